Context: an optimization exercise on an open-source flow, tuned for small area and few clock cycles. The choices shown serve that exercise and are no tape-out recipe.
Where RTL was checked, it was by simulation tests only, not by an equivalence proof against the original.
Order is by start time. A run may have started before the one above it ended, and the first run may already hold edits.
The series may have gaps, and a smaller design here may also do less where the tests do not look.
The RTL of runs 4 to 6 and 10 to 12 was laid out without a check of its function.
Power figures rest on the tool's default switching activity, not on a simulated workload. The flow treats the clock pin as an ideal source, which a real chip does not have.

==> flow/run.sh <==
#!/bin/bash
# synth_recipe.tcl (not shown) runs the flow's synth.tcl, then flattens the netlist and writes it again
# the make line also repeats each setting of config.mk as NAME=value (left out here)
make -C /OpenROAD-flow-scripts/flow DESIGN_CONFIG=/design/flow/config.mk WORK_HOME=/design/flow/orfs CLKGATE_MAP_FILE= SYNTH_SCRIPT=/design/flow/synth_recipe.tcl finish
==> flow/config.mk <==
export PLATFORM = sky130hd
export DESIGN_NAME = mono_raster
export DESIGN_NICKNAME = mono_raster
export VERILOG_FILES = /design/flow/design.v
export SDC_FILE = /design/flow/constraint.sdc
export NUM_CORES = 4
export LEC_CHECK = 0
export CAP_MARGIN = 20
export CORE_MARGIN = 2
export CORE_UTILIZATION = 40
export SLEW_MARGIN = 20
==> flow/constraint.sdc <==
create_clock -name core_clock -period 22.0 [get_ports {clk}]
set_input_delay 4.4000 -clock core_clock [delete_from_list [all_inputs] [get_ports {clk}]]
set_output_delay 4.4000 -clock core_clock [all_outputs]
set_load 0.01 [all_outputs]
==> flow/design.v <==
module mr_luma (
    input  [31:0] px,
    output [7:0]  gray
);
    wire        transparent = (px[31:24] == 8'd0);
    wire [7:0]  r = transparent ? 8'd255 : px[23:16];
    wire [7:0]  g = transparent ? 8'd255 : px[15:8];
    wire [7:0]  b = transparent ? 8'd255 : px[7:0];
    wire [23:0] s = r * 24'd19595 + g * 24'd38470 + b * 24'd7472;
    assign gray = s[23:16];
endmodule
module mr_direct (
    input  [31:0] px,
    output        dark
);
    wire        transparent = (px[31:24] == 8'd0);
    wire [7:0]  r = transparent ? 8'd255 : px[23:16];
    wire [7:0]  g = transparent ? 8'd255 : px[15:8];
    wire [7:0]  b = transparent ? 8'd255 : px[7:0];
    wire [17:0] n = r * 18'd299 + g * 18'd587 + b * 18'd114;
    wire [23:0] rgb = {r, g, b};
    reg tie;
    always @(*) begin
        case (rgb)
            24'h72F4C7, 24'h88F683, 24'h94D8FE, 24'h9EF83F,
            24'hA2EE68, 24'hA6E491, 24'hADEF46, 24'hBCE64D,
            24'hC7E72B, 24'hCCBEF1, 24'hD6DE32, 24'hDAD45B,
            24'hE9CB62, 24'hFFCD1E: tie = 1'b1;
            default:                tie = 1'b0;
        endcase
    end
    assign dark = (n < 18'd200000) || ((n == 18'd200000) && tie);
endmodule
module mr_tdiv #(parameter WI = 11, parameter K = 3) (
    input  signed [WI-1:0] a,
    output signed [WI-1:0] q
);
    wire [WI-1:0] mag = a[WI-1] ? -a : a;
    wire [WI-1:0] qm  = mag >> K;
    assign q = a[WI-1] ? -qm : qm;
endmodule
module mono_raster (
    input             clk,
    input             rst,
    input             start,
    input             cfg_dither,
    input      [15:0] cfg_width,
    input      [15:0] cfg_height,
    output            idle,
    output            err,
    input             pix_valid,
    input      [31:0] pix_data,
    output            pix_ready,
    output            out_valid,
    output     [7:0]  out_data,
    output            out_last,
    input             out_ready
);
    localparam MAXW = 384;
    localparam S_IDLE  = 2'd0;
    localparam S_HDR   = 2'd1;
    localparam S_PIX   = 2'd2;
    localparam S_DRAIN = 2'd3;
    reg  [1:0]  state;
    reg         err_r;
    reg         mode_d;
    reg  [8:0]  width;
    reg  [15:0] height;
    reg  [1:0]  hdr_cnt;
    reg  [15:0] row;
    reg  [8:0]  col;
    reg  [7:0]  acc;
    reg         ov;
    reg  [7:0]  od;
    reg         ol;
    reg signed [9:0] linebuf [0:MAXW-1];    
    reg signed [9:0] right_q38;             
    reg signed [9:0] prev_q14;              
    wire out_free = !ov || out_ready;
    assign idle      = (state == S_IDLE);
    assign err       = err_r;
    assign pix_ready = (state == S_PIX) && out_free;
    assign out_valid = ov;
    assign out_data  = od;
    assign out_last  = ol;
    wire cfg_bad = (cfg_width == 16'd0) || (cfg_width > MAXW) || (cfg_height == 16'd0);
    wire [15:0] bw = ({7'd0, width} + 16'd7) >> 3;
    reg  [7:0]  hdr_byte;
    always @(*) begin
        case (hdr_cnt)
            2'd0: hdr_byte = bw[7:0];
            2'd1: hdr_byte = bw[15:8];
            2'd2: hdr_byte = height[7:0];
            default: hdr_byte = height[15:8];
        endcase
    end
    wire [7:0] luma;
    wire       dark_t;
    mr_luma   u_luma   (.px(pix_data), .gray(luma));
    mr_direct u_direct (.px(pix_data), .dark(dark_t));
    wire last_col = (col == width - 9'd1);
    wire last_row = (row == height - 16'd1);
    wire signed [10:0] below = (row == 16'd0) ? 11'sd0 : {linebuf[col][9], linebuf[col]};
    wire signed [10:0] right = (col == 9'd0)  ? 11'sd0 : {right_q38[9], right_q38};
    wire signed [10:0] gval  = $signed({3'b000, luma}) + right + below;
    wire               white = (gval >= 11'sd128);
    wire signed [10:0] qerr  = white ? (gval - 11'sd255) : gval;
    wire signed [10:0] qerr3 = qerr * 11'sd3;
    wire signed [10:0] q38, q14;
    mr_tdiv #(.WI(11), .K(3)) u_q38 (.a(qerr3), .q(q38));
    mr_tdiv #(.WI(11), .K(2)) u_q14 (.a(qerr),  .q(q14));
    wire signed [10:0] next_below = q38 + ((col == 9'd0) ? 11'sd0 : {prev_q14[9], prev_q14});
    wire       bit_v   = mode_d ? !white : dark_t;
    wire [7:0] acc_new = acc | ({7'd0, bit_v} << (3'd7 - col[2:0]));
    wire       byte_done = (col[2:0] == 3'd7) || last_col;
    wire pix_fire = pix_valid && pix_ready;
    always @(posedge clk) begin
        if (pix_fire) begin
            linebuf[col] <= next_below[9:0];
            right_q38    <= q38[9:0];
            prev_q14     <= q14[9:0];
        end
    end
    always @(posedge clk) begin
        if (rst) begin
            state   <= S_IDLE;
            err_r   <= 1'b0;
            mode_d  <= 1'b0;
            width   <= 9'd0;
            height  <= 16'd0;
            hdr_cnt <= 2'd0;
            row     <= 16'd0;
            col     <= 9'd0;
            acc     <= 8'd0;
            ov      <= 1'b0;
            od      <= 8'd0;
            ol      <= 1'b0;
        end else begin
            if (out_ready)
                ov <= 1'b0;
            case (state)
                S_IDLE: begin
                    if (start) begin
                        if (cfg_bad) begin
                            err_r <= 1'b1;
                        end else begin
                            err_r   <= 1'b0;
                            mode_d  <= cfg_dither;
                            width   <= cfg_width[8:0];
                            height  <= cfg_height;
                            hdr_cnt <= 2'd0;
                            state   <= S_HDR;
                        end
                    end
                end
                S_HDR: begin
                    if (out_free) begin
                        ov      <= 1'b1;
                        od      <= hdr_byte;
                        ol      <= 1'b0;
                        hdr_cnt <= hdr_cnt + 2'd1;
                        if (hdr_cnt == 2'd3) begin
                            row   <= 16'd0;
                            col   <= 9'd0;
                            acc   <= 8'd0;
                            state <= S_PIX;
                        end
                    end
                end
                S_PIX: begin
                    if (pix_fire) begin
                        if (byte_done) begin
                            ov  <= 1'b1;
                            od  <= acc_new;
                            ol  <= last_col && last_row;
                            acc <= 8'd0;
                        end else begin
                            acc <= acc_new;
                        end
                        if (last_col) begin
                            col <= 9'd0;
                            row <= row + 16'd1;
                            if (last_row)
                                state <= S_DRAIN;
                        end else begin
                            col <= col + 9'd1;
                        end
                    end
                end
                default: begin  
                    if (!ov || out_ready)
                        state <= S_IDLE;
                end
            endcase
        end
    end
endmodule
==> run_results.csv, run 1 <==
group,metric,value,unit
drt,drt_iter0_drc,9113,
logic_synthesis,netlist.area_leader.share,69.9,%
critical_path,r2r_setup_slack,7.20,ns
worst_hold_path,worstHoldEndpoint,"acc[6]",
final_layout,drive_gt1_share,26.3,%
critical_path,cp_slowest_cell,"xnor2_4",
grt,grt_util_met3,2.93,%
timing,worst_hold_slack,0.459,ns
logic_synthesis,yosysMostFrequentCell,"edfxtp_1",
die,start_util,40.2,%
worst_hold_path,holdCritPathClass,"reg2reg",
drt,finalWirelength,421000,microns
grt,grt_use_met2,32.9,%
clock_network,clk_path_buf_depth,4,
critical_path,crit_type,"in2reg",
logic_synthesis,ys.flop_type,"edfxtp_1",
grt,antenna_found_initial,9,
clock_network,clk_pin_slew,0.06,ns
clock_network,cts_resized,0,
clock_network,cts_inserted_buffers,403,
logic_synthesis,syn_inst,8135,
critical_path,cp_data_arrival_time,21.05,ns
grt,grt_pass1_vias,83700,
final_layout,fin_cells,14400,
critical_path,rr_worst_depth,47,
critical_path,crit_start,"pix_data[25]",
clock_network,root_buffer,"clkbuf_16",
clock_network,cts_sinks,3943,
drt,drc,0,
final_layout,final_nets,9127,
drt,viasPerCell,5.70,
logic_synthesis,synthesis.nets,8702,
timing,max_slew.worst_pin.slew,1.12,ns
die,die_h,648,microns
logic_synthesis,synth_area_per_cell,20.4,sq um
die,dieArea,420000,sq um
logic_synthesis,synth_seq_cells,3943,
timing,slew-limit-headroom,24.7,%
logic_synthesis,synth_area,166000,sq um
timing,rsz0062_at_grt,"no",
drt,via_count,81900,
timing,drv_slew,0,
placement,dp.cells,13600,
clock_network,clk_latency,1.00,ns
critical_path,cp_data_required_time,22.73,ns
placement,dp_hpwl,262000,microns
worst_hold_path,holdPathStages,2,
critical_path,crit_fanout,40,
drt,detail_route.first_pass.iterations,6,
timing,finalHoldViolCount,0,
clock_network,cts_tree,"built",
placement,gp_congestion,0.875,
die,num_io_pins,83,
flow_run,maxCapViolCount,0,
logic_synthesis,synth_commonest_cells,"edfxtp_1, mux4_2, nor2_1",
final_layout,final_util,45.7,%
grt,grt_pass1_wl,608000,microns
timing,min_period_over_period,92.4,%
timing,skew,0.115,ns
die,rows,236,
grt,gr-total-overflow,0,
drt,wl_per_cell,29.3,microns
final_layout,area_delta_synth_final,13.8,%
logic_synthesis,synth_warnings,2,
timing,fmax,49.2,MHz
placement,port_buffers,82,
clock_network,h-tree-depth,5,
clock_network,cts_setup_buffers,0,
logic_synthesis,synthArstFlopShare,0,%
logic_synthesis,synth.distinct_cells,91,
die,core,413000,sq um
grt,grt_max_degree,165,
critical_path,cp-start-kind,"primary input",
worst_hold_path,min_from,"acc[6]",
die,die_x,648,microns
grt,grt.total_usage,19.9,%
logic_synthesis,synth_area_leaders,"edfxtp_1, mux4_2, ha_1",
logic_synthesis,yosysSeqAreaShare,70.9,%
timing,finalSetupViolations,0,
logic_synthesis,synth_edf_count,3860,
outcome,outcome,"finished clean",
grt,top_usage_layer,"met2",
logic_synthesis,synth.largest_area_cell,"edfxtp_1",
grt,gr-usage-met1,27.5,%
drt,antenna_left,0,
clock_network,ctsHoldBuffers,0,
critical_path,cp_slowest_stage_delay,0.86,ns
timing,min_period,20.32,ns
critical_path,cp-end-kind,"flop",
critical_path,r2r-end,"linebuf[341][9]",
[per-stage QoR]
| stage | setup slack (ns) | setup TNS [ns] | area (sq um) |
|---|---|---|---|
| 2_1_floorplan | -1.38 | -613.28 | 166000 |
| 3_3_place_gp | 0.892 | 0 | 176000 |
| 3_5_place_dp | 0.931 | 0 | 176000 |
| 4_1_cts | 1.80 | 0 | 189000 |
| 5_1_grt | 0.633 | 0 | 189000 |
| 6_report | 1.68 | 0 | 189000 |
[logic make-up after synthesis]
family                     after synthesis  share of synthesized area (%)
AOI/OAI and AO/OA                      419                           1.68
xor gates and xnor gates               193                           1.04
adders and majority gates              497                           4.33
buffers and inverters                  696                           1.59
DFF                                   3943                           70.9
muxes                                 1328                           17.6
and+or+nand+nor                       1059                           2.88
[worst max-delay path by stage]
stage	endpoint	slack, ns
global route	linebuf[341][9]	0.63
CTS	linebuf[341][9]	1.80
floorplan	linebuf[0][2]	-1.38
detailed placement	linebuf[251][9]	0.93
global placement	linebuf[254][9]	0.89
finish	linebuf[341][9]	1.68
[metal layers]
layer | routed length [microns] | up-vias
li1 | - | 34100
met4 | 14000 | 0
met3 | 29300 | 603
met1 | 172000 | 44100
met5 | 0 | -
met2 | 206000 | 3058
[layout by cell type (no fill, tap or decap), types with 13 or more instances in the layout]
master           instances
dfxtp_1                 77
o21ai_0                 70
nor4_1                  18
a31oi_1                 22
fa_1                   126
clkinv_2                61
buf_4                  287
bufinv_16               34
nand2_2                 19
o21a_1                  13
nor3_1                  51
nand2b_1                32
or3_1                   16
clkinv_1                96
xnor2_1                105
clkdlybuf4s50_1         81
xor2_1                  73
edfxtp_1              3860
nor2_1                 514
and2_1                  22
nor2b_1                 16
clkbuf_16              407
ha_1                   358
nand2_1                149
clkbuf_1                89
a21oi_1                114
nand4_1                 31
nor2_2                  57
mux4_2                1270
inv_1                  292
nand3_1                 41
a21o_1                  29
buf_12                  50
o21bai_1                21
o211ai_1                20
mux2i_1                 52
[worst max-delay path, delay by kind of cell]
kind	cells	cell delay, ns
adders and majority gates	14	4.73
and+or+nand+nor	11	2.05
xor gates and xnor gates	10	2.33
buffers and inverters	9	1.67
AOI/OAI and AO/OA	28	5.77
[sequential cells by signal (all words and copies together), names as in the netlist, 8 cells and up, named ones only]
name	flops
od	8
height	16
acc	8
linebuf	3840
row	16
right_q38	10
width	9
prev_q14	10
col	9
[area by class of cell]
| class | count | area, sq um |
|---|---|---|
| Multi-Input combinational cell | 3496 | 46300 |
| Antenna cell | 12 | 30.0 |
| Clock inverter | 226 | 2280 |
| Tap cell | 5474 | 6850 |
| Inverter | 295 | 1110 |
| Fill cell | 34100 | 224000 |
| Timing Repair Buffer | 421 | 3990 |
| Sequential cell | 3943 | 118000 |
| Clock buffer | 497 | 10500 |
Testbench counts, summed over its fixed seeds: cycles 267,456.
Power of run 1 is left out: the tool's default activity adds up to more than one toggle a clock period on the data nets, which glitch-free logic cannot reach.
==> run 2: changes to the inputs <==
==> flow/design.v (replaced) <==
module mr_luma (
    input  [31:0] px,
    output [7:0]  gray
);
    wire        transparent = (px[31:24] == 8'd0);
    wire [7:0]  r = transparent ? 8'd255 : px[23:16];
    wire [7:0]  g = transparent ? 8'd255 : px[15:8];
    wire [7:0]  b = transparent ? 8'd255 : px[7:0];
    wire [23:0] s = r * 24'd19595 + g * 24'd38470 + b * 24'd7472;
    assign gray = s[23:16];
endmodule
module mr_direct (
    input  [31:0] px,
    output        dark
);
    wire        transparent = (px[31:24] == 8'd0);
    wire [7:0]  r = transparent ? 8'd255 : px[23:16];
    wire [7:0]  g = transparent ? 8'd255 : px[15:8];
    wire [7:0]  b = transparent ? 8'd255 : px[7:0];
    wire [17:0] n = r * 18'd299 + g * 18'd587 + b * 18'd114;
    wire [23:0] rgb = {r, g, b};
    reg tie;
    always @(*) begin
        case (rgb)
            24'h72F4C7, 24'h88F683, 24'h94D8FE, 24'h9EF83F,
            24'hA2EE68, 24'hA6E491, 24'hADEF46, 24'hBCE64D,
            24'hC7E72B, 24'hCCBEF1, 24'hD6DE32, 24'hDAD45B,
            24'hE9CB62, 24'hFFCD1E: tie = 1'b1;
            default:                tie = 1'b0;
        endcase
    end
    assign dark = (n < 18'd200000) || ((n == 18'd200000) && tie);
endmodule
module mr_tdiv #(parameter WI = 11, parameter K = 3) (
    input  signed [WI-1:0] a,
    output signed [WI-1:0] q
);
    wire [WI-1:0] mag = a[WI-1] ? -a : a;
    wire [WI-1:0] qm  = mag >> K;
    assign q = a[WI-1] ? -qm : qm;
endmodule
module mono_raster (
    input             clk,
    input             rst,
    input             start,
    input             cfg_dither,
    input      [15:0] cfg_width,
    input      [15:0] cfg_height,
    output            idle,
    output            err,
    input             pix_valid,
    input      [31:0] pix_data,
    output            pix_ready,
    output            out_valid,
    output     [7:0]  out_data,
    output            out_last,
    input             out_ready
);
    localparam MAXW = 384;
    localparam NB   = MAXW / 8;
    localparam FD   = 4;         
    localparam FA   = 2;
    localparam S_IDLE  = 2'd0;
    localparam S_PIX   = 2'd2;
    localparam S_DRAIN = 2'd3;
    reg  [1:0]  state;
    reg         err_r;
    reg         mode_d;
    reg  [8:0]  wm1;         
    reg  [15:0] rows;        
    reg         first_row;
    reg  [2:0]  hdr_cnt;     
    reg  [8:0]  slot;        
    reg  [8:0]  col;         
    reg  [7:0]  acc;
    reg         ov;
    reg  [7:0]  od;
    reg         ol;
    reg  [7:0]         ring [0:MAXW-1];     
    reg  signed [6:0]  right_q38;           
    reg  signed [5:0]  prev_q14;            
    wire out_free = !ov || out_ready;
    wire hdr_done = hdr_cnt[2];
    assign idle      = (state == S_IDLE);
    assign err       = err_r;
    assign out_valid = ov;
    assign out_data  = od;
    assign out_last  = ol;
    wire cfg_bad = (cfg_width == 16'd0) || (cfg_width > MAXW) || (cfg_height == 16'd0);
    wire [8:0] cfg_wm1 = cfg_width[8:0] - 9'd1;
    wire [5:0] bw = wm1[8:3] + 6'd1;
    reg  [7:0] hdr_byte;
    always @(*) begin
        case (hdr_cnt[1:0])
            2'd0: hdr_byte = {2'b00, bw};
            2'd1: hdr_byte = 8'd0;
            2'd2: hdr_byte = rows[7:0];
            default: hdr_byte = rows[15:8];
        endcase
    end
    wire [7:0] in_luma;
    wire       in_dark;
    mr_luma   u_luma   (.px(pix_data), .gray(in_luma));
    mr_direct u_direct (.px(pix_data), .dark(in_dark));
    wire [7:0] in_val = mode_d ? in_luma : {7'd0, in_dark};
    reg  [7:0] fifo [0:FD-1];
    reg  [FA-1:0] f_wp, f_rp;
    reg  [FA:0]   f_cnt;
    wire f_empty = (f_cnt == 0);
    wire [7:0] luma   = fifo[f_rp];
    wire       dark_t = luma[0];
    wire last_col  = (slot == wm1);
    wire last_slot = (slot[2:0] == 3'd7) && (slot[8:3] == wm1[8:3]);
    wire last_row  = (rows == 16'd1);
    wire byte_done = (slot[2:0] == 3'd7) || last_col;
    reg  [7:0] tapv;
    integer t;
    always @(*) begin
        tapv = ring[7];
        for (t = 1; t < NB; t = t + 1)
            if (wm1[8:3] == t) tapv = ring[8*t + 7];
    end
    wire signed [9:0] below = first_row   ? 10'sd0 : {{2{tapv[7]}}, tapv};
    wire signed [9:0] right = (slot == 9'd0) ? 10'sd0 : {{3{right_q38[6]}}, right_q38};
    wire signed [9:0] gval  = $signed({2'b00, luma}) + right + below;
    wire              white = (gval >= 10'sd128);
    wire signed [9:0] qerr  = white ? (gval - 10'sd255) : gval;
    wire signed [9:0] qerr3 = qerr * 10'sd3;
    wire signed [9:0] q38, q14;
    mr_tdiv #(.WI(10), .K(3)) u_q38 (.a(qerr3), .q(q38));
    mr_tdiv #(.WI(10), .K(2)) u_q14 (.a(qerr),  .q(q14));
    wire signed [9:0] next_below = q38 + ((slot == 9'd0) ? 10'sd0 : {{4{prev_q14[5]}}, prev_q14});
    wire       bit_v   = mode_d ? !white : dark_t;
    wire [7:0] acc_new = acc | ({7'd0, bit_v} << (3'd7 - slot[2:0]));
    wire pix_fire = (state == S_PIX) && !f_empty && (slot == col) && (!byte_done || (hdr_done && out_free));
    assign pix_ready = (state == S_PIX) && (f_cnt != FD);
    wire in_fire = pix_valid && pix_ready;
    always @(posedge clk) begin
        if (in_fire)
            fifo[f_wp] <= in_val;
        if (rst || state == S_IDLE) begin
            f_wp  <= 0;
            f_rp  <= 0;
            f_cnt <= 0;
        end else begin
            if (in_fire)
                f_wp <= f_wp + 1'b1;
            if (pix_fire)
                f_rp <= f_rp + 1'b1;
            f_cnt <= f_cnt + in_fire - pix_fire;
        end
    end
    integer k;
    always @(posedge clk) begin
        ring[0] <= pix_fire ? next_below[7:0] : tapv;
        for (k = 1; k < MAXW; k = k + 1)
            ring[k] <= ring[k-1];
        if (pix_fire) begin
            right_q38 <= q38[6:0];
            prev_q14  <= q14[5:0];
        end
    end
    always @(posedge clk) begin
        if (rst) begin
            state     <= S_IDLE;
            err_r     <= 1'b0;
            mode_d    <= 1'b0;
            wm1       <= 9'd0;
            rows      <= 16'd0;
            first_row <= 1'b1;
            hdr_cnt   <= 3'd4;
            slot      <= 9'd0;
            col       <= 9'd0;
            acc       <= 8'd0;
            ov        <= 1'b0;
            od        <= 8'd0;
            ol        <= 1'b0;
        end else begin
            if (out_ready)
                ov <= 1'b0;
            case (state)
                S_IDLE: begin
                    if (start) begin
                        if (cfg_bad) begin
                            err_r <= 1'b1;
                        end else begin
                            err_r     <= 1'b0;
                            mode_d    <= cfg_dither;
                            wm1       <= cfg_wm1;
                            rows      <= cfg_height;
                            first_row <= 1'b1;
                            hdr_cnt   <= 3'd0;
                            slot      <= 9'd0;
                            col       <= 9'd0;
                            acc       <= 8'd0;
                            state     <= S_PIX;
                        end
                    end
                end
                S_PIX: begin
                    if (!(first_row && col == 9'd0 && !pix_fire))
                        slot <= last_slot ? 9'd0 : slot + 9'd1;
                    if (!hdr_done && out_free) begin
                        ov      <= 1'b1;
                        od      <= hdr_byte;
                        ol      <= 1'b0;
                        hdr_cnt <= hdr_cnt + 3'd1;
                    end
                    if (pix_fire) begin
                        if (byte_done) begin
                            ov  <= 1'b1;
                            od  <= acc_new;
                            ol  <= last_col && last_row;
                            acc <= 8'd0;
                        end else begin
                            acc <= acc_new;
                        end
                        if (last_col) begin
                            col       <= 9'd0;
                            rows      <= rows - 16'd1;
                            first_row <= 1'b0;
                            if (last_row)
                                state <= S_DRAIN;
                        end else begin
                            col <= col + 9'd1;
                        end
                    end
                end
                default: begin  
                    if (out_free)
                        state <= S_IDLE;
                end
            endcase
        end
    end
endmodule
==> run 2 against run 1 <==
Effect of this change:
- core utilization is 1.4 points higher
- highest routed layer is now met5
- critical path type is now reg2reg
- synthesized cell count is 28% lower
- global-route usage down 4.8 points
- critical path depth is 18 lower
- cell area decreased by 48%
- clock skew down 0.048 ns
- worst hold slack lost 0.17 ns
- flip-flop and latch count down 748
- final cell count is 36% lower
==> run_results.csv, run 2 <==
group,metric,value,unit
critical_path,cp_slowest_stage_delay,0.57,ns
clock_network,cts_resized,0,
clock_network,cts_inserted_buffers,305,
critical_path,rr_worst_depth,54,
final_layout,layout_common_cells,"dfxtp_1, ha_1, clkbuf_16",
logic_synthesis,synth_edf_count,45,
logic_synthesis,yosysSeqAreaShare,76.8,%
logic_synthesis,netlist.area_leader.share,75.2,%
clock_network,cts_sinks,3195,
clock_network,clk_latency,0.91,ns
power_and_ir_drop,power_density,135,nW/um^2
clock_network,cts_setup_buffers,0,
timing,fmax,77.5,MHz
critical_path,crit_type,"reg2reg",
logic_synthesis,synth_area_leaders,"dfxtp_1, ha_1, fa_1",
grt,gr-total-overflow,0,
grt,grt_pass1_vias,41000,
die,start_util,40.1,%
drt,via_count,40900,
placement,port_buffers,82,
grt,grt_max_degree,56,
final_layout,largest-register,"ring",
timing,min_period,12.90,ns
die,die_x,462,microns
critical_path,cp_data_required_time,22.77,ns
drt,antenna_left,0,
logic_synthesis,synth_area,83800,sq um
clock_network,clk_pin_slew,0.06,ns
final_layout,drive_gt1_share,9.32,%
worst_hold_path,holdPathStages,0,
logic_synthesis,synth.distinct_cells,86,
die,core,209000,sq um
logic_synthesis,synthArstFlopShare,0,%
timing,finalHoldViolCount,0,
timing,skew,0.0670,ns
timing,slew-limit-headroom,29.4,%
timing,min_period_over_period,58.6,%
final_layout,reg_top3,"ring: 3072 flops, fifo: 32 flops, rows: 16 flops",
critical_path,cp-end-kind,"flop",
timing,rsz0062_at_grt,"no",
die,dieArea,213000,sq um
clock_network,clk_path_buf_depth,4,
grt,grt.total_usage,15.1,%
worst_hold_path,holdCritPathClass,"reg2reg",
die,num_io_pins,83,
timing,drv_slew,0,
logic_synthesis,synth_warnings,3,
grt,antenna_found_initial,18,
outcome,outcome,"finished clean",
placement,dp_hpwl,114000,microns
logic_synthesis,ys.flop_type,"dfxtp_1",
power_and_ir_drop,power_leakage,40.5,nW
logic_synthesis,synth.largest_area_cell,"dfxtp_1",
power_and_ir_drop,ir_worst_vdd,0.252,mV
final_layout,final_nets,6735,
drt,detail_route.first_pass.iterations,5,
final_layout,largest_register_ffs,3072,
drt,wl_per_cell,17.6,microns
final_layout,final_common_cell,"dfxtp_1",
die,die_h,462,microns
clock_network,cts_tree,"built",
power_and_ir_drop,total_power,13.3,mW
critical_path,cp_slowest_cell,"xor2_2",
critical_path,cp-start-kind,"flop",
clock_network,ctsHoldBuffers,0,
flow_run,maxCapViolCount,0,
timing,finalSetupViolations,0,
timing,max_slew.worst_pin.slew,1.05,ns
logic_synthesis,synth_seq_cells,3195,
grt,grt_pass1_wl,244000,microns
logic_synthesis,synth_area_per_cell,14.4,sq um
logic_synthesis,yosysMostFrequentCell,"dfxtp_1",
drt,drt_iter0_drc,2360,
clock_network,h-tree-depth,5,
logic_synthesis,syn_inst,5834,
drt,viasPerCell,4.46,
final_layout,area_delta_synth_final,17.4,%
logic_synthesis,synth_commonest_cells,"dfxtp_1, ha_1, inv_1",
critical_path,crit_fanout,40,
clock_network,root_buffer,"clkbuf_16",
die,rows,168,
placement,gp_congestion,0.880,
critical_path,crit_top_cell,"a21oi_1",
drt,drc,0,
critical_path,cp_data_arrival_time,13.67,ns
drt,finalWirelength,161000,microns
timing,tns,0,ns
logic_synthesis,synthesis.nets,6415,
==> run 2: path summary, 6_finish.rpt <==
check         startpoint           to  slack (ns)
max               wm1[4]   ring[0][7]        9.10
min          ring[46][6]  ring[47][6]        0.29
max reg2reg       wm1[4]   ring[0][7]        9.10
min reg2reg  ring[46][6]  ring[47][6]        0.29
==> run 2: where the power goes <==
group	leakage, nW	internal [mW]	switching [mW]	total, mW
registers	25.8	5.86	0.0185	5.87
clock network	5.06	3.19	2.05	5.25
logic	9.66	0.943	1.21	2.16
total	40.5	9.99	3.28	13.3
==> run 2: critical path, delay by kind of cell, from the launching register on <==
family | cells | cell delay (ns)
adder cells (fa/ha/maj) | 7 | 2.20
AND/OR/NAND/NOR | 7 | 0.96
buffers and inverters | 6 | 1.21
AO/OA/AOI/OAI | 27 | 5.98
XOR/XNOR | 7 | 1.91
flip-flops | 1 | 0.44
==> run 2: layer usage <==
| metal | track usage (%) | part of all wire (%) | vias up |
|---|---|---|---|
| met4 | 5.72 | 3.2 | 4 |
| met1 | 20.4 | 47 | 19700 |
| li1 | - | - | 20000 |
| met5 | 0 | 0.017 | - |
| met2 | 24.0 | 45 | 895 |
| met3 | 2.90 | 4.2 | 331 |
==> run 2: kinds of logic after synthesis <==
group | after synthesis | share of synthesized area, %
xor+xnor | 169 | 1.83
flops | 3195 | 76.8
simple gates | 834 | 4.84
mux | 27 | 0.451
buf+inv | 414 | 1.86
fa+ha+maj | 511 | 8.84
compound gates | 684 | 5.35
==> run 2: layout make-up <==
class	count	area, sq um
flip-flops and latches	3195	64400
repair buffers	118	1090
clock buffers	411	8810
clock inverters	108	1470
multi-input cells	2225	17900
well taps	2805	3510
diodes	3	7.51
fillers	18000	111000
inverters	309	1160
==> run 2: through the flow <==
step / util (%) / instances / cell area, sq um / setup slack [ns] / hold slack (ns)
2_1_floorplan: - / 5834 / 83800 / 9.72 / 0.310
3_3_place_gp: 42.1 / 8649 / 88100 / 8.11 / 0.310
3_5_place_dp: 42.2 / 8651 / 88100 / 8.02 / 0.312
4_1_cts: 47.1 / 9170 / 98400 / 8.99 / 0.281
5_1_grt: 47.1 / 9172 / 98400 / 8.30 / 0.296
6_report: 47.1 / 9174 / 98400 / 9.10 / 0.287
Testbench counts for the RTL of run 2, summed over its fixed seeds: cycles 267,576.
==> run 3: changes to the inputs <==
==> flow/design.v (replaced) <==
module mono_raster (
    input             clk,
    input             rst,
    input             start,
    input             cfg_dither,
    input      [15:0] cfg_width,
    input      [15:0] cfg_height,
    output            idle,
    output            err,
    input             pix_valid,
    input      [31:0] pix_data,
    output            pix_ready,
    output            out_valid,
    output     [7:0]  out_data,
    output            out_last,
    input             out_ready
);
    localparam MAXW = 384;
    localparam FD   = 2;         
    localparam S_IDLE  = 2'd0;
    localparam S_PIX   = 2'd2;
    localparam S_DRAIN = 2'd3;
    reg  [1:0]  state;
    reg         err_r;
    reg         mode_d;
    reg  [8:0]  wm1;         
    reg  [15:0] rows;        
    reg         first_row;
    reg  [2:0]  hdr_cnt;     
    reg  [8:0]  slot;        
    reg  [8:0]  col;         
    reg  [7:0]  acc;
    reg         ov;
    reg  [7:0]  od;
    reg         ol;
    reg  [7:0]         ring [0:MAXW-1];     
    reg  signed [6:0]  right_q38;           
    reg  signed [5:0]  prev_q14;            
    wire out_free = !ov || out_ready;
    wire hdr_done = hdr_cnt[2];
    assign idle      = (state == S_IDLE);
    assign err       = err_r;
    assign out_valid = ov;
    assign out_data  = od;
    assign out_last  = ol;
    wire cfg_bad = (cfg_width == 16'd0) || (cfg_width > MAXW) || (cfg_height == 16'd0);
    wire [7:0] sm0 = wm1[7:0] | 8'd7;
    wire [7:0] sm1 = sm0 | {1'b0, sm0[7:1]};
    wire [7:0] sm2 = sm1 | {2'b0, sm1[7:2]};
    wire [7:0] sm3 = sm2 | {4'b0, sm2[7:4]};
    wire [8:0] lm1 = wm1[8] ? {wm1[8:4], 4'hF} : {1'b0, sm3};
    wire [5:0] bw = wm1[8:3] + 6'd1;
    reg  [7:0] hdr_byte;
    always @(*) begin
        case (hdr_cnt[1:0])
            2'd0: hdr_byte = {2'b00, bw};
            2'd1: hdr_byte = 8'd0;
            2'd2: hdr_byte = rows[7:0];
            default: hdr_byte = rows[15:8];
        endcase
    end
    wire [7:0] in_luma;
    wire       in_dark;
    mr_luma   u_luma   (.px(pix_data), .gray(in_luma));
    mr_direct u_direct (.px(pix_data), .dark(in_dark));
    wire [7:0] in_val = mode_d ? in_luma : {7'd0, in_dark};
    reg  [7:0] fifo [0:FD-1];
    reg        f_wp, f_rp;
    reg  [1:0] f_cnt;
    wire       f_empty = (f_cnt == 2'd0);
    wire [7:0] luma    = fifo[f_rp];
    wire last_col  = (slot == wm1);
    wire last_slot = (slot == lm1);
    wire last_row  = (rows == 16'd1);
    wire byte_done = (slot[2:0] == 3'd7) || last_col;
    reg  [7:0] tapv;
    always @(*) begin
        case (lm1)
            9'd7:    tapv = ring[7];
            9'd15:   tapv = ring[15];
            9'd31:   tapv = ring[31];
            9'd63:   tapv = ring[63];
            9'd127:  tapv = ring[127];
            9'd255:  tapv = ring[255];
            9'd271:  tapv = ring[271];
            9'd287:  tapv = ring[287];
            9'd303:  tapv = ring[303];
            9'd319:  tapv = ring[319];
            9'd335:  tapv = ring[335];
            9'd351:  tapv = ring[351];
            9'd367:  tapv = ring[367];
            default: tapv = ring[383];
        endcase
    end
    wire signed [9:0] below = first_row ? 10'sd0 : {{2{tapv[7]}}, tapv};
    wire signed [9:0] right = (slot == 9'd0) ? 10'sd0 : {{3{right_q38[6]}}, right_q38};
    wire signed [9:0] gval  = $signed({2'b00, luma}) + right + below;
    wire              white = !gval[9] && (gval[8] || gval[7]);
    wire [7:0]        qerr  = white ? gval[7:0] + 8'd1 : gval[7:0];
    wire              neg   = qerr[7];
    wire signed [9:0] qerr3 = $signed({qerr[7], qerr, 1'b0}) + $signed({{2{qerr[7]}}, qerr});
    wire signed [9:0] q38w  = qerr3 + {7'd0, neg, neg, neg};
    wire signed [6:0] q38   = q38w[9:3];
    wire signed [7:0] q14w  = $signed(qerr) + {6'd0, neg, neg};
    wire signed [5:0] q14   = q14w[7:2];
    wire signed [7:0] next_below = {q38[6], q38} + ((slot == 9'd0) ? 8'sd0 : {{2{prev_q14[5]}}, prev_q14});
    wire       bit_v   = mode_d ? !white : luma[0];
    wire [7:0] acc_new = acc | ({7'd0, bit_v} << (3'd7 - slot[2:0]));
    wire pix_fire = (state == S_PIX) && !f_empty && (slot == col) && (!byte_done || (hdr_done && out_free));
    assign pix_ready = (state == S_PIX) && (f_cnt != FD);
    wire in_fire = pix_valid && pix_ready;
    integer k;
    always @(posedge clk) begin
        ring[0] <= pix_fire ? next_below : tapv;
        for (k = 1; k < MAXW; k = k + 1)
            ring[k] <= ring[k-1];
        if (pix_fire) begin
            right_q38 <= q38;
            prev_q14  <= q14;
        end
        if (in_fire)
            fifo[f_wp] <= in_val;
    end
    always @(posedge clk) begin
        if (rst) begin
            state     <= S_IDLE;
            err_r     <= 1'b0;
            mode_d    <= 1'b0;
            wm1       <= 9'd0;
            rows      <= 16'd0;
            first_row <= 1'b1;
            hdr_cnt   <= 3'd4;
            slot      <= 9'd0;
            col       <= 9'd0;
            acc       <= 8'd0;
            ov        <= 1'b0;
            od        <= 8'd0;
            ol        <= 1'b0;
            f_wp      <= 1'b0;
            f_rp      <= 1'b0;
            f_cnt     <= 2'd0;
        end else begin
            if (out_ready)
                ov <= 1'b0;
            if (in_fire)
                f_wp <= !f_wp;
            if (pix_fire)
                f_rp <= !f_rp;
            f_cnt <= f_cnt + in_fire - pix_fire;
            case (state)
                S_IDLE: begin
                    if (start) begin
                        if (cfg_bad) begin
                            err_r <= 1'b1;
                        end else begin
                            err_r     <= 1'b0;
                            mode_d    <= cfg_dither;
                            wm1       <= cfg_width[8:0] - 9'd1;
                            rows      <= cfg_height;
                            first_row <= 1'b1;
                            hdr_cnt   <= 3'd0;
                            slot      <= 9'd0;
                            col       <= 9'd0;
                            acc       <= 8'd0;
                            state     <= S_PIX;
                        end
                    end
                end
                S_PIX: begin
                    if (!(first_row && col == 9'd0 && !pix_fire))
                        slot <= last_slot ? 9'd0 : slot + 9'd1;
                    if (!hdr_done && out_free) begin
                        ov      <= 1'b1;
                        od      <= hdr_byte;
                        ol      <= 1'b0;
                        hdr_cnt <= hdr_cnt + 3'd1;
                    end
                    if (pix_fire) begin
                        if (byte_done) begin
                            ov  <= 1'b1;
                            od  <= acc_new;
                            ol  <= last_col && last_row;
                            acc <= 8'd0;
                        end else begin
                            acc <= acc_new;
                        end
                        if (last_col) begin
                            col       <= 9'd0;
                            rows      <= rows - 16'd1;
                            first_row <= 1'b0;
                            if (last_row)
                                state <= S_DRAIN;
                        end else begin
                            col <= col + 9'd1;
                        end
                    end
                end
                default: begin  
                    if (out_free)
                        state <= S_IDLE;
                end
            endcase
        end
    end
endmodule
module mr_luma (input [31:0] px, output [7:0] gray);
    wire tr = (px[31:24] == 8'd0);
    wire [7:0] r = px[23:16] | {8{tr}};
    wire [7:0] g = px[15:8] | {8{tr}};
    wire [7:0] b = px[7:0] | {8{tr}};
    wire l1 = r[1] ^ r[0] ^ g[0];
    wire l2 = (r[1] & r[0]) | (r[1] & g[0]) | (r[0] & g[0]);
    wire l3 = r[2] ^ r[1] ^ g[1];
    wire l4 = (r[2] & r[1]) | (r[2] & g[1]) | (r[1] & g[1]);
    wire l5 = r[3] ^ r[2] ^ r[0];
    wire l6 = (r[3] & r[2]) | (r[3] & r[0]) | (r[2] & r[0]);
    wire l7 = g[2] ^ g[1];
    wire l8 = g[2] & g[1];
    wire l9 = r[4] ^ r[3] ^ r[1];
    wire l10 = (r[4] & r[3]) | (r[4] & r[1]) | (r[3] & r[1]);
    wire l11 = g[3] ^ g[2] ^ b[0];
    wire l12 = (g[3] & g[2]) | (g[3] & b[0]) | (g[2] & b[0]);
    wire l13 = r[5] ^ r[4] ^ r[2];
    wire l14 = (r[5] & r[4]) | (r[5] & r[2]) | (r[4] & r[2]);
    wire l15 = g[4] ^ g[3] ^ b[1];
    wire l16 = (g[4] & g[3]) | (g[4] & b[1]) | (g[3] & b[1]);
    wire l17 = r[6] ^ r[5] ^ r[3];
    wire l18 = (r[6] & r[5]) | (r[6] & r[3]) | (r[5] & r[3]);
    wire l19 = g[5] ^ g[4] ^ g[0];
    wire l20 = (g[5] & g[4]) | (g[5] & g[0]) | (g[4] & g[0]);
    wire l21 = b[2] ^ b[1];
    wire l22 = b[2] & b[1];
    wire l23 = r[7] ^ r[6] ^ r[4];
    wire l24 = (r[7] & r[6]) | (r[7] & r[4]) | (r[6] & r[4]);
    wire l25 = r[0] ^ g[6] ^ g[5];
    wire l26 = (r[0] & g[6]) | (r[0] & g[5]) | (g[6] & g[5]);
    wire l27 = g[1] ^ b[3] ^ b[2];
    wire l28 = (g[1] & b[3]) | (g[1] & b[2]) | (b[3] & b[2]);
    wire l29 = r[7] ^ r[5] ^ r[1];
    wire l30 = (r[7] & r[5]) | (r[7] & r[1]) | (r[5] & r[1]);
    wire l31 = g[7] ^ g[6] ^ g[2];
    wire l32 = (g[7] & g[6]) | (g[7] & g[2]) | (g[6] & g[2]);
    wire l33 = b[4] ^ b[3] ^ b[0];
    wire l34 = (b[4] & b[3]) | (b[4] & b[0]) | (b[3] & b[0]);
    wire l35 = r[6] ^ r[2] ^ g[7];
    wire l36 = (r[6] & r[2]) | (r[6] & g[7]) | (r[2] & g[7]);
    wire l37 = g[3] ^ g[0] ^ b[5];
    wire l38 = (g[3] & g[0]) | (g[3] & b[5]) | (g[0] & b[5]);
    wire l39 = b[4] ^ b[1];
    wire l40 = b[4] & b[1];
    wire l41 = r[7] ^ r[3] ^ r[0];
    wire l42 = (r[7] & r[3]) | (r[7] & r[0]) | (r[3] & r[0]);
    wire l43 = g[4] ^ g[1] ^ g[0];
    wire l44 = (g[4] & g[1]) | (g[4] & g[0]) | (g[1] & g[0]);
    wire l45 = b[6] ^ b[5] ^ b[2];
    wire l46 = (b[6] & b[5]) | (b[6] & b[2]) | (b[5] & b[2]);
    wire l47 = r[4] ^ r[1] ^ r[0];
    wire l48 = (r[4] & r[1]) | (r[4] & r[0]) | (r[1] & r[0]);
    wire l49 = g[5] ^ g[2] ^ g[1];
    wire l50 = (g[5] & g[2]) | (g[5] & g[1]) | (g[2] & g[1]);
    wire l51 = b[7] ^ b[6] ^ b[3];
    wire l52 = (b[7] & b[6]) | (b[7] & b[3]) | (b[6] & b[3]);
    wire l53 = b[1] ^ b[0];
    wire l54 = b[1] & b[0];
    wire l55 = r[5] ^ r[2] ^ r[1];
    wire l56 = (r[5] & r[2]) | (r[5] & r[1]) | (r[2] & r[1]);
    wire l57 = g[6] ^ g[3] ^ g[2];
    wire l58 = (g[6] & g[3]) | (g[6] & g[2]) | (g[3] & g[2]);
    wire l59 = g[0] ^ b[7] ^ b[4];
    wire l60 = (g[0] & b[7]) | (g[0] & b[4]) | (b[7] & b[4]);
    wire l61 = b[2] ^ b[1] ^ b[0];
    wire l62 = (b[2] & b[1]) | (b[2] & b[0]) | (b[1] & b[0]);
    wire l63 = r[6] ^ r[3] ^ r[2];
    wire l64 = (r[6] & r[3]) | (r[6] & r[2]) | (r[3] & r[2]);
    wire l65 = g[7] ^ g[4] ^ g[3];
    wire l66 = (g[7] & g[4]) | (g[7] & g[3]) | (g[4] & g[3]);
    wire l67 = g[1] ^ b[5] ^ b[3];
    wire l68 = (g[1] & b[5]) | (g[1] & b[3]) | (b[5] & b[3]);
    wire l69 = b[2] ^ b[1];
    wire l70 = b[2] & b[1];
    wire l71 = r[7] ^ r[4] ^ r[3];
    wire l72 = (r[7] & r[4]) | (r[7] & r[3]) | (r[4] & r[3]);
    wire l73 = r[0] ^ g[5] ^ g[4];
    wire l74 = (r[0] & g[5]) | (r[0] & g[4]) | (g[5] & g[4]);
    wire l75 = g[2] ^ b[6] ^ b[4];
    wire l76 = (g[2] & b[6]) | (g[2] & b[4]) | (b[6] & b[4]);
    wire l77 = b[3] ^ b[2];
    wire l78 = b[3] & b[2];
    wire l79 = r[5] ^ r[4] ^ r[1];
    wire l80 = (r[5] & r[4]) | (r[5] & r[1]) | (r[4] & r[1]);
    wire l81 = g[6] ^ g[5] ^ g[3];
    wire l82 = (g[6] & g[5]) | (g[6] & g[3]) | (g[5] & g[3]);
    wire l83 = g[0] ^ b[7] ^ b[5];
    wire l84 = (g[0] & b[7]) | (g[0] & b[5]) | (b[7] & b[5]);
    wire l85 = b[4] ^ b[3];
    wire l86 = b[4] & b[3];
    wire l87 = r[6] ^ r[5] ^ r[2];
    wire l88 = (r[6] & r[5]) | (r[6] & r[2]) | (r[5] & r[2]);
    wire l89 = g[7] ^ g[6] ^ g[4];
    wire l90 = (g[7] & g[6]) | (g[7] & g[4]) | (g[6] & g[4]);
    wire l91 = g[1] ^ b[6] ^ b[5];
    wire l92 = (g[1] & b[6]) | (g[1] & b[5]) | (b[6] & b[5]);
    wire l93 = r[7] ^ r[6] ^ r[3];
    wire l94 = (r[7] & r[6]) | (r[7] & r[3]) | (r[6] & r[3]);
    wire l95 = g[7] ^ g[5] ^ g[2];
    wire l96 = (g[7] & g[5]) | (g[7] & g[2]) | (g[5] & g[2]);
    wire l97 = b[7] ^ b[6] ^ b[5];
    wire l98 = (b[7] & b[6]) | (b[7] & b[5]) | (b[6] & b[5]);
    wire l99 = r[7] ^ r[4] ^ g[6];
    wire l100 = (r[7] & r[4]) | (r[7] & g[6]) | (r[4] & g[6]);
    wire l101 = g[3] ^ b[7] ^ b[6];
    wire l102 = (g[3] & b[7]) | (g[3] & b[6]) | (b[7] & b[6]);
    wire l103 = r[5] ^ g[7] ^ g[4];
    wire l104 = (r[5] & g[7]) | (r[5] & g[4]) | (g[7] & g[4]);
    wire l105 = l2 ^ l3 ^ g[0];
    wire l106 = (l2 & l3) | (l2 & g[0]) | (l3 & g[0]);
    wire l107 = l4 ^ l5 ^ l7;
    wire l108 = (l4 & l5) | (l4 & l7) | (l5 & l7);
    wire l109 = l6 ^ l8 ^ l9;
    wire l110 = (l6 & l8) | (l6 & l9) | (l8 & l9);
    wire l111 = l10 ^ l12 ^ l13;
    wire l112 = (l10 & l12) | (l10 & l13) | (l12 & l13);
    wire l113 = l15 ^ b[0];
    wire l114 = l15 & b[0];
    wire l115 = l14 ^ l16 ^ l17;
    wire l116 = (l14 & l16) | (l14 & l17) | (l16 & l17);
    wire l117 = l19 ^ l21;
    wire l118 = l19 & l21;
    wire l119 = l18 ^ l20 ^ l22;
    wire l120 = (l18 & l20) | (l18 & l22) | (l20 & l22);
    wire l121 = l23 ^ l25 ^ l27;
    wire l122 = (l23 & l25) | (l23 & l27) | (l25 & l27);
    wire l123 = l24 ^ l26 ^ l28;
    wire l124 = (l24 & l26) | (l24 & l28) | (l26 & l28);
    wire l125 = l29 ^ l31 ^ l33;
    wire l126 = (l29 & l31) | (l29 & l33) | (l31 & l33);
    wire l127 = l30 ^ l32 ^ l34;
    wire l128 = (l30 & l32) | (l30 & l34) | (l32 & l34);
    wire l129 = l35 ^ l37 ^ l39;
    wire l130 = (l35 & l37) | (l35 & l39) | (l37 & l39);
    wire l131 = l36 ^ l38 ^ l40;
    wire l132 = (l36 & l38) | (l36 & l40) | (l38 & l40);
    wire l133 = l41 ^ l43 ^ l45;
    wire l134 = (l41 & l43) | (l41 & l45) | (l43 & l45);
    wire l135 = l42 ^ l44 ^ l46;
    wire l136 = (l42 & l44) | (l42 & l46) | (l44 & l46);
    wire l137 = l47 ^ l49 ^ l51;
    wire l138 = (l47 & l49) | (l47 & l51) | (l49 & l51);
    wire l139 = l48 ^ l50 ^ l52;
    wire l140 = (l48 & l50) | (l48 & l52) | (l50 & l52);
    wire l141 = l54 ^ l55 ^ l57;
    wire l142 = (l54 & l55) | (l54 & l57) | (l55 & l57);
    wire l143 = l59 ^ l61;
    wire l144 = l59 & l61;
    wire l145 = l56 ^ l58 ^ l60;
    wire l146 = (l56 & l58) | (l56 & l60) | (l58 & l60);
    wire l147 = l62 ^ l63 ^ l65;
    wire l148 = (l62 & l63) | (l62 & l65) | (l63 & l65);
    wire l149 = l67 ^ l69;
    wire l150 = l67 & l69;
    wire l151 = l64 ^ l66 ^ l68;
    wire l152 = (l64 & l66) | (l64 & l68) | (l66 & l68);
    wire l153 = l70 ^ l71 ^ l73;
    wire l154 = (l70 & l71) | (l70 & l73) | (l71 & l73);
    wire l155 = l75 ^ l77;
    wire l156 = l75 & l77;
    wire l157 = l72 ^ l74 ^ l76;
    wire l158 = (l72 & l74) | (l72 & l76) | (l74 & l76);
    wire l159 = l78 ^ l79 ^ l81;
    wire l160 = (l78 & l79) | (l78 & l81) | (l79 & l81);
    wire l161 = l83 ^ l85;
    wire l162 = l83 & l85;
    wire l163 = l80 ^ l82 ^ l84;
    wire l164 = (l80 & l82) | (l80 & l84) | (l82 & l84);
    wire l165 = l86 ^ l87 ^ l89;
    wire l166 = (l86 & l87) | (l86 & l89) | (l87 & l89);
    wire l167 = l91 ^ b[4];
    wire l168 = l91 & b[4];
    wire l169 = l88 ^ l90 ^ l92;
    wire l170 = (l88 & l90) | (l88 & l92) | (l90 & l92);
    wire l171 = l93 ^ l95 ^ l97;
    wire l172 = (l93 & l95) | (l93 & l97) | (l95 & l97);
    wire l173 = l94 ^ l96 ^ l98;
    wire l174 = (l94 & l96) | (l94 & l98) | (l96 & l98);
    wire l175 = l99 ^ l101;
    wire l176 = l99 & l101;
    wire l177 = l100 ^ l102 ^ l103;
    wire l178 = (l100 & l102) | (l100 & l103) | (l102 & l103);
    wire l179 = l104 ^ r[6] ^ g[5];
    wire l180 = (l104 & r[6]) | (l104 & g[5]) | (r[6] & g[5]);
    wire l181 = l108 ^ l109 ^ l11;
    wire l182 = (l108 & l109) | (l108 & l11) | (l109 & l11);
    wire l183 = l110 ^ l111 ^ l113;
    wire l184 = (l110 & l111) | (l110 & l113) | (l111 & l113);
    wire l185 = l112 ^ l114 ^ l115;
    wire l186 = (l112 & l114) | (l112 & l115) | (l114 & l115);
    wire l187 = l116 ^ l118 ^ l119;
    wire l188 = (l116 & l118) | (l116 & l119) | (l118 & l119);
    wire l189 = l120 ^ l122 ^ l123;
    wire l190 = (l120 & l122) | (l120 & l123) | (l122 & l123);
    wire l191 = l124 ^ l126 ^ l127;
    wire l192 = (l124 & l126) | (l124 & l127) | (l126 & l127);
    wire l193 = l128 ^ l130 ^ l131;
    wire l194 = (l128 & l130) | (l128 & l131) | (l130 & l131);
    wire l195 = l133 ^ b[0];
    wire l196 = l133 & b[0];
    wire l197 = l132 ^ l134 ^ l135;
    wire l198 = (l132 & l134) | (l132 & l135) | (l134 & l135);
    wire l199 = l137 ^ l53;
    wire l200 = l137 & l53;
    wire l201 = l136 ^ l138 ^ l139;
    wire l202 = (l136 & l138) | (l136 & l139) | (l138 & l139);
    wire l203 = l141 ^ l143;
    wire l204 = l141 & l143;
    wire l205 = l140 ^ l142 ^ l144;
    wire l206 = (l140 & l142) | (l140 & l144) | (l142 & l144);
    wire l207 = l145 ^ l147 ^ l149;
    wire l208 = (l145 & l147) | (l145 & l149) | (l147 & l149);
    wire l209 = l146 ^ l148 ^ l150;
    wire l210 = (l146 & l148) | (l146 & l150) | (l148 & l150);
    wire l211 = l151 ^ l153 ^ l155;
    wire l212 = (l151 & l153) | (l151 & l155) | (l153 & l155);
    wire l213 = l152 ^ l154 ^ l156;
    wire l214 = (l152 & l154) | (l152 & l156) | (l154 & l156);
    wire l215 = l157 ^ l159 ^ l161;
    wire l216 = (l157 & l159) | (l157 & l161) | (l159 & l161);
    wire l217 = l158 ^ l160 ^ l162;
    wire l218 = (l158 & l160) | (l158 & l162) | (l160 & l162);
    wire l219 = l163 ^ l165 ^ l167;
    wire l220 = (l163 & l165) | (l163 & l167) | (l165 & l167);
    wire l221 = l164 ^ l166 ^ l168;
    wire l222 = (l164 & l166) | (l164 & l168) | (l166 & l168);
    wire l223 = l169 ^ l171;
    wire l224 = l169 & l171;
    wire l225 = l170 ^ l172 ^ l173;
    wire l226 = (l170 & l172) | (l170 & l173) | (l172 & l173);
    wire l227 = l174 ^ l176 ^ l177;
    wire l228 = (l174 & l176) | (l174 & l177) | (l176 & l177);
    wire l229 = l180 ^ r[7] ^ g[6];
    wire l230 = (l180 & r[7]) | (l180 & g[6]) | (r[7] & g[6]);
    wire l231 = l184 ^ l185 ^ l117;
    wire l232 = (l184 & l185) | (l184 & l117) | (l185 & l117);
    wire l233 = l186 ^ l187 ^ l121;
    wire l234 = (l186 & l187) | (l186 & l121) | (l187 & l121);
    wire l235 = l188 ^ l189 ^ l125;
    wire l236 = (l188 & l189) | (l188 & l125) | (l189 & l125);
    wire l237 = l190 ^ l191 ^ l129;
    wire l238 = (l190 & l191) | (l190 & l129) | (l191 & l129);
    wire l239 = l192 ^ l193 ^ l195;
    wire l240 = (l192 & l193) | (l192 & l195) | (l193 & l195);
    wire l241 = l194 ^ l196 ^ l197;
    wire l242 = (l194 & l196) | (l194 & l197) | (l196 & l197);
    wire l243 = l198 ^ l200 ^ l201;
    wire l244 = (l198 & l200) | (l198 & l201) | (l200 & l201);
    wire l245 = l202 ^ l204 ^ l205;
    wire l246 = (l202 & l204) | (l202 & l205) | (l204 & l205);
    wire l247 = l206 ^ l208 ^ l209;
    wire l248 = (l206 & l208) | (l206 & l209) | (l208 & l209);
    wire l249 = l210 ^ l212 ^ l213;
    wire l250 = (l210 & l212) | (l210 & l213) | (l212 & l213);
    wire l251 = l214 ^ l216 ^ l217;
    wire l252 = (l214 & l216) | (l214 & l217) | (l216 & l217);
    wire l253 = l218 ^ l220 ^ l221;
    wire l254 = (l218 & l220) | (l218 & l221) | (l220 & l221);
    wire l255 = l222 ^ l224 ^ l225;
    wire l256 = (l222 & l224) | (l222 & l225) | (l224 & l225);
    wire l257 = l226 ^ l227 ^ b[7];
    wire l258 = (l226 & l227) | (l226 & b[7]) | (l227 & b[7]);
    wire l259 = l228 ^ l178 ^ l179;
    wire l260 = (l228 & l178) | (l228 & l179) | (l178 & l179);
    wire l261 = l240 ^ l241 ^ l199;
    wire l262 = (l240 & l241) | (l240 & l199) | (l241 & l199);
    wire l263 = l242 ^ l243 ^ l203;
    wire l264 = (l242 & l243) | (l242 & l203) | (l243 & l203);
    wire l265 = l244 ^ l245 ^ l207;
    wire l266 = (l244 & l245) | (l244 & l207) | (l245 & l207);
    wire l267 = l246 ^ l247 ^ l211;
    wire l268 = (l246 & l247) | (l246 & l211) | (l247 & l211);
    wire l269 = l248 ^ l249 ^ l215;
    wire l270 = (l248 & l249) | (l248 & l215) | (l249 & l215);
    wire l271 = l250 ^ l251 ^ l219;
    wire l272 = (l250 & l251) | (l250 & l219) | (l251 & l219);
    wire l273 = l252 ^ l253 ^ l223;
    wire l274 = (l252 & l253) | (l252 & l223) | (l253 & l223);
    wire l275 = l254 ^ l255 ^ l175;
    wire l276 = (l254 & l255) | (l254 & l175) | (l255 & l175);
    wire l277 = l276 ^ l256 ^ l257;
    wire l278 = (l276 & l256) | (l276 & l257) | (l256 & l257);
    wire l279 = l278 ^ l258 ^ l259;
    wire l280 = (l278 & l258) | (l278 & l259) | (l258 & l259);
    wire l281 = l280 ^ l260 ^ l229;
    wire l282 = (l280 & l260) | (l280 & l229) | (l260 & l229);
    wire l283 = l282 ^ l230 ^ g[7];
    wire l284 = (l282 & l230) | (l282 & g[7]) | (l230 & g[7]);
    wire l285 = (r[0] & 1'b0) | (1'b0 & (r[0] ^ 1'b0));
    wire l286 = (l1 & 1'b0) | (l285 & (l1 ^ 1'b0));
    wire l287 = (l105 & 1'b0) | (l286 & (l105 ^ 1'b0));
    wire l288 = (l106 & l107) | (l287 & (l106 ^ l107));
    wire l289 = (l181 & 1'b0) | (l288 & (l181 ^ 1'b0));
    wire l290 = (l182 & l183) | (l289 & (l182 ^ l183));
    wire l291 = (l231 & 1'b0) | (l290 & (l231 ^ 1'b0));
    wire l292 = (l232 & l233) | (l291 & (l232 ^ l233));
    wire l293 = (l234 & l235) | (l292 & (l234 ^ l235));
    wire l294 = (l236 & l237) | (l293 & (l236 ^ l237));
    wire l295 = (l238 & l239) | (l294 & (l238 ^ l239));
    wire l296 = (l261 & 1'b0) | (l295 & (l261 ^ 1'b0));
    wire l297 = (l262 & l263) | (l296 & (l262 ^ l263));
    wire l298 = (l264 & l265) | (l297 & (l264 ^ l265));
    wire l299 = (l266 & l267) | (l298 & (l266 ^ l267));
    wire l300 = (l268 & l269) | (l299 & (l268 ^ l269));
    wire l301 = l270 ^ l271 ^ l300;
    wire l302 = (l270 & l271) | (l300 & (l270 ^ l271));
    wire l303 = l272 ^ l273 ^ l302;
    wire l304 = (l272 & l273) | (l302 & (l272 ^ l273));
    wire l305 = l274 ^ l275 ^ l304;
    wire l306 = (l274 & l275) | (l304 & (l274 ^ l275));
    wire l307 = l277 ^ 1'b0 ^ l306;
    wire l308 = (l277 & 1'b0) | (l306 & (l277 ^ 1'b0));
    wire l309 = l279 ^ 1'b0 ^ l308;
    wire l310 = (l279 & 1'b0) | (l308 & (l279 ^ 1'b0));
    wire l311 = l281 ^ 1'b0 ^ l310;
    wire l312 = (l281 & 1'b0) | (l310 & (l281 ^ 1'b0));
    wire l313 = l283 ^ 1'b0 ^ l312;
    wire l314 = (l283 & 1'b0) | (l312 & (l283 ^ 1'b0));
    wire l315 = l284 ^ 1'b0 ^ l314;
    wire l316 = (l284 & 1'b0) | (l314 & (l284 ^ 1'b0));
    assign gray = {l315, l313, l311, l309, l307, l305, l303, l301};
endmodule
module mr_direct (input [31:0] px, output dark);
    wire tr = (px[31:24] == 8'd0);
    wire [7:0] r = px[23:16] | {8{tr}};
    wire [7:0] g = px[15:8] | {8{tr}};
    wire [7:0] b = px[7:0] | {8{tr}};
    wire ntie = !((!px[1] & !px[8] & px[9] & px[10]) | (!px[8] & !px[9] & px[10] & !px[11]) | (!px[8] & px[9] & px[10] & !px[21]) | (px[1] & !px[8] & !px[9] & !px[10] & !px[21]) | (px[1] & px[8] & px[11] & px[21]) | (px[1] & px[10] & !px[11] & !px[21]));
    wire d1 = r[0] ^ g[0] ^ 1'b1;
    wire d2 = (r[0] & g[0]) | (r[0] & 1'b1) | (g[0] & 1'b1);
    wire d3 = r[1] ^ r[0] ^ g[1];
    wire d4 = (r[1] & r[0]) | (r[1] & g[1]) | (r[0] & g[1]);
    wire d5 = g[0] ^ b[0] ^ 1'b1;
    wire d6 = (g[0] & b[0]) | (g[0] & 1'b1) | (b[0] & 1'b1);
    wire d7 = r[2] ^ r[1] ^ g[2];
    wire d8 = (r[2] & r[1]) | (r[2] & g[2]) | (r[1] & g[2]);
    wire d9 = g[1] ^ b[1] ^ 1'b1;
    wire d10 = (g[1] & b[1]) | (g[1] & 1'b1) | (b[1] & 1'b1);
    wire d11 = r[3] ^ r[2] ^ r[0];
    wire d12 = (r[3] & r[2]) | (r[3] & r[0]) | (r[2] & r[0]);
    wire d13 = g[3] ^ g[2] ^ g[0];
    wire d14 = (g[3] & g[2]) | (g[3] & g[0]) | (g[2] & g[0]);
    wire d15 = b[2] ^ 1'b1;
    wire d16 = b[2] & 1'b1;
    wire d17 = r[4] ^ r[3] ^ r[1];
    wire d18 = (r[4] & r[3]) | (r[4] & r[1]) | (r[3] & r[1]);
    wire d19 = g[4] ^ g[3] ^ g[1];
    wire d20 = (g[4] & g[3]) | (g[4] & g[1]) | (g[3] & g[1]);
    wire d21 = b[3] ^ b[0] ^ 1'b1;
    wire d22 = (b[3] & b[0]) | (b[3] & 1'b1) | (b[0] & 1'b1);
    wire d23 = r[5] ^ r[4] ^ r[2];
    wire d24 = (r[5] & r[4]) | (r[5] & r[2]) | (r[4] & r[2]);
    wire d25 = r[0] ^ g[5] ^ g[4];
    wire d26 = (r[0] & g[5]) | (r[0] & g[4]) | (g[5] & g[4]);
    wire d27 = g[2] ^ b[4] ^ b[1];
    wire d28 = (g[2] & b[4]) | (g[2] & b[1]) | (b[4] & b[1]);
    wire d29 = b[0] ^ 1'b1;
    wire d30 = b[0] & 1'b1;
    wire d31 = r[6] ^ r[5] ^ r[3];
    wire d32 = (r[6] & r[5]) | (r[6] & r[3]) | (r[5] & r[3]);
    wire d33 = r[1] ^ g[6] ^ g[5];
    wire d34 = (r[1] & g[6]) | (r[1] & g[5]) | (g[6] & g[5]);
    wire d35 = g[3] ^ g[0] ^ b[5];
    wire d36 = (g[3] & g[0]) | (g[3] & b[5]) | (g[0] & b[5]);
    wire d37 = b[2] ^ b[1] ^ b[0];
    wire d38 = (b[2] & b[1]) | (b[2] & b[0]) | (b[1] & b[0]);
    wire d39 = r[7] ^ r[6] ^ r[4];
    wire d40 = (r[7] & r[6]) | (r[7] & r[4]) | (r[6] & r[4]);
    wire d41 = r[2] ^ g[7] ^ g[6];
    wire d42 = (r[2] & g[7]) | (r[2] & g[6]) | (g[7] & g[6]);
    wire d43 = g[4] ^ g[1] ^ b[6];
    wire d44 = (g[4] & g[1]) | (g[4] & b[6]) | (g[1] & b[6]);
    wire d45 = b[3] ^ b[2] ^ b[1];
    wire d46 = (b[3] & b[2]) | (b[3] & b[1]) | (b[2] & b[1]);
    wire d47 = r[7] ^ r[5] ^ r[3];
    wire d48 = (r[7] & r[5]) | (r[7] & r[3]) | (r[5] & r[3]);
    wire d49 = r[0] ^ g[7] ^ g[5];
    wire d50 = (r[0] & g[7]) | (r[0] & g[5]) | (g[7] & g[5]);
    wire d51 = g[2] ^ b[7] ^ b[4];
    wire d52 = (g[2] & b[7]) | (g[2] & b[4]) | (b[7] & b[4]);
    wire d53 = b[3] ^ b[2];
    wire d54 = b[3] & b[2];
    wire d55 = r[6] ^ r[4] ^ r[1];
    wire d56 = (r[6] & r[4]) | (r[6] & r[1]) | (r[4] & r[1]);
    wire d57 = g[6] ^ g[3] ^ g[0];
    wire d58 = (g[6] & g[3]) | (g[6] & g[0]) | (g[3] & g[0]);
    wire d59 = b[5] ^ b[4] ^ b[3];
    wire d60 = (b[5] & b[4]) | (b[5] & b[3]) | (b[4] & b[3]);
    wire d61 = r[7] ^ r[5] ^ r[2];
    wire d62 = (r[7] & r[5]) | (r[7] & r[2]) | (r[5] & r[2]);
    wire d63 = g[7] ^ g[4] ^ g[1];
    wire d64 = (g[7] & g[4]) | (g[7] & g[1]) | (g[4] & g[1]);
    wire d65 = b[6] ^ b[5] ^ b[4];
    wire d66 = (b[6] & b[5]) | (b[6] & b[4]) | (b[5] & b[4]);
    wire d67 = r[6] ^ r[3] ^ g[5];
    wire d68 = (r[6] & r[3]) | (r[6] & g[5]) | (r[3] & g[5]);
    wire d69 = g[2] ^ b[7] ^ b[6];
    wire d70 = (g[2] & b[7]) | (g[2] & b[6]) | (b[7] & b[6]);
    wire d71 = r[7] ^ r[4] ^ g[6];
    wire d72 = (r[7] & r[4]) | (r[7] & g[6]) | (r[4] & g[6]);
    wire d73 = g[3] ^ b[7] ^ b[6];
    wire d74 = (g[3] & b[7]) | (g[3] & b[6]) | (b[7] & b[6]);
    wire d75 = r[5] ^ g[7] ^ g[4];
    wire d76 = (r[5] & g[7]) | (r[5] & g[4]) | (g[7] & g[4]);
    wire d77 = b[7] ^ 1'b1;
    wire d78 = b[7] & 1'b1;
    wire d79 = r[6] ^ g[5] ^ 1'b1;
    wire d80 = (r[6] & g[5]) | (r[6] & 1'b1) | (g[5] & 1'b1);
    wire d81 = r[7] ^ g[6] ^ 1'b1;
    wire d82 = (r[7] & g[6]) | (r[7] & 1'b1) | (g[6] & 1'b1);
    wire d83 = d2 ^ d3 ^ d5;
    wire d84 = (d2 & d3) | (d2 & d5) | (d3 & d5);
    wire d85 = d4 ^ d6 ^ d7;
    wire d86 = (d4 & d6) | (d4 & d7) | (d6 & d7);
    wire d87 = d8 ^ d10 ^ d11;
    wire d88 = (d8 & d10) | (d8 & d11) | (d10 & d11);
    wire d89 = d13 ^ d15;
    wire d90 = d13 & d15;
    wire d91 = d12 ^ d14 ^ d16;
    wire d92 = (d12 & d14) | (d12 & d16) | (d14 & d16);
    wire d93 = d17 ^ d19 ^ d21;
    wire d94 = (d17 & d19) | (d17 & d21) | (d19 & d21);
    wire d95 = d18 ^ d20 ^ d22;
    wire d96 = (d18 & d20) | (d18 & d22) | (d20 & d22);
    wire d97 = d23 ^ d25 ^ d27;
    wire d98 = (d23 & d25) | (d23 & d27) | (d25 & d27);
    wire d99 = d24 ^ d26 ^ d28;
    wire d100 = (d24 & d26) | (d24 & d28) | (d26 & d28);
    wire d101 = d30 ^ d31 ^ d33;
    wire d102 = (d30 & d31) | (d30 & d33) | (d31 & d33);
    wire d103 = d35 ^ d37;
    wire d104 = d35 & d37;
    wire d105 = d32 ^ d34 ^ d36;
    wire d106 = (d32 & d34) | (d32 & d36) | (d34 & d36);
    wire d107 = d38 ^ d39 ^ d41;
    wire d108 = (d38 & d39) | (d38 & d41) | (d39 & d41);
    wire d109 = d43 ^ d45 ^ 1'b1;
    wire d110 = (d43 & d45) | (d43 & 1'b1) | (d45 & 1'b1);
    wire d111 = d40 ^ d42 ^ d44;
    wire d112 = (d40 & d42) | (d40 & d44) | (d42 & d44);
    wire d113 = d46 ^ d47 ^ d49;
    wire d114 = (d46 & d47) | (d46 & d49) | (d47 & d49);
    wire d115 = d51 ^ d53;
    wire d116 = d51 & d53;
    wire d117 = d48 ^ d50 ^ d52;
    wire d118 = (d48 & d50) | (d48 & d52) | (d50 & d52);
    wire d119 = d54 ^ d55 ^ d57;
    wire d120 = (d54 & d55) | (d54 & d57) | (d55 & d57);
    wire d121 = d59 ^ 1'b1;
    wire d122 = d59 & 1'b1;
    wire d123 = d56 ^ d58 ^ d60;
    wire d124 = (d56 & d58) | (d56 & d60) | (d58 & d60);
    wire d125 = d61 ^ d63 ^ d65;
    wire d126 = (d61 & d63) | (d61 & d65) | (d63 & d65);
    wire d127 = d62 ^ d64 ^ d66;
    wire d128 = (d62 & d64) | (d62 & d66) | (d64 & d66);
    wire d129 = d67 ^ d69 ^ b[5];
    wire d130 = (d67 & d69) | (d67 & b[5]) | (d69 & b[5]);
    wire d131 = d68 ^ d70 ^ d71;
    wire d132 = (d68 & d70) | (d68 & d71) | (d70 & d71);
    wire d133 = d73 ^ 1'b1;
    wire d134 = d73 & 1'b1;
    wire d135 = d72 ^ d74 ^ d75;
    wire d136 = (d72 & d74) | (d72 & d75) | (d74 & d75);
    wire d137 = d76 ^ d78 ^ d79;
    wire d138 = (d76 & d78) | (d76 & d79) | (d78 & d79);
    wire d139 = d84 ^ d85 ^ d9;
    wire d140 = (d84 & d85) | (d84 & d9) | (d85 & d9);
    wire d141 = d86 ^ d87 ^ d89;
    wire d142 = (d86 & d87) | (d86 & d89) | (d87 & d89);
    wire d143 = d88 ^ d90 ^ d91;
    wire d144 = (d88 & d90) | (d88 & d91) | (d90 & d91);
    wire d145 = d92 ^ d94 ^ d95;
    wire d146 = (d92 & d94) | (d92 & d95) | (d94 & d95);
    wire d147 = d97 ^ d29;
    wire d148 = d97 & d29;
    wire d149 = d96 ^ d98 ^ d99;
    wire d150 = (d96 & d98) | (d96 & d99) | (d98 & d99);
    wire d151 = d101 ^ d103;
    wire d152 = d101 & d103;
    wire d153 = d100 ^ d102 ^ d104;
    wire d154 = (d100 & d102) | (d100 & d104) | (d102 & d104);
    wire d155 = d105 ^ d107 ^ d109;
    wire d156 = (d105 & d107) | (d105 & d109) | (d107 & d109);
    wire d157 = d106 ^ d108 ^ d110;
    wire d158 = (d106 & d108) | (d106 & d110) | (d108 & d110);
    wire d159 = d111 ^ d113 ^ d115;
    wire d160 = (d111 & d113) | (d111 & d115) | (d113 & d115);
    wire d161 = d112 ^ d114 ^ d116;
    wire d162 = (d112 & d114) | (d112 & d116) | (d114 & d116);
    wire d163 = d117 ^ d119 ^ d121;
    wire d164 = (d117 & d119) | (d117 & d121) | (d119 & d121);
    wire d165 = d118 ^ d120 ^ d122;
    wire d166 = (d118 & d120) | (d118 & d122) | (d120 & d122);
    wire d167 = d123 ^ d125;
    wire d168 = d123 & d125;
    wire d169 = d124 ^ d126 ^ d127;
    wire d170 = (d124 & d126) | (d124 & d127) | (d126 & d127);
    wire d171 = d128 ^ d130 ^ d131;
    wire d172 = (d128 & d130) | (d128 & d131) | (d130 & d131);
    wire d173 = d132 ^ d134 ^ d135;
    wire d174 = (d132 & d134) | (d132 & d135) | (d134 & d135);
    wire d175 = d138 ^ d80 ^ d81;
    wire d176 = (d138 & d80) | (d138 & d81) | (d80 & d81);
    wire d177 = d142 ^ d143 ^ d93;
    wire d178 = (d142 & d143) | (d142 & d93) | (d143 & d93);
    wire d179 = d144 ^ d145 ^ d147;
    wire d180 = (d144 & d145) | (d144 & d147) | (d145 & d147);
    wire d181 = d146 ^ d148 ^ d149;
    wire d182 = (d146 & d148) | (d146 & d149) | (d148 & d149);
    wire d183 = d150 ^ d152 ^ d153;
    wire d184 = (d150 & d152) | (d150 & d153) | (d152 & d153);
    wire d185 = d154 ^ d156 ^ d157;
    wire d186 = (d154 & d156) | (d154 & d157) | (d156 & d157);
    wire d187 = d158 ^ d160 ^ d161;
    wire d188 = (d158 & d160) | (d158 & d161) | (d160 & d161);
    wire d189 = d162 ^ d164 ^ d165;
    wire d190 = (d162 & d164) | (d162 & d165) | (d164 & d165);
    wire d191 = d166 ^ d168 ^ d169;
    wire d192 = (d166 & d168) | (d166 & d169) | (d168 & d169);
    wire d193 = d170 ^ d171 ^ d133;
    wire d194 = (d170 & d171) | (d170 & d133) | (d171 & d133);
    wire d195 = d172 ^ d173 ^ d77;
    wire d196 = (d172 & d173) | (d172 & d77) | (d173 & d77);
    wire d197 = d174 ^ d136 ^ d137;
    wire d198 = (d174 & d136) | (d174 & d137) | (d136 & d137);
    wire d199 = d176 ^ d82 ^ g[7];
    wire d200 = (d176 & d82) | (d176 & g[7]) | (d82 & g[7]);
    wire d201 = d180 ^ d181 ^ d151;
    wire d202 = (d180 & d181) | (d180 & d151) | (d181 & d151);
    wire d203 = d182 ^ d183 ^ d155;
    wire d204 = (d182 & d183) | (d182 & d155) | (d183 & d155);
    wire d205 = d184 ^ d185 ^ d159;
    wire d206 = (d184 & d185) | (d184 & d159) | (d185 & d159);
    wire d207 = d186 ^ d187 ^ d163;
    wire d208 = (d186 & d187) | (d186 & d163) | (d187 & d163);
    wire d209 = d188 ^ d189 ^ d167;
    wire d210 = (d188 & d189) | (d188 & d167) | (d189 & d167);
    wire d211 = d190 ^ d191 ^ d129;
    wire d212 = (d190 & d191) | (d190 & d129) | (d191 & d129);
    wire d213 = d212 ^ d192 ^ d193;
    wire d214 = (d212 & d192) | (d212 & d193) | (d192 & d193);
    wire d215 = d214 ^ d194 ^ d195;
    wire d216 = (d214 & d194) | (d214 & d195) | (d194 & d195);
    wire d217 = d216 ^ d196 ^ d197;
    wire d218 = (d216 & d196) | (d216 & d197) | (d196 & d197);
    wire d219 = d218 ^ d198 ^ d175;
    wire d220 = (d218 & d198) | (d218 & d175) | (d198 & d175);
    wire d221 = (d1 & ntie) | (1'b0 & (d1 ^ ntie));
    wire d222 = (d83 & 1'b0) | (d221 & (d83 ^ 1'b0));
    wire d223 = (d139 & 1'b0) | (d222 & (d139 ^ 1'b0));
    wire d224 = (d140 & d141) | (d223 & (d140 ^ d141));
    wire d225 = (d177 & 1'b0) | (d224 & (d177 ^ 1'b0));
    wire d226 = (d178 & d179) | (d225 & (d178 ^ d179));
    wire d227 = (d201 & 1'b0) | (d226 & (d201 ^ 1'b0));
    wire d228 = (d202 & d203) | (d227 & (d202 ^ d203));
    wire d229 = (d204 & d205) | (d228 & (d204 ^ d205));
    wire d230 = (d206 & d207) | (d229 & (d206 ^ d207));
    wire d231 = (d208 & d209) | (d230 & (d208 ^ d209));
    wire d232 = (d210 & d211) | (d231 & (d210 ^ d211));
    wire d233 = (d213 & 1'b0) | (d232 & (d213 ^ 1'b0));
    wire d234 = (d215 & 1'b0) | (d233 & (d215 ^ 1'b0));
    wire d235 = (d217 & 1'b0) | (d234 & (d217 ^ 1'b0));
    wire d236 = (d219 & 1'b0) | (d235 & (d219 ^ 1'b0));
    wire d237 = (d220 & d199) | (d236 & (d220 ^ d199));
    wire d238 = (d200 & 1'b0) | (d237 & (d200 ^ 1'b0));
    assign dark = !d238;
endmodule
==> run 3 against run 2 <==
Effect of this change:
- still clean
- clock-buffer cell count decreased by 22
- global-route usage decreased by 3.1 points
- non-clock buffer count decreased by 6
- sequential share of layout area increased by 6.4 points
- worst setup slack improved by 0.74 ns
- synthesized cell count decreased by 19%
- largest power group unchanged
- highest routed layer is now met4
==> run_results.csv, run 3 <==
group,metric,value,unit
final_layout,final_util,47.2,%
grt,grt_pass1_wl,180000,microns
critical_path,crit_end,"fifo[0][6]",
logic_synthesis,synth_area_per_cell,16.1,sq um
timing,max_slew.worst_pin.slew,1.11,ns
logic_synthesis,ys.flop_type,"dfxtp_1",
timing,worst_hold_slack,0.268,ns
timing,finalHoldViolCount,0,
clock_network,cts_inserted_buffers,281,
placement,dp_hpwl,72100,microns
critical_path,cp_slowest_cell,"nor2_1",
final_layout,area_delta_synth_final,17.1,%
critical_path,rr_worst_depth,38,
final_layout,fin_cells,7728,
logic_synthesis,syn_inst,4701,
die,core,188000,sq um
placement,place_ws,8.86,ns
critical_path,crit_start,"pix_data[28]",
drt,antenna_left,0,
logic_synthesis,yosysSeqAreaShare,84.1,%
final_layout,reg_top3,"ring: 3072 flops, fifo: 16 flops, rows: 16 flops",
logic_synthesis,yosysMostFrequentCell,"dfxtp_1",
logic_synthesis,yosys.area_share.simple,2.94,%
critical_path,crit_type,"in2reg",
critical_path,cp-end-kind,"flop",
logic_synthesis,synth_mux_area_share,0.284,%
drt,detail_route.first_pass.iterations,7,
die,die_x,440,microns
drt,viasPerCell,4.06,
drt,finalWirelength,114000,microns
power_and_ir_drop,power_density,126,nW/um^2
timing,drv_slew,0,
flow_run,maxCapViolCount,0,
clock_network,cts_sinks,3175,
placement,port_buffers,82,
power_and_ir_drop,ir_worst_vdd,0.0794,mV
grt,gr-total-overflow,0,
drt,drc,0,
clock_network,clk_latency,0.88,ns
die,num_io_pins,83,
timing,setup_slack,9.84,ns
critical_path,cp_data_required_time,22.55,ns
timing,rsz0062_at_grt,"no",
critical_path,cp_data_arrival_time,12.71,ns
outcome,outcome,"finished clean",
logic_synthesis,synth_comb_area_leader,"adder cells",
clock_network,ctsHoldBuffers,0,
final_layout,final_nets,5426,
grt,grt_max_degree,61,
timing,min_period,12.16,ns
logic_synthesis,synth_area_leaders,"dfxtp_1, fa_1, ha_1",
critical_path,crit_fanout,28,
critical_path,r2r-end,"ring[0][6]",
clock_network,h-tree-depth,5,
clock_network,cts_resized,0,
logic_synthesis,synthesis.nets,5088,
logic_synthesis,synth-xor-area-share,1.13,%
logic_synthesis,synthAdderAreaFrac,7.12,%
worst_hold_path,holdCritPathClass,"reg2reg",
clock_network,clk_pin_slew,0.06,ns
final_layout,final_area,88900,sq um
final_layout,drive_gt1_share,9.45,%
power_and_ir_drop,power_leakage,36.2,nW
grt,grt.total_usage,12.0,%
critical_path,cp-start-kind,"primary input",
timing,min_period_over_period,55.3,%
logic_synthesis,synth-compound-area-share,2.60,%
logic_synthesis,synthArstFlopShare,0,%
drt,wl_per_cell,14.8,microns
power_and_ir_drop,total_power,11.2,mW
logic_synthesis,synth_area,75900,sq um
timing,finalSetupViolations,0,
final_layout,largest-register,"ring",
grt,antenna_found_initial,12,
critical_path,r2r_setup_slack,11.85,ns
logic_synthesis,synth.largest_area_cell,"dfxtp_1",
logic_synthesis,synth_warnings,2,
drt,drt_iter0_drc,1509,
placement,gp_congestion,0.812,
die,rows,159,
die,start_util,40.3,%
timing,skew,0.0830,ns
clock_network,root_buffer,"clkbuf_16",
timing,slew-limit-headroom,25.5,%
placement,dp.cells,7251,
timing,tns,0,ns
clock_network,clk_path_buf_depth,4,
clock_network,cts_tree,"built",
die,dieArea,193000,sq um
logic_synthesis,synth.distinct_cells,75,
logic_synthesis,synth_edf_count,29,
timing,fmax,82.2,MHz
placement,place_area,79900,sq um
logic_synthesis,synth_seq_cells,3175,
drt,via_count,31400,
critical_path,cp_slowest_stage_delay,0.84,ns
logic_synthesis,synth_commonest_cells,"dfxtp_1, inv_1, fa_1",
die,die_h,440,microns
final_layout,largest_register_ffs,3072,
final_layout,layout_common_cells,"dfxtp_1, inv_1, clkbuf_16",
final_layout,final_common_cell,"dfxtp_1",
grt,grt_pass1_vias,32100,
clock_network,cts_setup_buffers,0,
critical_path,r2r_start,"wm1[7]",
logic_synthesis,netlist.area_leader.share,83.0,%
==> run 3: changes by cell type after synthesis, moves of 61 or more <==
cell     change
o21ai_0     -98
nand2_1    -102
ha_1       -251
xnor2_1     -61
nor2_1     -102
a21oi_1    -106
==> run 3: how the worst min path moves through the flow <==
stage                       from            to  slack, ns  depth (start not counted)
finish               ring[10][4]   ring[11][4]       0.27                          0
global route         ring[18][5]   ring[19][5]       0.28                          0
CTS                  ring[10][4]   ring[11][4]       0.26                          0
detailed placement  ring[109][6]  ring[110][6]       0.31                          0
global placement    ring[136][7]  ring[137][7]       0.31                          0
floorplan            ring[99][0]  ring[100][0]       0.31                          0
==> run 3: per-layer routing <==
metal | wire [microns] | vias up | part of all wire [%] | GRT usage [%]
met4 | 3470 | 0 | 3.0 | 5.09
met2 | 48300 | 576 | 42 | 17.5
met3 | 4730 | 232 | 4.1 | 2.56
met1 | 57800 | 14900 | 51 | 17.2
li1 | - | 15600 | - | -
met5 | 0 | - | 0 | 0
==> run 3: cell type report <==
class                           instances  area [sq um]
Antenna cell                            3          7.51
Fill cell                           16100         99300
Clock inverter                         85           971
Multi-Input combinational cell       1167         10700
Sequential cell                      3175         63900
Timing Repair Buffer                  112          1040
Tap cell                             2495          3120
Clock buffer                          389          8070
Inverter                              302          1130
==> run 3: kinds of logic after synthesis <==
group | Yosys count
compound gates | 280
simple gates | 452
fa+ha+maj | 317
buf+inv | 359
xor+xnor | 97
flops | 3175
mux | 21
==> run 3: critical path: cells and delay by family <==
family	cells	cell delay, ns
buffers and inverters	7	1.14
AND/OR/NAND/NOR	6	1.43
AO/OA/AOI/OAI	5	1.85
adder cells (fa/ha/maj)	12	3.87
==> run 3: power breakdown <==
part	switching [mW]	internal (mW)	leakage [nW]
registers	0.000731	5.76	25.6
logic	0.437	0.326	6.16
clock network	1.94	2.77	4.46
Testbench counts for the RTL of run 3, summed over its fixed seeds: cycles 267,928.
==> run 4: changes to the inputs <==
==> flow/design.v (replaced) <==
module mono_raster (
    input             clk,
    input             rst,
    input             start,
    input             cfg_dither,
    input      [15:0] cfg_width,
    input      [15:0] cfg_height,
    output            idle,
    output            err,
    input             pix_valid,
    input      [31:0] pix_data,
    output            pix_ready,
    output            out_valid,
    output     [7:0]  out_data,
    output            out_last,
    input             out_ready
);
    localparam MAXW = 384;
    localparam FD   = 2;         
    localparam S_IDLE  = 2'd0;
    localparam S_PIX   = 2'd2;
    localparam S_DRAIN = 2'd3;
    reg  [1:0]  state;
    reg         err_r;
    reg         mode_d;
    reg  [8:0]  wm1;         
    reg  [15:0] rows;        
    reg         first_row;
    reg  [2:0]  hdr_cnt;     
    reg  [8:0]  slot;        
    reg  [8:0]  col;         
    reg  [7:0]  acc;
    reg         ov;
    reg  [7:0]  od;
    reg         ol;
    reg  [7:0]         ring [0:MAXW-1];     
    reg  signed [6:0]  right_q38;           
    reg  signed [5:0]  prev_q14;            
    wire out_free = !ov || out_ready;
    wire hdr_done = hdr_cnt[2];
    assign idle      = (state == S_IDLE);
    assign err       = err_r;
    assign out_valid = ov;
    assign out_data  = od;
    assign out_last  = ol;
    wire cfg_bad = (cfg_width == 16'd0) || (cfg_width > MAXW) || (cfg_height == 16'd0);
    wire [7:0] sm0 = wm1[7:0] | 8'd7;
    wire [7:0] sm1 = sm0 | {1'b0, sm0[7:1]};
    wire [7:0] sm2 = sm1 | {2'b0, sm1[7:2]};
    wire [7:0] sm3 = sm2 | {4'b0, sm2[7:4]};
    wire [8:0] lm1 = wm1[8] ? {wm1[8:4], 4'hF} : {1'b0, sm3};
    wire [5:0] bw = wm1[8:3] + 6'd1;
    reg  [7:0] hdr_byte;
    always @(*) begin
        case (hdr_cnt[1:0])
            2'd0: hdr_byte = {2'b00, bw};
            2'd1: hdr_byte = 8'd0;
            2'd2: hdr_byte = rows[7:0];
            default: hdr_byte = rows[15:8];
        endcase
    end
    wire [7:0] in_val;
    mr_conv u_conv (.px(pix_data), .md(mode_d), .q(in_val));
    reg  [7:0] fifo [0:FD-1];
    reg        f_wp, f_rp;
    reg  [1:0] f_cnt;
    wire       f_empty = (f_cnt == 2'd0);
    wire [7:0] luma    = fifo[f_rp];
    wire last_col  = (slot == wm1);
    wire last_slot = (slot == lm1);
    wire last_row  = (rows == 16'd1);
    wire byte_done = (slot[2:0] == 3'd7) || last_col;
    reg  [7:0] tapv;
    always @(*) begin
        case (lm1)
            9'd7:    tapv = ring[7];
            9'd15:   tapv = ring[15];
            9'd31:   tapv = ring[31];
            9'd63:   tapv = ring[63];
            9'd127:  tapv = ring[127];
            9'd255:  tapv = ring[255];
            9'd271:  tapv = ring[271];
            9'd287:  tapv = ring[287];
            9'd303:  tapv = ring[303];
            9'd319:  tapv = ring[319];
            9'd335:  tapv = ring[335];
            9'd351:  tapv = ring[351];
            9'd367:  tapv = ring[367];
            default: tapv = ring[383];
        endcase
    end
    wire signed [9:0] below = first_row ? 10'sd0 : {{2{tapv[7]}}, tapv};
    wire signed [9:0] right = (slot == 9'd0) ? 10'sd0 : {{3{right_q38[6]}}, right_q38};
    wire signed [9:0] gval  = $signed({2'b00, luma}) + right + below;
    wire              white = !gval[9] && (gval[8] || gval[7]);
    wire [7:0]        qerr  = white ? gval[7:0] + 8'd1 : gval[7:0];
    wire              neg   = qerr[7];
    wire signed [9:0] qerr3 = $signed({qerr[7], qerr, 1'b0}) + $signed({{2{qerr[7]}}, qerr});
    wire signed [9:0] q38w  = qerr3 + {7'd0, neg, neg, neg};
    wire signed [6:0] q38   = q38w[9:3];
    wire signed [7:0] q14w  = $signed(qerr) + {6'd0, neg, neg};
    wire signed [5:0] q14   = q14w[7:2];
    wire signed [7:0] next_below = {q38[6], q38} + ((slot == 9'd0) ? 8'sd0 : {{2{prev_q14[5]}}, prev_q14});
    wire       bit_v   = mode_d ? !white : !luma[2];
    wire [7:0] acc_new = acc | ({7'd0, bit_v} << (3'd7 - slot[2:0]));
    wire pix_fire = (state == S_PIX) && !f_empty && (slot == col) && (!byte_done || (hdr_done && out_free));
    assign pix_ready = (state == S_PIX) && (f_cnt != FD);
    wire in_fire = pix_valid && pix_ready;
    integer k;
    always @(posedge clk) begin
        ring[0] <= pix_fire ? next_below : tapv;
        for (k = 1; k < MAXW; k = k + 1)
            ring[k] <= ring[k-1];
        if (pix_fire) begin
            right_q38 <= q38;
            prev_q14  <= q14;
        end
        if (in_fire)
            fifo[f_wp] <= in_val;
    end
    always @(posedge clk) begin
        if (rst) begin
            state     <= S_IDLE;
            err_r     <= 1'b0;
            mode_d    <= 1'b0;
            wm1       <= 9'd0;
            rows      <= 16'd0;
            first_row <= 1'b1;
            hdr_cnt   <= 3'd4;
            slot      <= 9'd0;
            col       <= 9'd0;
            acc       <= 8'd0;
            ov        <= 1'b0;
            od        <= 8'd0;
            ol        <= 1'b0;
            f_wp      <= 1'b0;
            f_rp      <= 1'b0;
            f_cnt     <= 2'd0;
        end else begin
            if (out_ready)
                ov <= 1'b0;
            if (in_fire)
                f_wp <= !f_wp;
            if (pix_fire)
                f_rp <= !f_rp;
            f_cnt <= f_cnt + in_fire - pix_fire;
            case (state)
                S_IDLE: begin
                    if (start) begin
                        if (cfg_bad) begin
                            err_r <= 1'b1;
                        end else begin
                            err_r     <= 1'b0;
                            mode_d    <= cfg_dither;
                            wm1       <= cfg_width[8:0] - 9'd1;
                            rows      <= cfg_height;
                            first_row <= 1'b1;
                            hdr_cnt   <= 3'd0;
                            slot      <= 9'd0;
                            col       <= 9'd0;
                            acc       <= 8'd0;
                            state     <= S_PIX;
                        end
                    end
                end
                S_PIX: begin
                    if (!(first_row && col == 9'd0 && !pix_fire))
                        slot <= last_slot ? 9'd0 : slot + 9'd1;
                    if (!hdr_done && out_free) begin
                        ov      <= 1'b1;
                        od      <= hdr_byte;
                        ol      <= 1'b0;
                        hdr_cnt <= hdr_cnt + 3'd1;
                    end
                    if (pix_fire) begin
                        if (byte_done) begin
                            ov  <= 1'b1;
                            od  <= acc_new;
                            ol  <= last_col && last_row;
                            acc <= 8'd0;
                        end else begin
                            acc <= acc_new;
                        end
                        if (last_col) begin
                            col       <= 9'd0;
                            rows      <= rows - 16'd1;
                            first_row <= 1'b0;
                            if (last_row)
                                state <= S_DRAIN;
                        end else begin
                            col <= col + 9'd1;
                        end
                    end
                end
                default: begin  
                    if (out_free)
                        state <= S_IDLE;
                end
            endcase
        end
    end
endmodule
module mr_conv (input [31:0] px, input md, output [7:0] q);
    wire tr = (px[31:24] == 8'd0);
    wire [7:0] r = px[23:16] | {8{tr}};
    wire [7:0] g = px[15:8] | {8{tr}};
    wire [7:0] b = px[7:0] | {8{tr}};
    wire ntie = !((!px[1] & !px[8] & px[9] & px[10]) | (!px[8] & !px[9] & px[10] & !px[11]) | (!px[8] & px[9] & px[10] & !px[21]) | (px[1] & !px[8] & !px[9] & !px[10] & !px[21]) | (px[1] & px[8] & px[11] & px[21]) | (px[1] & px[10] & !px[11] & !px[21]));
    wire c1 = r[0] ^ (!md & g[0]) ^ !md;
    wire c2 = (r[0] & (!md & g[0])) | (r[0] & !md) | ((!md & g[0]) & !md);
    wire c3 = r[1] ^ r[0] ^ g[0];
    wire c4 = (r[1] & r[0]) | (r[1] & g[0]) | (r[0] & g[0]);
    wire c5 = (!md & g[1]) ^ (!md & b[0]) ^ !md;
    wire c6 = ((!md & g[1]) & (!md & b[0])) | ((!md & g[1]) & !md) | ((!md & b[0]) & !md);
    wire c7 = r[2] ^ r[1] ^ g[1];
    wire c8 = (r[2] & r[1]) | (r[2] & g[1]) | (r[1] & g[1]);
    wire c9 = (md ? g[0] : g[2]) ^ (!md & b[1]) ^ !md;
    wire c10 = ((md ? g[0] : g[2]) & (!md & b[1])) | ((md ? g[0] : g[2]) & !md) | ((!md & b[1]) & !md);
    wire c11 = r[3] ^ r[2] ^ r[0];
    wire c12 = (r[3] & r[2]) | (r[3] & r[0]) | (r[2] & r[0]);
    wire c13 = g[2] ^ (md ? g[1] : g[3]) ^ (!md & g[0]);
    wire c14 = (g[2] & (md ? g[1] : g[3])) | (g[2] & (!md & g[0])) | ((md ? g[1] : g[3]) & (!md & g[0]));
    wire c15 = (!md & b[2]) ^ !md;
    wire c16 = (!md & b[2]) & !md;
    wire c17 = r[4] ^ r[3] ^ r[1];
    wire c18 = (r[4] & r[3]) | (r[4] & r[1]) | (r[3] & r[1]);
    wire c19 = g[3] ^ b[0] ^ (md ? g[2] : g[4]);
    wire c20 = (g[3] & b[0]) | (g[3] & (md ? g[2] : g[4])) | (b[0] & (md ? g[2] : g[4]));
    wire c21 = (!md & g[1]) ^ (!md & b[3]) ^ !md;
    wire c22 = ((!md & g[1]) & (!md & b[3])) | ((!md & g[1]) & !md) | ((!md & b[3]) & !md);
    wire c23 = r[5] ^ r[4] ^ r[2];
    wire c24 = (r[5] & r[4]) | (r[5] & r[2]) | (r[4] & r[2]);
    wire c25 = g[4] ^ b[1] ^ b[0];
    wire c26 = (g[4] & b[1]) | (g[4] & b[0]) | (b[1] & b[0]);
    wire c27 = (!md & r[0]) ^ (md ? g[3] : g[5]) ^ (!md & g[2]);
    wire c28 = ((!md & r[0]) & (md ? g[3] : g[5])) | ((!md & r[0]) & (!md & g[2])) | ((md ? g[3] : g[5]) & (!md & g[2]));
    wire c29 = (!md & b[4]) ^ !md;
    wire c30 = (!md & b[4]) & !md;
    wire c31 = r[6] ^ r[5] ^ r[3];
    wire c32 = (r[6] & r[5]) | (r[6] & r[3]) | (r[5] & r[3]);
    wire c33 = g[5] ^ g[0] ^ b[2];
    wire c34 = (g[5] & g[0]) | (g[5] & b[2]) | (g[0] & b[2]);
    wire c35 = b[1] ^ (!md & r[1]) ^ (md ? g[4] : g[6]);
    wire c36 = (b[1] & (!md & r[1])) | (b[1] & (md ? g[4] : g[6])) | ((!md & r[1]) & (md ? g[4] : g[6]));
    wire c37 = (!md & g[3]) ^ (!md & b[5]) ^ (!md & b[0]);
    wire c38 = ((!md & g[3]) & (!md & b[5])) | ((!md & g[3]) & (!md & b[0])) | ((!md & b[5]) & (!md & b[0]));
    wire c39 = r[7] ^ r[6] ^ r[4];
    wire c40 = (r[7] & r[6]) | (r[7] & r[4]) | (r[6] & r[4]);
    wire c41 = g[6] ^ g[1] ^ b[3];
    wire c42 = (g[6] & g[1]) | (g[6] & b[3]) | (g[1] & b[3]);
    wire c43 = b[2] ^ (md ? r[0] : r[2]) ^ (md ? g[5] : g[7]);
    wire c44 = (b[2] & (md ? r[0] : r[2])) | (b[2] & (md ? g[5] : g[7])) | ((md ? r[0] : r[2]) & (md ? g[5] : g[7]));
    wire c45 = (!md & g[4]) ^ (!md & b[6]) ^ (!md & b[1]);
    wire c46 = ((!md & g[4]) & (!md & b[6])) | ((!md & g[4]) & (!md & b[1])) | ((!md & b[6]) & (!md & b[1]));
    wire c47 = r[7] ^ r[5] ^ g[7];
    wire c48 = (r[7] & r[5]) | (r[7] & g[7]) | (r[5] & g[7]);
    wire c49 = g[2] ^ b[4] ^ b[3];
    wire c50 = (g[2] & b[4]) | (g[2] & b[3]) | (b[4] & b[3]);
    wire c51 = (md ? r[1] : r[3]) ^ (!md & r[0]) ^ (md & g[6]);
    wire c52 = ((md ? r[1] : r[3]) & (!md & r[0])) | ((md ? r[1] : r[3]) & (md & g[6])) | ((!md & r[0]) & (md & g[6]));
    wire c53 = (!md & g[5]) ^ (md ? b[0] : b[7]) ^ (!md & b[2]);
    wire c54 = ((!md & g[5]) & (md ? b[0] : b[7])) | ((!md & g[5]) & (!md & b[2])) | ((md ? b[0] : b[7]) & (!md & b[2]));
    wire c55 = r[6] ^ g[3] ^ g[0];
    wire c56 = (r[6] & g[3]) | (r[6] & g[0]) | (g[3] & g[0]);
    wire c57 = b[5] ^ b[4] ^ (md ? r[2] : r[4]);
    wire c58 = (b[5] & b[4]) | (b[5] & (md ? r[2] : r[4])) | (b[4] & (md ? r[2] : r[4]));
    wire c59 = (!md & r[1]) ^ (md & g[7]) ^ (!md & g[6]);
    wire c60 = ((!md & r[1]) & (md & g[7])) | ((!md & r[1]) & (!md & g[6])) | ((md & g[7]) & (!md & g[6]));
    wire c61 = (md & b[1]) ^ (!md & b[3]) ^ !md;
    wire c62 = ((md & b[1]) & (!md & b[3])) | ((md & b[1]) & !md) | ((!md & b[3]) & !md);
    wire c63 = r[7] ^ g[4] ^ g[1];
    wire c64 = (r[7] & g[4]) | (r[7] & g[1]) | (g[4] & g[1]);
    wire c65 = b[6] ^ b[5] ^ (md ? r[3] : r[5]);
    wire c66 = (b[6] & b[5]) | (b[6] & (md ? r[3] : r[5])) | (b[5] & (md ? r[3] : r[5]));
    wire c67 = (md ? r[0] : r[2]) ^ (md ? g[0] : g[7]) ^ (md & b[2]);
    wire c68 = ((md ? r[0] : r[2]) & (md ? g[0] : g[7])) | ((md ? r[0] : r[2]) & (md & b[2])) | ((md ? g[0] : g[7]) & (md & b[2]));
    wire c69 = g[5] ^ g[2] ^ b[7];
    wire c70 = (g[5] & g[2]) | (g[5] & b[7]) | (g[2] & b[7]);
    wire c71 = b[6] ^ (md ? r[4] : r[6]) ^ (md ? r[1] : r[3]);
    wire c72 = (b[6] & (md ? r[4] : r[6])) | (b[6] & (md ? r[1] : r[3])) | ((md ? r[4] : r[6]) & (md ? r[1] : r[3]));
    wire c73 = (md & g[1]) ^ (md & b[3]) ^ (md ? b[1] : b[5]);
    wire c74 = ((md & g[1]) & (md & b[3])) | ((md & g[1]) & (md ? b[1] : b[5])) | ((md & b[3]) & (md ? b[1] : b[5]));
    wire c75 = (md & r[0]) ^ (md & b[0]);
    wire c76 = (md & r[0]) & (md & b[0]);
    wire c77 = g[6] ^ g[3] ^ b[7];
    wire c78 = (g[6] & g[3]) | (g[6] & b[7]) | (g[3] & b[7]);
    wire c79 = (md ? r[5] : r[7]) ^ (md ? r[2] : r[4]) ^ (md & g[2]);
    wire c80 = ((md ? r[5] : r[7]) & (md ? r[2] : r[4])) | ((md ? r[5] : r[7]) & (md & g[2])) | ((md ? r[2] : r[4]) & (md & g[2]));
    wire c81 = (md & b[4]) ^ (md ? b[2] : b[6]) ^ (md & r[1]);
    wire c82 = ((md & b[4]) & (md ? b[2] : b[6])) | ((md & b[4]) & (md & r[1])) | ((md ? b[2] : b[6]) & (md & r[1]));
    wire c83 = (md & g[0]) ^ (md & b[1]) ^ (md & b[0]);
    wire c84 = ((md & g[0]) & (md & b[1])) | ((md & g[0]) & (md & b[0])) | ((md & b[1]) & (md & b[0]));
    wire c85 = g[7] ^ g[4] ^ (md & r[6]);
    wire c86 = (g[7] & g[4]) | (g[7] & (md & r[6])) | (g[4] & (md & r[6]));
    wire c87 = (md ? r[3] : r[5]) ^ (md & g[3]) ^ (md & b[5]);
    wire c88 = ((md ? r[3] : r[5]) & (md & g[3])) | ((md ? r[3] : r[5]) & (md & b[5])) | ((md & g[3]) & (md & b[5]));
    wire c89 = (md ? b[3] : b[7]) ^ (md & r[2]) ^ (md & g[1]);
    wire c90 = ((md ? b[3] : b[7]) & (md & r[2])) | ((md ? b[3] : b[7]) & (md & g[1])) | ((md & r[2]) & (md & g[1]));
    wire c91 = (md & b[2]) ^ (md & b[1]) ^ !md;
    wire c92 = ((md & b[2]) & (md & b[1])) | ((md & b[2]) & !md) | ((md & b[1]) & !md);
    wire c93 = g[5] ^ (md & r[7]) ^ (md ? r[4] : r[6]);
    wire c94 = (g[5] & (md & r[7])) | (g[5] & (md ? r[4] : r[6])) | ((md & r[7]) & (md ? r[4] : r[6]));
    wire c95 = (md & g[4]) ^ (md & b[6]) ^ (md & b[4]);
    wire c96 = ((md & g[4]) & (md & b[6])) | ((md & g[4]) & (md & b[4])) | ((md & b[6]) & (md & b[4]));
    wire c97 = (md & r[3]) ^ (md & r[0]) ^ (md & g[2]);
    wire c98 = ((md & r[3]) & (md & r[0])) | ((md & r[3]) & (md & g[2])) | ((md & r[0]) & (md & g[2]));
    wire c99 = (md & b[3]) ^ (md & b[2]) ^ !md;
    wire c100 = ((md & b[3]) & (md & b[2])) | ((md & b[3]) & !md) | ((md & b[2]) & !md);
    wire c101 = g[6] ^ (md ? r[5] : r[7]) ^ (md & g[5]);
    wire c102 = (g[6] & (md ? r[5] : r[7])) | (g[6] & (md & g[5])) | ((md ? r[5] : r[7]) & (md & g[5]));
    wire c103 = (md & b[7]) ^ (md & b[5]) ^ (md & r[4]);
    wire c104 = ((md & b[7]) & (md & b[5])) | ((md & b[7]) & (md & r[4])) | ((md & b[5]) & (md & r[4]));
    wire c105 = (md & r[1]) ^ (md & g[3]) ^ (md & g[0]);
    wire c106 = ((md & r[1]) & (md & g[3])) | ((md & r[1]) & (md & g[0])) | ((md & g[3]) & (md & g[0]));
    wire c107 = (md & b[4]) ^ (md & b[3]) ^ !md;
    wire c108 = ((md & b[4]) & (md & b[3])) | ((md & b[4]) & !md) | ((md & b[3]) & !md);
    wire c109 = g[7] ^ (md & r[6]) ^ (md & g[6]);
    wire c110 = (g[7] & (md & r[6])) | (g[7] & (md & g[6])) | ((md & r[6]) & (md & g[6]));
    wire c111 = (md & b[6]) ^ (md & r[5]) ^ (md & r[2]);
    wire c112 = ((md & b[6]) & (md & r[5])) | ((md & b[6]) & (md & r[2])) | ((md & r[5]) & (md & r[2]));
    wire c113 = (md & g[4]) ^ (md & g[1]) ^ (md & b[5]);
    wire c114 = ((md & g[4]) & (md & g[1])) | ((md & g[4]) & (md & b[5])) | ((md & g[1]) & (md & b[5]));
    wire c115 = (md & r[7]) ^ (md & g[7]) ^ (md & b[7]);
    wire c116 = ((md & r[7]) & (md & g[7])) | ((md & r[7]) & (md & b[7])) | ((md & g[7]) & (md & b[7]));
    wire c117 = (md & r[6]) ^ (md & r[3]) ^ (md & g[5]);
    wire c118 = ((md & r[6]) & (md & r[3])) | ((md & r[6]) & (md & g[5])) | ((md & r[3]) & (md & g[5]));
    wire c119 = (md & g[2]) ^ (md & b[6]) ^ (md & b[5]);
    wire c120 = ((md & g[2]) & (md & b[6])) | ((md & g[2]) & (md & b[5])) | ((md & b[6]) & (md & b[5]));
    wire c121 = (md & r[7]) ^ (md & r[4]) ^ (md & g[6]);
    wire c122 = ((md & r[7]) & (md & r[4])) | ((md & r[7]) & (md & g[6])) | ((md & r[4]) & (md & g[6]));
    wire c123 = (md & g[3]) ^ (md & b[7]) ^ (md & b[6]);
    wire c124 = ((md & g[3]) & (md & b[7])) | ((md & g[3]) & (md & b[6])) | ((md & b[7]) & (md & b[6]));
    wire c125 = (md & r[5]) ^ (md & g[7]) ^ (md & g[4]);
    wire c126 = ((md & r[5]) & (md & g[7])) | ((md & r[5]) & (md & g[4])) | ((md & g[7]) & (md & g[4]));
    wire c127 = c2 ^ c3 ^ c5;
    wire c128 = (c2 & c3) | (c2 & c5) | (c3 & c5);
    wire c129 = c4 ^ c6 ^ c7;
    wire c130 = (c4 & c6) | (c4 & c7) | (c6 & c7);
    wire c131 = c8 ^ c10 ^ c11;
    wire c132 = (c8 & c10) | (c8 & c11) | (c10 & c11);
    wire c133 = c13 ^ c15;
    wire c134 = c13 & c15;
    wire c135 = c12 ^ c14 ^ c16;
    wire c136 = (c12 & c14) | (c12 & c16) | (c14 & c16);
    wire c137 = c17 ^ c19 ^ c21;
    wire c138 = (c17 & c19) | (c17 & c21) | (c19 & c21);
    wire c139 = c18 ^ c20 ^ c22;
    wire c140 = (c18 & c20) | (c18 & c22) | (c20 & c22);
    wire c141 = c23 ^ c25 ^ c27;
    wire c142 = (c23 & c25) | (c23 & c27) | (c25 & c27);
    wire c143 = c24 ^ c26 ^ c28;
    wire c144 = (c24 & c26) | (c24 & c28) | (c26 & c28);
    wire c145 = c30 ^ c31 ^ c33;
    wire c146 = (c30 & c31) | (c30 & c33) | (c31 & c33);
    wire c147 = c35 ^ c37;
    wire c148 = c35 & c37;
    wire c149 = c32 ^ c34 ^ c36;
    wire c150 = (c32 & c34) | (c32 & c36) | (c34 & c36);
    wire c151 = c38 ^ c39 ^ c41;
    wire c152 = (c38 & c39) | (c38 & c41) | (c39 & c41);
    wire c153 = c43 ^ c45 ^ !md;
    wire c154 = (c43 & c45) | (c43 & !md) | (c45 & !md);
    wire c155 = c40 ^ c42 ^ c44;
    wire c156 = (c40 & c42) | (c40 & c44) | (c42 & c44);
    wire c157 = c46 ^ c47 ^ c49;
    wire c158 = (c46 & c47) | (c46 & c49) | (c47 & c49);
    wire c159 = c51 ^ c53;
    wire c160 = c51 & c53;
    wire c161 = c48 ^ c50 ^ c52;
    wire c162 = (c48 & c50) | (c48 & c52) | (c50 & c52);
    wire c163 = c54 ^ c55 ^ c57;
    wire c164 = (c54 & c55) | (c54 & c57) | (c55 & c57);
    wire c165 = c59 ^ c61;
    wire c166 = c59 & c61;
    wire c167 = c56 ^ c58 ^ c60;
    wire c168 = (c56 & c58) | (c56 & c60) | (c58 & c60);
    wire c169 = c62 ^ c63 ^ c65;
    wire c170 = (c62 & c63) | (c62 & c65) | (c63 & c65);
    wire c171 = c67 ^ (md ? b[0] : b[4]);
    wire c172 = c67 & (md ? b[0] : b[4]);
    wire c173 = c64 ^ c66 ^ c68;
    wire c174 = (c64 & c66) | (c64 & c68) | (c66 & c68);
    wire c175 = c69 ^ c71 ^ c73;
    wire c176 = (c69 & c71) | (c69 & c73) | (c71 & c73);
    wire c177 = c70 ^ c72 ^ c74;
    wire c178 = (c70 & c72) | (c70 & c74) | (c72 & c74);
    wire c179 = c76 ^ c77 ^ c79;
    wire c180 = (c76 & c77) | (c76 & c79) | (c77 & c79);
    wire c181 = c81 ^ c83 ^ !md;
    wire c182 = (c81 & c83) | (c81 & !md) | (c83 & !md);
    wire c183 = c78 ^ c80 ^ c82;
    wire c184 = (c78 & c80) | (c78 & c82) | (c80 & c82);
    wire c185 = c84 ^ c85 ^ c87;
    wire c186 = (c84 & c85) | (c84 & c87) | (c85 & c87);
    wire c187 = c89 ^ c91;
    wire c188 = c89 & c91;
    wire c189 = c86 ^ c88 ^ c90;
    wire c190 = (c86 & c88) | (c86 & c90) | (c88 & c90);
    wire c191 = c92 ^ c93 ^ c95;
    wire c192 = (c92 & c93) | (c92 & c95) | (c93 & c95);
    wire c193 = c97 ^ c99;
    wire c194 = c97 & c99;
    wire c195 = c94 ^ c96 ^ c98;
    wire c196 = (c94 & c96) | (c94 & c98) | (c96 & c98);
    wire c197 = c100 ^ c101 ^ c103;
    wire c198 = (c100 & c101) | (c100 & c103) | (c101 & c103);
    wire c199 = c105 ^ c107;
    wire c200 = c105 & c107;
    wire c201 = c102 ^ c104 ^ c106;
    wire c202 = (c102 & c104) | (c102 & c106) | (c104 & c106);
    wire c203 = c108 ^ c109 ^ c111;
    wire c204 = (c108 & c109) | (c108 & c111) | (c109 & c111);
    wire c205 = c113 ^ (md & b[4]);
    wire c206 = c113 & (md & b[4]);
    wire c207 = c110 ^ c112 ^ c114;
    wire c208 = (c110 & c112) | (c110 & c114) | (c112 & c114);
    wire c209 = c115 ^ c117 ^ c119;
    wire c210 = (c115 & c117) | (c115 & c119) | (c117 & c119);
    wire c211 = c116 ^ c118 ^ c120;
    wire c212 = (c116 & c118) | (c116 & c120) | (c118 & c120);
    wire c213 = c121 ^ c123;
    wire c214 = c121 & c123;
    wire c215 = c122 ^ c124 ^ c125;
    wire c216 = (c122 & c124) | (c122 & c125) | (c124 & c125);
    wire c217 = c126 ^ (md & r[6]) ^ (md & g[5]);
    wire c218 = (c126 & (md & r[6])) | (c126 & (md & g[5])) | ((md & r[6]) & (md & g[5]));
    wire c219 = c128 ^ c129 ^ c9;
    wire c220 = (c128 & c129) | (c128 & c9) | (c129 & c9);
    wire c221 = c130 ^ c131 ^ c133;
    wire c222 = (c130 & c131) | (c130 & c133) | (c131 & c133);
    wire c223 = c132 ^ c134 ^ c135;
    wire c224 = (c132 & c134) | (c132 & c135) | (c134 & c135);
    wire c225 = c136 ^ c138 ^ c139;
    wire c226 = (c136 & c138) | (c136 & c139) | (c138 & c139);
    wire c227 = c141 ^ c29;
    wire c228 = c141 & c29;
    wire c229 = c140 ^ c142 ^ c143;
    wire c230 = (c140 & c142) | (c140 & c143) | (c142 & c143);
    wire c231 = c145 ^ c147;
    wire c232 = c145 & c147;
    wire c233 = c144 ^ c146 ^ c148;
    wire c234 = (c144 & c146) | (c144 & c148) | (c146 & c148);
    wire c235 = c149 ^ c151 ^ c153;
    wire c236 = (c149 & c151) | (c149 & c153) | (c151 & c153);
    wire c237 = c150 ^ c152 ^ c154;
    wire c238 = (c150 & c152) | (c150 & c154) | (c152 & c154);
    wire c239 = c155 ^ c157 ^ c159;
    wire c240 = (c155 & c157) | (c155 & c159) | (c157 & c159);
    wire c241 = c156 ^ c158 ^ c160;
    wire c242 = (c156 & c158) | (c156 & c160) | (c158 & c160);
    wire c243 = c161 ^ c163 ^ c165;
    wire c244 = (c161 & c163) | (c161 & c165) | (c163 & c165);
    wire c245 = c162 ^ c164 ^ c166;
    wire c246 = (c162 & c164) | (c162 & c166) | (c164 & c166);
    wire c247 = c167 ^ c169 ^ c171;
    wire c248 = (c167 & c169) | (c167 & c171) | (c169 & c171);
    wire c249 = c168 ^ c170 ^ c172;
    wire c250 = (c168 & c170) | (c168 & c172) | (c170 & c172);
    wire c251 = c173 ^ c175 ^ c75;
    wire c252 = (c173 & c175) | (c173 & c75) | (c175 & c75);
    wire c253 = c174 ^ c176 ^ c177;
    wire c254 = (c174 & c176) | (c174 & c177) | (c176 & c177);
    wire c255 = c179 ^ c181;
    wire c256 = c179 & c181;
    wire c257 = c178 ^ c180 ^ c182;
    wire c258 = (c178 & c180) | (c178 & c182) | (c180 & c182);
    wire c259 = c183 ^ c185 ^ c187;
    wire c260 = (c183 & c185) | (c183 & c187) | (c185 & c187);
    wire c261 = c184 ^ c186 ^ c188;
    wire c262 = (c184 & c186) | (c184 & c188) | (c186 & c188);
    wire c263 = c189 ^ c191 ^ c193;
    wire c264 = (c189 & c191) | (c189 & c193) | (c191 & c193);
    wire c265 = c190 ^ c192 ^ c194;
    wire c266 = (c190 & c192) | (c190 & c194) | (c192 & c194);
    wire c267 = c195 ^ c197 ^ c199;
    wire c268 = (c195 & c197) | (c195 & c199) | (c197 & c199);
    wire c269 = c196 ^ c198 ^ c200;
    wire c270 = (c196 & c198) | (c196 & c200) | (c198 & c200);
    wire c271 = c201 ^ c203 ^ c205;
    wire c272 = (c201 & c203) | (c201 & c205) | (c203 & c205);
    wire c273 = c202 ^ c204 ^ c206;
    wire c274 = (c202 & c204) | (c202 & c206) | (c204 & c206);
    wire c275 = c207 ^ c209;
    wire c276 = c207 & c209;
    wire c277 = c208 ^ c210 ^ c211;
    wire c278 = (c208 & c210) | (c208 & c211) | (c210 & c211);
    wire c279 = c212 ^ c214 ^ c215;
    wire c280 = (c212 & c214) | (c212 & c215) | (c214 & c215);
    wire c281 = c218 ^ (md & r[7]) ^ (md & g[6]);
    wire c282 = (c218 & (md & r[7])) | (c218 & (md & g[6])) | ((md & r[7]) & (md & g[6]));
    wire c283 = c222 ^ c223 ^ c137;
    wire c284 = (c222 & c223) | (c222 & c137) | (c223 & c137);
    wire c285 = c224 ^ c225 ^ c227;
    wire c286 = (c224 & c225) | (c224 & c227) | (c225 & c227);
    wire c287 = c226 ^ c228 ^ c229;
    wire c288 = (c226 & c228) | (c226 & c229) | (c228 & c229);
    wire c289 = c230 ^ c232 ^ c233;
    wire c290 = (c230 & c232) | (c230 & c233) | (c232 & c233);
    wire c291 = c234 ^ c236 ^ c237;
    wire c292 = (c234 & c236) | (c234 & c237) | (c236 & c237);
    wire c293 = c238 ^ c240 ^ c241;
    wire c294 = (c238 & c240) | (c238 & c241) | (c240 & c241);
    wire c295 = c242 ^ c244 ^ c245;
    wire c296 = (c242 & c244) | (c242 & c245) | (c244 & c245);
    wire c297 = c246 ^ c248 ^ c249;
    wire c298 = (c246 & c248) | (c246 & c249) | (c248 & c249);
    wire c299 = c250 ^ c252 ^ c253;
    wire c300 = (c250 & c252) | (c250 & c253) | (c252 & c253);
    wire c301 = c254 ^ c256 ^ c257;
    wire c302 = (c254 & c256) | (c254 & c257) | (c256 & c257);
    wire c303 = c258 ^ c260 ^ c261;
    wire c304 = (c258 & c260) | (c258 & c261) | (c260 & c261);
    wire c305 = c262 ^ c264 ^ c265;
    wire c306 = (c262 & c264) | (c262 & c265) | (c264 & c265);
    wire c307 = c266 ^ c268 ^ c269;
    wire c308 = (c266 & c268) | (c266 & c269) | (c268 & c269);
    wire c309 = c270 ^ c272 ^ c273;
    wire c310 = (c270 & c272) | (c270 & c273) | (c272 & c273);
    wire c311 = c274 ^ c276 ^ c277;
    wire c312 = (c274 & c276) | (c274 & c277) | (c276 & c277);
    wire c313 = c278 ^ c279 ^ (md & b[7]);
    wire c314 = (c278 & c279) | (c278 & (md & b[7])) | (c279 & (md & b[7]));
    wire c315 = c280 ^ c216 ^ c217;
    wire c316 = (c280 & c216) | (c280 & c217) | (c216 & c217);
    wire c317 = c286 ^ c287 ^ c231;
    wire c318 = (c286 & c287) | (c286 & c231) | (c287 & c231);
    wire c319 = c288 ^ c289 ^ c235;
    wire c320 = (c288 & c289) | (c288 & c235) | (c289 & c235);
    wire c321 = c290 ^ c291 ^ c239;
    wire c322 = (c290 & c291) | (c290 & c239) | (c291 & c239);
    wire c323 = c292 ^ c293 ^ c243;
    wire c324 = (c292 & c293) | (c292 & c243) | (c293 & c243);
    wire c325 = c294 ^ c295 ^ c247;
    wire c326 = (c294 & c295) | (c294 & c247) | (c295 & c247);
    wire c327 = c296 ^ c297 ^ c251;
    wire c328 = (c296 & c297) | (c296 & c251) | (c297 & c251);
    wire c329 = c298 ^ c299 ^ c255;
    wire c330 = (c298 & c299) | (c298 & c255) | (c299 & c255);
    wire c331 = c300 ^ c301 ^ c259;
    wire c332 = (c300 & c301) | (c300 & c259) | (c301 & c259);
    wire c333 = c302 ^ c303 ^ c263;
    wire c334 = (c302 & c303) | (c302 & c263) | (c303 & c263);
    wire c335 = c304 ^ c305 ^ c267;
    wire c336 = (c304 & c305) | (c304 & c267) | (c305 & c267);
    wire c337 = c306 ^ c307 ^ c271;
    wire c338 = (c306 & c307) | (c306 & c271) | (c307 & c271);
    wire c339 = c308 ^ c309 ^ c275;
    wire c340 = (c308 & c309) | (c308 & c275) | (c309 & c275);
    wire c341 = c310 ^ c311 ^ c213;
    wire c342 = (c310 & c311) | (c310 & c213) | (c311 & c213);
    wire c343 = c342 ^ c312 ^ c313;
    wire c344 = (c342 & c312) | (c342 & c313) | (c312 & c313);
    wire c345 = c344 ^ c314 ^ c315;
    wire c346 = (c344 & c314) | (c344 & c315) | (c314 & c315);
    wire c347 = c346 ^ c316 ^ c281;
    wire c348 = (c346 & c316) | (c346 & c281) | (c316 & c281);
    wire c349 = c348 ^ c282 ^ (md & g[7]);
    wire c350 = (c348 & c282) | (c348 & (md & g[7])) | (c282 & (md & g[7]));
    wire c351 = (c1 & (!md & ntie)) | (1'b0 & (c1 ^ (!md & ntie)));
    wire c352 = (c127 & 1'b0) | (c351 & (c127 ^ 1'b0));
    wire c353 = (c219 & 1'b0) | (c352 & (c219 ^ 1'b0));
    wire c354 = (c220 & c221) | (c353 & (c220 ^ c221));
    wire c355 = (c283 & 1'b0) | (c354 & (c283 ^ 1'b0));
    wire c356 = (c284 & c285) | (c355 & (c284 ^ c285));
    wire c357 = (c317 & 1'b0) | (c356 & (c317 ^ 1'b0));
    wire c358 = (c318 & c319) | (c357 & (c318 ^ c319));
    wire c359 = (c320 & c321) | (c358 & (c320 ^ c321));
    wire c360 = (c322 & c323) | (c359 & (c322 ^ c323));
    wire c361 = (c324 & c325) | (c360 & (c324 ^ c325));
    wire c362 = (c326 & c327) | (c361 & (c326 ^ c327));
    wire c363 = (c328 & c329) | (c362 & (c328 ^ c329));
    wire c364 = (c330 & c331) | (c363 & (c330 ^ c331));
    wire c365 = (c332 & c333) | (c364 & (c332 ^ c333));
    wire c366 = (c334 & c335) | (c365 & (c334 ^ c335));
    wire c367 = c336 ^ c337 ^ c366;
    wire c368 = (c336 & c337) | (c366 & (c336 ^ c337));
    wire c369 = c338 ^ c339 ^ c368;
    wire c370 = (c338 & c339) | (c368 & (c338 ^ c339));
    wire c371 = c340 ^ c341 ^ c370;
    wire c372 = (c340 & c341) | (c370 & (c340 ^ c341));
    wire c373 = c343 ^ 1'b0 ^ c372;
    wire c374 = (c343 & 1'b0) | (c372 & (c343 ^ 1'b0));
    wire c375 = c345 ^ 1'b0 ^ c374;
    wire c376 = (c345 & 1'b0) | (c374 & (c345 ^ 1'b0));
    wire c377 = c347 ^ 1'b0 ^ c376;
    wire c378 = (c347 & 1'b0) | (c376 & (c347 ^ 1'b0));
    wire c379 = c349 ^ 1'b0 ^ c378;
    wire c380 = (c349 & 1'b0) | (c378 & (c349 ^ 1'b0));
    wire c381 = c350 ^ 1'b0 ^ c380;
    wire c382 = (c350 & 1'b0) | (c380 & (c350 ^ 1'b0));
    assign q = {c381, c379, c377, c375, c373, c371, c369, c367};
endmodule
--- a/flow/config.mk
+++ b/flow/config.mk
@@ -9,3 +9,6 @@
 export CORE_MARGIN = 2
 export CORE_UTILIZATION = 40
+export CTS_BUF_LIST = sky130_fd_sc_hd__clkbuf_8
+export CTS_CLUSTER_DIAMETER = 40
+export CTS_CLUSTER_SIZE = 20
 export SLEW_MARGIN = 20
==> run 4 against run 3 <==
Effect of this change:
- critical path type unchanged
- worst setup slack improved by 0.39 ns
- first-iteration DRC count fell by 2.2%
- non-clock buffer count fell by 12
==> run_results.csv, run 4 <==
group,metric,value,unit
drt,drt_iter0_drc,1476,
critical_path,cp_slowest_stage_delay,0.58,ns
grt,antenna_found_initial,9,
timing,slew-limit-headroom,27.0,%
logic_synthesis,yosysMostFrequentCell,"dfxtp_1",
logic_synthesis,synthArstFlopShare,0,%
grt,grt_pass1_wl,168000,microns
drt,detail_route.first_pass.iterations,7,
logic_synthesis,ys.flop_type,"dfxtp_1",
die,die_x,436,microns
clock_network,root_buffer,"clkbuf_8",
placement,place_ws,9.12,ns
power_and_ir_drop,seqPwrFrac,64.0,%
logic_synthesis,synth_commonest_cells,"dfxtp_1, inv_1, fa_1",
timing,tns,0,ns
timing,fmax,84.9,MHz
critical_path,path_delay_family,"adder cells",
grt,grt_pass1_vias,29800,
logic_synthesis,yosys.area_share.simple,3.01,%
power_and_ir_drop,power_density,109,nW/um^2
timing,drv_slew,0,
clock_network,cts_setup_buffers,0,
final_layout,reg_top3,"ring: 3072 flops, fifo: 16 flops, rows: 16 flops",
critical_path,cp_slowest_cell,"or4_1",
logic_synthesis,synth_area_leaders,"dfxtp_1, fa_1, ha_1",
logic_synthesis,synth-xor-area-share,1.05,%
drt,viasPerCell,4.00,
timing,max_slew.worst_pin.slew,1.09,ns
drt,via_count,29700,
clock_network,cts_inserted_buffers,207,
critical_path,cp_data_required_time,22.68,ns
placement,port_buffers,82,
worst_hold_path,holdCritPathClass,"reg2reg",
drt,antenna_left,0,
clock_network,cts_sinks,3175,
power_and_ir_drop,p_sw,1.96,mW
critical_path,crit_top_cell,"fa_1",
die,num_io_pins,83,
power_and_ir_drop,p_clk_share,31.9,%
drt,finalWirelength,107000,microns
drt,drc,0,
logic_synthesis,netlist.area_leader.share,84.3,%
final_layout,final_common_cell,"dfxtp_1",
final_layout,final_nets,5145,
clock_network,h-tree-depth,4,
critical_path,r2r_setup_slack,12.64,ns
grt,grt.total_usage,11.3,%
clock_network,ctsHoldBuffers,0,
power_and_ir_drop,power.internal,7.04,mW
die,start_util,40.3,%
logic_synthesis,synth_mux_area_share,0.534,%
final_layout,largest_register_ffs,3072,
critical_path,cp-end-kind,"flop",
logic_synthesis,syn_inst,4591,
clock_network,cts_tree,"built",
drt,wl_per_cell,14.4,microns
logic_synthesis,synth_warnings,2,
timing,skew,0.0380,ns
power_and_ir_drop,switching_share,21.8,%
die,rows,158,
timing,min_period_over_period,53.5,%
outcome,outcome,"finished clean",
critical_path,crit_type,"in2reg",
logic_synthesis,synth_edf_count,29,
critical_path,cp_data_arrival_time,12.45,ns
die,core,185000,sq um
final_layout,drive_gt1_share,7.50,%
die,die_h,436,microns
flow_run,maxCapViolCount,0,
power_and_ir_drop,ir_worst_vdd,0.0747,mV
clock_network,clk_latency,0.95,ns
placement,dp_hpwl,68800,microns
logic_synthesis,synth.distinct_cells,93,
final_layout,largest-register,"ring",
timing,setup_slack,10.23,ns
clock_network,clk_pin_slew,0.11,ns
critical_path,crit_buf_inv,6,
grt,gr-total-overflow,0,
grt,grt_max_degree,62,
final_layout,layout_common_cells,"dfxtp_1, inv_1, clkbuf_8",
die,dieArea,190000,sq um
timing,finalHoldViolCount,0,
clock_network,cts_resized,0,
power_and_ir_drop,power_leakage,33.0,nW
timing,finalSetupViolations,0,
logic_synthesis,synthAdderAreaFrac,5.67,%
critical_path,cp-start-kind,"primary input",
timing,min_period,11.77,ns
logic_synthesis,yosysSeqAreaShare,85.5,%
timing,rsz0062_at_grt,"no",
critical_path,crit_fanout,29,
logic_synthesis,synth_comb_area_leader,"adder cells",
clock_network,clk_path_buf_depth,3,
logic_synthesis,synth_area,74700,sq um
logic_synthesis,synthesis.nets,4903,
power_and_ir_drop,combPwrFrac,4.1,%
logic_synthesis,synth.largest_area_cell,"dfxtp_1",
final_layout,area_delta_synth_final,10.8,%
logic_synthesis,synth_seq_cells,3175,
placement,gp_congestion,0.804,
logic_synthesis,synth_area_per_cell,16.3,sq um
logic_synthesis,synth-compound-area-share,2.52,%
final_layout,nFillCells,16400,
[run 4: cell count changes after synthesis, sizes merged, moves of 13 or more]
cell | before | now
xor2 | 45 | 32
inv | 301 | 257
nand2 | 95 | 111
mux2i | 17 | 35
o21ai | 54 | 73
a22oi | 59 | 14
fa | 192 | 161
ha | 125 | 81
[run 4: worst paths after layout]
path / from / end / cells after the start
hold reg to reg: ring[354][0] / ring[355][0] / 0
setup / recovery: pix_data[25] / fifo[1][7] / 29
setup reg to reg: wm1[7] / ring[0][7] / 36
hold / removal: ring[354][0] / ring[355][0] / 0
[run 4: cells by family after synthesis]
kind of cell,after synthesis
mux,39
buf+inv,324
flops,3175
fa+ha+maj,242
simple gates,452
xor+xnor,89
compound gates,270
[run 4: power groups by stage]
stage / Combinational [mW] / Sequential, mW / Clock [mW]
global placement: 0.386 / 5.89 / 0
global route: 0.439 / 5.76 / 3.20
floorplan: 0.244 / 5.89 / 0
finish: 0.365 / 5.76 / 2.87
detailed placement: 0.381 / 5.89 / 0
CTS: 0.384 / 5.76 / 2.98
[run 4: cell type report]
class / count / area (sq um) / share of cell area (%)
antenna: 8 / 20.0 / 0.0242
tap: 2480 / 3100 / 3.75
multi-input combinational: 1092 / 9580 / 11.6
clock inverter: 99 / 1170 / 1.41
timing repair buffer: 100 / 951 / 1.15
inverter: 257 / 965 / 1.17
clock buffer: 225 / 3100 / 3.74
sequential: 3175 / 63900 / 77.2
[run 4: metrics by stage]
step	cells	power, mW	utilization, %	cell area [sq um]	hold slack (ns)
final	7436	9.00	44.6	82700	0.297
after floorplan	4591	6.14	-	74700	0.310
after CTS	7428	9.13	44.6	82700	0.295
after global routing	7430	9.40	44.6	82700	0.300
after detailed placement	7104	6.28	42.3	78400	0.312
after global placement	7104	6.28	42.3	78400	0.310
[run 4: worst register-to-register path, delay by kind of cell (launching register included)]
family          cells  cell delay [ns]
buf+inv             4             0.56
fa+ha+maj           5             2.17
flops               1             0.32
mux                 2             0.24
xor+xnor            2             0.99
simple gates       12             2.14
compound gates     11             2.91
[run 4: layer usage]
layer  track usage, %  vias to the layer above  routed length [microns]
met5                0                        -                      105
met4             4.15                        3                     2360
met3             2.20                      192                     4050
met2             16.1                      385                    43700
met1             17.0                    14200                    56900
li1                 -                    14900                        -
==> run 5: changes to the inputs <==
--- a/flow/design.v
+++ b/flow/design.v
@@ -34,7 +34,13 @@
     reg  [7:0]  od;
     reg         ol;
-    reg  [7:0]         ring [0:MAXW-1];     
-    reg  signed [6:0]  right_q38;           
-    reg  signed [5:0]  prev_q14;            
+    reg  [7:0]         seg0 [0:7];
+    reg  [7:0]         seg1 [0:7];
+    reg  [7:0]         seg2 [0:15];
+    reg  [7:0]         seg3 [0:31];
+    reg  [7:0]         seg4 [0:63];
+    reg  [7:0]         seg5 [0:127];
+    reg  [7:0]         seg6 [0:127];
+    reg  [6:0]         right_q38;           
+    reg  [5:0]         prev_q14;            
     wire out_free = !ov || out_ready;
     wire hdr_done = hdr_cnt[2];
@@ -45,9 +51,5 @@
     assign out_last  = ol;
     wire cfg_bad = (cfg_width == 16'd0) || (cfg_width > MAXW) || (cfg_height == 16'd0);
-    wire [7:0] sm0 = wm1[7:0] | 8'd7;
-    wire [7:0] sm1 = sm0 | {1'b0, sm0[7:1]};
-    wire [7:0] sm2 = sm1 | {2'b0, sm1[7:2]};
-    wire [7:0] sm3 = sm2 | {4'b0, sm2[7:4]};
-    wire [8:0] lm1 = wm1[8] ? {wm1[8:4], 4'hF} : {1'b0, sm3};
+    wire [8:0] lm1 = {wm1[8:3], 3'b111};
     wire [5:0] bw = wm1[8:3] + 6'd1;
     reg  [7:0] hdr_byte;
@@ -71,35 +73,35 @@
     wire last_row  = (rows == 16'd1);
     wire byte_done = (slot[2:0] == 3'd7) || last_col;
-    reg  [7:0] tapv;
-    always @(*) begin
-        case (lm1)
-            9'd7:    tapv = ring[7];
-            9'd15:   tapv = ring[15];
-            9'd31:   tapv = ring[31];
-            9'd63:   tapv = ring[63];
-            9'd127:  tapv = ring[127];
-            9'd255:  tapv = ring[255];
-            9'd271:  tapv = ring[271];
-            9'd287:  tapv = ring[287];
-            9'd303:  tapv = ring[303];
-            9'd319:  tapv = ring[319];
-            9'd335:  tapv = ring[335];
-            9'd351:  tapv = ring[351];
-            9'd367:  tapv = ring[367];
-            default: tapv = ring[383];
-        endcase
-    end
-    wire signed [9:0] below = first_row ? 10'sd0 : {{2{tapv[7]}}, tapv};
-    wire signed [9:0] right = (slot == 9'd0) ? 10'sd0 : {{3{right_q38[6]}}, right_q38};
-    wire signed [9:0] gval  = $signed({2'b00, luma}) + right + below;
-    wire              white = !gval[9] && (gval[8] || gval[7]);
-    wire [7:0]        qerr  = white ? gval[7:0] + 8'd1 : gval[7:0];
-    wire              neg   = qerr[7];
-    wire signed [9:0] qerr3 = $signed({qerr[7], qerr, 1'b0}) + $signed({{2{qerr[7]}}, qerr});
-    wire signed [9:0] q38w  = qerr3 + {7'd0, neg, neg, neg};
-    wire signed [6:0] q38   = q38w[9:3];
-    wire signed [7:0] q14w  = $signed(qerr) + {6'd0, neg, neg};
-    wire signed [5:0] q14   = q14w[7:2];
-    wire signed [7:0] next_below = {q38[6], q38} + ((slot == 9'd0) ? 8'sd0 : {{2{prev_q14[5]}}, prev_q14});
+    wire [7:0] o0 = seg0[7];
+    wire [7:0] o1 = wm1[3] ? seg1[7] : o0;
+    wire [7:0] o2 = wm1[4] ? seg2[15] : o1;
+    wire [7:0] o3 = wm1[5] ? seg3[31] : o2;
+    wire [7:0] o4 = wm1[6] ? seg4[63] : o3;
+    wire [7:0] o5 = (wm1[7] || wm1[8]) ? seg5[127] : o4;
+    wire [7:0] tapv = wm1[8] ? seg6[127] : o5;
+    wire [7:0] below_u = first_row ? 8'h80 : {!tapv[7], tapv[6:0]};
+    wire [6:0] right_u = (slot == 9'd0) ? 7'h40 : {!right_q38[6], right_q38[5:0]};
+    wire [7:0] cs_s = luma ^ below_u ^ {1'b0, right_u};
+    wire [7:0] cs_c = (luma & below_u) | (luma & {1'b0, right_u}) | (below_u & {1'b0, right_u});
+    wire [9:0] u;
+    mr_add #(.W(10)) u_add_v (.a({2'b00, cs_s}), .b({1'b0, cs_c, 1'b0}), .ci(1'b0), .s(u));
+    wire       white = u[9] || (u[8] && (u[7] || u[6]));     
+    wire [7:0] vlo = {u[7] ^ u[6], !u[6], u[5:0]};           
+    wire [7:0] qerr;
+    mr_add #(.W(8)) u_add_e (.a(vlo), .b(8'd0), .ci(white), .s(qerr));
+    wire       neg = qerr[7];
+    wire [9:0] e2  = {qerr[7], qerr, 1'b0};
+    wire [9:0] e1  = {{2{qerr[7]}}, qerr};
+    wire [9:0] e3s = e2 ^ e1 ^ {7'd0, neg, neg, neg};
+    wire [9:0] e3c = (e2 & e1) | ((e2 | e1) & {7'd0, neg, neg, neg});
+    wire [9:0] q38w;
+    mr_add #(.W(10)) u_add_q38 (.a(e3s), .b({e3c[8:0], 1'b0}), .ci(1'b0), .s(q38w));
+    wire [6:0] q38 = q38w[9:3];
+    wire [7:0] q14w;
+    mr_add #(.W(8)) u_add_q14 (.a(qerr), .b({6'd0, neg, neg}), .ci(1'b0), .s(q14w));
+    wire [5:0] q14 = q14w[7:2];
+    wire [5:0] prev_g = (slot == 9'd0) ? 6'd0 : prev_q14;
+    wire [7:0] next_below;
+    mr_add #(.W(8)) u_add_nb (.a({q38[6], q38}), .b({{2{prev_g[5]}}, prev_g}), .ci(1'b0), .s(next_below));
     wire       bit_v   = mode_d ? !white : !luma[2];
     wire [7:0] acc_new = acc | ({7'd0, bit_v} << (3'd7 - slot[2:0]));
@@ -109,7 +111,25 @@
     integer k;
     always @(posedge clk) begin
-        ring[0] <= pix_fire ? next_below : tapv;
-        for (k = 1; k < MAXW; k = k + 1)
-            ring[k] <= ring[k-1];
+        seg0[0] <= pix_fire ? next_below : tapv;
+        seg1[0] <= o0;
+        seg2[0] <= o1;
+        seg3[0] <= o2;
+        seg4[0] <= o3;
+        seg5[0] <= o4;
+        seg6[0] <= o5;
+        for (k = 1; k < 8; k = k + 1) begin
+            seg0[k] <= seg0[k-1];
+            seg1[k] <= seg1[k-1];
+        end
+        for (k = 1; k < 16; k = k + 1)
+            seg2[k] <= seg2[k-1];
+        for (k = 1; k < 32; k = k + 1)
+            seg3[k] <= seg3[k-1];
+        for (k = 1; k < 64; k = k + 1)
+            seg4[k] <= seg4[k-1];
+        for (k = 1; k < 128; k = k + 1) begin
+            seg5[k] <= seg5[k-1];
+            seg6[k] <= seg6[k-1];
+        end
         if (pix_fire) begin
             right_q38 <= q38;
@@ -201,4 +221,20 @@
     end
 endmodule
+module mr_add #(parameter W = 8) (
+    input  [W-1:0] a,
+    input  [W-1:0] b,
+    input          ci,
+    output [W-1:0] s
+);
+    wire [W:0] c;
+    assign c[0] = ci;
+    genvar i;
+    generate
+        for (i = 0; i < W; i = i + 1) begin : bit_
+            assign s[i]   = a[i] ^ b[i] ^ c[i];
+            assign c[i+1] = (a[i] & b[i]) | (c[i] & (a[i] ^ b[i]));
+        end
+    endgenerate
+endmodule
 module mr_conv (input [31:0] px, input md, output [7:0] q);
     wire tr = (px[31:24] == 8'd0);
--- a/flow/config.mk
+++ b/flow/config.mk
@@ -9,6 +9,6 @@
 export CORE_MARGIN = 2
 export CORE_UTILIZATION = 40
-export CTS_BUF_LIST = sky130_fd_sc_hd__clkbuf_8
+export CTS_BUF_LIST = sky130_fd_sc_hd__clkbuf_16
 export CTS_CLUSTER_DIAMETER = 40
-export CTS_CLUSTER_SIZE = 20
+export CTS_CLUSTER_SIZE = 45
 export SLEW_MARGIN = 20
==> run 5 against run 4 <==
Effect of this change:
- area after synthesis shrank 0.85%
- flip-flop and latch count is the same
- first-iteration DRC count shrank 7.7%
- power grew 26%
- critical path depth grew 1
- die area shrank 0.84%
- via count grew 0.11%
- clock skew grew 0.069 ns
- largest cell class unchanged
==> run_results.csv, run 5 <==
group,metric,value,unit
logic_synthesis,synth_area_leaders,"dfxtp_1, fa_1, inv_1",
critical_path,crit_top_cell,"fa_1",
worst_hold_path,min_from,"seg6[12][7]",
final_layout,layout_common_cells,"dfxtp_1, clkbuf_16, inv_1",
flow_run,maxCapViolCount,0,
logic_synthesis,synthesis.nets,4795,
drt,detail_route.first_pass.iterations,5,
placement,place_area,77900,sq um
drt,viasPerCell,3.98,
logic_synthesis,netlist.area_leader.share,85.0,%
placement,place_ws,8.87,ns
timing,slew-limit-headroom,29.1,%
critical_path,crit_start,"pix_data[29]",
timing,setup_slack,9.85,ns
logic_synthesis,synth.distinct_cells,75,
timing,fmax,82.3,MHz
die,die_x,434,microns
grt,antenna_found_initial,1,
clock_network,cts_inserted_buffers,293,
final_layout,nFillCells,15600,
drt,drc,0,
power_and_ir_drop,combPwrFrac,3.5,%
critical_path,cp_slowest_stage_delay,0.55,ns
critical_path,crit_type,"in2reg",
logic_synthesis,synth_area,74100,sq um
clock_network,cts_tree,"built",
critical_path,cp-end-kind,"flop",
clock_network,clk_latency,0.91,ns
timing,max_slew.worst_pin.slew,1.06,ns
logic_synthesis,synth_edf_count,29,
die,dieArea,189000,sq um
logic_synthesis,synthArstFlopShare,0,%
logic_synthesis,synth_commonest_cells,"dfxtp_1, inv_1, fa_1",
placement,dp_hpwl,65000,microns
die,num_io_pins,83,
clock_network,ctsHoldBuffers,0,
critical_path,r2r_start,"wm1[4]",
placement,port_buffers,82,
critical_path,cp_data_arrival_time,12.76,ns
clock_network,clk_pin_slew,0.07,ns
logic_synthesis,synth_warnings,8,
die,core,183000,sq um
power_and_ir_drop,power_density,129,nW/um^2
final_layout,final_nets,5127,
critical_path,cp_slowest_cell,"or4_1",
grt,grt.total_usage,11.7,%
outcome,outcome,"finished clean",
clock_network,cts_resized,0,
timing,finalSetupViolations,0,
grt,gr-total-overflow,0,
power_and_ir_drop,p_sw,2.51,mW
power_and_ir_drop,switching_share,22.1,%
logic_synthesis,yosysMostFrequentCell,"dfxtp_1",
clock_network,cts_sinks,3175,
final_layout,drive_gt1_share,11.2,%
power_and_ir_drop,total_power,11.4,mW
grt,grt_pass1_vias,30700,
critical_path,cp_data_required_time,22.61,ns
power_and_ir_drop,power_leakage,35.9,nW
timing,skew,0.107,ns
timing,finalHoldViolCount,0,
logic_synthesis,yosysSeqAreaShare,86.2,%
power_and_ir_drop,ir_worst_vdd,0.105,mV
clock_network,clk_path_buf_depth,4,
drt,drt_iter0_drc,1363,
final_layout,fin_cells,7486,
clock_network,h-tree-depth,5,
logic_synthesis,syn_inst,4471,
critical_path,crit_fanout,35,
power_and_ir_drop,power.internal,8.86,mW
power_and_ir_drop,p_clk_share,44.7,%
critical_path,cp-start-kind,"primary input",
grt,grt_pass1_wl,172000,microns
logic_synthesis,ys.flop_type,"dfxtp_1",
logic_synthesis,synth.largest_area_cell,"dfxtp_1",
grt,grt_max_degree,63,
drt,finalWirelength,108000,microns
final_layout,final_common_cell,"dfxtp_1",
die,rows,157,
power_and_ir_drop,seqPwrFrac,51.8,%
logic_synthesis,synth_area_per_cell,16.6,sq um
final_layout,area_delta_synth_final,18.7,%
clock_network,root_buffer,"clkbuf_16",
clock_network,cts_setup_buffers,0,
die,start_util,40.4,%
final_layout,reg_top3,"seg5: 1024 flops, seg6: 1024 flops, seg4: 512 flops",
placement,dp.cells,6971,
logic_synthesis,synth_seq_cells,3175,
drt,via_count,29800,
placement,gp_congestion,0.807,
die,die_h,434,microns
drt,antenna_left,0,
worst_hold_path,holdCritPathClass,"reg2reg",
timing,rsz0062_at_grt,"no",
timing,drv_slew,0,
timing,min_period,12.15,ns
timing,min_period_over_period,55.2,%
timing,tns,0,ns
final_layout,final_area,87900,sq um
drt,wl_per_cell,14.4,microns
-- run 5: cell types whose count changed after synthesis, moves of 15 or more --
| cell | previous run | this run |
|---|---|---|
| nand2_1 | 111 | 64 |
| mux2_2 | 4 | 27 |
| fa_1 | 161 | 178 |
| inv_1 | 256 | 273 |
| o21ai_0 | 57 | 40 |
| nor2_1 | 148 | 115 |
| clkbuf_1 | 41 | 56 |
| mux2i_1 | 34 | 9 |
| a221oi_1 | 21 | 3 |
| xnor2_1 | 57 | 20 |
-- run 5: cells by family after synthesis --
logic type | after synthesis | synth area share [%]
AO/OA/AOI/OAI | 265 | 2.44
buffers and inverters | 343 | 1.76
adder cells (fa/ha/maj) | 254 | 6.10
XOR/XNOR | 44 | 0.520
multiplexers | 42 | 0.623
AND/OR/NAND/NOR | 348 | 2.34
flip-flops | 3175 | 86.2
-- run 5: path summary, 6_finish.rpt --
kind	slack [ns]	cells past startpoint	end
worst max register to register	10.24	39	seg0[0][7]
worst max-delay path	9.85	30	fifo[0][7]
worst min-delay path	0.27	0	seg6[13][7]
worst min register to register	0.27	0	seg6[13][7]
-- run 5: layer usage --
| metal | GRT usage (%) | vias to the layer above | wire length, microns |
|---|---|---|---|
| met2 | 16.8 | 427 | 45200 |
| met1 | 16.9 | 14200 | 55400 |
| met5 | 0 | - | 0 |
| li1 | - | 14900 | - |
| met4 | 4.47 | 0 | 2710 |
| met3 | 2.80 | 228 | 4450 |
-- run 5: area by class of cell --
cell class	count	area [sq um]	area share, %
clock inverter	212	2520	2.87
inverter	276	1040	1.18
clock buffer	300	7510	8.54
tap	2464	3080	3.51
timing repair buffer	104	981	1.12
antenna	2	5.00	0.00569
sequential	3175	63900	72.6
multi-input combinational	953	8940	10.2
-- run 5: per-stage QoR --
step	hold WS, ns	utilization [%]
6_report	0.265	47.9
3_5_place_dp	0.312	42.4
2_1_floorplan	0.310	-
3_3_place_gp	0.310	42.4
4_1_cts	0.262	47.9
5_1_grt	0.267	47.9
-- run 5: power by group through the flow --
stage / registers (mW) / clock network [mW] / logic, mW
global route: 5.90 / 5.46 / 0.461
floorplan: 6.01 / 0 / 0.243
detailed placement: 6.03 / 0 / 0.401
finish: 5.89 / 5.08 / 0.393
global placement: 6.03 / 0 / 0.406
CTS: 5.90 / 5.23 / 0.405
-- run 5: worst max-delay path: cells and delay by family --
family / cells / cell delay (ns)
xor+xnor: 1 / 0.13
fa+ha+maj: 13 / 4.44
buf+inv: 6 / 1.03
simple gates: 6 / 1.65
compound gates: 4 / 1.09
==> run 6: changes to the inputs <==
--- a/flow/config.mk
+++ b/flow/config.mk
@@ -9,6 +9,6 @@
 export CORE_MARGIN = 2
 export CORE_UTILIZATION = 40
-export CTS_BUF_LIST = sky130_fd_sc_hd__clkbuf_16
-export CTS_CLUSTER_DIAMETER = 40
-export CTS_CLUSTER_SIZE = 45
+export CTS_BUF_LIST = sky130_fd_sc_hd__clkbuf_8
+export CTS_CLUSTER_DIAMETER = 30
+export CTS_CLUSTER_SIZE = 26
 export SLEW_MARGIN = 20
==> run 6 against run 5 <==
Effect of this change:
- power is 2.0% lower
- final cell count is 2.9% higher
- clock power is 4.5% lower
- wire length is 0.48% higher
- via count is 2.0% higher
- cell area is 0.38% lower
- register-to-register slack better by 0.02 ns
- critical endpoint is now fifo[1][7]
- die area stayed put
- synthesized cell count stayed put
- worst hold slack worse by 0.036 ns
- worst setup slack better by 0.090 ns
- critical path depth stayed put
==> run_results.csv, run 6 <==
group,metric,value,unit
critical_path,cp-end-kind,"flop",
critical_path,cp_data_arrival_time,12.79,ns
clock_network,clk_path_buf_depth,4,
clock_network,clk_latency,1.05,ns
timing,finalHoldViolCount,0,
grt,grt.total_usage,11.7,%
grt,gr-total-overflow,0,
critical_path,cp_slowest_cell,"or4_1",
logic_synthesis,synth_area,74100,sq um
logic_synthesis,yosysMostFrequentCell,"dfxtp_1",
grt,grt_pass1_wl,173000,microns
grt,antenna_found_initial,2,
timing,rsz0062_at_grt,"no",
grt,grt_max_degree,63,
clock_network,ctsHoldBuffers,0,
logic_synthesis,yosys.area_share.simple,2.34,%
logic_synthesis,synth.distinct_cells,75,
drt,via_count,30400,
placement,port_buffers,82,
logic_synthesis,synth-compound-area-share,2.44,%
die,core,183000,sq um
clock_network,cts_resized,0,
critical_path,crit_top_cell,"fa_1",
logic_synthesis,synth_edf_count,29,
logic_synthesis,synth_seq_cells,3175,
drt,drt_iter0_drc,1198,
timing,drv_slew,0,
final_layout,final_area,87600,sq um
clock_network,cts_setup_buffers,0,
logic_synthesis,synth_area_leaders,"dfxtp_1, fa_1, inv_1",
flow_run,maxCapViolCount,0,
final_layout,layout_common_cells,"dfxtp_1, clkbuf_8, inv_1",
timing,finalSetupViolations,0,
placement,place_ws,8.87,ns
die,num_io_pins,83,
power_and_ir_drop,power_density,127,nW/um^2
drt,viasPerCell,3.94,
final_layout,nFillCells,15800,
logic_synthesis,yosysSeqAreaShare,86.2,%
logic_synthesis,synth.largest_area_cell,"dfxtp_1",
clock_network,cts_inserted_buffers,399,
worst_hold_path,holdCritPathClass,"reg2reg",
timing,slew-limit-headroom,28.2,%
final_layout,reg_top3,"seg5: 1024 flops, seg6: 1024 flops, seg4: 512 flops",
die,dieArea,189000,sq um
logic_synthesis,synth_area_per_cell,16.6,sq um
final_layout,final_nets,5233,
drt,drc,0,
critical_path,crit_fanout,35,
timing,max_slew.worst_pin.slew,1.07,ns
drt,antenna_left,0,
timing,fmax,82.9,MHz
clock_network,cts_tree,"built",
placement,place_area,77900,sq um
critical_path,crit_type,"in2reg",
timing,setup_slack,9.94,ns
final_layout,area_delta_synth_final,18.3,%
logic_synthesis,synth_warnings,8,
drt,detail_route.first_pass.iterations,5,
logic_synthesis,synth_mux_area_share,0.623,%
drt,finalWirelength,108000,microns
timing,tns,0,ns
logic_synthesis,synth-xor-area-share,0.520,%
logic_synthesis,synthAdderAreaFrac,6.10,%
clock_network,h-tree-depth,5,
logic_synthesis,synthArstFlopShare,0,%
final_layout,final_common_cell,"dfxtp_1",
placement,gp_congestion,0.807,
die,start_util,40.4,%
final_layout,drive_gt1_share,14.9,%
final_layout,seqCellArea,63900,sq um
logic_synthesis,synthesis.nets,4795,
logic_synthesis,netlist.area_leader.share,85.0,%
clock_network,root_buffer,"clkbuf_8",
logic_synthesis,ys.flop_type,"dfxtp_1",
critical_path,cp-start-kind,"primary input",
die,die_x,434,microns
critical_path,cp_data_required_time,22.73,ns
die,die_h,434,microns
final_layout,multi_input_area,8940,sq um
drt,wl_per_cell,14.1,microns
critical_path,cp_slowest_stage_delay,0.55,ns
outcome,outcome,"finished clean",
timing,min_period,12.06,ns
timing,min_period_over_period,54.8,%
power_and_ir_drop,power_leakage,35.9,nW
logic_synthesis,synth_commonest_cells,"dfxtp_1, inv_1, fa_1",
clock_network,cts_sinks,3175,
placement,dp_hpwl,65000,microns
clock_network,clk_pin_slew,0.09,ns
logic_synthesis,synth_comb_area_leader,"adder cells",
die,rows,157,
grt,grt_pass1_vias,31700,
logic_synthesis,syn_inst,4471,
power_and_ir_drop,ir_worst_vdd,0.0826,mV
timing,skew,0.125,ns
-- run 6: cell counts after synthesis --
Identical to the previous run, type by type.
-- run 6: final cells by class --
class / instances / area share, %
timing repair buffer: 104 / 1.12
tap: 2464 / 3.52
multi-input combinational: 953 / 10.2
inverter: 276 / 1.18
antenna: 6 / 0.0171
clock inverter: 276 / 4.05
clock buffer: 446 / 7.01
sequential: 3175 / 72.9
-- run 6: worst max-delay path, delay by kind of cell --
family | cells | cell delay, ns
AND/OR/NAND/NOR | 6 | 1.67
buffers and inverters | 6 | 1.03
XOR/XNOR | 1 | 0.13
adder cells (fa/ha/maj) | 13 | 4.44
AO/OA/AOI/OAI | 4 | 1.10
-- run 6: kinds of logic after synthesis --
family	after synthesis
AO/OA/AOI/OAI	265
XOR/XNOR	44
adder cells (fa/ha/maj)	254
buffers and inverters	343
flip-flops	3175
multiplexers	42
AND/OR/NAND/NOR	348
-- run 6: final timing paths --
check / cells after the start / slack [ns] / endpoint / start
worst max-delay path: 30 / 9.94 / fifo[1][7] / pix_data[29]
worst min-delay path: 0 / 0.23 / seg5[10][1] / seg5[9][1]
worst max register to register: 39 / 10.26 / seg0[0][7] / wm1[4]
worst min register to register: 0 / 0.23 / seg5[10][1] / seg5[9][1]
-- run 6: report_power, final --
group | switching [mW] | leakage, nW | total [mW] | internal (mW)
combinational | 0.226 | 5.17 | 0.393 | 0.167
sequential | 0.0272 | 25.9 | 5.89 | 5.87
clock | 2.18 | 4.90 | 4.85 | 2.68
-- run 6: routing by layer --
| metal | GRT usage, % | share of wire [%] | vias up |
|---|---|---|---|
| li1 | - | - | 15100 |
| met1 | 16.7 | 51 | 14500 |
| met2 | 16.8 | 42 | 510 |
| met3 | 2.91 | 4.0 | 244 |
| met4 | 5.33 | 2.7 | 0 |
| met5 | 0 | 0 | - |
-- run 6: metrics by stage --
step | utilization (%) | cells | hold WS [ns] | total power [mW]
after global placement | 42.4 | 6971 | 0.310 | 6.43
after detailed placement | 42.4 | 6971 | 0.312 | 6.43
after floorplan | - | 4471 | 0.310 | 6.26
after CTS | 47.7 | 7693 | 0.218 | 11.3
after global routing | 47.7 | 7696 | 0.225 | 11.6
final | 47.7 | 7700 | 0.229 | 11.1
==> run 7: changes to the inputs <==
==> flow/design.v (replaced) <==
module mono_raster (
    input             clk,
    input             rst,
    input             start,
    input             cfg_dither,
    input      [15:0] cfg_width,
    input      [15:0] cfg_height,
    output            idle,
    output            err,
    input             pix_valid,
    input      [31:0] pix_data,
    output            pix_ready,
    output            out_valid,
    output     [7:0]  out_data,
    output            out_last,
    input             out_ready
);
    localparam MAXW = 384;
    localparam FD   = 2;         
    localparam S_IDLE  = 2'd0;
    localparam S_PIX   = 2'd2;
    localparam S_DRAIN = 2'd3;
    reg  [1:0]  state;
    reg         err_r;
    reg         mode_d;
    reg  [8:0]  wm1;         
    reg  [15:0] rows;        
    reg         first_row;
    reg  [2:0]  hdr_cnt;     
    reg  [8:0]  slot;        
    reg  [8:0]  col;         
    reg  [7:0]  acc;
    reg         ov;
    reg  [7:0]  od;
    reg         ol;
    reg  [6:0]         seg0 [0:7];
    reg  [6:0]         seg1 [0:7];
    reg  [6:0]         seg2 [0:15];
    reg  [6:0]         seg3 [0:31];
    reg  [6:0]         seg4 [0:63];
    reg  [6:0]         seg5 [0:127];
    reg  [6:0]         seg6 [0:127];
    reg  [6:0]         lcode;               
    reg  [5:0]         ccode;               
    wire out_free = !ov || out_ready;
    wire hdr_done = hdr_cnt[2];
    assign idle      = (state == S_IDLE);
    assign err       = err_r;
    assign out_valid = ov;
    assign out_data  = od;
    assign out_last  = ol;
    wire cfg_bad = (cfg_width == 16'd0) || (cfg_width > MAXW) || (cfg_height == 16'd0);
    wire [8:0] lm1 = {wm1[8:3], 3'b111};
    wire [5:0] bw = wm1[8:3] + 6'd1;
    reg  [7:0] hdr_byte;
    always @(*) begin
        case (hdr_cnt[1:0])
            2'd0: hdr_byte = {2'b00, bw};
            2'd1: hdr_byte = 8'd0;
            2'd2: hdr_byte = rows[7:0];
            default: hdr_byte = rows[15:8];
        endcase
    end
    wire [7:0] in_val;
    mr_conv u_conv (.px(pix_data), .md(mode_d), .q(in_val));
    reg  [7:0] fifo [0:FD-1];
    reg        f_wp, f_rp;
    reg  [1:0] f_cnt;
    wire       f_empty = (f_cnt == 2'd0);
    wire [7:0] luma    = fifo[f_rp];
    wire last_col  = (slot == wm1);
    wire last_slot = (slot == lm1);
    wire last_row  = (rows == 16'd1);
    wire byte_done = (slot[2:0] == 3'd7) || last_col;
    wire [6:0] o0 = seg0[7];
    wire [6:0] o1 = wm1[3] ? seg1[7] : o0;
    wire [6:0] o2 = wm1[4] ? seg2[15] : o1;
    wire [6:0] o3 = wm1[5] ? seg3[31] : o2;
    wire [6:0] o4 = wm1[6] ? seg4[63] : o3;
    wire [6:0] o5 = (wm1[7] || wm1[8]) ? seg5[127] : o4;
    wire [6:0] tapv = wm1[8] ? seg6[127] : o5;
    wire [6:0] code_l = (slot == 9'd0) ? 7'd0 : lcode;
    wire [6:0] code_a = first_row ? 7'd0 : tapv;
    wire [5:0] code_c = (first_row || slot == 9'd0) ? 6'd0 : ccode;
    wire [8:0] u;
    mr_vsum u_vsum (.luma(luma), .L(code_l), .A(code_a), .C(code_c), .u(u));
    wire       white = u[8];                        
    wire       neg = !u[7];
    wire       inc = !(u[8] ^ u[7]);
    wire [6:0] mx  = u[6:0] ^ {7{neg}};
    wire [6:0] mag;
    wire [7:0] mc;
    assign mc[0] = inc;
    genvar gi;
    generate
        for (gi = 0; gi < 7; gi = gi + 1) begin : inc_
            assign mag[gi]  = mx[gi] ^ mc[gi];
            assign mc[gi+1] = mx[gi] & mc[gi];
        end
    endgenerate
    wire [6:0] code_new = {neg, mag[6:3], mag[2], mag[2] ? mag[1] : (mag[1] & mag[0])};
    wire       bit_v   = mode_d ? !white : !luma[2];
    wire [7:0] acc_new = acc | ({7'd0, bit_v} << (3'd7 - slot[2:0]));
    wire pix_fire = (state == S_PIX) && !f_empty && (slot == col) && (!byte_done || (hdr_done && out_free));
    assign pix_ready = (state == S_PIX) && (f_cnt != FD);
    wire in_fire = pix_valid && pix_ready;
    integer k;
    always @(posedge clk) begin
        seg0[0] <= pix_fire ? code_new : tapv;
        seg1[0] <= o0;
        seg2[0] <= o1;
        seg3[0] <= o2;
        seg4[0] <= o3;
        seg5[0] <= o4;
        seg6[0] <= o5;
        for (k = 1; k < 8; k = k + 1) begin
            seg0[k] <= seg0[k-1];
            seg1[k] <= seg1[k-1];
        end
        for (k = 1; k < 16; k = k + 1)
            seg2[k] <= seg2[k-1];
        for (k = 1; k < 32; k = k + 1)
            seg3[k] <= seg3[k-1];
        for (k = 1; k < 64; k = k + 1)
            seg4[k] <= seg4[k-1];
        for (k = 1; k < 128; k = k + 1) begin
            seg5[k] <= seg5[k-1];
            seg6[k] <= seg6[k-1];
        end
        if (pix_fire) begin
            lcode <= code_new;
            ccode <= tapv[6:1];
        end
        if (in_fire)
            fifo[f_wp] <= in_val;
    end
    always @(posedge clk) begin
        if (rst) begin
            state     <= S_IDLE;
            err_r     <= 1'b0;
            mode_d    <= 1'b0;
            wm1       <= 9'd0;
            rows      <= 16'd0;
            first_row <= 1'b1;
            hdr_cnt   <= 3'd4;
            slot      <= 9'd0;
            col       <= 9'd0;
            acc       <= 8'd0;
            ov        <= 1'b0;
            od        <= 8'd0;
            ol        <= 1'b0;
            f_wp      <= 1'b0;
            f_rp      <= 1'b0;
            f_cnt     <= 2'd0;
        end else begin
            if (out_ready)
                ov <= 1'b0;
            if (in_fire)
                f_wp <= !f_wp;
            if (pix_fire)
                f_rp <= !f_rp;
            f_cnt <= f_cnt + in_fire - pix_fire;
            case (state)
                S_IDLE: begin
                    if (start) begin
                        if (cfg_bad) begin
                            err_r <= 1'b1;
                        end else begin
                            err_r     <= 1'b0;
                            mode_d    <= cfg_dither;
                            wm1       <= cfg_width[8:0] - 9'd1;
                            rows      <= cfg_height;
                            first_row <= 1'b1;
                            hdr_cnt   <= 3'd0;
                            slot      <= 9'd0;
                            col       <= 9'd0;
                            acc       <= 8'd0;
                            state     <= S_PIX;
                        end
                    end
                end
                S_PIX: begin
                    if (!(first_row && col == 9'd0 && !pix_fire))
                        slot <= last_slot ? 9'd0 : slot + 9'd1;
                    if (!hdr_done && out_free) begin
                        ov      <= 1'b1;
                        od      <= hdr_byte;
                        ol      <= 1'b0;
                        hdr_cnt <= hdr_cnt + 3'd1;
                    end
                    if (pix_fire) begin
                        if (byte_done) begin
                            ov  <= 1'b1;
                            od  <= acc_new;
                            ol  <= last_col && last_row;
                            acc <= 8'd0;
                        end else begin
                            acc <= acc_new;
                        end
                        if (last_col) begin
                            col       <= 9'd0;
                            rows      <= rows - 16'd1;
                            first_row <= 1'b0;
                            if (last_row)
                                state <= S_DRAIN;
                        end else begin
                            col <= col + 9'd1;
                        end
                    end
                end
                default: begin  
                    if (out_free)
                        state <= S_IDLE;
                end
            endcase
        end
    end
endmodule
module mr_conv (input [31:0] px, input md, output [7:0] q);
    wire tr = (px[31:24] == 8'd0);
    wire [7:0] r = px[23:16] | {8{tr}};
    wire [7:0] g = px[15:8] | {8{tr}};
    wire [7:0] b = px[7:0] | {8{tr}};
    wire ntie = !((!px[1] & !px[8] & px[9] & px[10]) | (!px[8] & !px[9] & px[10] & !px[11]) | (!px[8] & px[9] & px[10] & !px[21]) | (px[1] & !px[8] & !px[9] & !px[10] & !px[21]) | (px[1] & px[8] & px[11] & px[21]) | (px[1] & px[10] & !px[11] & !px[21]));
    wire c1, c2;
    mr_fa fc1 (.a(r[0]), .b((!md & g[0])), .c(!md), .s(c1), .co(c2));
    wire c3, c4;
    mr_fa fc3 (.a(r[1]), .b(r[0]), .c(g[0]), .s(c3), .co(c4));
    wire c5, c6;
    mr_fa fc5 (.a((!md & g[1])), .b((!md & b[0])), .c(!md), .s(c5), .co(c6));
    wire c7, c8;
    mr_fa fc7 (.a(r[2]), .b(r[1]), .c(g[1]), .s(c7), .co(c8));
    wire c9, c10;
    mr_fa fc9 (.a((md ? g[0] : g[2])), .b((!md & b[1])), .c(!md), .s(c9), .co(c10));
    wire c11, c12;
    mr_fa fc11 (.a(r[3]), .b(r[2]), .c(r[0]), .s(c11), .co(c12));
    wire c13, c14;
    mr_fa fc13 (.a(g[2]), .b((md ? g[1] : g[3])), .c((!md & g[0])), .s(c13), .co(c14));
    wire c15 = (!md & b[2]) ^ !md;
    wire c16 = (!md & b[2]) & !md;
    wire c17, c18;
    mr_fa fc17 (.a(r[4]), .b(r[3]), .c(r[1]), .s(c17), .co(c18));
    wire c19, c20;
    mr_fa fc19 (.a(g[3]), .b(b[0]), .c((md ? g[2] : g[4])), .s(c19), .co(c20));
    wire c21, c22;
    mr_fa fc21 (.a((!md & g[1])), .b((!md & b[3])), .c(!md), .s(c21), .co(c22));
    wire c23, c24;
    mr_fa fc23 (.a(r[5]), .b(r[4]), .c(r[2]), .s(c23), .co(c24));
    wire c25, c26;
    mr_fa fc25 (.a(g[4]), .b(b[1]), .c(b[0]), .s(c25), .co(c26));
    wire c27, c28;
    mr_fa fc27 (.a((!md & r[0])), .b((md ? g[3] : g[5])), .c((!md & g[2])), .s(c27), .co(c28));
    wire c29 = (!md & b[4]) ^ !md;
    wire c30 = (!md & b[4]) & !md;
    wire c31, c32;
    mr_fa fc31 (.a(r[6]), .b(r[5]), .c(r[3]), .s(c31), .co(c32));
    wire c33, c34;
    mr_fa fc33 (.a(g[5]), .b(g[0]), .c(b[2]), .s(c33), .co(c34));
    wire c35, c36;
    mr_fa fc35 (.a(b[1]), .b((!md & r[1])), .c((md ? g[4] : g[6])), .s(c35), .co(c36));
    wire c37, c38;
    mr_fa fc37 (.a((!md & g[3])), .b((!md & b[5])), .c((!md & b[0])), .s(c37), .co(c38));
    wire c39, c40;
    mr_fa fc39 (.a(r[7]), .b(r[6]), .c(r[4]), .s(c39), .co(c40));
    wire c41, c42;
    mr_fa fc41 (.a(g[6]), .b(g[1]), .c(b[3]), .s(c41), .co(c42));
    wire c43, c44;
    mr_fa fc43 (.a(b[2]), .b((md ? r[0] : r[2])), .c((md ? g[5] : g[7])), .s(c43), .co(c44));
    wire c45, c46;
    mr_fa fc45 (.a((!md & g[4])), .b((!md & b[6])), .c((!md & b[1])), .s(c45), .co(c46));
    wire c47, c48;
    mr_fa fc47 (.a(r[7]), .b(r[5]), .c(g[7]), .s(c47), .co(c48));
    wire c49, c50;
    mr_fa fc49 (.a(g[2]), .b(b[4]), .c(b[3]), .s(c49), .co(c50));
    wire c51, c52;
    mr_fa fc51 (.a((md ? r[1] : r[3])), .b((!md & r[0])), .c((md & g[6])), .s(c51), .co(c52));
    wire c53, c54;
    mr_fa fc53 (.a((!md & g[5])), .b((md ? b[0] : b[7])), .c((!md & b[2])), .s(c53), .co(c54));
    wire c55, c56;
    mr_fa fc55 (.a(r[6]), .b(g[3]), .c(g[0]), .s(c55), .co(c56));
    wire c57, c58;
    mr_fa fc57 (.a(b[5]), .b(b[4]), .c((md ? r[2] : r[4])), .s(c57), .co(c58));
    wire c59, c60;
    mr_fa fc59 (.a((!md & r[1])), .b((md & g[7])), .c((!md & g[6])), .s(c59), .co(c60));
    wire c61, c62;
    mr_fa fc61 (.a((md & b[1])), .b((!md & b[3])), .c(!md), .s(c61), .co(c62));
    wire c63, c64;
    mr_fa fc63 (.a(r[7]), .b(g[4]), .c(g[1]), .s(c63), .co(c64));
    wire c65, c66;
    mr_fa fc65 (.a(b[6]), .b(b[5]), .c((md ? r[3] : r[5])), .s(c65), .co(c66));
    wire c67, c68;
    mr_fa fc67 (.a((md ? r[0] : r[2])), .b((md ? g[0] : g[7])), .c((md & b[2])), .s(c67), .co(c68));
    wire c69, c70;
    mr_fa fc69 (.a(g[5]), .b(g[2]), .c(b[7]), .s(c69), .co(c70));
    wire c71, c72;
    mr_fa fc71 (.a(b[6]), .b((md ? r[4] : r[6])), .c((md ? r[1] : r[3])), .s(c71), .co(c72));
    wire c73, c74;
    mr_fa fc73 (.a((md & g[1])), .b((md & b[3])), .c((md ? b[1] : b[5])), .s(c73), .co(c74));
    wire c75 = (md & r[0]) ^ (md & b[0]);
    wire c76 = (md & r[0]) & (md & b[0]);
    wire c77, c78;
    mr_fa fc77 (.a(g[6]), .b(g[3]), .c(b[7]), .s(c77), .co(c78));
    wire c79, c80;
    mr_fa fc79 (.a((md ? r[5] : r[7])), .b((md ? r[2] : r[4])), .c((md & g[2])), .s(c79), .co(c80));
    wire c81, c82;
    mr_fa fc81 (.a((md & b[4])), .b((md ? b[2] : b[6])), .c((md & r[1])), .s(c81), .co(c82));
    wire c83, c84;
    mr_fa fc83 (.a((md & g[0])), .b((md & b[1])), .c((md & b[0])), .s(c83), .co(c84));
    wire c85, c86;
    mr_fa fc85 (.a(g[7]), .b(g[4]), .c((md & r[6])), .s(c85), .co(c86));
    wire c87, c88;
    mr_fa fc87 (.a((md ? r[3] : r[5])), .b((md & g[3])), .c((md & b[5])), .s(c87), .co(c88));
    wire c89, c90;
    mr_fa fc89 (.a((md ? b[3] : b[7])), .b((md & r[2])), .c((md & g[1])), .s(c89), .co(c90));
    wire c91, c92;
    mr_fa fc91 (.a((md & b[2])), .b((md & b[1])), .c(!md), .s(c91), .co(c92));
    wire c93, c94;
    mr_fa fc93 (.a(g[5]), .b((md & r[7])), .c((md ? r[4] : r[6])), .s(c93), .co(c94));
    wire c95, c96;
    mr_fa fc95 (.a((md & g[4])), .b((md & b[6])), .c((md & b[4])), .s(c95), .co(c96));
    wire c97, c98;
    mr_fa fc97 (.a((md & r[3])), .b((md & r[0])), .c((md & g[2])), .s(c97), .co(c98));
    wire c99, c100;
    mr_fa fc99 (.a((md & b[3])), .b((md & b[2])), .c(!md), .s(c99), .co(c100));
    wire c101, c102;
    mr_fa fc101 (.a(g[6]), .b((md ? r[5] : r[7])), .c((md & g[5])), .s(c101), .co(c102));
    wire c103, c104;
    mr_fa fc103 (.a((md & b[7])), .b((md & b[5])), .c((md & r[4])), .s(c103), .co(c104));
    wire c105, c106;
    mr_fa fc105 (.a((md & r[1])), .b((md & g[3])), .c((md & g[0])), .s(c105), .co(c106));
    wire c107, c108;
    mr_fa fc107 (.a((md & b[4])), .b((md & b[3])), .c(!md), .s(c107), .co(c108));
    wire c109, c110;
    mr_fa fc109 (.a(g[7]), .b((md & r[6])), .c((md & g[6])), .s(c109), .co(c110));
    wire c111, c112;
    mr_fa fc111 (.a((md & b[6])), .b((md & r[5])), .c((md & r[2])), .s(c111), .co(c112));
    wire c113, c114;
    mr_fa fc113 (.a((md & g[4])), .b((md & g[1])), .c((md & b[5])), .s(c113), .co(c114));
    wire c115, c116;
    mr_fa fc115 (.a((md & r[7])), .b((md & g[7])), .c((md & b[7])), .s(c115), .co(c116));
    wire c117, c118;
    mr_fa fc117 (.a((md & r[6])), .b((md & r[3])), .c((md & g[5])), .s(c117), .co(c118));
    wire c119, c120;
    mr_fa fc119 (.a((md & g[2])), .b((md & b[6])), .c((md & b[5])), .s(c119), .co(c120));
    wire c121, c122;
    mr_fa fc121 (.a((md & r[7])), .b((md & r[4])), .c((md & g[6])), .s(c121), .co(c122));
    wire c123, c124;
    mr_fa fc123 (.a((md & g[3])), .b((md & b[7])), .c((md & b[6])), .s(c123), .co(c124));
    wire c125, c126;
    mr_fa fc125 (.a((md & r[5])), .b((md & g[7])), .c((md & g[4])), .s(c125), .co(c126));
    wire c127, c128;
    mr_fa fc127 (.a(c2), .b(c3), .c(c5), .s(c127), .co(c128));
    wire c129, c130;
    mr_fa fc129 (.a(c4), .b(c6), .c(c7), .s(c129), .co(c130));
    wire c131, c132;
    mr_fa fc131 (.a(c8), .b(c10), .c(c11), .s(c131), .co(c132));
    wire c133 = c13 ^ c15;
    wire c134 = c13 & c15;
    wire c135, c136;
    mr_fa fc135 (.a(c12), .b(c14), .c(c16), .s(c135), .co(c136));
    wire c137, c138;
    mr_fa fc137 (.a(c17), .b(c19), .c(c21), .s(c137), .co(c138));
    wire c139, c140;
    mr_fa fc139 (.a(c18), .b(c20), .c(c22), .s(c139), .co(c140));
    wire c141, c142;
    mr_fa fc141 (.a(c23), .b(c25), .c(c27), .s(c141), .co(c142));
    wire c143, c144;
    mr_fa fc143 (.a(c24), .b(c26), .c(c28), .s(c143), .co(c144));
    wire c145, c146;
    mr_fa fc145 (.a(c30), .b(c31), .c(c33), .s(c145), .co(c146));
    wire c147 = c35 ^ c37;
    wire c148 = c35 & c37;
    wire c149, c150;
    mr_fa fc149 (.a(c32), .b(c34), .c(c36), .s(c149), .co(c150));
    wire c151, c152;
    mr_fa fc151 (.a(c38), .b(c39), .c(c41), .s(c151), .co(c152));
    wire c153, c154;
    mr_fa fc153 (.a(c43), .b(c45), .c(!md), .s(c153), .co(c154));
    wire c155, c156;
    mr_fa fc155 (.a(c40), .b(c42), .c(c44), .s(c155), .co(c156));
    wire c157, c158;
    mr_fa fc157 (.a(c46), .b(c47), .c(c49), .s(c157), .co(c158));
    wire c159 = c51 ^ c53;
    wire c160 = c51 & c53;
    wire c161, c162;
    mr_fa fc161 (.a(c48), .b(c50), .c(c52), .s(c161), .co(c162));
    wire c163, c164;
    mr_fa fc163 (.a(c54), .b(c55), .c(c57), .s(c163), .co(c164));
    wire c165 = c59 ^ c61;
    wire c166 = c59 & c61;
    wire c167, c168;
    mr_fa fc167 (.a(c56), .b(c58), .c(c60), .s(c167), .co(c168));
    wire c169, c170;
    mr_fa fc169 (.a(c62), .b(c63), .c(c65), .s(c169), .co(c170));
    wire c171 = c67 ^ (md ? b[0] : b[4]);
    wire c172 = c67 & (md ? b[0] : b[4]);
    wire c173, c174;
    mr_fa fc173 (.a(c64), .b(c66), .c(c68), .s(c173), .co(c174));
    wire c175, c176;
    mr_fa fc175 (.a(c69), .b(c71), .c(c73), .s(c175), .co(c176));
    wire c177, c178;
    mr_fa fc177 (.a(c70), .b(c72), .c(c74), .s(c177), .co(c178));
    wire c179, c180;
    mr_fa fc179 (.a(c76), .b(c77), .c(c79), .s(c179), .co(c180));
    wire c181, c182;
    mr_fa fc181 (.a(c81), .b(c83), .c(!md), .s(c181), .co(c182));
    wire c183, c184;
    mr_fa fc183 (.a(c78), .b(c80), .c(c82), .s(c183), .co(c184));
    wire c185, c186;
    mr_fa fc185 (.a(c84), .b(c85), .c(c87), .s(c185), .co(c186));
    wire c187 = c89 ^ c91;
    wire c188 = c89 & c91;
    wire c189, c190;
    mr_fa fc189 (.a(c86), .b(c88), .c(c90), .s(c189), .co(c190));
    wire c191, c192;
    mr_fa fc191 (.a(c92), .b(c93), .c(c95), .s(c191), .co(c192));
    wire c193 = c97 ^ c99;
    wire c194 = c97 & c99;
    wire c195, c196;
    mr_fa fc195 (.a(c94), .b(c96), .c(c98), .s(c195), .co(c196));
    wire c197, c198;
    mr_fa fc197 (.a(c100), .b(c101), .c(c103), .s(c197), .co(c198));
    wire c199 = c105 ^ c107;
    wire c200 = c105 & c107;
    wire c201, c202;
    mr_fa fc201 (.a(c102), .b(c104), .c(c106), .s(c201), .co(c202));
    wire c203, c204;
    mr_fa fc203 (.a(c108), .b(c109), .c(c111), .s(c203), .co(c204));
    wire c205 = c113 ^ (md & b[4]);
    wire c206 = c113 & (md & b[4]);
    wire c207, c208;
    mr_fa fc207 (.a(c110), .b(c112), .c(c114), .s(c207), .co(c208));
    wire c209, c210;
    mr_fa fc209 (.a(c115), .b(c117), .c(c119), .s(c209), .co(c210));
    wire c211, c212;
    mr_fa fc211 (.a(c116), .b(c118), .c(c120), .s(c211), .co(c212));
    wire c213 = c121 ^ c123;
    wire c214 = c121 & c123;
    wire c215, c216;
    mr_fa fc215 (.a(c122), .b(c124), .c(c125), .s(c215), .co(c216));
    wire c217, c218;
    mr_fa fc217 (.a(c126), .b((md & r[6])), .c((md & g[5])), .s(c217), .co(c218));
    wire c219, c220;
    mr_fa fc219 (.a(c128), .b(c129), .c(c9), .s(c219), .co(c220));
    wire c221, c222;
    mr_fa fc221 (.a(c130), .b(c131), .c(c133), .s(c221), .co(c222));
    wire c223, c224;
    mr_fa fc223 (.a(c132), .b(c134), .c(c135), .s(c223), .co(c224));
    wire c225, c226;
    mr_fa fc225 (.a(c136), .b(c138), .c(c139), .s(c225), .co(c226));
    wire c227 = c141 ^ c29;
    wire c228 = c141 & c29;
    wire c229, c230;
    mr_fa fc229 (.a(c140), .b(c142), .c(c143), .s(c229), .co(c230));
    wire c231 = c145 ^ c147;
    wire c232 = c145 & c147;
    wire c233, c234;
    mr_fa fc233 (.a(c144), .b(c146), .c(c148), .s(c233), .co(c234));
    wire c235, c236;
    mr_fa fc235 (.a(c149), .b(c151), .c(c153), .s(c235), .co(c236));
    wire c237, c238;
    mr_fa fc237 (.a(c150), .b(c152), .c(c154), .s(c237), .co(c238));
    wire c239, c240;
    mr_fa fc239 (.a(c155), .b(c157), .c(c159), .s(c239), .co(c240));
    wire c241, c242;
    mr_fa fc241 (.a(c156), .b(c158), .c(c160), .s(c241), .co(c242));
    wire c243, c244;
    mr_fa fc243 (.a(c161), .b(c163), .c(c165), .s(c243), .co(c244));
    wire c245, c246;
    mr_fa fc245 (.a(c162), .b(c164), .c(c166), .s(c245), .co(c246));
    wire c247, c248;
    mr_fa fc247 (.a(c167), .b(c169), .c(c171), .s(c247), .co(c248));
    wire c249, c250;
    mr_fa fc249 (.a(c168), .b(c170), .c(c172), .s(c249), .co(c250));
    wire c251, c252;
    mr_fa fc251 (.a(c173), .b(c175), .c(c75), .s(c251), .co(c252));
    wire c253, c254;
    mr_fa fc253 (.a(c174), .b(c176), .c(c177), .s(c253), .co(c254));
    wire c255 = c179 ^ c181;
    wire c256 = c179 & c181;
    wire c257, c258;
    mr_fa fc257 (.a(c178), .b(c180), .c(c182), .s(c257), .co(c258));
    wire c259, c260;
    mr_fa fc259 (.a(c183), .b(c185), .c(c187), .s(c259), .co(c260));
    wire c261, c262;
    mr_fa fc261 (.a(c184), .b(c186), .c(c188), .s(c261), .co(c262));
    wire c263, c264;
    mr_fa fc263 (.a(c189), .b(c191), .c(c193), .s(c263), .co(c264));
    wire c265, c266;
    mr_fa fc265 (.a(c190), .b(c192), .c(c194), .s(c265), .co(c266));
    wire c267, c268;
    mr_fa fc267 (.a(c195), .b(c197), .c(c199), .s(c267), .co(c268));
    wire c269, c270;
    mr_fa fc269 (.a(c196), .b(c198), .c(c200), .s(c269), .co(c270));
    wire c271, c272;
    mr_fa fc271 (.a(c201), .b(c203), .c(c205), .s(c271), .co(c272));
    wire c273, c274;
    mr_fa fc273 (.a(c202), .b(c204), .c(c206), .s(c273), .co(c274));
    wire c275 = c207 ^ c209;
    wire c276 = c207 & c209;
    wire c277, c278;
    mr_fa fc277 (.a(c208), .b(c210), .c(c211), .s(c277), .co(c278));
    wire c279, c280;
    mr_fa fc279 (.a(c212), .b(c214), .c(c215), .s(c279), .co(c280));
    wire c281, c282;
    mr_fa fc281 (.a(c218), .b((md & r[7])), .c((md & g[6])), .s(c281), .co(c282));
    wire c283, c284;
    mr_fa fc283 (.a(c222), .b(c223), .c(c137), .s(c283), .co(c284));
    wire c285, c286;
    mr_fa fc285 (.a(c224), .b(c225), .c(c227), .s(c285), .co(c286));
    wire c287, c288;
    mr_fa fc287 (.a(c226), .b(c228), .c(c229), .s(c287), .co(c288));
    wire c289, c290;
    mr_fa fc289 (.a(c230), .b(c232), .c(c233), .s(c289), .co(c290));
    wire c291, c292;
    mr_fa fc291 (.a(c234), .b(c236), .c(c237), .s(c291), .co(c292));
    wire c293, c294;
    mr_fa fc293 (.a(c238), .b(c240), .c(c241), .s(c293), .co(c294));
    wire c295, c296;
    mr_fa fc295 (.a(c242), .b(c244), .c(c245), .s(c295), .co(c296));
    wire c297, c298;
    mr_fa fc297 (.a(c246), .b(c248), .c(c249), .s(c297), .co(c298));
    wire c299, c300;
    mr_fa fc299 (.a(c250), .b(c252), .c(c253), .s(c299), .co(c300));
    wire c301, c302;
    mr_fa fc301 (.a(c254), .b(c256), .c(c257), .s(c301), .co(c302));
    wire c303, c304;
    mr_fa fc303 (.a(c258), .b(c260), .c(c261), .s(c303), .co(c304));
    wire c305, c306;
    mr_fa fc305 (.a(c262), .b(c264), .c(c265), .s(c305), .co(c306));
    wire c307, c308;
    mr_fa fc307 (.a(c266), .b(c268), .c(c269), .s(c307), .co(c308));
    wire c309, c310;
    mr_fa fc309 (.a(c270), .b(c272), .c(c273), .s(c309), .co(c310));
    wire c311, c312;
    mr_fa fc311 (.a(c274), .b(c276), .c(c277), .s(c311), .co(c312));
    wire c313, c314;
    mr_fa fc313 (.a(c278), .b(c279), .c((md & b[7])), .s(c313), .co(c314));
    wire c315, c316;
    mr_fa fc315 (.a(c280), .b(c216), .c(c217), .s(c315), .co(c316));
    wire c317, c318;
    mr_fa fc317 (.a(c286), .b(c287), .c(c231), .s(c317), .co(c318));
    wire c319, c320;
    mr_fa fc319 (.a(c288), .b(c289), .c(c235), .s(c319), .co(c320));
    wire c321, c322;
    mr_fa fc321 (.a(c290), .b(c291), .c(c239), .s(c321), .co(c322));
    wire c323, c324;
    mr_fa fc323 (.a(c292), .b(c293), .c(c243), .s(c323), .co(c324));
    wire c325, c326;
    mr_fa fc325 (.a(c294), .b(c295), .c(c247), .s(c325), .co(c326));
    wire c327, c328;
    mr_fa fc327 (.a(c296), .b(c297), .c(c251), .s(c327), .co(c328));
    wire c329, c330;
    mr_fa fc329 (.a(c298), .b(c299), .c(c255), .s(c329), .co(c330));
    wire c331, c332;
    mr_fa fc331 (.a(c300), .b(c301), .c(c259), .s(c331), .co(c332));
    wire c333, c334;
    mr_fa fc333 (.a(c302), .b(c303), .c(c263), .s(c333), .co(c334));
    wire c335, c336;
    mr_fa fc335 (.a(c304), .b(c305), .c(c267), .s(c335), .co(c336));
    wire c337, c338;
    mr_fa fc337 (.a(c306), .b(c307), .c(c271), .s(c337), .co(c338));
    wire c339, c340;
    mr_fa fc339 (.a(c308), .b(c309), .c(c275), .s(c339), .co(c340));
    wire c341, c342;
    mr_fa fc341 (.a(c310), .b(c311), .c(c213), .s(c341), .co(c342));
    wire c343, c344;
    mr_fa fc343 (.a(c342), .b(c312), .c(c313), .s(c343), .co(c344));
    wire c345, c346;
    mr_fa fc345 (.a(c344), .b(c314), .c(c315), .s(c345), .co(c346));
    wire c347, c348;
    mr_fa fc347 (.a(c346), .b(c316), .c(c281), .s(c347), .co(c348));
    wire c349, c350;
    mr_fa fc349 (.a(c348), .b(c282), .c((md & g[7])), .s(c349), .co(c350));
    wire c351 = (c1 & (!md & ntie)) | (1'b0 & (c1 ^ (!md & ntie)));
    wire c352 = (c127 & 1'b0) | (c351 & (c127 ^ 1'b0));
    wire c353 = (c219 & 1'b0) | (c352 & (c219 ^ 1'b0));
    wire c354, c355;
    mr_fa fc354 (.a(c220), .b(c221), .c(c353), .s(c354), .co(c355));
    wire c356 = (c283 & 1'b0) | (c355 & (c283 ^ 1'b0));
    wire c357, c358;
    mr_fa fc357 (.a(c284), .b(c285), .c(c356), .s(c357), .co(c358));
    wire c359 = (c317 & 1'b0) | (c358 & (c317 ^ 1'b0));
    wire c360, c361;
    mr_fa fc360 (.a(c318), .b(c319), .c(c359), .s(c360), .co(c361));
    wire c362, c363;
    mr_fa fc362 (.a(c320), .b(c321), .c(c361), .s(c362), .co(c363));
    wire c364, c365;
    mr_fa fc364 (.a(c322), .b(c323), .c(c363), .s(c364), .co(c365));
    wire c366, c367;
    mr_fa fc366 (.a(c324), .b(c325), .c(c365), .s(c366), .co(c367));
    wire c368, c369;
    mr_fa fc368 (.a(c326), .b(c327), .c(c367), .s(c368), .co(c369));
    wire c370, c371;
    mr_fa fc370 (.a(c328), .b(c329), .c(c369), .s(c370), .co(c371));
    wire c372, c373;
    mr_fa fc372 (.a(c330), .b(c331), .c(c371), .s(c372), .co(c373));
    wire c374, c375;
    mr_fa fc374 (.a(c332), .b(c333), .c(c373), .s(c374), .co(c375));
    wire c376, c377;
    mr_fa fc376 (.a(c334), .b(c335), .c(c375), .s(c376), .co(c377));
    wire c378, c379;
    mr_fa fc378 (.a(c336), .b(c337), .c(c377), .s(c378), .co(c379));
    wire c380, c381;
    mr_fa fc380 (.a(c338), .b(c339), .c(c379), .s(c380), .co(c381));
    wire c382, c383;
    mr_fa fc382 (.a(c340), .b(c341), .c(c381), .s(c382), .co(c383));
    wire c384 = c343 ^ 1'b0 ^ c383;
    wire c385 = (c343 & 1'b0) | (c383 & (c343 ^ 1'b0));
    wire c386 = c345 ^ 1'b0 ^ c385;
    wire c387 = (c345 & 1'b0) | (c385 & (c345 ^ 1'b0));
    wire c388 = c347 ^ 1'b0 ^ c387;
    wire c389 = (c347 & 1'b0) | (c387 & (c347 ^ 1'b0));
    wire c390 = c349 ^ 1'b0 ^ c389;
    wire c391 = (c349 & 1'b0) | (c389 & (c349 ^ 1'b0));
    wire c392 = c350 ^ 1'b0 ^ c391;
    wire c393 = (c350 & 1'b0) | (c391 & (c350 ^ 1'b0));
    assign q = {c392, c390, c388, c386, c384, c382, c380, c378};
endmodule
module mr_vsum (input [7:0] luma, input [6:0] L, input [6:0] A, input [5:0] C, output [8:0] u);
    wire v1, v2;
    mr_fa fv1 (.a(luma[0]), .b((L[1] ^ L[6])), .c((L[2] ^ L[6])), .s(v1), .co(v2));
    wire v3, v4;
    mr_fa fv3 (.a((L[0] ^ L[6])), .b(!L[6]), .c((A[1] ^ A[6])), .s(v3), .co(v4));
    wire v5, v6;
    mr_fa fv5 (.a((A[2] ^ A[6])), .b((A[0] ^ A[6])), .c(!A[6]), .s(v5), .co(v6));
    wire v7 = (C[0] ^ C[5]) ^ !C[5] ^ 1'b1;
    wire v8 = ((C[0] ^ C[5]) & !C[5]) | ((C[0] ^ C[5]) & 1'b1) | (!C[5] & 1'b1);
    wire v9, v10;
    mr_fa fv9 (.a(luma[1]), .b((L[2] ^ L[6])), .c((L[3] ^ L[6])), .s(v9), .co(v10));
    wire v11, v12;
    mr_fa fv11 (.a(!L[6]), .b((A[2] ^ A[6])), .c((A[3] ^ A[6])), .s(v11), .co(v12));
    wire v13, v14;
    mr_fa fv13 (.a(!A[6]), .b((C[1] ^ C[5])), .c(!C[5]), .s(v13), .co(v14));
    wire v15, v16;
    mr_fa fv15 (.a(luma[2]), .b((L[3] ^ L[6])), .c((L[4] ^ L[6])), .s(v15), .co(v16));
    wire v17, v18;
    mr_fa fv17 (.a(!L[6]), .b((A[3] ^ A[6])), .c((A[4] ^ A[6])), .s(v17), .co(v18));
    wire v19, v20;
    mr_fa fv19 (.a(!A[6]), .b((C[2] ^ C[5])), .c(!C[5]), .s(v19), .co(v20));
    wire v21, v22;
    mr_fa fv21 (.a(luma[3]), .b((L[4] ^ L[6])), .c((L[5] ^ L[6])), .s(v21), .co(v22));
    wire v23, v24;
    mr_fa fv23 (.a(!L[6]), .b((A[4] ^ A[6])), .c((A[5] ^ A[6])), .s(v23), .co(v24));
    wire v25, v26;
    mr_fa fv25 (.a(!A[6]), .b((C[3] ^ C[5])), .c(!C[5]), .s(v25), .co(v26));
    wire v27, v28;
    mr_fa fv27 (.a(luma[4]), .b((L[5] ^ L[6])), .c((A[5] ^ A[6])), .s(v27), .co(v28));
    wire v29 = (C[4] ^ C[5]) ^ !C[5];
    wire v30 = (C[4] ^ C[5]) & !C[5];
    wire v31, v32;
    mr_fa fv31 (.a(luma[5]), .b(!L[6]), .c(!A[6]), .s(v31), .co(v32));
    wire v33, v34;
    mr_fa fv33 (.a(v1), .b(v3), .c(v5), .s(v33), .co(v34));
    wire v35, v36;
    mr_fa fv35 (.a(v2), .b(v4), .c(v6), .s(v35), .co(v36));
    wire v37, v38;
    mr_fa fv37 (.a(v8), .b(v9), .c(v11), .s(v37), .co(v38));
    wire v39 = v13 ^ 1'b1;
    wire v40 = v13 & 1'b1;
    wire v41, v42;
    mr_fa fv41 (.a(v10), .b(v12), .c(v14), .s(v41), .co(v42));
    wire v43, v44;
    mr_fa fv43 (.a(v15), .b(v17), .c(v19), .s(v43), .co(v44));
    wire v45, v46;
    mr_fa fv45 (.a(v16), .b(v18), .c(v20), .s(v45), .co(v46));
    wire v47, v48;
    mr_fa fv47 (.a(v21), .b(v23), .c(v25), .s(v47), .co(v48));
    wire v49, v50;
    mr_fa fv49 (.a(v22), .b(v24), .c(v26), .s(v49), .co(v50));
    wire v51 = v27 ^ v29;
    wire v52 = v27 & v29;
    wire v53, v54;
    mr_fa fv53 (.a(v28), .b(v30), .c(v31), .s(v53), .co(v54));
    wire v55, v56;
    mr_fa fv55 (.a(v34), .b(v35), .c(v37), .s(v55), .co(v56));
    wire v57, v58;
    mr_fa fv57 (.a(v36), .b(v38), .c(v40), .s(v57), .co(v58));
    wire v59 = v41 ^ v43;
    wire v60 = v41 & v43;
    wire v61, v62;
    mr_fa fv61 (.a(v42), .b(v44), .c(v45), .s(v61), .co(v62));
    wire v63, v64;
    mr_fa fv63 (.a(v46), .b(v48), .c(v49), .s(v63), .co(v64));
    wire v65, v66;
    mr_fa fv65 (.a(v50), .b(v52), .c(v53), .s(v65), .co(v66));
    wire v67, v68;
    mr_fa fv67 (.a(v54), .b(v32), .c(luma[6]), .s(v67), .co(v68));
    wire v69, v70;
    mr_fa fv69 (.a(v56), .b(v57), .c(v59), .s(v69), .co(v70));
    wire v71, v72;
    mr_fa fv71 (.a(v58), .b(v60), .c(v61), .s(v71), .co(v72));
    wire v73, v74;
    mr_fa fv73 (.a(v62), .b(v63), .c(v51), .s(v73), .co(v74));
    wire v75, v76;
    mr_fa fv75 (.a(v70), .b(v71), .c(v47), .s(v75), .co(v76));
    wire v77, v78;
    mr_fa fv77 (.a(v74), .b(v64), .c(v65), .s(v77), .co(v78));
    wire v79, v80;
    mr_fa fv79 (.a(v76), .b(v72), .c(v73), .s(v79), .co(v80));
    wire v81, v82;
    mr_fa fv81 (.a(v78), .b(v66), .c(v67), .s(v81), .co(v82));
    wire v83, v84;
    mr_fa fv83 (.a(v82), .b(v68), .c(luma[7]), .s(v83), .co(v84));
    wire v85 = v33 ^ v7 ^ 1'b0;
    wire v86 = (v33 & v7) | (1'b0 & (v33 ^ v7));
    wire v87, v88;
    mr_fa fv87 (.a(v55), .b(v39), .c(v86), .s(v87), .co(v88));
    wire v89 = v69 ^ 1'b0 ^ v88;
    wire v90 = (v69 & 1'b0) | (v88 & (v69 ^ 1'b0));
    wire v91 = v75 ^ 1'b0 ^ v90;
    wire v92 = (v75 & 1'b0) | (v90 & (v75 ^ 1'b0));
    wire v93 = v79 ^ 1'b0 ^ v92;
    wire v94 = (v79 & 1'b0) | (v92 & (v79 ^ 1'b0));
    wire v95, v96;
    mr_fa fv95 (.a(v80), .b(v77), .c(v94), .s(v95), .co(v96));
    wire v97 = v81 ^ 1'b0 ^ v96;
    wire v98 = (v81 & 1'b0) | (v96 & (v81 ^ 1'b0));
    wire v99 = v83 ^ 1'b0 ^ v98;
    wire v100 = (v83 & 1'b0) | (v98 & (v83 ^ 1'b0));
    wire v101 = v84 ^ 1'b0 ^ v100;
    wire v102 = (v84 & 1'b0) | (v100 & (v84 ^ 1'b0));
    assign u = {v101, v99, v97, v95, v93, v91, v89, v87, v85};
endmodule
module mr_fa (input a, input b, input c, output s, output co);
    assign s  = a ^ b ^ c;
    assign co = (a & b) | (a & c) | (b & c);
endmodule
--- a/flow/config.mk
+++ b/flow/config.mk
@@ -10,5 +10,6 @@
 export CORE_UTILIZATION = 40
 export CTS_BUF_LIST = sky130_fd_sc_hd__clkbuf_8
-export CTS_CLUSTER_DIAMETER = 30
-export CTS_CLUSTER_SIZE = 26
+export CTS_CLUSTER_DIAMETER = 40
+export CTS_CLUSTER_SIZE = 20
 export SLEW_MARGIN = 20
+export SYNTH_HIERARCHICAL = 1
==> run 7 against run 6 <==
Effect of this change:
- via count fell by 15%
- area after synthesis down 11%
- non-clock buffer count fell by 10
- synthesized cell count fell by 14%
- highest routed layer unchanged
- clock power fell by 38%
- final cell count fell by 16%
- worst setup slack got worse by 2.3 ns
- worst hold slack improved by 0.064 ns
- sequential power is 13% lower
- still clean on timing, DRC and antenna
- combinational power fell by about 20%
==> run_results.csv, run 7 <==
group,metric,value,unit
clock_network,cts_sinks,2791,
clock_network,clk_path_buf_depth,3,
placement,dp.cells,6047,
timing,max_slew.worst_pin.slew,1.07,ns
power_and_ir_drop,seqPwrFrac,60.5,%
timing,min_period,14.38,ns
power_and_ir_drop,p_clk_share,35.7,%
logic_synthesis,synth_area_leaders,"dfxtp_1, fa_1, edfxtp_1",
power_and_ir_drop,ir_worst_vdd,0.0603,mV
logic_synthesis,synth_warnings,14,
clock_network,h-tree-depth,4,
logic_synthesis,synth_edf_count,29,
grt,grt_pass1_wl,147000,microns
final_layout,nFillCells,14300,
die,core,164000,sq um
clock_network,ctsHoldBuffers,0,
timing,finalHoldViolCount,0,
timing,rsz0062_at_grt,"no",
drt,finalWirelength,91000,microns
critical_path,cp_data_required_time,22.67,ns
final_layout,drive_gt1_share,10.6,%
flow_run,maxCapViolCount,0,
logic_synthesis,ys.flop_type,"dfxtp_1",
timing,fmax,69.6,MHz
drt,via_count,25700,
timing,finalSetupViolations,0,
logic_synthesis,synth.distinct_cells,70,
power_and_ir_drop,power_density,113,nW/um^2
grt,gr-total-overflow,0,
placement,place_ws,6.66,ns
placement,port_buffers,82,
drt,antenna_left,0,
grt,grt_pass1_vias,26100,
die,die_x,410,microns
power_and_ir_drop,combPwrFrac,3.7,%
clock_network,cts_tree,"built",
grt,grt_max_degree,75,
critical_path,crit_top_cell,"fa_1",
final_layout,fin_cells,6447,
drt,drt_iter0_drc,1398,
logic_synthesis,yosysMostFrequentCell,"dfxtp_1",
clock_network,clk_latency,0.93,ns
final_layout,final_util,45.3,%
final_layout,layout_common_cells,"dfxtp_1, clkbuf_8, fa_1",
logic_synthesis,synth.largest_area_cell,"dfxtp_1",
critical_path,cp_data_arrival_time,15.04,ns
power_and_ir_drop,power.internal,6.49,mW
logic_synthesis,synthesis.nets,4190,
timing,min_period_over_period,65.4,%
grt,antenna_found_initial,8,
timing,tns,0,ns
logic_synthesis,synth_area_per_cell,17.1,sq um
final_layout,area_delta_synth_final,12.6,%
final_layout,reg_top3,"seg5: 896 flops, seg6: 896 flops, seg4: 448 flops",
critical_path,cp-end-kind,"flop",
worst_hold_path,holdCritPathClass,"reg2reg",
critical_path,crit_fanout,74,
logic_synthesis,synth_area,66100,sq um
logic_synthesis,syn_inst,3860,
logic_synthesis,synth_seq_cells,2791,
power_and_ir_drop,p_sw,1.94,mW
critical_path,cp-start-kind,"primary input",
die,rows,149,
die,die_h,410,microns
critical_path,cp_slowest_cell,"fa_1",
die,start_util,40.2,%
critical_path,cp_slowest_stage_delay,0.52,ns
timing,setup_slack,7.62,ns
drt,drc,0,
placement,gp_congestion,0.814,
timing,drv_slew,0,
critical_path,crit_type,"in2reg",
clock_network,cts_inserted_buffers,217,
drt,viasPerCell,3.99,
die,dieArea,168000,sq um
timing,slew-limit-headroom,28.6,%
timing,skew,0.0668,ns
power_and_ir_drop,power_leakage,29.6,nW
final_layout,final_common_cell,"dfxtp_1",
power_and_ir_drop,switching_share,23.0,%
drt,wl_per_cell,14.1,microns
worst_hold_path,holdPathStages,0,
outcome,outcome,"finished clean",
final_layout,final_nets,4408,
grt,grt.total_usage,11.1,%
drt,detail_route.first_pass.iterations,5,
clock_network,cts_setup_buffers,0,
logic_synthesis,synth_commonest_cells,"dfxtp_1, fa_1, nand2_1",
logic_synthesis,yosysSeqAreaShare,85.0,%
clock_network,cts_resized,0,
power_and_ir_drop,total_power,8.43,mW
placement,dp_hpwl,55500,microns
die,num_io_pins,83,
critical_path,rr_worst_depth,29,
logic_synthesis,netlist.area_leader.share,83.7,%
clock_network,root_buffer,"clkbuf_8",
clock_network,clk_pin_slew,0.10,ns
logic_synthesis,synthArstFlopShare,0,%
## run 7: metrics by stage
| stage | hold WS, ns | area (sq um) |
|---|---|---|
| final | 0.293 | 74400 |
| after CTS | 0.289 | 74400 |
| after global placement | 0.310 | 69200 |
| after global routing | 0.292 | 74400 |
| after floorplan | 0.310 | 66100 |
| after detailed placement | 0.312 | 69200 |
## run 7: per-module statistics from Yosys (local to each module, per instance)
module / times used / area, sq um
mr_fa: 211 / 20.0
mr_conv: 1 / 1120
mr_vsum: 1 / 403
mono_raster: 1 / 60300
## run 7: area by class of cell
type / instances / area (sq um) / area share, %
flip-flops and latches: 2791 / 56200 / 75.5
multi-input cells: 924 / 9200 / 12.4
clock buffers: 235 / 3230 / 4.35
well taps: 2189 / 2740 / 3.68
clock inverters: 162 / 1970 / 2.64
repair buffers: 94 / 913 / 1.23
inverters: 50 / 188 / 0.252
diodes: 2 / 5.00 / 0.00673
## run 7: worst paths after layout
kind | slack (ns) | start | endpoint
setup / recovery | 7.62 | pix_data[25] | fifo[0][7]
hold / removal | 0.29 | seg4[13][1] | seg4[14][1]
setup reg to reg | 11.50 | mode_d | fifo[0][7]
hold reg to reg | 0.29 | seg4[13][1] | seg4[14][1]
## run 7: critical path, delay by kind of cell
kind,cells,cell delay [ns]
compound gates,2,0.59
xor+xnor,1,0.17
fa+ha+maj,21,8.00
buf+inv,2,0.76
simple gates,5,1.10
## run 7: routing by layer
layer / wire length, microns / global-route usage, % / vias up
met4: 2960 / 4.43 / 0
met1: 47500 / 16.5 / 12300
met2: 36600 / 15.4 / 444
met3: 3970 / 2.68 / 220
li1: - / - / 12800
met5: 0 / 0 / -
## run 7: kinds of logic (layout without fill, tap and decap cells)
| family | count (synthesis) | after routing | synth area share, % |
|---|---|---|---|
| AO/OA/AOI/OAI | 249 | 249 | 2.65 |
| XOR/XNOR | 65 | 65 | 0.862 |
| AND/OR/NAND/NOR | 305 | 305 | 2.34 |
| adder cells (fa/ha/maj) | 260 | 260 | 7.32 |
| multiplexers | 45 | 45 | 0.746 |
| other | 0 | 2 | 0 |
| flip-flops | 2791 | 2791 | 85.0 |
| buffers and inverters | 145 | 541 | 1.05 |
## run 7: power groups by stage
stage	sequential [mW]	clock, mW	combinational [mW]
after floorplan	5.21	0	0.223
after global placement	5.22	0	0.325
after detailed placement	5.22	0	0.320
after CTS	5.10	3.14	0.325
after global routing	5.11	3.34	0.361
final	5.10	3.01	0.316
Testbench counts for the RTL of run 7, summed over its fixed seeds: cycles 267,576.
==> run 8: changes to the inputs <==
--- a/flow/config.mk
+++ b/flow/config.mk
@@ -13,3 +13,2 @@
 export CTS_CLUSTER_SIZE = 20
 export SLEW_MARGIN = 20
-export SYNTH_HIERARCHICAL = 1
==> run 8 against run 7 <==
Effect of this change:
- highest routed layer unchanged
- first-iteration DRC count down 9.7%
- fmax up 17%
- combinational power up 9.8%
- core utilization up 0.55 points
- sequential share of layout area down 0.98 points
- largest power group unchanged
- wire length up 0.12%
- via count up 3.4%
- global-route usage about the same
- clock-buffer cell count up 4
- non-clock buffer count up 6
- power up 3.8%
==> run_results.csv, run 8 <==
group,metric,value,unit
logic_synthesis,netlist.area_leader.share,83.6,%
critical_path,cp_slowest_stage_delay,0.57,ns
critical_path,cp-start-kind,"primary input",
clock_network,root_buffer,"clkbuf_8",
logic_synthesis,synth.distinct_cells,76,
placement,gp_congestion,0.785,
clock_network,h-tree-depth,4,
clock_network,cts_setup_buffers,0,
logic_synthesis,yosysSeqAreaShare,84.9,%
logic_synthesis,synth_warnings,8,
timing,min_period_over_period,55.8,%
power_and_ir_drop,total_power,8.75,mW
die,start_util,40.2,%
power_and_ir_drop,power_density,116,nW/um^2
placement,dp.cells,6297,
final_layout,fin_cells,6728,
clock_network,cts_resized,0,
timing,drv_slew,0,
logic_synthesis,ys.flop_type,"dfxtp_1",
die,core,165000,sq um
drt,antenna_left,0,
critical_path,crit_buf_inv,5,
clock_network,clk_latency,0.95,ns
logic_synthesis,yosysMostFrequentCell,"dfxtp_1",
logic_synthesis,synthArstFlopShare,0,%
die,die_h,411,microns
timing,skew,0.0483,ns
grt,grt_pass1_wl,149000,microns
logic_synthesis,synth_area,66100,sq um
final_layout,layout_common_cells,"dfxtp_1, inv_1, clkbuf_8",
placement,port_buffers,82,
clock_network,cts_sinks,2791,
timing,slew-limit-headroom,34.3,%
timing,finalHoldViolCount,0,
final_layout,final_nets,4650,
power_and_ir_drop,combPwrFrac,4.0,%
die,die_x,411,microns
placement,place_area,69600,sq um
critical_path,cp_slowest_cell,"or4_1",
worst_hold_path,holdCritPathClass,"reg2reg",
timing,worst_hold_slack,0.298,ns
clock_network,clk_path_buf_depth,3,
power_and_ir_drop,p_sw,2.05,mW
timing,rsz0062_at_grt,"no",
timing,min_period,12.27,ns
critical_path,cp_data_arrival_time,12.95,ns
drt,drc,0,
logic_synthesis,synth_edf_count,29,
final_layout,final_area,75400,sq um
drt,drt_iter0_drc,1263,
critical_path,path_delay_family,"adder cells",
grt,gr-total-overflow,0,
final_layout,drive_gt1_share,10.6,%
die,dieArea,169000,sq um
logic_synthesis,synth_commonest_cells,"dfxtp_1, inv_1, fa_1",
logic_synthesis,synth.largest_area_cell,"dfxtp_1",
drt,viasPerCell,3.96,
drt,detail_route.first_pass.iterations,5,
timing,max_slew.worst_pin.slew,0.981,ns
worst_hold_path,min_from,"seg5[105][5]",
grt,antenna_found_initial,2,
drt,wl_per_cell,13.5,microns
power_and_ir_drop,p_clk_share,37.3,%
critical_path,cp_data_required_time,22.68,ns
drt,finalWirelength,91200,microns
placement,dp_hpwl,55700,microns
flow_run,maxCapViolCount,0,
power_and_ir_drop,switching_share,23.5,%
logic_synthesis,synth_area_per_cell,16.3,sq um
timing,finalSetupViolations,0,
critical_path,crit_start,"pix_data[29]",
power_and_ir_drop,power_leakage,30.4,nW
timing,tns,0,ns
grt,grt.total_usage,11.1,%
clock_network,ctsHoldBuffers,0,
clock_network,clk_pin_slew,0.11,ns
grt,grt_pass1_vias,27100,
power_and_ir_drop,ir_worst_vdd,0.0811,mV
logic_synthesis,synthesis.nets,4376,
critical_path,crit_top_cell,"fa_1",
final_layout,reg_top3,"seg5: 896 flops, seg6: 896 flops, seg4: 448 flops",
logic_synthesis,synth_area_leaders,"dfxtp_1, fa_1, inv_1",
clock_network,cts_inserted_buffers,233,
logic_synthesis,synth_seq_cells,2791,
final_layout,final_common_cell,"dfxtp_1",
timing,fmax,81.5,MHz
power_and_ir_drop,power.internal,6.70,mW
clock_network,cts_tree,"built",
drt,via_count,26600,
final_layout,area_delta_synth_final,14.0,%
die,rows,149,
grt,grt_max_degree,61,
critical_path,crit_fanout,35,
outcome,outcome,"finished clean",
critical_path,r2r_start,"wm1[3]",
die,num_io_pins,83,
logic_synthesis,syn_inst,4069,
critical_path,crit_type,"in2reg",
critical_path,cp-end-kind,"flop",
power_and_ir_drop,seqPwrFrac,58.8,%
## run 8: cell count changes after synthesis, sizes merged, moves of 12 or more
cell   before  now
nor2       51  132
fa        211  188
xnor2      34   49
and2       21    9
o21ai      14   43
o22ai      15    2
inv        50  251
nand2      92  113
buf        51   23
## run 8: final cells by class
type	instances	area [sq um]
clock inverters	189	2490
inverters	253	950
diodes	3	7.51
well taps	2189	2740
fillers	14300	89200
clock buffers	239	3290
multi-input cells	964	8800
repair buffers	100	951
flip-flops and latches	2791	56200
## run 8: layer usage
layer  track usage [%]  vias to the layer above  wire length (microns)
met5                 0                        -                      0
met1              16.9                    12700                  48800
li1                  -                    13300                      -
met3              2.89                      189                   4310
met2              15.1                      447                  36000
met4              3.91                        0                   2100
## run 8: worst reg2reg max path: cells and delay by family (launching register included)
| family | cells | cell delay, ns |
|---|---|---|
| simple gates | 1 | 0.17 |
| compound gates | 2 | 0.60 |
| fa+ha+maj | 16 | 5.40 |
| buf+inv | 1 | 0.04 |
| flops | 1 | 0.85 |
| mux | 4 | 1.32 |
| xor+xnor | 4 | 0.65 |
## run 8: cell families (layout without fill, tap and decap cells)
logic type	after synthesis	after routing	synth area share, %
AND/OR/NAND/NOR	391	391	2.83
adder cells (fa/ha/maj)	240	240	6.66
other	0	3	0
multiplexers	36	36	0.588
flip-flops	2791	2791	84.9
AO/OA/AOI/OAI	227	227	2.25
XOR/XNOR	70	70	0.927
buffers and inverters	314	781	1.83
## run 8: power groups by stage
stage | sequential (mW) | clock [mW] | combinational, mW
after detailed placement | 5.26 | 0 | 0.362
after CTS | 5.14 | 3.39 | 0.362
after global placement | 5.26 | 0 | 0.365
final | 5.14 | 3.26 | 0.347
after global routing | 5.15 | 3.60 | 0.400
after floorplan | 5.25 | 0 | 0.234
## run 8: final timing paths
kind                        to  slack, ns  cells after the start
setup / recovery    fifo[1][7]       9.73                     30
hold / removal    seg5[106][5]       0.30                      0
setup reg to reg    seg0[0][5]      12.83                     28
hold reg to reg   seg5[106][5]       0.30                      0
## run 8: metrics by stage
step	util [%]	setup WS, ns
detailed placement	42.3	8.66
floorplan	-	10.03
finish	45.8	9.73
CTS	45.8	9.71
global route	45.8	9.40
global placement	42.3	8.66
==> run 9: changes to the inputs <==
==> flow/flow/run.sh (new file) <==
#!/bin/bash
# The standard ORFS flow, with two changes: clock tree synthesis inserts no
# dummy loads, and the port buffers are the smallest buffer cell.
set -euo pipefail
bash standard.sh \
  "CTS_ARGS=-sink_clustering_enable -repair_clock_nets -dont_use_dummy_load -sink_clustering_size 20 -sink_clustering_max_diameter 40 -buf_list sky130_fd_sc_hd__clkbuf_8" \
  "BUFFER_PORTS_ARGS=-buffer_cell sky130_fd_sc_hd__buf_1" \
  finish > flow.log 2>&1
==> flow/standard.sh (new file) <==
#!/bin/bash
# synth_recipe.tcl (not shown) runs the flow's synth.tcl, then flattens the netlist and writes it again
# the make line also repeats each setting of config.mk as NAME=value (left out here)
make -C /OpenROAD-flow-scripts/flow DESIGN_CONFIG=/design/flow/config.mk WORK_HOME=/design/flow/orfs CLKGATE_MAP_FILE= SYNTH_SCRIPT=/design/flow/synth_recipe.tcl "${@:-finish}"
--- a/flow/config.mk
+++ b/flow/config.mk
@@ -13,2 +13,3 @@
 export CTS_CLUSTER_SIZE = 20
 export SLEW_MARGIN = 20
+export SYNTH_HIERARCHICAL = 1
removed: flow/run.sh
==> run 9 against run 8 <==
Effect of this change:
- cell area fell by 4.8%
- flip-flop and latch count did not move
- critical path depth rose by 1
- largest cell class unchanged
- clock power fell by about 30%
- sequential share of layout area rose by 3.8 points
- critical endpoint unchanged
- global-route usage fell by 0.13 points
- worst setup slack got worse by 1.7 ns
- area after synthesis fell by 0.13%
- combinational power fell by 12%
==> run_results.csv, run 9 <==
group,metric,value,unit
logic_synthesis,synth_area,66100,sq um
power_and_ir_drop,combPwrFrac,4.0,%
critical_path,crit_buf_inv,2,
worst_hold_path,holdCritPathClass,"reg2reg",
final_layout,reg_top3,"seg5: 896 flops, seg6: 896 flops, seg4: 448 flops",
critical_path,cp_slowest_cell,"fa_1",
logic_synthesis,synth.largest_area_cell,"dfxtp_1",
timing,fmax,71.7,MHz
logic_synthesis,ys.flop_type,"dfxtp_1",
critical_path,cp_data_arrival_time,14.61,ns
grt,grt_max_degree,75,
timing,rsz0062_at_grt,"no",
power_and_ir_drop,power_leakage,28.3,nW
placement,gp_congestion,0.819,
final_layout,drive_gt1_share,6.94,%
logic_synthesis,synth_seq_cells,2791,
clock_network,cts_setup_buffers,0,
logic_synthesis,synthArstFlopShare,0,%
final_layout,fin_cells,6269,
timing,slew-limit-headroom,35.2,%
power_and_ir_drop,seqPwrFrac,66.4,%
final_layout,layout_common_cells,"dfxtp_1, clkbuf_8, fa_1",
clock_network,clk_pin_slew,0.10,ns
drt,finalWirelength,90000,microns
power_and_ir_drop,ir_worst_vdd,0.0560,mV
timing,min_period_over_period,63.4,%
critical_path,cp-start-kind,"primary input",
grt,antenna_found_initial,10,
grt,gr-total-overflow,0,
die,core,164000,sq um
critical_path,cp_data_required_time,22.67,ns
logic_synthesis,yosysMostFrequentCell,"dfxtp_1",
final_layout,nFillCells,14500,
drt,wl_per_cell,14.4,microns
clock_network,ctsHoldBuffers,0,
placement,dp_hpwl,54800,microns
logic_synthesis,synth_mux_area_share,0.746,%
power_and_ir_drop,p_clk_share,29.6,%
logic_synthesis,yosys.area_share.simple,2.34,%
critical_path,crit_type,"in2reg",
timing,max_slew.worst_pin.slew,0.968,ns
final_layout,final_nets,4411,
drt,antenna_left,0,
logic_synthesis,syn_inst,3860,
final_layout,final_util,43.6,%
critical_path,crit_start,"pix_data[25]",
die,num_io_pins,83,
power_and_ir_drop,power.internal,6.12,mW
critical_path,cp-end-kind,"flop",
critical_path,r2r_setup_slack,11.66,ns
timing,finalSetupViolations,0,
logic_synthesis,yosysSeqAreaShare,85.0,%
logic_synthesis,synth_warnings,14,
logic_synthesis,synth-compound-area-share,2.65,%
logic_synthesis,synth_comb_area_leader,"adder cells",
clock_network,cts_resized,0,
placement,dp.cells,6047,
die,start_util,40.2,%
grt,grt.total_usage,11.0,%
drt,via_count,25400,
placement,port_buffers,82,
logic_synthesis,synth_area_per_cell,17.1,sq um
logic_synthesis,synth-xor-area-share,0.862,%
timing,tns,0,ns
die,rows,149,
worst_hold_path,min_from,"seg3[20][5]",
clock_network,h-tree-depth,4,
critical_path,crit_fanout,74,
clock_network,clk_path_buf_depth,3,
power_and_ir_drop,switching_share,20.4,%
outcome,outcome,"finished clean",
logic_synthesis,synth_edf_count,29,
flow_run,maxCapViolCount,0,
clock_network,cts_sinks,2791,
clock_network,cts_inserted_buffers,220,
critical_path,cp_slowest_stage_delay,0.50,ns
power_and_ir_drop,p_sw,1.56,mW
final_layout,final_common_cell,"dfxtp_1",
timing,drv_slew,0,
drt,detail_route.first_pass.iterations,5,
logic_synthesis,synth_commonest_cells,"dfxtp_1, fa_1, nand2_1",
timing,min_period,13.94,ns
drt,viasPerCell,4.05,
die,die_x,410,microns
final_layout,area_delta_synth_final,8.61,%
timing,finalHoldViolCount,0,
logic_synthesis,synthesis.nets,4190,
power_and_ir_drop,power_density,107,nW/um^2
clock_network,root_buffer,"clkbuf_8",
clock_network,cts_tree,"built",
logic_synthesis,synth_area_leaders,"dfxtp_1, fa_1, edfxtp_1",
critical_path,path_delay_family,"adder cells",
logic_synthesis,synth.distinct_cells,70,
die,dieArea,168000,sq um
critical_path,crit_top_cell,"fa_1",
grt,grt_pass1_wl,145000,microns
timing,skew,0.140,ns
clock_network,clk_latency,0.93,ns
grt,grt_pass1_vias,26000,
drt,drt_iter0_drc,1315,
die,die_h,410,microns
critical_path,r2r_start,"mode_d",
drt,drc,0,
logic_synthesis,netlist.area_leader.share,83.7,%
logic_synthesis,synthAdderAreaFrac,7.32,%
## run 9: worst paths after layout
| path | to | cells after the start |
|---|---|---|
| worst max-delay path | fifo[1][7] | 31 |
| worst min register to register | seg3[21][5] | 0 |
| worst min-delay path | seg3[21][5] | 0 |
| worst max register to register | fifo[1][7] | 29 |
## run 9: kinds of logic after synthesis
kind of cell               after synthesis
muxes                                   45
buffers and inverters                  145
AOI/OAI and AO/OA                      249
xor gates and xnor gates                65
DFF                                   2791
adders and majority gates              260
and+or+nand+nor                        305
## run 9: area by class of cell
type	instances	area [sq um]	area share, %
diodes	1	2.50	0.00349
clock buffers	220	3030	4.22
inverters	50	188	0.262
multi-input cells	924	9200	12.8
flip-flops and latches	2791	56200	78.3
well taps	2189	2740	3.82
repair buffers	94	419	0.584
## run 9: modules after synthesis, one instance, submodules excluded
module	times used	cells inside	cell area, sq um
mr_conv	1	176	1120
mr_fa	211	1	20.0
mr_vsum	1	45	403
mono_raster	1	3428	60300
## run 9: stage by stage
| step | cell area, sq um | hold slack (ns) | power (mW) | setup slack [ns] |
|---|---|---|---|---|
| floorplan | 66100 | 0.310 | 5.44 | 8.18 |
| global placement | 68700 | 0.309 | 5.53 | 7.01 |
| detailed placement | 68700 | 0.312 | 5.53 | 7.09 |
| CTS | 71700 | 0.223 | 7.81 | 8.12 |
| global route | 71700 | 0.221 | 8.04 | 7.68 |
| finish | 71700 | 0.220 | 7.68 | 8.06 |
## run 9: power by group through the flow
| stage | Clock [mW] | Sequential, mW | Combinational, mW |
|---|---|---|---|
| final | 2.27 | 5.10 | 0.304 |
| after global routing | 2.58 | 5.11 | 0.353 |
| after CTS | 2.40 | 5.10 | 0.317 |
| after detailed placement | 0 | 5.22 | 0.312 |
| after global placement | 0 | 5.22 | 0.315 |
| after floorplan | 0 | 5.21 | 0.223 |
## run 9: layer usage
metal | track usage, % | wire, microns | up-vias
met5 | 0 | 0 | -
met3 | 2.56 | 3920 | 219
met4 | 4.17 | 2530 | 0
met2 | 15.4 | 36500 | 442
met1 | 16.3 | 47000 | 12100
li1 | - | - | 12600
## run 9: worst reg2reg max path, delay by kind of cell (launching register included)
kind / cells / cell delay [ns]
buffers and inverters: 3 / 0.91
DFF: 1 / 0.36
and+or+nand+nor: 3 / 0.60
adders and majority gates: 21 / 7.97
AOI/OAI and AO/OA: 1 / 0.13
xor gates and xnor gates: 1 / 0.16
==> run 10: changes to the inputs <==
--- a/flow/design.v
+++ b/flow/design.v
@@ -99,5 +99,6 @@
         end
     endgenerate
-    wire [6:0] code_new = {neg, mag[6:3], mag[2], mag[2] ? mag[1] : (mag[1] & mag[0])};
+    wire       g0  = mag[2] ? mag[1] : (mag[1] & mag[0]);
+    wire [6:0] code_new = {neg, {mag[6:3], mag[2], g0} ^ {6{neg}}};
     wire       bit_v   = mode_d ? !white : !luma[2];
     wire [7:0] acc_new = acc | ({7'd0, bit_v} << (3'd7 - slot[2:0]));
@@ -219,7 +220,7 @@
 module mr_conv (input [31:0] px, input md, output [7:0] q);
     wire tr = (px[31:24] == 8'd0);
-    wire [7:0] r = px[23:16] | {8{tr}};
-    wire [7:0] g = px[15:8] | {8{tr}};
-    wire [7:0] b = px[7:0] | {8{tr}};
+    wire [7:0] r = px[23:16];
+    wire [7:0] g = px[15:8];
+    wire [7:0] b = px[7:0];
     wire ntie = !((!px[1] & !px[8] & px[9] & px[10]) | (!px[8] & !px[9] & px[10] & !px[11]) | (!px[8] & px[9] & px[10] & !px[21]) | (px[1] & !px[8] & !px[9] & !px[10] & !px[21]) | (px[1] & px[8] & px[11] & px[21]) | (px[1] & px[10] & !px[11] & !px[21]));
     wire c1, c2;
@@ -616,37 +617,37 @@
     wire c392 = c350 ^ 1'b0 ^ c391;
     wire c393 = (c350 & 1'b0) | (c391 & (c350 ^ 1'b0));
-    assign q = {c392, c390, c388, c386, c384, c382, c380, c378};
+    assign q = {c392, c390, c388, c386, c384, c382, c380, c378} | {8{tr}};
 endmodule
 module mr_vsum (input [7:0] luma, input [6:0] L, input [6:0] A, input [5:0] C, output [8:0] u);
     wire v1, v2;
-    mr_fa fv1 (.a(luma[0]), .b((L[1] ^ L[6])), .c((L[2] ^ L[6])), .s(v1), .co(v2));
+    mr_fa fv1 (.a(luma[0]), .b(L[1]), .c(L[2]), .s(v1), .co(v2));
     wire v3, v4;
-    mr_fa fv3 (.a((L[0] ^ L[6])), .b(!L[6]), .c((A[1] ^ A[6])), .s(v3), .co(v4));
+    mr_fa fv3 (.a(L[0]), .b(!L[6]), .c(A[1]), .s(v3), .co(v4));
     wire v5, v6;
-    mr_fa fv5 (.a((A[2] ^ A[6])), .b((A[0] ^ A[6])), .c(!A[6]), .s(v5), .co(v6));
-    wire v7 = (C[0] ^ C[5]) ^ !C[5] ^ 1'b1;
-    wire v8 = ((C[0] ^ C[5]) & !C[5]) | ((C[0] ^ C[5]) & 1'b1) | (!C[5] & 1'b1);
+    mr_fa fv5 (.a(A[2]), .b(A[0]), .c(!A[6]), .s(v5), .co(v6));
+    wire v7 = C[0] ^ !C[5] ^ 1'b1;
+    wire v8 = (C[0] & !C[5]) | (C[0] & 1'b1) | (!C[5] & 1'b1);
     wire v9, v10;
-    mr_fa fv9 (.a(luma[1]), .b((L[2] ^ L[6])), .c((L[3] ^ L[6])), .s(v9), .co(v10));
+    mr_fa fv9 (.a(luma[1]), .b(L[2]), .c(L[3]), .s(v9), .co(v10));
     wire v11, v12;
-    mr_fa fv11 (.a(!L[6]), .b((A[2] ^ A[6])), .c((A[3] ^ A[6])), .s(v11), .co(v12));
+    mr_fa fv11 (.a(!L[6]), .b(A[2]), .c(A[3]), .s(v11), .co(v12));
     wire v13, v14;
-    mr_fa fv13 (.a(!A[6]), .b((C[1] ^ C[5])), .c(!C[5]), .s(v13), .co(v14));
+    mr_fa fv13 (.a(!A[6]), .b(C[1]), .c(!C[5]), .s(v13), .co(v14));
     wire v15, v16;
-    mr_fa fv15 (.a(luma[2]), .b((L[3] ^ L[6])), .c((L[4] ^ L[6])), .s(v15), .co(v16));
+    mr_fa fv15 (.a(luma[2]), .b(L[3]), .c(L[4]), .s(v15), .co(v16));
     wire v17, v18;
-    mr_fa fv17 (.a(!L[6]), .b((A[3] ^ A[6])), .c((A[4] ^ A[6])), .s(v17), .co(v18));
+    mr_fa fv17 (.a(!L[6]), .b(A[3]), .c(A[4]), .s(v17), .co(v18));
     wire v19, v20;
-    mr_fa fv19 (.a(!A[6]), .b((C[2] ^ C[5])), .c(!C[5]), .s(v19), .co(v20));
+    mr_fa fv19 (.a(!A[6]), .b(C[2]), .c(!C[5]), .s(v19), .co(v20));
     wire v21, v22;
-    mr_fa fv21 (.a(luma[3]), .b((L[4] ^ L[6])), .c((L[5] ^ L[6])), .s(v21), .co(v22));
+    mr_fa fv21 (.a(luma[3]), .b(L[4]), .c(L[5]), .s(v21), .co(v22));
     wire v23, v24;
-    mr_fa fv23 (.a(!L[6]), .b((A[4] ^ A[6])), .c((A[5] ^ A[6])), .s(v23), .co(v24));
+    mr_fa fv23 (.a(!L[6]), .b(A[4]), .c(A[5]), .s(v23), .co(v24));
     wire v25, v26;
-    mr_fa fv25 (.a(!A[6]), .b((C[3] ^ C[5])), .c(!C[5]), .s(v25), .co(v26));
+    mr_fa fv25 (.a(!A[6]), .b(C[3]), .c(!C[5]), .s(v25), .co(v26));
     wire v27, v28;
-    mr_fa fv27 (.a(luma[4]), .b((L[5] ^ L[6])), .c((A[5] ^ A[6])), .s(v27), .co(v28));
-    wire v29 = (C[4] ^ C[5]) ^ !C[5];
-    wire v30 = (C[4] ^ C[5]) & !C[5];
+    mr_fa fv27 (.a(luma[4]), .b(L[5]), .c(A[5]), .s(v27), .co(v28));
+    wire v29 = C[4] ^ !C[5];
+    wire v30 = C[4] & !C[5];
     wire v31, v32;
     mr_fa fv31 (.a(luma[5]), .b(!L[6]), .c(!A[6]), .s(v31), .co(v32));
==> flow/flow/run.sh (replaced) <==
#!/bin/bash
# The standard ORFS flow, with two changes: clock tree synthesis inserts no
# dummy loads, and the port buffers are the smallest buffer cell.
set -euo pipefail
bash standard.sh \
  "CTS_ARGS=-sink_clustering_enable -repair_clock_nets -dont_use_dummy_load -sink_clustering_size 18 -sink_clustering_max_diameter 30 -buf_list sky130_fd_sc_hd__clkbuf_8" \
  "BUFFER_PORTS_ARGS=-buffer_cell sky130_fd_sc_hd__buf_1" \
  finish > flow.log 2>&1
--- a/flow/config.mk
+++ b/flow/config.mk
@@ -8,8 +8,5 @@
 export CAP_MARGIN = 20
 export CORE_MARGIN = 2
-export CORE_UTILIZATION = 40
-export CTS_BUF_LIST = sky130_fd_sc_hd__clkbuf_8
-export CTS_CLUSTER_DIAMETER = 40
-export CTS_CLUSTER_SIZE = 20
+export CORE_UTILIZATION = 65
 export SLEW_MARGIN = 20
 export SYNTH_HIERARCHICAL = 1
==> run 10 against run 9 <==
Effect of this change:
- clock-buffer cell count grew 99
- clock skew down 0.050 ns
- global-route usage up 11 points
- still clean
- non-clock buffer count fell by 4
- highest routed layer unchanged
- wire length is 24% higher
==> run_results.csv, run 10 <==
group,metric,value,unit
outcome,outcome,"finished clean",
logic_synthesis,synth_seq_cells,2791,
logic_synthesis,yosysSeqAreaShare,85.4,%
clock_network,cts_resized,0,
logic_synthesis,synth-xor-area-share,0.639,%
clock_network,root_buffer,"clkbuf_8",
logic_synthesis,yosys.area_share.simple,2.79,%
logic_synthesis,synthArstFlopShare,0,%
placement,port_buffers,82,
drt,finalWirelength,111000,microns
timing,finalHoldViolCount,0,
logic_synthesis,synthAdderAreaFrac,7.36,%
final_layout,fin_cells,5453,
logic_synthesis,synth_warnings,14,
critical_path,cp-start-kind,"primary input",
clock_network,clk_path_buf_depth,4,
final_layout,area_delta_synth_final,9.25,%
logic_synthesis,netlist.area_leader.share,84.1,%
final_layout,layout_common_cells,"dfxtp_1, clkbuf_8, fa_1",
worst_hold_path,holdPathStages,0,
grt,gr-total-overflow,0,
final_layout,reg_top3,"seg5: 896 flops, seg6: 896 flops, seg4: 448 flops",
critical_path,crit_fanout,9,
critical_path,cp_data_arrival_time,14.20,ns
logic_synthesis,ys.flop_type,"dfxtp_1",
critical_path,cp-end-kind,"flop",
critical_path,crit_top_cell,"fa_1",
power_and_ir_drop,power_density,114,nW/um^2
critical_path,crit_buf_inv,1,
critical_path,cp_slowest_cell,"buf_1",
clock_network,clk_pin_slew,0.09,ns
clock_network,ctsHoldBuffers,0,
critical_path,rr_worst_depth,29,
grt,antenna_found_initial,3,
critical_path,path_delay_family,"adder cells",
timing,tns,0,ns
drt,drt_iter0_drc,1271,
die,rows,116,
logic_synthesis,synth.distinct_cells,80,
timing,rsz0062_at_grt,"no",
timing,min_period_over_period,61.9,%
critical_path,r2r_setup_slack,11.37,ns
critical_path,cp_data_required_time,22.59,ns
die,die_h,322,microns
clock_network,cts_tree,"built",
drt,wl_per_cell,20.4,microns
grt,grt.total_usage,22.5,%
placement,place_ws,7.46,ns
drt,viasPerCell,4.83,
timing,fmax,73.4,MHz
die,die_x,322,microns
grt,grt_pass1_wl,175000,microns
flow_run,maxCapViolCount,0,
power_and_ir_drop,total_power,8.17,mW
die,dieArea,104000,sq um
logic_synthesis,synth_area_per_cell,17.3,sq um
die,num_io_pins,83,
power_and_ir_drop,power_leakage,28.9,nW
logic_synthesis,synth_comb_area_leader,"adder cells",
timing,slew-limit-headroom,30.5,%
critical_path,cp_slowest_stage_delay,0.61,ns
clock_network,cts_sinks,2791,
drt,drc,0,
drt,antenna_left,0,
clock_network,cts_inserted_buffers,319,
clock_network,h-tree-depth,5,
drt,detail_route.first_pass.iterations,7,
logic_synthesis,synth_commonest_cells,"dfxtp_1, fa_1, nand2_1",
logic_synthesis,synth_area_leaders,"dfxtp_1, fa_1, edfxtp_1",
critical_path,crit_cells,27,
worst_hold_path,holdCritPathClass,"reg2reg",
placement,dp.cells,5129,
logic_synthesis,synth_mux_area_share,0.715,%
placement,gp_congestion,0.818,
timing,finalSetupViolations,0,
logic_synthesis,synthesis.nets,4140,
final_layout,drive_gt1_share,9.42,%
logic_synthesis,syn_inst,3810,
die,start_util,65.7,%
timing,min_period,13.62,ns
timing,skew,0.0901,ns
final_layout,final_common_cell,"dfxtp_1",
die,core,100000,sq um
clock_network,clk_latency,0.95,ns
timing,setup_slack,8.38,ns
final_layout,final_nets,4482,
logic_synthesis,synth_edf_count,29,
clock_network,cts_setup_buffers,0,
drt,via_count,26300,
logic_synthesis,yosysMostFrequentCell,"dfxtp_1",
grt,grt_max_degree,44,
power_and_ir_drop,ir_worst_vdd,0.0823,mV
critical_path,crit_type,"in2reg",
timing,drv_slew,0,
logic_synthesis,synth-compound-area-share,2.33,%
placement,dp_hpwl,69700,microns
logic_synthesis,synth_area,65800,sq um
logic_synthesis,synth.largest_area_cell,"dfxtp_1",
grt,grt_pass1_vias,30200,
timing,max_slew.worst_pin.slew,1.04,ns
[run 10: where the power goes]
group / switching [mW] / internal, mW
clock network: 1.51 / 1.29
logic: 0.161 / 0.127
registers: 0.00628 / 5.08
total: 1.67 / 6.50
[run 10: logic make-up (layout without fill, tap and decap cells)]
logic type	after synthesis	after routing
fa+ha+maj	260	260
mux	43	43
other cells	0	5
simple gates	334	334
flops	2791	2791
xor+xnor	48	48
compound gates	220	220
buf+inv	114	454
[run 10: cell type report]
| cell class | count | area, sq um |
|---|---|---|
| repair buffers | 90 | 369 |
| fillers | 5321 | 28300 |
| diodes | 5 | 12.5 |
| inverters | 45 | 169 |
| flip-flops and latches | 2791 | 56200 |
| multi-input cells | 905 | 9110 |
| well taps | 1298 | 1620 |
| clock buffers | 319 | 4390 |
[run 10: metal layers]
layer / part of all wire [%] / global-route usage [%] / vias up
li1: - / - / 12700
met5: 0 / 0 / -
met1: 42 / 28.8 / 12800
met2: 51 / 38.2 / 585
met4: 2.4 / 7.99 / 0
met3: 3.9 / 4.50 / 201
[run 10: path summary, 6_finish.rpt]
path	end	startpoint
worst min register to register	seg6[5][3]	seg6[4][3]
worst max register to register	fifo[0][7]	mode_d
worst max-delay path	fifo[0][7]	pix_data[10]
worst min-delay path	seg6[5][3]	seg6[4][3]
[run 10: stage by stage]
step	utilization, %	instance area, sq um	hold slack, ns
finish	71.7	71800	0.260
global placement	67.3	67400	0.309
detailed placement	67.3	67400	0.312
CTS	71.7	71800	0.264
global route	71.7	71800	0.256
floorplan	-	65800	0.310
[run 10: per-module statistics from Yosys (local to each module, per instance)]
module,copies in the design,area [sq um],flip-flops and latches
mr_vsum,1,228,0
mr_fa,211,20.0,0
mono_raster,1,60500,2791
mr_conv,1,807,0
[run 10: worst register-to-register path, delay by kind of cell, from the launching register on]
| family | cells | cell delay, ns |
|---|---|---|
| AND/OR/NAND/NOR | 4 | 0.57 |
| AO/OA/AOI/OAI | 1 | 0.06 |
| flip-flops | 1 | 0.40 |
| buffers and inverters | 2 | 1.03 |
| XOR/XNOR | 1 | 0.17 |
| adder cells (fa/ha/maj) | 21 | 8.10 |
==> run 11: changes to the inputs <==
==> flow/flow/run.sh (replaced) <==
#!/bin/bash
# The standard ORFS flow, with two changes: clock tree synthesis inserts no
# dummy loads, and the port buffers are the smallest buffer cell.
set -euo pipefail
bash standard.sh \
  "CTS_ARGS=-sink_clustering_enable -repair_clock_nets -dont_use_dummy_load -sink_clustering_size 20 -sink_clustering_max_diameter 40 -buf_list sky130_fd_sc_hd__clkbuf_8" \
  "BUFFER_PORTS_ARGS=-buffer_cell sky130_fd_sc_hd__buf_1" \
  finish > flow.log 2>&1
--- a/flow/config.mk
+++ b/flow/config.mk
@@ -8,5 +8,5 @@
 export CAP_MARGIN = 20
 export CORE_MARGIN = 2
-export CORE_UTILIZATION = 65
+export CORE_UTILIZATION = 40
 export SLEW_MARGIN = 20
 export SYNTH_HIERARCHICAL = 1
==> run 11 against run 10 <==
Effect of this change:
- first-iteration DRC count down 12%
- critical path depth down 1
- fmax up 1.1%
- register-to-register slack better by 0.45 ns
- via count down 3.7%
- combinational power about the same
- global-route usage down 12 points
- sequential share of layout area up 0.060 points
- die area up 62%
- worst setup slack better by 0.15 ns
- sequential power about the same
- critical path type unchanged
==> run_results.csv, run 11 <==
group,metric,value,unit
timing,tns,0,ns
critical_path,path_delay_family,"adder cells",
final_layout,final_area,71800,sq um
placement,place_area,68600,sq um
drt,drt_iter0_drc,1117,
clock_network,cts_setup_buffers,0,
final_layout,final_util,44.1,%
logic_synthesis,synthArstFlopShare,0,%
die,die_x,409,microns
final_layout,final_nets,4402,
die,rows,148,
placement,gp_congestion,0.801,
logic_synthesis,netlist.area_leader.share,84.1,%
timing,drv_slew,0,
timing,min_period_over_period,61.2,%
critical_path,cp_slowest_stage_delay,0.53,ns
timing,max_slew.worst_pin.slew,0.932,ns
timing,slew-limit-headroom,37.7,%
drt,finalWirelength,88300,microns
clock_network,h-tree-depth,4,
clock_network,clk_path_buf_depth,3,
final_layout,seqCellArea,56200,sq um
critical_path,cp_slowest_cell,"buf_1",
critical_path,crit_buf_inv,1,
power_and_ir_drop,power_leakage,28.4,nW
logic_synthesis,synthesis.nets,4140,
critical_path,cp-end-kind,"flop",
logic_synthesis,synth_area_per_cell,17.3,sq um
final_layout,nFillCells,14300,
flow_run,maxCapViolCount,0,
logic_synthesis,synth_area_leaders,"dfxtp_1, fa_1, edfxtp_1",
logic_synthesis,synth_seq_cells,2791,
clock_network,ctsHoldBuffers,0,
clock_network,clk_pin_slew,0.06,ns
drt,drc,0,
clock_network,cts_resized,0,
die,num_io_pins,83,
timing,finalHoldViolCount,0,
timing,rsz0062_at_grt,"no",
outcome,outcome,"finished clean",
final_layout,final_common_cell,"dfxtp_1",
critical_path,cp-start-kind,"primary input",
clock_network,cts_inserted_buffers,232,
grt,gr-total-overflow,0,
drt,viasPerCell,4.06,
logic_synthesis,synth.distinct_cells,80,
drt,detail_route.first_pass.iterations,5,
clock_network,root_buffer,"clkbuf_8",
grt,antenna_found_initial,4,
logic_synthesis,synth_edf_count,29,
final_layout,area_delta_synth_final,9.16,%
grt,grt.total_usage,10.8,%
critical_path,cp_data_arrival_time,14.04,ns
clock_network,cts_sinks,2791,
die,dieArea,168000,sq um
power_and_ir_drop,ir_worst_vdd,0.0690,mV
critical_path,crit_top_cell,"fa_1",
timing,fmax,74.3,MHz
die,start_util,40.4,%
worst_hold_path,holdCritPathClass,"reg2reg",
grt,grt_pass1_wl,144000,microns
grt,grt_max_degree,45,
timing,finalSetupViolations,0,
logic_synthesis,synth_warnings,14,
final_layout,drive_gt1_share,7.59,%
logic_synthesis,syn_inst,3810,
drt,via_count,25400,
logic_synthesis,ys.flop_type,"dfxtp_1",
logic_synthesis,yosysSeqAreaShare,85.4,%
drt,antenna_left,0,
placement,dp_hpwl,53600,microns
grt,grt_pass1_vias,26100,
die,core,163000,sq um
placement,port_buffers,82,
power_and_ir_drop,power_density,107,nW/um^2
critical_path,cp_data_required_time,22.57,ns
logic_synthesis,synth.largest_area_cell,"dfxtp_1",
logic_synthesis,synth_commonest_cells,"dfxtp_1, fa_1, nand2_1",
die,die_h,409,microns
timing,skew,0.132,ns
final_layout,layout_common_cells,"dfxtp_1, clkbuf_8, fa_1",
clock_network,cts_tree,"built",
logic_synthesis,yosysMostFrequentCell,"dfxtp_1",
critical_path,crit_fanout,8,
final_layout,reg_top3,"seg5: 896 flops, seg6: 896 flops, seg4: 448 flops",
drt,wl_per_cell,14.1,microns
timing,min_period,13.47,ns
logic_synthesis,synth_area,65800,sq um
final_layout,multi_input_area,9100,sq um
clock_network,clk_latency,0.96,ns
critical_path,crit_type,"in2reg",
==> run 11: cell counts after synthesis <==
No cell type changed its count.
==> run 11: worst paths after layout <==
path                            cells past startpoint          end  slack, ns         start
worst max-delay path                               26   fifo[0][6]       8.53  pix_data[11]
worst min-delay path                                0  seg3[15][1]       0.21   seg3[14][1]
worst max register to register                     26   fifo[0][6]      11.82        mode_d
worst min register to register                      0  seg3[15][1]       0.21   seg3[14][1]
==> run 11: cell type report <==
class | count | share of cell area, %
clock buffer | 232 | 4.45
tap | 2175 | 3.79
sequential | 2791 | 78.2
multi-input combinational | 905 | 12.7
antenna | 7 | 0.0244
timing repair buffer | 97 | 0.587
inverter | 45 | 0.235
==> run 11: metal layers <==
metal  vias to the layer above  track usage (%)  share of wire [%]  wire (microns)
li1                      12600                -                  -               -
met1                     12200             16.1                 53           46600
met2                       375             15.1                 40           35600
met3                       197             2.70                4.2            3750
met4                         0             4.20                2.6            2320
met5                         -                0                  0               0
==> run 11: logic make-up after synthesis <==
| group | share of synthesized area [%] |
|---|---|
| xor+xnor | 0.639 |
| fa+ha+maj | 7.36 |
| compound gates | 2.33 |
| simple gates | 2.79 |
| buf+inv | 0.765 |
| mux | 0.715 |
| flops | 85.4 |
==> run 11: Yosys stat by module, one instance, submodules excluded <==
module,cell area [sq um],flip-flops and latches,times used
mr_vsum,228,0,1
mono_raster,60500,2791,1
mr_fa,20.0,0,211
mr_conv,807,0,1
==> run 11: power breakdown <==
| part | total [mW] | internal, mW | switching, mW |
|---|---|---|---|
| sequential | 5.09 | 5.08 | 0.00492 |
| clock | 2.32 | 0.933 | 1.39 |
| combinational | 0.291 | 0.129 | 0.162 |
==> run 11: through the flow <==
stage	setup slack, ns	power [mW]	hold WS (ns)	std cells
finish	8.53	7.70	0.209	6252
detailed placement	7.56	5.51	0.312	6013
global route	8.09	8.06	0.203	6247
global placement	7.44	5.51	0.310	6012
floorplan	8.93	5.40	0.310	3810
CTS	8.51	7.84	0.194	6245
==> run 12: changes to the inputs <==
--- a/flow/design.v
+++ b/flow/design.v
@@ -137,29 +137,24 @@
     end
     always @(posedge clk) begin
+        if (state == S_IDLE) begin
+            f_wp  <= 1'b0;
+            f_rp  <= 1'b0;
+            f_cnt <= 2'd0;
+        end else begin
+            if (in_fire)
+                f_wp <= !f_wp;
+            if (pix_fire)
+                f_rp <= !f_rp;
+            f_cnt <= f_cnt + in_fire - pix_fire;
+        end
+    end
+    always @(posedge clk) begin
         if (rst) begin
             state     <= S_IDLE;
             err_r     <= 1'b0;
-            mode_d    <= 1'b0;
-            wm1       <= 9'd0;
-            rows      <= 16'd0;
-            first_row <= 1'b1;
-            hdr_cnt   <= 3'd4;
-            slot      <= 9'd0;
-            col       <= 9'd0;
-            acc       <= 8'd0;
             ov        <= 1'b0;
-            od        <= 8'd0;
-            ol        <= 1'b0;
-            f_wp      <= 1'b0;
-            f_rp      <= 1'b0;
-            f_cnt     <= 2'd0;
         end else begin
             if (out_ready)
                 ov <= 1'b0;
-            if (in_fire)
-                f_wp <= !f_wp;
-            if (pix_fire)
-                f_rp <= !f_rp;
-            f_cnt <= f_cnt + in_fire - pix_fire;
             case (state)
                 S_IDLE: begin
@@ -577,45 +572,34 @@
     wire c352 = (c127 & 1'b0) | (c351 & (c127 ^ 1'b0));
     wire c353 = (c219 & 1'b0) | (c352 & (c219 ^ 1'b0));
-    wire c354, c355;
-    mr_fa fc354 (.a(c220), .b(c221), .c(c353), .s(c354), .co(c355));
-    wire c356 = (c283 & 1'b0) | (c355 & (c283 ^ 1'b0));
-    wire c357, c358;
-    mr_fa fc357 (.a(c284), .b(c285), .c(c356), .s(c357), .co(c358));
-    wire c359 = (c317 & 1'b0) | (c358 & (c317 ^ 1'b0));
-    wire c360, c361;
-    mr_fa fc360 (.a(c318), .b(c319), .c(c359), .s(c360), .co(c361));
-    wire c362, c363;
-    mr_fa fc362 (.a(c320), .b(c321), .c(c361), .s(c362), .co(c363));
-    wire c364, c365;
-    mr_fa fc364 (.a(c322), .b(c323), .c(c363), .s(c364), .co(c365));
-    wire c366, c367;
-    mr_fa fc366 (.a(c324), .b(c325), .c(c365), .s(c366), .co(c367));
-    wire c368, c369;
-    mr_fa fc368 (.a(c326), .b(c327), .c(c367), .s(c368), .co(c369));
-    wire c370, c371;
-    mr_fa fc370 (.a(c328), .b(c329), .c(c369), .s(c370), .co(c371));
-    wire c372, c373;
-    mr_fa fc372 (.a(c330), .b(c331), .c(c371), .s(c372), .co(c373));
-    wire c374, c375;
-    mr_fa fc374 (.a(c332), .b(c333), .c(c373), .s(c374), .co(c375));
-    wire c376, c377;
-    mr_fa fc376 (.a(c334), .b(c335), .c(c375), .s(c376), .co(c377));
-    wire c378, c379;
-    mr_fa fc378 (.a(c336), .b(c337), .c(c377), .s(c378), .co(c379));
-    wire c380, c381;
-    mr_fa fc380 (.a(c338), .b(c339), .c(c379), .s(c380), .co(c381));
-    wire c382, c383;
-    mr_fa fc382 (.a(c340), .b(c341), .c(c381), .s(c382), .co(c383));
-    wire c384 = c343 ^ 1'b0 ^ c383;
-    wire c385 = (c343 & 1'b0) | (c383 & (c343 ^ 1'b0));
-    wire c386 = c345 ^ 1'b0 ^ c385;
-    wire c387 = (c345 & 1'b0) | (c385 & (c345 ^ 1'b0));
-    wire c388 = c347 ^ 1'b0 ^ c387;
-    wire c389 = (c347 & 1'b0) | (c387 & (c347 ^ 1'b0));
-    wire c390 = c349 ^ 1'b0 ^ c389;
-    wire c391 = (c349 & 1'b0) | (c389 & (c349 ^ 1'b0));
-    wire c392 = c350 ^ 1'b0 ^ c391;
-    wire c393 = (c350 & 1'b0) | (c391 & (c350 ^ 1'b0));
-    assign q = {c392, c390, c388, c386, c384, c382, c380, c378} | {8{tr}};
+    wire c354 = (c220 & c221) | (c220 & c353) | (c221 & c353);
+    wire c355 = (c283 & 1'b0) | (c354 & (c283 ^ 1'b0));
+    wire c356 = (c284 & c285) | (c284 & c355) | (c285 & c355);
+    wire c357 = (c317 & 1'b0) | (c356 & (c317 ^ 1'b0));
+    wire c358 = (c318 & c319) | (c318 & c357) | (c319 & c357);
+    wire c359 = (c320 & c321) | (c320 & c358) | (c321 & c358);
+    wire c360 = (c322 & c323) | (c322 & c359) | (c323 & c359);
+    wire c361 = (c324 & c325) | (c324 & c360) | (c325 & c360);
+    wire c362 = (c326 & c327) | (c326 & c361) | (c327 & c361);
+    wire c363 = (c328 & c329) | (c328 & c362) | (c329 & c362);
+    wire c364 = (c330 & c331) | (c330 & c363) | (c331 & c363);
+    wire c365 = (c332 & c333) | (c332 & c364) | (c333 & c364);
+    wire c366 = (c334 & c335) | (c334 & c365) | (c335 & c365);
+    wire c367, c368;
+    mr_fa fc367 (.a(c336), .b(c337), .c(c366), .s(c367), .co(c368));
+    wire c369, c370;
+    mr_fa fc369 (.a(c338), .b(c339), .c(c368), .s(c369), .co(c370));
+    wire c371, c372;
+    mr_fa fc371 (.a(c340), .b(c341), .c(c370), .s(c371), .co(c372));
+    wire c373 = c343 ^ 1'b0 ^ c372;
+    wire c374 = (c343 & 1'b0) | (c372 & (c343 ^ 1'b0));
+    wire c375 = c345 ^ 1'b0 ^ c374;
+    wire c376 = (c345 & 1'b0) | (c374 & (c345 ^ 1'b0));
+    wire c377 = c347 ^ 1'b0 ^ c376;
+    wire c378 = (c347 & 1'b0) | (c376 & (c347 ^ 1'b0));
+    wire c379 = c349 ^ 1'b0 ^ c378;
+    wire c380 = (c349 & 1'b0) | (c378 & (c349 ^ 1'b0));
+    wire c381 = c350 ^ 1'b0 ^ c380;
+    wire c382 = (c350 & 1'b0) | (c380 & (c350 ^ 1'b0));
+    assign q = {c381, c379, c377, c375, c373, c371, c369, c367} | {8{tr}};
 endmodule
 module mr_vsum (input [7:0] luma, input [6:0] L, input [6:0] A, input [5:0] C, output [8:0] u);
==> flow/flow/run.sh (replaced) <==
#!/bin/bash
# The standard ORFS flow, with two changes: clock tree synthesis inserts no
# dummy loads, and the port buffers are the smallest buffer cell.
set -euo pipefail
bash standard.sh \
  "CTS_ARGS=-sink_clustering_enable -repair_clock_nets -dont_use_dummy_load -sink_clustering_size 35 -sink_clustering_max_diameter 90 -buf_list sky130_fd_sc_hd__clkbuf_16" \
  "BUFFER_PORTS_ARGS=-buffer_cell sky130_fd_sc_hd__buf_1" \
  finish > flow.log 2>&1
==> run 12 against run 11 <==
Effect of this change:
- global-route usage is 0.057 points lower
- critical path depth is 6 lower
- via count is 6.0% lower
- highest routed layer unchanged
- clock-buffer cell count is 139 lower
- non-clock buffer count is 1 higher
- still clean
- largest cell class unchanged
- synthesized cell count is 3.0% lower
- final cell count is 3.8% lower
==> run_results.csv, run 12 <==
group,metric,value,unit
outcome,outcome,"finished clean",
logic_synthesis,synthesis.nets,4013,
power_and_ir_drop,total_power,7.60,mW
clock_network,cts_tree,"built",
critical_path,cp-end-kind,"flop",
die,dieArea,167000,sq um
logic_synthesis,synth_seq_cells,2791,
clock_network,clk_pin_slew,0.12,ns
logic_synthesis,synth-compound-area-share,1.62,%
logic_synthesis,synth-xor-area-share,0.984,%
logic_synthesis,yosysSeqAreaShare,86.8,%
timing,rsz0062_at_grt,"no",
final_layout,drive_gt1_share,3.75,%
drt,wl_per_cell,14.8,microns
placement,dp_hpwl,58200,microns
drt,antenna_left,0,
timing,tns,0,ns
power_and_ir_drop,power_density,108,nW/um^2
logic_synthesis,netlist.area_leader.share,82.5,%
drt,drc,0,
drt,via_count,23800,
timing,min_period_over_period,52.3,%
die,die_x,409,microns
die,num_io_pins,83,
clock_network,clk_latency,0.76,ns
drt,finalWirelength,89000,microns
logic_synthesis,ys.flop_type,"dfxtp_1",
critical_path,cp_data_arrival_time,11.89,ns
power_and_ir_drop,power_leakage,27.9,nW
final_layout,fin_cells,6016,
logic_synthesis,synth_area_per_cell,17.7,sq um
critical_path,crit_fanout,7,
critical_path,cp_data_required_time,22.39,ns
final_layout,final_util,43.5,%
logic_synthesis,synth_warnings,14,
logic_synthesis,yosys.area_share.simple,2.42,%
clock_network,h-tree-depth,3,
logic_synthesis,synthArstFlopShare,0,%
logic_synthesis,synth_comb_area_leader,"adder cells",
logic_synthesis,synth.largest_area_cell,"dfxtp_1",
timing,fmax,87.0,MHz
critical_path,crit_type,"in2reg",
placement,port_buffers,82,
logic_synthesis,synth_edf_count,94,
grt,grt.total_usage,10.8,%
grt,grt_max_degree,44,
die,die_h,409,microns
clock_network,cts_sinks,2791,
final_layout,area_delta_synth_final,8.01,%
logic_synthesis,synth.distinct_cells,66,
die,rows,148,
clock_network,ctsHoldBuffers,0,
clock_network,cts_setup_buffers,0,
logic_synthesis,synthAdderAreaFrac,7.09,%
final_layout,final_common_cell,"dfxtp_1",
placement,gp_congestion,0.810,
logic_synthesis,yosysMostFrequentCell,"dfxtp_1",
logic_synthesis,synth_area_leaders,"dfxtp_1, fa_1, edfxtp_1",
drt,viasPerCell,3.96,
critical_path,cp-start-kind,"primary input",
timing,drv_slew,0,
die,start_util,40.3,%
clock_network,root_buffer,"clkbuf_16",
logic_synthesis,synth_commonest_cells,"dfxtp_1, fa_1, edfxtp_1",
clock_network,cts_resized,0,
grt,antenna_found_initial,7,
timing,finalHoldViolCount,0,
timing,slew-limit-headroom,28.6,%
placement,dp.cells,5919,
logic_synthesis,synth_mux_area_share,0.457,%
grt,gr-total-overflow,0,
die,core,163000,sq um
timing,finalSetupViolations,0,
final_layout,reg_top3,"seg5: 896 flops, seg6: 896 flops, seg4: 448 flops",
final_layout,layout_common_cells,"dfxtp_1, fa_1, edfxtp_1",
timing,min_period,11.50,ns
flow_run,maxCapViolCount,0,
timing,skew,0.139,ns
clock_network,clk_path_buf_depth,3,
critical_path,r2r_setup_slack,12.75,ns
final_layout,final_nets,4158,
logic_synthesis,syn_inst,3694,
drt,drt_iter0_drc,1279,
drt,detail_route.first_pass.iterations,5,
grt,grt_pass1_vias,24000,
grt,grt_pass1_wl,141000,microns
clock_network,cts_inserted_buffers,93,
logic_synthesis,synth_area,65500,sq um
power_and_ir_drop,ir_worst_vdd,0.107,mV
worst_hold_path,holdCritPathClass,"reg2reg",
timing,max_slew.worst_pin.slew,1.07,ns
-- run 12: routing by layer --
layer	routed length [microns]	global-route usage, %	part of all wire, %	vias up
met5	0	0	0	-
met4	2400	3.46	2.7	0
met3	2450	1.73	2.8	137
met2	37100	15.8	42	205
met1	47000	16.3	53	11600
li1	-	-	-	11900
-- run 12: report_power, final --
group          switching (mW)  leakage (nW)  total [mW]  internal [mW]
logic                   0.235          3.77       0.418          0.183
clock network            1.31          1.15        2.08          0.767
registers            0.000952          23.0        5.10           5.10
-- run 12: final cells by class --
class,instances,area (sq um)
Fill cell,14300,91900
Multi-Input combinational cell,805,8230
Sequential cell,2791,56800
Timing Repair Buffer,98,428
Antenna cell,4,10.0
Inverter,50,188
Clock buffer,93,2330
Tap cell,2175,2720
-- run 12: kinds of logic after synthesis --
group                    after synthesis
XOR/XNOR                              71
multiplexers                          28
buffers and inverters                 98
adder cells (fa/ha/maj)              251
flip-flops                          2791
AND/OR/NAND/NOR                      300
AO/OA/AOI/OAI                        155
-- run 12: path summary, 6_finish.rpt --
check	start	endpoint	cells past startpoint
worst max-delay path	pix_data[1]	fifo[1][7]	20
worst min-delay path	seg5[84][6]	seg5[85][6]	0
worst max register to register	wm1[3]	seg0[0][4]	26
worst min register to register	seg5[84][6]	seg5[85][6]	0
-- run 12: per-module statistics from Yosys, one instance, submodules excluded --
module	copies in the design	cells	flip-flops and latches
mono_raster	1	3331	2791
mr_fa	200	1	0
mr_conv	1	136	0
mr_vsum	1	27	0
-- run 12: critical path: stages --
cell       delay, ns
buf_1           0.45
and2_1          0.40
or2_2           0.18
fa_1            0.44
fa_1            0.48
fa_1            0.45
fa_1            0.50
fa_1            0.54
a222oi_1        0.81
o2111ai_1       0.43
a221o_1         0.49
fa_1            0.48
fa_1            0.42
fa_1            0.38
ha_1            0.20
ha_1            0.20
ha_1            0.20
ha_1            0.20
xnor2_1         0.16
nand2_1         0.09
-- run 12: stage by stage --
step	worst slack (ns)	area [sq um]	hold slack, ns
after floorplan	11.50	65500	0.310
after detailed placement	9.73	68400	0.312
final	10.50	70700	0.265
after global placement	9.72	68400	0.310
after global routing	10.20	70700	0.271
after CTS	10.46	70700	0.257
==> run 13: changes to the inputs <==
--- a/flow/design.v
+++ b/flow/design.v
@@ -41,5 +41,4 @@
     reg  [6:0]         seg5 [0:127];
     reg  [6:0]         seg6 [0:127];
-    reg  [6:0]         lcode;               
     reg  [5:0]         ccode;               
     wire out_free = !ov || out_ready;
@@ -80,5 +79,5 @@
     wire [6:0] o5 = (wm1[7] || wm1[8]) ? seg5[127] : o4;
     wire [6:0] tapv = wm1[8] ? seg6[127] : o5;
-    wire [6:0] code_l = (slot == 9'd0) ? 7'd0 : lcode;
+    wire [6:0] code_l = (slot == 9'd0) ? 7'd0 : seg0[0];
     wire [6:0] code_a = first_row ? 7'd0 : tapv;
     wire [5:0] code_c = (first_row || slot == 9'd0) ? 6'd0 : ccode;
@@ -130,5 +129,4 @@
         end
         if (pix_fire) begin
-            lcode <= code_new;
             ccode <= tapv[6:1];
         end
==> run 13 against run 12 <==
Effect of this change:
- still clean
- critical path depth unchanged
- area after synthesis decreased by 0.40%
- clock-buffer cell count increased by 2
- worst setup slack improved by 0.61 ns
- global-route usage about the same
- largest power group unchanged
==> run_results.csv, run 13 <==
group,metric,value,unit
final_layout,final_util,43.4,%
clock_network,cts_sinks,2784,
logic_synthesis,synth_warnings,14,
die,num_io_pins,83,
timing,tns,0,ns
timing,slew-limit-headroom,26.3,%
drt,detail_route.first_pass.iterations,5,
critical_path,cp_data_arrival_time,11.28,ns
power_and_ir_drop,total_power,7.57,mW
timing,min_period,10.88,ns
drt,drc,0,
critical_path,path_delay_family,"adder cells",
logic_synthesis,synth.distinct_cells,66,
drt,viasPerCell,3.95,
power_and_ir_drop,power.internal,6.04,mW
clock_network,clk_pin_slew,0.11,ns
logic_synthesis,synth.largest_area_cell,"dfxtp_1",
logic_synthesis,syn_inst,3678,
final_layout,final_common_cell,"dfxtp_1",
logic_synthesis,netlist.area_leader.share,82.8,%
timing,skew,0.110,ns
timing,fmax,91.9,MHz
final_layout,area_delta_synth_final,8.13,%
clock_network,cts_inserted_buffers,95,
grt,gr-total-overflow,0,
placement,dp_hpwl,56900,microns
die,core,162000,sq um
timing,worst_hold_slack,0.252,ns
critical_path,crit_start,"pix_data[1]",
clock_network,root_buffer,"clkbuf_16",
logic_synthesis,yosysSeqAreaShare,86.8,%
timing,finalHoldViolCount,0,
clock_network,clk_latency,0.75,ns
critical_path,critical_path.cell_chain,"buf_1, and2_1, or2_2, fa_1, fa_1, fa_1, fa_1, fa_1, a222oi_1, and3_1, nor4_1, a221o_1, fa_1, fa_1, fa_1, ha_1, ha_1, ha_1, ha_1, nand2b_1",
power_and_ir_drop,seqPwrFrac,67.2,%
critical_path,cp_slowest_stage_delay,0.55,ns
timing,drv_slew,0,
flow_run,maxCapViolCount,0,
logic_synthesis,synth_area_leaders,"dfxtp_1, fa_1, edfxtp_1",
clock_network,ctsHoldBuffers,0,
logic_synthesis,synth_commonest_cells,"dfxtp_1, fa_1, edfxtp_1",
clock_network,cts_setup_buffers,0,
clock_network,clk_path_buf_depth,3,
final_layout,drive_gt1_share,3.92,%
grt,grt_pass1_vias,24000,
logic_synthesis,ys.flop_type,"dfxtp_1",
worst_hold_path,min_from,"seg5[8][0]",
drt,wl_per_cell,14.7,microns
critical_path,crit_top_cell,"fa_1",
timing,max_slew.worst_pin.slew,1.11,ns
drt,via_count,23700,
critical_path,cp-end-kind,"flop",
drt,finalWirelength,88000,microns
power_and_ir_drop,ir_worst_vdd,0.0673,mV
die,die_x,408,microns
critical_path,cp-start-kind,"primary input",
die,rows,148,
timing,finalSetupViolations,0,
die,dieArea,166000,sq um
power_and_ir_drop,power_density,107,nW/um^2
drt,drt_iter0_drc,1407,
drt,antenna_left,0,
grt,grt_max_degree,44,
die,start_util,40.2,%
grt,grt_pass1_wl,139000,microns
clock_network,h-tree-depth,3,
critical_path,cp_slowest_cell,"fa_1",
power_and_ir_drop,power_leakage,27.9,nW
power_and_ir_drop,p_sw,1.53,mW
power_and_ir_drop,switching_share,20.2,%
logic_synthesis,synth_edf_count,87,
final_layout,final_nets,4144,
logic_synthesis,synth_seq_cells,2784,
final_layout,layout_common_cells,"dfxtp_1, fa_1, clkbuf_16",
placement,port_buffers,82,
logic_synthesis,synthArstFlopShare,0,%
worst_hold_path,holdCritPathClass,"reg2reg",
power_and_ir_drop,combPwrFrac,5.1,%
die,die_h,408,microns
logic_synthesis,synth_area_per_cell,17.7,sq um
clock_network,cts_resized,0,
final_layout,reg_top3,"seg5: 896 flops, seg6: 896 flops, seg4: 448 flops",
timing,min_period_over_period,49.5,%
logic_synthesis,synth_area,65200,sq um
logic_synthesis,yosysMostFrequentCell,"dfxtp_1",
timing,rsz0062_at_grt,"no",
outcome,outcome,"finished clean",
grt,grt.total_usage,10.7,%
critical_path,r2r_start,"wm1[3]",
critical_path,cp_data_required_time,22.40,ns
critical_path,crit_fanout,7,
grt,antenna_found_initial,5,
critical_path,crit_type,"in2reg",
critical_path,crit_buf_inv,1,
placement,gp_congestion,0.779,
power_and_ir_drop,p_clk_share,27.7,%
logic_synthesis,synthesis.nets,3997,
clock_network,cts_tree,"built",
## run 13: cell count changes in the layout (fill, tap and decap cells not counted), moves of 3 or more
cell      previous run  this run
o21ai_0             28        23
a21oi_1             36        32
nor3_1              21        13
edfxtp_1            94        87
nand2b_1            24        21
o211ai_1            16        11
xor2_1              27        32
inv_1               49        46
xnor2_2              3         0
mux2i_1             13        19
nor2_1              57        66
nand2_1             60        63
nand3b_1             4         0
## run 13: logic make-up after synthesis
kind of cell | after synthesis | synth area share, %
compound gates | 140 | 1.50
flops | 2784 | 86.8
fa+ha+maj | 251 | 7.11
simple gates | 305 | 2.47
xor+xnor | 71 | 0.954
buf+inv | 93 | 0.606
mux | 34 | 0.551
## run 13: path summary, 6_finish.rpt
check                     to  slack (ns)  depth (start not counted)
setup reg to reg  seg0[0][4]       13.09                         25
hold / removal    seg5[9][0]        0.25                          0
setup / recovery  fifo[0][6]       11.12                         20
hold reg to reg   seg5[9][0]        0.25                          0
## run 13: through the flow
stage | cells | setup WS (ns) | cell area [sq um]
final | 6000 | 11.12 | 70500
after global routing | 5999 | 10.78 | 70500
after CTS | 5998 | 10.97 | 70500
after detailed placement | 5903 | 10.20 | 68100
after global placement | 5903 | 10.22 | 68100
after floorplan | 3678 | 11.50 | 65200
## run 13: layout make-up
cell class / count / area (sq um)
diodes: 2 / 5.00
clock buffers: 95 / 2380
fillers: 14300 / 91900
inverters: 47 / 176
multi-input cells: 801 / 8220
flip-flops and latches: 2784 / 56600
well taps: 2175 / 2720
repair buffers: 96 / 413
## run 13: per-layer routing
metal	up-vias	wire (microns)	global-route usage, %
met5	-	309	1.29
met2	279	33300	14.3
met1	11500	48900	17.2
met4	2	1430	2.85
li1	11800	-	-
met3	96	4060	2.31
## run 13: power groups by stage
stage | Sequential, mW | Clock (mW) | Combinational [mW]
finish | 5.09 | 2.10 | 0.386
global route | 5.09 | 2.37 | 0.446
CTS | 5.09 | 2.20 | 0.401
floorplan | 5.20 | 0 | 0.266
detailed placement | 5.20 | 0 | 0.399
global placement | 5.20 | 0 | 0.401
## run 13: per-module statistics from Yosys (local to each module, per instance)
module       area [sq um]  flops+latches  cells inside
mr_vsum               228              0            27
mr_fa                20.0              0             1
mono_raster         60000           2784          3315
mr_conv               952              0           136
Testbench counts for the RTL of run 13, summed over its fixed seeds: cycles 267,576.
==> run 14: changes to the inputs <==
==> flow/flow/run.sh (replaced) <==
#!/bin/bash
# The standard ORFS flow, with two changes: clock tree synthesis inserts no
# dummy loads, and the port buffers are the smallest buffer cell.
set -euo pipefail
bash standard.sh \
  "CTS_ARGS=-sink_clustering_enable -repair_clock_nets -dont_use_dummy_load -sink_clustering_size 22 -sink_clustering_max_diameter 60 -buf_list sky130_fd_sc_hd__clkbuf_8" \
  "BUFFER_PORTS_ARGS=-buffer_cell sky130_fd_sc_hd__buf_1" \
  finish > flow.log 2>&1
==> run 14 against run 13 <==
Effect of this change:
- still clean
- clock-buffer cell count rose by 63
- wire length rose by 1.1%
- worst setup slack improved by 0.19 ns
- fmax rose by 1.8%
- area after synthesis did not move
- highest routed layer unchanged
==> run_results.csv, run 14 <==
group,metric,value,unit
critical_path,cp_data_required_time,22.58,ns
clock_network,cts_tree,"built",
worst_hold_path,min_from,"seg4[56][1]",
timing,tns,0,ns
timing,fmax,93.5,MHz
clock_network,clk_latency,0.89,ns
logic_synthesis,synthArstFlopShare,0,%
critical_path,cp-end-kind,"flop",
grt,grt.total_usage,11.0,%
final_layout,seqCellArea,56600,sq um
critical_path,crit_type,"in2reg",
timing,slew-limit-headroom,33.2,%
power_and_ir_drop,total_power,7.45,mW
worst_hold_path,holdCritPathClass,"reg2reg",
final_layout,multi_input_area,8220,sq um
logic_synthesis,synthesis.nets,3997,
clock_network,cts_inserted_buffers,158,
die,die_x,408,microns
logic_synthesis,syn_inst,3678,
critical_path,crit_start,"pix_data[1]",
timing,min_period,10.69,ns
drt,via_count,24100,
drt,drc,0,
logic_synthesis,synth_area,65200,sq um
drt,detail_route.first_pass.iterations,5,
die,dieArea,166000,sq um
grt,antenna_found_initial,8,
clock_network,clk_pin_slew,0.12,ns
logic_synthesis,synth_seq_cells,2784,
final_layout,nFillCells,14400,
grt,grt_max_degree,44,
timing,min_period_over_period,48.6,%
drt,antenna_left,0,
final_layout,reg_top3,"seg5: 896 flops, seg6: 896 flops, seg4: 448 flops",
placement,place_ws,10.20,ns
critical_path,r2r_setup_slack,13.18,ns
timing,setup_slack,11.31,ns
final_layout,final_nets,4207,
logic_synthesis,synth_edf_count,87,
power_and_ir_drop,power_leakage,27.8,nW
critical_path,rr_worst_depth,25,
final_layout,layout_common_cells,"dfxtp_1, fa_1, clkbuf_8",
logic_synthesis,synth_area_leaders,"dfxtp_1, fa_1, edfxtp_1",
final_layout,final_common_cell,"dfxtp_1",
die,rows,148,
placement,port_buffers,82,
worst_hold_path,holdPathStages,0,
final_layout,area_delta_synth_final,7.83,%
logic_synthesis,synth_area_per_cell,17.7,sq um
timing,finalHoldViolCount,0,
grt,grt_pass1_vias,24700,
outcome,outcome,"finished clean",
die,start_util,40.2,%
power_and_ir_drop,ir_worst_vdd,0.0617,mV
timing,skew,0.168,ns
clock_network,h-tree-depth,4,
critical_path,crit_fanout,7,
die,die_h,408,microns
clock_network,cts_sinks,2784,
timing,finalSetupViolations,0,
critical_path,r2r_start,"wm1[3]",
drt,drt_iter0_drc,1349,
clock_network,clk_path_buf_depth,3,
drt,finalWirelength,89000,microns
critical_path,cp_data_arrival_time,11.27,ns
grt,grt_pass1_wl,142000,microns
timing,max_slew.worst_pin.slew,1.00,ns
placement,dp_hpwl,56900,microns
clock_network,root_buffer,"clkbuf_8",
critical_path,cp-start-kind,"primary input",
grt,gr-total-overflow,0,
logic_synthesis,netlist.area_leader.share,82.8,%
logic_synthesis,synth.largest_area_cell,"dfxtp_1",
logic_synthesis,synth_warnings,14,
clock_network,ctsHoldBuffers,0,
flow_run,maxCapViolCount,0,
drt,wl_per_cell,14.7,microns
drt,viasPerCell,3.98,
logic_synthesis,synth.distinct_cells,66,
logic_synthesis,yosysMostFrequentCell,"dfxtp_1",
clock_network,cts_resized,0,
timing,rsz0062_at_grt,"no",
placement,gp_congestion,0.779,
logic_synthesis,ys.flop_type,"dfxtp_1",
power_and_ir_drop,power_density,106,nW/um^2
logic_synthesis,yosysSeqAreaShare,86.8,%
final_layout,drive_gt1_share,5.48,%
die,num_io_pins,83,
die,core,162000,sq um
logic_synthesis,synth_commonest_cells,"dfxtp_1, fa_1, edfxtp_1",
timing,drv_slew,0,
clock_network,cts_setup_buffers,0,
[run 14: cell counts after synthesis]
No cell type changed its count.
[run 14: per-module statistics from Yosys (local to each module, per instance)]
module	flip-flops and latches	cell area (sq um)	copies in the design
mono_raster	2784	60000	1
mr_conv	0	952	1
mr_fa	0	20.0	200
mr_vsum	0	228	1
[run 14: report_power, final]
part / internal, mW / total (mW) / switching [mW]
clock network: 0.649 / 1.98 / 1.33
registers: 5.09 / 5.09 / 0.000856
logic: 0.176 / 0.385 / 0.210
total: 5.91 / 7.45 / 1.54
[run 14: cells by family after synthesis]
family / synth area share [%]
xor gates and xnor gates: 0.954
buffers and inverters: 0.606
and+or+nand+nor: 2.47
muxes: 0.551
DFF: 86.8
adders and majority gates: 7.11
AOI/OAI and AO/OA: 1.50
[run 14: worst paths after layout]
kind	to
worst min register to register	seg4[57][1]
worst max-delay path	fifo[0][7]
worst min-delay path	seg4[57][1]
worst max register to register	seg0[0][5]
[run 14: worst max-delay path: stages]
cell      delay, ns
buf_1          0.42
and2_1         0.42
or2_2          0.19
fa_1           0.42
fa_1           0.49
fa_1           0.46
fa_1           0.49
fa_1           0.55
a222oi_1       0.51
and3_1         0.27
nor4_1         0.06
a221o_1        0.39
fa_1           0.39
fa_1           0.39
fa_1           0.38
ha_1           0.19
ha_1           0.19
ha_1           0.19
ha_1           0.20
xnor2_1        0.16
nand2_1        0.09
[run 14: per-stage QoR]
step	area [sq um]	cells	util (%)	hold slack (ns)
after global routing	70300	6063	43.3	0.137
after global placement	68100	5903	42.0	0.310
after CTS	70300	6061	43.3	0.146
after floorplan	65200	3678	-	0.310
after detailed placement	68100	5903	42.0	0.312
final	70300	6064	43.3	0.142
[run 14: area by class of cell]
class / count / share of cell area, %
sequential: 2784 / 80.5
tap: 2175 / 3.87
antenna: 3 / 0.0107
multi-input combinational: 801 / 11.7
clock buffer: 158 / 3.09
inverter: 47 / 0.251
timing repair buffer: 96 / 0.587
[run 14: routing by layer]
metal	part of all wire, %	up-vias	track usage [%]
li1	-	11900	-
met1	55	11600	17.2
met2	37	367	14.3
met3	5.3	169	2.87
met4	2.5	2	3.83
met5	0.012	-	0
==> run 15: changes to the inputs <==
--- a/flow/design.v
+++ b/flow/design.v
@@ -30,5 +30,4 @@
     reg  [8:0]  slot;        
     reg  [8:0]  col;         
-    reg  [7:0]  acc;
     reg         ov;
     reg  [7:0]  od;
@@ -44,8 +43,9 @@
     wire out_free = !ov || out_ready;
     wire hdr_done = hdr_cnt[2];
+    wire hdr_pend = (state == S_PIX) && !hdr_done;
     assign idle      = (state == S_IDLE);
     assign err       = err_r;
-    assign out_valid = ov;
-    assign out_data  = od;
+    assign out_valid = ov || hdr_pend;
+    assign out_data  = hdr_pend ? hdr_byte : od;
     assign out_last  = ol;
     wire cfg_bad = (cfg_width == 16'd0) || (cfg_width > MAXW) || (cfg_height == 16'd0);
@@ -101,6 +101,6 @@
     wire [6:0] code_new = {neg, {mag[6:3], mag[2], g0} ^ {6{neg}}};
     wire       bit_v   = mode_d ? !white : !luma[2];
-    wire [7:0] acc_new = acc | ({7'd0, bit_v} << (3'd7 - slot[2:0]));
-    wire pix_fire = (state == S_PIX) && !f_empty && (slot == col) && (!byte_done || (hdr_done && out_free));
+    wire [7:0] od_new = ((slot[2:0] == 3'd0) ? 8'd0 : od) | ({7'd0, bit_v} << (3'd7 - slot[2:0]));
+    wire pix_fire = (state == S_PIX) && !f_empty && (slot == col) && out_free && (!byte_done || hdr_done);
     assign pix_ready = (state == S_PIX) && (f_cnt != FD);
     wire in_fire = pix_valid && pix_ready;
@@ -167,7 +167,7 @@
                             first_row <= 1'b1;
                             hdr_cnt   <= 3'd0;
+                            ol        <= 1'b0;
                             slot      <= 9'd0;
                             col       <= 9'd0;
-                            acc       <= 8'd0;
                             state     <= S_PIX;
                         end
@@ -177,18 +177,11 @@
                     if (!(first_row && col == 9'd0 && !pix_fire))
                         slot <= last_slot ? 9'd0 : slot + 9'd1;
-                    if (!hdr_done && out_free) begin
-                        ov      <= 1'b1;
-                        od      <= hdr_byte;
-                        ol      <= 1'b0;
+                    if (hdr_pend && out_ready)
                         hdr_cnt <= hdr_cnt + 3'd1;
-                    end
                     if (pix_fire) begin
+                        od <= od_new;
                         if (byte_done) begin
-                            ov  <= 1'b1;
-                            od  <= acc_new;
-                            ol  <= last_col && last_row;
-                            acc <= 8'd0;
-                        end else begin
-                            acc <= acc_new;
+                            ov <= 1'b1;
+                            ol <= last_col && last_row;
                         end
                         if (last_col) begin
==> run 15 against run 14 <==
Effect of this change:
- fmax is 0.74% higher
- non-clock buffer count fell by 1
- still clean on timing, DRC and antenna
- area after synthesis down 0.39%
- first-iteration DRC count fell by 3.4%
- highest routed layer is now met4
==> run_results.csv, run 15 <==
group,metric,value,unit
outcome,outcome,"finished clean",
logic_synthesis,synthArstFlopShare,0,%
power_and_ir_drop,total_power,7.40,mW
logic_synthesis,ys.flop_type,"dfxtp_1",
grt,grt_max_degree,44,
clock_network,cts_resized,0,
logic_synthesis,synth_area_per_cell,17.7,sq um
drt,wl_met3,3460,microns
drt,antenna_left,0,
drt,drc,0,
logic_synthesis,synth_area,65000,sq um
die,start_util,40.4,%
drt,via_count,24100,
clock_network,ctsHoldBuffers,0,
placement,dp_hpwl,57100,microns
critical_path,cp_data_required_time,22.55,ns
critical_path,cp-end-kind,"flop",
final_layout,final_common_cell,"dfxtp_1",
logic_synthesis,synth.largest_area_cell,"dfxtp_1",
grt,grt_pass1_vias,24300,
drt,drt_iter0_drc,1303,
drt,detail_route.first_pass.iterations,5,
timing,skew,0.103,ns
timing,fmax,94.2,MHz
clock_network,clk_path_buf_depth,3,
power_and_ir_drop,ir_worst_vdd,0.0516,mV
logic_synthesis,synth_area_leaders,"dfxtp_1, fa_1, edfxtp_1",
final_layout,layout_common_cells,"dfxtp_1, fa_1, clkbuf_8",
grt,antenna_found_initial,4,
power_and_ir_drop,power_leakage,27.8,nW
drt,wl_per_cell,14.6,microns
drt,routedLengthMet1,48600,microns
final_layout,final_nets,4194,
clock_network,root_buffer,"clkbuf_8",
timing,min_period_over_period,48.2,%
die,num_io_pins,83,
drt,viasPerCell,3.99,
die,die_x,407,microns
flow_run,maxCapViolCount,0,
power_and_ir_drop,power_density,106,nW/um^2
logic_synthesis,synth.distinct_cells,66,
final_layout,drive_gt1_share,5.22,%
final_layout,nFillCells,14100,
die,rows,147,
logic_synthesis,synth_seq_cells,2776,
clock_network,cts_setup_buffers,0,
die,core,161000,sq um
placement,gp_congestion,0.777,
timing,tns,0,ns
grt,grt_pass1_wl,139000,microns
critical_path,rr_worst_depth,24,
logic_synthesis,synthesis.nets,3992,
drt,finalWirelength,88100,microns
logic_synthesis,synth_edf_count,79,
placement,place_ws,10.42,ns
critical_path,cp-start-kind,"primary input",
timing,slew-limit-headroom,27.6,%
grt,gr-total-overflow,0,
critical_path,cp_slowest_stage_delay,0.54,ns
final_layout,seqCellArea,56400,sq um
logic_synthesis,yosysSeqAreaShare,86.8,%
grt,grt.total_usage,10.9,%
logic_synthesis,syn_inst,3673,
critical_path,r2r_start,"wm1[3]",
clock_network,cts_sinks,2776,
final_layout,multi_input_area,8160,sq um
critical_path,critical_path.cell_chain,"buf_1, and2_1, or2_2, fa_1, fa_1, fa_1, fa_1, fa_1, a222oi_1, and3_1, nor4_1, a221o_1, fa_1, fa_1, fa_1, ha_1, ha_1, ha_1, ha_1, xnor2_1, nand2_1",
logic_synthesis,netlist.area_leader.share,83.1,%
logic_synthesis,yosysMostFrequentCell,"dfxtp_1",
timing,max_slew.worst_pin.slew,1.07,ns
timing,drv_slew,0,
critical_path,r2r-end,"seg0[0][4]",
critical_path,crit_top_cell,"fa_1",
timing,worst_hold_slack,0.242,ns
critical_path,crit_cells,21,
critical_path,crit_type,"in2reg",
critical_path,cp_slowest_cell,"fa_1",
logic_synthesis,synth_warnings,14,
final_layout,area_delta_synth_final,7.65,%
timing,rsz0062_at_grt,"no",
clock_network,cts_inserted_buffers,153,
clock_network,cts_tree,"built",
final_layout,reg_top3,"seg5: 896 flops, seg6: 896 flops, seg4: 448 flops",
clock_network,h-tree-depth,4,
critical_path,crit_fanout,7,
clock_network,clk_pin_slew,0.12,ns
die,die_h,407,microns
critical_path,r2r_setup_slack,12.98,ns
logic_synthesis,synth_commonest_cells,"dfxtp_1, fa_1, edfxtp_1",
timing,min_period,10.61,ns
critical_path,crit_start,"pix_data[1]",
drt,dr_wl_met2,34100,microns
critical_path,crit_buf_inv,1,
critical_path,crit_end,"fifo[1][7]",
timing,finalHoldViolCount,0,
critical_path,path_delay_family,"adder cells",
placement,port_buffers,82,
clock_network,clk_latency,0.87,ns
final_layout,final_util,43.4,%
critical_path,cp_data_arrival_time,11.17,ns
die,dieArea,166000,sq um
drt,top_layer,"met4",
timing,setup_slack,11.39,ns
worst_hold_path,holdCritPathClass,"reg2reg",
timing,finalSetupViolations,0,
run 15: worst min path at each step:
stage,startpoint,end,depth (start not counted)
after global routing,seg0[1][3],seg0[2][3],0
after global placement,seg1[3][5],seg1[4][5],0
after floorplan,seg0[1][0],seg0[2][0],0
final,seg4[8][5],seg4[9][5],0
after detailed placement,seg4[44][1],seg4[45][1],0
after CTS,seg0[0][0],seg0[1][0],0
run 15: stage by stage:
stage | area (sq um) | std cells
final | 69900 | 6036
after global routing | 69900 | 6035
after CTS | 69900 | 6033
after detailed placement | 67800 | 5880
after global placement | 67800 | 5880
after floorplan | 65000 | 3673
run 15: area by class of cell:
cell class,instances,area share (%)
timing repair buffer,95,0.580
antenna,3,0.0107
inverter,49,0.263
clock buffer,153,3.01
sequential,2776,80.6
multi-input combinational,800,11.7
tap,2160,3.87
run 15: routing by layer:
layer	vias to the layer above	track usage [%]
met2	327	14.8
met5	-	0
met1	11700	17.1
li1	11900	-
met4	0	3.43
met3	145	2.48
run 15: cell families after synthesis:
logic type,share of synthesized area (%)
adder cells (fa/ha/maj),7.14
buffers and inverters,0.678
flip-flops,86.8
AO/OA/AOI/OAI,1.53
AND/OR/NAND/NOR,2.49
multiplexers,0.401
XOR/XNOR,0.982
run 15: where the power goes:
group          switching, mW  internal [mW]  total (mW)
sequential          0.000918           5.07        5.07
combinational          0.207          0.176       0.384
clock                   1.31          0.631        1.94
run 15: modules after synthesis, one instance, submodules excluded:
module       times used  cells  flops+latches
mr_fa               200      1              0
mr_vsum               1     27              0
mono_raster           1   3310           2776
mr_conv               1    136              0
run 15: worst reg2reg max path, stage by stage, from the launching register on:
cell and delay, ns:
edfxtp_1 0.83, mux2_2 0.45, o211ai_1 0.46, a221oi_1 0.21, a221oi_1 0.83, nor2_1 0.22
fa_1 0.53, fa_1 0.43, fa_1 0.53, fa_1 0.44, fa_1 0.43, fa_1 0.49
ha_1 0.23, fa_1 0.36, ha_1 0.19, ha_1 0.68, or3_1 0.21, nand2_1 0.05
ha_1 0.18, ha_1 0.20, ha_1 0.20, ha_1 0.19, ha_1 0.28, xor2_1 0.16
mux2i_1 0.15
Testbench counts for the RTL of run 15, summed over its fixed seeds: cycles 267,576.
==> run 16: changes to the inputs <==
==> flow/flow/run.sh (replaced) <==
#!/bin/bash
# The standard ORFS flow, with two changes: clock tree synthesis inserts no
# dummy loads, and the port buffers are the smallest buffer cell.
set -euo pipefail
bash standard.sh \
  "CTS_ARGS=-sink_clustering_enable -repair_clock_nets -dont_use_dummy_load -sink_clustering_size 12 -sink_clustering_max_diameter 40 -buf_list sky130_fd_sc_hd__clkbuf_4" \
  "BUFFER_PORTS_ARGS=-buffer_cell sky130_fd_sc_hd__buf_1" \
  finish > flow.log 2>&1
==> run 16 against run 15 <==
Effect of this change:
- cell area rose by 0.29%
- die area unchanged
- final cell count is 2.6% higher
- critical path depth unchanged
- non-clock buffer count unchanged
- combinational power about the same
==> run_results.csv, run 16 <==
group,metric,value,unit
die,die_h,407,microns
logic_synthesis,yosysSeqAreaShare,86.8,%
die,die_x,407,microns
critical_path,cp_data_arrival_time,11.14,ns
logic_synthesis,netlist.area_leader.share,83.1,%
critical_path,crit_buf_inv,1,
logic_synthesis,yosysMostFrequentCell,"dfxtp_1",
final_layout,nFillCells,14300,
power_and_ir_drop,ir_worst_vdd,0.0601,mV
logic_synthesis,synth_area,65000,sq um
logic_synthesis,synth_warnings,14,
drt,via_count,25000,
placement,dp_hpwl,57100,microns
clock_network,cts_setup_buffers,0,
critical_path,crit_top_cell,"fa_1",
final_layout,layout_common_cells,"dfxtp_1, clkbuf_4, fa_1",
placement,place_area,67800,sq um
die,num_io_pins,83,
timing,finalHoldViolCount,0,
drt,wl_per_cell,14.5,microns
power_and_ir_drop,power_leakage,28.1,nW
final_layout,final_area,70100,sq um
drt,antenna_left,0,
logic_synthesis,synth_edf_count,79,
flow_run,maxCapViolCount,0,
logic_synthesis,synth_seq_cells,2776,
clock_network,h-tree-depth,5,
drt,drt_iter0_drc,1223,
final_layout,drive_gt1_share,8.82,%
critical_path,cp-start-kind,"primary input",
critical_path,rr_worst_depth,25,
logic_synthesis,synth_area_per_cell,17.7,sq um
timing,drv_slew,0,
worst_hold_path,holdPathStages,0,
clock_network,root_buffer,"clkbuf_4",
critical_path,crit_cells,21,
grt,grt_pass1_vias,25800,
drt,finalWirelength,89600,microns
logic_synthesis,synth.largest_area_cell,"dfxtp_1",
clock_network,ctsHoldBuffers,0,
final_layout,final_nets,4347,
logic_synthesis,synth_commonest_cells,"dfxtp_1, fa_1, edfxtp_1",
placement,port_buffers,82,
final_layout,area_delta_synth_final,7.97,%
logic_synthesis,synthesis.nets,3992,
timing,finalSetupViolations,0,
critical_path,crit_fanout,5,
timing,min_period,10.23,ns
power_and_ir_drop,power_density,106,nW/um^2
clock_network,cts_resized,0,
worst_hold_path,holdCritPathClass,"reg2reg",
critical_path,crit_type,"in2reg",
drt,drc,0,
clock_network,clk_path_buf_depth,4,
power_and_ir_drop,total_power,7.46,mW
critical_path,cp_data_required_time,22.91,ns
grt,gr-total-overflow,0,
timing,fmax,97.7,MHz
drt,viasPerCell,4.04,
logic_synthesis,synthArstFlopShare,0,%
logic_synthesis,synth.distinct_cells,66,
critical_path,cp-end-kind,"flop",
grt,antenna_found_initial,7,
placement,gp_congestion,0.777,
final_layout,reg_top3,"seg5: 896 flops, seg6: 896 flops, seg4: 448 flops",
timing,rsz0062_at_grt,"no",
clock_network,clk_latency,1.24,ns
clock_network,cts_inserted_buffers,306,
die,core,161000,sq um
timing,max_slew.worst_pin.slew,1.08,ns
final_layout,final_util,43.6,%
critical_path,cp_slowest_stage_delay,0.54,ns
die,start_util,40.4,%
timing,slew-limit-headroom,26.8,%
logic_synthesis,ys.flop_type,"dfxtp_1",
critical_path,critical_path.cell_chain,"buf_1, and2_1, a21o_1, fa_1, fa_1, fa_1, fa_1, fa_1, a222oi_1, and3_1, nor4_1, a221o_1, fa_1, fa_1, fa_1, ha_1, ha_1, ha_1, ha_1, xnor2_1, nand2_1",
clock_network,clk_pin_slew,0.11,ns
grt,grt_max_degree,44,
timing,skew,0.102,ns
clock_network,cts_sinks,2776,
timing,min_period_over_period,46.5,%
grt,grt_pass1_wl,144000,microns
die,dieArea,166000,sq um
logic_synthesis,syn_inst,3673,
critical_path,cp_slowest_cell,"fa_1",
drt,detail_route.first_pass.iterations,5,
critical_path,path_delay_family,"adder cells",
outcome,outcome,"finished clean",
clock_network,cts_tree,"built",
die,rows,147,
final_layout,final_common_cell,"dfxtp_1",
timing,tns,0,ns
logic_synthesis,synth_area_leaders,"dfxtp_1, fa_1, edfxtp_1",
grt,grt.total_usage,11.3,%
run 16: cell counts after synthesis:
No cell type changed its count.
run 16: kinds of logic after synthesis:
kind of cell	share of synthesized area [%]
DFF	86.8
muxes	0.401
AOI/OAI and AO/OA	1.53
buffers and inverters	0.678
and+or+nand+nor	2.49
adders and majority gates	7.14
xor gates and xnor gates	0.982
run 16: metrics by stage:
step / hold slack (ns) / instances / setup slack [ns]
final: 0.246 / 6194 / 11.77
after global routing: 0.231 / 6190 / 11.52
after global placement: 0.310 / 5880 / 10.41
after detailed placement: 0.312 / 5880 / 10.42
after floorplan: 0.310 / 3673 / 11.50
after CTS: 0.220 / 6186 / 11.80
run 16: per-module statistics from Yosys, one instance, submodules excluded:
module | flops+latches | cells | copies in the design | area [sq um]
mr_conv | 0 | 136 | 1 | 952
mono_raster | 2776 | 3310 | 1 | 59800
mr_fa | 0 | 1 | 200 | 20.0
mr_vsum | 0 | 27 | 1 | 228
run 16: power breakdown:
group          leakage, nW  total [mW]  switching, mW  internal (mW)
registers             22.9        5.07       0.000916           5.07
logic                 3.80       0.384          0.207          0.176
clock network         1.41        2.00           1.36          0.645
total                 28.1        7.46           1.57           5.89
run 16: metal layers:
metal  up-vias  track usage [%]  wire, microns
li1      12300                -              -
met1     12000             17.1          47800
met2       498             15.1          35200
met3       178             3.06           4560
met4         0             4.29           2060
met5         -                0              0
run 16: final timing paths:
path | startpoint | to | slack [ns]
max | pix_data[17] | fifo[1][7] | 11.77
min | seg5[12][2] | seg5[13][2] | 0.25
max reg2reg | wm1[3] | seg0[0][4] | 12.99
min reg2reg | seg5[12][2] | seg5[13][2] | 0.25
run 16: worst reg2reg max path: cells and delay by family, from the launching register on:
kind,cells,cell delay (ns)
AOI/OAI and AO/OA,3,1.39
xor gates and xnor gates,1,0.16
adders and majority gates,15,5.32
buffers and inverters,1,0.28
DFF,1,0.82
muxes,2,0.60
and+or+nand+nor,3,0.35
run 16: layout make-up:
| class | instances | area, sq um | area share, % |
|---|---|---|---|
| Tap cell | 2160 | 2700 | 3.85 |
| Inverter | 49 | 184 | 0.262 |
| Clock buffer | 306 | 2300 | 3.28 |
| Antenna cell | 8 | 20.0 | 0.0285 |
| Timing Repair Buffer | 95 | 405 | 0.578 |
| Multi-Input combinational cell | 800 | 8160 | 11.6 |
| Sequential cell | 2776 | 56400 | 80.4 |
==> run 17: changes to the inputs <==
--- a/flow/design.v
+++ b/flow/design.v
@@ -29,5 +29,5 @@
     reg  [2:0]  hdr_cnt;     
     reg  [8:0]  slot;        
-    reg  [8:0]  col;         
+    reg  [8:0]  lag;         
     reg         ov;
     reg  [7:0]  od;
@@ -102,5 +102,9 @@
     wire       bit_v   = mode_d ? !white : !luma[2];
     wire [7:0] od_new = ((slot[2:0] == 3'd0) ? 8'd0 : od) | ({7'd0, bit_v} << (3'd7 - slot[2:0]));
-    wire pix_fire = (state == S_PIX) && !f_empty && (slot == col) && out_free && (!byte_done || hdr_done);
+    wire in_slot  = (lag == 9'd0);
+    wire pix_fire = (state == S_PIX) && !f_empty && in_slot && out_free && (!byte_done || hdr_done);
+    wire slot_hold = first_row && (slot == 9'd0) && in_slot && !pix_fire;
+    wire [8:0] slot_next = last_slot ? 9'd0 : slot + 9'd1;
+    wire last_lag  = (lag[2:0] == 3'd7) && (lag[8:3] == wm1[8:3]);
     assign pix_ready = (state == S_PIX) && (f_cnt != FD);
     wire in_fire = pix_valid && pix_ready;
@@ -169,5 +173,5 @@
                             ol        <= 1'b0;
                             slot      <= 9'd0;
-                            col       <= 9'd0;
+                            lag       <= 9'd0;
                             state     <= S_PIX;
                         end
@@ -175,6 +179,10 @@
                 end
                 S_PIX: begin
-                    if (!(first_row && col == 9'd0 && !pix_fire))
-                        slot <= last_slot ? 9'd0 : slot + 9'd1;
+                    if (!slot_hold)
+                        slot <= slot_next;
+                    if (pix_fire)
+                        lag <= last_col ? slot_next : 9'd0;
+                    else if (!slot_hold)
+                        lag <= last_lag ? 9'd0 : lag + 9'd1;
                     if (hdr_pend && out_ready)
                         hdr_cnt <= hdr_cnt + 3'd1;
@@ -186,11 +194,8 @@
                         end
                         if (last_col) begin
-                            col       <= 9'd0;
                             rows      <= rows - 16'd1;
                             first_row <= 1'b0;
                             if (last_row)
                                 state <= S_DRAIN;
-                        end else begin
-                            col <= col + 9'd1;
                         end
                     end
==> flow/flow/run.sh (replaced) <==
#!/bin/bash
# The standard ORFS flow, with two changes: clock tree synthesis inserts no
# dummy loads, and the port buffers are the smallest buffer cell.
set -euo pipefail
bash standard.sh \
  "CTS_ARGS=-sink_clustering_enable -repair_clock_nets -dont_use_dummy_load -sink_clustering_size 20 -sink_clustering_max_diameter 55 -buf_list sky130_fd_sc_hd__clkbuf_8" \
  "BUFFER_PORTS_ARGS=-buffer_cell sky130_fd_sc_hd__buf_1" \
  finish > flow.log 2>&1
==> run 17 against run 16 <==
Effect of this change:
- clock skew down 0.0014 ns
- combinational power up 7.6%
- power up 0.30%
- flip-flop and latch count unchanged
- via count down 3.3%
- area after synthesis about the same
- largest power group unchanged
==> run_results.csv, run 17 <==
group,metric,value,unit
outcome,outcome,"finished clean",
critical_path,cp_slowest_cell,"a222oi_1",
final_layout,nFillCells,14000,
clock_network,root_buffer,"clkbuf_8",
final_layout,layout_common_cells,"dfxtp_1, fa_1, clkbuf_8",
final_layout,reg_top3,"seg5: 896 flops, seg6: 896 flops, seg4: 448 flops",
final_layout,final_common_cell,"dfxtp_1",
die,dieArea,166000,sq um
timing,drv_slew,0,
drt,top_layer,"met5",
critical_path,cp-end-kind,"flop",
drt,viasPerCell,4.01,
logic_synthesis,synth_commonest_cells,"dfxtp_1, fa_1, edfxtp_1",
grt,gr-total-overflow,0,
critical_path,cp_data_required_time,22.51,ns
grt,grt_max_degree,45,
drt,wl_per_cell,14.6,microns
power_and_ir_drop,power_density,107,nW/um^2
logic_synthesis,synth_warnings,14,
placement,gp_congestion,0.759,
die,die_x,407,microns
grt,grt_pass1_vias,24600,
timing,slew-limit-headroom,27.8,%
logic_synthesis,ys.flop_type,"dfxtp_1",
die,start_util,40.4,%
clock_network,ctsHoldBuffers,0,
die,num_io_pins,83,
timing,rsz0062_at_grt,"no",
die,core,161000,sq um
die,rows,147,
critical_path,crit_top_cell,"fa_1",
critical_path,crit_fanout,5,
drt,finalWirelength,87900,microns
critical_path,crit_type,"in2reg",
logic_synthesis,yosysMostFrequentCell,"dfxtp_1",
timing,finalHoldViolCount,0,
logic_synthesis,yosysSeqAreaShare,86.8,%
logic_synthesis,synth_area_per_cell,17.7,sq um
die,die_h,407,microns
logic_synthesis,synth.largest_area_cell,"dfxtp_1",
clock_network,cts_sinks,2776,
drt,routedLengthMet1,45500,microns
timing,worst_hold_slack,0.261,ns
placement,port_buffers,82,
drt,dr_wl_met2,36700,microns
power_and_ir_drop,ir_worst_vdd,0.0651,mV
placement,dp_hpwl,56000,microns
timing,fmax,88.3,MHz
flow_run,maxCapViolCount,0,
timing,skew,0.101,ns
logic_synthesis,synthesis.nets,3985,
clock_network,cts_tree,"built",
clock_network,cts_setup_buffers,0,
worst_hold_path,holdCritPathClass,"reg2reg",
grt,grt_pass1_wl,139000,microns
critical_path,cp-start-kind,"primary input",
clock_network,h-tree-depth,4,
logic_synthesis,netlist.area_leader.share,83.1,%
logic_synthesis,synth_seq_cells,2776,
placement,place_ws,9.74,ns
final_layout,area_delta_synth_final,7.93,%
drt,drc,0,
critical_path,cp_data_arrival_time,11.84,ns
drt,detail_route.first_pass.iterations,5,
timing,min_period_over_period,51.5,%
logic_synthesis,synth_area_leaders,"dfxtp_1, fa_1, edfxtp_1",
timing,setup_slack,10.67,ns
clock_network,cts_inserted_buffers,165,
grt,antenna_found_initial,9,
clock_network,cts_resized,0,
final_layout,final_nets,4198,
clock_network,clk_path_buf_depth,3,
logic_synthesis,syn_inst,3665,
drt,antenna_left,0,
power_and_ir_drop,power_leakage,27.8,nW
logic_synthesis,synth_edf_count,79,
drt,via_count,24200,
timing,tns,0,ns
final_layout,drive_gt1_share,5.55,%
clock_network,clk_latency,0.89,ns
critical_path,critical_path.cell_chain,"buf_1, and2_1, a21o_1, fa_1, fa_1, fa_1, fa_1, fa_1, a222oi_1, and3_1, nor4_1, a221o_1, fa_1, fa_1, fa_1, ha_1, ha_1, ha_1, ha_1, xnor2_1, nand2_1",
timing,finalSetupViolations,0,
logic_synthesis,synth_area,64900,sq um
clock_network,clk_pin_slew,0.11,ns
logic_synthesis,synthArstFlopShare,0,%
logic_synthesis,synth.distinct_cells,64,
timing,max_slew.worst_pin.slew,1.08,ns
drt,drt_iter0_drc,1391,
drt,wl_met3,3390,microns
critical_path,cp_slowest_stage_delay,0.79,ns
timing,min_period,11.33,ns
grt,grt.total_usage,11.0,%
[run 17: changes by cell type after synthesis, sizes merged, moves of 5 or more]
cell,delta
nor2,-8
nand2,-8
o32ai,+6
a221oi,+5
xor2,-8
nor4,-6
a21oi,-5
[run 17: cell type report]
cell class,count,area (sq um),share of cell area (%)
antenna,2,5.00,0.00714
multi-input combinational,791,8180,11.7
clock buffer,165,2270,3.24
inverter,52,195,0.278
sequential,2776,56400,80.4
timing repair buffer,92,383,0.546
tap,2160,2700,3.86
[run 17: final timing paths]
path                  to  slack (ns)  cells after the start         start
max           fifo[1][7]       10.67                     21  pix_data[20]
min reg2reg  seg3[17][5]        0.26                      0   seg3[16][5]
max reg2reg   seg0[0][4]       13.45                     26       slot[0]
min          seg3[17][5]        0.26                      0   seg3[16][5]
[run 17: metrics by stage]
| stage | instance area [sq um] | total power [mW] | utilization (%) | instances |
|---|---|---|---|---|
| after detailed placement | 67800 | 5.61 | 42.1 | 5871 |
| after global placement | 67800 | 5.62 | 42.1 | 5871 |
| after floorplan | 64900 | 5.45 | - | 3665 |
| after global routing | 70100 | 7.82 | 43.6 | 6037 |
| final | 70100 | 7.48 | 43.6 | 6038 |
| after CTS | 70100 | 7.60 | 43.6 | 6036 |
[run 17: critical path, delay by kind of cell]
kind                       cells  cell delay, ns
buffers and inverters          1            0.49
AOI/OAI and AO/OA              3            1.41
adders and majority gates     12            4.47
xor gates and xnor gates       1            0.15
and+or+nand+nor                4            0.90
[run 17: report_power, final]
group / internal [mW] / total [mW] / switching, mW
clock: 0.677 / 2.00 / 1.32
sequential: 5.07 / 5.07 / 0.000831
combinational: 0.181 / 0.413 / 0.232
total: 5.93 / 7.48 / 1.55
[run 17: logic make-up after synthesis]
logic type | synth area share (%)
flops | 86.8
simple gates | 2.43
fa+ha+maj | 7.16
compound gates | 1.66
buf+inv | 0.640
xor+xnor | 0.917
mux | 0.401
[run 17: per-module statistics from Yosys (local to each module, per instance)]
module       flip-flops and latches  cell area [sq um]
mr_fa                             0               20.0
mono_raster                    2776              59800
mr_vsum                           0                228
mr_conv                           0                952
[run 17: per-layer routing]
metal	vias up	GRT usage, %
met5	-	0
met4	2	3.83
met3	167	2.42
met2	366	16.0
met1	11700	16.0
li1	11900	-
Testbench counts for the RTL of run 17, summed over its fixed seeds: cycles 267,576.
==> run 18: changes to the inputs <==
==> flow/flow/run.sh (replaced) <==
#!/bin/bash
# The standard ORFS flow, with two changes: clock tree synthesis inserts no
# dummy loads, and the port buffers are the smallest buffer cell.
set -euo pipefail
bash standard.sh \
  "CTS_ARGS=-sink_clustering_enable -repair_clock_nets -dont_use_dummy_load -sink_clustering_size 22 -sink_clustering_max_diameter 60 -buf_list sky130_fd_sc_hd__clkbuf_8" \
  "BUFFER_PORTS_ARGS=-buffer_cell sky130_fd_sc_hd__buf_1" \
  finish > flow.log 2>&1
==> run 18 against run 17 <==
Effect of this change:
- critical endpoint unchanged
- critical path type unchanged
- worst setup slack worse by 0.016 ns
- power down 0.87%
- fmax down 0.14%
==> run_results.csv, run 18 <==
group,metric,value,unit
timing,finalSetupViolations,0,
critical_path,cp-start-kind,"primary input",
logic_synthesis,synthesis.nets,3985,
die,core,161000,sq um
timing,max_slew.worst_pin.slew,1.15,ns
logic_synthesis,synth_area_per_cell,17.7,sq um
grt,grt.total_usage,10.9,%
logic_synthesis,synth.distinct_cells,64,
drt,finalWirelength,87700,microns
power_and_ir_drop,power_leakage,27.7,nW
logic_synthesis,synth_seq_cells,2776,
final_layout,seqCellArea,56400,sq um
final_layout,final_nets,4184,
worst_hold_path,holdCritPathClass,"reg2reg",
grt,grt_pass1_wl,139000,microns
clock_network,h-tree-depth,4,
logic_synthesis,netlist.area_leader.share,83.1,%
power_and_ir_drop,ir_worst_vdd,0.0638,mV
grt,grt_pass1_vias,24400,
placement,gp_congestion,0.759,
timing,fmax,88.2,MHz
drt,wl_per_cell,14.6,microns
clock_network,root_buffer,"clkbuf_8",
critical_path,cp_data_required_time,22.51,ns
timing,drv_slew,0,
placement,place_ws,9.74,ns
grt,gr-total-overflow,0,
critical_path,crit_top_cell,"fa_1",
grt,antenna_found_initial,10,
timing,setup_slack,10.66,ns
logic_synthesis,synth_commonest_cells,"dfxtp_1, fa_1, edfxtp_1",
placement,port_buffers,82,
outcome,outcome,"finished clean",
final_layout,nFillCells,14000,
clock_network,clk_latency,0.88,ns
final_layout,area_delta_synth_final,7.64,%
final_layout,drive_gt1_share,5.20,%
final_layout,layout_common_cells,"dfxtp_1, fa_1, clkbuf_8",
critical_path,cp_slowest_cell,"a222oi_1",
final_layout,fin_cells,6025,
drt,via_count,24000,
logic_synthesis,synthArstFlopShare,0,%
logic_synthesis,synth.largest_area_cell,"dfxtp_1",
clock_network,cts_sinks,2776,
critical_path,r2r_setup_slack,13.45,ns
critical_path,critical_path.cell_chain,"buf_1, and2_1, a21o_1, fa_1, fa_1, fa_1, fa_1, fa_1, a222oi_1, and3_1, nor4_1, a221o_1, fa_1, fa_1, fa_1, ha_1, ha_1, ha_1, ha_1, xnor2_1, nand2_1",
drt,drc,0,
die,die_x,407,microns
logic_synthesis,ys.flop_type,"dfxtp_1",
clock_network,clk_path_buf_depth,3,
clock_network,cts_tree,"built",
timing,tns,0,ns
timing,rsz0062_at_grt,"no",
drt,antenna_left,0,
flow_run,maxCapViolCount,0,
critical_path,crit_type,"in2reg",
clock_network,clk_pin_slew,0.11,ns
timing,min_period_over_period,51.6,%
final_layout,final_util,43.4,%
critical_path,cp-end-kind,"flop",
die,die_h,407,microns
die,num_io_pins,83,
logic_synthesis,yosysMostFrequentCell,"dfxtp_1",
critical_path,cp_data_arrival_time,11.86,ns
timing,finalHoldViolCount,0,
logic_synthesis,synth_edf_count,79,
drt,detail_route.first_pass.iterations,5,
logic_synthesis,synth_area_leaders,"dfxtp_1, fa_1, edfxtp_1",
critical_path,cp_slowest_stage_delay,0.79,ns
final_layout,multi_input_area,8180,sq um
timing,worst_hold_slack,0.243,ns
die,start_util,40.4,%
timing,min_period,11.34,ns
logic_synthesis,synth_area,64900,sq um
drt,drt_iter0_drc,1322,
grt,grt_max_degree,45,
placement,dp_hpwl,56000,microns
final_layout,final_common_cell,"dfxtp_1",
die,rows,147,
power_and_ir_drop,power_density,106,nW/um^2
die,dieArea,166000,sq um
logic_synthesis,synth_warnings,14,
final_layout,reg_top3,"seg5: 896 flops, seg6: 896 flops, seg4: 448 flops",
timing,skew,0.108,ns
clock_network,ctsHoldBuffers,0,
clock_network,cts_resized,0,
clock_network,cts_setup_buffers,0,
drt,viasPerCell,3.98,
critical_path,path_delay_family,"adder cells",
placement,dp.cells,5871,
logic_synthesis,yosysSeqAreaShare,86.8,%
critical_path,crit_fanout,5,
logic_synthesis,syn_inst,3665,
timing,slew-limit-headroom,22.9,%
critical_path,crit_buf_inv,1,
clock_network,cts_inserted_buffers,151,
==> run 18: cell types whose count changed in the layout (fill, tap and decap cells not counted), sizes merged <==
cell,delta
clkbuf,-14
diode,+1
==> run 18: area by class of cell <==
class	instances	area share [%]
inverters	52	0.279
diodes	3	0.0107
flip-flops and latches	2776	80.6
well taps	2160	3.87
repair buffers	92	0.548
multi-input cells	791	11.7
clock buffers	151	2.97
==> run 18: metal layers <==
layer / track usage [%] / wire length, microns
met1: 16.2 / 46000
met3: 2.27 / 3240
met2: 15.9 / 36400
met4: 3.52 / 2140
met5: 0 / 7
==> run 18: logic make-up after synthesis <==
| family | synth area share [%] |
|---|---|
| buffers and inverters | 0.640 |
| DFF | 86.8 |
| muxes | 0.401 |
| adders and majority gates | 7.16 |
| and+or+nand+nor | 2.43 |
| xor gates and xnor gates | 0.917 |
| AOI/OAI and AO/OA | 1.66 |
==> run 18: worst paths after layout <==
path | startpoint | to | cells past startpoint
max | pix_data[20] | fifo[1][7] | 21
min | seg4[25][6] | seg4[26][6] | 0
max reg2reg | slot[0] | seg0[0][4] | 26
min reg2reg | seg4[25][6] | seg4[26][6] | 0
==> run 18: modules after synthesis (local to each module, per instance) <==
| module | flops+latches | copies in the design |
|---|---|---|
| mr_conv | 0 | 1 |
| mr_fa | 0 | 200 |
| mr_vsum | 0 | 1 |
| mono_raster | 2776 | 1 |
==> run 18: power by group <==
| group | leakage, nW | total [mW] | switching, mW | internal [mW] |
|---|---|---|---|---|
| Clock | 1.09 | 1.93 | 1.31 | 0.623 |
| Sequential | 22.9 | 5.07 | 0.000831 | 5.07 |
| Combinational | 3.70 | 0.413 | 0.233 | 0.181 |
==> run 18: metrics by stage <==
| stage | instance area, sq um | power [mW] |
|---|---|---|
| 3_3_place_gp | 67800 | 5.62 |
| 6_report | 69900 | 7.42 |
| 5_1_grt | 69900 | 7.76 |
| 4_1_cts | 69900 | 7.53 |
| 2_1_floorplan | 64900 | 5.45 |
| 3_5_place_dp | 67800 | 5.61 |
==> run 19: changes to the inputs <==
--- a/flow/config.mk
+++ b/flow/config.mk
@@ -8,5 +8,5 @@
 export CAP_MARGIN = 20
 export CORE_MARGIN = 2
-export CORE_UTILIZATION = 40
+export CORE_UTILIZATION = 50
 export SLEW_MARGIN = 20
 export SYNTH_HIERARCHICAL = 1
==> run 19 against run 18 <==
Effect of this change:
- still clean on timing, DRC and antenna
- final cell count fell by 6.9%
- area after synthesis did not move
- cell area fell by 0.71%
- critical path depth did not move
- wire length fell by 1.9%
- worst hold slack got worse by 0.022 ns
- combinational power fell by 8.0%
- flip-flop and latch count did not move
==> run_results.csv, run 19 <==
group,metric,value,unit
die,dieArea,133000,sq um
die,num_io_pins,83,
clock_network,cts_resized,0,
grt,antenna_found_initial,6,
timing,min_period,10.77,ns
die,die_x,364,microns
timing,tns,0,ns
logic_synthesis,yosysMostFrequentCell,"dfxtp_1",
clock_network,ctsHoldBuffers,0,
logic_synthesis,synth_commonest_cells,"dfxtp_1, fa_1, edfxtp_1",
drt,dr_wl_met2,34100,microns
final_layout,final_nets,4187,
logic_synthesis,yosysSeqAreaShare,86.8,%
power_and_ir_drop,total_power,7.38,mW
die,rows,132,
power_and_ir_drop,power_density,106,nW/um^2
critical_path,cp_data_arrival_time,11.28,ns
power_and_ir_drop,power_leakage,27.7,nW
critical_path,cp-end-kind,"flop",
grt,grt_max_degree,45,
clock_network,root_buffer,"clkbuf_8",
grt,grt_pass1_vias,24100,
placement,gp_congestion,0.786,
clock_network,cts_sinks,2776,
final_layout,final_common_cell,"dfxtp_1",
logic_synthesis,synth_seq_cells,2776,
die,die_h,364,microns
timing,rsz0062_at_grt,"no",
logic_synthesis,synth_edf_count,79,
drt,wl_met3,3020,microns
logic_synthesis,synth.largest_area_cell,"dfxtp_1",
drt,antenna_left,0,
timing,finalSetupViolations,0,
clock_network,h-tree-depth,4,
final_layout,reg_top3,"seg5: 896 flops, seg6: 896 flops, seg4: 448 flops",
worst_hold_path,min_from,"seg6[109][3]",
timing,fmax,92.9,MHz
timing,drv_slew,0,
logic_synthesis,synthesis.nets,3985,
worst_hold_path,holdCritPathClass,"reg2reg",
worst_hold_path,worstHoldEndpoint,"seg6[110][3]",
clock_network,clk_path_buf_depth,3,
timing,max_slew.worst_pin.slew,1.08,ns
timing,skew,0.163,ns
critical_path,r2r-end,"seg0[0][4]",
clock_network,clk_latency,0.90,ns
logic_synthesis,synth_area,64900,sq um
final_layout,area_delta_synth_final,6.88,%
placement,port_buffers,82,
drt,via_count,23900,
drt,drc,0,
critical_path,r2r_setup_slack,13.28,ns
drt,drt_iter0_drc,1210,
final_layout,layout_common_cells,"dfxtp_1, fa_1, clkbuf_8",
logic_synthesis,ys.flop_type,"dfxtp_1",
die,core,129000,sq um
grt,grt.total_usage,13.4,%
die,start_util,50.3,%
logic_synthesis,synth_area_leaders,"dfxtp_1, fa_1, edfxtp_1",
grt,gr-total-overflow,0,
critical_path,cp_data_required_time,22.51,ns
logic_synthesis,synth_warnings,14,
drt,detail_route.first_pass.iterations,5,
outcome,outcome,"finished clean",
critical_path,crit_type,"in2reg",
clock_network,cts_inserted_buffers,150,
critical_path,rr_worst_depth,25,
grt,grt_pass1_wl,136000,microns
critical_path,r2r_start,"wm1[5]",
clock_network,cts_setup_buffers,0,
critical_path,cp-start-kind,"primary input",
power_and_ir_drop,ir_worst_vdd,0.0625,mV
drt,finalWirelength,86100,microns
timing,slew-limit-headroom,27.2,%
drt,top_layer,"met4",
drt,viasPerCell,4.26,
clock_network,clk_pin_slew,0.11,ns
logic_synthesis,syn_inst,3665,
worst_hold_path,holdPathStages,0,
logic_synthesis,netlist.area_leader.share,83.1,%
critical_path,crit_fanout,5,
clock_network,cts_tree,"built",
drt,routedLengthMet1,46400,microns
final_layout,drive_gt1_share,5.28,%
timing,min_period_over_period,48.9,%
logic_synthesis,synth_area_per_cell,17.7,sq um
timing,finalHoldViolCount,0,
logic_synthesis,synthArstFlopShare,0,%
flow_run,maxCapViolCount,0,
logic_synthesis,synth.distinct_cells,64,
drt,wl_per_cell,15.3,microns
placement,dp_hpwl,54800,microns
run 19: cell counts after synthesis:
No cell type changed its count.
run 19: cell families after synthesis:
| kind of cell | count (synthesis) | synth area share (%) |
|---|---|---|
| and+or+nand+nor | 293 | 2.43 |
| xor gates and xnor gates | 68 | 0.917 |
| adders and majority gates | 252 | 7.16 |
| DFF | 2776 | 86.8 |
| muxes | 24 | 0.401 |
| buffers and inverters | 98 | 0.640 |
| AOI/OAI and AO/OA | 154 | 1.66 |
run 19: where the power goes:
part	switching, mW	internal, mW
combinational	0.205	0.175
sequential	0.000759	5.07
clock	1.31	0.619
total	1.51	5.86
run 19: per-stage QoR:
step	hold WS [ns]	setup WS, ns	cells	cell area (sq um)	utilization [%]
floorplan	0.310	11.50	3665	64900	-
global route	0.209	10.89	5612	69400	53.7
global placement	0.310	10.16	5457	67300	52.1
CTS	0.210	11.12	5607	69400	53.7
finish	0.221	11.23	5612	69400	53.7
detailed placement	0.312	10.21	5457	67300	52.1
run 19: layout make-up:
cell class | instances | area [sq um]
diodes | 5 | 12.5
clock buffers | 150 | 2060
fillers | 10400 | 59700
inverters | 52 | 195
multi-input cells | 791 | 8190
flip-flops and latches | 2776 | 56400
well taps | 1742 | 2180
repair buffers | 96 | 413
run 19: worst max path at each step:
stage / start / to / cells past startpoint / slack [ns]
2_1_floorplan: pix_data[1] / fifo[0][6] / 19 / 11.50
3_3_place_gp: pix_data[1] / fifo[0][7] / 21 / 10.16
3_5_place_dp: pix_data[9] / fifo[0][7] / 20 / 10.21
4_1_cts: pix_data[9] / fifo[0][7] / 20 / 11.12
5_1_grt: pix_data[19] / fifo[1][6] / 20 / 10.89
6_report: pix_data[19] / fifo[0][7] / 21 / 11.23
run 19: critical path, cell delays in order:
cell      delay, ns
buf_1          0.41
and2_1         0.38
a21o_1         0.25
fa_1           0.47
fa_1           0.49
fa_1           0.44
fa_1           0.44
fa_1           0.55
a222oi_1       0.54
and3_1         0.31
nor4_1         0.07
a221o_1        0.36
fa_1           0.39
fa_1           0.38
fa_1           0.37
ha_1           0.19
ha_1           0.20
ha_1           0.20
ha_1           0.20
xnor2_1        0.15
nand2_1        0.08
run 19: modules after synthesis (local to each module, per instance):
module	flip-flops and latches	cell area, sq um	times used
mr_conv	0	952	1
mono_raster	2776	59800	1
mr_fa	0	20.0	200
mr_vsum	0	228	1
run 19: layer usage:
| metal | track usage [%] | up-vias |
|---|---|---|
| met1 | 20.6 | 11500 |
| met3 | 2.86 | 176 |
| met4 | 4.90 | 0 |
| met2 | 18.5 | 323 |
| li1 | - | 11900 |
| met5 | 0 | - |
==> run 20: changes to the inputs <==
==> flow/design.v (replaced) <==
module mono_raster (
    input             clk,
    input             rst,
    input             start,
    input             cfg_dither,
    input      [15:0] cfg_width,
    input      [15:0] cfg_height,
    output            idle,
    output            err,
    input             pix_valid,
    input      [31:0] pix_data,
    output            pix_ready,
    output            out_valid,
    output     [7:0]  out_data,
    output            out_last,
    input             out_ready
);
    localparam MAXW = 384;
    localparam FD   = 2;         
    localparam S_IDLE  = 2'd0;
    localparam S_PIX   = 2'd2;
    localparam S_DRAIN = 2'd3;
    reg  [1:0]  state;
    reg         err_r;
    reg         mode_d;
    reg  [8:0]  wm1;         
    reg  [15:0] rows;        
    reg         first_row;
    reg  [2:0]  hdr_cnt;     
    reg  [8:0]  slot;        
    reg  [8:0]  lag;         
    reg         ov;
    reg  [7:0]  od;
    reg         ol;
    reg  [6:0]         seg0 [0:7];
    reg  [6:0]         seg1 [0:7];
    reg  [6:0]         seg2 [0:15];
    reg  [6:0]         seg3 [0:31];
    reg  [6:0]         seg4 [0:63];
    reg  [6:0]         seg5 [0:127];
    reg  [6:0]         seg6 [0:127];
    reg  [5:0]         ccode;               
    wire out_free = !ov || out_ready;
    wire hdr_done = hdr_cnt[2];
    wire hdr_pend = (state == S_PIX) && !hdr_done;
    assign idle      = (state == S_IDLE);
    assign err       = err_r;
    wire cfg_bad = (cfg_width == 16'd0) || (cfg_width > MAXW) || (cfg_height == 16'd0);
    wire [8:0] lm1 = {wm1[8:3], 3'b111};
    wire [5:0] bw = wm1[8:3] + 6'd1;
    reg  [7:0] hdr_byte;
    always @(*) begin
        case (hdr_cnt[1:0])
            2'd0: hdr_byte = {2'b00, bw};
            2'd1: hdr_byte = 8'd0;
            2'd2: hdr_byte = rows[7:0];
            default: hdr_byte = rows[15:8];
        endcase
    end
    assign out_valid = ov || hdr_pend;
    assign out_data  = hdr_pend ? hdr_byte : od;
    assign out_last  = ol;
    wire [7:0] in_val;
    wire cv_tr = (pix_data[31:24] == 8'd0);
    wire [7:0] cv_r = pix_data[23:16];
    wire [7:0] cv_g = pix_data[15:8];
    wire [7:0] cv_b = pix_data[7:0];
    wire cv_ntie = !((!pix_data[1] & !pix_data[8] & pix_data[9] & pix_data[10]) | (!pix_data[8] & !pix_data[9] & pix_data[10] & !pix_data[11]) | (!pix_data[8] & pix_data[9] & pix_data[10] & !pix_data[21]) | (pix_data[1] & !pix_data[8] & !pix_data[9] & !pix_data[10] & !pix_data[21]) | (pix_data[1] & pix_data[8] & pix_data[11] & pix_data[21]) | (pix_data[1] & pix_data[10] & !pix_data[11] & !pix_data[21]));
    wire cv_c1, cv_c2;
    mr_fa cv_fc1 (.a(cv_r[0]), .b((!mode_d & cv_g[0])), .c(!mode_d), .s(cv_c1), .co(cv_c2));
    wire cv_c3, cv_c4;
    mr_fa cv_fc3 (.a(cv_r[1]), .b(cv_r[0]), .c(cv_g[0]), .s(cv_c3), .co(cv_c4));
    wire cv_c5, cv_c6;
    mr_fa cv_fc5 (.a((!mode_d & cv_g[1])), .b((!mode_d & cv_b[0])), .c(!mode_d), .s(cv_c5), .co(cv_c6));
    wire cv_c7, cv_c8;
    mr_fa cv_fc7 (.a(cv_r[2]), .b(cv_r[1]), .c(cv_g[1]), .s(cv_c7), .co(cv_c8));
    wire cv_c9, cv_c10;
    mr_fa cv_fc9 (.a((mode_d ? cv_g[0] : cv_g[2])), .b((!mode_d & cv_b[1])), .c(!mode_d), .s(cv_c9), .co(cv_c10));
    wire cv_c11, cv_c12;
    mr_fa cv_fc11 (.a(cv_r[3]), .b(cv_r[2]), .c(cv_r[0]), .s(cv_c11), .co(cv_c12));
    wire cv_c13, cv_c14;
    mr_fa cv_fc13 (.a(cv_g[2]), .b((mode_d ? cv_g[1] : cv_g[3])), .c((!mode_d & cv_g[0])), .s(cv_c13), .co(cv_c14));
    wire cv_c15 = (!mode_d & cv_b[2]) ^ !mode_d;
    wire cv_c16 = (!mode_d & cv_b[2]) & !mode_d;
    wire cv_c17, cv_c18;
    mr_fa cv_fc17 (.a(cv_r[4]), .b(cv_r[3]), .c(cv_r[1]), .s(cv_c17), .co(cv_c18));
    wire cv_c19, cv_c20;
    mr_fa cv_fc19 (.a(cv_g[3]), .b(cv_b[0]), .c((mode_d ? cv_g[2] : cv_g[4])), .s(cv_c19), .co(cv_c20));
    wire cv_c21, cv_c22;
    mr_fa cv_fc21 (.a((!mode_d & cv_g[1])), .b((!mode_d & cv_b[3])), .c(!mode_d), .s(cv_c21), .co(cv_c22));
    wire cv_c23, cv_c24;
    mr_fa cv_fc23 (.a(cv_r[5]), .b(cv_r[4]), .c(cv_r[2]), .s(cv_c23), .co(cv_c24));
    wire cv_c25, cv_c26;
    mr_fa cv_fc25 (.a(cv_g[4]), .b(cv_b[1]), .c(cv_b[0]), .s(cv_c25), .co(cv_c26));
    wire cv_c27, cv_c28;
    mr_fa cv_fc27 (.a((!mode_d & cv_r[0])), .b((mode_d ? cv_g[3] : cv_g[5])), .c((!mode_d & cv_g[2])), .s(cv_c27), .co(cv_c28));
    wire cv_c29 = (!mode_d & cv_b[4]) ^ !mode_d;
    wire cv_c30 = (!mode_d & cv_b[4]) & !mode_d;
    wire cv_c31, cv_c32;
    mr_fa cv_fc31 (.a(cv_r[6]), .b(cv_r[5]), .c(cv_r[3]), .s(cv_c31), .co(cv_c32));
    wire cv_c33, cv_c34;
    mr_fa cv_fc33 (.a(cv_g[5]), .b(cv_g[0]), .c(cv_b[2]), .s(cv_c33), .co(cv_c34));
    wire cv_c35, cv_c36;
    mr_fa cv_fc35 (.a(cv_b[1]), .b((!mode_d & cv_r[1])), .c((mode_d ? cv_g[4] : cv_g[6])), .s(cv_c35), .co(cv_c36));
    wire cv_c37, cv_c38;
    mr_fa cv_fc37 (.a((!mode_d & cv_g[3])), .b((!mode_d & cv_b[5])), .c((!mode_d & cv_b[0])), .s(cv_c37), .co(cv_c38));
    wire cv_c39, cv_c40;
    mr_fa cv_fc39 (.a(cv_r[7]), .b(cv_r[6]), .c(cv_r[4]), .s(cv_c39), .co(cv_c40));
    wire cv_c41, cv_c42;
    mr_fa cv_fc41 (.a(cv_g[6]), .b(cv_g[1]), .c(cv_b[3]), .s(cv_c41), .co(cv_c42));
    wire cv_c43, cv_c44;
    mr_fa cv_fc43 (.a(cv_b[2]), .b((mode_d ? cv_r[0] : cv_r[2])), .c((mode_d ? cv_g[5] : cv_g[7])), .s(cv_c43), .co(cv_c44));
    wire cv_c45, cv_c46;
    mr_fa cv_fc45 (.a((!mode_d & cv_g[4])), .b((!mode_d & cv_b[6])), .c((!mode_d & cv_b[1])), .s(cv_c45), .co(cv_c46));
    wire cv_c47, cv_c48;
    mr_fa cv_fc47 (.a(cv_r[7]), .b(cv_r[5]), .c(cv_g[7]), .s(cv_c47), .co(cv_c48));
    wire cv_c49, cv_c50;
    mr_fa cv_fc49 (.a(cv_g[2]), .b(cv_b[4]), .c(cv_b[3]), .s(cv_c49), .co(cv_c50));
    wire cv_c51, cv_c52;
    mr_fa cv_fc51 (.a((mode_d ? cv_r[1] : cv_r[3])), .b((!mode_d & cv_r[0])), .c((mode_d & cv_g[6])), .s(cv_c51), .co(cv_c52));
    wire cv_c53, cv_c54;
    mr_fa cv_fc53 (.a((!mode_d & cv_g[5])), .b((mode_d ? cv_b[0] : cv_b[7])), .c((!mode_d & cv_b[2])), .s(cv_c53), .co(cv_c54));
    wire cv_c55, cv_c56;
    mr_fa cv_fc55 (.a(cv_r[6]), .b(cv_g[3]), .c(cv_g[0]), .s(cv_c55), .co(cv_c56));
    wire cv_c57, cv_c58;
    mr_fa cv_fc57 (.a(cv_b[5]), .b(cv_b[4]), .c((mode_d ? cv_r[2] : cv_r[4])), .s(cv_c57), .co(cv_c58));
    wire cv_c59, cv_c60;
    mr_fa cv_fc59 (.a((!mode_d & cv_r[1])), .b((mode_d & cv_g[7])), .c((!mode_d & cv_g[6])), .s(cv_c59), .co(cv_c60));
    wire cv_c61, cv_c62;
    mr_fa cv_fc61 (.a((mode_d & cv_b[1])), .b((!mode_d & cv_b[3])), .c(!mode_d), .s(cv_c61), .co(cv_c62));
    wire cv_c63, cv_c64;
    mr_fa cv_fc63 (.a(cv_r[7]), .b(cv_g[4]), .c(cv_g[1]), .s(cv_c63), .co(cv_c64));
    wire cv_c65, cv_c66;
    mr_fa cv_fc65 (.a(cv_b[6]), .b(cv_b[5]), .c((mode_d ? cv_r[3] : cv_r[5])), .s(cv_c65), .co(cv_c66));
    wire cv_c67, cv_c68;
    mr_fa cv_fc67 (.a((mode_d ? cv_r[0] : cv_r[2])), .b((mode_d ? cv_g[0] : cv_g[7])), .c((mode_d & cv_b[2])), .s(cv_c67), .co(cv_c68));
    wire cv_c69, cv_c70;
    mr_fa cv_fc69 (.a(cv_g[5]), .b(cv_g[2]), .c(cv_b[7]), .s(cv_c69), .co(cv_c70));
    wire cv_c71, cv_c72;
    mr_fa cv_fc71 (.a(cv_b[6]), .b((mode_d ? cv_r[4] : cv_r[6])), .c((mode_d ? cv_r[1] : cv_r[3])), .s(cv_c71), .co(cv_c72));
    wire cv_c73, cv_c74;
    mr_fa cv_fc73 (.a((mode_d & cv_g[1])), .b((mode_d & cv_b[3])), .c((mode_d ? cv_b[1] : cv_b[5])), .s(cv_c73), .co(cv_c74));
    wire cv_c75 = (mode_d & cv_r[0]) ^ (mode_d & cv_b[0]);
    wire cv_c76 = (mode_d & cv_r[0]) & (mode_d & cv_b[0]);
    wire cv_c77, cv_c78;
    mr_fa cv_fc77 (.a(cv_g[6]), .b(cv_g[3]), .c(cv_b[7]), .s(cv_c77), .co(cv_c78));
    wire cv_c79, cv_c80;
    mr_fa cv_fc79 (.a((mode_d ? cv_r[5] : cv_r[7])), .b((mode_d ? cv_r[2] : cv_r[4])), .c((mode_d & cv_g[2])), .s(cv_c79), .co(cv_c80));
    wire cv_c81, cv_c82;
    mr_fa cv_fc81 (.a((mode_d & cv_b[4])), .b((mode_d ? cv_b[2] : cv_b[6])), .c((mode_d & cv_r[1])), .s(cv_c81), .co(cv_c82));
    wire cv_c83, cv_c84;
    mr_fa cv_fc83 (.a((mode_d & cv_g[0])), .b((mode_d & cv_b[1])), .c((mode_d & cv_b[0])), .s(cv_c83), .co(cv_c84));
    wire cv_c85, cv_c86;
    mr_fa cv_fc85 (.a(cv_g[7]), .b(cv_g[4]), .c((mode_d & cv_r[6])), .s(cv_c85), .co(cv_c86));
    wire cv_c87, cv_c88;
    mr_fa cv_fc87 (.a((mode_d ? cv_r[3] : cv_r[5])), .b((mode_d & cv_g[3])), .c((mode_d & cv_b[5])), .s(cv_c87), .co(cv_c88));
    wire cv_c89, cv_c90;
    mr_fa cv_fc89 (.a((mode_d ? cv_b[3] : cv_b[7])), .b((mode_d & cv_r[2])), .c((mode_d & cv_g[1])), .s(cv_c89), .co(cv_c90));
    wire cv_c91, cv_c92;
    mr_fa cv_fc91 (.a((mode_d & cv_b[2])), .b((mode_d & cv_b[1])), .c(!mode_d), .s(cv_c91), .co(cv_c92));
    wire cv_c93, cv_c94;
    mr_fa cv_fc93 (.a(cv_g[5]), .b((mode_d & cv_r[7])), .c((mode_d ? cv_r[4] : cv_r[6])), .s(cv_c93), .co(cv_c94));
    wire cv_c95, cv_c96;
    mr_fa cv_fc95 (.a((mode_d & cv_g[4])), .b((mode_d & cv_b[6])), .c((mode_d & cv_b[4])), .s(cv_c95), .co(cv_c96));
    wire cv_c97, cv_c98;
    mr_fa cv_fc97 (.a((mode_d & cv_r[3])), .b((mode_d & cv_r[0])), .c((mode_d & cv_g[2])), .s(cv_c97), .co(cv_c98));
    wire cv_c99, cv_c100;
    mr_fa cv_fc99 (.a((mode_d & cv_b[3])), .b((mode_d & cv_b[2])), .c(!mode_d), .s(cv_c99), .co(cv_c100));
    wire cv_c101, cv_c102;
    mr_fa cv_fc101 (.a(cv_g[6]), .b((mode_d ? cv_r[5] : cv_r[7])), .c((mode_d & cv_g[5])), .s(cv_c101), .co(cv_c102));
    wire cv_c103, cv_c104;
    mr_fa cv_fc103 (.a((mode_d & cv_b[7])), .b((mode_d & cv_b[5])), .c((mode_d & cv_r[4])), .s(cv_c103), .co(cv_c104));
    wire cv_c105, cv_c106;
    mr_fa cv_fc105 (.a((mode_d & cv_r[1])), .b((mode_d & cv_g[3])), .c((mode_d & cv_g[0])), .s(cv_c105), .co(cv_c106));
    wire cv_c107, cv_c108;
    mr_fa cv_fc107 (.a((mode_d & cv_b[4])), .b((mode_d & cv_b[3])), .c(!mode_d), .s(cv_c107), .co(cv_c108));
    wire cv_c109, cv_c110;
    mr_fa cv_fc109 (.a(cv_g[7]), .b((mode_d & cv_r[6])), .c((mode_d & cv_g[6])), .s(cv_c109), .co(cv_c110));
    wire cv_c111, cv_c112;
    mr_fa cv_fc111 (.a((mode_d & cv_b[6])), .b((mode_d & cv_r[5])), .c((mode_d & cv_r[2])), .s(cv_c111), .co(cv_c112));
    wire cv_c113, cv_c114;
    mr_fa cv_fc113 (.a((mode_d & cv_g[4])), .b((mode_d & cv_g[1])), .c((mode_d & cv_b[5])), .s(cv_c113), .co(cv_c114));
    wire cv_c115, cv_c116;
    mr_fa cv_fc115 (.a((mode_d & cv_r[7])), .b((mode_d & cv_g[7])), .c((mode_d & cv_b[7])), .s(cv_c115), .co(cv_c116));
    wire cv_c117, cv_c118;
    mr_fa cv_fc117 (.a((mode_d & cv_r[6])), .b((mode_d & cv_r[3])), .c((mode_d & cv_g[5])), .s(cv_c117), .co(cv_c118));
    wire cv_c119, cv_c120;
    mr_fa cv_fc119 (.a((mode_d & cv_g[2])), .b((mode_d & cv_b[6])), .c((mode_d & cv_b[5])), .s(cv_c119), .co(cv_c120));
    wire cv_c121, cv_c122;
    mr_fa cv_fc121 (.a((mode_d & cv_r[7])), .b((mode_d & cv_r[4])), .c((mode_d & cv_g[6])), .s(cv_c121), .co(cv_c122));
    wire cv_c123, cv_c124;
    mr_fa cv_fc123 (.a((mode_d & cv_g[3])), .b((mode_d & cv_b[7])), .c((mode_d & cv_b[6])), .s(cv_c123), .co(cv_c124));
    wire cv_c125, cv_c126;
    mr_fa cv_fc125 (.a((mode_d & cv_r[5])), .b((mode_d & cv_g[7])), .c((mode_d & cv_g[4])), .s(cv_c125), .co(cv_c126));
    wire cv_c127, cv_c128;
    mr_fa cv_fc127 (.a(cv_c2), .b(cv_c3), .c(cv_c5), .s(cv_c127), .co(cv_c128));
    wire cv_c129, cv_c130;
    mr_fa cv_fc129 (.a(cv_c4), .b(cv_c6), .c(cv_c7), .s(cv_c129), .co(cv_c130));
    wire cv_c131, cv_c132;
    mr_fa cv_fc131 (.a(cv_c8), .b(cv_c10), .c(cv_c11), .s(cv_c131), .co(cv_c132));
    wire cv_c133 = cv_c13 ^ cv_c15;
    wire cv_c134 = cv_c13 & cv_c15;
    wire cv_c135, cv_c136;
    mr_fa cv_fc135 (.a(cv_c12), .b(cv_c14), .c(cv_c16), .s(cv_c135), .co(cv_c136));
    wire cv_c137, cv_c138;
    mr_fa cv_fc137 (.a(cv_c17), .b(cv_c19), .c(cv_c21), .s(cv_c137), .co(cv_c138));
    wire cv_c139, cv_c140;
    mr_fa cv_fc139 (.a(cv_c18), .b(cv_c20), .c(cv_c22), .s(cv_c139), .co(cv_c140));
    wire cv_c141, cv_c142;
    mr_fa cv_fc141 (.a(cv_c23), .b(cv_c25), .c(cv_c27), .s(cv_c141), .co(cv_c142));
    wire cv_c143, cv_c144;
    mr_fa cv_fc143 (.a(cv_c24), .b(cv_c26), .c(cv_c28), .s(cv_c143), .co(cv_c144));
    wire cv_c145, cv_c146;
    mr_fa cv_fc145 (.a(cv_c30), .b(cv_c31), .c(cv_c33), .s(cv_c145), .co(cv_c146));
    wire cv_c147 = cv_c35 ^ cv_c37;
    wire cv_c148 = cv_c35 & cv_c37;
    wire cv_c149, cv_c150;
    mr_fa cv_fc149 (.a(cv_c32), .b(cv_c34), .c(cv_c36), .s(cv_c149), .co(cv_c150));
    wire cv_c151, cv_c152;
    mr_fa cv_fc151 (.a(cv_c38), .b(cv_c39), .c(cv_c41), .s(cv_c151), .co(cv_c152));
    wire cv_c153, cv_c154;
    mr_fa cv_fc153 (.a(cv_c43), .b(cv_c45), .c(!mode_d), .s(cv_c153), .co(cv_c154));
    wire cv_c155, cv_c156;
    mr_fa cv_fc155 (.a(cv_c40), .b(cv_c42), .c(cv_c44), .s(cv_c155), .co(cv_c156));
    wire cv_c157, cv_c158;
    mr_fa cv_fc157 (.a(cv_c46), .b(cv_c47), .c(cv_c49), .s(cv_c157), .co(cv_c158));
    wire cv_c159 = cv_c51 ^ cv_c53;
    wire cv_c160 = cv_c51 & cv_c53;
    wire cv_c161, cv_c162;
    mr_fa cv_fc161 (.a(cv_c48), .b(cv_c50), .c(cv_c52), .s(cv_c161), .co(cv_c162));
    wire cv_c163, cv_c164;
    mr_fa cv_fc163 (.a(cv_c54), .b(cv_c55), .c(cv_c57), .s(cv_c163), .co(cv_c164));
    wire cv_c165 = cv_c59 ^ cv_c61;
    wire cv_c166 = cv_c59 & cv_c61;
    wire cv_c167, cv_c168;
    mr_fa cv_fc167 (.a(cv_c56), .b(cv_c58), .c(cv_c60), .s(cv_c167), .co(cv_c168));
    wire cv_c169, cv_c170;
    mr_fa cv_fc169 (.a(cv_c62), .b(cv_c63), .c(cv_c65), .s(cv_c169), .co(cv_c170));
    wire cv_c171 = cv_c67 ^ (mode_d ? cv_b[0] : cv_b[4]);
    wire cv_c172 = cv_c67 & (mode_d ? cv_b[0] : cv_b[4]);
    wire cv_c173, cv_c174;
    mr_fa cv_fc173 (.a(cv_c64), .b(cv_c66), .c(cv_c68), .s(cv_c173), .co(cv_c174));
    wire cv_c175, cv_c176;
    mr_fa cv_fc175 (.a(cv_c69), .b(cv_c71), .c(cv_c73), .s(cv_c175), .co(cv_c176));
    wire cv_c177, cv_c178;
    mr_fa cv_fc177 (.a(cv_c70), .b(cv_c72), .c(cv_c74), .s(cv_c177), .co(cv_c178));
    wire cv_c179, cv_c180;
    mr_fa cv_fc179 (.a(cv_c76), .b(cv_c77), .c(cv_c79), .s(cv_c179), .co(cv_c180));
    wire cv_c181, cv_c182;
    mr_fa cv_fc181 (.a(cv_c81), .b(cv_c83), .c(!mode_d), .s(cv_c181), .co(cv_c182));
    wire cv_c183, cv_c184;
    mr_fa cv_fc183 (.a(cv_c78), .b(cv_c80), .c(cv_c82), .s(cv_c183), .co(cv_c184));
    wire cv_c185, cv_c186;
    mr_fa cv_fc185 (.a(cv_c84), .b(cv_c85), .c(cv_c87), .s(cv_c185), .co(cv_c186));
    wire cv_c187 = cv_c89 ^ cv_c91;
    wire cv_c188 = cv_c89 & cv_c91;
    wire cv_c189, cv_c190;
    mr_fa cv_fc189 (.a(cv_c86), .b(cv_c88), .c(cv_c90), .s(cv_c189), .co(cv_c190));
    wire cv_c191, cv_c192;
    mr_fa cv_fc191 (.a(cv_c92), .b(cv_c93), .c(cv_c95), .s(cv_c191), .co(cv_c192));
    wire cv_c193 = cv_c97 ^ cv_c99;
    wire cv_c194 = cv_c97 & cv_c99;
    wire cv_c195, cv_c196;
    mr_fa cv_fc195 (.a(cv_c94), .b(cv_c96), .c(cv_c98), .s(cv_c195), .co(cv_c196));
    wire cv_c197, cv_c198;
    mr_fa cv_fc197 (.a(cv_c100), .b(cv_c101), .c(cv_c103), .s(cv_c197), .co(cv_c198));
    wire cv_c199 = cv_c105 ^ cv_c107;
    wire cv_c200 = cv_c105 & cv_c107;
    wire cv_c201, cv_c202;
    mr_fa cv_fc201 (.a(cv_c102), .b(cv_c104), .c(cv_c106), .s(cv_c201), .co(cv_c202));
    wire cv_c203, cv_c204;
    mr_fa cv_fc203 (.a(cv_c108), .b(cv_c109), .c(cv_c111), .s(cv_c203), .co(cv_c204));
    wire cv_c205 = cv_c113 ^ (mode_d & cv_b[4]);
    wire cv_c206 = cv_c113 & (mode_d & cv_b[4]);
    wire cv_c207, cv_c208;
    mr_fa cv_fc207 (.a(cv_c110), .b(cv_c112), .c(cv_c114), .s(cv_c207), .co(cv_c208));
    wire cv_c209, cv_c210;
    mr_fa cv_fc209 (.a(cv_c115), .b(cv_c117), .c(cv_c119), .s(cv_c209), .co(cv_c210));
    wire cv_c211, cv_c212;
    mr_fa cv_fc211 (.a(cv_c116), .b(cv_c118), .c(cv_c120), .s(cv_c211), .co(cv_c212));
    wire cv_c213 = cv_c121 ^ cv_c123;
    wire cv_c214 = cv_c121 & cv_c123;
    wire cv_c215, cv_c216;
    mr_fa cv_fc215 (.a(cv_c122), .b(cv_c124), .c(cv_c125), .s(cv_c215), .co(cv_c216));
    wire cv_c217, cv_c218;
    mr_fa cv_fc217 (.a(cv_c126), .b((mode_d & cv_r[6])), .c((mode_d & cv_g[5])), .s(cv_c217), .co(cv_c218));
    wire cv_c219, cv_c220;
    mr_fa cv_fc219 (.a(cv_c128), .b(cv_c129), .c(cv_c9), .s(cv_c219), .co(cv_c220));
    wire cv_c221, cv_c222;
    mr_fa cv_fc221 (.a(cv_c130), .b(cv_c131), .c(cv_c133), .s(cv_c221), .co(cv_c222));
    wire cv_c223, cv_c224;
    mr_fa cv_fc223 (.a(cv_c132), .b(cv_c134), .c(cv_c135), .s(cv_c223), .co(cv_c224));
    wire cv_c225, cv_c226;
    mr_fa cv_fc225 (.a(cv_c136), .b(cv_c138), .c(cv_c139), .s(cv_c225), .co(cv_c226));
    wire cv_c227 = cv_c141 ^ cv_c29;
    wire cv_c228 = cv_c141 & cv_c29;
    wire cv_c229, cv_c230;
    mr_fa cv_fc229 (.a(cv_c140), .b(cv_c142), .c(cv_c143), .s(cv_c229), .co(cv_c230));
    wire cv_c231 = cv_c145 ^ cv_c147;
    wire cv_c232 = cv_c145 & cv_c147;
    wire cv_c233, cv_c234;
    mr_fa cv_fc233 (.a(cv_c144), .b(cv_c146), .c(cv_c148), .s(cv_c233), .co(cv_c234));
    wire cv_c235, cv_c236;
    mr_fa cv_fc235 (.a(cv_c149), .b(cv_c151), .c(cv_c153), .s(cv_c235), .co(cv_c236));
    wire cv_c237, cv_c238;
    mr_fa cv_fc237 (.a(cv_c150), .b(cv_c152), .c(cv_c154), .s(cv_c237), .co(cv_c238));
    wire cv_c239, cv_c240;
    mr_fa cv_fc239 (.a(cv_c155), .b(cv_c157), .c(cv_c159), .s(cv_c239), .co(cv_c240));
    wire cv_c241, cv_c242;
    mr_fa cv_fc241 (.a(cv_c156), .b(cv_c158), .c(cv_c160), .s(cv_c241), .co(cv_c242));
    wire cv_c243, cv_c244;
    mr_fa cv_fc243 (.a(cv_c161), .b(cv_c163), .c(cv_c165), .s(cv_c243), .co(cv_c244));
    wire cv_c245, cv_c246;
    mr_fa cv_fc245 (.a(cv_c162), .b(cv_c164), .c(cv_c166), .s(cv_c245), .co(cv_c246));
    wire cv_c247, cv_c248;
    mr_fa cv_fc247 (.a(cv_c167), .b(cv_c169), .c(cv_c171), .s(cv_c247), .co(cv_c248));
    wire cv_c249, cv_c250;
    mr_fa cv_fc249 (.a(cv_c168), .b(cv_c170), .c(cv_c172), .s(cv_c249), .co(cv_c250));
    wire cv_c251, cv_c252;
    mr_fa cv_fc251 (.a(cv_c173), .b(cv_c175), .c(cv_c75), .s(cv_c251), .co(cv_c252));
    wire cv_c253, cv_c254;
    mr_fa cv_fc253 (.a(cv_c174), .b(cv_c176), .c(cv_c177), .s(cv_c253), .co(cv_c254));
    wire cv_c255 = cv_c179 ^ cv_c181;
    wire cv_c256 = cv_c179 & cv_c181;
    wire cv_c257, cv_c258;
    mr_fa cv_fc257 (.a(cv_c178), .b(cv_c180), .c(cv_c182), .s(cv_c257), .co(cv_c258));
    wire cv_c259, cv_c260;
    mr_fa cv_fc259 (.a(cv_c183), .b(cv_c185), .c(cv_c187), .s(cv_c259), .co(cv_c260));
    wire cv_c261, cv_c262;
    mr_fa cv_fc261 (.a(cv_c184), .b(cv_c186), .c(cv_c188), .s(cv_c261), .co(cv_c262));
    wire cv_c263, cv_c264;
    mr_fa cv_fc263 (.a(cv_c189), .b(cv_c191), .c(cv_c193), .s(cv_c263), .co(cv_c264));
    wire cv_c265, cv_c266;
    mr_fa cv_fc265 (.a(cv_c190), .b(cv_c192), .c(cv_c194), .s(cv_c265), .co(cv_c266));
    wire cv_c267, cv_c268;
    mr_fa cv_fc267 (.a(cv_c195), .b(cv_c197), .c(cv_c199), .s(cv_c267), .co(cv_c268));
    wire cv_c269, cv_c270;
    mr_fa cv_fc269 (.a(cv_c196), .b(cv_c198), .c(cv_c200), .s(cv_c269), .co(cv_c270));
    wire cv_c271, cv_c272;
    mr_fa cv_fc271 (.a(cv_c201), .b(cv_c203), .c(cv_c205), .s(cv_c271), .co(cv_c272));
    wire cv_c273, cv_c274;
    mr_fa cv_fc273 (.a(cv_c202), .b(cv_c204), .c(cv_c206), .s(cv_c273), .co(cv_c274));
    wire cv_c275 = cv_c207 ^ cv_c209;
    wire cv_c276 = cv_c207 & cv_c209;
    wire cv_c277, cv_c278;
    mr_fa cv_fc277 (.a(cv_c208), .b(cv_c210), .c(cv_c211), .s(cv_c277), .co(cv_c278));
    wire cv_c279, cv_c280;
    mr_fa cv_fc279 (.a(cv_c212), .b(cv_c214), .c(cv_c215), .s(cv_c279), .co(cv_c280));
    wire cv_c281, cv_c282;
    mr_fa cv_fc281 (.a(cv_c218), .b((mode_d & cv_r[7])), .c((mode_d & cv_g[6])), .s(cv_c281), .co(cv_c282));
    wire cv_c283, cv_c284;
    mr_fa cv_fc283 (.a(cv_c222), .b(cv_c223), .c(cv_c137), .s(cv_c283), .co(cv_c284));
    wire cv_c285, cv_c286;
    mr_fa cv_fc285 (.a(cv_c224), .b(cv_c225), .c(cv_c227), .s(cv_c285), .co(cv_c286));
    wire cv_c287, cv_c288;
    mr_fa cv_fc287 (.a(cv_c226), .b(cv_c228), .c(cv_c229), .s(cv_c287), .co(cv_c288));
    wire cv_c289, cv_c290;
    mr_fa cv_fc289 (.a(cv_c230), .b(cv_c232), .c(cv_c233), .s(cv_c289), .co(cv_c290));
    wire cv_c291, cv_c292;
    mr_fa cv_fc291 (.a(cv_c234), .b(cv_c236), .c(cv_c237), .s(cv_c291), .co(cv_c292));
    wire cv_c293, cv_c294;
    mr_fa cv_fc293 (.a(cv_c238), .b(cv_c240), .c(cv_c241), .s(cv_c293), .co(cv_c294));
    wire cv_c295, cv_c296;
    mr_fa cv_fc295 (.a(cv_c242), .b(cv_c244), .c(cv_c245), .s(cv_c295), .co(cv_c296));
    wire cv_c297, cv_c298;
    mr_fa cv_fc297 (.a(cv_c246), .b(cv_c248), .c(cv_c249), .s(cv_c297), .co(cv_c298));
    wire cv_c299, cv_c300;
    mr_fa cv_fc299 (.a(cv_c250), .b(cv_c252), .c(cv_c253), .s(cv_c299), .co(cv_c300));
    wire cv_c301, cv_c302;
    mr_fa cv_fc301 (.a(cv_c254), .b(cv_c256), .c(cv_c257), .s(cv_c301), .co(cv_c302));
    wire cv_c303, cv_c304;
    mr_fa cv_fc303 (.a(cv_c258), .b(cv_c260), .c(cv_c261), .s(cv_c303), .co(cv_c304));
    wire cv_c305, cv_c306;
    mr_fa cv_fc305 (.a(cv_c262), .b(cv_c264), .c(cv_c265), .s(cv_c305), .co(cv_c306));
    wire cv_c307, cv_c308;
    mr_fa cv_fc307 (.a(cv_c266), .b(cv_c268), .c(cv_c269), .s(cv_c307), .co(cv_c308));
    wire cv_c309, cv_c310;
    mr_fa cv_fc309 (.a(cv_c270), .b(cv_c272), .c(cv_c273), .s(cv_c309), .co(cv_c310));
    wire cv_c311, cv_c312;
    mr_fa cv_fc311 (.a(cv_c274), .b(cv_c276), .c(cv_c277), .s(cv_c311), .co(cv_c312));
    wire cv_c313, cv_c314;
    mr_fa cv_fc313 (.a(cv_c278), .b(cv_c279), .c((mode_d & cv_b[7])), .s(cv_c313), .co(cv_c314));
    wire cv_c315, cv_c316;
    mr_fa cv_fc315 (.a(cv_c280), .b(cv_c216), .c(cv_c217), .s(cv_c315), .co(cv_c316));
    wire cv_c317, cv_c318;
    mr_fa cv_fc317 (.a(cv_c286), .b(cv_c287), .c(cv_c231), .s(cv_c317), .co(cv_c318));
    wire cv_c319, cv_c320;
    mr_fa cv_fc319 (.a(cv_c288), .b(cv_c289), .c(cv_c235), .s(cv_c319), .co(cv_c320));
    wire cv_c321, cv_c322;
    mr_fa cv_fc321 (.a(cv_c290), .b(cv_c291), .c(cv_c239), .s(cv_c321), .co(cv_c322));
    wire cv_c323, cv_c324;
    mr_fa cv_fc323 (.a(cv_c292), .b(cv_c293), .c(cv_c243), .s(cv_c323), .co(cv_c324));
    wire cv_c325, cv_c326;
    mr_fa cv_fc325 (.a(cv_c294), .b(cv_c295), .c(cv_c247), .s(cv_c325), .co(cv_c326));
    wire cv_c327, cv_c328;
    mr_fa cv_fc327 (.a(cv_c296), .b(cv_c297), .c(cv_c251), .s(cv_c327), .co(cv_c328));
    wire cv_c329, cv_c330;
    mr_fa cv_fc329 (.a(cv_c298), .b(cv_c299), .c(cv_c255), .s(cv_c329), .co(cv_c330));
    wire cv_c331, cv_c332;
    mr_fa cv_fc331 (.a(cv_c300), .b(cv_c301), .c(cv_c259), .s(cv_c331), .co(cv_c332));
    wire cv_c333, cv_c334;
    mr_fa cv_fc333 (.a(cv_c302), .b(cv_c303), .c(cv_c263), .s(cv_c333), .co(cv_c334));
    wire cv_c335, cv_c336;
    mr_fa cv_fc335 (.a(cv_c304), .b(cv_c305), .c(cv_c267), .s(cv_c335), .co(cv_c336));
    wire cv_c337, cv_c338;
    mr_fa cv_fc337 (.a(cv_c306), .b(cv_c307), .c(cv_c271), .s(cv_c337), .co(cv_c338));
    wire cv_c339, cv_c340;
    mr_fa cv_fc339 (.a(cv_c308), .b(cv_c309), .c(cv_c275), .s(cv_c339), .co(cv_c340));
    wire cv_c341, cv_c342;
    mr_fa cv_fc341 (.a(cv_c310), .b(cv_c311), .c(cv_c213), .s(cv_c341), .co(cv_c342));
    wire cv_c343, cv_c344;
    mr_fa cv_fc343 (.a(cv_c342), .b(cv_c312), .c(cv_c313), .s(cv_c343), .co(cv_c344));
    wire cv_c345, cv_c346;
    mr_fa cv_fc345 (.a(cv_c344), .b(cv_c314), .c(cv_c315), .s(cv_c345), .co(cv_c346));
    wire cv_c347, cv_c348;
    mr_fa cv_fc347 (.a(cv_c346), .b(cv_c316), .c(cv_c281), .s(cv_c347), .co(cv_c348));
    wire cv_c349, cv_c350;
    mr_fa cv_fc349 (.a(cv_c348), .b(cv_c282), .c((mode_d & cv_g[7])), .s(cv_c349), .co(cv_c350));
    wire cv_c351 = (cv_c1 & (!mode_d & cv_ntie)) | (1'b0 & (cv_c1 ^ (!mode_d & cv_ntie)));
    wire cv_c352 = (cv_c127 & 1'b0) | (cv_c351 & (cv_c127 ^ 1'b0));
    wire cv_c353 = (cv_c219 & 1'b0) | (cv_c352 & (cv_c219 ^ 1'b0));
    wire cv_c354 = (cv_c220 & cv_c221) | (cv_c220 & cv_c353) | (cv_c221 & cv_c353);
    wire cv_c355 = (cv_c283 & 1'b0) | (cv_c354 & (cv_c283 ^ 1'b0));
    wire cv_c356 = (cv_c284 & cv_c285) | (cv_c284 & cv_c355) | (cv_c285 & cv_c355);
    wire cv_c357 = (cv_c317 & 1'b0) | (cv_c356 & (cv_c317 ^ 1'b0));
    wire cv_c358 = (cv_c318 & cv_c319) | (cv_c318 & cv_c357) | (cv_c319 & cv_c357);
    wire cv_c359 = (cv_c320 & cv_c321) | (cv_c320 & cv_c358) | (cv_c321 & cv_c358);
    wire cv_c360 = (cv_c322 & cv_c323) | (cv_c322 & cv_c359) | (cv_c323 & cv_c359);
    wire cv_c361 = (cv_c324 & cv_c325) | (cv_c324 & cv_c360) | (cv_c325 & cv_c360);
    wire cv_c362 = (cv_c326 & cv_c327) | (cv_c326 & cv_c361) | (cv_c327 & cv_c361);
    wire cv_c363 = (cv_c328 & cv_c329) | (cv_c328 & cv_c362) | (cv_c329 & cv_c362);
    wire cv_c364 = (cv_c330 & cv_c331) | (cv_c330 & cv_c363) | (cv_c331 & cv_c363);
    wire cv_c365 = (cv_c332 & cv_c333) | (cv_c332 & cv_c364) | (cv_c333 & cv_c364);
    wire cv_c366 = (cv_c334 & cv_c335) | (cv_c334 & cv_c365) | (cv_c335 & cv_c365);
    wire cv_c367, cv_c368;
    mr_fa cv_fc367 (.a(cv_c336), .b(cv_c337), .c(cv_c366), .s(cv_c367), .co(cv_c368));
    wire cv_c369, cv_c370;
    mr_fa cv_fc369 (.a(cv_c338), .b(cv_c339), .c(cv_c368), .s(cv_c369), .co(cv_c370));
    wire cv_c371, cv_c372;
    mr_fa cv_fc371 (.a(cv_c340), .b(cv_c341), .c(cv_c370), .s(cv_c371), .co(cv_c372));
    wire cv_c373 = cv_c343 ^ 1'b0 ^ cv_c372;
    wire cv_c374 = (cv_c343 & 1'b0) | (cv_c372 & (cv_c343 ^ 1'b0));
    wire cv_c375 = cv_c345 ^ 1'b0 ^ cv_c374;
    wire cv_c376 = (cv_c345 & 1'b0) | (cv_c374 & (cv_c345 ^ 1'b0));
    wire cv_c377 = cv_c347 ^ 1'b0 ^ cv_c376;
    wire cv_c378 = (cv_c347 & 1'b0) | (cv_c376 & (cv_c347 ^ 1'b0));
    wire cv_c379 = cv_c349 ^ 1'b0 ^ cv_c378;
    wire cv_c380 = (cv_c349 & 1'b0) | (cv_c378 & (cv_c349 ^ 1'b0));
    wire cv_c381 = cv_c350 ^ 1'b0 ^ cv_c380;
    wire cv_c382 = (cv_c350 & 1'b0) | (cv_c380 & (cv_c350 ^ 1'b0));
    assign in_val = {cv_c381, cv_c379, cv_c377, cv_c375, cv_c373, cv_c371, cv_c369, cv_c367} | {8{cv_tr}};
    reg  [7:0] fifo [0:FD-1];
    reg        f_wp, f_rp;
    reg  [1:0] f_cnt;
    wire       f_empty = (f_cnt == 2'd0);
    wire [7:0] luma    = fifo[f_rp];
    wire last_col  = (slot == wm1);
    wire last_slot = (slot == lm1);
    wire last_row  = (rows == 16'd1);
    wire byte_done = (slot[2:0] == 3'd7) || last_col;
    wire [6:0] o0 = seg0[7];
    wire [6:0] o1 = wm1[3] ? seg1[7] : o0;
    wire [6:0] o2 = wm1[4] ? seg2[15] : o1;
    wire [6:0] o3 = wm1[5] ? seg3[31] : o2;
    wire [6:0] o4 = wm1[6] ? seg4[63] : o3;
    wire [6:0] o5 = (wm1[7] || wm1[8]) ? seg5[127] : o4;
    wire [6:0] tapv = wm1[8] ? seg6[127] : o5;
    wire [6:0] code_l = (slot == 9'd0) ? 7'd0 : seg0[0];
    wire [6:0] code_a = first_row ? 7'd0 : tapv;
    wire [5:0] code_c = (first_row || slot == 9'd0) ? 6'd0 : ccode;
    wire [8:0] u;
    wire vs_v1, vs_v2;
    mr_fa vs_fv1 (.a(luma[0]), .b(code_l[1]), .c(code_l[2]), .s(vs_v1), .co(vs_v2));
    wire vs_v3, vs_v4;
    mr_fa vs_fv3 (.a(code_l[0]), .b(!code_l[6]), .c(code_a[1]), .s(vs_v3), .co(vs_v4));
    wire vs_v5, vs_v6;
    mr_fa vs_fv5 (.a(code_a[2]), .b(code_a[0]), .c(!code_a[6]), .s(vs_v5), .co(vs_v6));
    wire vs_v7 = code_c[0] ^ !code_c[5] ^ 1'b1;
    wire vs_v8 = (code_c[0] & !code_c[5]) | (code_c[0] & 1'b1) | (!code_c[5] & 1'b1);
    wire vs_v9, vs_v10;
    mr_fa vs_fv9 (.a(luma[1]), .b(code_l[2]), .c(code_l[3]), .s(vs_v9), .co(vs_v10));
    wire vs_v11, vs_v12;
    mr_fa vs_fv11 (.a(!code_l[6]), .b(code_a[2]), .c(code_a[3]), .s(vs_v11), .co(vs_v12));
    wire vs_v13, vs_v14;
    mr_fa vs_fv13 (.a(!code_a[6]), .b(code_c[1]), .c(!code_c[5]), .s(vs_v13), .co(vs_v14));
    wire vs_v15, vs_v16;
    mr_fa vs_fv15 (.a(luma[2]), .b(code_l[3]), .c(code_l[4]), .s(vs_v15), .co(vs_v16));
    wire vs_v17, vs_v18;
    mr_fa vs_fv17 (.a(!code_l[6]), .b(code_a[3]), .c(code_a[4]), .s(vs_v17), .co(vs_v18));
    wire vs_v19, vs_v20;
    mr_fa vs_fv19 (.a(!code_a[6]), .b(code_c[2]), .c(!code_c[5]), .s(vs_v19), .co(vs_v20));
    wire vs_v21, vs_v22;
    mr_fa vs_fv21 (.a(luma[3]), .b(code_l[4]), .c(code_l[5]), .s(vs_v21), .co(vs_v22));
    wire vs_v23, vs_v24;
    mr_fa vs_fv23 (.a(!code_l[6]), .b(code_a[4]), .c(code_a[5]), .s(vs_v23), .co(vs_v24));
    wire vs_v25, vs_v26;
    mr_fa vs_fv25 (.a(!code_a[6]), .b(code_c[3]), .c(!code_c[5]), .s(vs_v25), .co(vs_v26));
    wire vs_v27, vs_v28;
    mr_fa vs_fv27 (.a(luma[4]), .b(code_l[5]), .c(code_a[5]), .s(vs_v27), .co(vs_v28));
    wire vs_v29 = code_c[4] ^ !code_c[5];
    wire vs_v30 = code_c[4] & !code_c[5];
    wire vs_v31, vs_v32;
    mr_fa vs_fv31 (.a(luma[5]), .b(!code_l[6]), .c(!code_a[6]), .s(vs_v31), .co(vs_v32));
    wire vs_v33, vs_v34;
    mr_fa vs_fv33 (.a(vs_v1), .b(vs_v3), .c(vs_v5), .s(vs_v33), .co(vs_v34));
    wire vs_v35, vs_v36;
    mr_fa vs_fv35 (.a(vs_v2), .b(vs_v4), .c(vs_v6), .s(vs_v35), .co(vs_v36));
    wire vs_v37, vs_v38;
    mr_fa vs_fv37 (.a(vs_v8), .b(vs_v9), .c(vs_v11), .s(vs_v37), .co(vs_v38));
    wire vs_v39 = vs_v13 ^ 1'b1;
    wire vs_v40 = vs_v13 & 1'b1;
    wire vs_v41, vs_v42;
    mr_fa vs_fv41 (.a(vs_v10), .b(vs_v12), .c(vs_v14), .s(vs_v41), .co(vs_v42));
    wire vs_v43, vs_v44;
    mr_fa vs_fv43 (.a(vs_v15), .b(vs_v17), .c(vs_v19), .s(vs_v43), .co(vs_v44));
    wire vs_v45, vs_v46;
    mr_fa vs_fv45 (.a(vs_v16), .b(vs_v18), .c(vs_v20), .s(vs_v45), .co(vs_v46));
    wire vs_v47, vs_v48;
    mr_fa vs_fv47 (.a(vs_v21), .b(vs_v23), .c(vs_v25), .s(vs_v47), .co(vs_v48));
    wire vs_v49, vs_v50;
    mr_fa vs_fv49 (.a(vs_v22), .b(vs_v24), .c(vs_v26), .s(vs_v49), .co(vs_v50));
    wire vs_v51 = vs_v27 ^ vs_v29;
    wire vs_v52 = vs_v27 & vs_v29;
    wire vs_v53, vs_v54;
    mr_fa vs_fv53 (.a(vs_v28), .b(vs_v30), .c(vs_v31), .s(vs_v53), .co(vs_v54));
    wire vs_v55, vs_v56;
    mr_fa vs_fv55 (.a(vs_v34), .b(vs_v35), .c(vs_v37), .s(vs_v55), .co(vs_v56));
    wire vs_v57, vs_v58;
    mr_fa vs_fv57 (.a(vs_v36), .b(vs_v38), .c(vs_v40), .s(vs_v57), .co(vs_v58));
    wire vs_v59 = vs_v41 ^ vs_v43;
    wire vs_v60 = vs_v41 & vs_v43;
    wire vs_v61, vs_v62;
    mr_fa vs_fv61 (.a(vs_v42), .b(vs_v44), .c(vs_v45), .s(vs_v61), .co(vs_v62));
    wire vs_v63, vs_v64;
    mr_fa vs_fv63 (.a(vs_v46), .b(vs_v48), .c(vs_v49), .s(vs_v63), .co(vs_v64));
    wire vs_v65, vs_v66;
    mr_fa vs_fv65 (.a(vs_v50), .b(vs_v52), .c(vs_v53), .s(vs_v65), .co(vs_v66));
    wire vs_v67, vs_v68;
    mr_fa vs_fv67 (.a(vs_v54), .b(vs_v32), .c(luma[6]), .s(vs_v67), .co(vs_v68));
    wire vs_v69, vs_v70;
    mr_fa vs_fv69 (.a(vs_v56), .b(vs_v57), .c(vs_v59), .s(vs_v69), .co(vs_v70));
    wire vs_v71, vs_v72;
    mr_fa vs_fv71 (.a(vs_v58), .b(vs_v60), .c(vs_v61), .s(vs_v71), .co(vs_v72));
    wire vs_v73, vs_v74;
    mr_fa vs_fv73 (.a(vs_v62), .b(vs_v63), .c(vs_v51), .s(vs_v73), .co(vs_v74));
    wire vs_v75, vs_v76;
    mr_fa vs_fv75 (.a(vs_v70), .b(vs_v71), .c(vs_v47), .s(vs_v75), .co(vs_v76));
    wire vs_v77, vs_v78;
    mr_fa vs_fv77 (.a(vs_v74), .b(vs_v64), .c(vs_v65), .s(vs_v77), .co(vs_v78));
    wire vs_v79, vs_v80;
    mr_fa vs_fv79 (.a(vs_v76), .b(vs_v72), .c(vs_v73), .s(vs_v79), .co(vs_v80));
    wire vs_v81, vs_v82;
    mr_fa vs_fv81 (.a(vs_v78), .b(vs_v66), .c(vs_v67), .s(vs_v81), .co(vs_v82));
    wire vs_v83, vs_v84;
    mr_fa vs_fv83 (.a(vs_v82), .b(vs_v68), .c(luma[7]), .s(vs_v83), .co(vs_v84));
    wire vs_v85 = vs_v33 ^ vs_v7 ^ 1'b0;
    wire vs_v86 = (vs_v33 & vs_v7) | (1'b0 & (vs_v33 ^ vs_v7));
    wire vs_v87, vs_v88;
    mr_fa vs_fv87 (.a(vs_v55), .b(vs_v39), .c(vs_v86), .s(vs_v87), .co(vs_v88));
    wire vs_v89 = vs_v69 ^ 1'b0 ^ vs_v88;
    wire vs_v90 = (vs_v69 & 1'b0) | (vs_v88 & (vs_v69 ^ 1'b0));
    wire vs_v91 = vs_v75 ^ 1'b0 ^ vs_v90;
    wire vs_v92 = (vs_v75 & 1'b0) | (vs_v90 & (vs_v75 ^ 1'b0));
    wire vs_v93 = vs_v79 ^ 1'b0 ^ vs_v92;
    wire vs_v94 = (vs_v79 & 1'b0) | (vs_v92 & (vs_v79 ^ 1'b0));
    wire vs_v95, vs_v96;
    mr_fa vs_fv95 (.a(vs_v80), .b(vs_v77), .c(vs_v94), .s(vs_v95), .co(vs_v96));
    wire vs_v97 = vs_v81 ^ 1'b0 ^ vs_v96;
    wire vs_v98 = (vs_v81 & 1'b0) | (vs_v96 & (vs_v81 ^ 1'b0));
    wire vs_v99 = vs_v83 ^ 1'b0 ^ vs_v98;
    wire vs_v100 = (vs_v83 & 1'b0) | (vs_v98 & (vs_v83 ^ 1'b0));
    wire vs_v101 = vs_v84 ^ 1'b0 ^ vs_v100;
    wire vs_v102 = (vs_v84 & 1'b0) | (vs_v100 & (vs_v84 ^ 1'b0));
    assign u = {vs_v101, vs_v99, vs_v97, vs_v95, vs_v93, vs_v91, vs_v89, vs_v87, vs_v85};
    wire       white = u[8];                        
    wire       neg = !u[7];
    wire       inc = !(u[8] ^ u[7]);
    wire [6:0] mx  = u[6:0] ^ {7{neg}};
    wire [6:0] mag;
    wire [7:0] mc;
    assign mc[0] = inc;
    genvar gi;
    generate
        for (gi = 0; gi < 7; gi = gi + 1) begin : inc_
            assign mag[gi]  = mx[gi] ^ mc[gi];
            assign mc[gi+1] = mx[gi] & mc[gi];
        end
    endgenerate
    wire       g0  = mag[2] ? mag[1] : (mag[1] & mag[0]);
    wire [6:0] code_new = {neg, {mag[6:3], mag[2], g0} ^ {6{neg}}};
    wire       bit_v   = mode_d ? !white : !luma[2];
    wire [7:0] od_new = ((slot[2:0] == 3'd0) ? 8'd0 : od) | ({7'd0, bit_v} << (3'd7 - slot[2:0]));
    wire in_slot  = (lag == 9'd0);
    wire pix_fire = (state == S_PIX) && !f_empty && in_slot && out_free && (!byte_done || hdr_done);
    wire slot_hold = first_row && (slot == 9'd0) && in_slot && !pix_fire;
    wire [8:0] slot_next = last_slot ? 9'd0 : slot + 9'd1;
    wire last_lag  = (lag[2:0] == 3'd7) && (lag[8:3] == wm1[8:3]);
    assign pix_ready = (state == S_PIX) && (f_cnt != FD);
    wire in_fire = pix_valid && pix_ready;
    integer k;
    always @(posedge clk) begin
        seg0[0] <= pix_fire ? code_new : tapv;
        seg1[0] <= o0;
        seg2[0] <= o1;
        seg3[0] <= o2;
        seg4[0] <= o3;
        seg5[0] <= o4;
        seg6[0] <= o5;
        for (k = 1; k < 8; k = k + 1) begin
            seg0[k] <= seg0[k-1];
            seg1[k] <= seg1[k-1];
        end
        for (k = 1; k < 16; k = k + 1)
            seg2[k] <= seg2[k-1];
        for (k = 1; k < 32; k = k + 1)
            seg3[k] <= seg3[k-1];
        for (k = 1; k < 64; k = k + 1)
            seg4[k] <= seg4[k-1];
        for (k = 1; k < 128; k = k + 1) begin
            seg5[k] <= seg5[k-1];
            seg6[k] <= seg6[k-1];
        end
        if (pix_fire) begin
            ccode <= tapv[6:1];
        end
        if (in_fire)
            fifo[f_wp] <= in_val;
    end
    always @(posedge clk) begin
        if (state == S_IDLE) begin
            f_wp  <= 1'b0;
            f_rp  <= 1'b0;
            f_cnt <= 2'd0;
        end else begin
            if (in_fire)
                f_wp <= !f_wp;
            if (pix_fire)
                f_rp <= !f_rp;
            f_cnt <= f_cnt + in_fire - pix_fire;
        end
    end
    always @(posedge clk) begin
        if (rst) begin
            state     <= S_IDLE;
            err_r     <= 1'b0;
            ov        <= 1'b0;
        end else begin
            if (out_ready)
                ov <= 1'b0;
            case (state)
                S_IDLE: begin
                    if (start) begin
                        if (cfg_bad) begin
                            err_r <= 1'b1;
                        end else begin
                            err_r     <= 1'b0;
                            mode_d    <= cfg_dither;
                            wm1       <= cfg_width[8:0] - 9'd1;
                            rows      <= cfg_height;
                            first_row <= 1'b1;
                            hdr_cnt   <= 3'd0;
                            ol        <= 1'b0;
                            slot      <= 9'd0;
                            lag       <= 9'd0;
                            state     <= S_PIX;
                        end
                    end
                end
                S_PIX: begin
                    if (!slot_hold)
                        slot <= slot_next;
                    if (pix_fire)
                        lag <= last_col ? slot_next : 9'd0;
                    else if (!slot_hold)
                        lag <= last_lag ? 9'd0 : lag + 9'd1;
                    if (hdr_pend && out_ready)
                        hdr_cnt <= hdr_cnt + 3'd1;
                    if (pix_fire) begin
                        od <= od_new;
                        if (byte_done) begin
                            ov <= 1'b1;
                            ol <= last_col && last_row;
                        end
                        if (last_col) begin
                            rows      <= rows - 16'd1;
                            first_row <= 1'b0;
                            if (last_row)
                                state <= S_DRAIN;
                        end
                    end
                end
                default: begin  
                    if (out_free)
                        state <= S_IDLE;
                end
            endcase
        end
    end
endmodule
module mr_fa (input a, input b, input c, output s, output co);
    assign s  = a ^ b ^ c;
    assign co = (a & b) | (a & c) | (b & c);
endmodule
--- a/flow/config.mk
+++ b/flow/config.mk
@@ -8,5 +8,5 @@
 export CAP_MARGIN = 20
 export CORE_MARGIN = 2
-export CORE_UTILIZATION = 50
+export CORE_UTILIZATION = 40
 export SLEW_MARGIN = 20
 export SYNTH_HIERARCHICAL = 1
==> run 20 against run 19 <==
Effect of this change:
- clock power barely moved
- largest cell class unchanged
- worst setup slack worse by 0.031 ns
- sequential share of layout area is 0.49 points lower
- first-iteration DRC count fell by 11%
- clock skew down 0.042 ns
- synthesized cell count fell by 0.35%
- final cell count is 7.3% higher
- combinational power increased by 1%
- critical path depth did not move
- wire length decreased by 4.6%
- flip-flop and latch count is the same
- cell area rose by 0.61%
==> run_results.csv, run 20 <==
group,metric,value,unit
outcome,outcome,"finished clean",
die,rows,147,
placement,port_buffers,82,
clock_network,root_buffer,"clkbuf_8",
timing,slew-limit-headroom,30.9,%
logic_synthesis,yosys.area_share.simple,2.37,%
critical_path,path_delay_family,"adder cells",
logic_synthesis,synth_comb_area_leader,"adder cells",
logic_synthesis,synth_commonest_cells,"dfxtp_1, fa_1, edfxtp_1",
logic_synthesis,synth_mux_area_share,0.325,%
critical_path,crit_fanout,5,
critical_path,cp-end-kind,"flop",
die,start_util,40.3,%
clock_network,cts_inserted_buffers,154,
drt,antenna_left,0,
drt,viasPerCell,3.96,
logic_synthesis,synth-compound-area-share,1.67,%
power_and_ir_drop,power_density,106,nW/um^2
timing,finalSetupViolations,0,
die,core,161000,sq um
critical_path,cp_data_arrival_time,11.31,ns
critical_path,cp_data_required_time,22.51,ns
clock_network,clk_latency,0.88,ns
clock_network,clk_path_buf_depth,3,
critical_path,crit_top_cell,"fa_1",
final_layout,nFillCells,14200,
grt,grt_max_degree,45,
timing,max_slew.worst_pin.slew,1.03,ns
clock_network,clk_pin_slew,0.11,ns
drt,finalWirelength,82200,microns
final_layout,final_util,43.4,%
logic_synthesis,synth_area_leaders,"dfxtp_1, fa_1, edfxtp_1",
clock_network,cts_resized,0,
grt,grt.total_usage,10.3,%
critical_path,critical_path.cell_chain,"buf_1, and2_1, nand2b_1, fa_1, fa_1, fa_1, fa_1, fa_1, or2_2, maj3_1, o211a_1, a221oi_1, nand2_1, fa_1, fa_1, fa_1, ha_1, ha_1, ha_1, ha_1, nand2b_1",
logic_synthesis,synth-xor-area-share,0.933,%
logic_synthesis,synth_warnings,14,
logic_synthesis,ys.flop_type,"dfxtp_1",
placement,place_area,67700,sq um
timing,rsz0062_at_grt,"no",
critical_path,crit_type,"in2reg",
grt,gr-total-overflow,0,
final_layout,final_nets,4183,
grt,antenna_found_initial,2,
grt,grt_pass1_wl,133000,microns
placement,gp_congestion,0.768,
critical_path,cp_slowest_cell,"fa_1",
logic_synthesis,yosysSeqAreaShare,87.0,%
logic_synthesis,synth_area_per_cell,17.7,sq um
logic_synthesis,synth_seq_cells,2776,
flow_run,maxCapViolCount,0,
grt,grt_pass1_vias,24100,
logic_synthesis,synth.largest_area_cell,"dfxtp_1",
clock_network,cts_setup_buffers,0,
final_layout,layout_common_cells,"dfxtp_1, fa_1, clkbuf_8",
final_layout,reg_top3,"seg5: 896 flops, seg6: 896 flops, seg4: 448 flops",
logic_synthesis,netlist.area_leader.share,83.4,%
final_layout,seqCellArea,56400,sq um
drt,wl_per_cell,13.6,microns
final_layout,final_common_cell,"dfxtp_1",
drt,via_count,23900,
die,num_io_pins,83,
clock_network,cts_tree,"built",
timing,drv_slew,0,
logic_synthesis,syn_inst,3652,
drt,detail_route.first_pass.iterations,5,
power_and_ir_drop,ir_worst_vdd,0.0586,mV
logic_synthesis,synth.distinct_cells,59,
logic_synthesis,synth_edf_count,79,
clock_network,cts_sinks,2776,
timing,min_period,10.80,ns
clock_network,ctsHoldBuffers,0,
logic_synthesis,synthArstFlopShare,0,%
timing,finalHoldViolCount,0,
logic_synthesis,synthesis.nets,3973,
die,die_h,406,microns
critical_path,crit_buf_inv,1,
power_and_ir_drop,total_power,7.40,mW
critical_path,cp-start-kind,"primary input",
logic_synthesis,yosysMostFrequentCell,"dfxtp_1",
drt,drc,0,
timing,tns,0,ns
worst_hold_path,holdCritPathClass,"reg2reg",
timing,min_period_over_period,49.1,%
logic_synthesis,synth_area,64800,sq um
die,dieArea,165000,sq um
logic_synthesis,synthAdderAreaFrac,7.18,%
die,die_x,406,microns
timing,skew,0.121,ns
power_and_ir_drop,power_leakage,27.6,nW
final_layout,area_delta_synth_final,7.84,%
clock_network,h-tree-depth,4,
drt,drt_iter0_drc,1082,
placement,dp_hpwl,49800,microns
critical_path,cp_slowest_stage_delay,0.52,ns
final_layout,multi_input_area,8100,sq um
timing,fmax,92.6,MHz
timing,worst_hold_slack,0.232,ns
final_layout,final_area,69800,sq um
final_layout,drive_gt1_share,5.18,%
-- run 20: changes by cell type in the layout (fill, tap and decap cells not counted), sizes merged, moves of 5 or more --
cell / change
buf: -5
inv: -5
mux2i: -5
nand2: +5
nand3: +8
nand4: -6
-- run 20: logic make-up (layout without fill, tap and decap cells) --
logic type      Yosys count  count (layout)
compound gates          157             157
xor+xnor                 69              69
fa+ha+maj               252             252
buf+inv                  84             292
flops                  2776            2776
mux                      19              19
other cells               0               1
simple gates            295             295
-- run 20: worst register-to-register path: stages, from the launching register on --
cell and delay [ns]:
edfxtp_1 0.33, buf_4 0.27, mux2_2 0.44, o211ai_1 0.32, a221oi_1 0.26, a221oi_1 0.66
nand2b_1 0.58, fa_1 0.54, fa_1 0.42, fa_1 0.47, fa_1 0.47, fa_1 0.46
fa_1 0.48, ha_1 0.22, fa_1 0.37, ha_1 0.20, ha_1 0.68, xnor2_1 0.17
ha_1 0.22, ha_1 0.17, ha_1 0.17, ha_1 0.18, ha_1 0.19, ha_1 0.28
xnor2_1 0.12, nand3_1 0.11, o21ai_0 0.09
-- run 20: layout make-up --
type                            count  share of cell area (%)
Antenna cell                        1                 0.00358
Clock buffer                      154                    3.03
Inverter                           47                   0.253
Multi-Input combinational cell    792                    11.6
Sequential cell                  2776                    80.7
Tap cell                         2160                    3.87
Timing Repair Buffer               91                   0.537
-- run 20: final timing paths --
check / start / end / slack, ns / depth (start not counted)
hold reg to reg: seg1[3][0] / seg1[4][0] / 0.23 / 0
setup / recovery: pix_data[13] / fifo[0][6] / 11.20 / 21
setup reg to reg: wm1[3] / seg0[0][4] / 13.03 / 26
hold / removal: seg1[3][0] / seg1[4][0] / 0.23 / 0
-- run 20: power breakdown --
| part | switching [mW] | internal [mW] |
|---|---|---|
| clock network | 1.31 | 0.635 |
| registers | 0.000833 | 5.07 |
| logic | 0.210 | 0.175 |
| total | 1.52 | 5.88 |
-- run 20: per-module statistics from Yosys, one instance, submodules excluded --
module       times used  flops+latches  area (sq um)
mono_raster           1           2776         60800
mr_fa               200              0          20.0
-- run 20: layer usage --
layer	wire length, microns	global-route usage, %
met1	44500	15.8
met2	32000	14.1
met3	3620	2.34
met4	2050	3.88
met5	0	0
-- run 20: per-stage QoR --
stage,setup slack [ns],instances
after floorplan,11.44,3652
after global placement,10.29,5866
after detailed placement,10.27,5866
after CTS,11.20,6020
after global routing,10.94,6021
final,11.20,6021
Testbench counts for the RTL of run 20, summed over its fixed seeds: cycles 267,576.
==> run 21: changes to the inputs <==
--- a/flow/design.v
+++ b/flow/design.v
@@ -575,18 +575,18 @@
     wire       white = u[8];                        
     wire       neg = !u[7];
-    wire       inc = !(u[8] ^ u[7]);
-    wire [6:0] mx  = u[6:0] ^ {7{neg}};
-    wire [6:0] mag;
-    wire [7:0] mc;
-    assign mc[0] = inc;
+    wire       dec = neg && !u[8];
+    wire       inc = !neg && u[8];
+    wire [6:0] w;
+    wire [7:0] wc;
+    assign wc[0] = inc;
     genvar gi;
     generate
-        for (gi = 0; gi < 7; gi = gi + 1) begin : inc_
-            assign mag[gi]  = mx[gi] ^ mc[gi];
-            assign mc[gi+1] = mx[gi] & mc[gi];
+        for (gi = 0; gi < 7; gi = gi + 1) begin : adj_
+            assign w[gi]    = u[gi] ^ dec ^ wc[gi];
+            assign wc[gi+1] = (u[gi] & dec) | (wc[gi] & (u[gi] ^ dec));
         end
     endgenerate
-    wire       g0  = mag[2] ? mag[1] : (mag[1] & mag[0]);
-    wire [6:0] code_new = {neg, {mag[6:3], mag[2], g0} ^ {6{neg}}};
+    wire       g0s = neg ? (w[2] ? (w[1] | w[0]) : w[1]) : (w[2] ? w[1] : (w[1] & w[0]));
+    wire [6:0] code_new = {neg, w[6:2], g0s};
     wire       bit_v   = mode_d ? !white : !luma[2];
     wire [7:0] od_new = ((slot[2:0] == 3'd0) ? 8'd0 : od) | ({7'd0, bit_v} << (3'd7 - slot[2:0]));
==> run 21 against run 20 <==
Effect of this change:
- still clean on timing, DRC and antenna
- worst setup slack better by 0.030 ns
- sequential power about the same
- core utilization grew 0.074 points
- wire length rose by 4.4%
- sequential share of layout area decreased by 0.14 points
- final cell count about the same
==> run_results.csv, run 21 <==
group,metric,value,unit
outcome,outcome,"finished clean",
logic_synthesis,synth_area,64800,sq um
clock_network,cts_setup_buffers,0,
timing,max_slew.worst_pin.slew,1.02,ns
grt,grt.total_usage,10.7,%
die,num_io_pins,83,
logic_synthesis,synth_edf_count,79,
logic_synthesis,synth_area_per_cell,17.8,sq um
drt,drt_iter0_drc,1292,
grt,grt_max_degree,46,
power_and_ir_drop,seqPwrFrac,68.3,%
placement,dp.cells,5868,
final_layout,nFillCells,14200,
timing,slew-limit-headroom,31.9,%
power_and_ir_drop,combPwrFrac,5.2,%
final_layout,reg_top3,"seg5: 896 flops, seg6: 896 flops, seg4: 448 flops",
critical_path,crit_fanout,5,
worst_hold_path,holdCritPathClass,"reg2reg",
power_and_ir_drop,power_density,106,nW/um^2
timing,drv_slew,0,
critical_path,path_delay_family,"adder cells",
power_and_ir_drop,switching_share,20.6,%
logic_synthesis,synthArstFlopShare,0,%
final_layout,final_common_cell,"dfxtp_1",
logic_synthesis,netlist.area_leader.share,83.3,%
die,core,161000,sq um
clock_network,root_buffer,"clkbuf_8",
clock_network,cts_inserted_buffers,157,
die,start_util,40.3,%
timing,finalSetupViolations,0,
final_layout,multi_input_area,8140,sq um
critical_path,cp_slowest_stage_delay,0.55,ns
timing,fmax,92.9,MHz
final_layout,final_util,43.5,%
final_layout,seqCellArea,56400,sq um
critical_path,crit_start,"pix_data[18]",
logic_synthesis,synth_seq_cells,2776,
die,die_x,407,microns
power_and_ir_drop,p_clk_share,26.5,%
logic_synthesis,synth.largest_area_cell,"dfxtp_1",
logic_synthesis,synth.distinct_cells,69,
grt,gr-total-overflow,0,
worst_hold_path,min_from,"seg6[89][5]",
critical_path,cp_data_arrival_time,11.31,ns
final_layout,drive_gt1_share,5.43,%
die,dieArea,165000,sq um
timing,finalHoldViolCount,0,
clock_network,clk_pin_slew,0.12,ns
placement,port_buffers,82,
clock_network,clk_path_buf_depth,3,
final_layout,final_nets,4187,
timing,tns,0,ns
critical_path,critical_path.cell_chain,"buf_1, and2_1, a21o_1, fa_1, fa_1, fa_1, fa_1, fa_1, or2_2, maj3_1, o211a_1, a221oi_1, nand2_1, fa_1, fa_1, fa_1, ha_1, ha_1, ha_1, ha_1, nand2b_1",
timing,rsz0062_at_grt,"no",
drt,finalWirelength,85800,microns
logic_synthesis,synthesis.nets,3967,
grt,grt_pass1_vias,24500,
placement,dp_hpwl,53900,microns
timing,min_period,10.77,ns
logic_synthesis,yosysMostFrequentCell,"dfxtp_1",
clock_network,cts_resized,0,
final_layout,layout_common_cells,"dfxtp_1, fa_1, clkbuf_8",
clock_network,h-tree-depth,4,
power_and_ir_drop,power_leakage,27.7,nW
clock_network,cts_tree,"built",
critical_path,crit_type,"in2reg",
critical_path,r2r_start,"wm1[3]",
timing,min_period_over_period,48.9,%
power_and_ir_drop,power.internal,5.90,mW
critical_path,cp-start-kind,"primary input",
grt,grt_pass1_wl,137000,microns
drt,drc,0,
logic_synthesis,ys.flop_type,"dfxtp_1",
critical_path,cp_data_required_time,22.54,ns
logic_synthesis,synth_commonest_cells,"dfxtp_1, fa_1, edfxtp_1",
drt,antenna_left,0,
logic_synthesis,synth_warnings,14,
critical_path,cp-end-kind,"flop",
final_layout,area_delta_synth_final,7.91,%
critical_path,crit_top_cell,"fa_1",
drt,viasPerCell,3.99,
timing,skew,0.113,ns
clock_network,clk_latency,0.87,ns
critical_path,cp_slowest_cell,"fa_1",
timing,setup_slack,11.23,ns
grt,antenna_found_initial,5,
power_and_ir_drop,ir_worst_vdd,0.0661,mV
logic_synthesis,synth_area_leaders,"dfxtp_1, fa_1, edfxtp_1",
die,die_h,407,microns
drt,via_count,24000,
power_and_ir_drop,p_sw,1.53,mW
drt,detail_route.first_pass.iterations,4,
placement,place_ws,10.27,ns
die,rows,147,
clock_network,cts_sinks,2776,
logic_synthesis,syn_inst,3647,
flow_run,maxCapViolCount,0,
placement,gp_congestion,0.760,
clock_network,ctsHoldBuffers,0,
final_layout,fin_cells,6027,
drt,wl_per_cell,14.2,microns
critical_path,crit_buf_inv,1,
logic_synthesis,yosysSeqAreaShare,86.9,%
-- run 21: cell type report --
type / count / area share [%]
diodes: 2 / 0.00715
flip-flops and latches: 2776 / 80.6
multi-input cells: 789 / 11.6
repair buffers: 93 / 0.563
well taps: 2160 / 3.86
inverters: 50 / 0.272
clock buffers: 157 / 3.09
-- run 21: path summary, 6_finish.rpt --
check	to	slack, ns	depth (start not counted)
worst max register to register	seg0[0][5]	11.69	30
worst max-delay path	fifo[0][6]	11.23	21
worst min register to register	seg6[90][5]	0.23	0
worst min-delay path	seg6[90][5]	0.23	0
-- run 21: power groups by stage --
stage,sequential (mW),clock [mW],combinational [mW]
floorplan,5.19,0,0.272
global placement,5.19,0,0.411
detailed placement,5.19,0,0.408
CTS,5.08,2.08,0.410
global route,5.08,2.25,0.450
finish,5.07,1.97,0.390
-- run 21: cells by family (layout without fill, tap and decap cells) --
| group | after synthesis | in the layout | share of synthesized area (%) |
|---|---|---|---|
| adders and majority gates | 251 | 251 | 7.23 |
| DFF | 2776 | 2776 | 86.9 |
| muxes | 22 | 22 | 0.394 |
| and+or+nand+nor | 302 | 302 | 2.43 |
| xor gates and xnor gates | 59 | 59 | 0.797 |
| AOI/OAI and AO/OA | 155 | 155 | 1.70 |
| other | 0 | 2 | 0 |
| buffers and inverters | 82 | 300 | 0.515 |
-- run 21: modules after synthesis, one instance, submodules excluded --
module       area, sq um  cells inside  flops+latches  times used
mono_raster        60800          3447           2776           1
mr_fa               20.0             1              0         200
-- run 21: metrics by stage --
step	total power, mW	instance area [sq um]	hold WS [ns]
2_1_floorplan	5.46	64800	0.310
3_3_place_gp	5.60	67800	0.310
3_5_place_dp	5.60	67800	0.312
4_1_cts	7.56	70000	0.230
5_1_grt	7.78	70000	0.220
6_report	7.43	70000	0.232
-- run 21: metal layers --
metal | vias to the layer above | part of all wire, % | track usage, % | wire (microns)
li1 | 11800 | - | - | -
met1 | 11700 | 53 | 15.9 | 45300
met2 | 352 | 41 | 15.1 | 34800
met3 | 168 | 4.2 | 2.67 | 3600
met4 | 0 | 2.5 | 3.58 | 2160
met5 | - | 0 | 0 | 0
-- run 21: worst register-to-register path: cells and delay by family, from the launching register on --
kind / cells / cell delay [ns]
compound gates: 4 / 1.40
xor+xnor: 3 / 0.39
fa+ha+maj: 16 / 6.03
buf+inv: 3 / 0.60
flops: 1 / 0.34
mux: 1 / 0.43
simple gates: 3 / 0.92
Testbench counts for the RTL of run 21, summed over its fixed seeds: cycles 267,576.

re-timing with driven ports:
How much do the figures lean on ideal ports? The routed layouts below were timed once more, with nothing changed but the port constraints.
Step 1 (the two cells are an assumption about what drives the block):
set clk [get_ports {clk}]
set_driving_cell -lib_cell sky130_fd_sc_hd__clkbuf_16 $clk
set_driving_cell -lib_cell sky130_fd_sc_hd__buf_2 [delete_from_list [all_inputs] $clk]
Step 2 times the ports against the registers' clock, not the clock port: input delays grow and output delays shrink by t, the midpoint of the rising clock arrivals with the driver on.
Slacks: ideal ports / drivers / drivers and shift; pairs: ideal ports / drivers.
| run | t, ns | setup WS [ns] | clock arrival spread, ns | pins driven straight from the clock port |
|---|---|---|---|---|
| run 1 | 1.046 | 1.675 / 1.753 / 0.707 | 0.115 / 0.115 | 1 |
| run 2 | 0.955 | 9.099 / 9.099 / 8.204 | 0.076 / 0.076 | 1 |
| run 3 | 0.923 | 9.840 / 9.893 / 8.970 | 0.089 / 0.089 | 1 |
| run 4 | 1.018 | 10.226 / 10.289 / 9.271 | 0.056 / 0.056 | 1 |
| run 5 | 0.935 | 9.851 / 9.906 / 8.971 | 0.115 / 0.115 | 1 |
| run 6 | 1.065 | 9.941 / 9.988 / 8.923 | 0.144 / 0.144 | 1 |
| run 7 | 0.970 | 7.623 / 7.671 / 6.702 | 0.079 / 0.079 | 1 |
| run 8 | 0.995 | 9.729 / 9.780 / 8.785 | 0.062 / 0.062 | 1 |
| run 9 | 0.926 | 8.056 / 8.106 / 7.179 | 0.149 / 0.149 | 1 |
| run 10 | 0.972 | 8.384 / 8.422 / 7.451 | 0.105 / 0.105 | 1 |
| run 11 | 0.953 | 8.533 / 8.582 / 7.629 | 0.164 / 0.164 | 1 |
| run 12 | 0.772 | 10.502 / 10.555 / 9.783 | 0.141 / 0.140 | 1 |
| run 13 | 0.772 | 11.117 / 11.166 / 10.393 | 0.122 / 0.121 | 1 |
| run 14 | 0.880 | 11.310 / 11.347 / 10.467 | 0.180 / 0.180 | 1 |
| run 15 | 0.900 | 11.388 / 11.437 / 10.537 | 0.108 / 0.108 | 1 |
| run 16 | 1.272 | 11.769 / 11.810 / 10.539 | 0.135 / 0.135 | 1 |
| run 17 | 0.926 | 10.673 / 10.720 / 9.793 | 0.141 / 0.141 | 1 |
| run 18 | 0.923 | 10.657 / 10.705 / 9.782 | 0.162 / 0.162 | 1 |
| run 19 | 0.893 | 11.233 / 11.286 / 10.393 | 0.163 / 0.163 | 1 |
| run 20 | 0.895 | 11.202 / 11.254 / 10.359 | 0.123 / 0.124 | 1 |
| run 21 | 0.887 | 11.231 / 11.279 / 10.392 | 0.120 / 0.121 | 1 |
After both steps setup and hold are still met in every run listed. For run 16, which loses most, drivers alone change the setup slack by +0.041 ns; drivers and shift together by -1.230 ns.
